From an optimization exercise on the open Yosys and OpenROAD flow, aimed at small area, a short achievable clock period and few clock cycles; shortcuts taken in it are not production practice. RTL that was checked went through simulation tests only; none was proved equivalent to the original. Order is by start time. A run may have started before the one above it ended, and the first run may already hold edits. Some runs may be left out. An edit can pass the tests and still lose a function that they never use. The RTL of runs 6 to 12, 17 to 20, 26 to 29, 36 to 38, 40 and 44 was laid out without a check of its function. Power is estimated from default activity; no workload was simulated.

### flow/constraint.sdc
create_clock -name core_clock -period 6.0 [get_ports {clk}]
set_input_delay 1.2000 -clock core_clock [delete_from_list [all_inputs] [get_ports {clk}]]
set_output_delay 1.2000 -clock core_clock [all_outputs]
set_load 0.01 [all_outputs]
### flow/config.mk
export PLATFORM = sky130hd
export DESIGN_NAME = css_descramble
export DESIGN_NICKNAME = css_descramble
export VERILOG_FILES = /design/flow/design.v
export SDC_FILE = /design/flow/constraint.sdc
export NUM_CORES = 4
export LEC_CHECK = 0
export CAP_MARGIN = 20
export CORE_MARGIN = 2
export CORE_UTILIZATION = 40
export PLACE_DENSITY = 0.6
export SLEW_MARGIN = 20
### flow/design.v
module css_t1 (
    input  wire [7:0] a,
    output reg  [7:0] t1
);
    always @(*) begin
        case (a)
            8'h00: t1 = 8'h33;
            8'h01: t1 = 8'h73;
            8'h02: t1 = 8'h3B;
            8'h03: t1 = 8'h26;
            8'h04: t1 = 8'h63;
            8'h05: t1 = 8'h23;
            8'h06: t1 = 8'h6B;
            8'h07: t1 = 8'h76;
            8'h08: t1 = 8'h3E;
            8'h09: t1 = 8'h7E;
            8'h0A: t1 = 8'h36;
            8'h0B: t1 = 8'h2B;
            8'h0C: t1 = 8'h6E;
            8'h0D: t1 = 8'h2E;
            8'h0E: t1 = 8'h66;
            8'h0F: t1 = 8'h7B;
            8'h10: t1 = 8'hD3;
            8'h11: t1 = 8'h93;
            8'h12: t1 = 8'hDB;
            8'h13: t1 = 8'h06;
            8'h14: t1 = 8'h43;
            8'h15: t1 = 8'h03;
            8'h16: t1 = 8'h4B;
            8'h17: t1 = 8'h96;
            8'h18: t1 = 8'hDE;
            8'h19: t1 = 8'h9E;
            8'h1A: t1 = 8'hD6;
            8'h1B: t1 = 8'h0B;
            8'h1C: t1 = 8'h4E;
            8'h1D: t1 = 8'h0E;
            8'h1E: t1 = 8'h46;
            8'h1F: t1 = 8'h9B;
            8'h20: t1 = 8'h57;
            8'h21: t1 = 8'h17;
            8'h22: t1 = 8'h5F;
            8'h23: t1 = 8'h82;
            8'h24: t1 = 8'hC7;
            8'h25: t1 = 8'h87;
            8'h26: t1 = 8'hCF;
            8'h27: t1 = 8'h12;
            8'h28: t1 = 8'h5A;
            8'h29: t1 = 8'h1A;
            8'h2A: t1 = 8'h52;
            8'h2B: t1 = 8'h8F;
            8'h2C: t1 = 8'hCA;
            8'h2D: t1 = 8'h8A;
            8'h2E: t1 = 8'hC2;
            8'h2F: t1 = 8'h1F;
            8'h30: t1 = 8'hD9;
            8'h31: t1 = 8'h99;
            8'h32: t1 = 8'hD1;
            8'h33: t1 = 8'h00;
            8'h34: t1 = 8'h49;
            8'h35: t1 = 8'h09;
            8'h36: t1 = 8'h41;
            8'h37: t1 = 8'h90;
            8'h38: t1 = 8'hD8;
            8'h39: t1 = 8'h98;
            8'h3A: t1 = 8'hD0;
            8'h3B: t1 = 8'h01;
            8'h3C: t1 = 8'h48;
            8'h3D: t1 = 8'h08;
            8'h3E: t1 = 8'h40;
            8'h3F: t1 = 8'h91;
            8'h40: t1 = 8'h3D;
            8'h41: t1 = 8'h7D;
            8'h42: t1 = 8'h35;
            8'h43: t1 = 8'h24;
            8'h44: t1 = 8'h6D;
            8'h45: t1 = 8'h2D;
            8'h46: t1 = 8'h65;
            8'h47: t1 = 8'h74;
            8'h48: t1 = 8'h3C;
            8'h49: t1 = 8'h7C;
            8'h4A: t1 = 8'h34;
            8'h4B: t1 = 8'h25;
            8'h4C: t1 = 8'h6C;
            8'h4D: t1 = 8'h2C;
            8'h4E: t1 = 8'h64;
            8'h4F: t1 = 8'h75;
            8'h50: t1 = 8'hDD;
            8'h51: t1 = 8'h9D;
            8'h52: t1 = 8'hD5;
            8'h53: t1 = 8'h04;
            8'h54: t1 = 8'h4D;
            8'h55: t1 = 8'h0D;
            8'h56: t1 = 8'h45;
            8'h57: t1 = 8'h94;
            8'h58: t1 = 8'hDC;
            8'h59: t1 = 8'h9C;
            8'h5A: t1 = 8'hD4;
            8'h5B: t1 = 8'h05;
            8'h5C: t1 = 8'h4C;
            8'h5D: t1 = 8'h0C;
            8'h5E: t1 = 8'h44;
            8'h5F: t1 = 8'h95;
            8'h60: t1 = 8'h59;
            8'h61: t1 = 8'h19;
            8'h62: t1 = 8'h51;
            8'h63: t1 = 8'h80;
            8'h64: t1 = 8'hC9;
            8'h65: t1 = 8'h89;
            8'h66: t1 = 8'hC1;
            8'h67: t1 = 8'h10;
            8'h68: t1 = 8'h58;
            8'h69: t1 = 8'h18;
            8'h6A: t1 = 8'h50;
            8'h6B: t1 = 8'h81;
            8'h6C: t1 = 8'hC8;
            8'h6D: t1 = 8'h88;
            8'h6E: t1 = 8'hC0;
            8'h6F: t1 = 8'h11;
            8'h70: t1 = 8'hD7;
            8'h71: t1 = 8'h97;
            8'h72: t1 = 8'hDF;
            8'h73: t1 = 8'h02;
            8'h74: t1 = 8'h47;
            8'h75: t1 = 8'h07;
            8'h76: t1 = 8'h4F;
            8'h77: t1 = 8'h92;
            8'h78: t1 = 8'hDA;
            8'h79: t1 = 8'h9A;
            8'h7A: t1 = 8'hD2;
            8'h7B: t1 = 8'h0F;
            8'h7C: t1 = 8'h4A;
            8'h7D: t1 = 8'h0A;
            8'h7E: t1 = 8'h42;
            8'h7F: t1 = 8'h9F;
            8'h80: t1 = 8'h53;
            8'h81: t1 = 8'h13;
            8'h82: t1 = 8'h5B;
            8'h83: t1 = 8'h86;
            8'h84: t1 = 8'hC3;
            8'h85: t1 = 8'h83;
            8'h86: t1 = 8'hCB;
            8'h87: t1 = 8'h16;
            8'h88: t1 = 8'h5E;
            8'h89: t1 = 8'h1E;
            8'h8A: t1 = 8'h56;
            8'h8B: t1 = 8'h8B;
            8'h8C: t1 = 8'hCE;
            8'h8D: t1 = 8'h8E;
            8'h8E: t1 = 8'hC6;
            8'h8F: t1 = 8'h1B;
            8'h90: t1 = 8'hB3;
            8'h91: t1 = 8'hF3;
            8'h92: t1 = 8'hBB;
            8'h93: t1 = 8'hA6;
            8'h94: t1 = 8'hE3;
            8'h95: t1 = 8'hA3;
            8'h96: t1 = 8'hEB;
            8'h97: t1 = 8'hF6;
            8'h98: t1 = 8'hBE;
            8'h99: t1 = 8'hFE;
            8'h9A: t1 = 8'hB6;
            8'h9B: t1 = 8'hAB;
            8'h9C: t1 = 8'hEE;
            8'h9D: t1 = 8'hAE;
            8'h9E: t1 = 8'hE6;
            8'h9F: t1 = 8'hFB;
            8'hA0: t1 = 8'h37;
            8'hA1: t1 = 8'h77;
            8'hA2: t1 = 8'h3F;
            8'hA3: t1 = 8'h22;
            8'hA4: t1 = 8'h67;
            8'hA5: t1 = 8'h27;
            8'hA6: t1 = 8'h6F;
            8'hA7: t1 = 8'h72;
            8'hA8: t1 = 8'h3A;
            8'hA9: t1 = 8'h7A;
            8'hAA: t1 = 8'h32;
            8'hAB: t1 = 8'h2F;
            8'hAC: t1 = 8'h6A;
            8'hAD: t1 = 8'h2A;
            8'hAE: t1 = 8'h62;
            8'hAF: t1 = 8'h7F;
            8'hB0: t1 = 8'hB9;
            8'hB1: t1 = 8'hF9;
            8'hB2: t1 = 8'hB1;
            8'hB3: t1 = 8'hA0;
            8'hB4: t1 = 8'hE9;
            8'hB5: t1 = 8'hA9;
            8'hB6: t1 = 8'hE1;
            8'hB7: t1 = 8'hF0;
            8'hB8: t1 = 8'hB8;
            8'hB9: t1 = 8'hF8;
            8'hBA: t1 = 8'hB0;
            8'hBB: t1 = 8'hA1;
            8'hBC: t1 = 8'hE8;
            8'hBD: t1 = 8'hA8;
            8'hBE: t1 = 8'hE0;
            8'hBF: t1 = 8'hF1;
            8'hC0: t1 = 8'h5D;
            8'hC1: t1 = 8'h1D;
            8'hC2: t1 = 8'h55;
            8'hC3: t1 = 8'h84;
            8'hC4: t1 = 8'hCD;
            8'hC5: t1 = 8'h8D;
            8'hC6: t1 = 8'hC5;
            8'hC7: t1 = 8'h14;
            8'hC8: t1 = 8'h5C;
            8'hC9: t1 = 8'h1C;
            8'hCA: t1 = 8'h54;
            8'hCB: t1 = 8'h85;
            8'hCC: t1 = 8'hCC;
            8'hCD: t1 = 8'h8C;
            8'hCE: t1 = 8'hC4;
            8'hCF: t1 = 8'h15;
            8'hD0: t1 = 8'hBD;
            8'hD1: t1 = 8'hFD;
            8'hD2: t1 = 8'hB5;
            8'hD3: t1 = 8'hA4;
            8'hD4: t1 = 8'hED;
            8'hD5: t1 = 8'hAD;
            8'hD6: t1 = 8'hE5;
            8'hD7: t1 = 8'hF4;
            8'hD8: t1 = 8'hBC;
            8'hD9: t1 = 8'hFC;
            8'hDA: t1 = 8'hB4;
            8'hDB: t1 = 8'hA5;
            8'hDC: t1 = 8'hEC;
            8'hDD: t1 = 8'hAC;
            8'hDE: t1 = 8'hE4;
            8'hDF: t1 = 8'hF5;
            8'hE0: t1 = 8'h39;
            8'hE1: t1 = 8'h79;
            8'hE2: t1 = 8'h31;
            8'hE3: t1 = 8'h20;
            8'hE4: t1 = 8'h69;
            8'hE5: t1 = 8'h29;
            8'hE6: t1 = 8'h61;
            8'hE7: t1 = 8'h70;
            8'hE8: t1 = 8'h38;
            8'hE9: t1 = 8'h78;
            8'hEA: t1 = 8'h30;
            8'hEB: t1 = 8'h21;
            8'hEC: t1 = 8'h68;
            8'hED: t1 = 8'h28;
            8'hEE: t1 = 8'h60;
            8'hEF: t1 = 8'h71;
            8'hF0: t1 = 8'hB7;
            8'hF1: t1 = 8'hF7;
            8'hF2: t1 = 8'hBF;
            8'hF3: t1 = 8'hA2;
            8'hF4: t1 = 8'hE7;
            8'hF5: t1 = 8'hA7;
            8'hF6: t1 = 8'hEF;
            8'hF7: t1 = 8'hF2;
            8'hF8: t1 = 8'hBA;
            8'hF9: t1 = 8'hFA;
            8'hFA: t1 = 8'hB2;
            8'hFB: t1 = 8'hAF;
            8'hFC: t1 = 8'hEA;
            8'hFD: t1 = 8'hAA;
            8'hFE: t1 = 8'hE2;
            8'hFF: t1 = 8'hFF;
            default: t1 = 8'h00;
        endcase
    end
endmodule
module css_descramble (
    input  wire        clk,
    input  wire        rst,          
    input  wire        in_valid,
    output wire        in_ready,
    input  wire [31:0] in_data,
    input  wire [39:0] in_key,       
    input  wire [7:0]  in_cmi,
    output wire        out_valid,
    input  wire        out_ready,
    output wire [31:0] out_data
);
    localparam [1:0] S_IN = 2'd0, S_PROC = 2'd1, S_OUT = 2'd2;
    reg  [1:0]  state;
    reg  [8:0]  wcnt;           
    reg  [1:0]  bi;             
    reg  [31:0] wbuf;
    reg  [31:0] obuf;
    reg  [39:0] key_q;
    reg  [7:0]  cmi_q;
    reg  [1:0]  sc;             
    reg  [7:0]  sb [0:3];       
    reg  [8:0]  lfsr1_lo;
    reg  [7:0]  lfsr1_hi;
    reg  [31:0] lfsr0;
    reg         carry;
    function [7:0] rev8(input [7:0] b);
        integer k;
        begin
            for (k = 0; k < 8; k = k + 1) rev8[k] = b[7-k];
        end
    endfunction
    function [7:0] t2(input [7:0] i);
        t2 = i ^ (i >> 3) ^ (i >> 6);
    endfunction
    function [7:0] t3(input [8:0] i);
        case (i[2:0])
            3'd0: t3 = 8'h00; 3'd1: t3 = 8'h24; 3'd2: t3 = 8'h49; 3'd3: t3 = 8'h6D;
            3'd4: t3 = 8'h92; 3'd5: t3 = 8'hB6; 3'd6: t3 = 8'hDB; default: t3 = 8'hFF;
        endcase
    endfunction
    wire [10:0] pos  = {wcnt, bi};
    wire [7:0]  byte_in = wbuf[8*bi +: 8];
    wire gate_open = cmi_q[7] && (key_q != 40'd0) && (sc != 2'b00);
    wire [23:0] x = {key_q[39:32], key_q[31:24], key_q[23:16]} ^ {byte_in, sb[3], sb[2]};
    wire [31:0] lfsr0_seed = {7'd0, x[23:3], 1'b1, x[2:0]};    
    wire [7:0] o1  = t2(lfsr1_hi) ^ t3(lfsr1_lo);
    wire [7:0] o1f = ~rev8(o1);                                        
    wire [7:0] o0  = lfsr0[24:17] ^ lfsr0[21:14] ^ lfsr0[20:13] ^ lfsr0[12:5];
    wire [7:0] o0f = rev8(o0);                                         
    wire [8:0] sum = {8'd0, carry} + {1'b0, o0f} + {1'b0, o1f};
    wire [7:0] t1_out;
    css_t1 u_t1 (.a(byte_in), .t1(t1_out));
    always @(posedge clk) begin
        if (rst) begin
            state <= S_IN;
            wcnt  <= 9'd0;
        end else begin
            case (state)
                S_IN: begin
                    if (in_valid) begin
                        wbuf <= in_data;
                        if (wcnt == 9'd0) begin
                            key_q <= in_key;
                            cmi_q <= in_cmi;
                        end
                        bi    <= 2'd0;
                        state <= S_PROC;
                    end
                end
                S_PROC: begin
                    if (pos == 11'd20)
                        sc <= byte_in[5:4];
                    if (pos >= 11'h54 && pos <= 11'h57)
                        sb[pos[1:0]] <= byte_in;
                    if (pos == 11'h58) begin
                        lfsr1_lo <= {1'b1, key_q[7:0] ^ sb[0]};
                        lfsr1_hi <= key_q[15:8] ^ sb[1];
                        lfsr0    <= lfsr0_seed;
                        carry    <= 1'b0;
                    end
                    if (pos >= 11'd128 && gate_open) begin
                        lfsr1_hi <= lfsr1_lo[8:1];
                        lfsr1_lo <= {lfsr1_lo[0], o1};
                        lfsr0    <= {lfsr0[31:8], o0};
                        carry    <= sum[8];
                        obuf[8*bi +: 8] <= t1_out ^ sum[7:0];
                    end else begin
                        obuf[8*bi +: 8] <= byte_in;
                    end
                    bi <= bi + 2'd1;
                    if (bi == 2'd3) begin
                        wcnt  <= wcnt + 9'd1;
                        state <= S_OUT;
                    end
                end
                S_OUT: begin
                    if (out_ready)
                        state <= S_IN;
                end
                default: state <= S_IN;
            endcase
        end
    end
    assign in_ready  = (state == S_IN);
    assign out_valid = (state == S_OUT);
    assign out_data  = obuf;
endmodule
### flow/run.sh
#!/bin/bash
# synth_recipe.tcl (not shown) runs the flow's synth.tcl, then flattens the netlist and writes it again
# the make line also repeats each setting of config.mk as NAME=value (left out here)
make -C /OpenROAD-flow-scripts/flow DESIGN_CONFIG=/design/flow/config.mk WORK_HOME=/design/flow/orfs CLKGATE_MAP_FILE= SYNTH_SCRIPT=/design/flow/synth_recipe.tcl finish
==> results of run 1 <==
## kinds of logic (layout without fill, tap and decap cells)
family                     count (synthesis)  in the layout  synth area share, %
buffers and inverters                     40            161                 2.25
adders and majority gates                 17             17                 2.68
xor gates and xnor gates                  82             82                 8.62
DFF                                      186            186                 64.4
and+or+nand+nor                          147            147                 9.65
muxes                                      9              9                 2.28
AOI/OAI and AO/OA                        113            113                 10.1
## power groups by stage
stage	logic, mW	clock network [mW]	registers (mW)
global placement	0.300	0	1.53
floorplan	0.181	0	1.52
global route	0.333	1.18	1.50
CTS	0.309	1.13	1.50
detailed placement	0.308	0	1.53
finish	0.306	1.11	1.50
## flip-flops by register name, indices dropped and copies added, names as in the netlist, 2 cells and up
name and cells:
wcnt 9, lfsr1_hi 8, lfsr0 20, wbuf 32, obuf 32, sc 2
state 2, bi 2, sb 28, key_q 40, lfsr1_lo 9
## metal layers
metal	global-route usage, %	vias up	routed length, um
li1	-	2511	-
met1	22.6	2640	8210
met2	29.3	181	9370
met3	3.75	18	1090
met4	6.13	0	287
met5	0	-	0
## critical path, delay by kind of cell
family | cells | cell delay [ps]
and+or+nand+nor | 2 | 950
buffers and inverters | 1 | 670
AOI/OAI and AO/OA | 1 | 710
## layout make-up
type                       instances  area, um2  share of cell area (%)
multi-input combinational        368       2870                    27.4
sequential                       186       5480                    52.3
timing repair buffer             114       1130                    10.8
clock buffer                      18        429                    4.10
tap                              275        344                    3.29
inverter                          15       56.3                   0.538
clock inverter                    14        158                    1.51
## cell usage in the layout, fill, tap and decap left out, drive strengths merged, types with 17 or more instances in the layout
master / netlist / routed
o21ai: 17 / 17
edfxtp: 175 / 175
nand3: 18 / 18
nand2: 17 / 17
nand4: 19 / 19
xor2: 45 / 45
clkbuf: 8 / 18
a21oi: 23 / 23
inv: 14 / 21
xnor2: 37 / 37
nor2: 34 / 34
clkdlybuf4s50: 0 / 110
## worst max path at each step
stage                            endpoint  depth (start not counted)           startpoint
global placement    lfsr1_lo[5]$_DFFE_PP_                          4                  rst
detailed placement  lfsr1_hi[5]$_DFFE_PP_                          4                  rst
finish              lfsr1_lo[6]$_DFFE_PP_                          4                  rst
CTS                 lfsr1_lo[6]$_DFFE_PP_                          4                  rst
floorplan              cmi_q[7]$_DFFE_PP_                          4             in_valid
global route           obuf[10]$_DFFE_PP_                          6  bi[0]$_SDFFCE_PN0P_
## metrics by stage
| stage | utilization (%) | hold slack (ps) |
|---|---|---|
| 2_1_floorplan | - | 453 |
| 3_3_place_gp | 47.1 | 466 |
| 3_5_place_dp | 47.1 | 483 |
| 4_1_cts | 49.9 | 493 |
| 5_1_grt | 49.9 | 547 |
| 6_report | 49.9 | 509 |
==> results.txt, run 1 <==
Sequential area share after synthesis -> 64.4%
Vias per cell -> 5.40
Min Tclk post-route -> 3480 ps
Synthesized area -> 8500 um2
First-pass GRT wire length -> 29400 um
Die X-Extent -> 150 um
DRC violations left -> 0
Area grow syn2layout -> 23.1%
Post-place instance area -> 9880 um2
WL/cell -> 19.2 um
FMAX -> 288 MHz
Initial core utilization -> 40.6%
Post-route cell area -> 10500 um2
Reg2reg start -> bi[0]$_SDFFCE_PN0P_
Max-slew violation count -> 0
Clock power share -> 38.1%
YS warnings -> 2
Clock sinks -> 186
# setup viols final -> 0
CP endpoint kind -> flop
Core Box Area -> 21000 um2
Skew final -> 10.5 ps
Remaining antenna violation count -> 0
Clock edge transition at the registers on the reported setup and hold paths -> 70 ps
HP Start -> wcnt[8]$_SDFFE_PP0P_
CP peak stage delay -> 730 ps
Relative slew slack -> 42.2%
Switching Share -> 24.5%
Pwr dens -> 279 nW/um2
Largest net degree at the start of global routing -> 75
Net count after synthesis -> 695
IO Count -> 118
Pint -> 2.21 mW
Critical Path Start Type -> input pin
Worst path cell trace -> clkdlybuf4s50_1 -> nor2_2 -> and4_1 -> a21o_1
Vias in the first global route -> 5470
Resized cells post-CTS -> 0
Synth top area share -> 61.8%
Setup CP Type -> in -> reg
Die height -> 150 um
Proportion of layout cells with a drive suffix above 1 -> 8.81%
# diodes -> 0
Top FF cell, synth -> edfxtp_1
EDFF count, synth -> 175
Critical path peak fanout -> 21
Worst Path Arrival -> 3540 ps
HP Class -> reg -> reg
Drt first-iter violations -> 491
Period utilisation layout -> 57.9%
CTS Root Buffer Type -> clkbuf_16
Worst Reg-to-Reg Cells -> 6
Count leader, synth -> edfxtp_1
Placer's final routability congestion estimate -> 0.903
Worst Path Required -> 6070 ps
Syn Inst Count -> 594
Maximum VDD drop -> 0.000191 V
Synth top area cells -> edfxtp_1 62%, xor2_1 4.5%, xnor2_1 3.7%
Num CTS Buffers -> 17
Sequential share of power -> 51.4%
Status -> no timing/DRC/antenna violations
Worst-Skew Late Latency -> 440 ps
Sw power -> 715 uW
Rows -> 53
Postcts setup bufs -> 0
GR Util All Layers -> 17.5%
Cell variety after synth -> 65
Final hold vios -> 0
Via count -> 5350
Grt total ovfl -> 0
Dpl ws -> 2050 ps
DP Cell Count -> 958
Filler instances -> 1832
Hold-fix buffers at CTS -> 0
RR Endpoint -> obuf[18]$_DFFE_PP_
Post-layout nets -> 803
Drt pass-1 iters -> 6
Clock Tree Buf Depth -> 2
RSZ-0062 raised after global routing -> no
Synth cell count leaders -> 175 x edfxtp_1, 44 x xor2_1, 36 x xnor2_1
Port bufs -> 110
Hold EP -> wcnt[8]$_SDFFE_PP0P_
Cell taking the most area after synthesis -> edfxtp_1
FF-to-FF setup slack -> 2530 ps
Worst Hold Depth -> 2
Yosys reg bits -> 186
Max-cap violations -> 0
Worst-margin pin slew -> 867 ps
Final setup TNS -> 0 ps
Fraction of registers with async set/reset -> 0%
Crit-path slowest cell -> and4_1
WL final -> 19000 um
# H-tree levels -> 4
Comb pwr share -> 10.5%
Initial antenna violation count -> 0
Die area -> 22400 um2
CTS tree -> built
Tot Pwr -> 2.92 mW
Hpwl dp -> 13100 um
Avg Synthesized Cell Area -> 14.3 um2
Leak Pwr -> 3.51 nW
Cell Count, Final, Fillers Out -> 990
Final WS setup -> 2520 ps
Testbench counts, summed over its fixed seeds: cycles 196,608.
==> run 2: changes to the inputs <==
--- a/flow/design.v
+++ b/flow/design.v
@@ -276,20 +276,14 @@
     input  wire        out_ready,
     output wire [31:0] out_data
 );
-    localparam [1:0] S_IN = 2'd0, S_PROC = 2'd1, S_OUT = 2'd2;
-    reg  [1:0]  state;
-    reg  [8:0]  wcnt;           
-    reg  [1:0]  bi;             
-    reg  [31:0] wbuf;
     reg  [31:0] obuf;
-    reg  [39:0] key_q;
-    reg  [7:0]  cmi_q;
-    reg  [1:0]  sc;             
-    reg  [7:0]  sb [0:3];       
-    reg  [8:0]  lfsr1_lo;
-    reg  [7:0]  lfsr1_hi;
-    reg  [31:0] lfsr0;
+    reg         ov;
+    reg  [8:0]  wcnt;           
+    reg         gate;           
+    reg  [31:0] o1w;            
     reg         carry;
+    reg  [7:0]  o0c;            
+    reg  [2:0]  o0f;            
     function [7:0] rev8(input [7:0] b);
         integer k;
         begin
@@ -299,76 +293,76 @@
     function [7:0] t2(input [7:0] i);
         t2 = i ^ (i >> 3) ^ (i >> 6);
     endfunction
-    function [7:0] t3(input [8:0] i);
-        case (i[2:0])
-            3'd0: t3 = 8'h00; 3'd1: t3 = 8'h24; 3'd2: t3 = 8'h49; 3'd3: t3 = 8'h6D;
-            3'd4: t3 = 8'h92; 3'd5: t3 = 8'hB6; 3'd6: t3 = 8'hDB; default: t3 = 8'hFF;
-        endcase
+    function [7:0] t3(input [2:0] i);
+        t3 = (i[0] ? 8'h24 : 8'h00) ^ (i[1] ? 8'h49 : 8'h00) ^ (i[2] ? 8'h92 : 8'h00);
+    endfunction
+    function [31:0] lfsr1_word(input [31:0] w);
+        reg [8:0] lo;
+        reg [7:0] hi, o;
+        integer k;
+        begin
+            hi = {w[8], w[23:17]};
+            lo = {w[16], w[31:24]};
+            for (k = 0; k < 4; k = k + 1) begin
+                o  = t2(hi) ^ t3(lo[2:0]);
+                hi = lo[8:1];
+                lo = {lo[0], o};
+                lfsr1_word[8*k +: 8] = o;
+            end
+        end
+    endfunction
+    function [10:0] o0_of(input [23:0] x);
+        reg [24:0] l;
+        reg [7:0]  k;
+        begin
+            l = {x[23:3], 1'b1, x[2:0]};
+            k = l[24:17] ^ l[21:14] ^ l[20:13] ^ {l[12:8], 3'd0};
+            o0_of = {k ^ {5'd0, k[7:5]}, k[2:0] ^ l[7:5]};
+        end
     endfunction
-    wire [10:0] pos  = {wcnt, bi};
-    wire [7:0]  byte_in = wbuf[8*bi +: 8];
-    wire gate_open = cmi_q[7] && (key_q != 40'd0) && (sc != 2'b00);
-    wire [23:0] x = {key_q[39:32], key_q[31:24], key_q[23:16]} ^ {byte_in, sb[3], sb[2]};
-    wire [31:0] lfsr0_seed = {7'd0, x[23:3], 1'b1, x[2:0]};    
-    wire [7:0] o1  = t2(lfsr1_hi) ^ t3(lfsr1_lo);
-    wire [7:0] o1f = ~rev8(o1);                                        
-    wire [7:0] o0  = lfsr0[24:17] ^ lfsr0[21:14] ^ lfsr0[20:13] ^ lfsr0[12:5];
-    wire [7:0] o0f = rev8(o0);                                         
-    wire [8:0] sum = {8'd0, carry} + {1'b0, o0f} + {1'b0, o1f};
-    wire [7:0] t1_out;
-    css_t1 u_t1 (.a(byte_in), .t1(t1_out));
+    wire take = in_valid && in_ready;
+    wire [7:0] b0 = in_data[7:0], b1 = in_data[15:8], b2 = in_data[23:16];
+    wire [7:0]  o0first = {o0c[7:3], o0f};
+    wire [31:0] aw = {rev8(o0c), rev8(o0c), rev8(o0c), rev8(wcnt == 9'd32 ? o0first : o0c)};
+    wire [31:0] bw = ~{rev8(o1w[31:24]), rev8(o1w[23:16]), rev8(o1w[15:8]), rev8(o1w[7:0])};
+    wire [32:0] ks = {1'b0, aw} + {1'b0, bw} + {32'd0, carry};
+    wire [31:0] t1w;
+    css_t1 u_t10 (.a(in_data[7:0]),   .t1(t1w[7:0]));
+    css_t1 u_t11 (.a(in_data[15:8]),  .t1(t1w[15:8]));
+    css_t1 u_t12 (.a(in_data[23:16]), .t1(t1w[23:16]));
+    css_t1 u_t13 (.a(in_data[31:24]), .t1(t1w[31:24]));
+    wire scr = gate && wcnt[8:5] != 4'd0;      
     always @(posedge clk) begin
         if (rst) begin
-            state <= S_IN;
-            wcnt  <= 9'd0;
+            ov   <= 1'b0;
+            wcnt <= 9'd0;
         end else begin
-            case (state)
-                S_IN: begin
-                    if (in_valid) begin
-                        wbuf <= in_data;
-                        if (wcnt == 9'd0) begin
-                            key_q <= in_key;
-                            cmi_q <= in_cmi;
-                        end
-                        bi    <= 2'd0;
-                        state <= S_PROC;
-                    end
-                end
-                S_PROC: begin
-                    if (pos == 11'd20)
-                        sc <= byte_in[5:4];
-                    if (pos >= 11'h54 && pos <= 11'h57)
-                        sb[pos[1:0]] <= byte_in;
-                    if (pos == 11'h58) begin
-                        lfsr1_lo <= {1'b1, key_q[7:0] ^ sb[0]};
-                        lfsr1_hi <= key_q[15:8] ^ sb[1];
-                        lfsr0    <= lfsr0_seed;
-                        carry    <= 1'b0;
-                    end
-                    if (pos >= 11'd128 && gate_open) begin
-                        lfsr1_hi <= lfsr1_lo[8:1];
-                        lfsr1_lo <= {lfsr1_lo[0], o1};
-                        lfsr0    <= {lfsr0[31:8], o0};
-                        carry    <= sum[8];
-                        obuf[8*bi +: 8] <= t1_out ^ sum[7:0];
-                    end else begin
-                        obuf[8*bi +: 8] <= byte_in;
-                    end
-                    bi <= bi + 2'd1;
-                    if (bi == 2'd3) begin
-                        wcnt  <= wcnt + 9'd1;
-                        state <= S_OUT;
-                    end
-                end
-                S_OUT: begin
-                    if (out_ready)
-                        state <= S_IN;
-                end
-                default: state <= S_IN;
-            endcase
+            if (take) begin
+                ov   <= 1'b1;
+                wcnt <= wcnt + 9'd1;
+            end else if (out_ready) begin
+                ov   <= 1'b0;
+            end
+        end
+        if (take) begin
+            obuf <= scr ? (t1w ^ ks[31:0]) : in_data;
+            if (wcnt == 9'd5)
+                gate <= b0[5:4] != 2'b00;
+            if (wcnt == 9'd21) begin
+                gate  <= gate && in_cmi[7] && in_key != 40'd0;
+                o1w   <= {in_key[7:0] ^ b0, in_key[14:8] ^ b1[6:0], 1'b1, 7'd0, in_key[15] ^ b1[7], 8'd0};
+                {o0c, o0f} <= o0_of({8'd0, in_key[31:16] ^ in_data[31:16]});
+                carry <= 1'b0;
+            end
+            if (wcnt == 9'd22)
+                {o0c, o0f} <= {o0c, o0f} ^ o0_of({in_key[39:32] ^ b0, 16'd0});
+            if (wcnt >= 9'd31)
+                o1w <= lfsr1_word(o1w);
+            if (wcnt[8:5] != 4'd0)
+                carry <= ks[32];
         end
     end
-    assign in_ready  = (state == S_IN);
-    assign out_valid = (state == S_OUT);
+    assign in_ready  = out_ready || !ov;
+    assign out_valid = ov;
     assign out_data  = obuf;
 endmodule
==> run 2 against run 1 <==
Against the previous run: still clean; sequential share of layout area shrank 26 points; register-to-register slack lost 380 ps; sequential power shrank 54%; clock power shrank 46%; synthesized cell count grew 49%; critical path depth grew 7; non-clock buffer count is the same; final cell count grew 24%; area after synthesis shrank 7.2%; critical path type is now reg -> reg; critical endpoint is now obuf[30]$_DFFE_PP_.
==> results.txt, run 2 <==
Placer's final routability congestion estimate -> 0.926 (+2.5%)
Worst Reg-to-Reg Cells -> 11 (+5)
Status -> no timing/DRC/antenna violations
Postcts setup bufs -> 0 (unchanged)
Cell Count, Final, Fillers Out -> 1228 (+24%)
Met1 Use GR -> 31.9% (+9.3 points)
CTS Root Buffer Type -> clkbuf_16
RSZ-0062 raised after global routing -> no
Leak Pwr -> 3.59 nW (+2.3%)
Sequential area share after synthesis -> 31.8% (-33 points)
Maximum VDD drop -> 0.000113 V (-41%)
Proportion of layout cells with a drive suffix above 1 -> 5.09% (-3.7 points)
Max-slew violation count -> 0 (unchanged)
Worst-Skew Late Latency -> 360 ps (-80 ps)
Layer with the highest usage -> met2
Num CTS Buffers -> 9 (-8)
Synthesized area -> 7890 um2 (-7.2%)
Die height -> 144 um (-3.5%)
YS warnings -> 2 (unchanged)
Rows -> 51 (-3.8%)
Final setup TNS -> 0 ps (unchanged)
Yosys reg bits -> 87 (-53%)
Port bufs -> 110 (unchanged)
Avg Synthesized Cell Area -> 8.91 um2 (-38%)
Critical Path Start Type -> flop
Drt pass-1 iters -> 6 (unchanged)
Reg2reg start -> wcnt[2]$_SDFFE_PP0P_
Die X-Extent -> 144 um (-3.5%)
Drt first-iter violations -> 353 (-28%)
# setup viols final -> 0 (unchanged)
Most common cell after layout, fill and taps aside -> xnor2_1
Synth top area share -> 29.3% (-33 points)
Initial antenna violation count -> 0 (unchanged)
Hold-fix buffers at CTS -> 0 (unchanged)
DRC violations left -> 0 (unchanged)
# diodes -> 0 (unchanged)
IO Count -> 118 (unchanged)
Max-cap violations -> 0 (unchanged)
Final hold vios -> 0 (unchanged)
Skew final -> 10.1 ps (-0.447 ps)
Hpwl dp -> 17400 um (+33%)
Vias per cell -> 5.35 (-0.98%)
RR Endpoint -> obuf[30]$_DFFE_PP_
First-pass GRT wire length -> 34500 um (+17%)
Relative slew slack -> 49.0% (+6.8 points)
Worst-margin pin slew -> 757 ps (-111 ps)
Largest net degree at the start of global routing -> 59 (-21%)
Clock Tree Buf Depth -> 2 (unchanged)
Synth top area cells -> edfxtp_1 29%, xnor2_1 13%, ha_1 5.5%
Worst Path Arrival -> 3930 ps (+390 ps)
Net count after synthesis -> 1007 (+45%)
Critical path peak fanout -> 8 (-62%)
Remaining antenna violation count -> 0 (unchanged)
FF-to-FF setup slack -> 2150 ps (-380 ps)
CP endpoint kind -> flop
Count leader, synth -> xnor2_1
Worst Path Required -> 6090 ps (+20 ps)
CP Launch Point -> wcnt[2]$_SDFFE_PP0P_
Die area -> 20900 um2 (-7.0%)
WL final -> 22100 um (+17%)
Met2 Use GR -> 33.7% (+4.4 points)
EDFF count, synth -> 77 (-56%)
# H-tree levels -> 3 (-1)
Clock edge transition at the registers on the reported setup and hold paths -> 80 ps (about the same)
HP Class -> reg -> reg
Period utilisation layout -> 64.1% (+6.2 points)
Pwr dens -> 171 nW/um2 (-39%)
Cell taking the most area after synthesis -> edfxtp_1
Area grow syn2layout -> 20.0%
Vias in the first global route -> 6211 (+14%)
Layout Utilization -> 48.8% (-1.1 points)
FMAX -> 260 MHz (-9.6%)
DP Cell Count -> 1212 (+27%)
Most frequent cells in the layout -> 121 x xnor2_1, 110 x clkdlybuf4s50_1, 77 x nand2_1, 77 x edfxtp_1, 64 x a21oi_1
Via count -> 6571 (+23%)
CTS tree -> built
Initial core utilization -> 40.7% (+0.12 points)
Core Box Area -> 19400 um2 (-7.4%)
CP endpoint -> obuf[30]$_DFFE_PP_
Tot Pwr -> 1.62 mW (-44%)
Filler instances -> 1925 (+5.1%)
WL/cell -> 18.0 um (-5.9%)
Top FF cell, synth -> edfxtp_1
Min Tclk post-route -> 3850 ps (+369 ps)
Fraction of registers with async set/reset -> 0% (unchanged)
Area of the multi-input gates -> 4990 um2 (+74%)
GR Util All Layers -> 21.9% (+4.4 points)
Setup CP Type -> reg -> reg
Resized cells post-CTS -> 0 (unchanged)
Syn Inst Count -> 886 (+49%)
Clock sinks -> 87 (-53%)
Cell variety after synth -> 73 (+12%)
Grt total ovfl -> 0 (unchanged)
Post-layout nets -> 1079 (+34%)
Synth cell count leaders -> 121 x xnor2_1, 78 x nand2_1, 77 x edfxtp_1
Final hold slack -> 517 ps (+8.32 ps)
Register area -> 2510 um2 (-54%)
M3 GR Usage -> 2.62% (-1.1 points)
run 2: layer usage:
layer / up-vias / share of wire (%)
li1: 3292 / -
met1: 3063 / 48
met4: 0 / 2.1
met2: 189 / 44
met5: - / 0
met3: 27 / 5.5
run 2: logic make-up after synthesis:
group                    Yosys count  share of synthesized area, %
XOR/XNOR                         178                          21.8
AO/OA/AOI/OAI                    229                          18.7
adder cells (fa/ha/maj)           37                          6.05
flip-flops                        87                          31.8
buffers and inverters            104                          5.18
multiplexers                      16                          2.11
AND/OR/NAND/NOR                  235                          14.3
run 2: critical path, stage by stage, from the launching register on:
cell and delay, ps:
dfxtp_1 390, nor4b_1 330, nand3_1 230, mux2_2 360
ha_1 340, and3_1 170, a221oi_1 420, o22ai_1 270
a22oi_1 370, nand3_1 220, a21oi_1 300, o211ai_1 150
run 2: how the worst min path moves through the flow:
stage	endpoint	cells after the start	slack, ps	start
5_1_grt	wcnt[1]$_SDFFE_PP0P_	2	550	wcnt[1]$_SDFFE_PP0P_
3_5_place_dp	wcnt[1]$_SDFFE_PP0P_	2	510	wcnt[1]$_SDFFE_PP0P_
6_report	wcnt[1]$_SDFFE_PP0P_	2	520	wcnt[1]$_SDFFE_PP0P_
2_1_floorplan	wcnt[8]$_SDFFE_PP0P_	2	480	wcnt[8]$_SDFFE_PP0P_
3_3_place_gp	wcnt[8]$_SDFFE_PP0P_	2	500	wcnt[8]$_SDFFE_PP0P_
4_1_cts	wcnt[1]$_SDFFE_PP0P_	2	520	wcnt[1]$_SDFFE_PP0P_
run 2: layout make-up:
| class | instances | share of cell area (%) |
|---|---|---|
| Multi-Input combinational cell | 695 | 52.7 |
| Inverter | 51 | 2.02 |
| Clock inverter | 5 | 0.462 |
| Clock buffer | 11 | 2.91 |
| Tap cell | 265 | 3.50 |
| Sequential cell | 87 | 26.5 |
| Timing Repair Buffer | 114 | 11.9 |
run 2: power breakdown:
| group | internal, mW | switching (mW) |
|---|---|---|
| registers | 0.680 | 0.00545 |
| clock network | 0.337 | 0.266 |
| logic | 0.170 | 0.164 |
| total | 1.19 | 0.436 |
run 2: through the flow:
step	worst slack, ps	area (um2)
after floorplan	2400	7890
after global placement	2230	9150
after detailed placement	2270	9150
after CTS	2210	9470
after global routing	1980	9480
final	2150	9480
Testbench counts for the RTL of run 2, summed over its fixed seeds: cycles 32,776.
==> run 3: changes to the inputs <==
--- a/flow/design.v
+++ b/flow/design.v
@@ -278,6 +278,8 @@
 );
     reg  [31:0] obuf;
     reg         ov;
+    reg  [31:0] sbuf;           
+    reg         sv;
     reg  [8:0]  wcnt;           
     reg         gate;           
     reg  [31:0] o1w;            
@@ -320,7 +322,8 @@
             o0_of = {k ^ {5'd0, k[7:5]}, k[2:0] ^ l[7:5]};
         end
     endfunction
-    wire take = in_valid && in_ready;
+    wire take = in_valid && !sv;
+    wire can_load = !ov || out_ready;
     wire [7:0] b0 = in_data[7:0], b1 = in_data[15:8], b2 = in_data[23:16];
     wire [7:0]  o0first = {o0c[7:3], o0f};
     wire [31:0] aw = {rev8(o0c), rev8(o0c), rev8(o0c), rev8(wcnt == 9'd32 ? o0first : o0c)};
@@ -332,20 +335,31 @@
     css_t1 u_t12 (.a(in_data[23:16]), .t1(t1w[23:16]));
     css_t1 u_t13 (.a(in_data[31:24]), .t1(t1w[31:24]));
     wire scr = gate && wcnt[8:5] != 4'd0;      
+    wire [31:0] pw = scr ? (t1w ^ ks[31:0]) : in_data;
     always @(posedge clk) begin
         if (rst) begin
             ov   <= 1'b0;
+            sv   <= 1'b0;
             wcnt <= 9'd0;
         end else begin
-            if (take) begin
-                ov   <= 1'b1;
-                wcnt <= wcnt + 9'd1;
-            end else if (out_ready) begin
-                ov   <= 1'b0;
+            if (can_load) begin
+                ov <= sv || take;
+                sv <= 1'b0;
+            end else if (take) begin
+                sv <= 1'b1;
             end
+            if (take)
+                wcnt <= wcnt + 9'd1;
+        end
+        if (can_load) begin
+            if (sv)
+                obuf <= sbuf;
+            else if (take)
+                obuf <= pw;
+        end else if (take) begin
+            sbuf <= pw;
         end
         if (take) begin
-            obuf <= scr ? (t1w ^ ks[31:0]) : in_data;
             if (wcnt == 9'd5)
                 gate <= b0[5:4] != 2'b00;
             if (wcnt == 9'd21) begin
@@ -362,7 +376,7 @@
                 carry <= ks[32];
         end
     end
-    assign in_ready  = out_ready || !ov;
+    assign in_ready  = !sv;
     assign out_valid = ov;
     assign out_data  = obuf;
 endmodule
==> run 3 against run 2 <==
Against the previous run: final area rose by 15%; area after synthesis rose by 13%; die area rose by 13%; combinational power rose by 11%; fmax fell by 9.5%; critical endpoint is now obuf[31]$_DFFE_PP_; largest cell class unchanged; highest routed layer unchanged.
==> results.txt, run 3 <==
Final hold vios -> 0 (unchanged)
Initial core utilization -> 40.9% (+0.23 points)
Num CTS Buffers -> 17 (+8)
Post-layout nets -> 1152 (+6.8%)
Die X-Extent -> 154 um (+6.4%)
CTS Root Buffer Type -> clkbuf_16
Via count -> 7057 (+7.4%)
Drt first-iter violations -> 466 (+32%)
Synthesized area -> 8960 um2 (+13%)
Resized cells post-CTS -> 0 (unchanged)
Synth cell count leaders -> 133 x xnor2_1, 109 x edfxtp_1, 94 x nand2_1
CP endpoint kind -> flop
FMAX -> 235 MHz (-9.5%)
Vias in the first global route -> 6538 (+5.3%)
Critical path peak fanout -> 7 (-1)
Hpwl dp -> 18700 um (+7.4%)
Min Tclk post-route -> 4250 ps (+406 ps)
Synth top area share -> 36.5% (+7.2 points)
WL final -> 24500 um (+11%)
RSZ-0062 raised after global routing -> no
Worst Path Arrival -> 4400 ps (+470 ps)
Rows -> 54 (+5.9%)
Area grow syn2layout -> 21.4%
Clock Tree Buf Depth -> 2 (unchanged)
Proportion of layout cells with a drive suffix above 1 -> 8.33% (+3.2 points)
Worst-Skew Late Latency -> 430 ps (+70 ps)
Placer's final routability congestion estimate -> 0.899 (-2.9%)
Most common cell after layout, fill and taps aside -> xnor2_1
# diodes -> 0 (unchanged)
WL/cell -> 18.5 um (+2.7%)
Postcts setup bufs -> 0 (unchanged)
Clock sinks -> 120 (+38%)
Count leader, synth -> xnor2_1
Area of the multi-input gates -> 5110 um2 (+2.4%)
GR Util All Layers -> 20.8% (-1.1 points)
Hold-fix buffers at CTS -> 0 (unchanged)
Most frequent cells in the layout -> 133 x xnor2_1, 110 x clkdlybuf4s50_1, 109 x edfxtp_1
Top FF cell, synth -> edfxtp_1
Worst Path Required -> 6150 ps (+60 ps)
Final hold slack -> 514 ps (-2.75 ps)
Max-cap violations -> 0 (unchanged)
# H-tree levels -> 4 (+1)
IO Count -> 118 (unchanged)
Filler instances -> 2086 (+8.4%)
Worst-margin pin slew -> 1120 ps (+362 ps)
Skew final -> 12.1 ps (+2.02 ps)
Sequential area share after synthesis -> 39.0% (+7.2 points)
Largest net degree at the start of global routing -> 55 (-6.8%)
Pwr dens -> 214 nW/um2 (+25%)
Critical Path Start Type -> flop
Net count after synthesis -> 1063 (+5.6%)
Grt total ovfl -> 0 (unchanged)
HP Class -> reg -> reg
Core Box Area -> 21900 um2 (+13%)
Syn Inst Count -> 942 (+6.3%)
Yosys reg bits -> 120 (+38%)
Vias per cell -> 5.33 (-0.39%)
Remaining antenna violation count -> 0 (unchanged)
Status -> no timing/DRC/antenna violations
Die area -> 23600 um2 (+13%)
Initial antenna violation count -> 0 (unchanged)
Relative slew slack -> 25.4% (-24 points)
Port bufs -> 110 (unchanged)
Period utilisation layout -> 70.9% (+6.8 points)
Maximum VDD drop -> 0.000164 V (+45%)
First-pass GRT wire length -> 37700 um (+9.2%)
Drt pass-1 iters -> 5 (-1)
Cell taking the most area after synthesis -> edfxtp_1
Fraction of registers with async set/reset -> 0% (unchanged)
DRC violations left -> 0 (unchanged)
# setup viols final -> 0 (unchanged)
Clock edge transition at the registers on the reported setup and hold paths -> 60 ps (-20 ps)
Max-slew violation count -> 0 (unchanged)
Final setup TNS -> 0 ps (unchanged)
CTS tree -> built
Die height -> 154 um (+6.4%)
Leak Pwr -> 3.99 nW (+11%)
EDFF count, synth -> 109 (+42%)
Cell variety after synth -> 69 (-5.5%)
Avg Synthesized Cell Area -> 9.51 um2 (+6.7%)
YS warnings -> 2 (unchanged)
Setup CP Type -> reg -> reg
Register area -> 3490 um2 (+39%)
Synth top area cells -> edfxtp_1 37%, xnor2_1 13%, xor2_1 6.0%
==> run 3: through the flow <==
step / setup slack, ps / cell area [um2] / util, % / instances / total power, mW
4_1_cts: 1800 / 10900 / 49.7 / 1324 / 2.35
3_3_place_gp: 1880 / 10300 / 47.0 / 1292 / 1.33
3_5_place_dp: 1890 / 10300 / 47.0 / 1292 / 1.33
2_1_floorplan: 2510 / 8960 / - / 942 / 1.19
5_1_grt: 1500 / 10900 / 49.7 / 1324 / 2.41
6_report: 1750 / 10900 / 49.7 / 1324 / 2.33
==> run 3: per-layer routing <==
metal	GRT usage, %	part of all wire, %	up-vias
met2	32.8	46	182
li1	-	-	3513
met4	7.95	2.4	0
met1	29.0	48	3330
met5	0	0	-
met3	3.07	3.8	32
==> run 3: cells by family (layout without fill, tap and decap cells) <==
group / Yosys count / after routing / synth area share, %
compound gates: 210 / 210 / 15.3
xor+xnor: 194 / 194 / 19.0
fa+ha+maj: 37 / 37 / 5.34
buf+inv: 94 / 196 / 4.06
flops: 120 / 120 / 39.0
mux: 34 / 34 / 4.25
simple gates: 253 / 253 / 13.1
==> run 3: worst paths after layout <==
kind | start | end | slack (ps) | depth (start not counted)
max | wcnt[3]$_SDFFE_PP0P_ | obuf[31]$_DFFE_PP_ | 1750 | 12
min | wcnt[1]$_SDFFE_PP0P_ | wcnt[1]$_SDFFE_PP0P_ | 510 | 2
max reg2reg | wcnt[3]$_SDFFE_PP0P_ | obuf[31]$_DFFE_PP_ | 1750 | 12
min reg2reg | wcnt[1]$_SDFFE_PP0P_ | wcnt[1]$_SDFFE_PP0P_ | 510 | 2
==> run 3: final cells by class <==
type                    instances  share of cell area [%]
well taps                     280                    3.22
inverters                      45                    1.55
multi-input cells             728                    47.0
clock inverters                11                   0.736
repair buffers                119                    10.7
flip-flops and latches        120                    32.1
clock buffers                  21                    4.64
==> run 3: critical path: stages, from the launching register on <==
cell and delay (ps):
dfxtp_1 370, nor4b_1 300, nand3_1 260, mux2_2 390, ha_1 370, a211o_1 360, o311ai_0 580, o21a_1 330
o211ai_2 170, a31oi_2 300, o21ai_1 120, xnor2_1 250, o221ai_1 160
==> run 3: where the power goes <==
group / switching (mW) / internal (mW) / leakage (nW)
clock: 0.405 / 0.607 / 0.295
sequential: 0.00639 / 0.943 / 1.13
combinational: 0.184 / 0.185 / 2.57
Testbench counts for the RTL of run 3, summed over its fixed seeds: cycles 32,776.
==> run 4: changes to the inputs <==
--- a/flow/design.v
+++ b/flow/design.v
@@ -278,8 +278,6 @@
 );
     reg  [31:0] obuf;
     reg         ov;
-    reg  [31:0] sbuf;           
-    reg         sv;
     reg  [8:0]  wcnt;           
     reg         gate;           
     reg  [31:0] o1w;            
@@ -322,8 +320,7 @@
             o0_of = {k ^ {5'd0, k[7:5]}, k[2:0] ^ l[7:5]};
         end
     endfunction
-    wire take = in_valid && !sv;
-    wire can_load = !ov || out_ready;
+    wire take = in_valid && in_ready;
     wire [7:0] b0 = in_data[7:0], b1 = in_data[15:8], b2 = in_data[23:16];
     wire [7:0]  o0first = {o0c[7:3], o0f};
     wire [31:0] aw = {rev8(o0c), rev8(o0c), rev8(o0c), rev8(wcnt == 9'd32 ? o0first : o0c)};
@@ -335,31 +332,20 @@
     css_t1 u_t12 (.a(in_data[23:16]), .t1(t1w[23:16]));
     css_t1 u_t13 (.a(in_data[31:24]), .t1(t1w[31:24]));
     wire scr = gate && wcnt[8:5] != 4'd0;      
-    wire [31:0] pw = scr ? (t1w ^ ks[31:0]) : in_data;
     always @(posedge clk) begin
         if (rst) begin
             ov   <= 1'b0;
-            sv   <= 1'b0;
             wcnt <= 9'd0;
         end else begin
-            if (can_load) begin
-                ov <= sv || take;
-                sv <= 1'b0;
-            end else if (take) begin
-                sv <= 1'b1;
-            end
-            if (take)
+            if (take) begin
+                ov   <= 1'b1;
                 wcnt <= wcnt + 9'd1;
-        end
-        if (can_load) begin
-            if (sv)
-                obuf <= sbuf;
-            else if (take)
-                obuf <= pw;
-        end else if (take) begin
-            sbuf <= pw;
+            end else if (out_ready) begin
+                ov   <= 1'b0;
+            end
         end
         if (take) begin
+            obuf <= scr ? (t1w ^ ks[31:0]) : in_data;
             if (wcnt == 9'd5)
                 gate <= b0[5:4] != 2'b00;
             if (wcnt == 9'd21) begin
@@ -376,7 +362,7 @@
                 carry <= ks[32];
         end
     end
-    assign in_ready  = !sv;
+    assign in_ready  = out_ready || !ov;
     assign out_valid = ov;
     assign out_data  = obuf;
 endmodule
--- a/flow/config.mk
+++ b/flow/config.mk
@@ -5,8 +5,10 @@
 export SDC_FILE = /design/flow/constraint.sdc
 export NUM_CORES = 4
 export LEC_CHECK = 0
+export ABC_CLOCK_PERIOD_IN_PS = 3000
 export CAP_MARGIN = 20
 export CORE_MARGIN = 2
 export CORE_UTILIZATION = 40
 export PLACE_DENSITY = 0.6
+export SETUP_SLACK_MARGIN = 3.0
 export SLEW_MARGIN = 20
==> run 4 against run 3 <==
Against the previous run: utilization grew 2.9 points; combinational power shrank 7.9%; via count shrank 3.5%; clock power shrank 42%; critical path type unchanged; critical endpoint is now obuf[30]$_DFFE_PP_.
==> results.txt, run 4 <==
Status -> no timing/DRC/antenna violations
First-pass GRT wire length -> 35400 um (-5.9%)
Crit-path slowest cell -> dfxtp_4
Core Box Area -> 19400 um2 (-11%)
Avg Synthesized Cell Area -> 8.91 um2 (-6.3%)
Worst Reg-to-Reg Cells -> 13 (+1)
YS warnings -> 2 (unchanged)
GR Util All Layers -> 22.5% (+1.7 points)
Maximum VDD drop -> 0.000200 V (+22%)
Period utilisation layout -> 53.3% (-18 points)
WL/cell -> 18.2 um (-1.5%)
Worst Hold Depth -> 2 (unchanged)
Post-layout nets -> 1113 (-3.4%)
Critical path peak fanout -> 5 (-2)
Top delay family on crit path -> compound AO/OA/AOI/OAI gates
Setup CP Type -> reg -> reg
Area grow syn2layout -> 29.2%
DRC violations left -> 0 (unchanged)
Worst-margin pin slew -> 945 ps (-174 ps)
Skew final -> 9.12 ps (-2.97 ps)
Synthesized area -> 7890 um2 (-12%)
CP peak stage delay -> 370 ps (-210 ps)
Pwr dens -> 158 nW/um2 (-26%)
Num CTS Buffers -> 9 (-8)
Cell taking the most area after synthesis -> edfxtp_1
# setup viols final -> 0 (unchanged)
Reg2reg start -> wcnt[3]$_SDFFE_PP0P_
Clock edge transition at the registers on the reported setup and hold paths -> 70 ps (about the same)
Drt pass-1 iters -> 5 (unchanged)
Rows -> 51 (-5.6%)
CP endpoint kind -> flop
Most common cell after layout, fill and taps aside -> xnor2_1
Max-slew violation count -> 0 (unchanged)
Vias per cell -> 5.40 (+1.3%)
Leak Pwr -> 3.93 nW (-1.5%)
Multiplexer share of the synthesized area -> 2.11% (-2.1 points)
Met1 Use GR -> 31.4% (+2.5 points)
Adder-cell share of the synthesized area -> 6.05% (+0.72 points)
Die X-Extent -> 144 um (-6.0%)
# diodes -> 0 (unchanged)
Met2 Use GR -> 36.7% (+4.0 points)
Clock sinks -> 87 (-28%)
Largest net degree at the start of global routing -> 59 (+7.3%)
RSZ-0062 raised after global routing -> yes
Grt total ovfl -> 0 (unchanged)
Fraction of registers with async set/reset -> 0% (unchanged)
Vias in the first global route -> 6343 (-3.0%)
Critical path depth in cells -> 13 (+1)
CTS Root Buffer Type -> clkbuf_16
HP Class -> reg -> reg
Initial core utilization -> 40.7% (-0.23 points)
Bufs and invs on worst path -> 2 (+2)
Relative slew slack -> 36.9% (+12 points)
Largest family of logic cells by synthesized area -> XOR/XNOR gates
Worst Path Required -> 6190 ps (+40 ps)
FMAX -> 312 MHz (+33%)
Final setup TNS -> 0 ps (unchanged)
Max-cap violations -> 0 (unchanged)
Count leader, synth -> xnor2_1
Simple-Gate Fraction of Synth Area -> 14.3% (+1.3 points)
Post-synthesis compound-gate area fraction -> 18.7% (+3.4 points)
WL final -> 23000 um (-6.1%)
Cell Count, Final, Fillers Out -> 1262 (-4.7%)
# H-tree levels -> 3 (-1)
Syn Inst Count -> 886 (-5.9%)
Yosys reg bits -> 87 (-28%)
Synth top area share -> 29.3% (-7.2 points)
IO Count -> 118 (unchanged)
Most frequent cells in the layout -> 113 x xnor2_1, 97 x clkdlybuf4s50_1, 77 x nand2_1, 77 x edfxtp_1, 58 x a21oi_1
DP Cell Count -> 1212 (-6.2%)
Hpwl dp -> 17400 um (-6.8%)
Top FF cell, synth -> edfxtp_1
Cell variety after synth -> 73 (+5.8%)
Post-synthesis xor/xnor area fraction -> 21.8% (+2.9 points)
Layer with the highest usage -> met2
Placer's final routability congestion estimate -> 0.902 (+0.33%)
Port bufs -> 110 (unchanged)
EDFF count, synth -> 77 (-29%)
Worst Path Arrival -> 3390 ps (-1010 ps)
HP Start -> wcnt[1]$_SDFFE_PP0P_
Critical Path Start Type -> flop
Remaining antenna violation count -> 0 (unchanged)
Synth cell count leaders -> 121 x xnor2_1, 78 x nand2_1, 77 x edfxtp_1
Die area -> 20900 um2 (-12%)
Via count -> 6811 (-3.5%)
Drt first-iter violations -> 515 (+11%)
Worst path cell trace -> nor4b_4 -> nand3_2 -> mux2_4 -> ha_4 -> buf_6 -> buf_6 -> and3_4 -> a221oi_4 -> o22ai_4 -> a22oi_2 -> nand3_2 -> a211o_1 -> o211ai_1
Min Tclk post-route -> 3200 ps (-1050 ps)
Die height -> 144 um (-6.0%)
M3 GR Usage -> 2.65% (-0.42 points)
Net count after synthesis -> 1007 (-5.3%)
CP Launch Point -> wcnt[3]$_SDFFE_PP0P_
Final hold vios -> 0 (unchanged)
Initial antenna violation count -> 0 (unchanged)
Worst-Skew Late Latency -> 360 ps (-70 ps)
Sequential area share after synthesis -> 31.8% (-7.2 points)
CTS tree -> built
Synth top area cells -> edfxtp_1 29%, xnor2_1 13%, ha_1 5.5%
Proportion of layout cells with a drive suffix above 1 -> 13.8% (+5.5 points)
Clock Tree Buf Depth -> 2 (unchanged)
==> run 4: changes by cell type after synthesis, moves of 5 or more <==
cell | previous run | this run
a21oi_1 | 61 | 66
edfxtp_1 | 109 | 77
inv_1 | 45 | 50
mux2_2 | 27 | 5
mux2i_1 | 5 | 11
nand2_1 | 94 | 78
nand4_1 | 7 | 13
nor2_1 | 70 | 55
o21ai_0 | 60 | 46
o21ai_1 | 6 | 16
xnor2_1 | 133 | 121
xnor2_2 | 0 | 5
xor2_1 | 61 | 44
==> run 4: stage by stage <==
| step | util (%) | cell area [um2] | setup slack, ps | hold WS, ps | power, mW |
|---|---|---|---|---|---|
| final | 52.6 | 10200 | 2800 | 499 | 1.61 |
| after global routing | 52.6 | 10200 | 2660 | 537 | 1.67 |
| after CTS | 51.2 | 9940 | 2780 | 496 | 1.62 |
| after detailed placement | 47.4 | 9200 | 2360 | 517 | 1.03 |
| after global placement | 47.4 | 9200 | 2410 | 504 | 1.03 |
| after floorplan | - | 7960 | 2970 | 480 | 0.905 |
==> run 4: cell families (layout without fill, tap and decap cells) <==
logic type,count (synthesis),count (layout)
muxes,16,16
xor gates and xnor gates,178,178
buffers and inverters,104,215
adders and majority gates,37,37
AOI/OAI and AO/OA,229,229
and+or+nand+nor,235,235
DFF,87,87
==> run 4: worst paths after layout <==
check                    endpoint  slack, ps
max            obuf[30]$_DFFE_PP_       2800
min          wcnt[1]$_SDFFE_PP0P_        500
max reg2reg    obuf[30]$_DFFE_PP_       2800
min reg2reg  wcnt[1]$_SDFFE_PP0P_        500
==> run 4: metal layers <==
| layer | up-vias | part of all wire [%] |
|---|---|---|
| met2 | 196 | 47 |
| met5 | - | 0 |
| met1 | 3239 | 46 |
| li1 | 3351 | - |
| met3 | 25 | 5.1 |
| met4 | 0 | 2.0 |
==> run 4: cell type report <==
type	count	area, um2
Sequential cell	87	2530
Multi-Input combinational cell	695	5400
Clock inverter	6	47.5
Fill cell	1839	9200
Inverter	51	195
Tap cell	265	332
Timing Repair Buffer	148	1450
Clock buffer	10	250
==> run 4: power breakdown <==
group,switching [mW],internal [mW]
combinational,0.167,0.173
sequential,0.00556,0.679
clock,0.271,0.312
==> run 4: worst reg2reg max path, stage by stage, from the launching register on <==
cell and delay, ps:
dfxtp_4 370, nor4b_4 260, nand3_2 160, mux2_4 360, ha_4 230, buf_6 110
buf_6 110, and3_4 150, a221oi_4 280, o22ai_4 140, a22oi_2 250, nand3_2 170
a211o_1 320, o211ai_1 110
==> run 4: timing repair <==
action,CTS,global route
setup buffers,20,13
hold buffers,0,0
gates resized for setup,74,36
pin swaps,24,25
setup endpoints to repair,62,60
Testbench counts for the RTL of run 4, summed over its fixed seeds: cycles 32,776.
==> run 5: changes to the inputs <==
--- a/flow/config.mk
+++ b/flow/config.mk
@@ -5,10 +5,10 @@
 export SDC_FILE = /design/flow/constraint.sdc
 export NUM_CORES = 4
 export LEC_CHECK = 0
-export ABC_CLOCK_PERIOD_IN_PS = 3000
+export ABC_CLOCK_PERIOD_IN_PS = 2400
 export CAP_MARGIN = 20
 export CORE_MARGIN = 2
 export CORE_UTILIZATION = 40
 export PLACE_DENSITY = 0.6
-export SETUP_SLACK_MARGIN = 3.0
+export SETUP_SLACK_MARGIN = 3.6
 export SLEW_MARGIN = 20
==> run 5 against run 4 <==
Against the previous run: still clean on timing, DRC and antenna; sequential power about the same; fmax is 2.8% lower; non-clock buffer count grew 16; area after synthesis stayed put; critical path depth up 2; setup slack got worse by 92 ps; routed wire length increased by 4.8%; worst hold slack worse by 8.2 ps; critical path type unchanged; critical endpoint is now obuf[13]$_DFFE_PP_; largest cell class unchanged; highest routed layer unchanged.
==> results.txt, run 5 <==
Status -> no timing/DRC/antenna violations
Dpl ws -> 2410 ps (+56.5 ps)
Min Tclk post-route -> 3290 ps (+91.8 ps)
Area grow syn2layout -> 34.0%
Initial antenna violation count -> 0 (unchanged)
Setup CP Type -> reg -> reg
Die X-Extent -> 144 um (unchanged)
Switching Share -> 29.1% (+1.5 points)
Initial core utilization -> 40.7% (unchanged)
Sequential area share after synthesis -> 31.8% (unchanged)
Core Box Area -> 19400 um2 (unchanged)
Port bufs -> 110 (unchanged)
IO Count -> 118 (unchanged)
Num CTS Buffers -> 9 (unchanged)
Grt total ovfl -> 0 (unchanged)
Count leader, synth -> xnor2_1
Clock power share -> 37.0% (+0.7 points)
Placer's final routability congestion estimate -> 0.887 (-1.6%)
Max-cap violations -> 0 (unchanged)
Post-route cell area -> 10600 um2 (+3.7%)
FF-to-FF setup slack -> 2710 ps (-90 ps)
Avg Synthesized Cell Area -> 8.91 um2 (unchanged)
Cell variety after synth -> 73 (unchanged)
CTS tree -> built
Skew final -> 11.5 ps (+2.39 ps)
WL final -> 24100 um (+4.8%)
Most common cell after layout, fill and taps aside -> xnor2_1
Die area -> 20900 um2 (unchanged)
Clock edge transition at the registers on the reported setup and hold paths -> 80 ps (about the same)
Drt pass-1 iters -> 5 (unchanged)
Syn Inst Count -> 886 (unchanged)
Period utilisation layout -> 54.9% (+1.5 points)
Worst Path Arrival -> 3380 ps (about the same)
# H-tree levels -> 3 (unchanged)
Net count after synthesis -> 1007 (unchanged)
Remaining antenna violation count -> 0 (unchanged)
Hpwl dp -> 17500 um (+0.87%)
Synth top area share -> 29.3% (unchanged)
Vias per cell -> 5.43 (+0.61%)
GR Util All Layers -> 23.6% (+1.1 points)
FMAX -> 304 MHz (-2.8%)
RSZ-0062 raised after global routing -> yes
Synthesized area -> 7890 um2 (unchanged)
Final setup TNS -> 0 ps (unchanged)
EDFF count, synth -> 77 (unchanged)
Max-slew violation count -> 0 (unchanged)
Layout Utilization -> 54.5% (+1.9 points)
First-pass GRT wire length -> 37100 um (+4.6%)
Sw power -> 479 uW (+7.9%)
Drt first-iter violations -> 527 (+2.3%)
Post-layout nets -> 1131 (+1.6%)
# setup viols final -> 0 (unchanged)
Synth cell count leaders -> 121 x xnor2_1, 78 x nand2_1, 77 x edfxtp_1
Via count -> 6950 (+2.0%)
Sequential share of power -> 41.5% (-1.1 points)
Clock sinks -> 87 (unchanged)
Hold-fix buffers at CTS -> 0 (unchanged)
DRC violations left -> 0 (unchanged)
Cell taking the most area after synthesis -> edfxtp_1
Yosys reg bits -> 87 (unchanged)
CTS Root Buffer Type -> clkbuf_16
Comb pwr share -> 21.5% (+0.4 points)
Fraction of registers with async set/reset -> 0% (unchanged)
Final WS setup -> 2710 ps (-91.8 ps)
Pwr dens -> 156 nW/um2 (-1.2%)
Top FF cell, synth -> edfxtp_1
Post-place instance area -> 9370 um2 (+1.9%)
Die height -> 144 um (unchanged)
HP Class -> reg -> reg
Relative slew slack -> 55.3% (+18 points)
Worst-margin pin slew -> 665 ps (-281 ps)
Worst Reg-to-Reg Cells -> 15 (+2)
Tot Pwr -> 1.65 mW (+2.5%)
Critical path peak fanout -> 3 (-2)
Most frequent cells in the layout -> 101 x xnor2_1, 77 x edfxtp_1, 73 x nand2_1
# diodes -> 0 (unchanged)
DP Cell Count -> 1211 (-0.083%)
Synth top area cells -> edfxtp_1 29%, xnor2_1 13%, ha_1 5.5%
Rows -> 51 (unchanged)
Clock Tree Buf Depth -> 2 (unchanged)
Pint -> 1.17 mW (+0.39%)
Worst Path Required -> 6080 ps (-110 ps)
WL/cell -> 18.8 um (+3.3%)
Worst Hold Depth -> 2 (unchanged)
Vias in the first global route -> 6542 (+3.1%)
CP endpoint kind -> flop
YS warnings -> 2 (unchanged)
Final hold vios -> 0 (unchanged)
Proportion of layout cells with a drive suffix above 1 -> 21.0% (+7.1 points)
Largest net degree at the start of global routing -> 47 (-20%)
Worst-Skew Late Latency -> 360 ps (about the same)
Maximum VDD drop -> 0.000135 V (-32%)
Leak Pwr -> 4.19 nW (+6.5%)
Final hold slack -> 491 ps (-8.23 ps)
Critical Path Start Type -> flop
Cell Count, Final, Fillers Out -> 1280 (+1.4%)
==> run 5: cell types whose count changed in the layout (fill, tap and decap cells not counted), moves of 7 or more <==
cell / before / now
xnor2_1: 113 / 101
clkdlybuf4s50_1: 97 / 19
buf_2: 0 / 15
xnor2_2: 12 / 22
buf_4: 25 / 37
nor4_1: 11 / 3
clkdlybuf4s15_1: 0 / 8
dlygate4sd2_1: 8 / 55
o21ai_0: 35 / 28
o21ai_1: 22 / 29
==> run 5: worst paths after layout <==
check	start	endpoint
setup / recovery	wcnt[4]$_SDFFE_PP0P_	obuf[13]$_DFFE_PP_
hold / removal	wcnt[1]$_SDFFE_PP0P_	wcnt[1]$_SDFFE_PP0P_
setup reg to reg	wcnt[4]$_SDFFE_PP0P_	obuf[13]$_DFFE_PP_
hold reg to reg	wcnt[1]$_SDFFE_PP0P_	wcnt[1]$_SDFFE_PP0P_
==> run 5: logic make-up (layout without fill, tap and decap cells) <==
logic type	Yosys count	after routing	synth area share (%)
AO/OA/AOI/OAI	229	230	18.7
XOR/XNOR	178	178	21.8
adder cells (fa/ha/maj)	37	37	6.05
buffers and inverters	104	232	5.18
flip-flops	87	87	31.8
multiplexers	16	16	2.11
AND/OR/NAND/NOR	235	235	14.3
==> run 5: layout make-up <==
type	instances	area (um2)
timing repair inverter	1	7.51
fill	1824	8820
tap	265	332
multi-input combinational	696	5720
timing repair buffer	164	1480
sequential	87	2520
clock inverter	6	65.1
clock buffer	10	250
inverter	51	195
==> run 5: power by group through the flow <==
stage / sequential, mW / clock (mW) / combinational, mW
after global placement: 0.700 / 0 / 0.341
after floorplan: 0.707 / 0 / 0.211
final: 0.684 / 0.609 / 0.354
after CTS: 0.685 / 0.620 / 0.345
after global routing: 0.686 / 0.641 / 0.385
after detailed placement: 0.700 / 0 / 0.344
==> run 5: worst max-delay path, cell delays in order (launching register included) <==
cell	delay, ps
dfxtp_4	350
nor4b_4	280
nand3_2	170
buf_4	180
buf_6	110
mux2_4	320
ha_4	180
a21oi_4	170
nor2_1	60
a311oi_1	200
o31a_1	330
buf_4	170
buf_6	90
xnor2_2	110
mux2i_1	210
o2bb2ai_1	80
==> run 5: what timing repair did <==
action                                  in CTS  in global routing
cloned                                       2                  0
endpoints found under the setup margin     159                 66
pin swaps                                   54                 32
gates resized for setup                    223                 59
setup buffers                               38                 13
==> run 5: per-layer routing <==
metal / GRT usage (%) / vias to the layer above / wire [um]
li1: - / 3390 / -
met1: 33.0 / 3325 / 11100
met2: 38.8 / 207 / 11400
met3: 2.45 / 28 / 1090
met4: 6.90 / 0 / 457
met5: 0 / - / 0
==> run 6: changes to the inputs <==
==> flow/design.v (replaced) <==
module css_t1 (
    input  wire [7:0] a,
    output wire [7:0] t1
);
    wire a01 = a[0] & a[1];
    wire u   = a01 ^ a[3];
    wire v   = (a[4] & a[5]) ^ a[6];
    wire w   = a01 ^ a[2];
    wire z   = (a[4] | a[5]) ^ a[7];
    assign t1[0] = ~u;
    assign t1[1] = ~v;
    assign t1[2] = a[5] ^ (u | v);
    assign t1[3] = a[1] ^ (u | v);
    assign t1[4] = ~w;
    assign t1[5] = ~z;
    assign t1[6] = a[0] ^ (w | z);
    assign t1[7] = a[4] ^ (w & z);
endmodule
module css_descramble (
    input  wire        clk,
    input  wire        rst,          
    input  wire        in_valid,
    output wire        in_ready,
    input  wire [31:0] in_data,
    input  wire [39:0] in_key,       
    input  wire [7:0]  in_cmi,
    output wire        out_valid,
    input  wire        out_ready,
    output wire [31:0] out_data
);
    reg  [31:0] obuf;
    reg         ov;
    reg  [8:0]  wcnt;           
    reg         gate;           
    reg  [31:0] o1w;            
    reg  [31:0] ks;             
    reg         carry;
    reg  [7:0]  o0c;            
    reg  [2:0]  o0f;            
    function [7:0] rev8(input [7:0] b);
        integer k;
        begin
            for (k = 0; k < 8; k = k + 1) rev8[k] = b[7-k];
        end
    endfunction
    function [7:0] t2(input [7:0] i);
        t2 = i ^ (i >> 3) ^ (i >> 6);
    endfunction
    function [7:0] t3(input [2:0] i);
        t3 = (i[0] ? 8'h24 : 8'h00) ^ (i[1] ? 8'h49 : 8'h00) ^ (i[2] ? 8'h92 : 8'h00);
    endfunction
    function [31:0] lfsr1_word(input [31:0] w);
        reg [8:0] lo;
        reg [7:0] hi, o;
        integer k;
        begin
            hi = {w[8], w[23:17]};
            lo = {w[16], w[31:24]};
            for (k = 0; k < 4; k = k + 1) begin
                o  = t2(hi) ^ t3(lo[2:0]);
                hi = lo[8:1];
                lo = {lo[0], o};
                lfsr1_word[8*k +: 8] = o;
            end
        end
    endfunction
    function [10:0] o0_of(input [23:0] x);
        reg [24:0] l;
        reg [7:0]  k;
        begin
            l = {x[23:3], 1'b1, x[2:0]};
            k = l[24:17] ^ l[21:14] ^ l[20:13] ^ {l[12:8], 3'd0};
            o0_of = {k ^ {5'd0, k[7:5]}, k[2:0] ^ l[7:5]};
        end
    endfunction
    wire take = in_valid && in_ready;
    wire [7:0] b0 = in_data[7:0], b1 = in_data[15:8];
    wire [31:0] aw = {rev8(o0c), rev8(o0c), rev8(o0c), rev8({o0c[7:3], o0f})};
    wire [31:0] bw = ~{rev8(o1w[31:24]), rev8(o1w[23:16]), rev8(o1w[15:8]), rev8(o1w[7:0])};
    wire [32:0] ks_next = {1'b0, aw} + {1'b0, bw} + {32'd0, carry};
    wire [31:0] t1w;
    css_t1 u_t10 (.a(in_data[7:0]),   .t1(t1w[7:0]));
    css_t1 u_t11 (.a(in_data[15:8]),  .t1(t1w[15:8]));
    css_t1 u_t12 (.a(in_data[23:16]), .t1(t1w[23:16]));
    css_t1 u_t13 (.a(in_data[31:24]), .t1(t1w[31:24]));
    wire scr = gate && wcnt[8:5] != 4'd0;      
    always @(posedge clk) begin
        if (rst) begin
            ov   <= 1'b0;
            wcnt <= 9'd0;
        end else begin
            if (take) begin
                ov   <= 1'b1;
                wcnt <= wcnt + 9'd1;
            end else if (out_ready) begin
                ov   <= 1'b0;
            end
        end
        if (take) begin
            obuf <= scr ? (t1w ^ ks) : in_data;
            if (wcnt == 9'd5)
                gate <= b0[5:4] != 2'b00;
            if (wcnt == 9'd21) begin
                gate  <= gate && in_cmi[7] && in_key != 40'd0;
                o1w   <= {in_key[7:0] ^ b0, in_key[14:8] ^ b1[6:0], 1'b1, 7'd0, in_key[15] ^ b1[7], 8'd0};
                {o0c, o0f} <= o0_of({8'd0, in_key[31:16] ^ in_data[31:16]});
                carry <= 1'b0;
            end
            if (wcnt == 9'd22)
                {o0c, o0f} <= {o0c, o0f} ^ o0_of({in_key[39:32] ^ b0, 16'd0});
            if (wcnt >= 9'd30)
                o1w <= lfsr1_word(o1w);
            if (wcnt >= 9'd31)
                {carry, ks} <= ks_next;
            if (wcnt == 9'd31)
                o0f <= o0c[2:0];
        end
    end
    assign in_ready  = out_ready || !ov;
    assign out_valid = ov;
    assign out_data  = obuf;
endmodule
--- a/flow/config.mk
+++ b/flow/config.mk
@@ -5,10 +5,8 @@
 export SDC_FILE = /design/flow/constraint.sdc
 export NUM_CORES = 4
 export LEC_CHECK = 0
-export ABC_CLOCK_PERIOD_IN_PS = 2400
 export CAP_MARGIN = 20
 export CORE_MARGIN = 2
 export CORE_UTILIZATION = 40
 export PLACE_DENSITY = 0.6
-export SETUP_SLACK_MARGIN = 3.6
 export SLEW_MARGIN = 20
==> run 6 against run 5 <==
Against the previous run: total power up 35%; critical path type unchanged; setup slack got worse by 570 ps; flip-flop and latch count rose by 32; critical endpoint is now ks[30]$_DFFE_PP_; via count shrank 5.2%; clock skew is essentially flat; area after synthesis increased by 6.7%; routed wire length decreased by 3.5%; utilization decreased by 4.9 points; first-iteration DRC count decreased by 2.8%; fmax is 15% lower.
==> results.txt, run 6 <==
Synth top area cells -> edfxtp_1 39%, xnor2_1 15%, xor2_1 5.2%
Cell variety after synth -> 57 (-22%)
Largest family of logic cells by synthesized area -> XOR/XNOR gates
Fraction of registers with async set/reset -> 0% (unchanged)
Worst Path Arrival -> 4030 ps (+650 ps)
Synthesized area -> 8420 um2 (+6.7%)
Largest net degree at the start of global routing -> 55 (+17%)
Vias in the first global route -> 6290 (-3.9%)
HP Class -> reg -> reg
Clock Tree Buf Depth -> 2 (unchanged)
YS warnings -> 1 (-1)
Critical path peak fanout -> 5 (+2)
CTS Root Buffer Type -> clkbuf_16
Hpwl dp -> 18100 um (+3.3%)
Worst-Skew Late Latency -> 430 ps (+70 ps)
Grt total ovfl -> 0 (unchanged)
Pint -> 1.65 mW (+42%)
Yosys reg bits -> 119 (+37%)
Post-synthesis compound-gate area fraction -> 13.5% (-5.2 points)
Min Tclk post-route -> 3860 ps (+565 ps)
Net count after synthesis -> 1004 (-0.30%)
Initial core utilization -> 40.4% (-0.26 points)
Final hold vios -> 0 (unchanged)
Resized cells post-CTS -> 0 (-100%)
EDFF count, synth -> 109 (+42%)
Final setup TNS -> 0 ps (unchanged)
Hold-fix buffers at CTS -> 0 (unchanged)
Maximum VDD drop -> 0.000132 V (-2.5%)
Period utilisation layout -> 64.3% (+9.4 points)
Multiplexer share of the synthesized area -> 0.981% (-1.1 points)
RSZ-0062 raised after global routing -> no
Worst-margin pin slew -> 1030 ps (+368 ps)
Comb pwr share -> 14.7% (-6.8 points)
Initial antenna violation count -> 0 (unchanged)
FMAX -> 259 MHz (-15%)
Area grow syn2layout -> 22.7%
Skew final -> 11.3 ps (-0.249 ps)
Switching Share -> 25.8% (-3.3 points)
Proportion of layout cells with a drive suffix above 1 -> 5.24% (-16 points)
Core Box Area -> 20800 um2 (+7.3%)
Layout Utilization -> 49.6% (-4.9 points)
# diodes -> 0 (unchanged)
Placer's final routability congestion estimate -> 0.883 (-0.46%)
Relative slew slack -> 31.2% (-24 points)
Port bufs -> 110 (unchanged)
Post-layout nets -> 1099 (-2.8%)
Final hold slack -> 525 ps (+34.2 ps)
Max-slew violation count -> 0 (unchanged)
WL/cell -> 18.4 um (-2.5%)
Die area -> 22200 um2 (+6.5%)
Die X-Extent -> 149 um (+3.2%)
First-pass GRT wire length -> 35900 um (-3.0%)
Leak Pwr -> 3.77 nW (-10%)
# H-tree levels -> 4 (+1)
Sequential share of power -> 41.7% (+0.2 points)
# setup viols final -> 0 (unchanged)
Max-cap violations -> 0 (unchanged)
Num CTS Buffers -> 17 (+8)
Avg Synthesized Cell Area -> 9.52 um2 (+6.9%)
Rows -> 53 (+3.9%)
Sw power -> 575 uW (+20%)
Adder-cell share of the synthesized area -> 5.53% (-0.53 points)
Post-synthesis xor/xnor area fraction -> 21.9% (+0.064 points)
Worst Path Required -> 6170 ps (+90 ps)
Pwr dens -> 216 nW/um2 (+39%)
Clock edge transition at the registers on the reported setup and hold paths -> 60 ps (-20 ps)
Synth top area share -> 38.9% (+9.6 points)
Setup CP Type -> reg -> reg
CP endpoint kind -> flop
Clock sinks -> 119 (+37%)
GR Util All Layers -> 21.7% (-1.9 points)
IO Count -> 118 (unchanged)
Drt pass-1 iters -> 4 (-1)
Via count -> 6591 (-5.2%)
CTS tree -> built
Vias per cell -> 5.20 (-4.2%)
Sequential area share after synthesis -> 41.3% (+9.4 points)
Clock power share -> 43.7% (+6.7 points)
Remaining antenna violation count -> 0 (unchanged)
Postcts setup bufs -> 0 (-100%)
Status -> no timing/DRC/antenna violations
Count leader, synth -> xnor2_1
Synth cell count leaders -> 143 x xnor2_1, 109 x edfxtp_1, 83 x nor2_1
DRC violations left -> 0 (unchanged)
WL final -> 23300 um (-3.5%)
Top FF cell, synth -> edfxtp_1
Die height -> 149 um (+3.2%)
Most frequent cells in the layout -> 143 x xnor2_1, 110 x clkdlybuf4s50_1, 109 x edfxtp_1
Critical Path Start Type -> flop
Cell taking the most area after synthesis -> edfxtp_1
Most common cell after layout, fill and taps aside -> xnor2_1
Simple-Gate Fraction of Synth Area -> 12.3% (-2.0 points)
Syn Inst Count -> 884 (-0.23%)
Drt first-iter violations -> 512 (-2.8%)
-- run 6: power groups by stage --
stage	combinational, mW	sequential (mW)	clock [mW]
after detailed placement	0.323	0.947	0
after global routing	0.355	0.930	1.02
after global placement	0.322	0.946	0
after floorplan	0.177	0.954	0
after CTS	0.327	0.929	0.982
final	0.327	0.929	0.973
-- run 6: cell families after synthesis --
family	after synthesis
mux	8
compound gates	187
buf+inv	101
flops	119
xor+xnor	201
fa+ha+maj	36
simple gates	232
-- run 6: final cells by class --
type / count / area (um2)
fill: 1981 / 10500
multi-input combinational: 664 / 4580
sequential: 119 / 3470
timing repair buffer: 116 / 1150
clock buffer: 18 / 429
tap: 275 / 344
inverter: 61 / 229
clock inverter: 14 / 128
-- run 6: routing by layer --
layer	GRT usage (%)	wire, um	vias to the layer above	share of wire (%)
met4	7.00	494	0	2.1
met3	4.53	1540	32	6.6
met2	33.3	10200	230	44
met1	30.6	11100	3069	48
li1	-	-	3260	-
met5	0	0	-	0
-- run 6: worst max-delay path, stage by stage (launching register included) --
cell and delay (ps):
edfxtp_1 540, inv_1 100, fa_1 430, fa_1 420, nor2b_1 160, o31a_1 220, o211ai_1 170, a31oi_1 290
a21oi_1 180, o21ai_1 420, a21oi_1 250, o311ai_0 450
-- run 6: per-stage QoR --
step                      total power, mW  setup WS, ps  cell area, um2  std cells
after global routing                 2.30          1830           10300       1267
after detailed placement             1.27          2240            9770       1235
after CTS                            2.24          2210           10300       1267
final                                2.23          2140           10300       1267
after global placement               1.27          2200            9770       1235
after floorplan                      1.13          2440            8420        884
-- run 6: worst paths after layout --
kind                     from                to  slack [ps]  depth (start not counted)
max          o0c[7]$_DFFE_PP_  ks[30]$_DFFE_PP_        2140                         11
min           ov$_SDFFE_PP0P_   ov$_SDFFE_PP0P_         530                          2
max reg2reg  o0c[7]$_DFFE_PP_  ks[30]$_DFFE_PP_        2140                         11
min reg2reg   ov$_SDFFE_PP0P_   ov$_SDFFE_PP0P_         530                          2
==> run 7: changes to the inputs <==
--- a/flow/config.mk
+++ b/flow/config.mk
@@ -5,8 +5,10 @@
 export SDC_FILE = /design/flow/constraint.sdc
 export NUM_CORES = 4
 export LEC_CHECK = 0
+export ABC_CLOCK_PERIOD_IN_PS = 2500
 export CAP_MARGIN = 20
 export CORE_MARGIN = 2
 export CORE_UTILIZATION = 40
 export PLACE_DENSITY = 0.6
+export SETUP_SLACK_MARGIN = 3.5
 export SLEW_MARGIN = 20
==> run 7 against run 6 <==
Against the previous run: clock power increased by about 10%; sequential share of layout area decreased by 3.2 points; die area unchanged; critical path depth unchanged; non-clock buffer count increased by 45; worst hold slack improved by 34 ps; global-route usage increased by 1.4 points; combinational power increased by 5%; routed wire length increased by 7.7%; final cell count increased by 3.7%; final area increased by 11%; register-to-register slack improved by 860 ps; critical endpoint unchanged; largest cell class unchanged.
==> results.txt, run 7 <==
Via count -> 6901 (+4.7%)
CTS Root Buffer Type -> clkbuf_16
Cell taking the most area after synthesis -> edfxtp_1
Crit-path slowest cell -> edfxtp_1
Placer's final routability congestion estimate -> 0.919 (+4.1%)
Synthesized area -> 8420 um2 (unchanged)
Min Tclk post-route -> 3000 ps (-856 ps)
Worst-margin pin slew -> 885 ps (-148 ps)
Remaining antenna violation count -> 0 (unchanged)
Clock Tree Buf Depth -> 2 (unchanged)
Setup CP Type -> reg -> reg
Top FF cell, synth -> edfxtp_1
Pint -> 1.77 mW (+7.2%)
HP Class -> reg -> reg
Sequential share of power -> 39.6% (-2.1 points)
Worst Path Required -> 6230 ps (+60 ps)
Rows -> 53 (unchanged)
Initial core utilization -> 40.4% (unchanged)
Vias in the first global route -> 6731 (+7.0%)
CP peak stage delay -> 430 ps (-110 ps)
CTS tree -> built
Yosys reg bits -> 119 (unchanged)
Period utilisation layout -> 50.0% (-14 points)
Die area -> 22200 um2 (unchanged)
GR Util All Layers -> 23.0% (+1.4 points)
Syn Inst Count -> 884 (unchanged)
Proportion of layout cells with a drive suffix above 1 -> 17.8% (+13 points)
Core Box Area -> 20800 um2 (unchanged)
WL final -> 25100 um (+7.7%)
Largest net degree at the start of global routing -> 55 (unchanged)
Drt pass-1 iters -> 5 (+1)
Synth cell count leaders -> 143 x xnor2_1, 109 x edfxtp_1, 83 x nor2_1
Tot Pwr -> 2.35 mW (+5.3%)
Max-slew violation count -> 0 (unchanged)
Num CTS Buffers -> 17 (unchanged)
First-pass GRT wire length -> 38200 um (+6.2%)
Drt first-iter violations -> 407 (-21%)
Synth top area cells -> edfxtp_1 39%, xnor2_1 15%, xor2_1 5.2%
Vias per cell -> 5.25 (+0.96%)
Final hold vios -> 0 (unchanged)
Relative slew slack -> 40.8% (+9.6 points)
Sequential area share after synthesis -> 41.3% (unchanged)
Count leader, synth -> xnor2_1
Most frequent cells in the layout -> 128 x xnor2_1, 109 x edfxtp_1, 79 x nor2_1
Clock sinks -> 119 (unchanged)
Synth top area share -> 38.9% (unchanged)
Clock power share -> 45.8% (+2.1 points)
CP endpoint kind -> flop
Worst-Skew Late Latency -> 430 ps (about the same)
Most common cell after layout, fill and taps aside -> xnor2_1
Bufs and invs on worst path -> 1 (unchanged)
Fraction of registers with async set/reset -> 0% (unchanged)
Critical Path Start Type -> flop
Net count after synthesis -> 1004 (unchanged)
Hold-fix buffers at CTS -> 0 (unchanged)
Port bufs -> 110 (unchanged)
Sw power -> 575 uW (about the same)
IO Count -> 118 (unchanged)
Register area -> 3470 um2 (unchanged)
DRC violations left -> 0 (unchanged)
Worst Path Arrival -> 3230 ps (-800 ps)
Status -> no timing/DRC/antenna violations
Avg Synthesized Cell Area -> 9.52 um2 (unchanged)
YS warnings -> 1 (unchanged)
Switching Share -> 24.5% (-1.3 points)
FMAX -> 333 MHz (+29%)
Filler instances -> 1842 (-7.0%)
# diodes -> 0 (unchanged)
Top delay family on crit path -> compound AO/OA/AOI/OAI gates
Maximum VDD drop -> 0.000139 V (+5.0%)
Area of the multi-input gates -> 5240 um2 (+14%)
RSZ-0062 raised after global routing -> yes
Post-layout nets -> 1146 (+4.3%)
Max-cap violations -> 0 (unchanged)
Grt total ovfl -> 0 (unchanged)
WL/cell -> 19.1 um (+3.9%)
Area grow syn2layout -> 35.7%
EDFF count, synth -> 109 (unchanged)
Die height -> 149 um (unchanged)
CP most frequent cell -> fa_2
Skew final -> 11.4 ps (+0.190 ps)
Cell variety after synth -> 57 (unchanged)
# setup viols final -> 0 (unchanged)
Die X-Extent -> 149 um (unchanged)
Initial antenna violation count -> 0 (unchanged)
Worst path cell trace -> inv_1 -> fa_2 -> fa_2 -> nor2b_2 -> o31a_1 -> o211ai_1 -> a31oi_2 -> a21oi_2 -> o21ai_4 -> a21oi_4 -> o311ai_2
Final setup TNS -> 0 ps (unchanged)
# H-tree levels -> 4 (unchanged)
Critical path peak fanout -> 4 (-1)
Hpwl dp -> 18300 um (+0.82%)
Leak Pwr -> 4.51 nW (+20%)
Pwr dens -> 206 nW/um2 (-4.8%)
Comb pwr share -> 14.7% (about the same)
Clock edge transition at the registers on the reported setup and hold paths -> 60 ps (about the same)
==> run 7: per-layer routing <==
layer | vias up | routed length [um] | share of wire [%] | track usage (%)
li1 | 3357 | - | - | -
met1 | 3309 | 11900 | 47 | 31.7
met2 | 205 | 11500 | 46 | 37.1
met3 | 30 | 1210 | 4.8 | 4.01
met4 | 0 | 506 | 2.0 | 7.10
met5 | - | 0 | 0 | 0
==> run 7: cell families after synthesis <==
family / after synthesis / synth area share, %
buf+inv: 101 / 4.53
fa+ha+maj: 36 / 5.53
flops: 119 / 41.3
xor+xnor: 201 / 21.9
compound gates: 187 / 13.5
simple gates: 232 / 12.3
mux: 8 / 0.981
==> run 7: power groups by stage <==
stage / clock network (mW) / logic [mW] / registers (mW)
2_1_floorplan: 0 / 0.184 / 0.954
3_3_place_gp: 0 / 0.329 / 0.947
3_5_place_dp: 0 / 0.328 / 0.947
4_1_cts: 1.08 / 0.340 / 0.930
5_1_grt: 1.12 / 0.371 / 0.930
6_report: 1.07 / 0.344 / 0.929
==> run 7: timing repair <==
item | in CTS | in global routing
cloned | 2 | 0
pin swaps | 52 | 15
endpoints found under the setup margin | 144 | 97
gates resized for setup | 148 | 55
setup buffers | 33 | 14
==> run 7: through the flow <==
| step | hold slack [ps] | area, um2 | cells | utilization, % | setup WS [ps] |
|---|---|---|---|---|---|
| 2_1_floorplan | 493 | 8550 | 884 | - | 3310 |
| 5_1_grt | 584 | 11400 | 1314 | 54.9 | 2910 |
| 6_report | 559 | 11400 | 1314 | 54.9 | 3000 |
| 3_3_place_gp | 514 | 9870 | 1233 | 47.4 | 2460 |
| 4_1_cts | 546 | 11100 | 1300 | 53.5 | 2950 |
| 3_5_place_dp | 527 | 9870 | 1233 | 47.4 | 2480 |
==> run 7: cell type report <==
cell class / count / share of cell area [%]
Tap cell: 275 / 3.01
Clock buffer: 18 / 3.76
Multi-Input combinational cell: 666 / 45.9
Inverter: 61 / 2.23
Timing Repair Buffer: 161 / 13.1
Sequential cell: 119 / 30.4
Clock inverter: 14 / 1.59
==> run 7: worst paths after layout <==
kind                        startpoint                   end  slack [ps]  cells past startpoint
setup reg to reg      o0c[7]$_DFFE_PP_      ks[30]$_DFFE_PP_        3000                     11
hold reg to reg   wcnt[8]$_SDFFE_PP0P_  wcnt[8]$_SDFFE_PP0P_         560                      2
hold / removal    wcnt[8]$_SDFFE_PP0P_  wcnt[8]$_SDFFE_PP0P_         560                      2
setup / recovery      o0c[7]$_DFFE_PP_      ks[30]$_DFFE_PP_        3000                     11
==> run 8: changes to the inputs <==
--- a/flow/design.v
+++ b/flow/design.v
@@ -32,8 +32,9 @@
     reg         ov;
     reg  [8:0]  wcnt;           
     reg         gate;           
-    reg  [31:0] o1w;            
-    reg  [31:0] ks;             
+    reg  [8:0]  l1lo;           
+    reg  [7:0]  l1hi;
+    reg  [35:0] ssum;           
     reg         carry;
     reg  [7:0]  o0c;            
     reg  [2:0]  o0f;            
@@ -49,13 +50,13 @@
     function [7:0] t3(input [2:0] i);
         t3 = (i[0] ? 8'h24 : 8'h00) ^ (i[1] ? 8'h49 : 8'h00) ^ (i[2] ? 8'h92 : 8'h00);
     endfunction
-    function [31:0] lfsr1_word(input [31:0] w);
+    function [31:0] lfsr1_word(input [7:0] hi0, input [8:0] lo0);
         reg [8:0] lo;
         reg [7:0] hi, o;
         integer k;
         begin
-            hi = {w[8], w[23:17]};
-            lo = {w[16], w[31:24]};
+            hi = hi0;
+            lo = lo0;
             for (k = 0; k < 4; k = k + 1) begin
                 o  = t2(hi) ^ t3(lo[2:0]);
                 hi = lo[8:1];
@@ -75,9 +76,26 @@
     endfunction
     wire take = in_valid && in_ready;
     wire [7:0] b0 = in_data[7:0], b1 = in_data[15:8];
-    wire [31:0] aw = {rev8(o0c), rev8(o0c), rev8(o0c), rev8({o0c[7:3], o0f})};
-    wire [31:0] bw = ~{rev8(o1w[31:24]), rev8(o1w[23:16]), rev8(o1w[15:8]), rev8(o1w[7:0])};
-    wire [32:0] ks_next = {1'b0, aw} + {1'b0, bw} + {32'd0, carry};
+    wire [31:0] o1n = lfsr1_word(l1hi, l1lo);
+    wire [7:0]  a0  = rev8({o0c[7:3], o0f});
+    wire [7:0]  a1  = rev8(o0c);
+    wire [8:0]  sn0 = {1'b0, a0} + {1'b0, ~rev8(o1n[7:0])};
+    wire [8:0]  sn1 = {1'b0, a1} + {1'b0, ~rev8(o1n[15:8])};
+    wire [8:0]  sn2 = {1'b0, a1} + {1'b0, ~rev8(o1n[23:16])};
+    wire [8:0]  sn3 = {1'b0, a1} + {1'b0, ~rev8(o1n[31:24])};
+    wire [3:0] bc;              
+    wire [31:0] ks;
+    assign bc[0] = carry;
+    genvar j;
+    generate
+        for (j = 0; j < 4; j = j + 1) begin : g_ks
+            wire [8:0] sj = ssum[9*j +: 9];
+            if (j < 3)
+                assign bc[j+1] = sj[8] | (&sj[7:0] & bc[j]);
+            assign ks[8*j +: 8] = sj[7:0] + {7'd0, bc[j]};
+        end
+    endgenerate
+    wire carry_next = ssum[35] | (&ssum[34:27] & bc[3]);
     wire [31:0] t1w;
     css_t1 u_t10 (.a(in_data[7:0]),   .t1(t1w[7:0]));
     css_t1 u_t11 (.a(in_data[15:8]),  .t1(t1w[15:8]));
@@ -102,18 +120,22 @@
                 gate <= b0[5:4] != 2'b00;
             if (wcnt == 9'd21) begin
                 gate  <= gate && in_cmi[7] && in_key != 40'd0;
-                o1w   <= {in_key[7:0] ^ b0, in_key[14:8] ^ b1[6:0], 1'b1, 7'd0, in_key[15] ^ b1[7], 8'd0};
+                l1lo  <= {1'b1, in_key[7:0] ^ b0};
+                l1hi  <= in_key[15:8] ^ b1;
                 {o0c, o0f} <= o0_of({8'd0, in_key[31:16] ^ in_data[31:16]});
                 carry <= 1'b0;
             end
             if (wcnt == 9'd22)
                 {o0c, o0f} <= {o0c, o0f} ^ o0_of({in_key[39:32] ^ b0, 16'd0});
-            if (wcnt >= 9'd30)
-                o1w <= lfsr1_word(o1w);
-            if (wcnt >= 9'd31)
-                {carry, ks} <= ks_next;
+            if (wcnt >= 9'd31) begin
+                l1hi <= {o1n[8], o1n[23:17]};
+                l1lo <= {o1n[16], o1n[31:24]};
+                ssum <= {sn3, sn2, sn1, sn0};
+            end
             if (wcnt == 9'd31)
                 o0f <= o0c[2:0];
+            if (wcnt[8:5] != 4'd0)
+                carry <= carry_next;
         end
     end
     assign in_ready  = out_ready || !ov;
--- a/flow/config.mk
+++ b/flow/config.mk
@@ -5,10 +5,8 @@
 export SDC_FILE = /design/flow/constraint.sdc
 export NUM_CORES = 4
 export LEC_CHECK = 0
-export ABC_CLOCK_PERIOD_IN_PS = 2500
 export CAP_MARGIN = 20
 export CORE_MARGIN = 2
 export CORE_UTILIZATION = 40
 export PLACE_DENSITY = 0.6
-export SETUP_SLACK_MARGIN = 3.5
 export SLEW_MARGIN = 20
==> run 8 against run 7 <==
Against the previous run: largest cell class unchanged; synthesized cell count down 10%; flip-flop and latch count down 11; clock skew down 4.8 ps; sequential power down 9.0%; still clean; final cell count down 12%; die area down 5.7%; routed wire length down 18%; register-to-register slack worse by 490 ps.
==> results.txt, run 8 <==
Most common cell after layout, fill and taps aside -> xnor2_1
Cell taking the most area after synthesis -> edfxtp_1
Period utilisation layout -> 58.7% (+8.7 points)
Status -> no timing/DRC/antenna violations
Avg Synthesized Cell Area -> 10.0 um2 (+4.9%)
Pwr dens -> 185 nW/um2 (-10%)
Worst Path Required -> 4800 ps (-1430 ps)
Num CTS Buffers -> 9 (-8)
FMAX -> 284 MHz (-15%)
Comb pwr share -> 18.5% (+3.8 points)
Initial core utilization -> 40.7% (+0.29 points)
Core Box Area -> 19500 um2 (-6.5%)
Worst-Skew Late Latency -> 360 ps (-70 ps)
Count leader, synth -> xnor2_1
Cell variety after synth -> 53 (-7.0%)
Switching Share -> 24.9% (+0.40 points)
DRC violations left -> 0 (unchanged)
Drt first-iter violations -> 407 (unchanged)
CTS tree -> built
WL final -> 20700 um (-18%)
CTS Root Buffer Type -> clkbuf_16
Remaining antenna violation count -> 0 (unchanged)
Leak Pwr -> 3.45 nW (-24%)
Setup CP Type -> in -> out
Relative slew slack -> 42.1% (+1.3 points)
Skew final -> 6.67 ps (-4.77 ps)
Synth top area cells -> edfxtp_1 37%, xnor2_1 18%, ha_1 6.9%
Top FF cell, synth -> edfxtp_1
Via count -> 5877 (-15%)
Worst Reg-to-Reg Cells -> 11 (unchanged)
Die height -> 145 um (-2.9%)
Most frequent cells in the layout -> 160 x xnor2_1, 110 x clkdlybuf4s50_1, 98 x edfxtp_1
Clock Tree Buf Depth -> 2 (unchanged)
EDFF count, synth -> 98 (-10%)
Largest Register -> ssum
Worst-margin pin slew -> 868 ps (-16.4 ps)
Critical path peak fanout -> 3 (-1)
Worst Hold Depth -> 2 (unchanged)
GR Util All Layers -> 20.3% (-2.8 points)
Synth top area share -> 37.1% (-1.7 points)
CP endpoint kind -> output port
HP Class -> reg -> reg
Grt total ovfl -> 0 (unchanged)
Clock sinks -> 108 (-9.2%)
Area grow syn2layout -> 20.5%
Largest register FFs -> 36
Clock edge transition at the registers on the reported setup and hold paths -> 70 ps (about the same)
Die X-Extent -> 145 um (-2.9%)
YS warnings -> 1 (unchanged)
# setup viols final -> 0 (unchanged)
HP Start -> wcnt[8]$_SDFFE_PP0P_
Post-route cell area -> 9550 um2 (-16%)
Cell Count, Final, Fillers Out -> 1156 (-12%)
Critical Path Start Type -> input pin
Pint -> 1.33 mW (-25%)
Max-slew violation count -> 0 (unchanged)
IO Count -> 118 (unchanged)
DP Cell Count -> 1140 (-7.5%)
Synthesized area -> 7930 um2 (-5.9%)
Reg2reg start -> l1lo[2]$_DFFE_PP_
Max-cap violations -> 0 (unchanged)
Drt pass-1 iters -> 5 (unchanged)
FF-to-FF setup slack -> 2510 ps (-490 ps)
RR Endpoint -> ssum[35]$_DFFE_PP_
Dpl ws -> 2410 ps (-64.4 ps)
Min Tclk post-route -> 3520 ps (+521 ps)
Net count after synthesis -> 925 (-7.9%)
CP Launch Point -> out_ready
Maximum VDD drop -> 0.000110 V (-21%)
Hold EP -> wcnt[8]$_SDFFE_PP0P_
Port bufs -> 110 (unchanged)
Rows -> 51 (-3.8%)
Die area -> 21000 um2 (-5.7%)
Syn Inst Count -> 793 (-10%)
First-pass GRT wire length -> 31400 um (-18%)
Proportion of layout cells with a drive suffix above 1 -> 3.93% (-14 points)
Hpwl dp -> 16300 um (-10%)
Worst Path Arrival -> 2320 ps (-910 ps)
Post-layout nets -> 1018 (-11%)
Fraction of registers with async set/reset -> 0% (unchanged)
Sequential area share after synthesis -> 39.7% (-1.6 points)
Resized cells post-CTS -> 0 (-100%)
# H-tree levels -> 3 (-1)
Placer's final routability congestion estimate -> 0.907 (-1.4%)
# diodes -> 0 (unchanged)
Final WS setup -> 2480 ps (-521 ps)
Final setup TNS -> 0 ps (unchanged)
Synth cell count leaders -> 160 x xnor2_1, 98 x edfxtp_1, 77 x nand2_1
WL/cell -> 17.9 um (-6.3%)
Initial antenna violation count -> 0 (unchanged)
Yosys reg bits -> 108 (-9.2%)
Hold-fix buffers at CTS -> 0 (unchanged)
RSZ-0062 raised after global routing -> no
Sw power -> 440 uW (-23%)
Largest net degree at the start of global routing -> 41 (-25%)
Postcts setup bufs -> 0 (-100%)
Vias per cell -> 5.08 (-3.2%)
Post-place instance area -> 9270 um2 (-6.0%)
Sequential share of power -> 47.8% (+8.2 points)
Vias in the first global route -> 5491 (-18%)
Final hold vios -> 0 (unchanged)
Clock power share -> 33.7% (-12 points)
[run 8: worst max-delay path: stages]
cell and delay [ps]:
clkdlybuf4s50_1 450, nand2b_1 130, clkdlybuf4s50_1 540
[run 8: power groups by stage]
stage,clock network (mW),registers [mW],logic [mW]
finish,0.597,0.845,0.327
global placement,0,0.862,0.324
floorplan,0,0.869,0.188
detailed placement,0,0.862,0.325
CTS,0.609,0.845,0.327
global route,0.632,0.847,0.356
[run 8: metal layers]
| metal | vias to the layer above | wire (um) | GRT usage (%) |
|---|---|---|---|
| met4 | 0 | 341 | 6.29 |
| met2 | 171 | 9310 | 32.1 |
| met5 | - | 0 | 0 |
| met1 | 2732 | 9840 | 29.1 |
| met3 | 19 | 1180 | 2.30 |
| li1 | 2955 | - | - |
[run 8: how the worst max path moves through the flow]
stage	to	slack, ps	cells after the start
after detailed placement	o0f[0]$_DFFE_PP_	2410	7
final	in_ready	2480	3
after floorplan	ssum[0]$_DFFE_PP_	2460	3
after global routing	ssum[35]$_DFFE_PP_	2280	11
after CTS	in_ready	2470	3
after global placement	o0f[0]$_DFFE_PP_	2460	7
[run 8: final cells by class]
type	count	area, um2
Clock buffer	10	229
Clock inverter	6	55.1
Fill cell	1827	9910
Inverter	24	90.1
Multi-Input combinational cell	628	4570
Sequential cell	108	3140
Tap cell	265	332
Timing Repair Buffer	115	1140
[run 8: logic make-up after synthesis]
group	synth area share [%]
flip-flops	39.7
multiplexers	1.47
buffers and inverters	2.79
AND/OR/NAND/NOR	12.2
XOR/XNOR	25.8
AO/OA/AOI/OAI	10.1
adder cells (fa/ha/maj)	7.96
[run 8: per-stage QoR]
stage / util, % / hold slack, ps / total power [mW]
6_report: 49.1 / 516 / 1.77
5_1_grt: 49.1 / 554 / 1.84
4_1_cts: 49.1 / 514 / 1.78
3_5_place_dp: 47.6 / 502 / 1.19
3_3_place_gp: 47.6 / 491 / 1.19
2_1_floorplan: - / 471 / 1.06
==> run 9: changes to the inputs <==
--- a/flow/config.mk
+++ b/flow/config.mk
@@ -5,8 +5,10 @@
 export SDC_FILE = /design/flow/constraint.sdc
 export NUM_CORES = 4
 export LEC_CHECK = 0
+export ABC_CLOCK_PERIOD_IN_PS = 2500
 export CAP_MARGIN = 20
 export CORE_MARGIN = 2
 export CORE_UTILIZATION = 40
 export PLACE_DENSITY = 0.6
+export SETUP_SLACK_MARGIN = 3.5
 export SLEW_MARGIN = 20
==> run 9 against run 8 <==
Against the previous run: critical path depth is 8 higher; still clean; via count is 7.8% higher; fmax is 22% higher.
==> results.txt, run 9 <==
Maximum VDD drop -> 0.000119 V (+8.7%)
Worst Path Required -> 6120 ps (+1320 ps)
Vias per cell -> 5.20 (+2.2%)
Core Box Area -> 19500 um2 (unchanged)
FMAX -> 346 MHz (+22%)
Initial core utilization -> 40.7% (unchanged)
YS warnings -> 1 (unchanged)
CP peak stage delay -> 500 ps (-40 ps)
Final hold vios -> 0 (unchanged)
Critical Path Start Type -> flop
Vias in the first global route -> 5799 (+5.6%)
Most common cell after layout, fill and taps aside -> xnor2_1
Setup CP Type -> reg -> reg
Synth top area cells -> edfxtp_1 37%, xnor2_1 18%, ha_1 6.9%
DRC violations left -> 0 (unchanged)
Remaining antenna violation count -> 0 (unchanged)
Clock edge transition at the registers on the reported setup and hold paths -> 80 ps (about the same)
Port bufs -> 110 (unchanged)
Max-cap violations -> 0 (unchanged)
Rows -> 51 (unchanged)
Via count -> 6335 (+7.8%)
CTS Root Buffer Type -> clkbuf_16
Relative slew slack -> 44.4% (+2.3 points)
Cell variety after synth -> 53 (unchanged)
Avg Synthesized Cell Area -> 10.0 um2 (unchanged)
Synthesized area -> 7930 um2 (unchanged)
CTS tree -> built
Largest net degree at the start of global routing -> 41 (unchanged)
WL/cell -> 18.6 um (+4.2%)
Clock Tree Buf Depth -> 2 (unchanged)
HP Class -> reg -> reg
Tot Pwr -> 1.81 mW (+2.4%)
Die area -> 21000 um2 (unchanged)
Period utilisation layout -> 48.1% (-11 points)
Critical path peak fanout -> 4 (+1)
Num CTS Buffers -> 9 (unchanged)
Leak Pwr -> 4.29 nW (+24%)
Count leader, synth -> xnor2_1
# diodes -> 0 (unchanged)
# setup viols final -> 0 (unchanged)
Initial antenna violation count -> 0 (unchanged)
Synth cell count leaders -> 160 x xnor2_1, 98 x edfxtp_1, 77 x nand2_1
Worst-margin pin slew -> 833 ps (-34.9 ps)
Syn Inst Count -> 793 (unchanged)
# H-tree levels -> 3 (unchanged)
Top FF cell, synth -> edfxtp_1
Grt total ovfl -> 0 (unchanged)
Min Tclk post-route -> 2890 ps (-634 ps)
Filler instances -> 1665 (-8.9%)
Drt pass-1 iters -> 4 (-1)
Pwr dens -> 162 nW/um2 (-13%)
Status -> no timing/DRC/antenna violations
Most frequent cells in the layout -> 120 x xnor2_1, 98 x edfxtp_1, 72 x nand2_1
Worst-Skew Late Latency -> 360 ps (about the same)
Hold-fix buffers at CTS -> 0 (unchanged)
RSZ-0062 raised after global routing -> yes
Proportion of layout cells with a drive suffix above 1 -> 24.7% (+21 points)
EDFF count, synth -> 98 (unchanged)
First-pass GRT wire length -> 33000 um (+5.3%)
Area grow syn2layout -> 41.3%
Net count after synthesis -> 925 (unchanged)
Skew final -> 11.3 ps (+4.64 ps)
Largest Register -> ssum
GR Util All Layers -> 21.3% (+1.1 points)
Yosys reg bits -> 108 (unchanged)
Cell taking the most area after synthesis -> edfxtp_1
Worst path cell trace -> xnor2_4 -> xor2_4 -> xnor2_4 -> xor2_2 -> ha_2 -> fa_2 -> a21o_1 -> a21oi_2 -> o21bai_1 -> a21oi_2 -> o21ai_1
Max-slew violation count -> 0 (unchanged)
CP endpoint kind -> flop
Largest register FFs -> 36 (unchanged)
Die height -> 145 um (unchanged)
Clock sinks -> 108 (unchanged)
Worst Path Arrival -> 3000 ps (+680 ps)
Drt first-iter violations -> 486 (+19%)
Crit-path slowest cell -> edfxtp_1
Final setup TNS -> 0 ps (unchanged)
Synth top area share -> 37.1% (unchanged)
Sequential area share after synthesis -> 39.7% (unchanged)
Layout Utilization -> 57.6% (+8.5 points)
Die X-Extent -> 145 um (unchanged)
Fraction of registers with async set/reset -> 0% (unchanged)
Post-layout nets -> 1081 (+6.2%)
Placer's final routability congestion estimate -> 0.878 (-3.2%)
Hpwl dp -> 16500 um (+0.98%)
IO Count -> 118 (unchanged)
WL final -> 22700 um (+9.9%)
[run 9: cell types whose count changed in the layout (fill, tap and decap cells not counted), moves of 15 or more]
cell             change
buf_4               +50
o21ai_0             -15
xor2_1              -16
xnor2_1             -40
dlygate4sd2_1       +48
xnor2_2             +26
clkdlybuf4s50_1     -67
[run 9: path summary, 6_finish.rpt]
path                            cells past startpoint              endpoint  slack, ps                 start
worst max-delay path                               11    ssum[35]$_DFFE_PP_       3110     l1lo[2]$_DFFE_PP_
worst min-delay path                                2  wcnt[8]$_SDFFE_PP0P_        530  wcnt[8]$_SDFFE_PP0P_
worst max register to register                     11    ssum[35]$_DFFE_PP_       3110     l1lo[2]$_DFFE_PP_
worst min register to register                      2  wcnt[8]$_SDFFE_PP0P_        530  wcnt[8]$_SDFFE_PP0P_
[run 9: area by class of cell]
type	instances	area (um2)	area share (%)
Multi-Input combinational cell	629	5700	50.9
Sequential cell	108	3140	28.1
Timing Repair Buffer	177	1620	14.5
Tap cell	265	332	2.96
Clock buffer	10	239	2.13
Inverter	24	116	1.04
Clock inverter	6	46.3	0.413
[run 9: metrics by stage]
step                hold slack (ps)  instances  cell area (um2)  setup WS (ps)
finish                          526       1219            11200           3110
global route                    564       1219            11200           2980
CTS                             521       1194            10400           3100
detailed placement              508       1138             9470           2470
global placement                490       1138             9470           2480
floorplan                       471        793             8150           3240
[run 9: report_power, final]
group          switching [mW]  total, mW  internal [mW]
clock                   0.296      0.594          0.298
combinational           0.187      0.371          0.185
sequential            0.00628      0.845          0.838
total                   0.489       1.81           1.32
[run 9: metal layers]
| layer | routed length, um | track usage, % | vias to the layer above |
|---|---|---|---|
| li1 | - | - | 3076 |
| met4 | 437 | 6.90 | 0 |
| met3 | 1140 | 3.09 | 20 |
| met5 | 0 | 0 | - |
| met1 | 10700 | 30.5 | 3066 |
| met2 | 10500 | 33.4 | 173 |
[run 9: cell families (layout without fill, tap and decap cells)]
group	count (synthesis)	after routing	share of synthesized area, %
xor gates and xnor gates	223	223	25.8
and+or+nand+nor	209	210	12.2
adders and majority gates	48	48	7.96
DFF	108	108	39.7
muxes	9	9	1.47
AOI/OAI and AO/OA	139	139	10.1
buffers and inverters	57	217	2.79
[run 9: timing repair]
action	CTS	global route
gates cloned	1	0
endpoints found under the setup margin	123	116
setup buffers	39	25
resized for setup	138	101
pin swaps	62	56
[run 9: worst max-delay path: cells and delay by family, from the launching register on]
family,cells,cell delay (ps)
XOR/XNOR,4,910
AO/OA/AOI/OAI,5,660
adder cells (fa/ha/maj),2,560
flip-flops,1,500
==> run 10: changes to the inputs <==
--- a/flow/design.v
+++ b/flow/design.v
@@ -32,8 +32,7 @@
     reg         ov;
     reg  [8:0]  wcnt;           
     reg         gate;           
-    reg  [8:0]  l1lo;           
-    reg  [7:0]  l1hi;
+    reg  [31:0] o1w;            
     reg  [35:0] ssum;           
     reg         carry;
     reg  [7:0]  o0c;            
@@ -50,13 +49,13 @@
     function [7:0] t3(input [2:0] i);
         t3 = (i[0] ? 8'h24 : 8'h00) ^ (i[1] ? 8'h49 : 8'h00) ^ (i[2] ? 8'h92 : 8'h00);
     endfunction
-    function [31:0] lfsr1_word(input [7:0] hi0, input [8:0] lo0);
+    function [31:0] lfsr1_word(input [31:0] w);
         reg [8:0] lo;
         reg [7:0] hi, o;
         integer k;
         begin
-            hi = hi0;
-            lo = lo0;
+            hi = {w[8], w[23:17]};
+            lo = {w[16], w[31:24]};
             for (k = 0; k < 4; k = k + 1) begin
                 o  = t2(hi) ^ t3(lo[2:0]);
                 hi = lo[8:1];
@@ -76,7 +75,7 @@
     endfunction
     wire take = in_valid && in_ready;
     wire [7:0] b0 = in_data[7:0], b1 = in_data[15:8];
-    wire [31:0] o1n = lfsr1_word(l1hi, l1lo);
+    wire [31:0] o1n = o1w;
     wire [7:0]  a0  = rev8({o0c[7:3], o0f});
     wire [7:0]  a1  = rev8(o0c);
     wire [8:0]  sn0 = {1'b0, a0} + {1'b0, ~rev8(o1n[7:0])};
@@ -120,25 +119,23 @@
                 gate <= b0[5:4] != 2'b00;
             if (wcnt == 9'd21) begin
                 gate  <= gate && in_cmi[7] && in_key != 40'd0;
-                l1lo  <= {1'b1, in_key[7:0] ^ b0};
-                l1hi  <= in_key[15:8] ^ b1;
+                o1w   <= {in_key[7:0] ^ b0, in_key[14:8] ^ b1[6:0], 1'b1, 7'd0, in_key[15] ^ b1[7], 8'd0};
                 {o0c, o0f} <= o0_of({8'd0, in_key[31:16] ^ in_data[31:16]});
                 carry <= 1'b0;
             end
             if (wcnt == 9'd22)
                 {o0c, o0f} <= {o0c, o0f} ^ o0_of({in_key[39:32] ^ b0, 16'd0});
-            if (wcnt >= 9'd31) begin
-                l1hi <= {o1n[8], o1n[23:17]};
-                l1lo <= {o1n[16], o1n[31:24]};
+            if (wcnt >= 9'd30)
+                o1w  <= lfsr1_word(o1w);
+            if (wcnt >= 9'd31)
                 ssum <= {sn3, sn2, sn1, sn0};
-            end
             if (wcnt == 9'd31)
                 o0f <= o0c[2:0];
             if (wcnt[8:5] != 4'd0)
                 carry <= carry_next;
         end
     end
-    assign in_ready  = out_ready || !ov;
+    assign in_ready  = out_ready;
     assign out_valid = ov;
     assign out_data  = obuf;
 endmodule
--- a/flow/config.mk
+++ b/flow/config.mk
@@ -5,10 +5,10 @@
 export SDC_FILE = /design/flow/constraint.sdc
 export NUM_CORES = 4
 export LEC_CHECK = 0
-export ABC_CLOCK_PERIOD_IN_PS = 2500
+export ABC_CLOCK_PERIOD_IN_PS = 2600
 export CAP_MARGIN = 20
 export CORE_MARGIN = 2
 export CORE_UTILIZATION = 40
 export PLACE_DENSITY = 0.6
-export SETUP_SLACK_MARGIN = 3.5
+export SETUP_SLACK_MARGIN = 3.4
 export SLEW_MARGIN = 20
==> run 10 against run 9 <==
Against the previous run: total power rose by 28%; area after synthesis up 8.0%; critical path depth is 1 lower; sequential power grew 13%; synthesized cell count grew 5.9%; final area fell by 0.51%; setup slack improved by 100 ps; clock skew down 5.3 ps; flip-flop and latch count increased by 15.
==> results.txt, run 10 <==
Final hold vios -> 0 (unchanged)
Leak Pwr -> 4.28 nW (-0.29%)
# diodes -> 0 (unchanged)
Yosys reg bits -> 123 (+14%)
Largest register FFs -> 36 (unchanged)
Top FF cell, synth -> edfxtp_1
Fraction of registers with async set/reset -> 0% (unchanged)
Layout Utilization -> 53.0% (-4.5 points)
Post-layout nets -> 1101 (+1.9%)
Grt total ovfl -> 0 (unchanged)
Comb pwr share -> 14.7% (-5.8 points)
Synth top area cells -> edfxtp_1 40%, xnor2_1 16%, ha_1 6.4%
Drt first-iter violations -> 332 (-32%)
Pwr dens -> 208 nW/um2 (+29%)
Worst-margin pin slew -> 656 ps (-178 ps)
Synth cell count leaders -> 153 x xnor2_1, 113 x edfxtp_1, 74 x nand2_1
FMAX -> 359 MHz (+3.8%)
CP endpoint kind -> flop
Cell taking the most area after synthesis -> edfxtp_1
Remaining antenna violation count -> 0 (unchanged)
CP Launch Point -> ssum[3]$_DFFE_PP_
Via count -> 6254 (-1.3%)
Avg Synthesized Cell Area -> 10.2 um2 (+1.9%)
Min Tclk post-route -> 2780 ps (-105 ps)
Most common cell after layout, fill and taps aside -> xnor2_1
Status -> no timing/DRC/antenna violations
Proportion of layout cells with a drive suffix above 1 -> 13.1% (-12 points)
Sequential share of power -> 41.2% (-5.5 points)
Vias per cell -> 4.98 (-4.3%)
Clock sinks -> 123 (+14%)
Worst Path Required -> 6180 ps (+60 ps)
HP Class -> reg -> reg
Worst Reg-to-Reg Cells -> 10 (-1)
Most frequent cells in the layout -> 139 x xnor2_1, 113 x edfxtp_1, 70 x nor2_1
Max-slew violation count -> 0 (unchanged)
Clock edge transition at the registers on the reported setup and hold paths -> 60 ps (-20 ps)
Core Box Area -> 21000 um2 (+8.0%)
FF-to-FF setup slack -> 3220 ps (+100 ps)
Die area -> 22600 um2 (+7.7%)
Sequential area share after synthesis -> 42.0% (+2.3 points)
GR Util All Layers -> 20.1% (-1.2 points)
Initial core utilization -> 40.7% (about the same)
Switching Share -> 23.7% (-3.3 points)
Net count after synthesis -> 972 (+5.1%)
Initial antenna violation count -> 0 (unchanged)
IO Count -> 118 (unchanged)
# setup viols final -> 0 (unchanged)
YS warnings -> 1 (unchanged)
Synthesized area -> 8560 um2 (+8.0%)
Pint -> 1.76 mW (+34%)
Clock power share -> 44.1% (+11 points)
Cell Count, Final, Fillers Out -> 1257 (+3.1%)
WL final -> 22100 um (-2.9%)
First-pass GRT wire length -> 33700 um (+2.1%)
Cell variety after synth -> 59 (+11%)
Period utilisation layout -> 46.4% (-1.7 points)
CTS Root Buffer Type -> clkbuf_16
Placer's final routability congestion estimate -> 0.831 (-5.3%)
Largest Register -> ssum
RSZ-0062 raised after global routing -> yes
Sw power -> 549 uW (+12%)
Reg2reg start -> ssum[3]$_DFFE_PP_
Port bufs -> 110 (unchanged)
Dpl ws -> 2500 ps (+31.4 ps)
Die X-Extent -> 150 um (+3.8%)
EDFF count, synth -> 113 (+15%)
Final setup TNS -> 0 ps (unchanged)
CP endpoint -> obuf[31]$_DFFE_PP_
RR Endpoint -> obuf[31]$_DFFE_PP_
Critical Path Start Type -> flop
Drt pass-1 iters -> 4 (unchanged)
Max-cap violations -> 0 (unchanged)
Area grow syn2layout -> 30.2%
Worst-Skew Late Latency -> 420 ps (+60 ps)
Worst Path Arrival -> 2960 ps (-40 ps)
# H-tree levels -> 4 (+1)
CTS tree -> built
Syn Inst Count -> 840 (+5.9%)
Skew final -> 5.97 ps (-5.34 ps)
Vias in the first global route -> 6048 (+4.3%)
Die height -> 150 um (+3.8%)
Setup CP Type -> reg -> reg
Critical path peak fanout -> 2 (-2)
DRC violations left -> 0 (unchanged)
Relative slew slack -> 56.3% (+12 points)
Synth top area share -> 39.6% (+2.5 points)
Filler instances -> 1858 (+12%)
Maximum VDD drop -> 0.000157 V (+32%)
Hpwl dp -> 16800 um (+1.7%)
Largest net degree at the start of global routing -> 56 (+37%)
Final WS setup -> 3220 ps (+105 ps)
WL/cell -> 17.6 um (-5.8%)
Hold-fix buffers at CTS -> 0 (unchanged)
Rows -> 53 (+3.9%)
Num CTS Buffers -> 17 (+8)
DP Cell Count -> 1197 (+5.2%)
Clock Tree Buf Depth -> 2 (unchanged)
Count leader, synth -> xnor2_1
==> run 10: cell types whose count changed after synthesis, moves of 6 or more <==
cell,previous run,this run
edfxtp_1,98,113
inv_1,23,40
nor2_1,52,71
o21a_1,0,6
o21ai_0,53,35
o21ai_1,3,11
xnor2_1,160,153
xor2_1,52,61
==> run 10: what timing repair did <==
item                                    CTS  global route
pin swaps                                11            23
gates cloned                              1             0
endpoints found under the setup margin  104            60
setup buffers                            14            13
gates resized for setup                  71            45
==> run 10: cell families (layout without fill, tap and decap cells) <==
group	after synthesis	count (layout)	synth area share, %
compound gates	132	133	9.28
xor+xnor	222	222	23.9
mux	10	10	1.64
buf+inv	73	214	3.32
flops	123	123	42.0
fa+ha+maj	48	48	7.37
simple gates	232	232	12.5
==> run 10: worst min path at each step <==
stage                               from              endpoint  slack [ps]  depth (start not counted)
floorplan           wcnt[7]$_SDFFE_PP0P_  wcnt[7]$_SDFFE_PP0P_         480                          2
global placement         ov$_SDFFE_PP0P_       ov$_SDFFE_PP0P_         460                          2
detailed placement       ov$_SDFFE_PP0P_       ov$_SDFFE_PP0P_         470                          2
CTS                      ov$_SDFFE_PP0P_       ov$_SDFFE_PP0P_         480                          2
global route             ov$_SDFFE_PP0P_       ov$_SDFFE_PP0P_         530                          2
finish                   ov$_SDFFE_PP0P_       ov$_SDFFE_PP0P_         470                          2
==> run 10: final cells by class <==
cell class	count	area, um2	area share [%]
multi-input cells	645	5080	45.6
flip-flops and latches	123	3590	32.2
repair buffers	141	1370	12.3
clock buffers	28	572	5.13
well taps	275	344	3.09
inverters	41	170	1.53
clock inverters	4	21.3	0.191
==> run 10: worst max-delay path, cell delays in order (launching register included) <==
cell and delay (ps):
edfxtp_1 390, and4_1 230, a31o_2 270, a41o_1 200, a41o_1 230, ha_2 210, nand3_4 100, nor2_4 50
xnor2_2 200, mux4_2 510, a21boi_1 140
==> run 10: power groups by stage <==
stage | logic, mW | registers [mW] | clock network [mW]
floorplan | 0.184 | 0.975 | 0
global placement | 0.316 | 0.970 | 0
detailed placement | 0.315 | 0.971 | 0
CTS | 0.336 | 0.953 | 1.03
global route | 0.368 | 0.954 | 1.07
finish | 0.341 | 0.953 | 1.02
==> run 10: metrics by stage <==
stage                     hold slack, ps  total power, mW  area, um2
after floorplan                      481             1.16       8650
after global placement               458             1.29       9970
after detailed placement             469             1.29       9970
after CTS                            479             2.32      10900
after global routing                 531             2.39      11100
final                                473             2.31      11100
==> run 10: layer usage <==
metal | track usage, % | part of all wire [%]
met1 | 27.5 | 47
met2 | 31.5 | 47
met3 | 3.45 | 3.6
met4 | 8.44 | 3.0
met5 | 0 | 0
==> run 11: changes to the inputs <==
--- a/flow/config.mk
+++ b/flow/config.mk
@@ -5,10 +5,9 @@
 export SDC_FILE = /design/flow/constraint.sdc
 export NUM_CORES = 4
 export LEC_CHECK = 0
-export ABC_CLOCK_PERIOD_IN_PS = 2600
 export CAP_MARGIN = 20
 export CORE_MARGIN = 2
 export CORE_UTILIZATION = 40
 export PLACE_DENSITY = 0.6
-export SETUP_SLACK_MARGIN = 3.4
+export SETUP_SLACK_MARGIN = 3.2
 export SLEW_MARGIN = 20
==> run 11 against run 10 <==
Against the previous run: still clean; worst hold slack got worse by 3.7 ps; setup slack got worse by 21 ps; critical path depth fell by 4; first-iteration DRC count rose by 4.8%; sequential share of layout area rose by 0.71 points; area after synthesis did not move; final area fell by 2.1%; clock skew rose by 6.4 ps; routed wire length rose by 4.1%; utilization fell by 1.1 points; critical path type is now in -> reg.
==> results.txt, run 11 <==
Max-slew violation count -> 0 (unchanged)
YS warnings -> 1 (unchanged)
Initial core utilization -> 40.7% (unchanged)
Vias in the first global route -> 6025 (-0.38%)
IO Count -> 118 (unchanged)
Clock Tree Buf Depth -> 2 (unchanged)
# H-tree levels -> 4 (unchanged)
Syn Inst Count -> 840 (unchanged)
Drt first-iter violations -> 348 (+4.8%)
Setup CP Type -> in -> reg
GR Util All Layers -> 20.8% (+0.70 points)
Rows -> 53 (unchanged)
# setup viols final -> 0 (unchanged)
Max-cap violations -> 0 (unchanged)
First-pass GRT wire length -> 34400 um (+1.8%)
Layout Utilization -> 51.9% (-1.1 points)
Clock edge transition at the registers on the reported setup and hold paths -> 60 ps (about the same)
Synth top area cells -> edfxtp_1 40%, xnor2_1 16%, ha_1 6.4%
Die height -> 150 um (unchanged)
Die area -> 22600 um2 (unchanged)
CTS Root Buffer Type -> clkbuf_16
Sequential area share after synthesis -> 42.0% (unchanged)
Final setup TNS -> 0 ps (unchanged)
Final hold vios -> 0 (unchanged)
Synth cell count leaders -> 153 x xnor2_1, 113 x edfxtp_1, 74 x nand2_1
Post-layout nets -> 1095 (-0.54%)
Worst-margin pin slew -> 968 ps (+312 ps)
Area grow syn2layout -> 27.4%
Core Box Area -> 21000 um2 (unchanged)
Post-route cell area -> 10900 um2 (-2.1%)
Worst Path Required -> 6160 ps (-20 ps)
CP peak stage delay -> 490 ps (-20 ps)
Crit-path slowest cell -> nor4_2
Largest net degree at the start of global routing -> 42 (-25%)
RSZ-0062 raised after global routing -> yes
Dpl ws -> 2350 ps (-144 ps)
Maximum VDD drop -> 0.000176 V (+12%)
Relative slew slack -> 35.5% (-21 points)
Cell taking the most area after synthesis -> edfxtp_1
Clock sinks -> 123 (unchanged)
Status -> no timing/DRC/antenna violations
Synthesized area -> 8560 um2 (unchanged)
Drt pass-1 iters -> 5 (+1)
Min Tclk post-route -> 2800 ps (+21.2 ps)
Most frequent cells in the layout -> 145 x xnor2_1, 113 x edfxtp_1, 94 x clkdlybuf4s50_1
Proportion of layout cells with a drive suffix above 1 -> 10.6% (-2.6 points)
Num CTS Buffers -> 17 (unchanged)
Port bufs -> 110 (unchanged)
DRC violations left -> 0 (unchanged)
Cell Count, Final, Fillers Out -> 1250 (-0.56%)
Critical path peak fanout -> 2 (unchanged)
DP Cell Count -> 1199 (+0.17%)
Skew final -> 12.4 ps (+6.44 ps)
Via count -> 6244 (-0.16%)
Hpwl dp -> 17400 um (+3.6%)
FMAX -> 357 MHz (-0.75%)
Final WS setup -> 3200 ps (-21.2 ps)
Period utilisation layout -> 46.7% (+0.35 points)
WL/cell -> 18.4 um (+4.7%)
Synth top area share -> 39.6% (unchanged)
Top FF cell, synth -> edfxtp_1
EDFF count, synth -> 113 (unchanged)
Fraction of registers with async set/reset -> 0% (unchanged)
Placer's final routability congestion estimate -> 0.838 (+0.73%)
Worst-Skew Late Latency -> 420 ps (about the same)
Grt total ovfl -> 0 (unchanged)
Worst Path Arrival -> 2970 ps (about the same)
Critical Path Start Type -> input pin
Net count after synthesis -> 972 (unchanged)
Remaining antenna violation count -> 0 (unchanged)
Largest register FFs -> 36 (unchanged)
Yosys reg bits -> 123 (unchanged)
Avg Synthesized Cell Area -> 10.2 um2 (unchanged)
# diodes -> 0 (unchanged)
Vias per cell -> 5.00 (+0.40%)
Worst path cell trace -> clkdlybuf4s50_1 -> nor4_2 -> nand4_1 -> or3_1 -> a31oi_1 -> a21oi_1
CTS tree -> built
Pwr dens -> 211 nW/um2 (+1.5%)
HP Class -> reg -> reg
Leak Pwr -> 4.05 nW (-5.3%)
Most common cell after layout, fill and taps aside -> xnor2_1
Post-place instance area -> 9940 um2 (-0.29%)
WL final -> 23000 um (+4.1%)
Die X-Extent -> 150 um (unchanged)
Count leader, synth -> xnor2_1
Cell variety after synth -> 59 (unchanged)
CP endpoint kind -> flop
Largest Register -> ssum
Initial antenna violation count -> 0 (unchanged)
==> run 11: cell types whose count changed in the layout (fill, tap and decap cells not counted), sizes merged, moves of 3 or more <==
cell,before,now
buf,33,27
bufinv,0,3
clkbuf,29,24
clkdlybuf4s15,3,0
clkdlybuf4s50,69,94
clkinv,3,6
dlygate4sd2,19,6
dlymetal6s2s,16,6
==> run 11: what timing repair did <==
action	in CTS	in global routing
gates resized for setup	31	40
pin swaps	7	13
setup buffers	14	6
endpoints found under the setup margin	33	29
hold buffers	0	0
==> run 11: layer usage <==
metal	routed length, um	track usage, %	vias to the layer above
met4	418	6.13	0
met2	10300	32.2	147
met1	11100	28.9	2926
met5	0	0	-
li1	-	-	3148
met3	1210	5.09	23
==> run 11: path summary, 6_finish.rpt <==
| check | startpoint | endpoint | slack [ps] | cells past startpoint |
|---|---|---|---|---|
| worst min-delay path | ov$_SDFFE_PP0P_ | ov$_SDFFE_PP0P_ | 470 | 2 |
| worst max register to register | carry$_SDFFCE_PN0P_ | obuf[31]$_DFFE_PP_ | 3210 | 14 |
| worst min register to register | ov$_SDFFE_PP0P_ | ov$_SDFFE_PP0P_ | 470 | 2 |
| worst max-delay path | in_key[2] | gate$_DFFE_PP_ | 3200 | 6 |
==> run 11: worst max-delay path: cells and delay by family <==
family                 cells  cell delay (ps)
and+or+nand+nor            3             1050
AOI/OAI and AO/OA          2              240
buffers and inverters      1              470
==> run 11: cell families (layout without fill, tap and decap cells) <==
group / count (synthesis) / count (layout) / synth area share (%)
fa+ha+maj: 48 / 48 / 7.37
mux: 10 / 10 / 1.64
flops: 123 / 123 / 42.0
xor+xnor: 222 / 222 / 23.9
simple gates: 232 / 232 / 12.5
compound gates: 132 / 132 / 9.28
buf+inv: 73 / 208 / 3.32
==> run 11: power breakdown <==
group	internal (mW)	leakage [nW]	total (mW)	switching [mW]
clock	0.643	0.269	1.01	0.370
combinational	0.167	2.66	0.333	0.166
sequential	0.949	1.13	0.953	0.00436
total	1.76	4.05	2.30	0.540
==> run 11: layout make-up <==
class / count / area [um2]
Clock buffer: 21 / 440
Clock inverter: 10 / 125
Fill cell: 1910 / 10100
Inverter: 41 / 159
Multi-Input combinational cell: 644 / 4950
Sequential cell: 123 / 3590
Tap cell: 275 / 344
Timing Repair Buffer: 136 / 1290
==> run 11: metrics by stage <==
stage                     hold slack (ps)  power [mW]
after global placement                459        1.28
after global routing                  525        2.38
final                                 469        2.30
after floorplan                       481        1.16
after CTS                             472        2.30
after detailed placement              463        1.28
==> run 12: changes to the inputs <==
--- a/flow/design.v
+++ b/flow/design.v
@@ -33,7 +33,7 @@
     reg  [8:0]  wcnt;           
     reg         gate;           
     reg  [31:0] o1w;            
-    reg  [35:0] ssum;           
+    reg  [39:0] ssum;           
     reg         carry;
     reg  [7:0]  o0c;            
     reg  [2:0]  o0f;            
@@ -82,19 +82,23 @@
     wire [8:0]  sn1 = {1'b0, a1} + {1'b0, ~rev8(o1n[15:8])};
     wire [8:0]  sn2 = {1'b0, a1} + {1'b0, ~rev8(o1n[23:16])};
     wire [8:0]  sn3 = {1'b0, a1} + {1'b0, ~rev8(o1n[31:24])};
+    wire        pn0 = o1n[7:0]   == {o0c[7:3], o0f};
+    wire        pn1 = o1n[15:8]  == o0c;
+    wire        pn2 = o1n[23:16] == o0c;
+    wire        pn3 = o1n[31:24] == o0c;
     wire [3:0] bc;              
     wire [31:0] ks;
     assign bc[0] = carry;
     genvar j;
     generate
         for (j = 0; j < 4; j = j + 1) begin : g_ks
-            wire [8:0] sj = ssum[9*j +: 9];
+            wire [9:0] sj = ssum[10*j +: 10];
             if (j < 3)
-                assign bc[j+1] = sj[8] | (&sj[7:0] & bc[j]);
+                assign bc[j+1] = sj[8] | (sj[9] & bc[j]);
             assign ks[8*j +: 8] = sj[7:0] + {7'd0, bc[j]};
         end
     endgenerate
-    wire carry_next = ssum[35] | (&ssum[34:27] & bc[3]);
+    wire carry_next = ssum[38] | (ssum[39] & bc[3]);
     wire [31:0] t1w;
     css_t1 u_t10 (.a(in_data[7:0]),   .t1(t1w[7:0]));
     css_t1 u_t11 (.a(in_data[15:8]),  .t1(t1w[15:8]));
@@ -128,7 +132,7 @@
             if (wcnt >= 9'd30)
                 o1w  <= lfsr1_word(o1w);
             if (wcnt >= 9'd31)
-                ssum <= {sn3, sn2, sn1, sn0};
+                ssum <= {pn3, sn3, pn2, sn2, pn1, sn1, pn0, sn0};
             if (wcnt == 9'd31)
                 o0f <= o0c[2:0];
             if (wcnt[8:5] != 4'd0)
--- a/flow/config.mk
+++ b/flow/config.mk
@@ -5,9 +5,10 @@
 export SDC_FILE = /design/flow/constraint.sdc
 export NUM_CORES = 4
 export LEC_CHECK = 0
+export ABC_CLOCK_PERIOD_IN_PS = 2600
 export CAP_MARGIN = 20
 export CORE_MARGIN = 2
 export CORE_UTILIZATION = 40
 export PLACE_DENSITY = 0.6
-export SETUP_SLACK_MARGIN = 3.2
+export SETUP_SLACK_MARGIN = 3.4
 export SLEW_MARGIN = 20
==> run 12 against run 11 <==
Against the previous run: still clean; utilization down 0.59 points; sequential share of layout area decreased by 0.77 points; critical path depth fell by 4; total power rose by 0.56%; combinational power increased by 2%; sequential power rose by 3.0%; setup slack improved by 160 ps; critical endpoint is now in_ready; largest power group unchanged; highest routed layer unchanged.
==> results.txt, run 12 <==
Cell variety after synth -> 73 (+24%)
Hpwl dp -> 17400 um (+0.36%)
Count leader, synth -> xnor2_1
DRC violations left -> 0 (unchanged)
Avg Synthesized Cell Area -> 10.3 um2 (+0.65%)
Num CTS Buffers -> 17 (unchanged)
Crit-path slowest cell -> buf_2
Skew final -> 8.50 ps (-3.91 ps)
Synth top area cells -> edfxtp_1 39%, xnor2_1 13%, ha_1 6.0%
Drt pass-1 iters -> 5 (unchanged)
Met2 Use GR -> 31.6% (-0.63 points)
Die height -> 155 um (+3.1%)
Yosys reg bits -> 127 (+3.3%)
HP Class -> reg -> reg
FF-to-FF setup slack -> 3430 ps (+220 ps)
Status -> no timing/DRC/antenna violations
Largest net degree at the start of global routing -> 41 (-2.4%)
Via count -> 6790 (+8.7%)
Final setup TNS -> 0 ps (unchanged)
# setup viols final -> 0 (unchanged)
RR Endpoint -> obuf[31]$_DFFE_PP_
GR Util All Layers -> 19.9% (-0.84 points)
# diodes -> 0 (unchanged)
Clock edge transition at the registers on the reported setup and hold paths -> 50 ps (about the same)
Setup CP Type -> in -> out
RSZ-0062 raised after global routing -> yes
First-pass GRT wire length -> 36500 um (+6.1%)
Bufs and invs on worst path -> 2 (+1)
Syn Inst Count -> 888 (+5.7%)
Area grow syn2layout -> 26.7%
Final hold slack -> 474 ps (+5.03 ps)
Net count after synthesis -> 1020 (+4.9%)
Cell Count, Final, Fillers Out -> 1305 (+4.4%)
CP Launch Point -> out_ready
Tot Pwr -> 2.31 mW (+0.56%)
Pwr dens -> 200 nW/um2 (-5.0%)
Synth cell count leaders -> 138 x xnor2_1, 117 x edfxtp_1, 91 x nor2_1
Met1 Use GR -> 28.6% (-0.34 points)
WL/cell -> 18.2 um (-0.91%)
Grt total ovfl -> 0 (unchanged)
Post-route cell area -> 11500 um2 (+5.8%)
FMAX -> 378 MHz (+5.9%)
Initial core utilization -> 40.5% (-0.24 points)
Post-layout nets -> 1139 (+4.0%)
Clock Tree Buf Depth -> 2 (unchanged)
Initial antenna violation count -> 0 (unchanged)
Largest Register -> ssum
Core Box Area -> 22500 um2 (+7.0%)
Placer's final routability congestion estimate -> 0.817 (-2.4%)
Relative slew slack -> 54.8% (+19 points)
Proportion of layout cells with a drive suffix above 1 -> 13.7% (+3.2 points)
Top delay family on crit path -> buffers and inverters
Hold-fix buffers at CTS -> 0 (unchanged)
Max-cap violations -> 0 (unchanged)
M3 GR Usage -> 3.06% (-2.0 points)
IO Count -> 118 (unchanged)
Rows -> 55 (+3.8%)
Critical Path Start Type -> input pin
Most frequent cells in the layout -> 123 x xnor2_1, 117 x edfxtp_1, 90 x nor2_1
DP Cell Count -> 1248 (+4.1%)
Largest register FFs -> 40 (+11%)
Layer with the highest usage -> met2
Port bufs -> 110 (unchanged)
Critical path depth in cells -> 2 (-4)
CP endpoint -> in_ready
Vias per cell -> 5.20 (+4.2%)
CP endpoint kind -> output port
Max-slew violation count -> 0 (unchanged)
Vias in the first global route -> 6398 (+6.2%)
WL final -> 23800 um (+3.4%)
Worst-margin pin slew -> 679 ps (-289 ps)
CTS Root Buffer Type -> clkbuf_16
Reg2reg start -> carry$_SDFFCE_PN0P_
Fraction of registers with async set/reset -> 0% (unchanged)
Top FF cell, synth -> edfxtp_1
Clock sinks -> 127 (+3.3%)
Synth top area share -> 38.6% (-1.1 points)
Maximum VDD drop -> 0.000185 V (+4.9%)
# H-tree levels -> 4 (unchanged)
Worst Path Arrival -> 1450 ps (-1520 ps)
EDFF count, synth -> 117 (+3.5%)
Critical path peak fanout -> 4 (+2)
Cell taking the most area after synthesis -> edfxtp_1
Final hold vios -> 0 (unchanged)
Worst Path Required -> 4800 ps (-1360 ps)
Die X-Extent -> 155 um (+3.1%)
Period utilisation layout -> 44.1% (-2.6 points)
Sequential area share after synthesis -> 40.8% (-1.2 points)
Min Tclk post-route -> 2650 ps (-156 ps)
YS warnings -> 1 (unchanged)
CP peak stage delay -> 140 ps (-350 ps)
Most common cell after layout, fill and taps aside -> xnor2_1
CTS tree -> built
Remaining antenna violation count -> 0 (unchanged)
Die area -> 24000 um2 (+6.2%)
Leak Pwr -> 4.50 nW (+11%)
Drt first-iter violations -> 554 (+59%)
Synthesized area -> 9110 um2 (+6.4%)
Worst Reg-to-Reg Cells -> 9 (-5)
Worst path cell trace -> clkbuf_2 -> buf_2
Worst-Skew Late Latency -> 420 ps (about the same)
Post-place instance area -> 10500 um2 (+5.2%)
-- run 12: changes by cell type after synthesis, sizes merged, moves of 5 or more --
cell / previous run / this run
buf: 7 / 19
xnor2: 157 / 146
nor2: 71 / 91
o41ai: 1 / 7
nor4: 11 / 16
nor3: 8 / 13
a21oi: 41 / 48
nand2: 74 / 65
nand4: 9 / 17
nand3: 25 / 18
-- run 12: timing repair --
item / CTS / global route
endpoints found under the hold margin: 0 / 0
pin swaps: 21 / 21
setup buffers: 10 / 13
resized for setup: 79 / 49
cloned: 2 / 0
endpoints found under the setup margin: 96 / 56
-- run 12: how the worst min path moves through the flow --
stage	from	cells past startpoint	to
finish	ov$_SDFFE_PP0P_	2	ov$_SDFFE_PP0P_
CTS	ov$_SDFFE_PP0P_	2	ov$_SDFFE_PP0P_
global route	ov$_SDFFE_PP0P_	2	ov$_SDFFE_PP0P_
global placement	ov$_SDFFE_PP0P_	2	ov$_SDFFE_PP0P_
floorplan	ov$_SDFFE_PP0P_	2	ov$_SDFFE_PP0P_
detailed placement	ov$_SDFFE_PP0P_	2	ov$_SDFFE_PP0P_
-- run 12: power breakdown --
| part | leakage, nW | switching, mW | internal, mW |
|---|---|---|---|
| Sequential | 1.17 | 0.00384 | 0.978 |
| Combinational | 3.07 | 0.169 | 0.171 |
| Clock | 0.261 | 0.388 | 0.601 |
-- run 12: cells by family after synthesis --
logic type,synth area share (%)
multiplexers,0.921
adder cells (fa/ha/maj),6.93
buffers and inverters,3.87
XOR/XNOR,23.0
AND/OR/NAND/NOR,13.7
AO/OA/AOI/OAI,10.8
flip-flops,40.8
-- run 12: per-stage QoR --
stage | setup slack, ps | utilization (%)
2_1_floorplan | 3340 | -
3_5_place_dp | 2510 | 46.5
5_1_grt | 3320 | 51.3
4_1_cts | 3090 | 50.4
6_report | 3350 | 51.3
3_3_place_gp | 2510 | 46.4
-- run 12: layout make-up --
type                            count  area [um2]
Multi-Input combinational cell    679        5410
Timing Repair inverter              1        7.51
Tap cell                          285         357
Timing Repair Buffer              138        1330
Inverter                           43         165
Sequential cell                   127        3710
Clock buffer                       18         429
Clock inverter                     14         125
Fill cell                        1967       11000
-- run 12: metal layers --
layer,vias to the layer above,part of all wire (%)
met5,-,0
met4,0,1.7
met3,29,6.2
met2,199,46
met1,3201,46
li1,3361,-
==> run 13: changes to the inputs <==
--- a/flow/design.v
+++ b/flow/design.v
@@ -82,10 +82,10 @@
     wire [8:0]  sn1 = {1'b0, a1} + {1'b0, ~rev8(o1n[15:8])};
     wire [8:0]  sn2 = {1'b0, a1} + {1'b0, ~rev8(o1n[23:16])};
     wire [8:0]  sn3 = {1'b0, a1} + {1'b0, ~rev8(o1n[31:24])};
-    wire        pn0 = o1n[7:0]   == {o0c[7:3], o0f};
-    wire        pn1 = o1n[15:8]  == o0c;
-    wire        pn2 = o1n[23:16] == o0c;
-    wire        pn3 = o1n[31:24] == o0c;
+    wire        pn0 = &sn0[7:0];
+    wire        pn1 = &sn1[7:0];
+    wire        pn2 = &sn2[7:0];
+    wire        pn3 = &sn3[7:0];
     wire [3:0] bc;              
     wire [31:0] ks;
     assign bc[0] = carry;
==> run 13 against run 12 <==
Against the previous run: fmax is 1.3% higher; flip-flop and latch count stayed put; worst hold slack worse by 0.55 ps; non-clock buffer count fell by 6; clock skew is 1.2 ps lower; largest cell class unchanged; setup slack improved by 33 ps; sequential share of layout area increased by 0.42 points.
==> results.txt, run 13 <==
Status -> no timing/DRC/antenna violations
Top delay family on crit path -> simple AND/OR/NAND/NOR gates
Worst Reg-to-Reg Cells -> 10 (+1)
Skew final -> 7.28 ps (-1.22 ps)
FF-to-FF setup slack -> 3450 ps (+20 ps)
First-pass GRT wire length -> 36500 um (about the same)
Clock Tree Buf Depth -> 2 (unchanged)
Filler instances -> 1929 (-1.9%)
# setup viols final -> 0 (unchanged)
Max-slew violation count -> 0 (unchanged)
CTS Root Buffer Type -> clkbuf_16
Most frequent cells in the layout -> 140 x xnor2_1, 117 x edfxtp_1, 71 x nor2_1
WL/cell -> 18.2 um (about the same)
Final hold vios -> 0 (unchanged)
Worst Path Required -> 6150 ps (+1350 ps)
Reg2reg start -> carry$_SDFFCE_PN0P_
Largest Register -> ssum
DRT met1 WL -> 10500 um (-4.8%)
Bufs and invs on worst path -> 1 (-1)
Hold EP -> ov$_SDFFE_PP0P_
Die height -> 153 um (-1.4%)
Worst Path Arrival -> 2770 ps (+1320 ps)
Register area -> 3710 um2 (unchanged)
IO Count -> 118 (unchanged)
Rows -> 54 (-1.8%)
HP Class -> reg -> reg
WL final -> 23700 um (-0.55%)
Period utilisation layout -> 43.6% (-0.55 points)
YS warnings -> 1 (unchanged)
Placer's final routability congestion estimate -> 0.844 (+3.2%)
Leak Pwr -> 4.42 nW (-1.7%)
Count leader, synth -> xnor2_1
Final setup TNS -> 0 ps (unchanged)
Synthesized area -> 8850 um2 (-2.8%)
Pwr dens -> 195 nW/um2 (-2.9%)
Via count -> 6665 (-1.8%)
Area grow syn2layout -> 28.6%
DRC violations left -> 0 (unchanged)
Grt total ovfl -> 0 (unchanged)
Initial antenna violation count -> 0 (unchanged)
Met2 WL post-DR -> 11000 um (+1.1%)
Worst-Skew Late Latency -> 420 ps (about the same)
Worst Hold Depth -> 2 (unchanged)
Final hold slack -> 474 ps (-0.550 ps)
# diodes -> 0 (unchanged)
Max-cap violations -> 0 (unchanged)
Synth top area share -> 39.7% (+1.1 points)
Hpwl dp -> 17400 um (-0.36%)
Layout Utilization -> 52.4% (+1.1 points)
Cell variety after synth -> 57 (-22%)
Vias per cell -> 5.13 (-1.3%)
Avg Synthesized Cell Area -> 10.1 um2 (-1.9%)
Sequential area share after synthesis -> 41.9% (+1.2 points)
Area of the multi-input gates -> 5280 um2 (-2.5%)
Worst path cell trace -> clkdlybuf4s50_1 -> nor4_4 -> nand4_1 -> or3_4 -> a31oi_1 -> a21oi_1
Die area -> 23300 um2 (-2.7%)
Cell taking the most area after synthesis -> edfxtp_1
Largest net degree at the start of global routing -> 36 (-12%)
Clock sinks -> 127 (unchanged)
Tot Pwr -> 2.22 mW (-4.1%)
Die X-Extent -> 153 um (-1.4%)
Crit-path slowest cell -> clkdlybuf4s50_1
DR top layer -> met4
Remaining antenna violation count -> 0 (unchanged)
Clock edge transition at the registers on the reported setup and hold paths -> 60 ps (about the same)
Min Tclk post-route -> 2620 ps (-33.0 ps)
Critical Path Start Type -> input pin
Post-place instance area -> 10300 um2 (-1.9%)
FMAX -> 382 MHz (+1.3%)
Relative slew slack -> 27.5% (-27 points)
Port bufs -> 110 (unchanged)
Worst-margin pin slew -> 1080 ps (+402 ps)
Net count after synthesis -> 1012 (-0.78%)
Drt first-iter violations -> 375 (-32%)
Largest register FFs -> 40 (unchanged)
Yosys reg bits -> 127 (unchanged)
CP endpoint kind -> flop
Post-route cell area -> 11400 um2 (-1.3%)
CTS tree -> built
Proportion of layout cells with a drive suffix above 1 -> 12.6% (-1.2 points)
Post-layout nets -> 1137 (-0.18%)
Most common cell after layout, fill and taps aside -> xnor2_1
# H-tree levels -> 4 (unchanged)
CP peak stage delay -> 490 ps (+350 ps)
EDFF count, synth -> 117 (unchanged)
Vias in the first global route -> 6426 (+0.44%)
Core Box Area -> 21800 um2 (-3.3%)
Initial core utilization -> 40.7% (+0.23 points)
Syn Inst Count -> 880 (-0.90%)
Synth top area cells -> edfxtp_1 40%, xnor2_1 15%, ha_1 6.2%
HP Start -> ov$_SDFFE_PP0P_
GR Util All Layers -> 20.5% (+0.53 points)
RR Endpoint -> obuf[31]$_DFFE_PP_
Synth cell count leaders -> 154 x xnor2_1, 117 x edfxtp_1, 74 x nor2_1
Top FF cell, synth -> edfxtp_1
Fraction of registers with async set/reset -> 0% (unchanged)
Num CTS Buffers -> 17 (unchanged)
Maximum VDD drop -> 0.000108 V (-42%)
Critical path peak fanout -> 2 (-2)
Wire length on met3 -> 1800 um (+23%)
Drt pass-1 iters -> 5 (unchanged)
RSZ-0062 raised after global routing -> yes
Setup CP Type -> in -> reg
-- run 13: cell types whose count changed after synthesis, sizes merged, moves of 7 or more --
cell and change:
nand2b +7, buf -10, inv +14, and4 +7
o21ai +18, nor2 -17, and3 +7, o41ai -7
xnor2 +14, nand4 -8
-- run 13: routing by layer --
| metal | vias to the layer above | global-route usage (%) |
|---|---|---|
| li1 | 3309 | - |
| met1 | 3139 | 27.5 |
| met2 | 195 | 32.7 |
| met3 | 22 | 5.23 |
| met4 | 0 | 6.26 |
| met5 | - | 0 |
-- run 13: kinds of logic (layout without fill, tap and decap cells) --
group                    count (synthesis)  in the layout  share of synthesized area [%]
flip-flops                             127            127                           41.9
buffers and inverters                   87            223                           3.80
AO/OA/AOI/OAI                          157            158                           10.3
AND/OR/NAND/NOR                        234            235                           12.8
adder cells (fa/ha/maj)                 48             48                           7.12
multiplexers                            10             10                           1.20
XOR/XNOR                               217            217                           22.8
-- run 13: where the power goes --
part,internal (mW),switching [mW]
Combinational,0.163,0.175
Clock,0.514,0.381
Sequential,0.979,0.00444
-- run 13: what timing repair did --
item                       4_1_cts  5_1_grt
gates cloned                     3        0
pin swaps                       24       20
hold buffers                     0        0
resized for setup               85       50
setup endpoints to repair       96       20
setup buffers                   15        4
hold endpoints to repair         0        0
-- run 13: how the worst max path moves through the flow --
stage                 from                to  cells after the start
2_1_floorplan  in_data[29]  o0f[1]$_DFFE_PP_                      7
3_3_place_gp    in_key[37]    gate$_DFFE_PP_                      6
3_5_place_dp    in_key[37]    gate$_DFFE_PP_                      6
4_1_cts          out_ready          in_ready                      2
5_1_grt         in_key[27]    gate$_DFFE_PP_                      6
6_report         in_key[4]    gate$_DFFE_PP_                      6
-- run 13: final cells by class --
class	count	share of cell area [%]
clock buffers	17	3.74
clock inverters	15	0.703
repair buffers	132	11.4
repair inverters	1	0.0769
multi-input cells	668	46.3
inverters	58	2.04
flip-flops and latches	127	32.6
well taps	280	3.08
-- run 13: worst min-delay path: cells and delay by family (launching register included) --
kind             cells  cell delay (ps)
AND/OR/NAND/NOR      1               60
flip-flops           1              310
AO/OA/AOI/OAI        1               60
-- run 13: stage by stage --
stage          setup slack (ps)  instances
6_report                   3380       1298
3_5_place_dp               2500       1244
2_1_floorplan              3410        880
3_3_place_gp               2490       1243
4_1_cts                    3350       1294
5_1_grt                    3270       1298
Testbench counts for the RTL of run 13, summed over its fixed seeds: cycles 32,776.
==> run 14: changes to the inputs <==
==> flow/flow/run.sh (new file) <==
#!/bin/bash
# Layout flow: the standard ORFS flow (standard.sh, unchanged synthesis), with two
# extra ORFS settings passed to make:
#  - the port buffers that buffer_ports inserts on every input and output are
#    sky130_fd_sc_hd__buf_1 instead of the cell it picks by default (clkdlybuf4s50_1);
#  - RECOVER_POWER: after global-route timing repair, cells on paths with slack to spare
#    are downsized.
# make's full output goes to flow_make.log here; each ORFS step keeps its own log under
# orfs/logs/.
set -euo pipefail
EXTRA=(
  "BUFFER_PORTS_ARGS=-buffer_cell sky130_fd_sc_hd__buf_1"
)
if [[ -f flow/extra.txt ]]; then
  while IFS= read -r line; do
    [[ -n "$line" ]] && EXTRA+=("$line")
  done < flow/extra.txt
fi
bash standard.sh "${EXTRA[@]}" finish > flow_make.log 2>&1
==> flow/flow/extra.txt (new file) <==
RECOVER_POWER=100
==> flow/standard.sh (new file) <==
#!/bin/bash
# synth_recipe.tcl (not shown) runs the flow's synth.tcl, then flattens the netlist and writes it again
# the make line also repeats each setting of config.mk as NAME=value (left out here)
make -C /OpenROAD-flow-scripts/flow DESIGN_CONFIG=/design/flow/config.mk WORK_HOME=/design/flow/orfs CLKGATE_MAP_FILE= SYNTH_SCRIPT=/design/flow/synth_recipe.tcl "${@:-finish}"
removed: flow/run.sh
==> run 14 against run 13 <==
Against the previous run: the layout now fails its checks (capacitance limit, slew limit); die area did not move; total power rose by 4.3%; sequential power hardly changed; clock skew is essentially flat.
==> results.txt, run 14 <==
Most common cell after layout, fill and taps aside -> xnor2_1
Synth top area share -> 39.7% (unchanged)
Cell variety after synth -> 57 (unchanged)
Placer's final routability congestion estimate -> 0.849 (+0.64%)
Num CTS Buffers -> 17 (unchanged)
Post-place instance area -> 9570 um2 (-6.7%)
Avg Synthesized Cell Area -> 10.1 um2 (unchanged)
Pwr dens -> 223 nW/um2 (+15%)
# H-tree levels -> 4 (unchanged)
Hpwl dp -> 17300 um (-0.20%)
Cell Count, Final, Fillers Out -> 1292 (-0.46%)
# setup viols final -> 0 (unchanged)
WL final -> 23200 um (-1.9%)
Remaining antenna violation count -> 0 (unchanged)
Skew final -> 7.60 ps (+0.322 ps)
Port bufs -> 110 (unchanged)
Via count -> 6621 (-0.66%)
Initial antenna violation count -> 0 (unchanged)
Count leader, synth -> xnor2_1
Largest register FFs -> 40 (unchanged)
Worst-Skew Late Latency -> 430 ps (about the same)
Synth top area cells -> edfxtp_1 40%, xnor2_1 15%, ha_1 6.2%
Clock sinks -> 127 (unchanged)
Final setup TNS -> 0 ps (unchanged)
Proportion of layout cells with a drive suffix above 1 -> 7.51% (-5.1 points)
Leak Pwr -> 3.80 nW (-14%)
Drt pass-1 iters -> 4 (-1)
EDFF count, synth -> 117 (unchanged)
Worst-margin pin slew -> 1780 ps (+703 ps)
Critical Path Start Type -> flop
Hold-fix buffers at CTS -> 0 (unchanged)
CP endpoint kind -> flop
Largest net degree at the start of global routing -> 40 (+11%)
Reg2reg start -> wcnt[5]$_SDFFE_PP0P_
IO Count -> 118 (unchanged)
Most frequent cells in the layout -> 150 x xnor2_1, 117 x edfxtp_1, 107 x buf_1
DRC violations left -> 0 (unchanged)
Max-slew violation count -> 70 (+70)
First-pass GRT wire length -> 35100 um (-3.9%)
Die area -> 23300 um2 (unchanged)
Clock edge transition at the registers on the reported setup and hold paths -> 60 ps (about the same)
DP Cell Count -> 1244 (unchanged)
# diodes -> 0 (unchanged)
FMAX -> 268 MHz (-30%)
Status -> complete, but fails checks
Area grow syn2layout -> 16.8%
CP endpoint -> obuf[20]$_DFFE_PP_
Final hold vios -> 0 (unchanged)
Post-route cell area -> 10300 um2 (-9.2%)
Die height -> 153 um (unchanged)
HP Class -> reg -> reg
Dpl ws -> 2810 ps (+307 ps)
Period utilisation layout -> 62.3% (+19 points)
Crit-path slowest cell -> nor4_1
Initial core utilization -> 40.7% (unchanged)
Setup CP Type -> reg -> reg
Synthesized area -> 8850 um2 (unchanged)
Clock Tree Buf Depth -> 2 (unchanged)
Worst Reg-to-Reg Cells -> 4 (-6)
Max-cap violations -> 3 (+3)
Synth cell count leaders -> 154 x xnor2_1, 117 x edfxtp_1, 74 x nor2_1
Min Tclk post-route -> 3740 ps (+1120 ps)
Layout check faults -> capacitance limit, slew limit
FF-to-FF setup slack -> 2260 ps (-1190 ps)
YS warnings -> 1 (unchanged)
WL/cell -> 18.0 um (-1.4%)
Worst Path Required -> 6130 ps (-20 ps)
GR Util All Layers -> 19.7% (-0.76 points)
Top FF cell, synth -> edfxtp_1
Post-layout nets -> 1131 (-0.53%)
Net count after synthesis -> 1012 (unchanged)
CTS Root Buffer Type -> clkbuf_16
RSZ-0062 raised after global routing -> yes
Rows -> 54 (unchanged)
Worst Path Arrival -> 3860 ps (+1090 ps)
CP Launch Point -> wcnt[5]$_SDFFE_PP0P_
Worst path cell trace -> nor4_1 -> nand2b_1 -> clkbuf_1 -> o21ai_0
Core Box Area -> 21800 um2 (unchanged)
Yosys reg bits -> 127 (unchanged)
Vias in the first global route -> 6330 (-1.5%)
Grt total ovfl -> 0 (unchanged)
Fraction of registers with async set/reset -> 0% (unchanged)
Largest Register -> ssum
Final hold slack -> 476 ps (+2.15 ps)
CTS tree -> built
Critical path peak fanout -> 29 (+27)
Relative slew slack -> -19.3% (-47 points)
Syn Inst Count -> 880 (unchanged)
Vias per cell -> 5.12 (-0.20%)
Final WS setup -> 2260 ps (-1120 ps)
CP peak stage delay -> 990 ps (+500 ps)
Die X-Extent -> 153 um (unchanged)
Maximum VDD drop -> 0.000182 V (+68%)
Drt first-iter violations -> 478 (+27%)
RR Endpoint -> obuf[20]$_DFFE_PP_
Cell taking the most area after synthesis -> edfxtp_1
Sequential area share after synthesis -> 41.9% (unchanged)
[run 14: stage by stage]
stage / utilization [%] / power [mW]
after floorplan: - / 1.19
after global placement: 43.9 / 1.26
after detailed placement: 44.0 / 1.26
after CTS: 47.2 / 2.32
after global routing: 47.5 / 2.38
final: 47.5 / 2.31
[run 14: what timing repair did]
item	in CTS	in global routing
pin swaps	4	7
setup endpoints to repair	50	44
cloned	1	0
resized for setup	7	28
setup buffers	7	8
[run 14: worst min path at each step]
stage                         start  cells past startpoint         endpoint
finish              ov$_SDFFE_PP0P_                      2  ov$_SDFFE_PP0P_
global route        ov$_SDFFE_PP0P_                      2  ov$_SDFFE_PP0P_
CTS                 ov$_SDFFE_PP0P_                      2  ov$_SDFFE_PP0P_
detailed placement  ov$_SDFFE_PP0P_                      2  ov$_SDFFE_PP0P_
global placement    ov$_SDFFE_PP0P_                      2  ov$_SDFFE_PP0P_
floorplan           ov$_SDFFE_PP0P_                      2  ov$_SDFFE_PP0P_
[run 14: critical path, delay by kind of cell, from the launching register on]
family | cells | cell delay [ps]
AO/OA/AOI/OAI | 1 | 260
buffers and inverters | 1 | 840
flip-flops | 1 | 360
AND/OR/NAND/NOR | 2 | 1970
[run 14: cell families after synthesis]
group / after synthesis / synth area share, %
muxes: 10 / 1.20
xor gates and xnor gates: 217 / 22.8
adders and majority gates: 48 / 7.12
and+or+nand+nor: 234 / 12.8
DFF: 127 / 41.9
buffers and inverters: 87 / 3.80
AOI/OAI and AO/OA: 157 / 10.3
[run 14: layout make-up]
type	count	area [um2]
fill	2063	11400
multi-input combinational	667	4920
sequential	127	3710
timing repair buffer	128	531
clock buffer	18	429
tap	280	350
inverter	58	233
clock inverter	14	168
[run 14: report_power, final]
| group | internal, mW | total, mW | switching [mW] |
|---|---|---|---|
| sequential | 0.978 | 0.983 | 0.00430 |
| combinational | 0.112 | 0.269 | 0.157 |
| clock | 0.652 | 1.06 | 0.408 |
| total | 1.74 | 2.31 | 0.569 |
[run 14: layer usage]
metal / GRT usage [%] / wire (um) / vias to the layer above
met1: 25.9 / 10400 / 3122
li1: - / - / 3292
met3: 4.81 / 1380 / 26
met5: 0 / 0 / -
met2: 32.4 / 11100 / 181
met4: 5.82 / 362 / 0
==> run 15: changes to the inputs <==
removed: flow/flow/extra.txt
==> run 15 against run 14 <==
Against the previous run: now clean on timing, DRC and antenna; global-route usage stayed put; clock skew hardly changed; combinational power is 2% higher; critical path type is now in -> out; largest power group unchanged.
==> results.txt, run 15 <==
Top FF cell, synth -> edfxtp_1
CTS tree -> built
Vias in the first global route -> 6330 (unchanged)
Avg Synthesized Cell Area -> 10.1 um2 (unchanged)
Port bufs -> 110 (unchanged)
Initial antenna violation count -> 0 (unchanged)
HP Class -> reg -> reg
Grt total ovfl -> 0 (unchanged)
Maximum VDD drop -> 0.000182 V (-0.19%)
Critical path depth in cells -> 2 (-2)
Max-cap violations -> 0 (-3)
Yosys reg bits -> 127 (unchanged)
Tot Pwr -> 2.32 mW (+0.23%)
Worst Reg-to-Reg Cells -> 10 (+6)
Synth cell count leaders -> 154 x xnor2_1, 117 x edfxtp_1, 74 x nor2_1
# H-tree levels -> 4 (unchanged)
Setup CP Type -> in -> out
Min Tclk post-route -> 2610 ps (-1130 ps)
Sequential area share after synthesis -> 41.9% (unchanged)
EDFF count, synth -> 117 (unchanged)
WL/cell -> 17.9 um (-0.36%)
Largest Register -> ssum
Skew final -> 7.17 ps (-0.430 ps)
Synth top area share -> 39.7% (unchanged)
Die area -> 23300 um2 (unchanged)
Final hold vios -> 0 (unchanged)
Final setup TNS -> 0 ps (unchanged)
Pwr dens -> 221 nW/um2 (-1.1%)
Die height -> 153 um (unchanged)
Post-route cell area -> 10500 um2 (+1.3%)
DRC violations left -> 0 (unchanged)
RSZ-0062 raised after global routing -> yes
Layout Utilization -> 48.2% (+0.62 points)
Bufs and invs on worst path -> 2 (+1)
Critical path peak fanout -> 3 (-90%)
Clock sinks -> 127 (unchanged)
Proportion of layout cells with a drive suffix above 1 -> 9.39% (+1.9 points)
Filler instances -> 2039 (-1.2%)
Post-place instance area -> 9570 um2 (unchanged)
Worst Path Required -> 4800 ps (-1330 ps)
Most frequent cells in the layout -> 150 x xnor2_1, 117 x edfxtp_1, 108 x buf_1
Leak Pwr -> 3.87 nW (+1.9%)
Clock edge transition at the registers on the reported setup and hold paths -> 50 ps (about the same)
CP peak stage delay -> 110 ps (-880 ps)
Synthesized area -> 8850 um2 (unchanged)
CP endpoint kind -> output port
Net count after synthesis -> 1012 (unchanged)
Final WS setup -> 3390 ps (+1130 ps)
Count leader, synth -> xnor2_1
Syn Inst Count -> 880 (unchanged)
Remaining antenna violation count -> 0 (unchanged)
Hold-fix buffers at CTS -> 0 (unchanged)
Worst Hold Depth -> 2 (unchanged)
# setup viols final -> 0 (unchanged)
Most common cell after layout, fill and taps aside -> xnor2_1
Hpwl dp -> 17300 um (unchanged)
# diodes -> 0 (unchanged)
Core Box Area -> 21800 um2 (unchanged)
CTS Root Buffer Type -> clkbuf_16
Critical Path Start Type -> input pin
Dpl ws -> 2810 ps (unchanged)
Synth top area cells -> edfxtp_1 40%, xnor2_1 15%, ha_1 6.2%
Cell taking the most area after synthesis -> edfxtp_1
Worst path cell trace -> buf_8 -> buf_6
Die X-Extent -> 153 um (unchanged)
Relative slew slack -> 26.6% (+46 points)
Worst-Skew Late Latency -> 430 ps (about the same)
Top delay family on crit path -> buffers and inverters
First-pass GRT wire length -> 35100 um (unchanged)
Fraction of registers with async set/reset -> 0% (unchanged)
YS warnings -> 1 (unchanged)
GR Util All Layers -> 19.7% (unchanged)
Largest net degree at the start of global routing -> 40 (unchanged)
Final hold slack -> 476 ps (-0.319 ps)
Crit-path slowest cell -> buf_6
Clock Tree Buf Depth -> 2 (unchanged)
Drt pass-1 iters -> 5 (+1)
IO Count -> 118 (unchanged)
Period utilisation layout -> 43.5% (-19 points)
Drt first-iter violations -> 502 (+5.0%)
Post-layout nets -> 1131 (unchanged)
Cell Count, Final, Fillers Out -> 1292 (unchanged)
WL final -> 23100 um (-0.36%)
Area grow syn2layout -> 18.4%
Initial core utilization -> 40.7% (unchanged)
DP Cell Count -> 1244 (unchanged)
Max-slew violation count -> 0 (-100%)
Worst-margin pin slew -> 1090 ps (-690 ps)
Num CTS Buffers -> 17 (unchanged)
Cell variety after synth -> 57 (unchanged)
Largest register FFs -> 40 (unchanged)
Placer's final routability congestion estimate -> 0.849 (unchanged)
Vias per cell -> 5.12 (about the same)
FMAX -> 383 MHz (+43%)
Rows -> 54 (unchanged)
Status -> no timing/DRC/antenna violations
Worst Path Arrival -> 1410 ps (-2450 ps)
Via count -> 6616 (-0.076%)
-- run 15: cell counts after synthesis --
Identical to the previous run, type by type.
-- run 15: power by group --
group,switching (mW),internal [mW]
clock,0.407,0.652
sequential,0.00428,0.978
combinational,0.160,0.115
total,0.571,1.74
-- run 15: layer usage --
metal  wire, um  vias up  track usage, %
met1      10200     3106            25.9
met2      11000      188            32.4
met5          0        -               0
met3       1510       24            4.81
li1           -     3298               -
met4        359        0            5.82
-- run 15: what timing repair did --
| item | CTS | global route |
|---|---|---|
| endpoints found under the setup margin | 50 | 44 |
| resized for setup | 7 | 28 |
| setup buffers | 7 | 8 |
| endpoints found under the hold margin | 0 | 0 |
| pin swaps | 4 | 7 |
| cloned | 1 | 0 |
-- run 15: worst paths after layout --
path | slack, ps | end | from
worst min register to register | 480 | ov$_SDFFE_PP0P_ | ov$_SDFFE_PP0P_
worst max-delay path | 3390 | in_ready | out_ready
worst max register to register | 3450 | obuf[23]$_DFFE_PP_ | carry$_SDFFCE_PN0P_
worst min-delay path | 480 | ov$_SDFFE_PP0P_ | ov$_SDFFE_PP0P_
-- run 15: cell families (layout without fill, tap and decap cells) --
logic type	count (synthesis)	after routing	synth area share, %
AND/OR/NAND/NOR	234	234	12.8
XOR/XNOR	217	217	22.8
AO/OA/AOI/OAI	157	158	10.3
flip-flops	127	127	41.9
buffers and inverters	87	218	3.80
adder cells (fa/ha/maj)	48	48	7.12
multiplexers	10	10	1.20
-- run 15: tightest hold or removal path, stage by stage, from the launching register on --
cell and delay [ps]:
dfxtp_1 310, nand2b_1 60, a21oi_1 60
-- run 15: layout make-up --
cell class	instances	area [um2]	share of cell area, %
inverters	58	233	2.22
repair buffers	128	599	5.72
well taps	280	350	3.34
flip-flops and latches	127	3710	35.4
clock buffers	18	429	4.10
multi-input cells	667	4990	47.6
clock inverters	14	168	1.60
==> run 16: changes to the inputs <==
--- a/flow/config.mk
+++ b/flow/config.mk
@@ -8,7 +8,8 @@
 export ABC_CLOCK_PERIOD_IN_PS = 2600
 export CAP_MARGIN = 20
 export CORE_MARGIN = 2
-export CORE_UTILIZATION = 40
-export PLACE_DENSITY = 0.6
+export CORE_UTILIZATION = 60
+export CTS_BUF_LIST = sky130_fd_sc_hd__clkbuf_8
+export PLACE_DENSITY = 0.75
 export SETUP_SLACK_MARGIN = 3.4
 export SLEW_MARGIN = 20
==> run 16 against run 15 <==
Against the previous run: largest cell class unchanged; area after synthesis unchanged; highest routed layer unchanged; first-iteration DRC count increased by 34%; register-to-register slack got worse by 120 ps; critical path depth increased by 8; non-clock buffer count decreased by 1; flip-flop and latch count unchanged; critical path type is now reg -> reg.
==> results.txt, run 16 <==
Status -> no timing/DRC/antenna violations
Clock Tree Buf Depth -> 2 (unchanged)
Synth top area share -> 39.7% (unchanged)
RSZ-0062 raised after global routing -> yes
Clock sinks -> 127 (unchanged)
Avg Synthesized Cell Area -> 10.1 um2 (unchanged)
Die height -> 125 um (-18%)
FF-to-FF setup slack -> 3330 ps (-120 ps)
YS warnings -> 1 (unchanged)
Most frequent cells in the layout -> 151 x xnor2_1, 117 x edfxtp_1, 108 x buf_1
Worst Path Arrival -> 2860 ps (+1450 ps)
Initial antenna violation count -> 0 (unchanged)
CTS Root Buffer Type -> clkbuf_8
Largest register FFs -> 40 (unchanged)
Min Tclk post-route -> 2670 ps (+59.3 ps)
Max-cap violations -> 0 (unchanged)
Die X-Extent -> 125 um (-18%)
# diodes -> 0 (unchanged)
Drt pass-1 iters -> 5 (unchanged)
Relative slew slack -> 42.4% (+16 points)
Cell taking the most area after synthesis -> edfxtp_1
Worst Path Required -> 6190 ps (+1390 ps)
EDFF count, synth -> 117 (unchanged)
Adder-cell share of the synthesized area -> 7.12% (unchanged)
Worst Hold Depth -> 2 (unchanged)
Final hold slack -> 474 ps (-1.37 ps)
Synth top area cells -> edfxtp_1 40%, xnor2_1 15%, ha_1 6.2%
Period utilisation layout -> 44.5% (+0.99 points)
Post-synthesis compound-gate area fraction -> 10.3% (unchanged)
Dpl ws -> 2890 ps (+83.8 ps)
# H-tree levels -> 4 (unchanged)
Top delay family on crit path -> compound AO/OA/AOI/OAI gates
Largest Register -> ssum
Num CTS Buffers -> 17 (unchanged)
# setup viols final -> 0 (unchanged)
Critical path peak fanout -> 3 (unchanged)
Clock edge transition at the registers on the reported setup and hold paths -> 80 ps (+30 ps)
Post-synthesis xor/xnor area fraction -> 22.8% (unchanged)
Count leader, synth -> xnor2_1
HP Start -> ov$_SDFFE_PP0P_
Simple-Gate Fraction of Synth Area -> 12.8% (unchanged)
Skew final -> 14.3 ps (+7.10 ps)
Critical Path Start Type -> flop
Synth cell count leaders -> 154 x xnor2_1, 117 x edfxtp_1, 74 x nor2_1
Area grow syn2layout -> 14.5%
HP Class -> reg -> reg
WL final -> 22100 um (-4.2%)
Multiplexer share of the synthesized area -> 1.20% (unchanged)
Max-slew violation count -> 0 (unchanged)
Final setup TNS -> 0 ps (unchanged)
Pwr dens -> 206 nW/um2 (-6.8%)
Initial core utilization -> 61.1% (+20 points)
CP most frequent cell -> a21o_1
Hold EP -> ov$_SDFFE_PP0P_
Final hold vios -> 0 (unchanged)
Net count after synthesis -> 1012 (unchanged)
Bufs and invs on worst path -> 0 (-2)
Fraction of registers with async set/reset -> 0% (unchanged)
Layout Utilization -> 70.0% (+22 points)
FMAX -> 375 MHz (-2.2%)
CP Launch Point -> carry$_SDFFCE_PN0P_
Most common cell after layout, fill and taps aside -> xnor2_1
Leak Pwr -> 3.79 nW (-2.2%)
Die area -> 15700 um2 (-33%)
WL/cell -> 18.5 um (+3.5%)
Vias in the first global route -> 6348 (+0.28%)
Placer's final routability congestion estimate -> 0.884 (+4.1%)
Vias per cell -> 5.81 (+14%)
Worst Reg-to-Reg Cells -> 10 (unchanged)
Largest net degree at the start of global routing -> 41 (+2.5%)
Post-layout nets -> 1131 (unchanged)
Sequential area share after synthesis -> 41.9% (unchanged)
First-pass GRT wire length -> 33800 um (-3.7%)
CP peak stage delay -> 450 ps (+340 ps)
Port bufs -> 110 (unchanged)
Final WS setup -> 3330 ps (-59.3 ps)
Synthesized area -> 8850 um2 (unchanged)
Largest family of logic cells by synthesized area -> XOR/XNOR gates
CTS tree -> built
CP endpoint kind -> flop
Maximum VDD drop -> 0.000122 V (-33%)
Setup CP Type -> reg -> reg
Worst-Skew Late Latency -> 450 ps (+20 ps)
Drt first-iter violations -> 671 (+34%)
Yosys reg bits -> 127 (unchanged)
GR Util All Layers -> 28.0% (+8.3 points)
Tot Pwr -> 2.09 mW (-9.8%)
Syn Inst Count -> 880 (unchanged)
Top FF cell, synth -> edfxtp_1
Cell variety after synth -> 57 (unchanged)
Grt total ovfl -> 0 (unchanged)
IO Count -> 118 (unchanged)
Proportion of layout cells with a drive suffix above 1 -> 8.60% (-0.79 points)
Core Box Area -> 14500 um2 (-33%)
DRC violations left -> 0 (unchanged)
Via count -> 6954 (+5.1%)
Remaining antenna violation count -> 0 (unchanged)
Hpwl dp -> 16200 um (-6.7%)
Worst-margin pin slew -> 863 ps (-230 ps)
Rows -> 44 (-19%)
Reg2reg start -> carry$_SDFFCE_PN0P_
Worst path cell trace -> a21o_1 -> a21o_1 -> a21o_4 -> ha_1 -> nand3_2 -> nor2_1 -> xnor2_2 -> mux2_2 -> a31oi_1 -> o211ai_1
Crit-path slowest cell -> edfxtp_1
RR Endpoint -> obuf[31]$_DFFE_PP_
-- run 16: changes by cell type in the layout (fill, tap and decap cells not counted), sizes merged --
| cell | change |
|---|---|
| clkinv | -3 |
| inv | +3 |
| buf | -2 |
| bufinv | +2 |
| clkinvlp | -1 |
| nand2b | +1 |
-- run 16: repair_timing --
item	CTS	global route
pin swaps	5	9
gates cloned	1	1
hold buffers	0	0
hold endpoints to repair	0	0
gates resized for setup	10	17
setup buffers	4	10
endpoints found under the setup margin	47	45
-- run 16: worst min-delay path: cells and delay by family (launching register included) --
family / cells / cell delay, ps
flops: 1 / 310
simple gates: 1 / 60
compound gates: 1 / 60
-- run 16: worst max-delay path by stage --
stage | slack (ps) | endpoint | cells after the start
after floorplan | 3410 | o0f[1]$_DFFE_PP_ | 7
after global placement | 2910 | obuf[15]$_DFFE_PP_ | 7
after detailed placement | 2890 | obuf[15]$_DFFE_PP_ | 7
after CTS | 3240 | obuf[31]$_DFFE_PP_ | 10
after global routing | 3260 | obuf[31]$_DFFE_PP_ | 10
final | 3330 | obuf[31]$_DFFE_PP_ | 10
-- run 16: through the flow --
stage,area [um2],instances
6_report,10100,1196
5_1_grt,10100,1196
4_1_cts,9940,1183
3_5_place_dp,9410,1146
3_3_place_gp,9410,1146
2_1_floorplan,8880,880
-- run 16: cell families after synthesis --
logic type | Yosys count
adders and majority gates | 48
AOI/OAI and AO/OA | 157
DFF | 127
buffers and inverters | 87
muxes | 10
xor gates and xnor gates | 217
and+or+nand+nor | 234
-- run 16: where the power goes --
group,leakage (nW),internal (mW),switching (mW)
clock,0.230,0.486,0.348
combinational,2.39,0.113,0.160
sequential,1.16,0.977,0.00412
total,3.79,1.58,0.512
-- run 16: metal layers --
| metal | vias to the layer above | routed length (um) | share of wire (%) | track usage (%) |
|---|---|---|---|---|
| met3 | 34 | 2120 | 9.6 | 8.09 |
| met1 | 3279 | 9350 | 42 | 38.5 |
| met2 | 337 | 10200 | 46 | 42.5 |
| met5 | - | 0 | 0 | 0 |
| li1 | 3304 | - | - | - |
| met4 | 0 | 468 | 2.1 | 10.1 |
-- run 16: layout make-up --
class	count	area (um2)
clock inverters	15	204
flip-flops and latches	127	3710
fillers	1072	4340
repair buffers	127	568
multi-input cells	668	4950
clock buffers	17	234
inverters	58	233
well taps	184	230
==> run 17: changes to the inputs <==
--- a/flow/design.v
+++ b/flow/design.v
@@ -123,12 +123,12 @@
                 gate <= b0[5:4] != 2'b00;
             if (wcnt == 9'd21) begin
                 gate  <= gate && in_cmi[7] && in_key != 40'd0;
-                o1w   <= {in_key[7:0] ^ b0, in_key[14:8] ^ b1[6:0], 1'b1, 7'd0, in_key[15] ^ b1[7], 8'd0};
-                {o0c, o0f} <= o0_of({8'd0, in_key[31:16] ^ in_data[31:16]});
+                o1w   <= {in_key[7:0] ^ b0, in_key[14:8] ^ b1[6:0], 1'b1, 7'd0, in_key[15] ^ b1[7], in_data[23:16]};
+                o0c   <= in_data[31:24];
                 carry <= 1'b0;
             end
             if (wcnt == 9'd22)
-                {o0c, o0f} <= {o0c, o0f} ^ o0_of({in_key[39:32] ^ b0, 16'd0});
+                {o0c, o0f} <= o0_of(in_key[39:16] ^ {b0, o0c, o1w[7:0]});
             if (wcnt >= 9'd30)
                 o1w  <= lfsr1_word(o1w);
             if (wcnt >= 9'd31)
--- a/flow/config.mk
+++ b/flow/config.mk
@@ -8,8 +8,7 @@
 export ABC_CLOCK_PERIOD_IN_PS = 2600
 export CAP_MARGIN = 20
 export CORE_MARGIN = 2
-export CORE_UTILIZATION = 60
-export CTS_BUF_LIST = sky130_fd_sc_hd__clkbuf_8
-export PLACE_DENSITY = 0.75
+export CORE_UTILIZATION = 40
+export PLACE_DENSITY = 0.6
 export SETUP_SLACK_MARGIN = 3.4
 export SLEW_MARGIN = 20
==> run 17 against run 16 <==
Against the previous run: total power grew 12%; fmax shrank 1.6%; register-to-register slack lost 40 ps; clock power grew 34%; count of clock-buffer cells in the layout grew 1; first-iteration DRC count shrank 32%; non-clock buffer count grew 10; critical path depth is the same; global-route usage shrank 8.1 points; largest cell class unchanged.
==> results.txt, run 17 <==
Status -> no timing/DRC/antenna violations
Max-slew violation count -> 0 (unchanged)
CP endpoint kind -> flop
Sw power -> 536 uW (+4.7%)
GR Util All Layers -> 19.8% (-8.1 points)
Sequential share of power -> 41.8% (-5.2 points)
Critical Path Start Type -> flop
Period utilisation layout -> 45.2% (+0.71 points)
Synth cell count leaders -> 150 x xnor2_1, 117 x edfxtp_1, 75 x nand2_1
RSZ-0062 raised after global routing -> yes
EDFF count, synth -> 117 (unchanged)
Fraction of registers with async set/reset -> 0% (unchanged)
Comb pwr share -> 10.6% (-2.5 points)
Largest net degree at the start of global routing -> 44 (+7.3%)
Yosys reg bits -> 127 (unchanged)
Met1 Use GR -> 26.1% (-12 points)
Synth top area share -> 40.0% (+0.33 points)
Post-layout nets -> 1116 (-1.3%)
Die X-Extent -> 152 um (+21%)
DP Cell Count -> 1219 (+6.4%)
Core Box Area -> 21700 um2 (+50%)
Drt pass-1 iters -> 6 (+1)
Relative slew slack -> 31.3% (-11 points)
Initial core utilization -> 40.5% (-21 points)
Sequential area share after synthesis -> 42.3% (+0.35 points)
WL final -> 23200 um (+5.0%)
Max-cap violations -> 0 (unchanged)
Vias in the first global route -> 6302 (-0.72%)
Pwr dens -> 223 nW/um2 (+8.5%)
Num CTS Buffers -> 17 (unchanged)
HP Class -> reg -> reg
Pint -> 1.81 mW (+15%)
Die area -> 23200 um2 (+47%)
Leak Pwr -> 3.90 nW (+3.0%)
Die height -> 152 um (+21%)
CTS tree -> built
Via count -> 6532 (-6.1%)
Most frequent cells in the layout -> 143 x xnor2_1, 117 x edfxtp_1, 104 x buf_1
Worst-margin pin slew -> 1030 ps (+167 ps)
Top FF cell, synth -> edfxtp_1
M3 GR Usage -> 3.90% (-4.2 points)
Clock Tree Buf Depth -> 2 (unchanged)
Placer's final routability congestion estimate -> 0.868 (-1.8%)
# H-tree levels -> 4 (unchanged)
Seq group -> 981 uW (about the same)
Switching Share -> 22.8% (-1.7 points)
Hpwl dp -> 17300 um (+7.0%)
Clock edge transition at the registers on the reported setup and hold paths -> 60 ps (-20 ps)
IO Count -> 118 (unchanged)
YS warnings -> 1 (unchanged)
Remaining antenna violation count -> 0 (unchanged)
# setup viols final -> 0 (unchanged)
Clock group power -> 1.12 mW (+34%)
Most common cell after layout, fill and taps aside -> xnor2_1
Final setup TNS -> 0 ps (unchanged)
Final hold vios -> 0 (unchanged)
Skew final -> 7.30 ps (-6.97 ps)
Min Tclk post-route -> 2710 ps (+42.8 ps)
Initial antenna violation count -> 1 (+1)
Avg Synthesized Cell Area -> 10.3 um2 (+2.1%)
Setup CP Type -> reg -> reg
Synthesized area -> 8780 um2 (-0.82%)
Largest register FFs -> 40 (unchanged)
Drt first-iter violations -> 459 (-32%)
Vias per cell -> 5.11 (-12%)
Port bufs -> 110 (unchanged)
Net count after synthesis -> 987 (-2.5%)
Cell taking the most area after synthesis -> edfxtp_1
Met2 Use GR -> 33.2% (-9.3 points)
Rows -> 54 (+23%)
Count leader, synth -> xnor2_1
Worst Path Arrival -> 2890 ps (+30 ps)
First-pass GRT wire length -> 35100 um (+3.8%)
DRC violations left -> 0 (unchanged)
WL/cell -> 18.2 um (-1.8%)
Final hold slack -> 471 ps (-2.69 ps)
CTS Root Buffer Type -> clkbuf_16
Synth top area cells -> edfxtp_1 40%, xnor2_1 15%, ha_1 6.3%
Cell variety after synth -> 56 (-1.8%)
Grt total ovfl -> 0 (unchanged)
Largest Register -> ssum
Worst Path Required -> 6180 ps (about the same)
Syn Inst Count -> 855 (-2.8%)
Critical path peak fanout -> 2 (-1)
Cell Count, Final, Fillers Out -> 1278 (+6.9%)
Area grow syn2layout -> 19.7%
Clock power share -> 47.7% (+7.7 points)
Layer with the highest usage -> met2
Proportion of layout cells with a drive suffix above 1 -> 11.8% (+3.2 points)
Clock sinks -> 127 (unchanged)
Maximum VDD drop -> 0.000112 V (-7.9%)
Comb pwr -> 249 uW (-8.8%)
Worst-Skew Late Latency -> 430 ps (-20 ps)
Biggest consumer -> the clock network
FMAX -> 369 MHz (-1.6%)
==> run 17: cell count changes after synthesis, moves of 6 or more <==
cell and delta:
nand3_1 +7, o21ai_1 -36, nand2_1 +14, a21oi_1 -14, inv_1 -6, o21a_1 +8
nor2_1 -9, o21ai_0 +28
==> run 17: critical path, stage by stage, from the launching register on <==
cell	delay, ps
edfxtp_1	450
a21o_1	240
a21o_1	210
a21o_1	220
ha_1	200
and4_1	230
nand4_1	150
xor2_2	200
mux2i_1	200
a22oi_1	100
o221a_2	260
==> run 17: kinds of logic (layout without fill, tap and decap cells) <==
kind of cell               after synthesis  after routing  synth area share (%)
adders and majority gates               48             48                  7.18
xor gates and xnor gates               211            211                  22.5
AOI/OAI and AO/OA                      143            144                  9.85
DFF                                    127            127                  42.3
buffers and inverters                   79            219                  3.59
other                                    0              1                     0
and+or+nand+nor                        231            232                  12.6
muxes                                   16             16                  1.94
==> run 17: area by class of cell <==
class	count	area, um2
Fill cell	1993	11200
Multi-Input combinational cell	651	4950
Sequential cell	127	3710
Timing Repair Buffer	137	661
Clock buffer	18	429
Tap cell	280	350
Inverter	50	204
Clock inverter	14	196
Antenna cell	1	2.50
==> run 17: worst paths after layout <==
check / slack (ps) / startpoint / endpoint / cells after the start
setup reg to reg: 3290 / carry$_SDFFCE_PN0P_ / obuf[31]$_DFFE_PP_ / 10
setup / recovery: 3290 / carry$_SDFFCE_PN0P_ / obuf[31]$_DFFE_PP_ / 10
hold / removal: 470 / ov$_SDFFE_PP0P_ / ov$_SDFFE_PP0P_ / 2
hold reg to reg: 470 / ov$_SDFFE_PP0P_ / ov$_SDFFE_PP0P_ / 2
==> run 17: metal layers <==
| metal | routed length [um] | vias to the layer above |
|---|---|---|
| li1 | - | 3232 |
| met1 | 10400 | 3124 |
| met2 | 11200 | 149 |
| met3 | 1130 | 27 |
| met4 | 495 | 0 |
| met5 | 0 | - |
==> run 17: what timing repair did <==
action                     CTS  global route
gates resized for setup     14            29
setup buffers               12            12
hold buffers                 0             0
setup endpoints to repair   54            33
hold endpoints to repair     0             0
cloned                       1             1
pin swaps                    8             7
==> run 17: per-stage QoR <==
step | setup slack [ps] | power, mW | area [um2] | utilization (%)
6_report | 3290 | 2.35 | 10500 | 48.5
5_1_grt | 3160 | 2.42 | 10500 | 48.4
4_1_cts | 3280 | 2.36 | 10300 | 47.5
3_5_place_dp | 2680 | 1.24 | 9500 | 43.8
3_3_place_gp | 2670 | 1.24 | 9480 | 43.7
2_1_floorplan | 3410 | 1.17 | 8840 | -
==> run 18: changes to the inputs <==
--- a/flow/design.v
+++ b/flow/design.v
@@ -33,7 +33,8 @@
     reg  [8:0]  wcnt;           
     reg         gate;           
     reg  [31:0] o1w;            
-    reg  [39:0] ssum;           
+    reg  [31:0] ssum;           
+    reg  [3:0]  cg, cp;         
     reg         carry;
     reg  [7:0]  o0c;            
     reg  [2:0]  o0f;            
@@ -86,19 +87,25 @@
     wire        pn1 = &sn1[7:0];
     wire        pn2 = &sn2[7:0];
     wire        pn3 = &sn3[7:0];
+    wire [3:0]  cgn, cpn;
+    assign cgn[0] = sn0[8];
+    assign cpn[0] = pn0;
+    assign cgn[1] = sn1[8] | (pn1 & sn0[8]);
+    assign cpn[1] = pn1 & pn0;
+    assign cgn[2] = sn2[8] | (pn2 & sn1[8]) | (pn2 & pn1 & sn0[8]);
+    assign cpn[2] = pn2 & pn1 & pn0;
+    assign cgn[3] = sn3[8] | (pn3 & sn2[8]) | (pn3 & pn2 & sn1[8]) | (pn3 & pn2 & pn1 & sn0[8]);
+    assign cpn[3] = pn3 & pn2 & pn1 & pn0;
     wire [3:0] bc;              
     wire [31:0] ks;
-    assign bc[0] = carry;
+    assign bc = {cg[2:0] | (cp[2:0] & {3{carry}}), carry};
     genvar j;
     generate
         for (j = 0; j < 4; j = j + 1) begin : g_ks
-            wire [9:0] sj = ssum[10*j +: 10];
-            if (j < 3)
-                assign bc[j+1] = sj[8] | (sj[9] & bc[j]);
-            assign ks[8*j +: 8] = sj[7:0] + {7'd0, bc[j]};
+            assign ks[8*j +: 8] = ssum[8*j +: 8] + {7'd0, bc[j]};
         end
     endgenerate
-    wire carry_next = ssum[38] | (ssum[39] & bc[3]);
+    wire carry_next = cg[3] | (cp[3] & carry);
     wire [31:0] t1w;
     css_t1 u_t10 (.a(in_data[7:0]),   .t1(t1w[7:0]));
     css_t1 u_t11 (.a(in_data[15:8]),  .t1(t1w[15:8]));
@@ -131,8 +138,11 @@
                 {o0c, o0f} <= o0_of(in_key[39:16] ^ {b0, o0c, o1w[7:0]});
             if (wcnt >= 9'd30)
                 o1w  <= lfsr1_word(o1w);
-            if (wcnt >= 9'd31)
-                ssum <= {pn3, sn3, pn2, sn2, pn1, sn1, pn0, sn0};
+            if (wcnt >= 9'd31) begin
+                ssum <= {sn3[7:0], sn2[7:0], sn1[7:0], sn0[7:0]};
+                cg   <= cgn;
+                cp   <= cpn;
+            end
             if (wcnt == 9'd31)
                 o0f <= o0c[2:0];
             if (wcnt[8:5] != 4'd0)
==> run 18 against run 17 <==
Against the previous run: via count is 8.4% higher; final area up 4.2%; critical path depth up 1; utilization rose by 1.4 points; area after synthesis grew 2.5%; count of clock-buffer cells in the layout increased by 7; first-iteration DRC count decreased by 3.3%; total power decreased by 4.2%; sequential share of layout area is 1.4 points lower; combinational power about the same; die area up 2.4%; largest cell class unchanged.
==> results.txt, run 18 <==
Synth top area share -> 39.1% (-0.96 points)
Drt pass-1 iters -> 5 (-1)
RR Endpoint -> cg[3]$_DFFE_PP_
Hold-fix buffers at CTS -> 0 (unchanged)
FF-to-FF setup slack -> 3300 ps (about the same)
GR Util All Layers -> 21.2% (+1.3 points)
CP Launch Point -> o0c[7]$_DFFE_PP_
Sequential area share after synthesis -> 41.3% (-1.0 points)
Fraction of registers with async set/reset -> 0% (unchanged)
Relative slew slack -> 53.4% (+22 points)
Vias in the first global route -> 6846 (+8.6%)
Hold EP -> ov$_SDFFE_PP0P_
Synth cell count leaders -> 147 x xnor2_1, 117 x edfxtp_1, 83 x nor2_1
# diodes -> 0 (-1)
Initial antenna violation count -> 0 (-1)
Reg2reg start -> o0c[7]$_DFFE_PP_
Min Tclk post-route -> 2700 ps (-9.76 ps)
Die area -> 23700 um2 (+2.4%)
Grt total ovfl -> 0 (unchanged)
Most common cell after layout, fill and taps aside -> xnor2_1
Net count after synthesis -> 1032 (+4.6%)
Port bufs -> 110 (unchanged)
Pwr dens -> 205 nW/um2 (-8.1%)
Maximum VDD drop -> 0.000161 V (+44%)
Final setup TNS -> 0 ps (unchanged)
Hpwl dp -> 18200 um (+5.0%)
Clock edge transition at the registers on the reported setup and hold paths -> 60 ps (about the same)
Clock sinks -> 127 (unchanged)
Critical path peak fanout -> 4 (+2)
Rows -> 54 (unchanged)
EDFF count, synth -> 117 (unchanged)
First-pass GRT wire length -> 37900 um (+8.1%)
Top FF cell, synth -> edfxtp_1
M3 GR Usage -> 4.54% (+0.64 points)
Yosys reg bits -> 127 (unchanged)
HP Class -> reg -> reg
Initial core utilization -> 41.0% (+0.48 points)
Drt first-iter violations -> 444 (-3.3%)
Via count -> 7079 (+8.4%)
Skew final -> 8.00 ps (+0.701 ps)
Vias per cell -> 5.35 (+4.6%)
Die X-Extent -> 154 um (+1.2%)
WL final -> 25000 um (+7.6%)
Synth top area cells -> edfxtp_1 39%, xnor2_1 14%, ha_1 6.0%
Met1 Use GR -> 27.6% (+1.5 points)
Critical Path Start Type -> flop
Leak Pwr -> 3.97 nW (+1.8%)
# setup viols final -> 0 (unchanged)
CTS tree -> built
WL/cell -> 18.9 um (+3.9%)
RSZ-0062 raised after global routing -> yes
Syn Inst Count -> 901 (+5.4%)
Area grow syn2layout -> 21.7%
Count leader, synth -> xnor2_1
FMAX -> 370 MHz (+0.36%)
Num CTS Buffers -> 17 (unchanged)
IO Count -> 118 (unchanged)
Max-slew violation count -> 0 (unchanged)
Period utilisation layout -> 45.0% (-0.16 points)
Placer's final routability congestion estimate -> 0.877 (+1.0%)
DRC violations left -> 0 (unchanged)
Largest net degree at the start of global routing -> 56 (+27%)
# H-tree levels -> 4 (unchanged)
Layer with the highest usage -> met2
Avg Synthesized Cell Area -> 9.98 um2 (-2.8%)
Most frequent cells in the layout -> 139 x xnor2_1, 117 x edfxtp_1, 107 x buf_1
Worst Reg-to-Reg Cells -> 11 (+1)
Post-layout nets -> 1162 (+4.1%)
Max-cap violations -> 0 (unchanged)
Tot Pwr -> 2.25 mW (-4.2%)
Worst Hold Depth -> 2 (unchanged)
Cell variety after synth -> 63 (+13%)
Worst Path Required -> 6300 ps (+120 ps)
Proportion of layout cells with a drive suffix above 1 -> 13.8% (+2.0 points)
Core Box Area -> 22000 um2 (+1.2%)
CP endpoint kind -> flop
Status -> no timing/DRC/antenna violations
Met2 Use GR -> 34.1% (+0.88 points)
Worst-margin pin slew -> 697 ps (-333 ps)
Setup CP Type -> reg -> reg
Worst Path Arrival -> 3000 ps (+110 ps)
Worst-Skew Late Latency -> 430 ps (about the same)
Die height -> 154 um (+1.2%)
YS warnings -> 1 (unchanged)
HP Start -> ov$_SDFFE_PP0P_
Remaining antenna violation count -> 0 (unchanged)
CTS Root Buffer Type -> clkbuf_16
Synthesized area -> 9000 um2 (+2.5%)
Cell taking the most area after synthesis -> edfxtp_1
Final hold vios -> 0 (unchanged)
Clock Tree Buf Depth -> 2 (unchanged)
==> run 18: cell count changes after synthesis, sizes merged, moves of 5 or more <==
cell | before | now
a21oi | 29 | 58
nor2 | 65 | 83
and3 | 9 | 16
mux2 | 8 | 1
mux2i | 8 | 3
o22ai | 2 | 7
==> run 18: how the worst max path moves through the flow <==
stage                           end
2_1_floorplan       cg[3]$_DFFE_PP_
6_report            cg[3]$_DFFE_PP_
3_3_place_gp        cg[3]$_DFFE_PP_
5_1_grt             cg[3]$_DFFE_PP_
3_5_place_dp   wcnt[8]$_SDFFE_PP0P_
4_1_cts             cp[3]$_DFFE_PP_
==> run 18: kinds of logic after synthesis <==
| group | Yosys count | synth area share, % |
|---|---|---|
| and+or+nand+nor | 253 | 13.8 |
| xor gates and xnor gates | 211 | 21.9 |
| AOI/OAI and AO/OA | 181 | 12.3 |
| DFF | 127 | 41.3 |
| buffers and inverters | 78 | 3.37 |
| adders and majority gates | 47 | 6.87 |
| muxes | 4 | 0.459 |
==> run 18: per-layer routing <==
metal,wire length (um),vias up
met2,11800,196
met3,1350,46
met1,11000,3403
li1,-,3434
met4,813,0
met5,0,-
==> run 18: stage by stage <==
stage	setup WS (ps)	hold WS, ps	util, %	std cells	area, um2
after floorplan	3420	493	-	901	9030
after global placement	2910	463	44.2	1264	9700
after detailed placement	2910	472	44.3	1265	9730
after CTS	3310	480	48.5	1317	10700
after global routing	3240	500	49.9	1324	11000
final	3300	477	49.9	1324	11000
==> run 18: where the power goes <==
group          leakage [nW]  internal, mW  switching [mW]
clock                 0.294         0.624           0.397
combinational          2.53         0.104           0.144
sequential             1.15         0.976         0.00386
==> run 18: area by class of cell <==
type                    instances  area (um2)
flip-flops and latches        127        3710
repair buffers                140         719
clock inverters                 7        42.5
well taps                     280         350
fillers                      1973       11000
multi-input cells             698        5400
inverters                      47         190
clock buffers                  25         539
==> run 18: critical path, cell delays in order, from the launching register on <==
cell      delay [ps]
edfxtp_1         380
buf_6            160
ha_4             160
fa_2             340
a21o_1           230
a31oi_4          180
a21boi_2         100
a211oi_2         220
nand4_1          250
buf_4            220
o21ai_4          160
a221o_1          160
==> run 18: repair_timing <==
| item | in CTS | in global routing |
|---|---|---|
| gates cloned | 1 | 1 |
| endpoints found under the setup margin | 53 | 74 |
| pin swaps | 16 | 16 |
| gates resized for setup | 35 | 40 |
| setup buffers | 19 | 6 |
==> run 19: changes to the inputs <==
--- a/flow/design.v
+++ b/flow/design.v
@@ -50,6 +50,18 @@
     function [7:0] t3(input [2:0] i);
         t3 = (i[0] ? 8'h24 : 8'h00) ^ (i[1] ? 8'h49 : 8'h00) ^ (i[2] ? 8'h92 : 8'h00);
     endfunction
+    function [8:0] add8(input [7:0] a, input [7:0] b);
+        integer k;
+        reg c;
+        begin
+            c = 1'b0;
+            for (k = 0; k < 8; k = k + 1) begin
+                add8[k] = a[k] ^ b[k] ^ c;
+                c = (a[k] & b[k]) | ((a[k] ^ b[k]) & c);
+            end
+            add8[8] = c;
+        end
+    endfunction
     function [31:0] lfsr1_word(input [31:0] w);
         reg [8:0] lo;
         reg [7:0] hi, o;
@@ -79,10 +91,10 @@
     wire [31:0] o1n = o1w;
     wire [7:0]  a0  = rev8({o0c[7:3], o0f});
     wire [7:0]  a1  = rev8(o0c);
-    wire [8:0]  sn0 = {1'b0, a0} + {1'b0, ~rev8(o1n[7:0])};
-    wire [8:0]  sn1 = {1'b0, a1} + {1'b0, ~rev8(o1n[15:8])};
-    wire [8:0]  sn2 = {1'b0, a1} + {1'b0, ~rev8(o1n[23:16])};
-    wire [8:0]  sn3 = {1'b0, a1} + {1'b0, ~rev8(o1n[31:24])};
+    wire [8:0]  sn0 = add8(a0, ~rev8(o1n[7:0]));
+    wire [8:0]  sn1 = add8(a1, ~rev8(o1n[15:8]));
+    wire [8:0]  sn2 = add8(a1, ~rev8(o1n[23:16]));
+    wire [8:0]  sn3 = add8(a1, ~rev8(o1n[31:24]));
     wire        pn0 = &sn0[7:0];
     wire        pn1 = &sn1[7:0];
     wire        pn2 = &sn2[7:0];
@@ -102,7 +114,10 @@
     genvar j;
     generate
         for (j = 0; j < 4; j = j + 1) begin : g_ks
-            assign ks[8*j +: 8] = ssum[8*j +: 8] + {7'd0, bc[j]};
+            wire [7:0] sj = ssum[8*j +: 8];
+            assign ks[8*j +: 8] = sj ^ ({sj[6:0] & {sj[5:0], 1'b1} & {sj[4:0], 2'b11} & {sj[3:0], 3'b111}
+                                         & {sj[2:0], 4'hF} & {sj[1:0], 5'h1F} & {sj[0], 6'h3F}, 1'b1}
+                                        & {8{bc[j]}});
         end
     endgenerate
     wire carry_next = cg[3] | (cp[3] & carry);
==> run 19 against run 18 <==
Against the previous run: clock skew rose by 4.9 ps; utilization fell by 1.2 points; clock power barely moved; highest routed layer unchanged; largest cell class unchanged; final cell count fell by 12%; count of clock-buffer cells in the layout fell by 4.
==> results.txt, run 19 <==
Largest net degree at the start of global routing -> 57 (+1.8%)
HP Start -> ov$_SDFFE_PP0P_
Filler instances -> 1895 (-4.0%)
RSZ-0062 raised after global routing -> yes
Avg Synthesized Cell Area -> 10.9 um2 (+8.8%)
Die area -> 21900 um2 (-7.7%)
Hold-fix buffers at CTS -> 0 (unchanged)
Top FF cell, synth -> edfxtp_1
Die X-Extent -> 148 um (-3.9%)
Final hold vios -> 0 (unchanged)
Post-route cell area -> 9890 um2 (-9.7%)
Area grow syn2layout -> 19.3%
Core Box Area -> 20300 um2 (-7.6%)
First-pass GRT wire length -> 33500 um (-12%)
Port bufs -> 110 (unchanged)
FMAX -> 232 MHz (-37%)
Final WS setup -> 1700 ps (-1600 ps)
# diodes -> 0 (unchanged)
Dpl ws -> 1670 ps (-1230 ps)
GR Util All Layers -> 20.8% (-0.37 points)
CTS tree -> built
Synth top area share -> 42.4% (+3.3 points)
Cell taking the most area after synthesis -> edfxtp_1
Skew final -> 12.9 ps (+4.91 ps)
Max-slew violation count -> 0 (unchanged)
Placer's final routability congestion estimate -> 0.938 (+6.9%)
Grt total ovfl -> 0 (unchanged)
Status -> no timing/DRC/antenna violations
Pwr dens -> 227 nW/um2 (+11%)
Net count after synthesis -> 886 (-14%)
Initial core utilization -> 40.8% (-0.13 points)
Post-place instance area -> 9040 um2 (-7.1%)
Worst Hold Depth -> 2 (unchanged)
Clock edge transition at the registers on the reported setup and hold paths -> 60 ps (about the same)
Worst Reg-to-Reg Cells -> 16 (+5)
Cell Count, Final, Fillers Out -> 1161 (-12%)
YS warnings -> 1 (unchanged)
Synth top area cells -> edfxtp_1 42%, xnor2_1 15%, fa_1 6.8%
Cell variety after synth -> 54 (-14%)
Register area -> 3710 um2 (unchanged)
Reg2reg start -> o0c[7]$_DFFE_PP_
CP endpoint kind -> flop
HP Class -> reg -> reg
Count leader, synth -> xnor2_1
Final hold slack -> 478 ps (+0.591 ps)
Worst Path Arrival -> 4610 ps (+1610 ps)
Post-layout nets -> 1001 (-14%)
Relative slew slack -> 36.5% (-17 points)
Rows -> 52 (-3.7%)
Fraction of registers with async set/reset -> 0% (unchanged)
Remaining antenna violation count -> 0 (unchanged)
Final setup TNS -> 0 ps (unchanged)
Leak Pwr -> 3.49 nW (-12%)
Num CTS Buffers -> 17 (unchanged)
Worst-Skew Late Latency -> 430 ps (about the same)
WL final -> 21800 um (-13%)
Proportion of layout cells with a drive suffix above 1 -> 15.2% (+1.4 points)
DP Cell Count -> 1112 (-12%)
Vias per cell -> 5.07 (-5.3%)
Worst-margin pin slew -> 950 ps (+253 ps)
Hold EP -> ov$_SDFFE_PP0P_
FF-to-FF setup slack -> 1700 ps (-1600 ps)
# H-tree levels -> 4 (unchanged)
Die height -> 148 um (-3.9%)
Critical path peak fanout -> 4 (unchanged)
Period utilisation layout -> 71.7% (+27 points)
Drt pass-1 iters -> 5 (unchanged)
Most frequent cells in the layout -> 140 x xnor2_1, 117 x edfxtp_1, 99 x buf_1
EDFF count, synth -> 117 (unchanged)
Sequential area share after synthesis -> 44.8% (+3.5 points)
IO Count -> 118 (unchanged)
Initial antenna violation count -> 0 (unchanged)
Syn Inst Count -> 763 (-15%)
Max-cap violations -> 0 (unchanged)
WL/cell -> 18.8 um (-0.70%)
Clock sinks -> 127 (unchanged)
RR Endpoint -> cg[3]$_DFFE_PP_
Vias in the first global route -> 5822 (-15%)
Setup CP Type -> reg -> reg
# setup viols final -> 0 (unchanged)
Worst Path Required -> 6300 ps (about the same)
CTS Root Buffer Type -> clkbuf_16
Clock Tree Buf Depth -> 2 (unchanged)
Synth cell count leaders -> 140 x xnor2_1, 117 x edfxtp_1, 79 x nand2_1
Min Tclk post-route -> 4300 ps (+1600 ps)
Most common cell after layout, fill and taps aside -> xnor2_1
Maximum VDD drop -> 0.000230 V (+43%)
Drt first-iter violations -> 358 (-19%)
Hpwl dp -> 16700 um (-8.2%)
Yosys reg bits -> 127 (unchanged)
Tot Pwr -> 2.25 mW (-0.13%)
DRC violations left -> 0 (unchanged)
Critical Path Start Type -> flop
Synthesized area -> 8290 um2 (-7.9%)
Via count -> 5881 (-17%)
Layout Utilization -> 48.7% (-1.2 points)
Area of the multi-input gates -> 4480 um2 (-17%)
## run 19: changes by cell type in the layout (fill, tap and decap cells not counted), sizes merged, moves of 9 or more
cell and change:
xnor2 -13, xor2 -18, buf -13, ha -32
o21a -12, nand4 +9, fa +24, a21oi -34
nor2 -40, and3 -11
## run 19: kinds of logic after synthesis
| group | synth area share, % |
|---|---|
| xor gates and xnor gates | 21.8 |
| AOI/OAI and AO/OA | 7.28 |
| DFF | 44.8 |
| and+or+nand+nor | 12.6 |
| muxes | 1.25 |
| adders and majority gates | 8.42 |
| buffers and inverters | 3.86 |
## run 19: layout make-up
type,count,area share [%]
multi-input cells,556,45.3
flip-flops and latches,127,37.6
repair buffers,130,6.07
clock buffers,21,5.10
well taps,270,3.42
inverters,46,1.80
clock inverters,11,0.746
## run 19: worst max path at each step
stage                                start               to  slack, ps
final                     o0c[7]$_DFFE_PP_  cg[3]$_DFFE_PP_       1700
after global routing      o0c[7]$_DFFE_PP_  cg[3]$_DFFE_PP_       1550
after CTS                 o0c[7]$_DFFE_PP_  cg[3]$_DFFE_PP_       1740
after detailed placement  o0c[7]$_DFFE_PP_  cg[3]$_DFFE_PP_       1670
after global placement    o0c[7]$_DFFE_PP_  cg[3]$_DFFE_PP_       1730
after floorplan           o0c[7]$_DFFE_PP_  cg[3]$_DFFE_PP_       1980
## run 19: routing by layer
metal,vias up,GRT usage (%),share of wire (%)
li1,2865,-,-
met1,2806,27.5,44
met2,163,33.6,47
met3,47,4.60,4.9
met4,0,7.95,3.6
met5,-,0,0
## run 19: worst max-delay path, stage by stage, from the launching register on
cell and delay (ps):
edfxtp_1 410, buf_6 160, buf_4 130, ha_2 160, fa_2 330, fa_2 350, fa_2 340, fa_2 350
fa_2 340, fa_1 360, inv_1 80, fa_1 430, nand4b_1 200, nor2_2 170, nand2_1 100, a21o_1 190
nand2_1 50
## run 19: what timing repair did
action	in CTS	in global routing
gates cloned	0	1
resized for setup	24	15
endpoints found under the hold margin	0	0
pin swaps	7	8
setup buffers	10	6
setup endpoints to repair	38	62
## run 19: where the power goes
group          internal [mW]  switching, mW  total, mW
Clock                  0.603          0.411       1.01
Combinational          0.109          0.143      0.252
Sequential             0.976        0.00453      0.981
==> run 20: changes to the inputs <==
--- a/flow/config.mk
+++ b/flow/config.mk
@@ -5,7 +5,7 @@
 export SDC_FILE = /design/flow/constraint.sdc
 export NUM_CORES = 4
 export LEC_CHECK = 0
-export ABC_CLOCK_PERIOD_IN_PS = 2600
+export ABC_CLOCK_PERIOD_IN_PS = 1800
 export CAP_MARGIN = 20
 export CORE_MARGIN = 2
 export CORE_UTILIZATION = 40
==> run 20 against run 19 <==
Against the previous run: still clean; sequential power about the same; combinational power about the same; area after synthesis unchanged; critical path depth unchanged; fmax unchanged; utilization unchanged; total power unchanged; die area unchanged; clock skew unchanged; setup slack unchanged; synthesized cell count unchanged; non-clock buffer count unchanged; critical path type unchanged.
==> results.txt, run 20 <==
Status -> no timing/DRC/antenna violations
Worst Path Arrival -> 4610 ps (about the same)
IO Count -> 118 (unchanged)
Period utilisation layout -> 71.7% (unchanged)
Hold EP -> ov$_SDFFE_PP0P_
Cell variety after synth -> 54 (unchanged)
Synth cell count leaders -> 140 x xnor2_1, 117 x edfxtp_1, 79 x nand2_1
Rows -> 52 (unchanged)
Worst path cell trace -> buf_6 -> buf_4 -> ha_2 -> fa_2 -> fa_2 -> fa_2 -> fa_2 -> fa_2 -> fa_1 -> inv_1 -> fa_1 -> nand4b_1 -> nor2_2 -> nand2_1 -> a21o_1 -> nand2_1
Reg2reg start -> o0c[7]$_DFFE_PP_
Grt total ovfl -> 0 (unchanged)
Crit-path slowest cell -> fa_1
Max-cap violations -> 0 (unchanged)
Critical path peak fanout -> 4 (unchanged)
Drt pass-1 iters -> 5 (unchanged)
CTS tree -> built
RSZ-0062 raised after global routing -> yes
Placer's final routability congestion estimate -> 0.938 (unchanged)
Worst Hold Depth -> 2 (unchanged)
Worst-Skew Late Latency -> 430 ps (about the same)
Count leader, synth -> xnor2_1
Post-synthesis xor/xnor area fraction -> 21.8% (unchanged)
Relative slew slack -> 36.5% (unchanged)
Worst Path Required -> 6300 ps (about the same)
Vias in the first global route -> 5822 (unchanged)
CTS Root Buffer Type -> clkbuf_16
Core Box Area -> 20300 um2 (unchanged)
Largest net degree at the start of global routing -> 57 (unchanged)
First-pass GRT wire length -> 33500 um (unchanged)
# setup viols final -> 0 (unchanged)
Simple-Gate Fraction of Synth Area -> 12.6% (unchanged)
Num CTS Buffers -> 17 (unchanged)
GR Util All Layers -> 20.8% (unchanged)
Remaining antenna violation count -> 0 (unchanged)
Min Tclk post-route -> 4300 ps (unchanged)
Synth top area cells -> edfxtp_1 42%, xnor2_1 15%, fa_1 6.8%
Vias per cell -> 5.07 (unchanged)
# H-tree levels -> 4 (unchanged)
EDFF count, synth -> 117 (unchanged)
Final hold vios -> 0 (unchanged)
Clock edge transition at the registers on the reported setup and hold paths -> 60 ps (about the same)
Top FF cell, synth -> edfxtp_1
WL final -> 21800 um (unchanged)
Via count -> 5881 (unchanged)
HP Class -> reg -> reg
Leak Pwr -> 3.49 nW (unchanged)
YS warnings -> 1 (unchanged)
Max-slew violation count -> 0 (unchanged)
CP most frequent cell -> fa_2
Proportion of layout cells with a drive suffix above 1 -> 15.2% (unchanged)
Final setup TNS -> 0 ps (unchanged)
Syn Inst Count -> 763 (unchanged)
Die X-Extent -> 148 um (unchanged)
WL/cell -> 18.8 um (unchanged)
Avg Synthesized Cell Area -> 10.9 um2 (unchanged)
# diodes -> 0 (unchanged)
Adder-cell share of the synthesized area -> 8.42% (unchanged)
Synth top area share -> 42.4% (unchanged)
RR Endpoint -> cg[3]$_DFFE_PP_
Worst-margin pin slew -> 950 ps (unchanged)
Die area -> 21900 um2 (unchanged)
Synthesized area -> 8290 um2 (unchanged)
CP endpoint kind -> flop
Cell taking the most area after synthesis -> edfxtp_1
Worst Reg-to-Reg Cells -> 16 (unchanged)
Die height -> 148 um (unchanged)
Fraction of registers with async set/reset -> 0% (unchanged)
Setup CP Type -> reg -> reg
Sequential area share after synthesis -> 44.8% (unchanged)
Area grow syn2layout -> 19.3% (unchanged)
Post-layout nets -> 1001 (unchanged)
Maximum VDD drop -> 0.000230 V (unchanged)
FMAX -> 232 MHz (unchanged)
Yosys reg bits -> 127 (unchanged)
Net count after synthesis -> 886 (unchanged)
Area of the multi-input gates -> 4480 um2 (unchanged)
Most frequent cells in the layout -> 140 x xnor2_1, 117 x edfxtp_1, 99 x buf_1
Filler instances -> 1895 (unchanged)
Skew final -> 12.9 ps (unchanged)
Tot Pwr -> 2.25 mW (unchanged)
Hold-fix buffers at CTS -> 0 (unchanged)
Port bufs -> 110 (unchanged)
Hpwl dp -> 16700 um (unchanged)
FF-to-FF setup slack -> 1700 ps (about the same)
Initial antenna violation count -> 0 (unchanged)
DRC violations left -> 0 (unchanged)
Pwr dens -> 227 nW/um2 (unchanged)
Most common cell after layout, fill and taps aside -> xnor2_1
Register area -> 3710 um2 (unchanged)
Clock sinks -> 127 (unchanged)
Clock Tree Buf Depth -> 2 (unchanged)
Critical Path Start Type -> flop
CP peak stage delay -> 430 ps (about the same)
Initial core utilization -> 40.8% (unchanged)
Largest family of logic cells by synthesized area -> XOR/XNOR gates
Post-synthesis compound-gate area fraction -> 7.28% (unchanged)
Drt first-iter violations -> 358 (unchanged)
HP Start -> ov$_SDFFE_PP0P_
Multiplexer share of the synthesized area -> 1.25% (unchanged)
-- run 20: cell counts after synthesis --
No cell type changed its count.
-- run 20: metal layers --
layer / share of wire [%] / GRT usage [%] / vias to the layer above
met4: 3.6 / 7.95 / 0
li1: - / - / 2865
met1: 44 / 27.5 / 2806
met2: 47 / 33.6 / 163
met3: 4.9 / 4.60 / 47
met5: 0 / 0 / -
-- run 20: cell type report --
class	count	share of cell area (%)
Inverter	46	1.80
Sequential cell	127	37.6
Tap cell	270	3.42
Multi-Input combinational cell	556	45.3
Clock buffer	21	5.10
Clock inverter	11	0.746
Timing Repair Buffer	130	6.07
-- run 20: worst max-delay path by stage --
stage                           from              end  slack, ps  cells past startpoint
global route        o0c[7]$_DFFE_PP_  cg[3]$_DFFE_PP_       1550                     15
floorplan           o0c[7]$_DFFE_PP_  cg[3]$_DFFE_PP_       1980                     12
finish              o0c[7]$_DFFE_PP_  cg[3]$_DFFE_PP_       1700                     16
CTS                 o0c[7]$_DFFE_PP_  cg[3]$_DFFE_PP_       1740                     12
global placement    o0c[7]$_DFFE_PP_  cg[3]$_DFFE_PP_       1730                     14
detailed placement  o0c[7]$_DFFE_PP_  cg[3]$_DFFE_PP_       1670                     14
-- run 20: cells by family (layout without fill, tap and decap cells) --
family          count (synthesis)  count (layout)
simple gates                  215             215
xor+xnor                      188             188
buf+inv                        81             208
flops                         127             127
compound gates                103             104
mux                            10              10
fa+ha+maj                      39              39
-- run 20: worst max-delay path, delay by kind of cell (launching register included) --
kind	cells	cell delay, ps
adder cells (fa/ha/maj)	8	2660
flip-flops	1	410
AND/OR/NAND/NOR	4	520
buffers and inverters	3	370
AO/OA/AOI/OAI	1	190
-- run 20: where the power goes --
| group | total [mW] | switching [mW] | leakage, nW | internal [mW] |
|---|---|---|---|---|
| logic | 0.252 | 0.143 | 2.04 | 0.109 |
| registers | 0.981 | 0.00453 | 1.16 | 0.976 |
| clock network | 1.01 | 0.411 | 0.294 | 0.603 |
-- run 20: stage by stage --
step / util (%) / instance area, um2 / instances / hold slack, ps / setup slack, ps
2_1_floorplan: - / 8400 / 763 / 458 / 1980
3_3_place_gp: 44.5 / 9040 / 1112 / 463 / 1730
3_5_place_dp: 44.5 / 9040 / 1112 / 470 / 1670
4_1_cts: 48.2 / 9780 / 1154 / 486 / 1740
5_1_grt: 48.7 / 9890 / 1161 / 520 / 1550
6_report: 48.7 / 9890 / 1161 / 478 / 1700
-- run 20: repair_timing --
action / CTS / global route
gates cloned: 0 / 1
setup buffers: 10 / 6
gates resized for setup: 24 / 15
setup endpoints to repair: 38 / 62
pin swaps: 7 / 8
==> run 21: changes to the inputs <==
--- a/flow/design.v
+++ b/flow/design.v
@@ -33,8 +33,7 @@
     reg  [8:0]  wcnt;           
     reg         gate;           
     reg  [31:0] o1w;            
-    reg  [31:0] ssum;           
-    reg  [3:0]  cg, cp;         
+    reg  [39:0] ssum;           
     reg         carry;
     reg  [7:0]  o0c;            
     reg  [2:0]  o0f;            
@@ -49,18 +48,6 @@
     endfunction
     function [7:0] t3(input [2:0] i);
         t3 = (i[0] ? 8'h24 : 8'h00) ^ (i[1] ? 8'h49 : 8'h00) ^ (i[2] ? 8'h92 : 8'h00);
-    endfunction
-    function [8:0] add8(input [7:0] a, input [7:0] b);
-        integer k;
-        reg c;
-        begin
-            c = 1'b0;
-            for (k = 0; k < 8; k = k + 1) begin
-                add8[k] = a[k] ^ b[k] ^ c;
-                c = (a[k] & b[k]) | ((a[k] ^ b[k]) & c);
-            end
-            add8[8] = c;
-        end
     endfunction
     function [31:0] lfsr1_word(input [31:0] w);
         reg [8:0] lo;
@@ -91,36 +78,32 @@
     wire [31:0] o1n = o1w;
     wire [7:0]  a0  = rev8({o0c[7:3], o0f});
     wire [7:0]  a1  = rev8(o0c);
-    wire [8:0]  sn0 = add8(a0, ~rev8(o1n[7:0]));
-    wire [8:0]  sn1 = add8(a1, ~rev8(o1n[15:8]));
-    wire [8:0]  sn2 = add8(a1, ~rev8(o1n[23:16]));
-    wire [8:0]  sn3 = add8(a1, ~rev8(o1n[31:24]));
+    wire [8:0]  sn0 = {1'b0, a0} + {1'b0, ~rev8(o1n[7:0])};
+    wire [8:0]  sn1 = {1'b0, a1} + {1'b0, ~rev8(o1n[15:8])};
+    wire [8:0]  sn2 = {1'b0, a1} + {1'b0, ~rev8(o1n[23:16])};
+    wire [8:0]  sn3 = {1'b0, a1} + {1'b0, ~rev8(o1n[31:24])};
     wire        pn0 = &sn0[7:0];
     wire        pn1 = &sn1[7:0];
     wire        pn2 = &sn2[7:0];
     wire        pn3 = &sn3[7:0];
-    wire [3:0]  cgn, cpn;
-    assign cgn[0] = sn0[8];
-    assign cpn[0] = pn0;
-    assign cgn[1] = sn1[8] | (pn1 & sn0[8]);
-    assign cpn[1] = pn1 & pn0;
-    assign cgn[2] = sn2[8] | (pn2 & sn1[8]) | (pn2 & pn1 & sn0[8]);
-    assign cpn[2] = pn2 & pn1 & pn0;
-    assign cgn[3] = sn3[8] | (pn3 & sn2[8]) | (pn3 & pn2 & sn1[8]) | (pn3 & pn2 & pn1 & sn0[8]);
-    assign cpn[3] = pn3 & pn2 & pn1 & pn0;
     wire [3:0] bc;              
     wire [31:0] ks;
-    assign bc = {cg[2:0] | (cp[2:0] & {3{carry}}), carry};
+    wire [3:0] bg = {ssum[38], ssum[28], ssum[18], ssum[8]};    
+    wire [3:0] bp = {ssum[39], ssum[29], ssum[19], ssum[9]};    
+    assign bc[0] = carry;
+    assign bc[1] = bg[0] | (bp[0] & carry);
+    assign bc[2] = bg[1] | (bp[1] & bg[0]) | (bp[1] & bp[0] & carry);
+    assign bc[3] = bg[2] | (bp[2] & bg[1]) | (bp[2] & bp[1] & bg[0]) | (bp[2] & bp[1] & bp[0] & carry);
+    wire carry_next = bg[3] | (bp[3] & bc[3]);
     genvar j;
     generate
         for (j = 0; j < 4; j = j + 1) begin : g_ks
-            wire [7:0] sj = ssum[8*j +: 8];
+            wire [7:0] sj = ssum[10*j +: 8];
             assign ks[8*j +: 8] = sj ^ ({sj[6:0] & {sj[5:0], 1'b1} & {sj[4:0], 2'b11} & {sj[3:0], 3'b111}
                                          & {sj[2:0], 4'hF} & {sj[1:0], 5'h1F} & {sj[0], 6'h3F}, 1'b1}
                                         & {8{bc[j]}});
         end
     endgenerate
-    wire carry_next = cg[3] | (cp[3] & carry);
     wire [31:0] t1w;
     css_t1 u_t10 (.a(in_data[7:0]),   .t1(t1w[7:0]));
     css_t1 u_t11 (.a(in_data[15:8]),  .t1(t1w[15:8]));
@@ -153,11 +136,8 @@
                 {o0c, o0f} <= o0_of(in_key[39:16] ^ {b0, o0c, o1w[7:0]});
             if (wcnt >= 9'd30)
                 o1w  <= lfsr1_word(o1w);
-            if (wcnt >= 9'd31) begin
-                ssum <= {sn3[7:0], sn2[7:0], sn1[7:0], sn0[7:0]};
-                cg   <= cgn;
-                cp   <= cpn;
-            end
+            if (wcnt >= 9'd31)
+                ssum <= {pn3, sn3, pn2, sn2, pn1, sn1, pn0, sn0};
             if (wcnt == 9'd31)
                 o0f <= o0c[2:0];
             if (wcnt[8:5] != 4'd0)
==> flow/flow/run.sh (replaced) <==
#!/bin/bash
# Layout flow: the standard ORFS flow (standard.sh), with extra ORFS settings passed
# to make:
#  - the port buffers that buffer_ports puts on every input and output are
#    sky130_fd_sc_hd__buf_1 instead of the cell it picks by default (clkdlybuf4s50_1);
#  - if flow/abc.script exists, Yosys's ABC technology mapping uses it in place of ORFS's
#    abc_speed.script: ORFS's scripts folder is copied here (scripts_local/) with only that
#    file replaced. Synthesis is otherwise ORFS's and the standard flow's own (synth_recipe.tcl);
#    ABC maps only combinational logic, so the registers are the standard synthesis's;
#  - any further make settings listed one per line in flow/extra.txt.
# make's full output goes to flow_make.log here; each ORFS step keeps its own log under
# orfs/logs/.
set -euo pipefail
EXTRA=(
  "BUFFER_PORTS_ARGS=-buffer_cell sky130_fd_sc_hd__buf_1"
)
if [[ -f flow/abc.script ]]; then
  rm -rf scripts_local
  cp -r "$FLOW_HOME/scripts" scripts_local
  cp flow/abc.script scripts_local/abc_speed.script
  EXTRA+=("SCRIPTS_DIR=$PWD/scripts_local")
fi
if [[ -f flow/extra.txt ]]; then
  while IFS= read -r line; do
    [[ -n "$line" ]] && EXTRA+=("$line")
  done < flow/extra.txt
fi
bash standard.sh "${EXTRA[@]}" finish > flow_make.log 2>&1
==> flow/flow/abc.script (new file) <==
strash
dch -f
map -a
topo
--- a/flow/config.mk
+++ b/flow/config.mk
@@ -5,7 +5,6 @@
 export SDC_FILE = /design/flow/constraint.sdc
 export NUM_CORES = 4
 export LEC_CHECK = 0
-export ABC_CLOCK_PERIOD_IN_PS = 1800
 export CAP_MARGIN = 20
 export CORE_MARGIN = 2
 export CORE_UTILIZATION = 40
==> run 21 against run 20 <==
Against the previous run: final cell count grew 11%; sequential power is essentially flat; count of clock-buffer cells in the layout grew 5; critical path depth shrank 6; non-clock buffer count grew 10; largest power group unchanged.
==> results.txt, run 21 <==
Final setup TNS -> 0 ps (unchanged)
Die height -> 147 um (-0.78%)
YS warnings -> 1 (unchanged)
First-pass GRT wire length -> 32100 um (-4.2%)
Final hold vios -> 0 (unchanged)
Initial antenna violation count -> 0 (unchanged)
Min Tclk post-route -> 2640 ps (-1660 ps)
Period utilisation layout -> 44.0% (-28 points)
Avg Synthesized Cell Area -> 9.58 um2 (-12%)
Critical path peak fanout -> 4 (unchanged)
Cell taking the most area after synthesis -> edfxtp_1
Vias per cell -> 4.93 (-2.8%)
Synth top area share -> 43.1% (+0.69 points)
Largest register FFs -> 40
Largest Register -> ssum
Syn Inst Count -> 851 (+12%)
Met2 Use GR -> 32.0% (-1.5 points)
Proportion of layout cells with a drive suffix above 1 -> 11.5% (-3.6 points)
Relative slew slack -> 58.8% (+22 points)
Pwr dens -> 220 nW/um2 (-3.0%)
Max-cap violations -> 0 (unchanged)
Layer with the highest usage -> met2
Via count -> 6373 (+8.4%)
Initial core utilization -> 40.6% (-0.26 points)
Core Box Area -> 20100 um2 (-0.96%)
Reg2reg start -> o1w[8]$_DFFE_PP_
CP endpoint -> o1w[25]$_DFFE_PP_
Yosys reg bits -> 127 (unchanged)
Setup CP Type -> reg -> reg
FF-to-FF setup slack -> 3360 ps (+1660 ps)
# H-tree levels -> 4 (unchanged)
Vias in the first global route -> 6039 (+3.7%)
Net count after synthesis -> 978 (+10%)
Clock edge transition at the registers on the reported setup and hold paths -> 60 ps (about the same)
CP Launch Point -> o1w[8]$_DFFE_PP_
Most common cell after layout, fill and taps aside -> xor2_1
Placer's final routability congestion estimate -> 0.850 (-9.4%)
Worst-margin pin slew -> 619 ps (-332 ps)
Clock Tree Buf Depth -> 2 (unchanged)
Sequential area share after synthesis -> 45.5% (+0.73 points)
Post-place instance area -> 8960 um2 (-0.95%)
Area grow syn2layout -> 23.2%
Port bufs -> 110 (unchanged)
Skew final -> 7.12 ps (-5.79 ps)
CP most frequent cell -> xor2_2
Count leader, synth -> xor2_1
CP peak stage delay -> 450 ps (+20 ps)
Critical Path Start Type -> flop
Rows -> 52 (unchanged)
WL final -> 21400 um (-1.9%)
Met1 Use GR -> 26.5% (-1.0 points)
Hold-fix buffers at CTS -> 0 (unchanged)
Worst-Skew Late Latency -> 420 ps (about the same)
M3 GR Usage -> 4.60% (about the same)
Worst Path Arrival -> 2810 ps (-1800 ps)
Most frequent cells in the layout -> 118 x xor2_1, 117 x edfxtp_1, 107 x nand2_1
Crit-path slowest cell -> edfxtp_1
Worst Reg-to-Reg Cells -> 10 (-6)
Worst path cell trace -> xnor2_2 -> xor2_2 -> xor2_2 -> xor2_2 -> xor2_2 -> xor2_2 -> inv_2 -> a21oi_1 -> o21a_1 -> a31oi_1
Remaining antenna violation count -> 0 (unchanged)
Final WS setup -> 3360 ps (+1660 ps)
WL/cell -> 16.5 um (-12%)
Grt total ovfl -> 0 (unchanged)
Leak Pwr -> 3.69 nW (+5.9%)
Num CTS Buffers -> 17 (unchanged)
HP Class -> reg -> reg
CTS tree -> built
DRC violations left -> 0 (unchanged)
RR Endpoint -> o1w[25]$_DFFE_PP_
Maximum VDD drop -> 0.000177 V (-23%)
Dpl ws -> 2770 ps (+1100 ps)
Cell variety after synth -> 27 (-50%)
Drt pass-1 iters -> 5 (unchanged)
Max-slew violation count -> 0 (unchanged)
Worst Hold Depth -> 2 (unchanged)
Die area -> 21600 um2 (-1.6%)
# setup viols final -> 0 (unchanged)
Post-route cell area -> 10100 um2 (+1.6%)
Largest net degree at the start of global routing -> 49 (-14%)
# diodes -> 0 (unchanged)
EDFF count, synth -> 117 (unchanged)
Worst Path Required -> 6160 ps (-140 ps)
Synth top area cells -> edfxtp_1 43%, xor2_1 14%, xnor2_1 6.6%
Clock sinks -> 127 (unchanged)
Synthesized area -> 8160 um2 (-1.6%)
Post-layout nets -> 1138 (+14%)
GR Util All Layers -> 19.8% (-0.96 points)
CP endpoint kind -> flop
Fraction of registers with async set/reset -> 0% (unchanged)
Synth cell count leaders -> 134 x xor2_1, 117 x edfxtp_1, 108 x nand2_1
IO Count -> 118 (unchanged)
Die X-Extent -> 147 um (-0.78%)
Top FF cell, synth -> edfxtp_1
Hpwl dp -> 15700 um (-5.9%)
Drt first-iter violations -> 481 (+34%)
RSZ-0062 raised after global routing -> yes
Status -> no timing/DRC/antenna violations
FMAX -> 379 MHz (+63%)
CTS Root Buffer Type -> clkbuf_16
==> run 21: cell families after synthesis <==
logic type,count (synthesis),synth area share (%)
muxes,1,0.138
adders and majority gates,43,6.96
DFF,127,45.5
and+or+nand+nor,250,13.1
buffers and inverters,107,4.97
xor gates and xnor gates,195,20.9
AOI/OAI and AO/OA,128,8.34
==> run 21: worst min path at each step <==
stage / slack (ps) / startpoint / to
after floorplan: 480 / ov$_SDFFE_PP0P_ / ov$_SDFFE_PP0P_
after global placement: 450 / ov$_SDFFE_PP0P_ / ov$_SDFFE_PP0P_
after detailed placement: 450 / ov$_SDFFE_PP0P_ / ov$_SDFFE_PP0P_
after CTS: 460 / ov$_SDFFE_PP0P_ / ov$_SDFFE_PP0P_
after global routing: 510 / ov$_SDFFE_PP0P_ / ov$_SDFFE_PP0P_
final: 460 / ov$_SDFFE_PP0P_ / ov$_SDFFE_PP0P_
==> run 21: routing by layer <==
layer  routed length (um)  up-vias  part of all wire, %
li1                     -     3169                    -
met1                 9190     2956                   43
met2                10100      220                   47
met3                 1640       28                  7.7
met4                  434        0                  2.0
met5                    0        -                    0
==> run 21: layout make-up <==
type / instances / area, um2
well taps: 270 / 338
inverters: 106 / 417
repair buffers: 140 / 672
multi-input cells: 619 / 4350
clock buffers: 26 / 479
fillers: 1849 / 10100
clock inverters: 6 / 86.3
flip-flops and latches: 127 / 3710
==> run 21: report_power, final <==
part / internal (mW) / switching, mW / leakage, nW
Clock: 0.632 / 0.375 / 0.262
Combinational: 0.0930 / 0.134 / 2.28
Sequential: 0.976 / 0.00378 / 1.15
Total: 1.70 / 0.513 / 3.69
==> run 21: through the flow <==
step	utilization, %	instances	hold WS (ps)	power (mW)
CTS	49.0	1282	463	2.23
finish	50.0	1294	459	2.21
global route	50.0	1294	511	2.29
detailed placement	44.5	1232	454	1.22
floorplan	-	851	477	1.14
global placement	44.5	1232	447	1.22
==> run 21: worst max-delay path, delay by kind of cell (launching register included) <==
family	cells	cell delay [ps]
AO/OA/AOI/OAI	3	280
XOR/XNOR	6	1580
buffers and inverters	1	70
flip-flops	1	450
==> run 21: what timing repair did <==
| item | CTS | global route |
|---|---|---|
| gates cloned | 1 | 1 |
| setup endpoints to repair | 90 | 71 |
| pin swaps | 9 | 21 |
| resized for setup | 28 | 35 |
| setup buffers | 17 | 11 |
Testbench counts for the RTL of run 21, summed over its fixed seeds: cycles 32,776.
==> run 22: changes to the inputs <==
removed: flow/flow/abc.script
==> run 22 against run 21 <==
Against the previous run: still clean on timing, DRC and antenna; combinational power grew 12%; non-clock buffer count fell by 16; fmax increased by 1.2%; flip-flop and latch count unchanged; routed wire length rose by 5.7%; register-to-register slack improved by 150 ps; utilization shrank 1.9 points; count of clock-buffer cells in the layout decreased by 9; area after synthesis grew 5.6%; total power grew 2.3%; sequential share of layout area is 0.30 points lower; highest routed layer unchanged.
==> results.txt, run 22 <==
First-pass GRT wire length -> 34300 um (+6.7%)
Pwr dens -> 224 nW/um2 (+1.5%)
CP Launch Point -> out_ready
Worst Path Required -> 4800 ps (-1360 ps)
Synthesized area -> 8610 um2 (+5.6%)
Max-cap violations -> 0 (unchanged)
EDFF count, synth -> 117 (unchanged)
Top delay family on crit path -> buffers and inverters
Net count after synthesis -> 988 (+1.0%)
Count leader, synth -> xnor2_1
Avg Synthesized Cell Area -> 10.0 um2 (+4.3%)
Cell taking the most area after synthesis -> edfxtp_1
Clock sinks -> 127 (unchanged)
RSZ-0062 raised after global routing -> yes
Die X-Extent -> 151 um (+2.7%)
# setup viols final -> 0 (unchanged)
Synth top area share -> 40.8% (-2.3 points)
Skew final -> 5.82 ps (-1.30 ps)
Final setup TNS -> 0 ps (unchanged)
Syn Inst Count -> 861 (+1.2%)
Via count -> 6506 (+2.1%)
IO Count -> 118 (unchanged)
Core Box Area -> 21100 um2 (+4.9%)
Most frequent cells in the layout -> 154 x xnor2_1, 117 x edfxtp_1, 104 x buf_1
Most common cell after layout, fill and taps aside -> xnor2_1
Synth top area cells -> edfxtp_1 41%, xnor2_1 16%, ha_1 5.7%
DP Cell Count -> 1223 (-0.73%)
Leak Pwr -> 3.73 nW (+1.0%)
Final hold vios -> 0 (unchanged)
Period utilisation layout -> 43.5% (-0.53 points)
Critical Path Start Type -> input pin
Port bufs -> 110 (unchanged)
Grt total ovfl -> 0 (unchanged)
Setup CP Type -> in -> out
Relative slew slack -> 38.9% (-20 points)
HP Class -> reg -> reg
HP Start -> ov$_SDFFE_PP0P_
# diodes -> 0 (unchanged)
Largest register FFs -> 40 (unchanged)
Final WS setup -> 3390 ps (+31.9 ps)
Die area -> 22700 um2 (+5.4%)
Cell Count, Final, Fillers Out -> 1266 (-2.2%)
CP endpoint kind -> output port
Status -> no timing/DRC/antenna violations
GR Util All Layers -> 20.4% (+0.61 points)
Max-slew violation count -> 0 (unchanged)
Vias in the first global route -> 6083 (+0.73%)
Hpwl dp -> 17400 um (+11%)
WL/cell -> 17.8 um (+8.1%)
Worst Path Arrival -> 1410 ps (-1400 ps)
Proportion of layout cells with a drive suffix above 1 -> 8.07% (-3.5 points)
Initial antenna violation count -> 0 (unchanged)
Worst-Skew Late Latency -> 420 ps (about the same)
Remaining antenna violation count -> 0 (unchanged)
Rows -> 53 (+1.9%)
Cell variety after synth -> 55 (+100%)
Tot Pwr -> 2.26 mW (+2.3%)
# H-tree levels -> 4 (unchanged)
Initial core utilization -> 40.8% (+0.26 points)
Yosys reg bits -> 127 (unchanged)
Reg2reg start -> o0c[7]$_DFFE_PP_
FMAX -> 383 MHz (+1.2%)
CTS tree -> built
Largest Register -> ssum
Clock Tree Buf Depth -> 2 (unchanged)
Worst-margin pin slew -> 916 ps (+298 ps)
Die height -> 151 um (+2.7%)
YS warnings -> 1 (unchanged)
Maximum VDD drop -> 0.000163 V (-7.9%)
Bufs and invs on worst path -> 2 (+1)
Clock edge transition at the registers on the reported setup and hold paths -> 60 ps (about the same)
WL final -> 22600 um (+5.7%)
Fraction of registers with async set/reset -> 0% (unchanged)
Num CTS Buffers -> 17 (unchanged)
Drt first-iter violations -> 437 (-9.1%)
Sequential area share after synthesis -> 43.1% (-2.4 points)
Post-layout nets -> 1105 (-2.9%)
Vias per cell -> 5.14 (+4.3%)
Top FF cell, synth -> edfxtp_1
CP peak stage delay -> 110 ps (-340 ps)
DRC violations left -> 0 (unchanged)
Filler instances -> 1983 (+7.2%)
Placer's final routability congestion estimate -> 0.875 (+3.0%)
Crit-path slowest cell -> buf_6
Area grow syn2layout -> 17.7%
Worst path cell trace -> buf_8 -> buf_6
Min Tclk post-route -> 2610 ps (-31.9 ps)
Critical path peak fanout -> 3 (-1)
Drt pass-1 iters -> 5 (unchanged)
Synth cell count leaders -> 157 x xnor2_1, 117 x edfxtp_1, 75 x nand2_1
CTS Root Buffer Type -> clkbuf_16
Dpl ws -> 2870 ps (+102 ps)
Largest net degree at the start of global routing -> 59 (+20%)
[run 22: changes by cell type after synthesis, sizes merged, moves of 9 or more]
cell,before,now
xnor2,61,159
inv,0,53
clkbuf,0,23
xor2,134,40
nand2,108,75
nand2b,0,9
nor2,81,72
clkinv,106,1
[run 22: per-stage QoR]
step	util [%]	hold slack [ps]	cell area, um2
2_1_floorplan	-	493	8640
3_3_place_gp	44.2	460	9320
3_5_place_dp	44.3	471	9350
4_1_cts	47.6	479	10000
5_1_grt	48.0	516	10100
6_report	48.0	473	10100
[run 22: timing repair]
| item | CTS | global route |
|---|---|---|
| endpoints found under the setup margin | 52 | 46 |
| pin swaps | 2 | 2 |
| resized for setup | 8 | 20 |
| setup buffers | 5 | 5 |
| hold buffers | 0 | 0 |
| cloned | 1 | 0 |
[run 22: final timing paths]
kind / end / slack (ps) / depth (start not counted)
setup / recovery: in_ready / 3390 / 2
hold / removal: ov$_SDFFE_PP0P_ / 470 / 2
setup reg to reg: ssum[9]$_DFFE_PP_ / 3510 / 9
hold reg to reg: ov$_SDFFE_PP0P_ / 470 / 2
[run 22: report_power, final]
group / switching, mW / internal (mW)
Sequential: 0.00373 / 0.976
Combinational: 0.147 / 0.109
Clock: 0.414 / 0.616
Total: 0.564 / 1.70
[run 22: final cells by class]
type / count / area, um2 / share of cell area, %
multi-input combinational: 654 / 4700 / 46.4
sequential: 127 / 3710 / 36.7
timing repair buffer: 124 / 574 / 5.67
clock buffer: 17 / 425 / 4.20
tap: 275 / 344 / 3.40
inverter: 54 / 208 / 2.05
clock inverter: 15 / 163 / 1.61
[run 22: kinds of logic (layout without fill, tap and decap cells)]
logic type	after synthesis	count (layout)	share of synthesized area (%)
DFF	127	127	43.1
adders and majority gates	43	43	6.60
buffers and inverters	81	210	3.59
muxes	3	3	0.349
and+or+nand+nor	243	243	13.6
AOI/OAI and AO/OA	160	161	10.8
xor gates and xnor gates	204	204	22.0
[run 22: per-layer routing]
metal  share of wire (%)  routed length [um]  global-route usage, %  vias to the layer above
met4                 2.4                 543                   6.78                        0
li1                    -                   -                      -                     3238
met1                  45               10200                   28.4                     3044
met5                   0                   0                      0                        -
met3                 6.4                1440                   3.85                       36
met2                  46               10400                   32.2                      188
==> run 23: changes to the inputs <==
--- a/flow/config.mk
+++ b/flow/config.mk
@@ -7,7 +7,8 @@
 export LEC_CHECK = 0
 export CAP_MARGIN = 20
 export CORE_MARGIN = 2
-export CORE_UTILIZATION = 40
-export PLACE_DENSITY = 0.6
+export CORE_UTILIZATION = 55
+export CTS_BUF_LIST = sky130_fd_sc_hd__clkbuf_8
+export PLACE_DENSITY = 0.7
 export SETUP_SLACK_MARGIN = 3.4
 export SLEW_MARGIN = 20
==> run 23 against run 22 <==
Against the previous run: sequential share of layout area grew 1.0 points; area after synthesis unchanged; routed wire length fell by 4.3%; flip-flop and latch count unchanged; critical path depth unchanged; via count increased by 3.0%.
==> results.txt, run 23 <==
Status -> no timing/DRC/antenna violations
Placer's final routability congestion estimate -> 0.897 (+2.5%)
# setup viols final -> 0 (unchanged)
WL/cell -> 18.1 um (+1.3%)
RSZ-0062 raised after global routing -> yes
Setup CP Type -> in -> out
Synthesized area -> 8610 um2 (unchanged)
Worst-Skew Late Latency -> 460 ps (+40 ps)
Post-layout nets -> 1099 (-0.54%)
Filler instances -> 1289 (-35%)
EDFF count, synth -> 117 (unchanged)
Crit-path slowest cell -> buf_6
Adder-cell share of the synthesized area -> 6.60% (unchanged)
Proportion of layout cells with a drive suffix above 1 -> 6.50% (-1.6 points)
Die X-Extent -> 129 um (-14%)
Post-synthesis compound-gate area fraction -> 10.8% (unchanged)
Port bufs -> 110 (unchanged)
Most frequent cells in the layout -> 154 x xnor2_1, 117 x edfxtp_1, 108 x buf_1
Grt total ovfl -> 0 (unchanged)
FMAX -> 384 MHz (+0.24%)
Count leader, synth -> xnor2_1
YS warnings -> 1 (unchanged)
Max-cap violations -> 0 (unchanged)
WL final -> 21600 um (-4.3%)
Leak Pwr -> 3.66 nW (-1.8%)
Core Box Area -> 15300 um2 (-28%)
Clock Tree Buf Depth -> 2 (unchanged)
Die height -> 129 um (-14%)
Hpwl dp -> 16100 um (-7.4%)
Syn Inst Count -> 861 (unchanged)
Sequential area share after synthesis -> 43.1% (unchanged)
Initial antenna violation count -> 0 (unchanged)
Rows -> 45 (-15%)
DRT met1 WL -> 9580 um (-6.3%)
Critical path peak fanout -> 3 (unchanged)
CTS tree -> built
Final hold vios -> 0 (unchanged)
HP Class -> reg -> reg
CP most frequent cell -> buf_6
Register area -> 3710 um2 (unchanged)
CP peak stage delay -> 110 ps (about the same)
Via count -> 6698 (+3.0%)
Die area -> 16700 um2 (-27%)
Most common cell after layout, fill and taps aside -> xnor2_1
Largest register FFs -> 40 (unchanged)
DRC violations left -> 0 (unchanged)
Drt first-iter violations -> 548 (+25%)
CTS Root Buffer Type -> clkbuf_8
CP Launch Point -> out_ready
CP endpoint kind -> output port
Worst Path Arrival -> 1400 ps (about the same)
Wire length on met3 -> 1500 um (+3.7%)
Reg2reg start -> o0c[7]$_DFFE_PP_
Period utilisation layout -> 43.4% (-0.10 points)
Vias in the first global route -> 5941 (-2.3%)
First-pass GRT wire length -> 32700 um (-4.6%)
Met2 WL post-DR -> 9980 um (-3.8%)
Largest Register -> ssum
# diodes -> 0 (unchanged)
Maximum VDD drop -> 0.000145 V (-11%)
Tot Pwr -> 2.09 mW (-7.8%)
Cell variety after synth -> 55 (unchanged)
Worst Path Required -> 4800 ps (about the same)
Layout Utilization -> 64.6% (+17 points)
Clock sinks -> 127 (unchanged)
Critical Path Start Type -> input pin
Synth cell count leaders -> 157 x xnor2_1, 117 x edfxtp_1, 75 x nand2_1
Top FF cell, synth -> edfxtp_1
Final hold slack -> 485 ps (+11.4 ps)
Top delay family on crit path -> buffers and inverters
Fraction of registers with async set/reset -> 0% (unchanged)
Pwr dens -> 212 nW/um2 (-5.3%)
Relative slew slack -> 40.1% (+1.2 points)
Multiplexer share of the synthesized area -> 0.349% (unchanged)
Largest family of logic cells by synthesized area -> XOR/XNOR gates
Max-slew violation count -> 0 (unchanged)
Min Tclk post-route -> 2600 ps (-6.30 ps)
Remaining antenna violation count -> 0 (unchanged)
Area of the multi-input gates -> 4700 um2 (-0.11%)
# H-tree levels -> 4 (unchanged)
Largest net degree at the start of global routing -> 59 (unchanged)
Synth top area cells -> edfxtp_1 41%, xnor2_1 16%, ha_1 5.7%
Clock edge transition at the registers on the reported setup and hold paths -> 70 ps (about the same)
Vias per cell -> 5.60 (+9.0%)
Drt pass-1 iters -> 6 (+1)
Area grow syn2layout -> 14.5%
DR top layer -> met4
Net count after synthesis -> 988 (unchanged)
GR Util All Layers -> 26.6% (+6.2 points)
Num CTS Buffers -> 17 (unchanged)
Post-synthesis xor/xnor area fraction -> 22.0% (unchanged)
Initial core utilization -> 56.4% (+16 points)
Avg Synthesized Cell Area -> 10.0 um2 (unchanged)
Cell taking the most area after synthesis -> edfxtp_1
Worst path cell trace -> buf_6 -> buf_6
Worst-margin pin slew -> 899 ps (-17.4 ps)
Skew final -> 13.9 ps (+8.12 ps)
Simple-Gate Fraction of Synth Area -> 13.6% (unchanged)
HP Start -> ov$_SDFFE_PP0P_
Bufs and invs on worst path -> 2 (unchanged)
Final setup TNS -> 0 ps (unchanged)
IO Count -> 118 (unchanged)
Synth top area share -> 40.8% (unchanged)
Yosys reg bits -> 127 (unchanged)
-- run 23: through the flow --
| stage | instance area (um2) | setup WS (ps) | std cells |
|---|---|---|---|
| after floorplan | 8640 | 3450 | 861 |
| after detailed placement | 9240 | 2860 | 1158 |
| after global placement | 9240 | 2880 | 1158 |
| after global routing | 9860 | 3380 | 1196 |
| after CTS | 9770 | 3370 | 1193 |
| final | 9860 | 3400 | 1196 |
-- run 23: logic make-up after synthesis --
family                   Yosys count
multiplexers                       3
adder cells (fa/ha/maj)           43
XOR/XNOR                         204
AND/OR/NAND/NOR                  243
AO/OA/AOI/OAI                    160
flip-flops                       127
buffers and inverters             81
-- run 23: what timing repair did --
item                       CTS  global route
hold buffers                 0             0
setup buffers                2             3
gates resized for setup      8            11
gates cloned                 1             0
setup endpoints to repair   78            58
pin swaps                    1             1
-- run 23: cell type report --
| cell class | instances | share of cell area (%) |
|---|---|---|
| inverters | 54 | 2.19 |
| well taps | 211 | 2.68 |
| clock inverters | 13 | 1.97 |
| repair buffers | 118 | 5.20 |
| flip-flops and latches | 127 | 37.7 |
| multi-input cells | 654 | 47.7 |
| clock buffers | 19 | 2.65 |
-- run 23: worst paths after layout --
| check | endpoint | slack [ps] | cells after the start |
|---|---|---|---|
| worst max-delay path | in_ready | 3400 | 2 |
| worst min-delay path | ov$_SDFFE_PP0P_ | 480 | 2 |
| worst max register to register | ssum[9]$_DFFE_PP_ | 3470 | 8 |
| worst min register to register | ov$_SDFFE_PP0P_ | 480 | 2 |
-- run 23: metal layers --
metal  vias up  track usage, %
met3        36            5.16
met1      3168            37.7
li1       3238               -
met5         -               0
met4         0            8.89
met2       256            41.4
-- run 23: where the power goes --
| part | internal [mW] | switching [mW] |
|---|---|---|
| clock network | 0.511 | 0.348 |
| logic | 0.109 | 0.142 |
| registers | 0.975 | 0.00399 |
| total | 1.59 | 0.494 |
==> run 24: changes to the inputs <==
==> flow/config.mk (replaced) <==
export PLATFORM = sky130hd
export DESIGN_NAME = css_descramble
export DESIGN_NICKNAME = css_descramble
export VERILOG_FILES = /design/flow/design.v
export SDC_FILE = /design/flow/constraint.sdc
export NUM_CORES = 4
export LEC_CHECK = 0
export CAP_MARGIN = 0
export CORE_MARGIN = 2
export CORE_UTILIZATION = 40
export PLACE_DENSITY = 0.6
export SETUP_SLACK_MARGIN = 3.4
export SLEW_MARGIN = 0
==> run 24 against run 23 <==
Against the previous run: final area grew 2.6%; utilization shrank 17 points; routed wire length rose by 5.7%; critical path depth stayed put; critical path type unchanged; largest cell class unchanged; largest power group is now the clock network.
==> results.txt, run 24 <==
Status -> no timing/DRC/antenna violations
Hold-fix buffers at CTS -> 0 (unchanged)
Synth cell count leaders -> 157 x xnor2_1, 117 x edfxtp_1, 75 x nand2_1
Cell variety after synth -> 55 (unchanged)
Skew final -> 7.77 ps (-6.17 ps)
Die height -> 151 um (+17%)
# diodes -> 0 (unchanged)
EDFF count, synth -> 117 (unchanged)
Cell taking the most area after synthesis -> edfxtp_1
CTS Root Buffer Type -> clkbuf_16
# setup viols final -> 0 (unchanged)
Yosys reg bits -> 127 (unchanged)
Largest register FFs -> 40 (unchanged)
Critical Path Start Type -> input pin
Rows -> 53 (+18%)
Grt total ovfl -> 0 (unchanged)
Maximum VDD drop -> 0.000142 V (-2.5%)
Largest family of logic cells by synthesized area -> XOR/XNOR gates
Port bufs -> 110 (unchanged)
Leak Pwr -> 3.72 nW (+1.6%)
Cell Count, Final, Fillers Out -> 1265 (+5.8%)
Worst-Skew Late Latency -> 420 ps (-40 ps)
Core Box Area -> 21100 um2 (+38%)
Remaining antenna violation count -> 0 (unchanged)
Sequential area share after synthesis -> 43.1% (unchanged)
Initial core utilization -> 40.8% (-16 points)
Num CTS Buffers -> 17 (unchanged)
Post-layout nets -> 1104 (+0.45%)
Worst Path Arrival -> 1410 ps (about the same)
Drt pass-1 iters -> 4 (-2)
WL final -> 22900 um (+5.7%)
Final setup TNS -> 0 ps (unchanged)
DRC violations left -> 0 (unchanged)
Largest net degree at the start of global routing -> 59 (unchanged)
Relative slew slack -> 36.5% (-3.6 points)
Proportion of layout cells with a drive suffix above 1 -> 7.58% (+1.1 points)
Initial antenna violation count -> 0 (unchanged)
YS warnings -> 1 (unchanged)
Fraction of registers with async set/reset -> 0% (unchanged)
CP endpoint kind -> output port
Most frequent cells in the layout -> 154 x xnor2_1, 117 x edfxtp_1, 104 x buf_1
Clock edge transition at the registers on the reported setup and hold paths -> 60 ps (about the same)
Hpwl dp -> 17300 um (+7.5%)
Setup CP Type -> in -> out
Period utilisation layout -> 43.5% (+0.097 points)
Synthesized area -> 8610 um2 (unchanged)
Critical path peak fanout -> 3 (unchanged)
Vias in the first global route -> 6111 (+2.9%)
Via count -> 6600 (-1.5%)
Clock Tree Buf Depth -> 2 (unchanged)
WL/cell -> 18.1 um (about the same)
Filler instances -> 1970 (+53%)
Net count after synthesis -> 988 (unchanged)
Worst-margin pin slew -> 953 ps (+53.9 ps)
Vias per cell -> 5.22 (-6.8%)
Synth top area share -> 40.8% (unchanged)
Area grow syn2layout -> 17.5%
Most common cell after layout, fill and taps aside -> xnor2_1
Min Tclk post-route -> 2610 ps (+5.84 ps)
Post-synthesis compound-gate area fraction -> 10.8% (unchanged)
DP Cell Count -> 1222 (+5.5%)
Avg Synthesized Cell Area -> 10.0 um2 (unchanged)
Simple-Gate Fraction of Synth Area -> 13.6% (unchanged)
Worst Path Required -> 4800 ps (about the same)
Placer's final routability congestion estimate -> 0.875 (-2.4%)
HP Class -> reg -> reg
FMAX -> 383 MHz (-0.22%)
Max-slew violation count -> 0 (unchanged)
Final hold vios -> 0 (unchanged)
Die X-Extent -> 151 um (+17%)
Adder-cell share of the synthesized area -> 6.60% (unchanged)
# H-tree levels -> 4 (unchanged)
Worst path cell trace -> buf_8 -> buf_6
Synth top area cells -> edfxtp_1 41%, xnor2_1 16%, ha_1 5.7%
Count leader, synth -> xnor2_1
Crit-path slowest cell -> buf_6
Max-cap violations -> 0 (unchanged)
Top FF cell, synth -> edfxtp_1
Bufs and invs on worst path -> 2 (unchanged)
IO Count -> 118 (unchanged)
CTS tree -> built
Largest Register -> ssum
CP peak stage delay -> 110 ps (about the same)
Die area -> 22700 um2 (+36%)
RSZ-0062 raised after global routing -> yes
Syn Inst Count -> 861 (unchanged)
Top delay family on crit path -> buffers and inverters
Post-synthesis xor/xnor area fraction -> 22.0% (unchanged)
Clock sinks -> 127 (unchanged)
GR Util All Layers -> 20.6% (-6.0 points)
Multiplexer share of the synthesized area -> 0.349% (unchanged)
Final hold slack -> 472 ps (-12.4 ps)
First-pass GRT wire length -> 34500 um (+5.4%)
Pwr dens -> 226 nW/um2 (+6.7%)
Drt first-iter violations -> 434 (-21%)
==> run 24: repair_timing <==
item | 4_1_cts | 5_1_grt
endpoints found under the setup margin | 92 | 28
resized for setup | 8 | 19
pin swaps | 3 | 1
gates cloned | 2 | 0
setup buffers | 5 | 4
==> run 24: area by class of cell <==
cell class	count	area, um2	area share [%]
clock buffers	17	425	4.20
flip-flops and latches	127	3710	36.7
repair buffers	122	552	5.45
well taps	275	344	3.40
clock inverters	15	170	1.68
multi-input cells	655	4710	46.5
inverters	54	208	2.05
==> run 24: worst paths after layout <==
path,startpoint,end,slack [ps],depth (start not counted)
worst max-delay path,out_ready,in_ready,3390,2
worst min-delay path,ov$_SDFFE_PP0P_,ov$_SDFFE_PP0P_,470,2
worst max register to register,o0c[7]$_DFFE_PP_,ssum[39]$_DFFE_PP_,3440,8
worst min register to register,ov$_SDFFE_PP0P_,ov$_SDFFE_PP0P_,470,2
==> run 24: metal layers <==
layer  GRT usage, %  wire, um  up-vias
met4           6.50       499        0
li1               -         -     3238
met2           32.3     10500      175
met3           4.70      1260       34
met5              0         0        -
met1           28.4     10600     3153
==> run 24: logic make-up after synthesis <==
| family | Yosys count |
|---|---|
| multiplexers | 3 |
| XOR/XNOR | 204 |
| AND/OR/NAND/NOR | 243 |
| adder cells (fa/ha/maj) | 43 |
| flip-flops | 127 |
| buffers and inverters | 81 |
| AO/OA/AOI/OAI | 160 |
==> run 24: power by group <==
part | internal (mW) | switching (mW) | leakage (nW)
Sequential | 0.976 | 0.00376 | 1.15
Clock | 0.650 | 0.401 | 0.284
Combinational | 0.109 | 0.147 | 2.29
==> run 24: per-stage QoR <==
step / power (mW) / instance area (um2) / setup slack, ps / util, %
floorplan: 1.17 / 8640 / 3450 / -
global placement: 1.25 / 9320 / 2900 / 44.2
detailed placement: 1.25 / 9320 / 2880 / 44.2
CTS: 2.30 / 10000 / 3360 / 47.5
global route: 2.36 / 10100 / 3370 / 48.0
finish: 2.29 / 10100 / 3390 / 48.0
==> run 25: changes to the inputs <==
==> flow/config.mk (replaced) <==
export PLATFORM = sky130hd
export DESIGN_NAME = css_descramble
export DESIGN_NICKNAME = css_descramble
export VERILOG_FILES = /design/flow/design.v
export SDC_FILE = /design/flow/constraint.sdc
export NUM_CORES = 4
export LEC_CHECK = 0
export CAP_MARGIN = 20
export CORE_MARGIN = 2
export CORE_UTILIZATION = 70
export CTS_BUF_LIST = sky130_fd_sc_hd__clkbuf_4
export PLACE_DENSITY = 0.85
export SETUP_SLACK_MARGIN = 3.4
export SLEW_MARGIN = 20
==> run 25 against run 24 <==
Against the previous run: combinational power hardly changed; clock power is 57% lower; final area is 5.9% lower; final cell count is 11% lower; fmax is 0.18% higher; still clean; first-iteration DRC count is 58% higher.
==> results.txt, run 25 <==
Worst Path Required -> 4800 ps (about the same)
Area grow syn2layout -> 10.6%
Max-cap violations -> 0 (unchanged)
Die area -> 13200 um2 (-42%)
Via count -> 6863 (+4.0%)
Cell taking the most area after synthesis -> edfxtp_1
Count leader, synth -> xnor2_1
Status -> no timing/DRC/antenna violations
Initial antenna violation count -> 0 (unchanged)
Remaining antenna violation count -> 0 (unchanged)
Sequential area share after synthesis -> 43.1% (unchanged)
# diodes -> 0 (unchanged)
# setup viols final -> 0 (unchanged)
Drt pass-1 iters -> 6 (+2)
Bufs and invs on worst path -> 2 (unchanged)
Period utilisation layout -> 43.4% (-0.079 points)
HP Class -> reg -> reg
Clock edge transition at the registers on the reported setup and hold paths -> 90 ps (+30 ps)
Num CTS Buffers -> 17 (unchanged)
Max-slew violation count -> 0 (unchanged)
Post-layout nets -> 1103 (-0.091%)
Proportion of layout cells with a drive suffix above 1 -> 6.30% (-1.3 points)
Layout Utilization -> 79.3% (+31 points)
Top FF cell, synth -> edfxtp_1
Synth cell count leaders -> 157 x xnor2_1, 117 x edfxtp_1, 75 x nand2_1
Grt total ovfl -> 0 (unchanged)
Pwr dens -> 177 nW/um2 (-22%)
Post-route cell area -> 9530 um2 (-5.9%)
Cell variety after synth -> 55 (unchanged)
Final hold vios -> 0 (unchanged)
Largest Register -> ssum
Post-place instance area -> 9150 um2 (-1.8%)
Rows -> 40 (-25%)
Synth top area share -> 40.8% (unchanged)
Largest register FFs -> 40 (unchanged)
Setup CP Type -> in -> out
Initial core utilization -> 71.7% (+31 points)
Fraction of registers with async set/reset -> 0% (unchanged)
Drt first-iter violations -> 685 (+58%)
DR top layer -> met4
Largest net degree at the start of global routing -> 59 (unchanged)
Met2 WL post-DR -> 10100 um (-4.3%)
Avg Synthesized Cell Area -> 10.0 um2 (unchanged)
DRT met1 WL -> 8280 um (-22%)
CTS tree -> built
Yosys reg bits -> 127 (unchanged)
GR Util All Layers -> 33.6% (+13 points)
Crit-path slowest cell -> buf_6
Synth top area cells -> edfxtp_1 41%, xnor2_1 16%, ha_1 5.7%
Skew final -> 17.9 ps (+10.1 ps)
Final setup TNS -> 0 ps (unchanged)
Core Box Area -> 12000 um2 (-43%)
Worst Path Arrival -> 1400 ps (about the same)
# H-tree levels -> 4 (unchanged)
Die height -> 115 um (-24%)
IO Count -> 118 (unchanged)
Net count after synthesis -> 988 (unchanged)
Most frequent cells in the layout -> 153 x xnor2_1, 117 x edfxtp_1, 108 x buf_1
Leak Pwr -> 3.55 nW (-4.7%)
Vias in the first global route -> 6446 (+5.5%)
Vias per cell -> 6.07 (+16%)
YS warnings -> 1 (unchanged)
Hold-fix buffers at CTS -> 0 (unchanged)
Die X-Extent -> 115 um (-24%)
Clock Tree Buf Depth -> 2 (unchanged)
Critical Path Start Type -> input pin
FMAX -> 384 MHz (+0.18%)
CP most frequent cell -> buf_6
Most common cell after layout, fill and taps aside -> xnor2_1
RSZ-0062 raised after global routing -> yes
EDFF count, synth -> 117 (unchanged)
First-pass GRT wire length -> 32800 um (-4.8%)
Synthesized area -> 8610 um2 (unchanged)
CP endpoint kind -> output port
Port bufs -> 110 (unchanged)
Clock sinks -> 127 (unchanged)
Min Tclk post-route -> 2600 ps (-4.76 ps)
Wire length on met3 -> 2100 um (+67%)
Worst-margin pin slew -> 943 ps (-9.40 ps)
CP peak stage delay -> 110 ps (about the same)
Placer's final routability congestion estimate -> 0.951 (+8.7%)
Worst path cell trace -> buf_6 -> buf_6
Maximum VDD drop -> 0.000149 V (+5.0%)
WL/cell -> 19.0 um (+5.3%)
CTS Root Buffer Type -> clkbuf_4
Relative slew slack -> 37.1% (+0.63 points)
Worst-Skew Late Latency -> 570 ps (+150 ps)
Top delay family on crit path -> buffers and inverters
Hpwl dp -> 15800 um (-8.9%)
Syn Inst Count -> 861 (unchanged)
DRC violations left -> 0 (unchanged)
WL final -> 21500 um (-5.9%)
Critical path peak fanout -> 3 (unchanged)
## run 25: cell types whose count changed in the layout (fill, tap and decap cells not counted), moves of 3 or more
cell	delta
clkbuf_16	-17
clkinv_1	+3
buf_1	+4
clkbuf_2	-4
clkinvlp_4	-3
clkinv_4	-4
bufinv_16	-3
clkbuf_4	+21
## run 25: metal layers
layer  track usage (%)  up-vias
met5                 0        -
met4              16.3        0
met1              42.4     3190
met3              8.80       87
met2              54.2      363
li1                  -     3223
## run 25: cell families (layout without fill, tap and decap cells)
family / Yosys count / count (layout) / share of synthesized area (%)
xor+xnor: 204 / 204 / 22.0
buf+inv: 81 / 203 / 3.59
simple gates: 243 / 243 / 13.6
fa+ha+maj: 43 / 43 / 6.60
compound gates: 160 / 161 / 10.8
flops: 127 / 127 / 43.1
mux: 3 / 3 / 0.349
## run 25: path summary, 6_finish.rpt
| check | start | endpoint | slack (ps) | cells after the start |
|---|---|---|---|---|
| max | out_ready | in_ready | 3400 | 2 |
| min | ov$_SDFFE_PP0P_ | ov$_SDFFE_PP0P_ | 490 | 2 |
| max reg2reg | o1w[22]$_DFFE_PP_ | o1w[29]$_DFFE_PP_ | 3490 | 6 |
| min reg2reg | ov$_SDFFE_PP0P_ | ov$_SDFFE_PP0P_ | 490 | 2 |
## run 25: where the power goes
part           switching [mW]  total, mW  internal, mW
Clock                   0.290      0.452         0.163
Combinational           0.146      0.253         0.108
Sequential            0.00392      0.978         0.974
## run 25: final cells by class
type	count	area, um2
Fill cell	809	2480
Timing Repair Buffer	122	543
Clock buffer	21	158
Inverter	54	205
Tap cell	147	184
Sequential cell	127	3710
Clock inverter	6	23.8
Multi-Input combinational cell	654	4700
## run 25: through the flow
step                std cells  total power, mW  hold WS (ps)  setup WS (ps)
CTS                      1128             1.68           498           3350
floorplan                 861             1.17           493           3450
detailed placement       1093             1.24           483           2920
finish                   1131             1.68           490           3400
global placement         1093             1.24           459           2950
global route             1131             1.75           543           3390
## run 25: repair_timing
| action | CTS | global route |
|---|---|---|
| gates cloned | 1 | 0 |
| setup buffers | 7 | 2 |
| pin swaps | 2 | 0 |
| endpoints found under the setup margin | 56 | 32 |
| resized for setup | 5 | 14 |
==> run 26: changes to the inputs <==
--- a/flow/design.v
+++ b/flow/design.v
@@ -50,18 +50,17 @@
         t3 = (i[0] ? 8'h24 : 8'h00) ^ (i[1] ? 8'h49 : 8'h00) ^ (i[2] ? 8'h92 : 8'h00);
     endfunction
     function [31:0] lfsr1_word(input [31:0] w);
-        reg [8:0] lo;
-        reg [7:0] hi, o;
-        integer k;
+        reg [63:0] st;          
+        integer j, i, q;
         begin
-            hi = {w[8], w[23:17]};
-            lo = {w[16], w[31:24]};
-            for (k = 0; k < 4; k = k + 1) begin
-                o  = t2(hi) ^ t3(lo[2:0]);
-                hi = lo[8:1];
-                lo = {lo[0], o};
-                lfsr1_word[8*k +: 8] = o;
-            end
+            for (j = 0; j < 4; j = j + 1)
+                for (i = 0; i < 8; i = i + 1)
+                    st[8*j + 7 - i] = w[8*j + i];
+            for (q = 32; q < 64; q = q + 1)
+                st[q] = st[q-17] ^ st[q-3];
+            for (j = 0; j < 4; j = j + 1)
+                for (i = 0; i < 8; i = i + 1)
+                    lfsr1_word[8*j + i] = st[32 + 8*j + 7 - i];
         end
     endfunction
     function [10:0] o0_of(input [23:0] x);
--- a/flow/config.mk
+++ b/flow/config.mk
@@ -7,8 +7,8 @@
 export LEC_CHECK = 0
 export CAP_MARGIN = 20
 export CORE_MARGIN = 2
-export CORE_UTILIZATION = 70
-export CTS_BUF_LIST = sky130_fd_sc_hd__clkbuf_4
-export PLACE_DENSITY = 0.85
+export CORE_UTILIZATION = 55
+export CTS_BUF_LIST = sky130_fd_sc_hd__clkbuf_8
+export PLACE_DENSITY = 0.7
 export SETUP_SLACK_MARGIN = 3.4
 export SLEW_MARGIN = 20
==> run 26 against run 25 <==
Against the previous run: combinational power about the same; final cell count up 3.7%; first-iteration DRC count down 9.9%; setup slack worse by 1.9 ps.
==> results.txt, run 26 <==
Pint -> 1.48 mW (+19%)
Sequential share of power -> 50.0% (-8.1 points)
Vias in the first global route -> 6103 (-5.3%)
Cell taking the most area after synthesis -> edfxtp_1
Worst Path Required -> 4800 ps (about the same)
Clock sinks -> 127 (unchanged)
Largest Register -> ssum
Register area -> 3710 um2 (unchanged)
Proportion of layout cells with a drive suffix above 1 -> 7.21% (+0.91 points)
# setup viols final -> 0 (unchanged)
Wire length on met3 -> 1690 um (-20%)
CP peak stage delay -> 110 ps (about the same)
CP endpoint kind -> output port
Cell Count, Final, Fillers Out -> 1173 (+3.7%)
Cell variety after synth -> 57 (+3.6%)
DRC violations left -> 0 (unchanged)
FF-to-FF setup slack -> 3450 ps (-40 ps)
DP Cell Count -> 1134 (+3.8%)
Final hold slack -> 501 ps (+10.8 ps)
Remaining antenna violation count -> 0 (unchanged)
Leak Pwr -> 3.60 nW (+1.5%)
Max-cap violations -> 0 (unchanged)
Status -> no timing/DRC/antenna violations
Pwr dens -> 202 nW/um2 (+14%)
Net count after synthesis -> 985 (-0.30%)
Avg Synthesized Cell Area -> 9.99 um2 (-0.10%)
Critical Path Start Type -> input pin
# H-tree levels -> 4 (unchanged)
Reg2reg start -> o1w[23]$_DFFE_PP_
Post-layout nets -> 1100 (-0.27%)
CTS Root Buffer Type -> clkbuf_8
Skew final -> 10.4 ps (-7.43 ps)
Port bufs -> 110 (unchanged)
Largest net degree at the start of global routing -> 58 (-1.7%)
HP Class -> reg -> reg
YS warnings -> 1 (unchanged)
Via count -> 6689 (-2.5%)
Count leader, synth -> xnor2_1
WL/cell -> 18.7 um (-1.8%)
# diodes -> 0 (unchanged)
Placer's final routability congestion estimate -> 0.915 (-3.8%)
Synth cell count leaders -> 152 x xnor2_1, 117 x edfxtp_1, 82 x nand2_1
Die area -> 16600 um2 (+26%)
Final setup TNS -> 0 ps (unchanged)
Worst Path Arrival -> 1410 ps (about the same)
Worst-Skew Late Latency -> 460 ps (-110 ps)
Top FF cell, synth -> edfxtp_1
Most common cell after layout, fill and taps aside -> xnor2_1
Hold EP -> ov$_SDFFE_PP0P_
Worst-margin pin slew -> 989 ps (+45.8 ps)
Switching Share -> 24.7% (-1.4 points)
HP Start -> ov$_SDFFE_PP0P_
Sw power -> 485 uW (+10%)
Met2 WL post-DR -> 10200 um (+0.97%)
Drt pass-1 iters -> 5 (-1)
Drt first-iter violations -> 617 (-9.9%)
Core Box Area -> 15200 um2 (+27%)
Period utilisation layout -> 43.4% (about the same)
Area of the multi-input gates -> 4700 um2 (about the same)
Initial core utilization -> 56.4% (-15 points)
Layout Utilization -> 64.0% (-15 points)
Most frequent cells in the layout -> 151 x xnor2_1, 117 x edfxtp_1, 104 x buf_1
Initial antenna violation count -> 0 (unchanged)
Vias per cell -> 5.70 (-6.0%)
Yosys reg bits -> 127 (unchanged)
Clock power share -> 37.2% (+10 points)
Setup CP Type -> in -> out
Comb pwr share -> 12.8% (-2.2 points)
Filler instances -> 1266 (+56%)
GR Util All Layers -> 27.0% (-6.6 points)
Grt total ovfl -> 0 (unchanged)
Rows -> 45 (+13%)
RSZ-0062 raised after global routing -> yes
Final hold vios -> 0 (unchanged)
DR top layer -> met4
Largest register FFs -> 40 (unchanged)
Hold-fix buffers at CTS -> 0 (unchanged)
CTS tree -> built
First-pass GRT wire length -> 33200 um (+1.3%)
Max-slew violation count -> 0 (unchanged)
EDFF count, synth -> 117 (unchanged)
DRT met1 WL -> 9560 um (+16%)
Maximum VDD drop -> 0.000133 V (-11%)
Die height -> 129 um (+12%)
Synth top area share -> 41.0% (+0.18 points)
Syn Inst Count -> 858 (-0.35%)
Worst path cell trace -> buf_8 -> buf_6
Top delay family on crit path -> buffers and inverters
Area grow syn2layout -> 13.4%
Tot Pwr -> 1.96 mW (+16%)
Sequential area share after synthesis -> 43.3% (+0.20 points)
Crit-path slowest cell -> buf_6
FMAX -> 384 MHz (about the same)
Clock Tree Buf Depth -> 2 (unchanged)
IO Count -> 118 (unchanged)
RR Endpoint -> o1w[27]$_DFFE_PP_
Synth top area cells -> edfxtp_1 41%, xnor2_1 16%, ha_1 5.7%
WL final -> 21900 um (+1.9%)
Num CTS Buffers -> 17 (unchanged)
Fraction of registers with async set/reset -> 0% (unchanged)
Worst Reg-to-Reg Cells -> 6 (unchanged)
Clock edge transition at the registers on the reported setup and hold paths -> 70 ps (-20 ps)
Die X-Extent -> 129 um (+12%)
Synthesized area -> 8570 um2 (-0.45%)
Bufs and invs on worst path -> 2 (unchanged)
Hpwl dp -> 16300 um (+3.4%)
Worst Hold Depth -> 2 (unchanged)
Min Tclk post-route -> 2610 ps (+1.93 ps)
Relative slew slack -> 34.1% (-3.1 points)
Critical path peak fanout -> 3 (unchanged)
run 26: cell type report:
type	instances	area share [%]
inverter	49	1.94
clock buffer	17	2.41
timing repair buffer	120	5.26
sequential	127	38.2
tap	188	2.42
clock inverter	14	1.40
multi-input combinational	658	48.4
run 26: worst register-to-register path, stage by stage (launching register included):
cell      delay (ps)
edfxtp_1         440
xnor2_1          670
xnor2_2          220
xor2_2           430
xor2_2           300
xnor2_1          160
a21oi_1           90
run 26: kinds of logic (layout without fill, tap and decap cells):
group | after synthesis | count (layout) | share of synthesized area, %
muxes | 3 | 3 | 0.365
adders and majority gates | 43 | 43 | 6.63
DFF | 127 | 127 | 43.3
AOI/OAI and AO/OA | 162 | 162 | 11.3
buffers and inverters | 74 | 200 | 3.30
and+or+nand+nor | 238 | 239 | 12.8
xor gates and xnor gates | 211 | 211 | 22.3
run 26: repair_timing:
action,CTS,global route
setup buffers,2,5
setup endpoints to repair,98,105
pin swaps,0,3
resized for setup,6,22
endpoints found under the hold margin,0,0
cloned,0,1
run 26: stage by stage:
stage | worst slack [ps] | instance area [um2]
final | 3390 | 9720
after global routing | 3340 | 9720
after CTS | 3350 | 9590
after detailed placement | 2810 | 9170
after global placement | 2920 | 9170
after floorplan | 3300 | 8600
run 26: worst max path at each step:
| stage | depth (start not counted) | slack, ps | from | end |
|---|---|---|---|---|
| finish | 2 | 3390 | out_ready | in_ready |
| global route | 8 | 3340 | out_ready | wcnt[8]$_SDFFE_PP0P_ |
| CTS | 2 | 3350 | out_ready | in_ready |
| detailed placement | 8 | 2810 | out_ready | wcnt[8]$_SDFFE_PP0P_ |
| global placement | 8 | 2920 | out_ready | wcnt[8]$_SDFFE_PP0P_ |
| floorplan | 2 | 3300 | out_ready | o1w[0]$_DFFE_PP_ |
run 26: metal layers:
layer,up-vias,GRT usage (%)
met2,293,41.2
met5,-,0
met3,35,4.99
li1,3214,-
met4,0,10.4
met1,3147,38.4
run 26: power by group through the flow:
stage               registers, mW  logic [mW]  clock network, mW
floorplan                    1.00       0.165                  0
global placement            0.999       0.239                  0
detailed placement          0.999       0.243                  0
CTS                         0.980       0.245              0.733
global route                0.980       0.274              0.767
finish                      0.979       0.251              0.730
==> run 27: changes to the inputs <==
--- a/flow/config.mk
+++ b/flow/config.mk
@@ -7,8 +7,8 @@
 export LEC_CHECK = 0
 export CAP_MARGIN = 20
 export CORE_MARGIN = 2
-export CORE_UTILIZATION = 55
-export CTS_BUF_LIST = sky130_fd_sc_hd__clkbuf_8
-export PLACE_DENSITY = 0.7
+export CORE_UTILIZATION = 70
+export CTS_BUF_LIST = sky130_fd_sc_hd__clkbuf_4
+export PLACE_DENSITY = 0.85
 export SETUP_SLACK_MARGIN = 3.4
 export SLEW_MARGIN = 20
==> run 27 against run 26 <==
Against the previous run: flip-flop and latch count unchanged; still clean on timing, DRC and antenna; die area down 21%; final cell count is 3.2% lower; worst hold slack worse by 15 ps; first-iteration DRC count grew 12%; critical endpoint unchanged; register-to-register slack better by 70 ps; global-route usage grew 6.0 points; setup slack better by 2.3 ps; largest cell class unchanged; combinational power barely moved.
==> results.txt, run 27 <==
Worst Path Required -> 4800 ps (about the same)
First-pass GRT wire length -> 32200 um (-3.0%)
Maximum VDD drop -> 0.000171 V (+28%)
Syn Inst Count -> 858 (unchanged)
Final hold slack -> 486 ps (-14.7 ps)
Area of the multi-input gates -> 4660 um2 (-0.80%)
Via count -> 6817 (+1.9%)
FMAX -> 384 MHz (about the same)
CP endpoint kind -> output port
Relative slew slack -> 39.3% (+5.3 points)
Cell taking the most area after synthesis -> edfxtp_1
CP peak stage delay -> 110 ps (about the same)
# setup viols final -> 0 (unchanged)
Initial antenna violation count -> 0 (unchanged)
Most common cell after layout, fill and taps aside -> xnor2_1
Placer's final routability congestion estimate -> 1.04 (+14%)
Setup CP Type -> in -> out
Min Tclk post-route -> 2600 ps (-2.33 ps)
Vias per cell -> 6.01 (+5.3%)
Worst Path Arrival -> 1400 ps (about the same)
IO Count -> 118 (unchanged)
Synth cell count leaders -> 152 x xnor2_1, 117 x edfxtp_1, 82 x nand2_1
Fraction of registers with async set/reset -> 0% (unchanged)
Worst path cell trace -> buf_6 -> buf_6
Largest register FFs -> 40 (unchanged)
Count leader, synth -> xnor2_1
Max-cap violations -> 0 (unchanged)
Critical Path Start Type -> input pin
Most frequent cells in the layout -> 151 x xnor2_1, 117 x edfxtp_1, 108 x buf_1
Post-place instance area -> 9130 um2 (-0.48%)
Hold-fix buffers at CTS -> 0 (unchanged)
Leak Pwr -> 3.55 nW (-1.4%)
YS warnings -> 1 (unchanged)
# H-tree levels -> 4 (unchanged)
Worst-Skew Late Latency -> 560 ps (+100 ps)
Register area -> 3710 um2 (unchanged)
Rows -> 40 (-11%)
Die height -> 115 um (-11%)
Filler instances -> 789 (-38%)
Status -> no timing/DRC/antenna violations
Net count after synthesis -> 985 (unchanged)
DP Cell Count -> 1094 (-3.5%)
Post-layout nets -> 1102 (+0.18%)
Final hold vios -> 0 (unchanged)
Post-route cell area -> 9530 um2 (-2.0%)
Grt total ovfl -> 0 (unchanged)
Bufs and invs on worst path -> 2 (unchanged)
Vias in the first global route -> 6285 (+3.0%)
Port bufs -> 110 (unchanged)
EDFF count, synth -> 117 (unchanged)
Hpwl dp -> 15600 um (-4.1%)
Proportion of layout cells with a drive suffix above 1 -> 7.39% (+0.18 points)
Final setup TNS -> 0 ps (unchanged)
WL final -> 21200 um (-3.1%)
Area grow syn2layout -> 11.2%
Yosys reg bits -> 127 (unchanged)
Crit-path slowest cell -> buf_6
Largest Register -> ssum
# diodes -> 0 (unchanged)
GR Util All Layers -> 33.0% (+6.0 points)
Clock sinks -> 127 (unchanged)
Synth top area cells -> edfxtp_1 41%, xnor2_1 16%, ha_1 5.7%
HP Class -> reg -> reg
Cell Count, Final, Fillers Out -> 1135 (-3.2%)
CP most frequent cell -> buf_6
Max-slew violation count -> 0 (unchanged)
WL/cell -> 18.7 um (+0.14%)
RSZ-0062 raised after global routing -> yes
Clock Tree Buf Depth -> 2 (unchanged)
Worst-margin pin slew -> 910 ps (-79.1 ps)
Core Box Area -> 12000 um2 (-21%)
DRC violations left -> 0 (unchanged)
Top FF cell, synth -> edfxtp_1
Cell variety after synth -> 57 (unchanged)
Drt first-iter violations -> 688 (+12%)
Largest net degree at the start of global routing -> 58 (unchanged)
CTS tree -> built
Sequential area share after synthesis -> 43.3% (unchanged)
Drt pass-1 iters -> 6 (+1)
Synth top area share -> 41.0% (unchanged)
Num CTS Buffers -> 17 (unchanged)
Top delay family on crit path -> buffers and inverters
Avg Synthesized Cell Area -> 9.99 um2 (unchanged)
Synthesized area -> 8570 um2 (unchanged)
Initial core utilization -> 71.7% (+15 points)
CTS Root Buffer Type -> clkbuf_4
Die area -> 13100 um2 (-21%)
Remaining antenna violation count -> 0 (unchanged)
Period utilisation layout -> 43.4% (about the same)
Skew final -> 16.8 ps (+6.37 ps)
Die X-Extent -> 115 um (-11%)
Clock edge transition at the registers on the reported setup and hold paths -> 100 ps (+30 ps)
Critical path peak fanout -> 3 (unchanged)
Pwr dens -> 190 nW/um2 (-6.0%)
==> run 27: cell count changes in the layout (fill, tap and decap cells not counted), moves of 2 or more <==
cell | before | now
a21oi_1 | 36 | 38
buf_1 | 104 | 108
buf_4 | 10 | 12
clkbuf_2 | 4 | 0
clkbuf_4 | 0 | 23
clkbuf_8 | 17 | 0
clkinv_1 | 4 | 2
clkinv_2 | 1 | 5
inv_1 | 53 | 48
==> run 27: what timing repair did <==
| action | in CTS | in global routing |
|---|---|---|
| cloned | 0 | 1 |
| pin swaps | 0 | 2 |
| setup buffers | 2 | 6 |
| gates resized for setup | 5 | 11 |
| endpoints found under the setup margin | 97 | 108 |
==> run 27: metrics by stage <==
stage          setup WS, ps  utilization [%]  power (mW)
2_1_floorplan          3300                -        1.17
3_3_place_gp           2980             76.3        1.23
3_5_place_dp           2840             76.3        1.24
4_1_cts                3360             78.9        1.80
5_1_grt                3390             79.7        1.86
6_report               3400             79.7        1.81
==> run 27: layer usage <==
layer / global-route usage (%) / vias up / wire length [um]
met1: 42.7 / 3226 / 8410
met3: 8.26 / 57 / 2010
met4: 13.8 / 0 / 687
li1: - / 3230 / -
met2: 53.3 / 304 / 10100
met5: 0 / - / 0
==> run 27: path summary, 6_finish.rpt <==
kind	from	end	slack, ps	depth (start not counted)
setup / recovery	out_ready	in_ready	3400	2
hold / removal	ov$_SDFFE_PP0P_	ov$_SDFFE_PP0P_	490	2
setup reg to reg	o1w[23]$_DFFE_PP_	ssum[29]$_DFFE_PP_	3520	9
hold reg to reg	ov$_SDFFE_PP0P_	ov$_SDFFE_PP0P_	490	2
==> run 27: power by group <==
group          leakage [nW]  internal (mW)  switching (mW)
combinational          2.24          0.106           0.143
clock                 0.157          0.269           0.311
sequential             1.15          0.975         0.00381
==> run 27: cells by family (layout without fill, tap and decap cells) <==
logic type	after synthesis	count (layout)	share of synthesized area, %
xor+xnor	211	211	22.3
buf+inv	74	203	3.30
flops	127	127	43.3
mux	3	3	0.365
simple gates	238	239	12.8
compound gates	162	162	11.3
fa+ha+maj	43	43	6.63
==> run 27: final cells by class <==
class,count,area share (%)
multi-input cells,658,48.9
repair buffers,122,5.43
flip-flops and latches,127,39.0
well taps,147,1.93
inverters,49,1.96
clock inverters,9,0.971
clock buffers,23,1.81
==> run 28: changes to the inputs <==
==> flow/flow/abc.script (new file) <==
strash
&get -n
&fraig -x
&put
dc2
strash
&get -n
&dch -f
&nf
&put
--- a/flow/config.mk
+++ b/flow/config.mk
@@ -7,8 +7,8 @@
 export LEC_CHECK = 0
 export CAP_MARGIN = 20
 export CORE_MARGIN = 2
-export CORE_UTILIZATION = 70
+export CORE_UTILIZATION = 80
 export CTS_BUF_LIST = sky130_fd_sc_hd__clkbuf_4
-export PLACE_DENSITY = 0.85
+export PLACE_DENSITY = 0.9
 export SETUP_SLACK_MARGIN = 3.4
 export SLEW_MARGIN = 20
==> run 28 against run 27 <==
Against the previous run: the run now fails in global routing; synthesized cell count shrank 12%; area after synthesis decreased by 6.0%.
==> results.txt, run 28 <==
Hold-fix buffers at CTS -> 0 (unchanged)
Net count after synthesis -> 881 (-11%)
Die height -> 104 um (-9.0%)
Largest net degree at the start of global routing -> 42
Clock Tree Buf Depth -> 2 (unchanged)
Err -> [ERROR GRT-0232] Routing congestion too high. Check the congestion heatmap in the GUI.
Cell taking the most area after synthesis -> edfxtp_1
IO Count -> 118 (unchanged)
Synth top area cells -> edfxtp_1 44%, xnor2_1 15%, ha_1 6.1%
Port bufs -> 110 (unchanged)
Hpwl dp -> 15700 um (+0.42%)
Avg Synthesized Cell Area -> 10.7 um2 (+6.9%)
Rows -> 36 (-10%)
Status -> aborted with a tool error
Count leader, synth -> xnor2_1
DP Cell Count -> 999 (-8.7%)
Synthesized area -> 8050 um2 (-6.0%)
YS warnings -> 1 (unchanged)
Top FF cell, synth -> edfxtp_1
Initial core utilization -> 82.4% (+11 points)
Syn Inst Count -> 754 (-12%)
Yosys reg bits -> 127 (unchanged)
Worst-path end type -> register data pin
Grt total ovfl -> 891
GR Util All Layers -> 100%
Clock sinks -> 127 (unchanged)
Num CTS Buffers -> 17 (unchanged)
Cell variety after synth -> 33 (-42%)
Die X-Extent -> 104 um (-9.0%)
# H-tree levels -> 4 (unchanged)
Crit. endpoint post-GRT repair -> ssum[9]$_DFFE_PP_/D
EDFF count, synth -> 117 (unchanged)
Fraction of registers with async set/reset -> 0% (unchanged)
Synth cell count leaders -> 142 x xnor2_1, 117 x edfxtp_1, 76 x a21oi_1
Failed at -> global routing
Placer's final routability congestion estimate -> 0.941 (-9.7%)
Post-place instance area -> 8720 um2 (-4.5%)
Sequential area share after synthesis -> 46.1% (+2.8 points)
Synth top area share -> 43.6% (+2.6 points)
CTS Root Buffer Type -> clkbuf_4
-- run 28: logic make-up after synthesis --
group	count (synthesis)	share of synthesized area, %
multiplexers	9	1.24
buffers and inverters	54	2.56
AND/OR/NAND/NOR	187	11.2
flip-flops	127	46.1
adder cells (fa/ha/maj)	43	7.05
AO/OA/AOI/OAI	135	9.35
XOR/XNOR	199	22.5
-- run 28: worst min-delay path by stage --
stage                                 end  slack (ps)  cells past startpoint
after floorplan           ov$_SDFFE_PP0P_         490                      2
after CTS                 ov$_SDFFE_PP0P_         490                      2
after detailed placement  ov$_SDFFE_PP0P_         480                      2
after global placement    ov$_SDFFE_PP0P_         460                      2
-- run 28: power by group through the flow --
stage	logic (mW)	registers [mW]	clock network, mW
2_1_floorplan	0.153	1.00	0
3_5_place_dp	0.240	0.998	0
3_3_place_gp	0.229	0.998	0
4_1_cts	0.248	0.978	0.610
-- run 28: through the flow --
| stage | setup WS [ps] | total power [mW] | util, % |
|---|---|---|---|
| 2_1_floorplan | 3050 | 1.16 | - |
| 3_3_place_gp | 2790 | 1.23 | 89.0 |
| 3_5_place_dp | 2590 | 1.24 | 89.2 |
| 4_1_cts | 3370 | 1.84 | 94.5 |
-- run 28: repair_timing --
action | 4_1_cts
setup endpoints to repair | 115
cloned | 2
setup buffers | 11
gates resized for setup | 20
pin swaps | 5
-- run 28: metal layers --
metal,overflow,global-route usage (%)
met4,198,112
met1,15,88.9
met2,665,129
met5,2,32.9
met3,11,78.6
==> run 29: changes to the inputs <==
--- a/flow/config.mk
+++ b/flow/config.mk
@@ -7,8 +7,8 @@
 export LEC_CHECK = 0
 export CAP_MARGIN = 20
 export CORE_MARGIN = 2
-export CORE_UTILIZATION = 80
-export CTS_BUF_LIST = sky130_fd_sc_hd__clkbuf_4
-export PLACE_DENSITY = 0.9
+export CORE_UTILIZATION = 70
+export CTS_BUF_LIST = sky130_fd_sc_hd__clkbuf_8
+export PLACE_DENSITY = 0.85
 export SETUP_SLACK_MARGIN = 3.4
 export SLEW_MARGIN = 20
removed: flow/flow/abc.script
==> run 29 against run 28 <==
Against the previous run: the run now finishes clean; synthesized cell count increased by 14%; area after synthesis increased by 6.4%.
==> results.txt, run 29 <==
Die height -> 115 um (+9.9%)
Largest register FFs -> 40
IO Count -> 118 (unchanged)
CTS Root Buffer Type -> clkbuf_8
Pint -> 1.43 mW
Sw power -> 477 uW
DRT met1 WL -> 8340 um
Post-route cell area -> 9610 um2
Worst path cell trace -> buf_6 -> buf_6
Pwr dens -> 199 nW/um2
CP most frequent cell -> buf_6
Fraction of registers with async set/reset -> 0% (unchanged)
First-pass GRT wire length -> 32600 um
Synth top area cells -> edfxtp_1 41%, xnor2_1 16%, ha_1 5.7%
Most common cell after layout, fill and taps aside -> xnor2_1
Post-layout nets -> 1101
Critical path peak fanout -> 3
Placer's final routability congestion estimate -> 1.04 (+11%)
Core Box Area -> 12000 um2
Min Tclk post-route -> 2610 ps
CP endpoint kind -> output port
Worst-margin pin slew -> 996 ps
Port bufs -> 110 (unchanged)
Proportion of layout cells with a drive suffix above 1 -> 6.79%
Critical Path Start Type -> input pin
Syn Inst Count -> 858 (+14%)
RSZ-0062 raised after global routing -> yes
Cell taking the most area after synthesis -> edfxtp_1
# setup viols final -> 0
EDFF count, synth -> 117 (unchanged)
Synth top area share -> 41.0% (-2.6 points)
FMAX -> 383 MHz
Synthesized area -> 8570 um2 (+6.4%)
Final hold vios -> 0
Leak Pwr -> 3.59 nW
Largest Register -> ssum
Worst Path Required -> 4800 ps
Post-place instance area -> 9130 um2 (+4.7%)
GR Util All Layers -> 33.6%
Max-cap violations -> 0
Remaining antenna violation count -> 0
Status -> no timing/DRC/antenna violations
Clock edge transition at the registers on the reported setup and hold paths -> 70 ps
Period utilisation layout -> 43.5%
Crit-path slowest cell -> buf_6
Avg Synthesized Cell Area -> 9.99 um2 (-6.5%)
Wire length on met3 -> 2170 um
YS warnings -> 1 (unchanged)
Maximum VDD drop -> 0.000161 V
Switching Share -> 25.0%
Sequential area share after synthesis -> 43.3% (-2.8 points)
Max-slew violation count -> 0
Clock Tree Buf Depth -> 2 (unchanged)
Most frequent cells in the layout -> 150 x xnor2_1, 117 x edfxtp_1, 108 x buf_1
Clock power share -> 35.6%
Hpwl dp -> 15600 um (-0.42%)
Skew final -> 8.85 ps
Net count after synthesis -> 985 (+12%)
Reg2reg start -> carry$_SDFFCE_PN0P_
Comb pwr share -> 13.1%
Largest net degree at the start of global routing -> 58
# H-tree levels -> 4 (unchanged)
Count leader, synth -> xnor2_1
Final setup TNS -> 0 ps
Drt pass-1 iters -> 7
Vias in the first global route -> 6391
DRC violations left -> 0
Met2 WL post-DR -> 10300 um
Sequential share of power -> 51.3%
Initial core utilization -> 71.7% (-11 points)
Initial antenna violation count -> 0
HP Class -> reg -> reg
Setup CP Type -> in -> out
Die X-Extent -> 115 um (+9.9%)
CP Launch Point -> out_ready
CTS tree -> built
Drt first-iter violations -> 671
Area grow syn2layout -> 12.2%
Rows -> 40 (+11%)
DR top layer -> met4
Cell variety after synth -> 57 (+73%)
Grt total ovfl -> 0
Relative slew slack -> 33.6%
CP peak stage delay -> 110 ps
Hold-fix buffers at CTS -> 0 (unchanged)
Top FF cell, synth -> edfxtp_1
Yosys reg bits -> 127 (unchanged)
WL final -> 21500 um
Worst Path Arrival -> 1410 ps
# diodes -> 0
Synth cell count leaders -> 152 x xnor2_1, 117 x edfxtp_1, 82 x nand2_1
HP Start -> ov$_SDFFE_PP0P_
Vias per cell -> 6.01
Worst-Skew Late Latency -> 460 ps
Top delay family on crit path -> buffers and inverters
Clock sinks -> 127 (unchanged)
Die area -> 13100 um2
WL/cell -> 19.0 um
Via count -> 6817
Num CTS Buffers -> 17 (unchanged)
Bufs and invs on worst path -> 2
==> run 29: cell types whose count changed after synthesis, moves of 12 or more <==
| cell | previous run | this run |
|---|---|---|
| clkbuf_1 | 0 | 22 |
| o21ai_0 | 26 | 61 |
| inv_1 | 0 | 48 |
| nand3_1 | 8 | 20 |
| a21oi_1 | 76 | 41 |
| nand2_1 | 35 | 82 |
| clkinv_1 | 53 | 1 |
==> run 29: per-stage QoR <==
stage | setup slack [ps] | utilization, % | hold WS (ps) | power (mW) | instances
after floorplan | 3300 | - | 493 | 1.17 | 858
after global placement | 2980 | 76.3 | 459 | 1.23 | 1094
after detailed placement | 2840 | 76.3 | 471 | 1.24 | 1094
after CTS | 3360 | 79.6 | 482 | 1.91 | 1128
after global routing | 3390 | 80.4 | 485 | 1.97 | 1134
final | 3390 | 80.4 | 485 | 1.91 | 1134
==> run 29: cell families after synthesis <==
kind of cell / Yosys count / share of synthesized area, %
and+or+nand+nor: 238 / 12.8
xor gates and xnor gates: 211 / 22.3
AOI/OAI and AO/OA: 162 / 11.3
DFF: 127 / 43.3
buffers and inverters: 74 / 3.30
adders and majority gates: 43 / 6.63
muxes: 3 / 0.365
==> run 29: path summary, 6_finish.rpt <==
check	endpoint	cells past startpoint	slack, ps
max	in_ready	2	3390
min	ov$_SDFFE_PP0P_	2	480
max reg2reg	obuf[25]$_DFFE_PP_	10	3500
min reg2reg	ov$_SDFFE_PP0P_	2	480
==> run 29: tightest hold or removal path: stages, from the launching register on <==
cell and delay [ps]:
dfxtp_1 310, nand2b_1 70, a21oi_1 60
==> run 29: timing repair <==
action                                  CTS  global route
gates resized for setup                   6            10
cloned                                    0             1
hold endpoints to repair                  0             0
endpoints found under the setup margin   99           103
setup buffers                             2             5
pin swaps                                 0             1
==> run 29: cell type report <==
type / instances / area, um2
clock buffer: 17 / 234
sequential: 127 / 3710
multi-input combinational: 658 / 4670
clock inverter: 15 / 115
inverter: 49 / 189
fill: 776 / 2350
timing repair buffer: 121 / 510
tap: 147 / 184
==> run 29: routing by layer <==
layer | global-route usage, % | up-vias
met2 | 54.2 | 335
met4 | 15.2 | 0
met5 | 0 | -
li1 | - | 3226
met1 | 43.0 | 3193
met3 | 8.15 | 63
==> run 29: power by group through the flow <==
| stage | clock network, mW | logic, mW | registers, mW |
|---|---|---|---|
| 6_report | 0.681 | 0.251 | 0.980 |
| 3_5_place_dp | 0 | 0.242 | 0.999 |
| 4_1_cts | 0.683 | 0.245 | 0.980 |
| 3_3_place_gp | 0 | 0.236 | 0.999 |
| 2_1_floorplan | 0 | 0.165 | 1.00 |
| 5_1_grt | 0.720 | 0.273 | 0.980 |
==> run 30: changes to the inputs <==
--- a/flow/design.v
+++ b/flow/design.v
@@ -42,12 +42,6 @@
         begin
             for (k = 0; k < 8; k = k + 1) rev8[k] = b[7-k];
         end
-    endfunction
-    function [7:0] t2(input [7:0] i);
-        t2 = i ^ (i >> 3) ^ (i >> 6);
-    endfunction
-    function [7:0] t3(input [2:0] i);
-        t3 = (i[0] ? 8'h24 : 8'h00) ^ (i[1] ? 8'h49 : 8'h00) ^ (i[2] ? 8'h92 : 8'h00);
     endfunction
     function [31:0] lfsr1_word(input [31:0] w);
         reg [63:0] st;          
--- a/flow/config.mk
+++ b/flow/config.mk
@@ -8,7 +8,7 @@
 export CAP_MARGIN = 20
 export CORE_MARGIN = 2
 export CORE_UTILIZATION = 70
-export CTS_BUF_LIST = sky130_fd_sc_hd__clkbuf_8
+export CTS_BUF_LIST = sky130_fd_sc_hd__clkbuf_4
 export PLACE_DENSITY = 0.85
 export SETUP_SLACK_MARGIN = 3.4
 export SLEW_MARGIN = 20
==> run 30 against run 29 <==
Against the previous run: via count is the same; critical path type unchanged; non-clock buffer count increased by 1; still clean on timing, DRC and antenna; area after synthesis stayed put; largest power group unchanged; combinational power hardly changed; count of clock-buffer cells in the layout grew 6; critical path depth is the same; highest routed layer unchanged; global-route usage fell by 0.54 points; register-to-register slack better by 20 ps; sequential power about the same.
==> results.txt, run 30 <==
EDFF count, synth -> 117 (unchanged)
GR Util All Layers -> 33.0% (-0.54 points)
Skew final -> 16.8 ps (+7.95 ps)
Cell taking the most area after synthesis -> edfxtp_1
# H-tree levels -> 4 (unchanged)
CTS Root Buffer Type -> clkbuf_4
Die height -> 115 um (unchanged)
Drt pass-1 iters -> 6 (-1)
Status -> no timing/DRC/antenna violations
Maximum VDD drop -> 0.000171 V (+6.3%)
Worst-Skew Late Latency -> 560 ps (+100 ps)
# setup viols final -> 0 (unchanged)
Post-layout nets -> 1102 (+0.091%)
YS warnings -> 1 (unchanged)
Clock Tree Buf Depth -> 2 (unchanged)
Most common cell after layout, fill and taps aside -> xnor2_1
Largest Register -> ssum
Rows -> 40 (unchanged)
Crit-path slowest cell -> buf_6
Critical Path Start Type -> input pin
Final setup TNS -> 0 ps (unchanged)
WL/cell -> 18.7 um (-1.5%)
Vias in the first global route -> 6285 (-1.7%)
Period utilisation layout -> 43.4% (-0.075 points)
Net count after synthesis -> 985 (unchanged)
Clock sinks -> 127 (unchanged)
Via count -> 6817 (unchanged)
Pwr dens -> 190 nW/um2 (-4.6%)
WL final -> 21200 um (-1.4%)
Synth cell count leaders -> 152 x xnor2_1, 117 x edfxtp_1, 82 x nand2_1
Num CTS Buffers -> 17 (unchanged)
Avg Synthesized Cell Area -> 9.99 um2 (unchanged)
Die X-Extent -> 115 um (unchanged)
Worst Path Arrival -> 1400 ps (about the same)
Max-cap violations -> 0 (unchanged)
Top delay family on crit path -> buffers and inverters
CP most frequent cell -> buf_6
Placer's final routability congestion estimate -> 1.04 (unchanged)
Grt total ovfl -> 0 (unchanged)
Yosys reg bits -> 127 (unchanged)
DRC violations left -> 0 (unchanged)
Port bufs -> 110 (unchanged)
Relative slew slack -> 39.3% (+5.7 points)
Remaining antenna violation count -> 0 (unchanged)
Synth top area share -> 41.0% (unchanged)
Fraction of registers with async set/reset -> 0% (unchanged)
Top FF cell, synth -> edfxtp_1
Largest net degree at the start of global routing -> 58 (unchanged)
Worst path cell trace -> buf_6 -> buf_6
Setup CP Type -> in -> out
Proportion of layout cells with a drive suffix above 1 -> 7.39% (+0.60 points)
HP Class -> reg -> reg
Initial antenna violation count -> 0 (unchanged)
Critical path peak fanout -> 3 (unchanged)
FF-to-FF setup slack -> 3520 ps (+20 ps)
Bufs and invs on worst path -> 2 (unchanged)
Final hold vios -> 0 (unchanged)
Syn Inst Count -> 858 (unchanged)
FMAX -> 384 MHz (+0.17%)
First-pass GRT wire length -> 32200 um (-1.2%)
Core Box Area -> 12000 um2 (unchanged)
Synth top area cells -> edfxtp_1 41%, xnor2_1 16%, ha_1 5.7%
Count leader, synth -> xnor2_1
Final WS setup -> 3400 ps (+4.50 ps)
Die area -> 13100 um2 (unchanged)
CTS tree -> built
CP endpoint kind -> output port
Sequential area share after synthesis -> 43.3% (unchanged)
RSZ-0062 raised after global routing -> yes
Largest register FFs -> 40 (unchanged)
Hold-fix buffers at CTS -> 0 (unchanged)
# diodes -> 0 (unchanged)
Vias per cell -> 6.01 (about the same)
Hpwl dp -> 15600 um (unchanged)
Initial core utilization -> 71.7% (unchanged)
Drt first-iter violations -> 688 (+2.5%)
Area grow syn2layout -> 11.2%
Max-slew violation count -> 0 (unchanged)
Min Tclk post-route -> 2600 ps (-4.50 ps)
Dpl ws -> 2840 ps (unchanged)
Worst-margin pin slew -> 910 ps (-85.8 ps)
IO Count -> 118 (unchanged)
Worst Path Required -> 4800 ps (about the same)
Clock edge transition at the registers on the reported setup and hold paths -> 100 ps (+30 ps)
Synthesized area -> 8570 um2 (unchanged)
Cell variety after synth -> 57 (unchanged)
Most frequent cells in the layout -> 151 x xnor2_1, 117 x edfxtp_1, 108 x buf_1
CP peak stage delay -> 110 ps (about the same)
Leak Pwr -> 3.55 nW (-1.1%)
run 30: cell counts after synthesis:
Identical to the previous run, type by type.
run 30: cell type report:
class | count | area [um2]
fillers | 789 | 2430
multi-input cells | 658 | 4660
inverters | 49 | 186
clock inverters | 9 | 92.6
well taps | 147 | 184
clock buffers | 23 | 173
repair buffers | 122 | 518
flip-flops and latches | 127 | 3710
run 30: where the power goes:
| group | switching (mW) | internal [mW] | total, mW |
|---|---|---|---|
| Clock | 0.311 | 0.269 | 0.580 |
| Combinational | 0.143 | 0.106 | 0.249 |
| Sequential | 0.00381 | 0.975 | 0.979 |
run 30: logic make-up (layout without fill, tap and decap cells):
logic type	Yosys count	in the layout	share of synthesized area (%)
DFF	127	127	43.3
xor gates and xnor gates	211	211	22.3
muxes	3	3	0.365
adders and majority gates	43	43	6.63
AOI/OAI and AO/OA	162	162	11.3
buffers and inverters	74	203	3.30
and+or+nand+nor	238	239	12.8
run 30: path summary, 6_finish.rpt:
check	from	end	depth (start not counted)
worst max-delay path	out_ready	in_ready	2
worst min-delay path	ov$_SDFFE_PP0P_	ov$_SDFFE_PP0P_	2
worst max register to register	o1w[23]$_DFFE_PP_	ssum[29]$_DFFE_PP_	9
worst min register to register	ov$_SDFFE_PP0P_	ov$_SDFFE_PP0P_	2
run 30: per-layer routing:
layer | part of all wire [%] | GRT usage (%)
met5 | 0 | 0
met1 | 40 | 42.7
met4 | 3.2 | 13.8
met3 | 9.5 | 8.26
met2 | 48 | 53.3
run 30: stage by stage:
step / util, % / area, um2 / instances / power (mW) / hold slack [ps]
floorplan: - / 8600 / 858 / 1.17 / 493
global route: 79.7 / 9530 / 1135 / 1.86 / 491
global placement: 76.3 / 9130 / 1094 / 1.23 / 459
finish: 79.7 / 9530 / 1135 / 1.81 / 486
detailed placement: 76.3 / 9130 / 1094 / 1.24 / 471
CTS: 78.9 / 9440 / 1128 / 1.80 / 487
run 30: timing repair:
action,CTS,global route
cloned,0,1
resized for setup,5,11
endpoints found under the setup margin,97,108
setup buffers,2,6
pin swaps,0,2
Testbench counts for the RTL of run 30, summed over its fixed seeds: cycles 32,776.
==> run 31: changes to the inputs <==
==> flow/flow/abc.script (new file) <==
&get -n
&st
&dch
&nf
&st
&syn2
&if -g -K 6
&synch2
&nf
&put
--- a/flow/config.mk
+++ b/flow/config.mk
@@ -8,7 +8,7 @@
 export CAP_MARGIN = 20
 export CORE_MARGIN = 2
 export CORE_UTILIZATION = 70
-export CTS_BUF_LIST = sky130_fd_sc_hd__clkbuf_4
+export CTS_BUF_LIST = sky130_fd_sc_hd__clkbuf_4 sky130_fd_sc_hd__clkbuf_8
 export PLACE_DENSITY = 0.85
 export SETUP_SLACK_MARGIN = 3.4
 export SLEW_MARGIN = 20
==> run 31 against run 30 <==
Against the previous run: still clean on timing, DRC and antenna; utilization is 2.7 points higher; sequential share of layout area is 0.68 points higher; first-iteration DRC count is 15% higher; combinational power hardly changed; setup slack worse by 100 ps; clock power is 29% higher; clock skew is 3.9 ps lower; flip-flop and latch count stayed put; synthesized cell count is 8.5% lower; critical endpoint is now o1w[0]$_DFFE_PP_.
==> results.txt, run 31 <==
Status -> no timing/DRC/antenna violations
Largest register FFs -> 40 (unchanged)
Drt first-iter violations -> 791 (+15%)
Min Tclk post-route -> 2710 ps (+101 ps)
Post-synthesis xor/xnor area fraction -> 24.2% (+2.0 points)
Bufs and invs on worst path -> 1 (-1)
CTS tree -> built
Filler instances -> 675 (-14%)
Post-layout nets -> 1055 (-4.3%)
# H-tree levels -> 4 (unchanged)
Crit-path slowest cell -> a21oi_2
WL final -> 21000 um (-1.1%)
Clock power share -> 37.8% (+5.7 points)
Avg Synthesized Cell Area -> 10.4 um2 (+3.8%)
Simple-Gate Fraction of Synth Area -> 12.2% (-0.64 points)
Most common cell after layout, fill and taps aside -> xnor2_1
Remaining antenna violation count -> 0 (unchanged)
Sequential area share after synthesis -> 45.6% (+2.3 points)
Via count -> 6521 (-4.3%)
Most frequent cells in the layout -> 167 x xnor2_1, 117 x edfxtp_1, 107 x buf_1
Sw power -> 484 uW (+5.7%)
HP Class -> reg -> reg
Worst Reg-to-Reg Cells -> 5 (-4)
Synthesized area -> 8140 um2 (-5.1%)
FMAX -> 370 MHz (-3.7%)
Worst-Skew Late Latency -> 470 ps (-90 ps)
GR Util All Layers -> 33.2% (+0.17 points)
Pwr dens -> 211 nW/um2 (+11%)
Clock Tree Buf Depth -> 2 (unchanged)
Syn Inst Count -> 785 (-8.5%)
Rows -> 39 (-2.5%)
CP peak stage delay -> 870 ps (+760 ps)
Die height -> 112 um (-2.5%)
Hpwl dp -> 15300 um (-2.3%)
CP endpoint kind -> flop
CTS Root Buffer Type -> clkbuf_8
Setup CP Type -> reg -> reg
Clock sinks -> 127 (unchanged)
Top FF cell, synth -> edfxtp_1
Clock edge transition at the registers on the reported setup and hold paths -> 70 ps (-30 ps)
Largest Register -> ssum
Period utilisation layout -> 45.1% (+1.7 points)
Placer's final routability congestion estimate -> 0.950 (-8.8%)
YS warnings -> 1 (unchanged)
Drt pass-1 iters -> 8 (+2)
Largest family of logic cells by synthesized area -> XOR/XNOR gates
Post-synthesis compound-gate area fraction -> 8.78% (-2.5 points)
Yosys reg bits -> 127 (unchanged)
Maximum VDD drop -> 0.000223 V (+31%)
Multiplexer share of the synthesized area -> 0% (-0.36 points)
Pint -> 1.49 mW (+11%)
WL/cell -> 19.4 um (+3.6%)
DRC violations left -> 0 (unchanged)
Num CTS Buffers -> 17 (unchanged)
Synth top area cells -> edfxtp_1 43%, xnor2_1 19%, ha_1 6.0%
Core Box Area -> 11400 um2 (-4.9%)
Worst path cell trace -> nor4_1 -> buf_4 -> and3b_1 -> nand3_1 -> a21oi_2
Grt total ovfl -> 0 (unchanged)
RSZ-0062 raised after global routing -> yes
First-pass GRT wire length -> 31700 um (-1.7%)
Switching Share -> 24.5% (-0.87 points)
Synth top area share -> 43.2% (+2.2 points)
Max-slew violation count -> 0 (unchanged)
Top delay family on crit path -> simple AND/OR/NAND/NOR gates
Proportion of layout cells with a drive suffix above 1 -> 7.23% (-0.16 points)
Vias in the first global route -> 6304 (+0.30%)
Critical path depth in cells -> 5 (+3)
Skew final -> 12.9 ps (-3.93 ps)
Initial antenna violation count -> 0 (unchanged)
Initial core utilization -> 71.6% (-0.088 points)
Cell variety after synth -> 32 (-44%)
Die X-Extent -> 112 um (-2.5%)
Net count after synthesis -> 912 (-7.4%)
Final setup TNS -> 0 ps (unchanged)
Worst Path Required -> 6100 ps (+1300 ps)
DP Cell Count -> 1039 (-5.0%)
EDFF count, synth -> 117 (unchanged)
Cell taking the most area after synthesis -> edfxtp_1
Largest net degree at the start of global routing -> 61 (+5.2%)
Area grow syn2layout -> 15.1%
Sequential share of power -> 49.5% (-4.6 points)
Worst Path Arrival -> 2800 ps (+1400 ps)
# diodes -> 0 (unchanged)
Port bufs -> 110 (unchanged)
Vias per cell -> 6.02 (+0.16%)
Adder-cell share of the synthesized area -> 6.98% (+0.35 points)
Comb pwr share -> 12.7% (-1.1 points)
Critical path peak fanout -> 16 (+13)
Synth cell count leaders -> 173 x xnor2_1, 117 x edfxtp_1, 71 x nor2_1
IO Count -> 118 (unchanged)
Critical Path Start Type -> flop
Register area -> 3710 um2 (unchanged)
Relative slew slack -> 30.3% (-9.0 points)
Area of the multi-input gates -> 4370 um2 (-6.3%)
Count leader, synth -> xnor2_1
Fraction of registers with async set/reset -> 0% (unchanged)
Worst-margin pin slew -> 1050 ps (+135 ps)
Final hold vios -> 0 (unchanged)
# setup viols final -> 0 (unchanged)
Die area -> 12500 um2 (-4.9%)
Leak Pwr -> 3.36 nW (-5.4%)
Worst Hold Depth -> 2 (unchanged)
Cell Count, Final, Fillers Out -> 1084 (-4.5%)
Max-cap violations -> 0 (unchanged)
run 31: final cells by class:
cell class | instances | share of cell area (%)
Clock inverter | 5 | 0.548
Tap cell | 143 | 1.91
Multi-Input combinational cell | 613 | 46.7
Clock buffer | 27 | 3.70
Sequential cell | 127 | 39.6
Inverter | 46 | 1.87
Timing Repair Buffer | 123 | 5.66
run 31: path summary, 6_finish.rpt:
check	from	endpoint	slack, ps
worst max-delay path	wcnt[5]$_SDFFE_PP0P_	o1w[0]$_DFFE_PP_	3290
worst min-delay path	ov$_SDFFE_PP0P_	ov$_SDFFE_PP0P_	470
worst max register to register	wcnt[5]$_SDFFE_PP0P_	o1w[0]$_DFFE_PP_	3290
worst min register to register	ov$_SDFFE_PP0P_	ov$_SDFFE_PP0P_	470
run 31: metal layers:
layer,up-vias,track usage [%],share of wire [%]
li1,3005,-,-
met1,3051,44.0,38
met2,390,54.2,48
met3,75,7.84,10
met4,0,11.3,3.3
met5,-,0,0
run 31: worst reg2reg max path, cell delays in order, from the launching register on:
cell,delay (ps)
dfxtp_1,360
nor4_1,280
buf_4,210
and3b_1,260
nand3_1,350
a21oi_2,870
run 31: what timing repair did:
item	CTS	global route
cloned	0	2
setup buffers	0	11
hold buffers	0	0
resized for setup	10	13
endpoints found under the setup margin	44	97
pin swaps	1	4
run 31: metrics by stage:
stage                     utilization [%]  hold slack (ps)  worst slack (ps)  area (um2)  total power [mW]
after detailed placement             77.1              461              2890        8760              1.24
after floorplan                         -              480              3390        8160              1.17
final                                82.4              475              3290        9370              1.98
after global routing                 82.4              493              3200        9370              2.03
after global placement               77.1              459              2950        8760              1.23
after CTS                            81.0              473              3370        9210              1.97
run 31: power by group through the flow:
stage | Clock (mW) | Combinational (mW) | Sequential, mW
floorplan | 0 | 0.162 | 1.00
global placement | 0 | 0.234 | 0.999
detailed placement | 0 | 0.243 | 0.999
CTS | 0.743 | 0.246 | 0.980
global route | 0.782 | 0.271 | 0.980
finish | 0.748 | 0.251 | 0.979
run 31: logic make-up (layout without fill, tap and decap cells):
group / after synthesis / count (layout)
simple gates: 216 / 217
xor+xnor: 225 / 225
compound gates: 127 / 128
flops: 127 / 127
buf+inv: 47 / 201
fa+ha+maj: 43 / 43
==> run 32: changes to the inputs <==
--- a/flow/config.mk
+++ b/flow/config.mk
@@ -8,7 +8,9 @@
 export CAP_MARGIN = 20
 export CORE_MARGIN = 2
 export CORE_UTILIZATION = 70
-export CTS_BUF_LIST = sky130_fd_sc_hd__clkbuf_4 sky130_fd_sc_hd__clkbuf_8
+export CTS_BUF_LIST = sky130_fd_sc_hd__clkbuf_4
+export GPL_ROUTABILITY_DRIVEN = 0
+export GPL_TIMING_DRIVEN = 0
 export PLACE_DENSITY = 0.85
 export SETUP_SLACK_MARGIN = 3.4
 export SLEW_MARGIN = 20
removed: flow/flow/abc.script
==> run 32 against run 31 <==
Against the previous run: still clean on timing, DRC and antenna; area after synthesis up 5.3%; combinational power about the same; register-to-register slack better by 170 ps; setup slack better by 0.68 ps; total power down 4.9%; non-clock buffer count up 11; global-route usage up 2.6 points; critical endpoint is now in_ready; largest cell class unchanged.
==> results.txt, run 32 <==
WL final -> 23700 um (+13%)
Period utilisation layout -> 45.1% (about the same)
Sequential area share after synthesis -> 43.3% (-2.3 points)
Syn Inst Count -> 858 (+9.3%)
Hpwl dp -> 16900 um (+11%)
Final setup TNS -> 0 ps (unchanged)
Top FF cell, synth -> edfxtp_1
Initial antenna violation count -> 0 (unchanged)
Die height -> 115 um (+2.5%)
Relative slew slack -> 46.0% (+16 points)
GR Util All Layers -> 35.8% (+2.6 points)
Vias in the first global route -> 6557 (+4.0%)
Worst-margin pin slew -> 809 ps (-236 ps)
Count leader, synth -> xnor2_1
First-pass GRT wire length -> 34600 um (+9.1%)
Met2 Use GR -> 56.3% (+2.1 points)
CTS Root Buffer Type -> clkbuf_4
Clock Tree Buf Depth -> 2 (unchanged)
Vias per cell -> 6.29 (+4.6%)
Via count -> 7220 (+11%)
Critical path peak fanout -> 3 (-13)
Most common cell after layout, fill and taps aside -> xnor2_1
Status -> no timing/DRC/antenna violations
Drt first-iter violations -> 879 (+11%)
IO Count -> 118 (unchanged)
Clock sinks -> 127 (unchanged)
Maximum VDD drop -> 0.000154 V (-31%)
Largest Register -> ssum
# diodes -> 0 (unchanged)
DP Cell Count -> 1105 (+6.4%)
DRC violations left -> 0 (unchanged)
Cell taking the most area after synthesis -> edfxtp_1
Drt pass-1 iters -> 8 (unchanged)
Hold-fix buffers at CTS -> 0 (unchanged)
Cell variety after synth -> 57 (+78%)
Setup CP Type -> in -> out
Grt total ovfl -> 0 (unchanged)
EDFF count, synth -> 117 (unchanged)
CP endpoint kind -> output port
Net count after synthesis -> 985 (+8.0%)
Initial core utilization -> 71.7% (+0.088 points)
Worst Path Required -> 4800 ps (-1300 ps)
Synth top area share -> 41.0% (-2.2 points)
Synth cell count leaders -> 152 x xnor2_1, 117 x edfxtp_1, 82 x nand2_1
Remaining antenna violation count -> 0 (unchanged)
Synth top area cells -> edfxtp_1 41%, xnor2_1 16%, ha_1 5.7%
Area grow syn2layout -> 12.7%
Pwr dens -> 195 nW/um2 (-7.8%)
Met1 Use GR -> 46.0% (+2.0 points)
Largest register FFs -> 40 (unchanged)
WL/cell -> 20.6 um (+6.5%)
Tot Pwr -> 1.88 mW (-4.9%)
Rows -> 40 (+2.6%)
Clock edge transition at the registers on the reported setup and hold paths -> 120 ps (+50 ps)
Fraction of registers with async set/reset -> 0% (unchanged)
Die X-Extent -> 115 um (+2.5%)
HP Class -> reg -> reg
Layer with the highest usage -> met2
Num CTS Buffers -> 17 (unchanged)
Avg Synthesized Cell Area -> 9.99 um2 (-3.6%)
Final hold vios -> 0 (unchanged)
M3 GR Usage -> 9.48% (+1.6 points)
Die area -> 13100 um2 (+5.1%)
Port bufs -> 99 (-10%)
Yosys reg bits -> 127 (unchanged)
Max-slew violation count -> 0 (unchanged)
Cell Count, Final, Fillers Out -> 1147 (+5.8%)
Core Box Area -> 12000 um2 (+5.2%)
Most frequent cells in the layout -> 150 x xnor2_1, 117 x edfxtp_1, 98 x buf_1
Critical Path Start Type -> input pin
YS warnings -> 1 (unchanged)
# H-tree levels -> 4 (unchanged)
Largest net degree at the start of global routing -> 41 (-33%)
RSZ-0062 raised after global routing -> yes
Post-layout nets -> 1114 (+5.6%)
Worst Path Arrival -> 1500 ps (-1300 ps)
# setup viols final -> 0 (unchanged)
Skew final -> 19.8 ps (+6.89 ps)
Max-cap violations -> 0 (unchanged)
CTS tree -> built
Filler instances -> 742 (+9.9%)
Worst-Skew Late Latency -> 590 ps (+120 ps)
Synthesized area -> 8570 um2 (+5.3%)
Proportion of layout cells with a drive suffix above 1 -> 7.20% (-0.026 points)
FMAX -> 370 MHz (about the same)
Min Tclk post-route -> 2700 ps (-0.680 ps)
Leak Pwr -> 3.58 nW (+6.7%)
run 32: cell types whose count changed in the layout (fill, tap and decap cells not counted), moves of 7 or more:
cell and change:
xnor2_1 -17, nand2_1 +11, buf_1 -9, clkinv_1 -41
o21ai_0 +18, nor3_1 +10, clkbuf_8 -23, clkbuf_1 +19
inv_1 +48, clkbuf_4 +13, o21a_1 +7
run 32: routing by layer:
| layer | routed length [um] | share of wire, % |
|---|---|---|
| met5 | 0 | 0 |
| met4 | 1320 | 5.6 |
| met3 | 2960 | 13 |
| met2 | 10900 | 46 |
| met1 | 8490 | 36 |
run 32: logic make-up (layout without fill, tap and decap cells):
group	Yosys count	count (layout)	share of synthesized area, %
fa+ha+maj	43	43	6.63
buf+inv	74	215	3.30
mux	3	3	0.365
flops	127	127	43.3
xor+xnor	211	211	22.3
simple gates	238	239	12.8
compound gates	162	162	11.3
run 32: area by class of cell:
class / instances / area [um2] / area share [%]
plain buffers: 25 / 106 / 1.10
clock buffers: 17 / 128 / 1.32
clock inverters: 15 / 175 / 1.81
inverters: 49 / 189 / 1.96
multi-input cells: 658 / 4670 / 48.4
flip-flops and latches: 127 / 3710 / 38.4
well taps: 147 / 184 / 1.90
repair buffers: 109 / 494 / 5.11
run 32: worst paths after layout:
check | start | endpoint | slack [ps] | cells past startpoint
min | ov$_SDFFE_PP0P_ | ov$_SDFFE_PP0P_ | 480 | 2
max reg2reg | carry$_SDFFCE_PN0P_ | obuf[24]$_DFFE_PP_ | 3460 | 9
max | out_ready | in_ready | 3300 | 3
min reg2reg | ov$_SDFFE_PP0P_ | ov$_SDFFE_PP0P_ | 480 | 2
run 32: what timing repair did:
item | in CTS | in global routing
gates resized for setup | 6 | 13
setup buffers | 2 | 7
setup endpoints to repair | 91 | 90
cloned | 0 | 1
pin swaps | 0 | 3
run 32: per-stage QoR:
| stage | instance area (um2) | hold slack [ps] | utilization, % | setup WS, ps |
|---|---|---|---|---|
| 6_report | 9660 | 484 | 80.8 | 3300 |
| 5_1_grt | 9660 | 505 | 80.8 | 3290 |
| 4_1_cts | 9550 | 481 | 79.8 | 3270 |
| 3_5_place_dp | 9190 | 464 | 76.8 | 2750 |
| 3_3_place_gp | 9150 | 458 | 76.5 | 2650 |
| 2_1_floorplan | 8600 | 493 | - | 3300 |
run 32: where the power goes:
| part | total [mW] | leakage (nW) | internal (mW) | switching, mW |
|---|---|---|---|---|
| combinational | 0.254 | 2.26 | 0.107 | 0.147 |
| clock | 0.648 | 0.161 | 0.320 | 0.328 |
| sequential | 0.979 | 1.15 | 0.975 | 0.00400 |
run 32: worst max-delay path, cell delays in order:
cell and delay, ps:
buf_6 100, buf_6 100, buf_6 110
==> run 33: changes to the inputs <==
==> flow/config.mk (replaced) <==
export PLATFORM = sky130hd
export DESIGN_NAME = css_descramble
export DESIGN_NICKNAME = css_descramble
export VERILOG_FILES = /design/flow/design.v
export SDC_FILE = /design/flow/constraint.sdc
export NUM_CORES = 4
export LEC_CHECK = 0
export CAP_MARGIN = 20
export CORE_MARGIN = 2
export CORE_UTILIZATION = 65
export CTS_BUF_LIST = sky130_fd_sc_hd__clkbuf_4 sky130_fd_sc_hd__clkbuf_8
export CTS_CLUSTER_DIAMETER = 60
export CTS_CLUSTER_SIZE = 40
export PLACE_DENSITY = 0.8
export SETUP_SLACK_MARGIN = 3.4
export SLEW_MARGIN = 20
==> run 33 against run 32 <==
Against the previous run: fmax grew 3.8%; sequential share of layout area rose by 0.11 points; register-to-register slack hardly changed; largest cell class unchanged; final cell count up 0.70%; area after synthesis stayed put; non-clock buffer count fell by 17; critical path depth is 1 lower; global-route usage fell by 5.2 points; final area is 0.30% lower; worst hold slack better by 38 ps; clock power up about 10%; count of clock-buffer cells in the layout up 5.
==> results.txt, run 33 <==
Status -> no timing/DRC/antenna violations
# diodes -> 0 (unchanged)
Worst Path Arrival -> 1410 ps (-90 ps)
Largest Register -> ssum
Most frequent cells in the layout -> 151 x xnor2_1, 117 x edfxtp_1, 105 x buf_1
Initial antenna violation count -> 0 (unchanged)
Wire length on met3 -> 1740 um (-41%)
Max-cap violations -> 0 (unchanged)
Area of the multi-input gates -> 4670 um2 (-0.11%)
Proportion of layout cells with a drive suffix above 1 -> 7.02% (-0.18 points)
Synthesized area -> 8570 um2 (unchanged)
Rows -> 41 (+2.5%)
Met2 WL post-DR -> 10300 um (-5.7%)
DRT met1 WL -> 8460 um (-0.31%)
Max-slew violation count -> 0 (unchanged)
Core Box Area -> 12700 um2 (+6.4%)
Worst Path Required -> 4800 ps (about the same)
Yosys reg bits -> 127 (unchanged)
YS warnings -> 1 (unchanged)
Initial core utilization -> 67.4% (-4.3 points)
CTS Root Buffer Type -> clkbuf_8
Most common cell after layout, fill and taps aside -> xnor2_1
Avg Synthesized Cell Area -> 9.99 um2 (unchanged)
Grt total ovfl -> 0 (unchanged)
Sequential area share after synthesis -> 43.3% (unchanged)
Placer's final routability congestion estimate -> 0.984
Filler instances -> 944 (+27%)
WL/cell -> 18.4 um (-11%)
First-pass GRT wire length -> 32600 um (-5.6%)
Leak Pwr -> 3.57 nW (-0.28%)
Min Tclk post-route -> 2610 ps (-99.0 ps)
WL final -> 21300 um (-10%)
CTS tree -> built
CP peak stage delay -> 110 ps (about the same)
DR top layer -> met4
Vias in the first global route -> 6267 (-4.4%)
EDFF count, synth -> 117 (unchanged)
Vias per cell -> 5.83 (-7.4%)
Cell taking the most area after synthesis -> edfxtp_1
CP endpoint kind -> output port
Clock sinks -> 127 (unchanged)
Clock edge transition at the registers on the reported setup and hold paths -> 70 ps (-50 ps)
Worst path cell trace -> buf_6 -> buf_6
Num CTS Buffers -> 17 (unchanged)
Tot Pwr -> 1.94 mW (+3.1%)
Syn Inst Count -> 858 (unchanged)
Top delay family on crit path -> buffers and inverters
Synth top area cells -> edfxtp_1 41%, xnor2_1 16%, ha_1 5.7%
FMAX -> 384 MHz (+3.8%)
Area grow syn2layout -> 12.4%
Final hold vios -> 0 (unchanged)
Worst-margin pin slew -> 953 ps (+143 ps)
Final setup TNS -> 0 ps (unchanged)
Drt first-iter violations -> 626 (-29%)
Pwr dens -> 201 nW/um2 (+3.4%)
# H-tree levels -> 4 (unchanged)
HP Class -> reg -> reg
Hpwl dp -> 15900 um (-6.1%)
Die area -> 14100 um2 (+7.4%)
Critical path peak fanout -> 3 (unchanged)
Relative slew slack -> 36.5% (-9.6 points)
Post-place instance area -> 9160 um2 (-0.30%)
Clock Tree Buf Depth -> 2 (unchanged)
RSZ-0062 raised after global routing -> yes
Post-layout nets -> 1097 (-1.5%)
Port bufs -> 110 (+11%)
# setup viols final -> 0 (unchanged)
Post-route cell area -> 9630 um2 (-0.30%)
DRC violations left -> 0 (unchanged)
Via count -> 6730 (-6.8%)
Synth top area share -> 41.0% (unchanged)
Synth cell count leaders -> 152 x xnor2_1, 117 x edfxtp_1, 82 x nand2_1
Maximum VDD drop -> 0.000136 V (-12%)
Critical Path Start Type -> input pin
GR Util All Layers -> 30.6% (-5.2 points)
Register area -> 3710 um2 (unchanged)
Fraction of registers with async set/reset -> 0% (unchanged)
Period utilisation layout -> 43.4% (-1.6 points)
Largest net degree at the start of global routing -> 58 (+41%)
Worst-Skew Late Latency -> 450 ps (-140 ps)
Drt pass-1 iters -> 5 (-3)
IO Count -> 118 (unchanged)
Crit-path slowest cell -> buf_6
Largest register FFs -> 40 (unchanged)
Cell variety after synth -> 57 (unchanged)
Bufs and invs on worst path -> 2 (-1)
Skew final -> 12.0 ps (-7.75 ps)
Top FF cell, synth -> edfxtp_1
Remaining antenna violation count -> 0 (unchanged)
Setup CP Type -> in -> out
CP most frequent cell -> buf_6
Net count after synthesis -> 985 (unchanged)
Count leader, synth -> xnor2_1
Die X-Extent -> 119 um (+3.6%)
Die height -> 119 um (+3.6%)
## run 33: stage by stage
step / hold slack, ps / setup slack [ps] / util (%) / std cells
after floorplan: 493 / 3300 / - / 858
after global placement: 459 / 2920 / 72.0 / 1119
after detailed placement: 514 / 2850 / 72.0 / 1119
after CTS: 527 / 3320 / 75.2 / 1152
after global routing: 537 / 3390 / 75.7 / 1155
final: 522 / 3390 / 75.7 / 1155
## run 33: kinds of logic after synthesis
logic type	count (synthesis)	share of synthesized area [%]
xor+xnor	211	22.3
flops	127	43.3
simple gates	238	12.8
buf+inv	74	3.30
mux	3	0.365
compound gates	162	11.3
fa+ha+maj	43	6.63
## run 33: final timing paths
path / startpoint / endpoint / slack, ps / cells past startpoint
worst min-delay path: ov$_SDFFE_PP0P_ / ov$_SDFFE_PP0P_ / 520 / 2
worst max-delay path: out_ready / in_ready / 3390 / 2
worst min register to register: ov$_SDFFE_PP0P_ / ov$_SDFFE_PP0P_ / 520 / 2
worst max register to register: o0c[7]$_DFFE_PP_ / ssum[29]$_DFFE_PP_ / 3470 / 8
## run 33: area by class of cell
| class | instances | area share [%] |
|---|---|---|
| inverter | 49 | 1.94 |
| multi-input combinational | 658 | 48.5 |
| timing repair buffer | 117 | 5.03 |
| clock buffer | 22 | 2.82 |
| clock inverter | 10 | 0.987 |
| sequential | 127 | 38.5 |
| tap | 172 | 2.23 |
## run 33: power breakdown
| part | switching, mW | leakage [nW] | internal [mW] | total (mW) |
|---|---|---|---|---|
| Clock | 0.331 | 0.195 | 0.383 | 0.713 |
| Sequential | 0.00402 | 1.15 | 0.976 | 0.980 |
| Combinational | 0.141 | 2.22 | 0.106 | 0.247 |
## run 33: repair_timing
| action | 4_1_cts | 5_1_grt |
|---|---|---|
| cloned | 0 | 1 |
| endpoints found under the hold margin | 0 | 0 |
| resized for setup | 6 | 14 |
| pin swaps | 0 | 1 |
| setup endpoints to repair | 101 | 102 |
| setup buffers | 1 | 2 |
| hold buffers | 0 | 0 |
## run 33: routing by layer
| layer | up-vias | GRT usage (%) |
|---|---|---|
| met4 | 0 | 14.7 |
| met3 | 50 | 5.56 |
| met2 | 280 | 49.7 |
| met5 | - | 0 |
| met1 | 3192 | 39.6 |
| li1 | 3208 | - |
==> run 34: changes to the inputs <==
==> flow/config.mk (replaced) <==
export PLATFORM = sky130hd
export DESIGN_NAME = css_descramble
export DESIGN_NICKNAME = css_descramble
export VERILOG_FILES = /design/flow/design.v
export SDC_FILE = /design/flow/constraint.sdc
export NUM_CORES = 4
export LEC_CHECK = 0
export CAP_MARGIN = 20
export CORE_MARGIN = 2
export CORE_UTILIZATION = 70
export CTS_BUF_LIST = sky130_fd_sc_hd__clkbuf_4
export PLACE_DENSITY = 0.85
export SETUP_SLACK_MARGIN = 3.3
export SLEW_MARGIN = 20
==> run 34 against run 33 <==
Against the previous run: still clean on timing, DRC and antenna; die area shrank 6.9%; non-clock buffer count is 2 higher; sequential power about the same; final area down 1.9%; clock skew up 13 ps; setup slack lost 94 ps; routed wire length fell by 0.46%; register-to-register slack got worse by 80 ps; worst hold slack worse by 17 ps; critical endpoint is now ssum[9]$_DFFE_PP_.
==> results.txt, run 34 <==
Status -> no timing/DRC/antenna violations
Worst Path Required -> 6210 ps (+1410 ps)
CTS Root Buffer Type -> clkbuf_4
Synth cell count leaders -> 152 x xnor2_1, 117 x edfxtp_1, 82 x nand2_1
Synthesized area -> 8570 um2 (unchanged)
Largest register FFs -> 40 (unchanged)
Largest net degree at the start of global routing -> 58 (unchanged)
Period utilisation layout -> 45.0% (+1.6 points)
Area grow syn2layout -> 10.2%
Vias per cell -> 6.01 (+3.1%)
Die X-Extent -> 115 um (-3.5%)
Dpl ws -> 2840 ps (-5.80 ps)
Maximum VDD drop -> 0.000136 V (-0.19%)
Count leader, synth -> xnor2_1
Port bufs -> 110 (unchanged)
Net count after synthesis -> 985 (unchanged)
Cell variety after synth -> 57 (unchanged)
Die height -> 115 um (-3.5%)
Post-layout nets -> 1098 (+0.091%)
Die area -> 13100 um2 (-6.9%)
Num CTS Buffers -> 17 (unchanged)
Worst-margin pin slew -> 985 ps (+32.1 ps)
Pwr dens -> 190 nW/um2 (-5.9%)
EDFF count, synth -> 117 (unchanged)
Rows -> 40 (-2.4%)
YS warnings -> 1 (unchanged)
RSZ-0062 raised after global routing -> yes
Most frequent cells in the layout -> 151 x xnor2_1, 117 x edfxtp_1, 110 x buf_1
Initial antenna violation count -> 0 (unchanged)
WL/cell -> 18.7 um (+1.7%)
Initial core utilization -> 71.7% (+4.3 points)
Min Tclk post-route -> 2700 ps (+94.5 ps)
Yosys reg bits -> 127 (unchanged)
Critical path peak fanout -> 40 (+37)
Most common cell after layout, fill and taps aside -> xnor2_1
CP endpoint kind -> flop
GR Util All Layers -> 33.7% (+3.1 points)
Placer's final routability congestion estimate -> 0.962 (-2.2%)
Drt first-iter violations -> 687 (+9.7%)
Worst Path Arrival -> 2910 ps (+1500 ps)
Final WS setup -> 3300 ps (-94.5 ps)
Post-place instance area -> 9110 um2 (-0.52%)
Final hold vios -> 0 (unchanged)
Largest Register -> ssum
Max-cap violations -> 0 (unchanged)
Max-slew violation count -> 0 (unchanged)
Grt total ovfl -> 0 (unchanged)
Proportion of layout cells with a drive suffix above 1 -> 6.10% (-0.92 points)
Relative slew slack -> 34.4% (-2.1 points)
Synth top area cells -> edfxtp_1 41%, xnor2_1 16%, ha_1 5.7%
Via count -> 6795 (+0.97%)
Hpwl dp -> 15900 um (+0.11%)
# H-tree levels -> 4 (unchanged)
Clock sinks -> 127 (unchanged)
Vias in the first global route -> 6206 (-0.97%)
Top FF cell, synth -> edfxtp_1
First-pass GRT wire length -> 32700 um (+0.10%)
CTS tree -> built
# diodes -> 0 (unchanged)
Register area -> 3710 um2 (unchanged)
Skew final -> 24.6 ps (+12.6 ps)
# setup viols final -> 0 (unchanged)
Post-route cell area -> 9450 um2 (-1.9%)
Critical Path Start Type -> input pin
Syn Inst Count -> 858 (unchanged)
HP Class -> reg -> reg
Remaining antenna violation count -> 0 (unchanged)
Final setup TNS -> 0 ps (unchanged)
Drt pass-1 iters -> 5 (unchanged)
Clock edge transition at the registers on the reported setup and hold paths -> 100 ps (+30 ps)
Worst-Skew Late Latency -> 590 ps (+140 ps)
Synth top area share -> 41.0% (unchanged)
Filler instances -> 795 (-16%)
Sequential area share after synthesis -> 43.3% (unchanged)
FMAX -> 370 MHz (-3.5%)
DRC violations left -> 0 (unchanged)
Cell taking the most area after synthesis -> edfxtp_1
Setup CP Type -> in -> reg
Core Box Area -> 12000 um2 (-6.0%)
WL final -> 21200 um (-0.46%)
Area of the multi-input gates -> 4630 um2 (-0.80%)
Clock Tree Buf Depth -> 2 (unchanged)
IO Count -> 118 (unchanged)
Avg Synthesized Cell Area -> 9.99 um2 (unchanged)
Fraction of registers with async set/reset -> 0% (unchanged)
Leak Pwr -> 3.50 nW (-2.0%)
## run 34: cell counts after synthesis
Identical to the previous run, type by type.
## run 34: metrics by stage
step	hold slack, ps	power (mW)	std cells	utilization [%]
finish	506	1.79	1131	79.0
floorplan	493	1.17	858	-
global placement	465	1.23	1093	76.2
global route	541	1.85	1131	79.0
CTS	511	1.79	1125	78.5
detailed placement	492	1.24	1093	76.2
## run 34: power by group
part	leakage [nW]	internal (mW)	switching, mW
sequential	1.15	0.975	0.00400
combinational	2.20	0.105	0.141
clock	0.148	0.256	0.311
## run 34: what timing repair did
action                     CTS  global route
hold buffers                 0             0
setup endpoints to repair   55            18
setup buffers                0             6
resized for setup            3             3
hold endpoints to repair     0             0
## run 34: final timing paths
check / end / depth (start not counted) / from / slack (ps)
max: ssum[9]$_DFFE_PP_ / 4 / out_ready / 3300
min: ov$_SDFFE_PP0P_ / 2 / ov$_SDFFE_PP0P_ / 510
max reg2reg: obuf[25]$_DFFE_PP_ / 9 / carry$_SDFFCE_PN0P_ / 3390
min reg2reg: ov$_SDFFE_PP0P_ / 2 / ov$_SDFFE_PP0P_ / 510
## run 34: layout make-up
class,instances,share of cell area [%]
Clock buffer,21,1.67
Clock inverter,11,1.05
Inverter,49,1.96
Multi-Input combinational cell,657,49.0
Sequential cell,127,39.3
Tap cell,147,1.95
Timing Repair Buffer,119,5.08
## run 34: layer usage
metal | vias to the layer above | routed length, um | GRT usage, %
met1 | 3241 | 8550 | 45.0
met5 | - | 0 | 0
li1 | 3214 | - | -
met3 | 47 | 1900 | 7.94
met4 | 0 | 628 | 13.7
met2 | 293 | 10100 | 53.3
## run 34: kinds of logic after synthesis
logic type | count (synthesis) | share of synthesized area [%]
simple gates | 238 | 12.8
xor+xnor | 211 | 22.3
compound gates | 162 | 11.3
flops | 127 | 43.3
buf+inv | 74 | 3.30
fa+ha+maj | 43 | 6.63
mux | 3 | 0.365
## run 34: critical path, cell delays in order
cell	delay [ps]
buf_1	100
nand2_1	260
nor4_1	700
or2_4	620
==> run 35: changes to the inputs <==
--- a/flow/config.mk
+++ b/flow/config.mk
@@ -10,5 +10,5 @@
 export CORE_UTILIZATION = 70
 export CTS_BUF_LIST = sky130_fd_sc_hd__clkbuf_4
 export PLACE_DENSITY = 0.85
-export SETUP_SLACK_MARGIN = 3.3
+export SETUP_SLACK_MARGIN = 3.2
 export SLEW_MARGIN = 20
==> run 35 against run 34 <==
Against the previous run: setup slack gained 22 ps; global-route usage decreased by 0.57 points; still clean on timing, DRC and antenna; sequential power about the same; first-iteration DRC count fell by 8.0%; flip-flop and latch count is the same; critical path depth shrank 2; register-to-register slack worse by 40 ps; largest power group unchanged; via count barely moved.
==> results.txt, run 35 <==
Status -> no timing/DRC/antenna violations
Post-place instance area -> 9110 um2 (about the same)
Worst-Skew Late Latency -> 580 ps (about the same)
Core Box Area -> 12000 um2 (unchanged)
WL final -> 21000 um (-1.1%)
Placer's final routability congestion estimate -> 0.998 (+3.7%)
Final setup TNS -> 0 ps (unchanged)
Sequential area share after synthesis -> 43.3% (unchanged)
Largest Register -> ssum
Pint -> 1.43 mW (+6.8%)
Rows -> 40 (unchanged)
# diodes -> 0 (unchanged)
Synthesized area -> 8570 um2 (unchanged)
Clock edge transition at the registers on the reported setup and hold paths -> 100 ps (about the same)
IO Count -> 118 (unchanged)
Net count after synthesis -> 985 (unchanged)
Synth cell count leaders -> 152 x xnor2_1, 117 x edfxtp_1, 82 x nand2_1
Final hold vios -> 0 (unchanged)
Worst Path Arrival -> 1480 ps (-1430 ps)
Drt first-iter violations -> 632 (-8.0%)
WL/cell -> 18.6 um (-0.93%)
Post-layout nets -> 1096 (-0.18%)
Grt total ovfl -> 0 (unchanged)
Syn Inst Count -> 858 (unchanged)
Largest net degree at the start of global routing -> 58 (unchanged)
GR Util All Layers -> 33.1% (-0.57 points)
Leak Pwr -> 3.50 nW (+0.12%)
Worst path cell trace -> buf_1 -> buf_1
Top delay family on crit path -> buffers and inverters
Clock Tree Buf Depth -> 2 (unchanged)
CP endpoint kind -> output port
Pwr dens -> 199 nW/um2 (+4.9%)
Count leader, synth -> xnor2_1
Relative slew slack -> 34.6% (+0.21 points)
Sequential share of power -> 52.0% (-2.7 points)
Die height -> 115 um (unchanged)
Max-slew violation count -> 0 (unchanged)
Cell Count, Final, Fillers Out -> 1129 (-0.18%)
# setup viols final -> 0 (unchanged)
Sw power -> 455 uW (-0.18%)
FMAX -> 373 MHz (+0.84%)
Most common cell after layout, fill and taps aside -> xnor2_1
Max-cap violations -> 0 (unchanged)
EDFF count, synth -> 117 (unchanged)
Fraction of registers with async set/reset -> 0% (unchanged)
Worst-margin pin slew -> 982 ps (-3.15 ps)
Hold-fix buffers at CTS -> 0 (unchanged)
Initial core utilization -> 71.7% (unchanged)
Num CTS Buffers -> 17 (unchanged)
Crit-path slowest cell -> buf_1
Skew final -> 21.8 ps (-2.86 ps)
Remaining antenna violation count -> 0 (unchanged)
Bufs and invs on worst path -> 2 (+1)
Cell taking the most area after synthesis -> edfxtp_1
HP Class -> reg -> reg
Top FF cell, synth -> edfxtp_1
Synth top area share -> 41.0% (unchanged)
Critical path peak fanout -> 3 (-93%)
# H-tree levels -> 4 (unchanged)
Area grow syn2layout -> 10.4%
CP peak stage delay -> 170 ps (-530 ps)
Avg Synthesized Cell Area -> 9.99 um2 (unchanged)
Post-route cell area -> 9470 um2 (+0.16%)
Layout Utilization -> 79.1% (+0.13 points)
Via count -> 6800 (+0.074%)
Clock sinks -> 127 (unchanged)
CP most frequent cell -> buf_1
Period utilisation layout -> 44.6% (-0.37 points)
Largest register FFs -> 40 (unchanged)
Comb pwr share -> 12.9% (-0.8 points)
Maximum VDD drop -> 0.000145 V (+6.9%)
Switching Share -> 24.2% (-1.3 points)
Synth top area cells -> edfxtp_1 41%, xnor2_1 16%, ha_1 5.7%
Proportion of layout cells with a drive suffix above 1 -> 5.50% (-0.60 points)
Worst Path Required -> 4800 ps (-1410 ps)
Setup CP Type -> in -> out
Drt pass-1 iters -> 6 (+1)
Die area -> 13100 um2 (unchanged)
Critical Path Start Type -> input pin
DRC violations left -> 0 (unchanged)
YS warnings -> 1 (unchanged)
Cell variety after synth -> 57 (unchanged)
DP Cell Count -> 1094 (+0.091%)
Vias in the first global route -> 6319 (+1.8%)
CTS tree -> built
RSZ-0062 raised after global routing -> no
Initial antenna violation count -> 0 (unchanged)
Yosys reg bits -> 127 (unchanged)
Hpwl dp -> 15500 um (-2.4%)
Die X-Extent -> 115 um (unchanged)
CTS Root Buffer Type -> clkbuf_4
Most frequent cells in the layout -> 152 x xnor2_1, 117 x edfxtp_1, 110 x buf_1
Vias per cell -> 6.02 (+0.25%)
First-pass GRT wire length -> 32400 um (-0.93%)
Clock power share -> 35.0% (+3.4 points)
Port bufs -> 110 (unchanged)
Min Tclk post-route -> 2680 ps (-22.4 ps)
==> run 35: repair_timing <==
action,in CTS,in global routing
gates cloned,0,0
setup buffers,0,3
hold endpoints to repair,0,0
endpoints found under the setup margin,48,4
gates resized for setup,3,1
==> run 35: cell families after synthesis <==
group / count (synthesis) / synth area share, %
AO/OA/AOI/OAI: 162 / 11.3
XOR/XNOR: 211 / 22.3
adder cells (fa/ha/maj): 43 / 6.63
buffers and inverters: 74 / 3.30
flip-flops: 127 / 43.3
multiplexers: 3 / 0.365
AND/OR/NAND/NOR: 238 / 12.8
==> run 35: area by class of cell <==
cell class,instances,area [um2]
clock buffer,22,165
sequential,127,3710
clock inverter,10,144
timing repair buffer,117,465
tap,147,184
inverter,49,185
fill,798,2500
multi-input combinational,657,4610
==> run 35: final timing paths <==
kind                        startpoint          endpoint  slack [ps]  cells after the start
hold reg to reg        ov$_SDFFE_PP0P_   ov$_SDFFE_PP0P_         490                      2
setup reg to reg  wcnt[5]$_SDFFE_PP0P_  o0f[1]$_DFFE_PP_        3350                      4
setup / recovery             out_ready          in_ready        3320                      2
hold / removal         ov$_SDFFE_PP0P_   ov$_SDFFE_PP0P_         490                      2
==> run 35: through the flow <==
step | setup WS (ps) | total power, mW | hold WS (ps)
after floorplan | 3210 | 1.17 | 493
after global routing | 3200 | 1.94 | 507
after CTS | 3320 | 1.88 | 488
final | 3320 | 1.88 | 492
after global placement | 2650 | 1.23 | 460
after detailed placement | 2610 | 1.24 | 471
==> run 35: per-layer routing <==
metal | global-route usage [%] | vias to the layer above | part of all wire [%]
met5 | 0 | - | 0
met4 | 18.1 | 0 | 4.0
met3 | 7.15 | 60 | 8.6
met2 | 50.6 | 350 | 47
met1 | 44.2 | 3175 | 41
li1 | - | 3215 | -
==> run 35: power by group through the flow <==
stage | combinational, mW | clock [mW] | sequential, mW
after global placement | 0.234 | 0 | 0.999
after CTS | 0.241 | 0.657 | 0.979
after floorplan | 0.164 | 0 | 1.00
after global routing | 0.266 | 0.695 | 0.980
after detailed placement | 0.239 | 0 | 0.999
final | 0.244 | 0.659 | 0.979
==> run 36: changes to the inputs <==
--- a/flow/design.v
+++ b/flow/design.v
@@ -121,20 +121,19 @@
                 gate <= b0[5:4] != 2'b00;
             if (wcnt == 9'd21) begin
                 gate  <= gate && in_cmi[7] && in_key != 40'd0;
-                o1w   <= {in_key[7:0] ^ b0, in_key[14:8] ^ b1[6:0], 1'b1, 7'd0, in_key[15] ^ b1[7], in_data[23:16]};
-                o0c   <= in_data[31:24];
-                carry <= 1'b0;
+                o1w[31:16] <= {in_key[7:0] ^ b0, in_key[14:8] ^ b1[6:0], 1'b1};
+                o1w[8]      <= in_key[15] ^ b1[7];
+                o1w[7:0]    <= in_data[23:16];
+                o0c         <= in_data[31:24];
             end
             if (wcnt == 9'd22)
                 {o0c, o0f} <= o0_of(in_key[39:16] ^ {b0, o0c, o1w[7:0]});
             if (wcnt >= 9'd30)
                 o1w  <= lfsr1_word(o1w);
-            if (wcnt >= 9'd31)
-                ssum <= {pn3, sn3, pn2, sn2, pn1, sn1, pn0, sn0};
+            ssum  <= {pn3, sn3, pn2, sn2, pn1, sn1, pn0, sn0};
+            carry <= wcnt[8:5] != 4'd0 && carry_next;
             if (wcnt == 9'd31)
                 o0f <= o0c[2:0];
-            if (wcnt[8:5] != 4'd0)
-                carry <= carry_next;
         end
     end
     assign in_ready  = out_ready;
--- a/flow/config.mk
+++ b/flow/config.mk
@@ -10,5 +10,5 @@
 export CORE_UTILIZATION = 70
 export CTS_BUF_LIST = sky130_fd_sc_hd__clkbuf_4
 export PLACE_DENSITY = 0.85
-export SETUP_SLACK_MARGIN = 3.2
+export SETUP_SLACK_MARGIN = 3.4
 export SLEW_MARGIN = 20
==> run 36 against run 35 <==
Against the previous run: via count is 0.43% lower; global-route usage down 0.40 points; combinational power is 18% higher; still clean; critical path depth unchanged; routed wire length grew 1.2%; flip-flop and latch count stayed put; final area grew 1.3%; sequential share of layout area shrank 0.52 points; largest power group unchanged; die area up 1.3%.
==> results.txt, run 36 <==
Port bufs -> 110 (unchanged)
Worst Path Arrival -> 1400 ps (-80 ps)
Worst-Skew Late Latency -> 560 ps (-20 ps)
Post-synthesis xor/xnor area fraction -> 23.6% (+1.4 points)
Critical path peak fanout -> 3 (unchanged)
Tot Pwr -> 1.86 mW (-1.1%)
Clock Tree Buf Depth -> 2 (unchanged)
IO Count -> 118 (unchanged)
Pwr dens -> 194 nW/um2 (-2.4%)
Synth top area cells -> edfxtp_1 40%, xnor2_1 16%, ha_1 5.6%
Cell Count, Final, Fillers Out -> 1149 (+1.8%)
Max-slew violation count -> 0 (unchanged)
Relative slew slack -> 32.2% (-2.4 points)
Cell taking the most area after synthesis -> edfxtp_1
Area of the multi-input gates -> 4670 um2 (+1.3%)
Register area -> 3710 um2 (unchanged)
Status -> no timing/DRC/antenna violations
Initial core utilization -> 72.1% (+0.39 points)
First-pass GRT wire length -> 32300 um (-0.26%)
Die area -> 13300 um2 (+1.3%)
EDFF count, synth -> 117 (unchanged)
Area grow syn2layout -> 10.4% (about the same)
Worst Path Required -> 4800 ps (about the same)
Rows -> 40 (unchanged)
Die height -> 115 um (+0.67%)
Grt total ovfl -> 0 (unchanged)
Maximum VDD drop -> 0.000135 V (-6.8%)
CP most frequent cell -> buf_6
Proportion of layout cells with a drive suffix above 1 -> 6.93% (+1.4 points)
Hpwl dp -> 15200 um (-2.2%)
Post-synthesis compound-gate area fraction -> 9.82% (-1.5 points)
Yosys reg bits -> 127 (unchanged)
Clock edge transition at the registers on the reported setup and hold paths -> 110 ps (about the same)
Final hold vios -> 0 (unchanged)
RSZ-0062 raised after global routing -> yes
Largest net degree at the start of global routing -> 82 (+41%)
Largest register FFs -> 40 (unchanged)
# diodes -> 0 (unchanged)
HP Class -> reg -> reg
Syn Inst Count -> 861 (+0.35%)
Clock sinks -> 127 (unchanged)
Skew final -> 19.9 ps (-1.85 ps)
Worst-margin pin slew -> 1020 ps (+36.0 ps)
DP Cell Count -> 1111 (+1.6%)
Sequential area share after synthesis -> 42.7% (-0.59 points)
Synth top area share -> 40.4% (-0.56 points)
Period utilisation layout -> 43.4% (-1.2 points)
Core Box Area -> 12100 um2 (+0.84%)
Net count after synthesis -> 988 (+0.30%)
CTS tree -> built
Min Tclk post-route -> 2600 ps (-73.0 ps)
Simple-Gate Fraction of Synth Area -> 12.3% (-0.48 points)
GR Util All Layers -> 32.7% (-0.40 points)
Synthesized area -> 8690 um2 (+1.4%)
CP peak stage delay -> 110 ps (-60 ps)
Most common cell after layout, fill and taps aside -> xnor2_1
# H-tree levels -> 4 (unchanged)
Dpl ws -> 2840 ps (+227 ps)
Fraction of registers with async set/reset -> 0% (unchanged)
Adder-cell share of the synthesized area -> 6.54% (-0.091 points)
WL final -> 21200 um (+1.2%)
Worst path cell trace -> buf_6 -> buf_6
Hold-fix buffers at CTS -> 0 (unchanged)
Vias per cell -> 5.89 (-2.2%)
Count leader, synth -> xnor2_1
Avg Synthesized Cell Area -> 10.1 um2 (+1.0%)
Vias in the first global route -> 6256 (-1.0%)
Bufs and invs on worst path -> 2 (unchanged)
Post-place instance area -> 9250 um2 (+1.5%)
Filler instances -> 775 (-2.9%)
WL/cell -> 18.5 um (-0.58%)
Leak Pwr -> 3.57 nW (+2.0%)
Top delay family on crit path -> buffers and inverters
Drt first-iter violations -> 723 (+14%)
Crit-path slowest cell -> buf_6
Die X-Extent -> 115 um (+0.67%)
Final setup TNS -> 0 ps (unchanged)
Post-route cell area -> 9590 um2 (+1.3%)
Largest Register -> ssum
Via count -> 6771 (-0.43%)
Drt pass-1 iters -> 5 (-1)
Remaining antenna violation count -> 0 (unchanged)
Final WS setup -> 3400 ps (+73.0 ps)
CTS Root Buffer Type -> clkbuf_4
Initial antenna violation count -> 0 (unchanged)
FMAX -> 384 MHz (+2.8%)
Setup CP Type -> in -> out
DRC violations left -> 0 (unchanged)
Post-layout nets -> 1095 (-0.091%)
# setup viols final -> 0 (unchanged)
CP endpoint kind -> output port
Largest family of logic cells by synthesized area -> XOR/XNOR gates
Critical Path Start Type -> input pin
Top FF cell, synth -> edfxtp_1
Multiplexer share of the synthesized area -> 0.734% (+0.37 points)
YS warnings -> 1 (unchanged)
Cell variety after synth -> 52 (-8.8%)
Most frequent cells in the layout -> 153 x xnor2_1, 117 x edfxtp_1, 107 x buf_1
Synth cell count leaders -> 154 x xnor2_1, 117 x edfxtp_1, 72 x nor2_1
Num CTS Buffers -> 17 (unchanged)
Max-cap violations -> 0 (unchanged)
Placer's final routability congestion estimate -> 0.918 (-8.0%)
[run 36: cell type report]
class / instances / share of cell area (%)
Inverter: 62 / 2.57
Timing Repair Buffer: 118 / 5.10
Clock buffer: 19 / 1.49
Clock inverter: 13 / 1.28
Multi-Input combinational cell: 642 / 48.7
Tap cell: 168 / 2.19
Sequential cell: 127 / 38.7
[run 36: final timing paths]
kind                     startpoint  cells past startpoint                 end  slack [ps]
hold / removal      ov$_SDFFE_PP0P_                      2     ov$_SDFFE_PP0P_         490
setup reg to reg  o1w[23]$_DFFE_PP_                     10  ssum[29]$_DFFE_PP_        3490
setup / recovery          out_ready                      2            in_ready        3400
hold reg to reg     ov$_SDFFE_PP0P_                      2     ov$_SDFFE_PP0P_         490
[run 36: timing repair]
action / 4_1_cts / 5_1_grt
endpoints found under the setup margin: 42 / 25
gates resized for setup: 2 / 7
setup buffers: 2 / 2
gates cloned: 1 / 1
pin swaps: 1 / 1
[run 36: where the power goes]
part	leakage, nW	internal, mW	switching [mW]
registers	1.16	0.986	0.00978
logic	2.27	0.125	0.164
clock network	0.142	0.249	0.326
total	3.57	1.36	0.500
[run 36: logic make-up after synthesis]
group                      count (synthesis)
AOI/OAI and AO/OA                        149
xor gates and xnor gates                 217
adders and majority gates                 43
buffers and inverters                     94
DFF                                      127
muxes                                      6
and+or+nand+nor                          225
[run 36: through the flow]
| stage | util [%] | hold slack, ps |
|---|---|---|
| after floorplan | - | 479 |
| after global placement | 76.7 | 458 |
| after detailed placement | 76.7 | 470 |
| after CTS | 79.1 | 487 |
| after global routing | 79.5 | 524 |
| final | 79.5 | 489 |
[run 36: metal layers]
metal | routed length (um) | global-route usage, % | vias up
met1 | 8410 | 42.8 | 3163
met3 | 2090 | 7.43 | 69
met2 | 9940 | 52.6 | 360
met5 | 0 | 0 | -
met4 | 763 | 14.5 | 0
li1 | - | - | 3179
==> run 37: changes to the inputs <==
--- a/flow/design.v
+++ b/flow/design.v
@@ -32,7 +32,7 @@
     reg         ov;
     reg  [8:0]  wcnt;           
     reg         gate;           
-    reg  [31:0] o1w;            
+    reg  [16:0] l1;             
     reg  [39:0] ssum;           
     reg         carry;
     reg  [7:0]  o0c;            
@@ -68,7 +68,117 @@
     endfunction
     wire take = in_valid && in_ready;
     wire [7:0] b0 = in_data[7:0], b1 = in_data[15:8];
-    wire [31:0] o1n = o1w;
+    wire [31:0] o1n;
+    wire x0 = l1[0] ^ l1[11];
+    wire x1 = l1[8] ^ l1[10];
+    wire x2 = l1[7] ^ l1[9];
+    wire x3 = l1[6] ^ x0;
+    wire x4 = l1[5] ^ x1;
+    wire x5 = l1[4] ^ x2;
+    wire x6 = l1[3] ^ x3;
+    wire x7 = l1[2] ^ x4;
+    wire x8 = l1[1] ^ x5;
+    wire x9 = l1[16] ^ x6;
+    wire x10 = l1[15] ^ x7;
+    wire x11 = l1[14] ^ x8;
+    wire x12 = l1[3] ^ l1[6];
+    wire x13 = x0 ^ x12;
+    wire x14 = l1[16] ^ x13;
+    wire x15 = l1[13] ^ x14;
+    wire x16 = l1[2] ^ l1[5];
+    wire x17 = x16 ^ x1;
+    wire x18 = l1[15] ^ x17;
+    wire x19 = l1[12] ^ x18;
+    wire x20 = l1[1] ^ l1[4];
+    wire x21 = x20 ^ x2;
+    wire x22 = l1[14] ^ x21;
+    wire x23 = l1[11] ^ x22;
+    wire x24 = l1[0] ^ x22;
+    wire x25 = l1[13] ^ l1[16];
+    wire x26 = x12 ^ x25;
+    wire x27 = x0 ^ x26;
+    wire x28 = l1[10] ^ x27;
+    wire x29 = l1[12] ^ l1[15];
+    wire x30 = x1 ^ x29;
+    wire x31 = x16 ^ x30;
+    wire x32 = l1[9] ^ x31;
+    wire x33 = l1[8] ^ x27;
+    wire x34 = l1[7] ^ x31;
+    wire x35 = l1[11] ^ l1[14];
+    wire x36 = x2 ^ x35;
+    wire x37 = x20 ^ x36;
+    wire x38 = l1[6] ^ x37;
+    wire x39 = l1[0] ^ l1[14];
+    wire x40 = x39 ^ x21;
+    wire x41 = l1[3] ^ x40;
+    wire x42 = l1[3] ^ l1[10];
+    wire x43 = x42 ^ x25;
+    wire x44 = x3 ^ x43;
+    wire x45 = l1[5] ^ x44;
+    wire x46 = l1[9] ^ x16;
+    wire x47 = x46 ^ x30;
+    wire x48 = l1[4] ^ x47;
+    wire x49 = l1[3] ^ l1[8];
+    wire x50 = x49 ^ x25;
+    wire x51 = x3 ^ x50;
+    wire x52 = l1[2] ^ x51;
+    wire x53 = l1[7] ^ x16;
+    wire x54 = x53 ^ x30;
+    wire x55 = l1[1] ^ x54;
+    wire x56 = l1[6] ^ x20;
+    wire x57 = x56 ^ x36;
+    wire x58 = l1[16] ^ x57;
+    wire x59 = l1[3] ^ x39;
+    wire x60 = x59 ^ x21;
+    wire x61 = l1[13] ^ x60;
+    wire x62 = l1[5] ^ l1[10];
+    wire x63 = x62 ^ x25;
+    wire x64 = x13 ^ x63;
+    wire x65 = l1[15] ^ x64;
+    wire x66 = l1[4] ^ l1[9];
+    wire x67 = x16 ^ x66;
+    wire x68 = x67 ^ x30;
+    wire x69 = l1[14] ^ x68;
+    wire x70 = l1[2] ^ l1[6];
+    wire x71 = x0 ^ x70;
+    wire x72 = x71 ^ x50;
+    wire x73 = l1[12] ^ x72;
+    wire x74 = l1[1] ^ l1[7];
+    wire x75 = x74 ^ x16;
+    wire x76 = x75 ^ x30;
+    wire x77 = l1[11] ^ x76;
+    assign o1n[7] = x0;
+    assign o1n[6] = x1;
+    assign o1n[5] = x2;
+    assign o1n[4] = x3;
+    assign o1n[3] = x4;
+    assign o1n[2] = x5;
+    assign o1n[1] = x13;
+    assign o1n[0] = x17;
+    assign o1n[15] = x21;
+    assign o1n[14] = x14;
+    assign o1n[13] = x18;
+    assign o1n[12] = x22;
+    assign o1n[11] = x27;
+    assign o1n[10] = x31;
+    assign o1n[9] = x37;
+    assign o1n[8] = x44;
+    assign o1n[23] = x47;
+    assign o1n[22] = x40;
+    assign o1n[21] = x51;
+    assign o1n[20] = x54;
+    assign o1n[19] = x57;
+    assign o1n[18] = x64;
+    assign o1n[17] = x68;
+    assign o1n[16] = x60;
+    assign o1n[31] = x72;
+    assign o1n[30] = x76;
+    assign o1n[29] = x58;
+    assign o1n[28] = x65;
+    assign o1n[27] = x69;
+    assign o1n[26] = x61;
+    assign o1n[25] = x73;
+    assign o1n[24] = x77;
     wire [7:0]  a0  = rev8({o0c[7:3], o0f});
     wire [7:0]  a1  = rev8(o0c);
     wire [8:0]  sn0 = {1'b0, a0} + {1'b0, ~rev8(o1n[7:0])};
@@ -121,16 +231,15 @@
                 gate <= b0[5:4] != 2'b00;
             if (wcnt == 9'd21) begin
                 gate  <= gate && in_cmi[7] && in_key != 40'd0;
-                o1w[31:16] <= {in_key[7:0] ^ b0, in_key[14:8] ^ b1[6:0], 1'b1};
-                o1w[8]      <= in_key[15] ^ b1[7];
-                o1w[7:0]    <= in_data[23:16];
-                o0c         <= in_data[31:24];
+                l1  <= {in_key[7:0] ^ b0, in_key[14:8] ^ b1[6:0], 1'b1, in_key[15] ^ b1[7]};
+                o0c <= in_data[31:24];
             end
             if (wcnt == 9'd22)
-                {o0c, o0f} <= o0_of(in_key[39:16] ^ {b0, o0c, o1w[7:0]});
-            if (wcnt >= 9'd30)
-                o1w  <= lfsr1_word(o1w);
-            ssum  <= {pn3, sn3, pn2, sn2, pn1, sn1, pn0, sn0};
+                {o0c, o0f} <= o0_of(in_key[39:16] ^ {b0, o0c, ssum[7:0]});
+            if (wcnt >= 9'd31)
+                l1 <= {o1n[31:16], o1n[8]};
+            ssum  <= {pn3, sn3, pn2, sn2, pn1, sn1, pn0, sn0[8],
+                      wcnt == 9'd21 ? in_data[23:16] : sn0[7:0]};
             carry <= wcnt[8:5] != 4'd0 && carry_next;
             if (wcnt == 9'd31)
                 o0f <= o0c[2:0];
--- a/flow/config.mk
+++ b/flow/config.mk
@@ -8,7 +8,7 @@
 export CAP_MARGIN = 20
 export CORE_MARGIN = 2
 export CORE_UTILIZATION = 70
-export CTS_BUF_LIST = sky130_fd_sc_hd__clkbuf_4
+export CTS_BUF_LIST = sky130_fd_sc_hd__clkbuf_8
 export PLACE_DENSITY = 0.85
 export SETUP_SLACK_MARGIN = 3.4
 export SLEW_MARGIN = 20
==> run 37 against run 36 <==
Against the previous run: count of clock-buffer cells in the layout fell by 10; first-iteration DRC count increased by 22%; clock skew down 3.5 ps; largest power group unchanged; highest routed layer unchanged.
==> results.txt, run 37 <==
Min Tclk post-route -> 3380 ps (+772 ps)
RSZ-0062 raised after global routing -> yes
DRT met1 WL -> 8910 um (+6.0%)
Placer's final routability congestion estimate -> 0.968 (+5.5%)
Via count -> 6988 (+3.2%)
Sequential area share after synthesis -> 40.3% (-2.4 points)
Grt total ovfl -> 0 (unchanged)
Die X-Extent -> 112 um (-3.4%)
Initial antenna violation count -> 1 (+1)
DP Cell Count -> 1015 (-8.6%)
Clock sinks -> 112 (-12%)
DRC violations left -> 0 (unchanged)
Status -> no timing/DRC/antenna violations
WL final -> 24900 um (+18%)
Core Box Area -> 11400 um2 (-5.7%)
Port bufs -> 110 (unchanged)
CP endpoint -> ssum[19]$_DFFE_PP_
Critical path depth in cells -> 14 (+12)
Post-synthesis xor/xnor area fraction -> 27.9% (+4.3 points)
Vias per cell -> 6.36 (+8.0%)
Period utilisation layout -> 56.3% (+13 points)
Clock edge transition at the registers on the reported setup and hold paths -> 110 ps (about the same)
Worst Path Arrival -> 3600 ps (+2200 ps)
CP Launch Point -> l1[11]$_DFFE_PP_
FMAX -> 296 MHz (-23%)
Synth top area cells -> edfxtp_1 38%, xnor2_1 17%, xor2_1 7.2%
Final WS setup -> 2620 ps (-772 ps)
Most frequent cells in the layout -> 136 x xnor2_1, 102 x edfxtp_1, 99 x buf_1
Relative slew slack -> 55.3% (+23 points)
Setup CP Type -> reg -> reg
Die area -> 12400 um2 (-6.6%)
RR Endpoint -> ssum[19]$_DFFE_PP_
# diodes -> 0 (unchanged)
Largest family of logic cells by synthesized area -> XOR/XNOR gates
Largest Register -> ssum
Net count after synthesis -> 908 (-8.1%)
Hpwl dp -> 16300 um (+7.3%)
Maximum VDD drop -> 0.000182 V (+35%)
Worst-margin pin slew -> 670 ps (-348 ps)
Final hold vios -> 0 (unchanged)
# H-tree levels -> 3 (-1)
Clock Tree Buf Depth -> 2 (unchanged)
Die height -> 112 um (-3.4%)
Area grow syn2layout -> 22.5%
Final setup TNS -> 0 ps (unchanged)
HP Class -> reg -> reg
Reg2reg start -> l1[11]$_DFFE_PP_
Wire length on met3 -> 2480 um (+18%)
CP most frequent cell -> xor2_2
Syn Inst Count -> 794 (-7.8%)
CTS Root Buffer Type -> clkbuf_8
Simple-Gate Fraction of Synth Area -> 11.4% (-0.93 points)
Met2 WL post-DR -> 12000 um (+21%)
CP endpoint kind -> flop
Critical Path Start Type -> flop
Crit-path slowest cell -> edfxtp_1
Top delay family on crit path -> XOR/XNOR gates
Synth cell count leaders -> 160 x xnor2_1, 102 x edfxtp_1, 67 x nand2_1, 67 x xor2_1, 65 x a21oi_1
YS warnings -> 1 (unchanged)
Critical path peak fanout -> 2 (-1)
Yosys reg bits -> 112 (-12%)
Max-slew violation count -> 0 (unchanged)
GR Util All Layers -> 38.3% (+5.6 points)
EDFF count, synth -> 102 (-13%)
Drt pass-1 iters -> 6 (+1)
Avg Synthesized Cell Area -> 10.2 um2 (+1.0%)
Num CTS Buffers -> 9 (-8)
Skew final -> 16.5 ps (-3.46 ps)
Largest net degree at the start of global routing -> 83 (+1.2%)
Rows -> 39 (-2.5%)
Max-cap violations -> 0 (unchanged)
Worst path cell trace -> xor2_2 -> buf_6 -> xnor2_4 -> xor2_2 -> xor2_2 -> fa_2 -> a21o_1 -> a21oi_2 -> o21bai_1 -> a21oi_2 -> xnor2_1 -> and3_1 -> nand3b_1 -> mux2i_1
Remaining antenna violation count -> 0 (unchanged)
Filler instances -> 560 (-28%)
Bufs and invs on worst path -> 1 (-1)
CP peak stage delay -> 460 ps (+350 ps)
Post-synthesis compound-gate area fraction -> 10.0% (+0.21 points)
Post-layout nets -> 1064 (-2.8%)
Worst Path Required -> 6220 ps (+1420 ps)
CTS tree -> built
Worst Reg-to-Reg Cells -> 14 (+4)
FF-to-FF setup slack -> 2620 ps (-870 ps)
Cell Count, Final, Fillers Out -> 1098 (-4.4%)
Drt first-iter violations -> 879 (+22%)
Synth top area share -> 37.8% (-2.6 points)
First-pass GRT wire length -> 36300 um (+13%)
Largest register FFs -> 40 (unchanged)
IO Count -> 118 (unchanged)
Multiplexer share of the synthesized area -> 1.75% (+1.0 points)
Count leader, synth -> xnor2_1
Cell taking the most area after synthesis -> edfxtp_1
Pwr dens -> 167 nW/um2 (-14%)
Most common cell after layout, fill and taps aside -> xnor2_1
Vias in the first global route -> 6754 (+8.0%)
WL/cell -> 22.7 um (+23%)
Final hold slack -> 494 ps (+4.65 ps)
Proportion of layout cells with a drive suffix above 1 -> 21.6% (+15 points)
Adder-cell share of the synthesized area -> 5.61% (-0.93 points)
Initial core utilization -> 71.2% (-0.84 points)
Leak Pwr -> 3.72 nW (+4.1%)
# setup viols final -> 0 (unchanged)
Synthesized area -> 8100 um2 (-6.8%)
Dpl ws -> 2110 ps (-724 ps)
Worst-Skew Late Latency -> 410 ps (-150 ps)
Cell variety after synth -> 57 (+9.6%)
Fraction of registers with async set/reset -> 0% (unchanged)
Top FF cell, synth -> edfxtp_1
DR top layer -> met4
## run 37: layout make-up
class                   count  area [um2]  share of cell area [%]
inverters                  20         101                    1.02
clock buffers               9         124                    1.25
clock inverters             7        53.8                   0.542
repair buffers            178        1000                    10.1
well taps                 143         179                    1.80
multi-input cells         629        5200                    52.4
flip-flops and latches    112        3260                    32.9
## run 37: cells by family after synthesis
group	count (synthesis)
adder cells (fa/ha/maj)	36
AO/OA/AOI/OAI	142
XOR/XNOR	241
AND/OR/NAND/NOR	197
buffers and inverters	53
multiplexers	13
flip-flops	112
## run 37: report_power, final
part	total (mW)	internal [mW]	switching, mW
Sequential	0.882	0.872	0.00982
Combinational	0.329	0.133	0.196
Clock	0.443	0.156	0.287
Total	1.65	1.16	0.493
## run 37: per-stage QoR
step / total power, mW / cell area [um2] / util [%]
finish: 1.65 / 9920 / 87.3
global route: 1.69 / 9920 / 87.3
detailed placement: 1.20 / 8690 / 76.4
CTS: 1.62 / 9530 / 83.8
global placement: 1.19 / 8690 / 76.4
floorplan: 1.10 / 8260 / -
## run 37: worst min-delay path by stage
stage,start,end,cells after the start
floorplan,wcnt[7]$_SDFFE_PP0P_,wcnt[7]$_SDFFE_PP0P_,2
global placement,ov$_SDFFE_PP0P_,ov$_SDFFE_PP0P_,2
detailed placement,ov$_SDFFE_PP0P_,ov$_SDFFE_PP0P_,2
CTS,ov$_SDFFE_PP0P_,ov$_SDFFE_PP0P_,2
global route,ov$_SDFFE_PP0P_,ov$_SDFFE_PP0P_,2
finish,ov$_SDFFE_PP0P_,ov$_SDFFE_PP0P_,2
## run 37: worst reg2reg max path, stage by stage (launching register included)
cell and delay, ps:
edfxtp_1 460, xor2_2 210, buf_6 140, xnor2_4 180, xor2_2 210, xor2_2 140, fa_2 360, a21o_1 170
a21oi_2 190, o21bai_1 110, a21oi_2 190, xnor2_1 160, and3_1 240, nand3b_1 150, mux2i_1 260
## run 37: what timing repair did
action / 4_1_cts / 5_1_grt
pin swaps: 40 / 42
setup endpoints to repair: 69 / 71
gates resized for setup: 54 / 48
setup buffers: 44 / 23
hold buffers: 0 / 0
## run 37: routing by layer
layer  global-route usage, %  up-vias
li1                        -     3056
met1                    47.9     3327
met2                    64.4      476
met3                    6.80      129
met4                    19.3        0
met5                       0        -
==> run 38: changes to the inputs <==
--- a/flow/design.v
+++ b/flow/design.v
@@ -43,6 +43,23 @@
             for (k = 0; k < 8; k = k + 1) rev8[k] = b[7-k];
         end
     endfunction
+    function [31:0] o1_word(input [16:0] e);
+        reg [63:0] st;          
+        integer j, i, q;
+        begin
+            st = 64'd0;
+            for (i = 0; i < 8; i = i + 1) begin
+                st[63 - i] = e[9 + i];          
+                st[55 - i] = e[1 + i];          
+            end
+            st[47] = e[0];
+            for (q = 46; q >= 32; q = q - 1)
+                st[q] = st[q+17] ^ st[q+14];
+            for (j = 0; j < 4; j = j + 1)
+                for (i = 0; i < 8; i = i + 1)
+                    o1_word[8*j + i] = st[32 + 8*j + 7 - i];
+        end
+    endfunction
     function [31:0] lfsr1_word(input [31:0] w);
         reg [63:0] st;          
         integer j, i, q;
@@ -68,117 +85,8 @@
     endfunction
     wire take = in_valid && in_ready;
     wire [7:0] b0 = in_data[7:0], b1 = in_data[15:8];
-    wire [31:0] o1n;
-    wire x0 = l1[0] ^ l1[11];
-    wire x1 = l1[8] ^ l1[10];
-    wire x2 = l1[7] ^ l1[9];
-    wire x3 = l1[6] ^ x0;
-    wire x4 = l1[5] ^ x1;
-    wire x5 = l1[4] ^ x2;
-    wire x6 = l1[3] ^ x3;
-    wire x7 = l1[2] ^ x4;
-    wire x8 = l1[1] ^ x5;
-    wire x9 = l1[16] ^ x6;
-    wire x10 = l1[15] ^ x7;
-    wire x11 = l1[14] ^ x8;
-    wire x12 = l1[3] ^ l1[6];
-    wire x13 = x0 ^ x12;
-    wire x14 = l1[16] ^ x13;
-    wire x15 = l1[13] ^ x14;
-    wire x16 = l1[2] ^ l1[5];
-    wire x17 = x16 ^ x1;
-    wire x18 = l1[15] ^ x17;
-    wire x19 = l1[12] ^ x18;
-    wire x20 = l1[1] ^ l1[4];
-    wire x21 = x20 ^ x2;
-    wire x22 = l1[14] ^ x21;
-    wire x23 = l1[11] ^ x22;
-    wire x24 = l1[0] ^ x22;
-    wire x25 = l1[13] ^ l1[16];
-    wire x26 = x12 ^ x25;
-    wire x27 = x0 ^ x26;
-    wire x28 = l1[10] ^ x27;
-    wire x29 = l1[12] ^ l1[15];
-    wire x30 = x1 ^ x29;
-    wire x31 = x16 ^ x30;
-    wire x32 = l1[9] ^ x31;
-    wire x33 = l1[8] ^ x27;
-    wire x34 = l1[7] ^ x31;
-    wire x35 = l1[11] ^ l1[14];
-    wire x36 = x2 ^ x35;
-    wire x37 = x20 ^ x36;
-    wire x38 = l1[6] ^ x37;
-    wire x39 = l1[0] ^ l1[14];
-    wire x40 = x39 ^ x21;
-    wire x41 = l1[3] ^ x40;
-    wire x42 = l1[3] ^ l1[10];
-    wire x43 = x42 ^ x25;
-    wire x44 = x3 ^ x43;
-    wire x45 = l1[5] ^ x44;
-    wire x46 = l1[9] ^ x16;
-    wire x47 = x46 ^ x30;
-    wire x48 = l1[4] ^ x47;
-    wire x49 = l1[3] ^ l1[8];
-    wire x50 = x49 ^ x25;
-    wire x51 = x3 ^ x50;
-    wire x52 = l1[2] ^ x51;
-    wire x53 = l1[7] ^ x16;
-    wire x54 = x53 ^ x30;
-    wire x55 = l1[1] ^ x54;
-    wire x56 = l1[6] ^ x20;
-    wire x57 = x56 ^ x36;
-    wire x58 = l1[16] ^ x57;
-    wire x59 = l1[3] ^ x39;
-    wire x60 = x59 ^ x21;
-    wire x61 = l1[13] ^ x60;
-    wire x62 = l1[5] ^ l1[10];
-    wire x63 = x62 ^ x25;
-    wire x64 = x13 ^ x63;
-    wire x65 = l1[15] ^ x64;
-    wire x66 = l1[4] ^ l1[9];
-    wire x67 = x16 ^ x66;
-    wire x68 = x67 ^ x30;
-    wire x69 = l1[14] ^ x68;
-    wire x70 = l1[2] ^ l1[6];
-    wire x71 = x0 ^ x70;
-    wire x72 = x71 ^ x50;
-    wire x73 = l1[12] ^ x72;
-    wire x74 = l1[1] ^ l1[7];
-    wire x75 = x74 ^ x16;
-    wire x76 = x75 ^ x30;
-    wire x77 = l1[11] ^ x76;
-    assign o1n[7] = x0;
-    assign o1n[6] = x1;
-    assign o1n[5] = x2;
-    assign o1n[4] = x3;
-    assign o1n[3] = x4;
-    assign o1n[2] = x5;
-    assign o1n[1] = x13;
-    assign o1n[0] = x17;
-    assign o1n[15] = x21;
-    assign o1n[14] = x14;
-    assign o1n[13] = x18;
-    assign o1n[12] = x22;
-    assign o1n[11] = x27;
-    assign o1n[10] = x31;
-    assign o1n[9] = x37;
-    assign o1n[8] = x44;
-    assign o1n[23] = x47;
-    assign o1n[22] = x40;
-    assign o1n[21] = x51;
-    assign o1n[20] = x54;
-    assign o1n[19] = x57;
-    assign o1n[18] = x64;
-    assign o1n[17] = x68;
-    assign o1n[16] = x60;
-    assign o1n[31] = x72;
-    assign o1n[30] = x76;
-    assign o1n[29] = x58;
-    assign o1n[28] = x65;
-    assign o1n[27] = x69;
-    assign o1n[26] = x61;
-    assign o1n[25] = x73;
-    assign o1n[24] = x77;
+    wire [31:0] o1w = {l1[16:1], 7'd0, l1[0], 8'd0};     
+    wire [31:0] o1n = o1_word(l1);
     wire [7:0]  a0  = rev8({o0c[7:3], o0f});
     wire [7:0]  a1  = rev8(o0c);
     wire [8:0]  sn0 = {1'b0, a0} + {1'b0, ~rev8(o1n[7:0])};
@@ -213,6 +121,7 @@
     css_t1 u_t12 (.a(in_data[23:16]), .t1(t1w[23:16]));
     css_t1 u_t13 (.a(in_data[31:24]), .t1(t1w[31:24]));
     wire scr = gate && wcnt[8:5] != 4'd0;      
+    wire [31:0] o1step = lfsr1_word(o1w);
     always @(posedge clk) begin
         if (rst) begin
             ov   <= 1'b0;
@@ -236,8 +145,8 @@
             end
             if (wcnt == 9'd22)
                 {o0c, o0f} <= o0_of(in_key[39:16] ^ {b0, o0c, ssum[7:0]});
-            if (wcnt >= 9'd31)
-                l1 <= {o1n[31:16], o1n[8]};
+            if (wcnt >= 9'd30)
+                l1 <= {o1step[31:16], o1step[8]};
             ssum  <= {pn3, sn3, pn2, sn2, pn1, sn1, pn0, sn0[8],
                       wcnt == 9'd21 ? in_data[23:16] : sn0[7:0]};
             carry <= wcnt[8:5] != 4'd0 && carry_next;
==> run 38 against run 37 <==
Against the previous run: highest routed layer unchanged; largest power group unchanged; via count decreased by 3.6%; combinational power fell by 14%; critical path depth shrank 6; clock skew decreased by 3.7 ps; total power shrank 1.5%.
==> results.txt, run 38 <==
Avg Synthesized Cell Area -> 9.82 um2 (-3.7%)
Synth cell count leaders -> 161 x xnor2_1, 102 x edfxtp_1, 89 x nand2_1
Switching Share -> 27.2% (-2.6 points)
Placer's final routability congestion estimate -> 0.978 (+1.0%)
Clock edge transition at the registers on the reported setup and hold paths -> 110 ps (about the same)
Area of the multi-input gates -> 4770 um2 (-8.2%)
FMAX -> 364 MHz (+23%)
IO Count -> 118 (unchanged)
Net count after synthesis -> 957 (+5.4%)
FF-to-FF setup slack -> 3250 ps (+630 ps)
Post-route cell area -> 9110 um2 (-8.2%)
# H-tree levels -> 3 (unchanged)
Skew final -> 12.8 ps (-3.69 ps)
Relative slew slack -> 31.9% (-23 points)
Final hold slack -> 504 ps (+10.3 ps)
Num CTS Buffers -> 9 (unchanged)
Adder-cell share of the synthesized area -> 6.97% (+1.4 points)
HP Class -> reg -> reg
Via count -> 6738 (-3.6%)
Clock power share -> 28.4% (+1.6 points)
Most frequent cells in the layout -> 157 x xnor2_1, 106 x buf_1, 102 x edfxtp_1
Final setup TNS -> 0 ps (unchanged)
Synth top area share -> 37.6% (-0.25 points)
GR Util All Layers -> 34.0% (-4.2 points)
Final WS setup -> 3250 ps (+627 ps)
Pwr dens -> 179 nW/um2 (+7.2%)
Critical Path Start Type -> flop
Multiplexer share of the synthesized area -> 0.537% (-1.2 points)
Max-cap violations -> 0 (unchanged)
Top FF cell, synth -> edfxtp_1
Comb pwr share -> 17.4% (-2.5 points)
Rows -> 39 (unchanged)
Largest family of logic cells by synthesized area -> XOR/XNOR gates
Post-synthesis xor/xnor area fraction -> 24.4% (-3.5 points)
Port bufs -> 110 (unchanged)
Worst Path Arrival -> 2880 ps (-720 ps)
Vias per cell -> 6.21 (-2.4%)
Remaining antenna violation count -> 0 (unchanged)
Sw power -> 443 uW (-10%)
Largest register FFs -> 40 (unchanged)
Drt pass-1 iters -> 7 (+1)
Critical path peak fanout -> 4 (+2)
Clock sinks -> 112 (unchanged)
DP Cell Count -> 1054 (+3.8%)
CP endpoint kind -> flop
Grt total ovfl -> 0 (unchanged)
Worst-margin pin slew -> 1020 ps (+345 ps)
Yosys reg bits -> 112 (unchanged)
Largest net degree at the start of global routing -> 82 (-1.2%)
Post-synthesis compound-gate area fraction -> 10.8% (+0.73 points)
Die area -> 12500 um2 (+0.65%)
Synth top area cells -> edfxtp_1 38%, xnor2_1 17%, ha_1 6.0%
WL final -> 21600 um (-13%)
RSZ-0062 raised after global routing -> yes
Hpwl dp -> 15900 um (-2.2%)
CTS tree -> built
YS warnings -> 1 (unchanged)
Syn Inst Count -> 830 (+4.5%)
Vias in the first global route -> 6539 (-3.2%)
Initial antenna violation count -> 0 (-1)
Simple-Gate Fraction of Synth Area -> 14.0% (+2.5 points)
Cell variety after synth -> 55 (-3.5%)
CTS Root Buffer Type -> clkbuf_8
EDFF count, synth -> 102 (unchanged)
Sequential share of power -> 54.2% (+0.9 points)
Leak Pwr -> 3.30 nW (-11%)
Register area -> 3260 um2 (unchanged)
Proportion of layout cells with a drive suffix above 1 -> 7.43% (-14 points)
Wire length on met3 -> 2220 um (-11%)
Largest Register -> ssum
Setup CP Type -> reg -> reg
Cell taking the most area after synthesis -> edfxtp_1
Period utilisation layout -> 45.8% (-10 points)
Fraction of registers with async set/reset -> 0% (unchanged)
Met2 WL post-DR -> 10600 um (-12%)
Core Box Area -> 11400 um2 (unchanged)
Pint -> 1.19 mW (+2.1%)
Initial core utilization -> 71.7% (+0.47 points)
Final hold vios -> 0 (unchanged)
Post-layout nets -> 1064 (unchanged)
Layout Utilization -> 80.1% (-7.1 points)
Clock Tree Buf Depth -> 2 (unchanged)
First-pass GRT wire length -> 33100 um (-9.0%)
Cell Count, Final, Fillers Out -> 1085 (-1.2%)
DRT met1 WL -> 8090 um (-9.3%)
DRC violations left -> 0 (unchanged)
# setup viols final -> 0 (unchanged)
Tot Pwr -> 1.63 mW (-1.5%)
Filler instances -> 750 (+34%)
Maximum VDD drop -> 0.000137 V (-25%)
Area grow syn2layout -> 11.8%
Worst Path Required -> 6130 ps (-90 ps)
Dpl ws -> 2880 ps (+766 ps)
Count leader, synth -> xnor2_1
Die height -> 112 um (+0.32%)
# diodes -> 0 (unchanged)
WL/cell -> 19.9 um (-12%)
Min Tclk post-route -> 2750 ps (-627 ps)
Die X-Extent -> 112 um (+0.32%)
Max-slew violation count -> 0 (unchanged)
Synthesized area -> 8150 um2 (+0.66%)
Drt first-iter violations -> 885 (+0.68%)
Most common cell after layout, fill and taps aside -> xnor2_1
Worst-Skew Late Latency -> 400 ps (about the same)
Post-place instance area -> 8640 um2 (-0.50%)
DR top layer -> met4
Status -> no timing/DRC/antenna violations
Sequential area share after synthesis -> 40.0% (-0.27 points)
run 38: cell types whose count changed in the layout (fill, tap and decap cells not counted), moves of 11 or more:
| cell | before | now |
|---|---|---|
| nand2_1 | 63 | 89 |
| o211ai_1 | 0 | 12 |
| inv_1 | 18 | 36 |
| o21ai_0 | 36 | 61 |
| buf_4 | 57 | 16 |
| o21a_1 | 1 | 13 |
| xnor2_2 | 20 | 6 |
| ha_1 | 24 | 38 |
| xnor2_1 | 136 | 157 |
| xnor2_4 | 12 | 1 |
| a21oi_1 | 53 | 27 |
| xor2_1 | 57 | 46 |
run 38: routing by layer:
| metal | GRT usage, % | up-vias |
|---|---|---|
| met4 | 11.9 | 0 |
| met5 | 0 | - |
| met1 | 44.4 | 3170 |
| li1 | - | 3100 |
| met3 | 5.55 | 70 |
| met2 | 57.9 | 398 |
run 38: timing repair:
item	4_1_cts	5_1_grt
setup endpoints to repair	19	35
setup buffers	8	7
gates cloned	0	0
hold buffers	0	0
pin swaps	6	9
resized for setup	12	25
run 38: power groups by stage:
stage / Combinational (mW) / Sequential (mW) / Clock (mW)
floorplan: 0.191 / 0.903 / 0
global placement: 0.260 / 0.899 / 0
detailed placement: 0.270 / 0.901 / 0
CTS: 0.274 / 0.883 / 0.460
global route: 0.307 / 0.885 / 0.489
finish: 0.283 / 0.883 / 0.463
run 38: final timing paths:
check,startpoint,to,cells past startpoint
worst max register to register,l1[6]$_DFFE_PP_,ssum[5]$_DFFE_PP_,8
worst min-delay path,ov$_SDFFE_PP0P_,ov$_SDFFE_PP0P_,2
worst min register to register,ov$_SDFFE_PP0P_,ov$_SDFFE_PP0P_,2
worst max-delay path,l1[6]$_DFFE_PP_,ssum[5]$_DFFE_PP_,8
run 38: cell type report:
class                   count  area share [%]
well taps                 143            1.96
inverters                  38            1.72
repair buffers            126            6.08
clock buffers               9            1.36
flip-flops and latches    112            35.8
clock inverters             7           0.687
multi-input cells         650            52.4
run 38: worst max-delay path, stage by stage (launching register included):
cell,delay (ps)
edfxtp_1,540
xnor2_2,330
ha_1,310
a21o_1,220
a21oi_2,270
o21ai_0,160
a21oi_1,220
xor2_1,280
o21ai_0,150
run 38: cell families (layout without fill, tap and decap cells):
kind of cell,Yosys count,count (layout)
AND/OR/NAND/NOR,237,237
AO/OA/AOI/OAI,148,148
adder cells (fa/ha/maj),43,43
flip-flops,112,112
multiplexers,4,4
buffers and inverters,68,180
XOR/XNOR,218,218
==> run 39: changes to the inputs <==
--- a/flow/design.v
+++ b/flow/design.v
@@ -141,14 +141,13 @@
             if (wcnt == 9'd21) begin
                 gate  <= gate && in_cmi[7] && in_key != 40'd0;
                 l1  <= {in_key[7:0] ^ b0, in_key[14:8] ^ b1[6:0], 1'b1, in_key[15] ^ b1[7]};
-                o0c <= in_data[31:24];
+                {o0c, o0f} <= o0_of({8'd0, in_key[31:16] ^ in_data[31:16]});
             end
             if (wcnt == 9'd22)
-                {o0c, o0f} <= o0_of(in_key[39:16] ^ {b0, o0c, ssum[7:0]});
+                {o0c, o0f} <= {o0c, o0f} ^ o0_of({in_key[39:32] ^ b0, 16'd0});
             if (wcnt >= 9'd30)
                 l1 <= {o1step[31:16], o1step[8]};
-            ssum  <= {pn3, sn3, pn2, sn2, pn1, sn1, pn0, sn0[8],
-                      wcnt == 9'd21 ? in_data[23:16] : sn0[7:0]};
+            ssum  <= {pn3, sn3, pn2, sn2, pn1, sn1, pn0, sn0};
             carry <= wcnt[8:5] != 4'd0 && carry_next;
             if (wcnt == 9'd31)
                 o0f <= o0c[2:0];
==> run 39 against run 38 <==
Against the previous run: still clean; combinational power grew 12%; critical endpoint is now ssum[9]$_DFFE_PP_; global-route usage shrank 0.65 points; flip-flop and latch count is the same; routed wire length shrank 7.4%.
==> results.txt, run 39 <==
Status -> no timing/DRC/antenna violations
Period utilisation layout -> 44.5% (-1.3 points)
Critical Path Start Type -> flop
Clock sinks -> 112 (unchanged)
GR Util All Layers -> 33.4% (-0.65 points)
Die height -> 110 um (-1.5%)
Count leader, synth -> xnor2_1
Most common cell after layout, fill and taps aside -> xnor2_1
IO Count -> 118 (unchanged)
CTS tree -> built
Synthesized area -> 7900 um2 (-3.1%)
Clock Tree Buf Depth -> 2 (unchanged)
Setup CP Type -> reg -> reg
Synth cell count leaders -> 170 x xnor2_1, 102 x edfxtp_1, 64 x nand2_1
# H-tree levels -> 3 (unchanged)
Avg Synthesized Cell Area -> 10.1 um2 (+3.0%)
Die X-Extent -> 110 um (-1.5%)
DRC violations left -> 0 (unchanged)
Most frequent cells in the layout -> 164 x xnor2_1, 102 x edfxtp_1, 101 x buf_1
Die area -> 12100 um2 (-3.0%)
YS warnings -> 1 (unchanged)
Layout Utilization -> 81.5% (+1.4 points)
Fraction of registers with async set/reset -> 0% (unchanged)
Via count -> 6185 (-8.2%)
HP Class -> reg -> reg
Grt total ovfl -> 0 (unchanged)
First-pass GRT wire length -> 29900 um (-9.5%)
WL/cell -> 19.2 um (-3.5%)
Net count after synthesis -> 908 (-5.1%)
Tot Pwr -> 1.64 mW (+0.71%)
# setup viols final -> 0 (unchanged)
Remaining antenna violation count -> 0 (unchanged)
Sequential area share after synthesis -> 41.3% (+1.3 points)
CTS Root Buffer Type -> clkbuf_8
Hold-fix buffers at CTS -> 0 (unchanged)
Final setup TNS -> 0 ps (unchanged)
Num CTS Buffers -> 9 (unchanged)
Maximum VDD drop -> 0.000116 V (-15%)
Max-cap violations -> 0 (unchanged)
Filler instances -> 693 (-7.6%)
Skew final -> 9.97 ps (-2.79 ps)
Proportion of layout cells with a drive suffix above 1 -> 10.4% (+3.0 points)
Placer's final routability congestion estimate -> 0.972 (-0.66%)
Final hold slack -> 492 ps (-12.1 ps)
Worst-margin pin slew -> 822 ps (-193 ps)
Core Box Area -> 10900 um2 (-3.8%)
Final hold vios -> 0 (unchanged)
Vias in the first global route -> 5897 (-9.8%)
WL final -> 20000 um (-7.4%)
Largest Register -> ssum
Clock edge transition at the registers on the reported setup and hold paths -> 110 ps (about the same)
Rows -> 38 (-2.6%)
Synth top area share -> 38.8% (+1.2 points)
Initial core utilization -> 72.2% (+0.52 points)
Top FF cell, synth -> edfxtp_1
Drt first-iter violations -> 698 (-21%)
FMAX -> 374 MHz (+2.9%)
Leak Pwr -> 3.36 nW (+1.8%)
Pwr dens -> 184 nW/um2 (+2.9%)
Cell variety after synth -> 46 (-16%)
Largest register FFs -> 40 (unchanged)
RSZ-0062 raised after global routing -> yes
CP endpoint kind -> flop
Relative slew slack -> 44.7% (+13 points)
Drt pass-1 iters -> 5 (-2)
Syn Inst Count -> 781 (-5.9%)
Area grow syn2layout -> 12.9%
Final WS setup -> 3330 ps (+78.7 ps)
EDFF count, synth -> 102 (unchanged)
Hpwl dp -> 14700 um (-7.9%)
Port bufs -> 110 (unchanged)
Worst-Skew Late Latency -> 390 ps (about the same)
Min Tclk post-route -> 2670 ps (-78.7 ps)
Max-slew violation count -> 0 (unchanged)
Synth top area cells -> edfxtp_1 39%, xnor2_1 19%, ha_1 6.2%
Dpl ws -> 2940 ps (+59.0 ps)
# diodes -> 0 (unchanged)
Worst Path Arrival -> 2830 ps (-50 ps)
Largest net degree at the start of global routing -> 82 (unchanged)
Post-layout nets -> 1024 (-3.8%)
Vias per cell -> 5.94 (-4.4%)
Critical path peak fanout -> 2 (-2)
Worst Path Required -> 6160 ps (+30 ps)
Initial antenna violation count -> 0 (unchanged)
Cell taking the most area after synthesis -> edfxtp_1
Yosys reg bits -> 112 (unchanged)
==> run 39: what timing repair did <==
| item | CTS | global route |
|---|---|---|
| cloned | 0 | 0 |
| pin swaps | 3 | 9 |
| setup buffers | 9 | 11 |
| setup endpoints to repair | 14 | 19 |
| resized for setup | 9 | 31 |
==> run 39: cells by family after synthesis <==
logic type / Yosys count / synth area share, %
AND/OR/NAND/NOR: 185 / 10.9
XOR/XNOR: 227 / 26.0
multiplexers: 9 / 1.24
AO/OA/AOI/OAI: 134 / 9.76
flip-flops: 112 / 41.3
adder cells (fa/ha/maj): 43 / 7.19
buffers and inverters: 71 / 3.53
==> run 39: final cells by class <==
cell class / count / area [um2] / area share (%)
multi-input cells: 598 / 4500 / 50.5
inverters: 43 / 174 / 1.95
clock inverters: 6 / 43.8 / 0.491
clock buffers: 10 / 138 / 1.54
well taps: 140 / 175 / 1.96
repair buffers: 133 / 622 / 6.98
flip-flops and latches: 112 / 3260 / 36.6
==> run 39: metal layers <==
metal / up-vias / wire length (um) / global-route usage, %
met2: 355 / 9540 / 53.8
li1: 2914 / - / -
met3: 52 / 2030 / 4.47
met1: 2864 / 7770 / 45.3
met5: - / 0 / 0
met4: 0 / 686 / 14.6
==> run 39: final timing paths <==
path,to,cells after the start,from,slack (ps)
hold / removal,ov$_SDFFE_PP0P_,2,ov$_SDFFE_PP0P_,490
setup reg to reg,ssum[9]$_DFFE_PP_,10,l1[12]$_DFFE_PP_,3330
setup / recovery,ssum[9]$_DFFE_PP_,10,l1[12]$_DFFE_PP_,3330
hold reg to reg,ov$_SDFFE_PP0P_,2,ov$_SDFFE_PP0P_,490
==> run 39: power by group <==
group          switching [mW]  total [mW]  internal (mW)  leakage (nW)
Sequential            0.00950       0.884          0.875          1.03
Combinational           0.178       0.318          0.140          2.23
Clock                   0.273       0.438          0.165        0.0984
==> run 39: critical path, cell delays in order (launching register included) <==
cell and delay [ps]:
edfxtp_1 510, xor2_2 290, xnor2_1 120, ha_2 210, a21o_1 190, a21oi_2 220, o21bai_1 110, or3_1 300
a31oi_1 190, xnor2_1 120, and4_1 180
==> run 39: stage by stage <==
stage	instances	instance area (um2)
global placement	1006	8410
finish	1042	8910
global route	1042	8910
floorplan	781	7920
detailed placement	1006	8410
CTS	1031	8720
Testbench counts for the RTL of run 39, summed over its fixed seeds: cycles 32,776.
==> run 40: changes to the inputs <==
--- a/flow/design.v
+++ b/flow/design.v
@@ -89,14 +89,16 @@
     wire [31:0] o1n = o1_word(l1);
     wire [7:0]  a0  = rev8({o0c[7:3], o0f});
     wire [7:0]  a1  = rev8(o0c);
-    wire [8:0]  sn0 = {1'b0, a0} + {1'b0, ~rev8(o1n[7:0])};
-    wire [8:0]  sn1 = {1'b0, a1} + {1'b0, ~rev8(o1n[15:8])};
-    wire [8:0]  sn2 = {1'b0, a1} + {1'b0, ~rev8(o1n[23:16])};
-    wire [8:0]  sn3 = {1'b0, a1} + {1'b0, ~rev8(o1n[31:24])};
-    wire        pn0 = &sn0[7:0];
-    wire        pn1 = &sn1[7:0];
-    wire        pn2 = &sn2[7:0];
-    wire        pn3 = &sn3[7:0];
+    wire [7:0]  bb0 = ~rev8(o1n[7:0]),   bb1 = ~rev8(o1n[15:8]);
+    wire [7:0]  bb2 = ~rev8(o1n[23:16]), bb3 = ~rev8(o1n[31:24]);
+    wire [8:0]  sn0 = {1'b0, a0} + {1'b0, bb0};
+    wire [8:0]  sn1 = {1'b0, a1} + {1'b0, bb1};
+    wire [8:0]  sn2 = {1'b0, a1} + {1'b0, bb2};
+    wire [8:0]  sn3 = {1'b0, a1} + {1'b0, bb3};
+    wire        pn0 = &(a0 ^ bb0);
+    wire        pn1 = &(a1 ^ bb1);
+    wire        pn2 = &(a1 ^ bb2);
+    wire        pn3 = &(a1 ^ bb3);
     wire [3:0] bc;              
     wire [31:0] ks;
     wire [3:0] bg = {ssum[38], ssum[28], ssum[18], ssum[8]};    
--- a/flow/config.mk
+++ b/flow/config.mk
@@ -8,7 +8,7 @@
 export CAP_MARGIN = 20
 export CORE_MARGIN = 2
 export CORE_UTILIZATION = 70
-export CTS_BUF_LIST = sky130_fd_sc_hd__clkbuf_8
+export CTS_BUF_LIST = sky130_fd_sc_hd__clkbuf_4 sky130_fd_sc_hd__clkbuf_8
 export PLACE_DENSITY = 0.85
 export SETUP_SLACK_MARGIN = 3.4
 export SLEW_MARGIN = 20
==> run 40 against run 39 <==
Against the previous run: still clean on timing, DRC and antenna; via count rose by 5.8%; routed wire length rose by 9.0%; global-route usage rose by 1.8 points; sequential share of layout area rose by 0.093 points; area after synthesis rose by 1.1%; setup slack improved by 50 ps; flip-flop and latch count did not move; worst hold slack got worse by 3.5 ps; final area fell by 0.25%; utilization fell by 0.56 points.
==> results.txt, run 40 <==
Pwr dens -> 195 nW/um2 (+5.7%)
Cell taking the most area after synthesis -> edfxtp_1
Simple-Gate Fraction of Synth Area -> 12.7% (+1.8 points)
Grt total ovfl -> 0 (unchanged)
CTS tree -> built
Synthesized area -> 7980 um2 (+1.1%)
Dpl ws -> 2970 ps (+34.1 ps)
Largest family of logic cells by synthesized area -> XOR/XNOR gates
Skew final -> 9.16 ps (-0.812 ps)
Min Tclk post-route -> 2620 ps (-50.1 ps)
Reg2reg start -> l1[9]$_DFFE_PP_
Critical Path Start Type -> input pin
YS warnings -> 1 (unchanged)
Worst-Skew Late Latency -> 390 ps (about the same)
Leak Pwr -> 3.26 nW (-2.9%)
Final hold vios -> 0 (unchanged)
Via count -> 6546 (+5.8%)
Post-layout nets -> 1034 (+0.98%)
Worst Path Required -> 4800 ps (-1360 ps)
# setup viols final -> 0 (unchanged)
Die height -> 111 um (+0.53%)
Port bufs -> 110 (unchanged)
Area of the multi-input gates -> 4580 um2 (+1.8%)
Clock Tree Buf Depth -> 2 (unchanged)
Fraction of registers with async set/reset -> 0% (unchanged)
Initial antenna violation count -> 0 (unchanged)
Initial core utilization -> 72.7% (+0.48 points)
Final WS setup -> 3380 ps (+50.1 ps)
Max-cap violations -> 0 (unchanged)
Final setup TNS -> 0 ps (unchanged)
Hpwl dp -> 16700 um (+14%)
First-pass GRT wire length -> 33300 um (+11%)
Largest Register -> ssum
Rows -> 38 (unchanged)
Bufs and invs on worst path -> 2 (+2)
Vias per cell -> 6.22 (+4.8%)
Avg Synthesized Cell Area -> 9.92 um2 (-1.9%)
Post-synthesis compound-gate area fraction -> 9.61% (-0.15 points)
Largest net degree at the start of global routing -> 82 (unchanged)
Worst path cell trace -> buf_1 -> buf_2
Worst-margin pin slew -> 928 ps (+105 ps)
Core Box Area -> 11000 um2 (+0.43%)
Die X-Extent -> 111 um (+0.53%)
Top FF cell, synth -> edfxtp_1
Relative slew slack -> 38.0% (-6.6 points)
Worst Path Arrival -> 1420 ps (-1410 ps)
Setup CP Type -> in -> out
Net count after synthesis -> 932 (+2.6%)
Period utilisation layout -> 43.7% (-0.83 points)
Multiplexer share of the synthesized area -> 0.956% (-0.28 points)
CTS Root Buffer Type -> clkbuf_8
Met1 Use GR -> 49.9% (+4.6 points)
Max-slew violation count -> 0 (unchanged)
Proportion of layout cells with a drive suffix above 1 -> 6.69% (-3.7 points)
Post-synthesis xor/xnor area fraction -> 25.6% (-0.43 points)
Filler instances -> 688 (-0.72%)
Placer's final routability congestion estimate -> 0.964 (-0.83%)
Drt pass-1 iters -> 5 (unchanged)
# diodes -> 0 (unchanged)
Clock edge transition at the registers on the reported setup and hold paths -> 110 ps (about the same)
M3 GR Usage -> 6.23% (+1.8 points)
IO Count -> 118 (unchanged)
Remaining antenna violation count -> 0 (unchanged)
Sequential area share after synthesis -> 40.9% (-0.45 points)
HP Class -> reg -> reg
Layer with the highest usage -> met2
EDFF count, synth -> 102 (unchanged)
Syn Inst Count -> 805 (+3.1%)
Synth top area share -> 38.4% (-0.43 points)
Status -> no timing/DRC/antenna violations
WL/cell -> 20.7 um (+7.9%)
Drt first-iter violations -> 735 (+5.3%)
Cell variety after synth -> 50 (+8.7%)
Register area -> 3260 um2 (unchanged)
Die area -> 12300 um2 (+1.1%)
Clock sinks -> 112 (unchanged)
Largest register FFs -> 40 (unchanged)
Vias in the first global route -> 6036 (+2.4%)
HP Start -> ov$_SDFFE_PP0P_
Synth top area cells -> edfxtp_1 38%, xnor2_1 19%, ha_1 6.1%
Maximum VDD drop -> 0.000166 V (+43%)
Synth cell count leaders -> 177 x xnor2_1, 102 x edfxtp_1, 73 x nor2_1
Most common cell after layout, fill and taps aside -> xnor2_1
CP endpoint kind -> output port
Area grow syn2layout -> 11.4%
Critical path peak fanout -> 2 (unchanged)
Crit-path slowest cell -> buf_2
Num CTS Buffers -> 9 (unchanged)
GR Util All Layers -> 35.2% (+1.8 points)
Yosys reg bits -> 112 (unchanged)
RSZ-0062 raised after global routing -> yes
CP Launch Point -> out_ready
# H-tree levels -> 3 (unchanged)
Most frequent cells in the layout -> 172 x xnor2_1, 104 x buf_1, 102 x edfxtp_1
DRC violations left -> 0 (unchanged)
Met2 Use GR -> 55.5% (+1.7 points)
Count leader, synth -> xnor2_1
FMAX -> 381 MHz (+1.9%)
Top delay family on crit path -> buffers and inverters
Adder-cell share of the synthesized area -> 7.11% (-0.079 points)
WL final -> 21800 um (+9.0%)
CP peak stage delay -> 130 ps (-380 ps)
[run 40: changes by cell type after synthesis, moves of 5 or more]
| cell | change |
|---|---|
| o21ai_1 | -23 |
| and3_1 | -6 |
| nand4_1 | +10 |
| xnor2_1 | +7 |
| o22ai_1 | -6 |
| nor3_1 | +5 |
| nor2_1 | +18 |
| nand2_1 | +7 |
| inv_1 | -7 |
| nor2b_1 | +7 |
| xnor2_2 | -7 |
| o21ai_0 | +18 |
[run 40: worst paths after layout]
kind                            end  slack, ps  depth (start not counted)
setup reg to reg  ssum[6]$_DFFE_PP_       3410                         11
hold / removal      ov$_SDFFE_PP0P_        490                          2
setup / recovery           in_ready       3380                          2
hold reg to reg     ov$_SDFFE_PP0P_        490                          2
[run 40: area by class of cell]
class | count | area share [%]
tap | 140 | 1.97
timing repair buffer | 118 | 5.40
clock buffer | 9 | 1.39
inverter | 35 | 1.77
multi-input combinational | 629 | 51.5
timing repair inverter | 2 | 0.197
sequential | 112 | 36.7
clock inverter | 7 | 1.08
[run 40: per-stage QoR]
step | power [mW] | hold slack, ps | area (um2) | utilization [%] | std cells
floorplan | 1.12 | 493 | 8020 | - | 805
global placement | 1.21 | 465 | 8500 | 77.4 | 1028
CTS | 1.71 | 489 | 8740 | 79.6 | 1045
detailed placement | 1.22 | 468 | 8500 | 77.4 | 1028
finish | 1.73 | 488 | 8890 | 81.0 | 1052
global route | 1.79 | 521 | 8890 | 81.0 | 1052
[run 40: layer usage]
| layer | part of all wire [%] | wire length, um | vias to the layer above |
|---|---|---|---|
| met5 | 0 | 0 | - |
| met4 | 2.9 | 628 | 0 |
| met3 | 11 | 2420 | 60 |
| met2 | 46 | 9950 | 437 |
| met1 | 40 | 8820 | 3079 |
| li1 | - | - | 2970 |
[run 40: cells by family after synthesis]
group / after synthesis
adder cells (fa/ha/maj): 43
XOR/XNOR: 230
multiplexers: 7
AND/OR/NAND/NOR: 221
buffers and inverters: 64
AO/OA/AOI/OAI: 128
flip-flops: 112
[run 40: power breakdown]
part	internal [mW]	leakage, nW	switching (mW)	total, mW
Combinational	0.141	2.12	0.195	0.336
Clock	0.236	0.113	0.272	0.508
Sequential	0.875	1.03	0.0108	0.886
Total	1.25	3.26	0.478	1.73
[run 40: what timing repair did]
| item | 4_1_cts | 5_1_grt |
|---|---|---|
| pin swaps | 0 | 1 |
| endpoints found under the setup margin | 5 | 19 |
| resized for setup | 3 | 17 |
| cloned | 0 | 2 |
| setup buffers | 1 | 5 |
| hold buffers | 0 | 0 |
==> run 41: changes to the inputs <==
--- a/flow/design.v
+++ b/flow/design.v
@@ -89,16 +89,14 @@
     wire [31:0] o1n = o1_word(l1);
     wire [7:0]  a0  = rev8({o0c[7:3], o0f});
     wire [7:0]  a1  = rev8(o0c);
-    wire [7:0]  bb0 = ~rev8(o1n[7:0]),   bb1 = ~rev8(o1n[15:8]);
-    wire [7:0]  bb2 = ~rev8(o1n[23:16]), bb3 = ~rev8(o1n[31:24]);
-    wire [8:0]  sn0 = {1'b0, a0} + {1'b0, bb0};
-    wire [8:0]  sn1 = {1'b0, a1} + {1'b0, bb1};
-    wire [8:0]  sn2 = {1'b0, a1} + {1'b0, bb2};
-    wire [8:0]  sn3 = {1'b0, a1} + {1'b0, bb3};
-    wire        pn0 = &(a0 ^ bb0);
-    wire        pn1 = &(a1 ^ bb1);
-    wire        pn2 = &(a1 ^ bb2);
-    wire        pn3 = &(a1 ^ bb3);
+    wire [8:0]  sn0 = {1'b0, a0} + {1'b0, ~rev8(o1n[7:0])};
+    wire [8:0]  sn1 = {1'b0, a1} + {1'b0, ~rev8(o1n[15:8])};
+    wire [8:0]  sn2 = {1'b0, a1} + {1'b0, ~rev8(o1n[23:16])};
+    wire [8:0]  sn3 = {1'b0, a1} + {1'b0, ~rev8(o1n[31:24])};
+    wire        pn0 = &sn0[7:0];
+    wire        pn1 = &sn1[7:0];
+    wire        pn2 = &sn2[7:0];
+    wire        pn3 = &sn3[7:0];
     wire [3:0] bc;              
     wire [31:0] ks;
     wire [3:0] bg = {ssum[38], ssum[28], ssum[18], ssum[8]};    
==> run 41 against run 40 <==
Against the previous run: worst hold slack gained 3.5 ps; via count shrank 5.9%; first-iteration DRC count shrank 6.1%; count of clock-buffer cells in the layout grew 2; sequential share of layout area is essentially flat; global-route usage shrank 2.0 points; final cell count shrank 1.0%; routed wire length shrank 8.9%; clock skew grew 2.4 ps; combinational power shrank 6.2%; critical path depth grew 8; die area shrank 1.1%; critical path type is now reg -> reg; critical endpoint is now ssum[9]$_DFFE_PP_; highest routed layer unchanged.
==> results.txt, run 41 <==
Final hold vios -> 0 (unchanged)
CP most frequent cell -> xnor2_1
Max-slew violation count -> 0 (unchanged)
Tot Pwr -> 1.64 mW (-5.0%)
Sequential share of power -> 53.8% (+2.6 points)
CP endpoint kind -> flop
Initial core utilization -> 72.2% (-0.48 points)
Post-synthesis xor/xnor area fraction -> 26.0% (+0.43 points)
Simple-Gate Fraction of Synth Area -> 10.9% (-1.8 points)
Post-layout nets -> 1023 (-1.1%)
Max-cap violations -> 0 (unchanged)
Largest net degree at the start of global routing -> 82 (unchanged)
CTS tree -> built
Period utilisation layout -> 44.2% (+0.55 points)
GR Util All Layers -> 33.1% (-2.0 points)
WL/cell -> 19.1 um (-8.0%)
Pint -> 1.19 mW (-5.3%)
Syn Inst Count -> 781 (-3.0%)
Dpl ws -> 2940 ps (-34.1 ps)
Grt total ovfl -> 0 (unchanged)
Most frequent cells in the layout -> 165 x xnor2_1, 102 x edfxtp_1, 102 x buf_1
Relative slew slack -> 45.6% (+7.5 points)
Largest Register -> ssum
Clock edge transition at the registers on the reported setup and hold paths -> 110 ps (about the same)
Sequential area share after synthesis -> 41.3% (+0.45 points)
Switching Share -> 27.9% (+0.28 points)
Largest register FFs -> 40 (unchanged)
Count leader, synth -> xnor2_1
Met2 Use GR -> 53.2% (-2.3 points)
Multiplexer share of the synthesized area -> 1.24% (+0.28 points)
Final WS setup -> 3350 ps (-32.7 ps)
Post-synthesis compound-gate area fraction -> 9.76% (+0.15 points)
Clock power share -> 27.0% (-2.4 points)
Synth top area share -> 38.8% (+0.43 points)
Layer with the highest usage -> met2
Synthesized area -> 7900 um2 (-1.1%)
Synth cell count leaders -> 170 x xnor2_1, 102 x edfxtp_1, 64 x nand2_1
Net count after synthesis -> 908 (-2.6%)
Final setup TNS -> 0 ps (unchanged)
Adder-cell share of the synthesized area -> 7.19% (+0.079 points)
Worst Path Arrival -> 2820 ps (+1400 ps)
Worst Path Required -> 6160 ps (+1360 ps)
Cell taking the most area after synthesis -> edfxtp_1
Rows -> 38 (unchanged)
Drt first-iter violations -> 690 (-6.1%)
Area grow syn2layout -> 12.7%
Drt pass-1 iters -> 7 (+2)
Top FF cell, synth -> edfxtp_1
Worst-margin pin slew -> 809 ps (-119 ps)
Skew final -> 11.6 ps (+2.41 ps)
Clock Tree Buf Depth -> 2 (unchanged)
Synth top area cells -> edfxtp_1 39%, xnor2_1 19%, ha_1 6.2%
Port bufs -> 110 (unchanged)
Fraction of registers with async set/reset -> 0% (unchanged)
Remaining antenna violation count -> 0 (unchanged)
Top delay family on crit path -> compound AO/OA/AOI/OAI gates
M3 GR Usage -> 5.76% (-0.47 points)
Final hold slack -> 492 ps (+3.52 ps)
Cell variety after synth -> 46 (-8.0%)
RSZ-0062 raised after global routing -> yes
Filler instances -> 690 (+0.29%)
Largest family of logic cells by synthesized area -> XOR/XNOR gates
Die area -> 12100 um2 (-1.1%)
Sw power -> 459 uW (-4.0%)
FMAX -> 377 MHz (-1.2%)
Worst path cell trace -> xor2_2 -> xnor2_1 -> ha_2 -> a21o_1 -> a21oi_2 -> o21bai_1 -> or3_1 -> a31oi_1 -> xnor2_1 -> and4_1
Avg Synthesized Cell Area -> 10.1 um2 (+1.9%)
Comb pwr share -> 19.2% (-0.2 points)
Maximum VDD drop -> 0.000116 V (-30%)
Initial antenna violation count -> 0 (unchanged)
Die X-Extent -> 110 um (-0.53%)
Min Tclk post-route -> 2650 ps (+32.7 ps)
WL final -> 19900 um (-8.9%)
Bufs and invs on worst path -> 0 (-2)
Vias in the first global route -> 5904 (-2.2%)
CP peak stage delay -> 500 ps (+370 ps)
Num CTS Buffers -> 9 (unchanged)
Clock sinks -> 112 (unchanged)
Critical Path Start Type -> flop
IO Count -> 118 (unchanged)
Via count -> 6162 (-5.9%)
Setup CP Type -> reg -> reg
EDFF count, synth -> 102 (unchanged)
Pwr dens -> 185 nW/um2 (-5.1%)
Proportion of layout cells with a drive suffix above 1 -> 10.2% (+3.5 points)
Most common cell after layout, fill and taps aside -> xnor2_1
Hpwl dp -> 14700 um (-12%)
Worst-Skew Late Latency -> 390 ps (about the same)
Hold-fix buffers at CTS -> 0 (unchanged)
Vias per cell -> 5.92 (-4.9%)
Leak Pwr -> 3.34 nW (+2.5%)
# diodes -> 0 (unchanged)
HP Class -> reg -> reg
# H-tree levels -> 3 (unchanged)
Placer's final routability congestion estimate -> 0.972 (+0.84%)
First-pass GRT wire length -> 29700 um (-11%)
Die height -> 110 um (-0.53%)
Yosys reg bits -> 112 (unchanged)
Status -> no timing/DRC/antenna violations
DRC violations left -> 0 (unchanged)
Met1 Use GR -> 44.5% (-5.4 points)
Critical path peak fanout -> 2 (unchanged)
Core Box Area -> 10900 um2 (-0.43%)
CTS Root Buffer Type -> clkbuf_8
# setup viols final -> 0 (unchanged)
Crit-path slowest cell -> edfxtp_1
YS warnings -> 1 (unchanged)
## run 41: changes by cell type after synthesis, moves of 7 or more
cell,change
nand4_1,-10
nor2b_1,-7
nand2_1,-7
nor2_1,-18
xnor2_1,-7
inv_1,+7
xnor2_2,+7
o21ai_0,-18
o21ai_1,+23
## run 41: routing by layer
layer	vias up	part of all wire, %
li1	2910	-
met1	2856	38
met2	339	47
met3	57	11
met4	0	3.6
met5	-	0
## run 41: cell type report
class,instances,area [um2],area share (%)
Timing Repair Buffer,132,613,6.89
Sequential cell,112,3260,36.7
Clock buffer,11,145,1.63
Inverter,43,174,1.95
Multi-Input combinational cell,598,4490,50.5
Clock inverter,5,40.0,0.450
Tap cell,140,175,1.97
## run 41: cell families (layout without fill, tap and decap cells)
| family | count (synthesis) | in the layout |
|---|---|---|
| buffers and inverters | 71 | 191 |
| xor gates and xnor gates | 227 | 227 |
| AOI/OAI and AO/OA | 134 | 134 |
| and+or+nand+nor | 185 | 185 |
| muxes | 9 | 9 |
| DFF | 112 | 112 |
| adders and majority gates | 43 | 43 |
## run 41: power by group through the flow
| stage | registers (mW) | clock network [mW] | logic (mW) |
|---|---|---|---|
| after floorplan | 0.905 | 0 | 0.218 |
| after global placement | 0.901 | 0 | 0.289 |
| after detailed placement | 0.902 | 0 | 0.300 |
| after CTS | 0.884 | 0.445 | 0.306 |
| after global routing | 0.887 | 0.472 | 0.341 |
| final | 0.884 | 0.444 | 0.315 |
## run 41: worst register-to-register path, stage by stage (launching register included)
cell	delay, ps
edfxtp_1	500
xor2_2	280
xnor2_1	120
ha_2	210
a21o_1	190
a21oi_2	220
o21bai_1	110
or3_1	300
a31oi_1	190
xnor2_1	110
and4_1	180
## run 41: path summary, 6_finish.rpt
check / from / endpoint / slack (ps) / cells after the start
min reg2reg: ov$_SDFFE_PP0P_ / ov$_SDFFE_PP0P_ / 490 / 2
min: ov$_SDFFE_PP0P_ / ov$_SDFFE_PP0P_ / 490 / 2
max reg2reg: l1[12]$_DFFE_PP_ / ssum[9]$_DFFE_PP_ / 3350 / 10
max: l1[12]$_DFFE_PP_ / ssum[9]$_DFFE_PP_ / 3350 / 10
## run 41: repair_timing
action | 4_1_cts | 5_1_grt
pin swaps | 2 | 9
setup endpoints to repair | 14 | 18
resized for setup | 9 | 29
setup buffers | 10 | 9
## run 41: per-stage QoR
| step | utilization (%) | area [um2] | instances |
|---|---|---|---|
| final | 81.4 | 8900 | 1041 |
| after global routing | 81.4 | 8900 | 1041 |
| after CTS | 79.8 | 8730 | 1032 |
| after detailed placement | 76.9 | 8410 | 1006 |
| after global placement | 76.9 | 8410 | 1006 |
| after floorplan | - | 7920 | 781 |
Testbench counts for the RTL of run 41, summed over its fixed seeds: cycles 32,776.
==> run 42: changes to the inputs <==
--- a/flow/design.v
+++ b/flow/design.v
@@ -41,6 +41,23 @@
         integer k;
         begin
             for (k = 0; k < 8; k = k + 1) rev8[k] = b[7-k];
+        end
+    endfunction
+    function [8:0] add8(input [7:0] a, input [7:0] b);
+        reg [7:0] g, p, gg, pp;
+        integer i, d;
+        begin
+            g = a & b;
+            p = a ^ b;
+            gg = g;
+            pp = p;
+            for (d = 1; d < 8; d = d * 2)
+                for (i = 7; i >= 0; i = i - 1)
+                    if ((i / d) % 2 == 1) begin
+                        gg[i] = gg[i] | (pp[i] & gg[(i / d) * d - 1]);
+                        pp[i] = pp[i] & pp[(i / d) * d - 1];
+                    end
+            add8 = {gg[7], p ^ {gg[6:0], 1'b0}};
         end
     endfunction
     function [31:0] o1_word(input [16:0] e);
@@ -89,14 +106,16 @@
     wire [31:0] o1n = o1_word(l1);
     wire [7:0]  a0  = rev8({o0c[7:3], o0f});
     wire [7:0]  a1  = rev8(o0c);
-    wire [8:0]  sn0 = {1'b0, a0} + {1'b0, ~rev8(o1n[7:0])};
-    wire [8:0]  sn1 = {1'b0, a1} + {1'b0, ~rev8(o1n[15:8])};
-    wire [8:0]  sn2 = {1'b0, a1} + {1'b0, ~rev8(o1n[23:16])};
-    wire [8:0]  sn3 = {1'b0, a1} + {1'b0, ~rev8(o1n[31:24])};
-    wire        pn0 = &sn0[7:0];
-    wire        pn1 = &sn1[7:0];
-    wire        pn2 = &sn2[7:0];
-    wire        pn3 = &sn3[7:0];
+    wire [7:0]  bb0 = ~rev8(o1n[7:0]),   bb1 = ~rev8(o1n[15:8]);
+    wire [7:0]  bb2 = ~rev8(o1n[23:16]), bb3 = ~rev8(o1n[31:24]);
+    wire [8:0]  sn0 = add8(a0, bb0);
+    wire [8:0]  sn1 = add8(a1, bb1);
+    wire [8:0]  sn2 = add8(a1, bb2);
+    wire [8:0]  sn3 = add8(a1, bb3);
+    wire        pn0 = &(a0 ^ bb0);
+    wire        pn1 = &(a1 ^ bb1);
+    wire        pn2 = &(a1 ^ bb2);
+    wire        pn3 = &(a1 ^ bb3);
     wire [3:0] bc;              
     wire [31:0] ks;
     wire [3:0] bg = {ssum[38], ssum[28], ssum[18], ssum[8]};    
==> run 42 against run 41 <==
Against the previous run: flip-flop and latch count did not move; non-clock buffer count fell by 13; worst hold slack got worse by 13 ps; clock power barely moved; sequential share of layout area rose by 0.25 points; first-iteration DRC count rose by 22%; via count rose by 3.3%; fmax rose by 1.9%; final area fell by 0.69%; synthesized cell count fell by 0.90%; routed wire length rose by 7.7%.
==> results.txt, run 42 <==
Worst Path Required -> 4800 ps (-1360 ps)
Top FF cell, synth -> edfxtp_1
Final setup TNS -> 0 ps (unchanged)
# setup viols final -> 0 (unchanged)
Core Box Area -> 11000 um2 (+0.43%)
Count leader, synth -> xnor2_1
Die area -> 12200 um2 (+0.82%)
Critical Path Start Type -> input pin
Most frequent cells in the layout -> 150 x xnor2_1, 102 x edfxtp_1, 99 x buf_1
Fraction of registers with async set/reset -> 0% (unchanged)
Final hold vios -> 0 (unchanged)
Period utilisation layout -> 43.4% (-0.84 points)
Clock sinks -> 112 (unchanged)
Synth cell count leaders -> 155 x xnor2_1, 102 x edfxtp_1, 72 x nand2_1
Initial antenna violation count -> 0 (unchanged)
Via count -> 6364 (+3.3%)
WL/cell -> 21.0 um (+9.9%)
Worst-margin pin slew -> 750 ps (-59.4 ps)
Synth top area cells -> edfxtp_1 38%, xnor2_1 17%, ha_1 6.1%
Num CTS Buffers -> 9 (unchanged)
CP endpoint kind -> output port
Worst-Skew Late Latency -> 400 ps (about the same)
Leak Pwr -> 3.34 nW (about the same)
Top delay family on crit path -> buffers and inverters
WL final -> 21400 um (+7.7%)
Placer's final routability congestion estimate -> 1.01 (+3.8%)
Die X-Extent -> 111 um (+0.41%)
Skew final -> 21.9 ps (+10.3 ps)
Grt total ovfl -> 0 (unchanged)
Sequential area share after synthesis -> 41.0% (-0.35 points)
Largest net degree at the start of global routing -> 82 (unchanged)
Maximum VDD drop -> 0.000141 V (+21%)
Relative slew slack -> 49.8% (+4.3 points)
CP peak stage delay -> 110 ps (-390 ps)
Initial core utilization -> 72.5% (+0.30 points)
Die height -> 111 um (+0.41%)
HP Class -> reg -> reg
Layout Utilization -> 80.5% (-0.91 points)
Post-layout nets -> 1009 (-1.4%)
Largest register FFs -> 40 (unchanged)
EDFF count, synth -> 102 (unchanged)
FMAX -> 384 MHz (+1.9%)
CTS Root Buffer Type -> clkbuf_8
Net count after synthesis -> 908 (unchanged)
Max-cap violations -> 0 (unchanged)
Port bufs -> 110 (unchanged)
Synth top area share -> 38.5% (-0.33 points)
Cell variety after synth -> 53 (+15%)
Area of the multi-input gates -> 4550 um2 (+1.3%)
Bufs and invs on worst path -> 2 (+2)
Drt first-iter violations -> 843 (+22%)
CP Launch Point -> out_ready
Syn Inst Count -> 774 (-0.90%)
Pwr dens -> 186 nW/um2 (+0.96%)
Remaining antenna violation count -> 0 (unchanged)
Hpwl dp -> 16400 um (+12%)
Yosys reg bits -> 112 (unchanged)
IO Count -> 118 (unchanged)
Most common cell after layout, fill and taps aside -> xnor2_1
Critical path peak fanout -> 3 (+1)
Proportion of layout cells with a drive suffix above 1 -> 8.64% (-1.6 points)
DRC violations left -> 0 (unchanged)
Hold-fix buffers at CTS -> 0 (unchanged)
Min Tclk post-route -> 2600 ps (-50.7 ps)
Clock Tree Buf Depth -> 2 (unchanged)
Drt pass-1 iters -> 5 (-2)
First-pass GRT wire length -> 33100 um (+11%)
Vias in the first global route -> 6194 (+4.9%)
RSZ-0062 raised after global routing -> yes
Crit-path slowest cell -> buf_6
YS warnings -> 1 (unchanged)
Area grow syn2layout -> 11.0%
Filler instances -> 725 (+5.1%)
Reg2reg start -> l1[12]$_DFFE_PP_
Avg Synthesized Cell Area -> 10.3 um2 (+1.8%)
# diodes -> 0 (unchanged)
CP most frequent cell -> buf_6
GR Util All Layers -> 35.1% (+2.0 points)
Setup CP Type -> in -> out
Max-slew violation count -> 0 (unchanged)
Rows -> 38 (unchanged)
Worst Path Arrival -> 1400 ps (-1420 ps)
HP Start -> ov$_SDFFE_PP0P_
Register area -> 3260 um2 (unchanged)
# H-tree levels -> 3 (unchanged)
CTS tree -> built
Clock edge transition at the registers on the reported setup and hold paths -> 100 ps (about the same)
Vias per cell -> 6.24 (+5.4%)
Largest Register -> ssum
Cell taking the most area after synthesis -> edfxtp_1
Synthesized area -> 7960 um2 (+0.86%)
Status -> no timing/DRC/antenna violations
Worst path cell trace -> buf_6 -> buf_6
==> run 42: power breakdown <==
| part | internal [mW] | switching [mW] | total (mW) |
|---|---|---|---|
| registers | 0.875 | 0.0106 | 0.886 |
| logic | 0.137 | 0.184 | 0.321 |
| clock network | 0.177 | 0.265 | 0.442 |
| total | 1.19 | 0.460 | 1.65 |
==> run 42: area by class of cell <==
cell class | count | area share [%]
clock buffer | 13 | 1.81
clock inverter | 3 | 0.212
inverter | 41 | 1.88
multi-input combinational | 592 | 51.5
sequential | 112 | 36.9
tap | 140 | 1.98
timing repair buffer | 119 | 5.73
==> run 42: timing repair <==
action | 4_1_cts | 5_1_grt
setup buffers | 5 | 2
pin swaps | 0 | 11
gates resized for setup | 10 | 26
gates cloned | 0 | 0
setup endpoints to repair | 9 | 36
==> run 42: per-layer routing <==
layer,share of wire (%),vias to the layer above,global-route usage (%)
li1,-,2859,-
met1,39,3045,47.6
met2,48,408,57.5
met3,9.8,52,4.76
met4,3.7,0,14.5
met5,0,-,0
==> run 42: metrics by stage <==
step	setup WS [ps]	cells	hold slack, ps	cell area [um2]	power (mW)
3_3_place_gp	2990	997	460	8470	1.20
6_report	3400	1020	479	8840	1.65
2_1_floorplan	3270	774	493	8000	1.12
4_1_cts	3380	1018	482	8730	1.63
3_5_place_dp	2970	997	461	8470	1.21
5_1_grt	3380	1020	514	8840	1.70
==> run 42: cell families (layout without fill, tap and decap cells) <==
kind of cell | after synthesis | in the layout | share of synthesized area, %
AOI/OAI and AO/OA | 121 | 121 | 9.24
adders and majority gates | 50 | 50 | 8.89
DFF | 112 | 112 | 41.0
xor gates and xnor gates | 212 | 212 | 24.6
muxes | 6 | 6 | 0.817
and+or+nand+nor | 203 | 203 | 12.0
buffers and inverters | 70 | 176 | 3.49
==> run 42: worst paths after layout <==
check,slack (ps),cells after the start,endpoint
max,3400,2,in_ready
min,480,2,ov$_SDFFE_PP0P_
min reg2reg,480,2,ov$_SDFFE_PP0P_
max reg2reg,3490,10,ssum[7]$_DFFE_PP_
Testbench counts for the RTL of run 42, summed over its fixed seeds: cycles 32,776.
==> run 43: changes to the inputs <==
--- a/flow/config.mk
+++ b/flow/config.mk
@@ -7,8 +7,8 @@
 export LEC_CHECK = 0
 export CAP_MARGIN = 20
 export CORE_MARGIN = 2
-export CORE_UTILIZATION = 70
+export CORE_UTILIZATION = 75
 export CTS_BUF_LIST = sky130_fd_sc_hd__clkbuf_4 sky130_fd_sc_hd__clkbuf_8
-export PLACE_DENSITY = 0.85
+export PLACE_DENSITY = 0.88
 export SETUP_SLACK_MARGIN = 3.4
 export SLEW_MARGIN = 20
==> run 43 against run 42 <==
Against the previous run: still clean; utilization increased by 6.3 points; area after synthesis did not move; final area up 1.3%; critical endpoint unchanged.
==> results.txt, run 43 <==
Status -> no timing/DRC/antenna violations
Maximum VDD drop -> 0.000174 V (+23%)
Leak Pwr -> 3.40 nW (+1.8%)
Post-layout nets -> 1022 (+1.3%)
Syn Inst Count -> 774 (unchanged)
Fraction of registers with async set/reset -> 0% (unchanged)
Pwr dens -> 189 nW/um2 (+1.3%)
Worst-Skew Late Latency -> 390 ps (about the same)
HP Class -> reg -> reg
CTS Root Buffer Type -> clkbuf_8
Sw power -> 474 uW (+3.1%)
Rows -> 37 (-2.6%)
Placer's final routability congestion estimate -> 1.04 (+3.4%)
Skew final -> 19.3 ps (-2.61 ps)
Num CTS Buffers -> 9 (unchanged)
Synthesized area -> 7960 um2 (unchanged)
FMAX -> 382 MHz (-0.56%)
Grt total ovfl -> 0 (unchanged)
CP peak stage delay -> 130 ps (+20 ps)
Avg Synthesized Cell Area -> 10.3 um2 (unchanged)
Max-cap violations -> 0 (unchanged)
Hpwl dp -> 15900 um (-2.8%)
Proportion of layout cells with a drive suffix above 1 -> 9.97% (+1.3 points)
Most common cell after layout, fill and taps aside -> xnor2_1
Most frequent cells in the layout -> 151 x xnor2_1, 102 x edfxtp_1, 101 x buf_1
Cell Count, Final, Fillers Out -> 1029 (+0.88%)
Clock power share -> 28.0% (+1.2 points)
Net count after synthesis -> 908 (unchanged)
Relative slew slack -> 47.5% (-2.3 points)
Filler instances -> 537 (-26%)
Top delay family on crit path -> buffers and inverters
Clock Tree Buf Depth -> 2 (unchanged)
Switching Share -> 28.0% (+0.14 points)
CTS tree -> built
# diodes -> 0 (unchanged)
# H-tree levels -> 3 (unchanged)
# setup viols final -> 0 (unchanged)
Via count -> 6583 (+3.4%)
Synth top area share -> 38.5% (unchanged)
Port bufs -> 110 (unchanged)
Vias per cell -> 6.40 (+2.5%)
DRC violations left -> 0 (unchanged)
Final setup TNS -> 0 ps (unchanged)
Hold-fix buffers at CTS -> 0 (unchanged)
YS warnings -> 1 (unchanged)
Sequential share of power -> 52.3% (-1.4 points)
Setup CP Type -> in -> out
Pint -> 1.22 mW (+2.4%)
WL final -> 22300 um (+4.1%)
Tot Pwr -> 1.69 mW (+2.6%)
DP Cell Count -> 993 (-0.40%)
CP endpoint kind -> output port
Cell variety after synth -> 53 (unchanged)
Worst Path Arrival -> 1420 ps (+20 ps)
Critical Path Start Type -> input pin
Cell taking the most area after synthesis -> edfxtp_1
Die area -> 11500 um2 (-6.4%)
Worst-margin pin slew -> 785 ps (+34.9 ps)
Area grow syn2layout -> 12.5%
Core Box Area -> 10300 um2 (-6.0%)
Synth top area cells -> edfxtp_1 38%, xnor2_1 17%, ha_1 6.1%
RSZ-0062 raised after global routing -> yes
Max-slew violation count -> 0 (unchanged)
Worst Path Required -> 4800 ps (about the same)
Largest net degree at the start of global routing -> 82 (unchanged)
Yosys reg bits -> 112 (unchanged)
Remaining antenna violation count -> 0 (unchanged)
IO Count -> 118 (unchanged)
EDFF count, synth -> 102 (unchanged)
Top FF cell, synth -> edfxtp_1
Initial core utilization -> 77.1% (+4.6 points)
Period utilisation layout -> 43.6% (+0.25 points)
Drt first-iter violations -> 869 (+3.1%)
Comb pwr share -> 19.6% (about the same)
Die height -> 107 um (-3.3%)
Critical path peak fanout -> 2 (-1)
Vias in the first global route -> 6101 (-1.5%)
Clock edge transition at the registers on the reported setup and hold paths -> 110 ps (about the same)
Clock sinks -> 112 (unchanged)
GR Util All Layers -> 38.1% (+3.0 points)
Sequential area share after synthesis -> 41.0% (unchanged)
Largest register FFs -> 40 (unchanged)
Count leader, synth -> xnor2_1
Drt pass-1 iters -> 6 (+1)
Worst path cell trace -> buf_1 -> buf_2
Min Tclk post-route -> 2620 ps (+14.7 ps)
Synth cell count leaders -> 155 x xnor2_1, 102 x edfxtp_1, 72 x nand2_1
Crit-path slowest cell -> buf_2
Initial antenna violation count -> 0 (unchanged)
Bufs and invs on worst path -> 2 (unchanged)
Largest Register -> ssum
Die X-Extent -> 107 um (-3.3%)
WL/cell -> 21.7 um (+3.2%)
First-pass GRT wire length -> 32200 um (-2.5%)
Final hold vios -> 0 (unchanged)
-- run 43: cell counts after synthesis --
No cell type changed its count.
-- run 43: logic make-up after synthesis --
kind of cell               share of synthesized area [%]
xor gates and xnor gates                            24.6
and+or+nand+nor                                     12.0
AOI/OAI and AO/OA                                   9.24
DFF                                                 41.0
buffers and inverters                               3.49
adders and majority gates                           8.89
muxes                                              0.817
-- run 43: routing by layer --
| metal | vias to the layer above | track usage (%) | routed length, um |
|---|---|---|---|
| li1 | 2891 | - | - |
| met1 | 3070 | 51.2 | 8050 |
| met2 | 530 | 60.7 | 10400 |
| met3 | 92 | 7.17 | 2830 |
| met4 | 0 | 16.5 | 1070 |
| met5 | - | 0 | 0 |
-- run 43: power by group through the flow --
stage	combinational, mW	sequential [mW]	clock, mW
finish	0.332	0.885	0.474
CTS	0.313	0.885	0.465
global placement	0.294	0.902	0
detailed placement	0.306	0.903	0
global route	0.352	0.887	0.490
floorplan	0.216	0.906	0
-- run 43: final timing paths --
check                           depth (start not counted)                 to  slack (ps)       startpoint
worst min-delay path                                    2    ov$_SDFFE_PP0P_         480  ov$_SDFFE_PP0P_
worst max-delay path                                    2           in_ready        3380        out_ready
worst min register to register                          2    ov$_SDFFE_PP0P_         480  ov$_SDFFE_PP0P_
worst max register to register                         10  ssum[6]$_DFFE_PP_        3430  l1[9]$_DFFE_PP_
-- run 43: cell type report --
class,instances,area (um2),share of cell area [%]
timing repair inverter,2,17.5,0.196
timing repair buffer,130,574,6.41
clock inverter,5,57.6,0.643
inverter,41,180,2.01
tap,136,170,1.90
sequential,112,3260,36.4
multi-input combinational,592,4560,50.9
clock buffer,11,139,1.55
-- run 43: through the flow --
stage / cell area, um2 / util [%] / hold WS (ps) / setup slack (ps)
detailed placement: 8470 / 82.0 / 465 / 2870
global route: 8960 / 86.8 / 518 / 3350
CTS: 8770 / 84.9 / 480 / 3390
finish: 8960 / 86.8 / 485 / 3380
global placement: 8470 / 82.0 / 460 / 3020
floorplan: 8000 / - / 493 / 3270
-- run 43: repair_timing --
item	in CTS	in global routing
endpoints found under the setup margin	10	32
resized for setup	8	30
cloned	0	2
setup buffers	10	8
pin swaps	2	4
==> run 44: changes to the inputs <==
--- a/flow/design.v
+++ b/flow/design.v
@@ -146,15 +146,14 @@
             ov   <= 1'b0;
             wcnt <= 9'd0;
         end else begin
-            if (take) begin
-                ov   <= 1'b1;
+            if (out_ready)
+                ov   <= in_valid;
+            if (take)
                 wcnt <= wcnt + 9'd1;
-            end else if (out_ready) begin
-                ov   <= 1'b0;
-            end
         end
+        if (out_ready)
+            obuf <= scr ? (t1w ^ ks) : in_data;
         if (take) begin
-            obuf <= scr ? (t1w ^ ks) : in_data;
             if (wcnt == 9'd5)
                 gate <= b0[5:4] != 2'b00;
             if (wcnt == 9'd21) begin
--- a/flow/config.mk
+++ b/flow/config.mk
@@ -7,8 +7,8 @@
 export LEC_CHECK = 0
 export CAP_MARGIN = 20
 export CORE_MARGIN = 2
-export CORE_UTILIZATION = 75
+export CORE_UTILIZATION = 70
 export CTS_BUF_LIST = sky130_fd_sc_hd__clkbuf_4 sky130_fd_sc_hd__clkbuf_8
-export PLACE_DENSITY = 0.88
+export PLACE_DENSITY = 0.85
 export SETUP_SLACK_MARGIN = 3.4
 export SLEW_MARGIN = 20
==> run 44 against run 43 <==
Against the previous run: combinational power shrank 2%; worst hold slack lost 6.1 ps; final area shrank 0.74%; flip-flop and latch count is the same; sequential share of layout area grew 0.27 points; final cell count grew 0.78%; critical path depth is the same; highest routed layer unchanged; routed wire length shrank 2.6%; register-to-register slack gained 20 ps.
==> results.txt, run 44 <==
Synthesized area -> 7880 um2 (-1.1%)
CP endpoint kind -> output port
Avg Synthesized Cell Area -> 10.2 um2 (-1.1%)
Tot Pwr -> 1.70 mW (+0.74%)
Drt pass-1 iters -> 5 (-1)
Worst Reg-to-Reg Cells -> 9 (-1)
RSZ-0062 raised after global routing -> yes
Largest net degree at the start of global routing -> 59 (-28%)
Top FF cell, synth -> edfxtp_1
Period utilisation layout -> 44.3% (+0.66 points)
Cell taking the most area after synthesis -> edfxtp_1
Hpwl dp -> 16600 um (+4.3%)
Synth top area share -> 38.9% (+0.42 points)
Worst Path Arrival -> 1460 ps (+40 ps)
Die X-Extent -> 110 um (+2.8%)
# H-tree levels -> 3 (unchanged)
Drt first-iter violations -> 678 (-22%)
Post-layout nets -> 1026 (+0.39%)
Largest Register -> ssum
Worst Path Required -> 4800 ps (about the same)
Setup CP Type -> in -> out
First-pass GRT wire length -> 32100 um (-0.26%)
Placer's final routability congestion estimate -> 1.06 (+2.0%)
EDFF count, synth -> 102 (unchanged)
Critical Path Start Type -> input pin
Fraction of registers with async set/reset -> 0% (unchanged)
Bufs and invs on worst path -> 2 (unchanged)
Net count after synthesis -> 908 (unchanged)
Synth top area cells -> edfxtp_1 39%, xnor2_1 18%, ha_1 6.2%
Vias per cell -> 6.14 (-4.0%)
Rows -> 38 (+2.7%)
Count leader, synth -> xnor2_1
Top delay family on crit path -> buffers and inverters
Max-slew violation count -> 0 (unchanged)
CP Launch Point -> out_ready
Pwr dens -> 192 nW/um2 (+1.5%)
Via count -> 6368 (-3.3%)
WL/cell -> 20.9 um (-3.3%)
HP Class -> reg -> reg
FMAX -> 376 MHz (-1.5%)
Relative slew slack -> 44.5% (-3.0 points)
CTS Root Buffer Type -> clkbuf_8
Crit-path slowest cell -> clkbuf_16
Leak Pwr -> 3.34 nW (-1.8%)
Final hold vios -> 0 (unchanged)
Worst-margin pin slew -> 824 ps (+39.8 ps)
Max-cap violations -> 0 (unchanged)
Remaining antenna violation count -> 0 (unchanged)
Skew final -> 17.0 ps (-2.28 ps)
WL final -> 21700 um (-2.6%)
Clock sinks -> 112 (unchanged)
Sequential area share after synthesis -> 41.4% (+0.44 points)
Clock edge transition at the registers on the reported setup and hold paths -> 100 ps (about the same)
Hold-fix buffers at CTS -> 0 (unchanged)
GR Util All Layers -> 36.6% (-1.5 points)
Hold EP -> ov$_SDFFE_PP0P_
FF-to-FF setup slack -> 3450 ps (+20 ps)
CTS tree -> built
Most frequent cells in the layout -> 159 x xnor2_1, 102 x edfxtp_1, 102 x buf_1
YS warnings -> 1 (unchanged)
IO Count -> 118 (unchanged)
Proportion of layout cells with a drive suffix above 1 -> 8.58% (-1.4 points)
CP peak stage delay -> 140 ps (about the same)
Synth cell count leaders -> 161 x xnor2_1, 102 x edfxtp_1, 77 x nand2_1
Reg2reg start -> l1[2]$_DFFE_PP_
# setup viols final -> 0 (unchanged)
Min Tclk post-route -> 2660 ps (+39.4 ps)
Die height -> 110 um (+2.8%)
Core Box Area -> 10900 um2 (+5.5%)
Yosys reg bits -> 112 (unchanged)
Syn Inst Count -> 774 (unchanged)
Vias in the first global route -> 6037 (-1.0%)
Critical path depth in cells -> 2 (unchanged)
HP Start -> ov$_SDFFE_PP0P_
Worst path cell trace -> clkbuf_16 -> buf_6
Most common cell after layout, fill and taps aside -> xnor2_1
DRC violations left -> 0 (unchanged)
Cell variety after synth -> 50 (-5.7%)
Clock Tree Buf Depth -> 2 (unchanged)
Worst-Skew Late Latency -> 400 ps (about the same)
Status -> no timing/DRC/antenna violations
# diodes -> 0 (unchanged)
Largest register FFs -> 40 (unchanged)
Initial antenna violation count -> 0 (unchanged)
Critical path peak fanout -> 4 (+2)
RR Endpoint -> ssum[18]$_DFFE_PP_
Port bufs -> 110 (unchanged)
Initial core utilization -> 72.4% (-4.8 points)
Maximum VDD drop -> 0.000137 V (-21%)
Final setup TNS -> 0 ps (unchanged)
Die area -> 12100 um2 (+5.8%)
Area grow syn2layout -> 12.8%
Grt total ovfl -> 0 (unchanged)
Num CTS Buffers -> 9 (unchanged)
Worst Hold Depth -> 2 (unchanged)
Filler instances -> 706 (+31%)
## run 44: how the worst max path moves through the flow
stage	endpoint
3_5_place_dp	o0f[2]$_DFFE_PP_
6_report	in_ready
2_1_floorplan	l1[0]$_DFFE_PP_
5_1_grt	in_ready
4_1_cts	in_ready
3_3_place_gp	o0f[1]$_DFFE_PP_
## run 44: worst register-to-register path: cells and delay by family, from the launching register on
kind / cells / cell delay (ps)
xor gates and xnor gates: 1 / 200
DFF: 1 / 500
adders and majority gates: 2 / 550
AOI/OAI and AO/OA: 6 / 1070
## run 44: cells by family (layout without fill, tap and decap cells)
| group | Yosys count | after routing | share of synthesized area [%] |
|---|---|---|---|
| xor+xnor | 216 | 216 | 24.7 |
| fa+ha+maj | 50 | 50 | 8.99 |
| mux | 3 | 3 | 0.413 |
| buf+inv | 69 | 192 | 3.41 |
| flops | 112 | 112 | 41.4 |
| simple gates | 208 | 208 | 12.2 |
| compound gates | 116 | 116 | 8.85 |
## run 44: timing repair
action / in CTS / in global routing
endpoints found under the setup margin: 57 / 17
pin swaps: 1 / 5
setup buffers: 12 / 5
cloned: 1 / 0
gates resized for setup: 11 / 19
## run 44: layout make-up
cell class	count	area [um2]	share of cell area, %
clock inverters	7	75.1	0.844
inverters	45	181	2.04
well taps	140	175	1.97
flip-flops and latches	112	3260	36.7
clock buffers	9	124	1.39
repair buffers	131	626	7.04
multi-input cells	593	4450	50.0
## run 44: report_power, final
group          total [mW]  switching (mW)  internal (mW)  leakage [nW]
Sequential          0.890          0.0120          0.878          1.04
Combinational       0.327           0.188          0.139          2.20
Clock               0.487           0.288          0.199         0.106
Total                1.70           0.488           1.22          3.34
## run 44: per-layer routing
metal / routed length [um] / GRT usage (%) / vias up
met5: 0 / 0 / -
met4: 782 / 15.2 / 0
met3: 2370 / 7.64 / 66
met2: 10300 / 58.2 / 391
met1: 8290 / 48.9 / 3025
li1: - / - / 2886
## run 44: stage by stage
stage	area (um2)	setup slack, ps	utilization, %	std cells	hold slack [ps]
after CTS	8770	3340	80.6	1032	484
after global placement	8410	2450	77.2	1003	462
final	8890	3340	81.7	1037	479
after floorplan	7900	3390	-	774	493
after detailed placement	8410	2320	77.2	1003	468
after global routing	8890	3340	81.7	1037	508
==> run 45: changes to the inputs <==
--- a/flow/design.v
+++ b/flow/design.v
@@ -101,7 +101,7 @@
         end
     endfunction
     wire take = in_valid && in_ready;
-    wire [7:0] b0 = in_data[7:0], b1 = in_data[15:8];
+    wire [7:0] b0 = in_data[7:0];
     wire [31:0] o1w = {l1[16:1], 7'd0, l1[0], 8'd0};     
     wire [31:0] o1n = o1_word(l1);
     wire [7:0]  a0  = rev8({o0c[7:3], o0f});
@@ -146,23 +146,23 @@
             ov   <= 1'b0;
             wcnt <= 9'd0;
         end else begin
-            if (out_ready)
-                ov   <= in_valid;
-            if (take)
+            if (take) begin
+                ov   <= 1'b1;
                 wcnt <= wcnt + 9'd1;
+            end else if (out_ready) begin
+                ov   <= 1'b0;
+            end
         end
-        if (out_ready)
+        if (take) begin
             obuf <= scr ? (t1w ^ ks) : in_data;
-        if (take) begin
             if (wcnt == 9'd5)
                 gate <= b0[5:4] != 2'b00;
-            if (wcnt == 9'd21) begin
-                gate  <= gate && in_cmi[7] && in_key != 40'd0;
-                l1  <= {in_key[7:0] ^ b0, in_key[14:8] ^ b1[6:0], 1'b1, in_key[15] ^ b1[7]};
-                {o0c, o0f} <= o0_of({8'd0, in_key[31:16] ^ in_data[31:16]});
+            if (wcnt == 9'd22) begin
+                gate       <= gate && in_cmi[7] && in_key != 40'd0;
+                l1         <= {in_key[7:0] ^ obuf[7:0], in_key[14:8] ^ obuf[14:8], 1'b1,
+                               in_key[15] ^ obuf[15]};
+                {o0c, o0f} <= o0_of(in_key[39:16] ^ {b0, obuf[31:16]});
             end
-            if (wcnt == 9'd22)
-                {o0c, o0f} <= {o0c, o0f} ^ o0_of({in_key[39:32] ^ b0, 16'd0});
             if (wcnt >= 9'd30)
                 l1 <= {o1step[31:16], o1step[8]};
             ssum  <= {pn3, sn3, pn2, sn2, pn1, sn1, pn0, sn0};
==> run 45 against run 44 <==
Against the previous run: routed wire length down 8.5%; final area fell by 2.5%; count of clock-buffer cells in the layout is the same; non-clock buffer count fell by 10; utilization is 1.7 points lower; global-route usage is 2.8 points lower; still clean; critical path depth did not move.
==> results.txt, run 45 <==
Status -> no timing/DRC/antenna violations
Cell variety after synth -> 48 (-4.0%)
Num CTS Buffers -> 9 (unchanged)
Min Tclk post-route -> 2610 ps (-50.4 ps)
CP peak stage delay -> 110 ps (-30 ps)
# H-tree levels -> 3 (unchanged)
Synthesized area -> 7760 um2 (-1.4%)
Synth cell count leaders -> 158 x xnor2_1, 102 x edfxtp_1, 67 x nand2_1
Crit-path slowest cell -> buf_6
Placer's final routability congestion estimate -> 0.931 (-13%)
Worst Path Required -> 4800 ps (about the same)
Max-slew violation count -> 0 (unchanged)
Most common cell after layout, fill and taps aside -> xnor2_1
Filler instances -> 679 (-3.8%)
Net count after synthesis -> 874 (-3.7%)
Synth top area cells -> edfxtp_1 39%, xnor2_1 18%, ha_1 6.3%
Core Box Area -> 10800 um2 (-0.44%)
First-pass GRT wire length -> 29300 um (-8.8%)
Worst path cell trace -> buf_6 -> buf_6
Maximum VDD drop -> 0.000147 V (+7.5%)
Critical path peak fanout -> 3 (-1)
Bufs and invs on worst path -> 2 (unchanged)
Yosys reg bits -> 112 (unchanged)
RR Endpoint -> ssum[8]$_DFFE_PP_
CTS Root Buffer Type -> clkbuf_8
Die height -> 109 um (-0.70%)
FF-to-FF setup slack -> 3460 ps (about the same)
Die area -> 12000 um2 (-1.4%)
DRC violations left -> 0 (unchanged)
HP Class -> reg -> reg
Worst Hold Depth -> 2 (unchanged)
WL/cell -> 19.9 um (-5.2%)
Drt first-iter violations -> 596 (-12%)
FMAX -> 384 MHz (+1.9%)
Largest Register -> ssum
CTS tree -> built
GR Util All Layers -> 33.8% (-2.8 points)
Leak Pwr -> 3.19 nW (-4.6%)
Drt pass-1 iters -> 6 (+1)
Critical Path Start Type -> input pin
Via count -> 5988 (-6.0%)
Syn Inst Count -> 740 (-4.4%)
Remaining antenna violation count -> 0 (unchanged)
Reg2reg start -> l1[9]$_DFFE_PP_
Setup CP Type -> in -> out
Cell taking the most area after synthesis -> edfxtp_1
Grt total ovfl -> 0 (unchanged)
HP Start -> ov$_SDFFE_PP0P_
Worst Reg-to-Reg Cells -> 10 (+1)
IO Count -> 118 (unchanged)
Worst Path Arrival -> 1410 ps (-50 ps)
Final hold vios -> 0 (unchanged)
Layout Utilization -> 80.0% (-1.7 points)
Period utilisation layout -> 43.5% (-0.84 points)
CP endpoint kind -> output port
Largest register FFs -> 40 (unchanged)
WL final -> 19900 um (-8.5%)
Most frequent cells in the layout -> 156 x xnor2_1, 108 x buf_1, 102 x edfxtp_1
Count leader, synth -> xnor2_1
Avg Synthesized Cell Area -> 10.5 um2 (+3.1%)
Top FF cell, synth -> edfxtp_1
Clock edge transition at the registers on the reported setup and hold paths -> 100 ps (about the same)
Skew final -> 10.2 ps (-6.80 ps)
Hpwl dp -> 15000 um (-9.9%)
Fraction of registers with async set/reset -> 0% (unchanged)
Initial antenna violation count -> 1 (+1)
Relative slew slack -> 50.4% (+5.9 points)
Synth top area share -> 39.4% (+0.57 points)
Post-layout nets -> 989 (-3.6%)
Rows -> 38 (unchanged)
Sequential area share after synthesis -> 42.0% (+0.61 points)
# setup viols final -> 0 (unchanged)
Hold EP -> ov$_SDFFE_PP0P_
Pwr dens -> 187 nW/um2 (-2.2%)
Area grow syn2layout -> 11.6%
CP most frequent cell -> buf_6
Max-cap violations -> 0 (unchanged)
Top delay family on crit path -> buffers and inverters
Vias per cell -> 5.98 (-2.6%)
Final setup TNS -> 0 ps (unchanged)
Port bufs -> 110 (unchanged)
Proportion of layout cells with a drive suffix above 1 -> 7.33% (-1.3 points)
EDFF count, synth -> 102 (unchanged)
Die X-Extent -> 109 um (-0.70%)
YS warnings -> 1 (unchanged)
Clock sinks -> 112 (unchanged)
RSZ-0062 raised after global routing -> yes
Worst-Skew Late Latency -> 390 ps (about the same)
Vias in the first global route -> 5787 (-4.1%)
Clock Tree Buf Depth -> 2 (unchanged)
Worst-margin pin slew -> 738 ps (-86.1 ps)
Initial core utilization -> 71.6% (-0.73 points)
Largest net degree at the start of global routing -> 59 (unchanged)
Hold-fix buffers at CTS -> 0 (unchanged)
## run 45: cell count changes in the layout (fill, tap and decap cells not counted), sizes merged, moves of 3 or more
cell / change
clkbuf: -8
o21ai: -3
xor2: -5
xnor3: +3
clkinv: +4
nor3: -3
nand2: -10
nor2: -5
inv: -3
nand3: +4
## run 45: metal layers
layer | share of wire, % | wire (um) | GRT usage, %
met5 | 0 | 0 | 0
met1 | 39 | 7690 | 43.4
met3 | 9.7 | 1920 | 6.28
met4 | 4.0 | 788 | 14.9
met2 | 48 | 9470 | 56.1
## run 45: timing repair
item                                    4_1_cts  5_1_grt
gates resized for setup                       7       19
gates cloned                                  1        0
endpoints found under the setup margin       20       40
pin swaps                                     1        5
setup buffers                                 4        5
## run 45: logic make-up (layout without fill, tap and decap cells)
logic type      count (synthesis)  in the layout  share of synthesized area (%)
fa+ha+maj                      50             50                           9.12
buf+inv                        62            182                           3.14
compound gates                104            104                           7.94
xor+xnor                      212            212                           25.2
simple gates                  194            194                           11.7
other cells                     0              1                              0
mux                             6              6                          0.838
flops                         112            112                           42.0
## run 45: per-stage QoR
step | power, mW | std cells | area, um2 | hold slack [ps] | setup WS (ps)
3_3_place_gp | 1.19 | 974 | 8320 | 460 | 3050
6_report | 1.62 | 1001 | 8670 | 485 | 3390
5_1_grt | 1.69 | 1000 | 8670 | 545 | 3300
3_5_place_dp | 1.20 | 974 | 8320 | 471 | 2940
2_1_floorplan | 1.11 | 740 | 7800 | 493 | 3440
4_1_cts | 1.62 | 995 | 8560 | 489 | 3360
## run 45: worst max-delay path by stage
stage / startpoint / to / slack, ps / cells past startpoint
floorplan: l1[12]$_DFFE_PP_ / ssum[8]$_DFFE_PP_ / 3440 / 10
global placement: out_ready / o0f[0]$_DFFE_PP_ / 3050 / 7
detailed placement: out_ready / o0f[1]$_DFFE_PP_ / 2940 / 7
CTS: out_ready / in_ready / 3360 / 2
global route: l1[2]$_DFFE_PP_ / ssum[17]$_DFFE_PP_ / 3300 / 9
finish: out_ready / in_ready / 3390 / 2
## run 45: layout make-up
cell class	instances	area [um2]	share of cell area (%)
diodes	1	2.50	0.0289
well taps	140	175	2.02
multi-input cells	566	4350	50.2
flip-flops and latches	112	3260	37.6
clock buffers	9	124	1.43
repair inverters	1	8.76	0.101
repair buffers	121	510	5.89
inverters	44	178	2.05
clock inverters	7	53.8	0.621
## run 45: report_power, final
group	switching [mW]	internal (mW)
Sequential	0.0151	0.881
Combinational	0.167	0.129
Clock	0.276	0.157
Total	0.458	1.17
Testbench counts for the RTL of run 45, summed over its fixed seeds: cycles 32,776.
==> run 46: changes to the inputs <==
==> flow/flow/run.sh (replaced) <==
#!/bin/bash
# Layout flow: the standard ORFS flow (standard.sh: the standard flow's own synthesis and every
# later step unchanged), with one extra ORFS setting passed to make: the buffers that
# buffer_ports puts on every input and output port are sky130_fd_sc_hd__buf_1 instead of
# the cell it picks by default (clkdlybuf4s50_1, a slow delay cell more than twice the
# area). Every port still gets its own buffer, and the resizer may still resize them.
# make's full output goes to flow_make.log here; each ORFS step keeps its own log under
# orfs/logs/.
set -euo pipefail
bash standard.sh "BUFFER_PORTS_ARGS=-buffer_cell sky130_fd_sc_hd__buf_1" finish > flow_make.log 2>&1
==> run 46 against run 45 <==
Against the previous run: still clean; combinational power barely moved; global-route usage is the same; flip-flop and latch count stayed put; clock power hardly changed; register-to-register slack about the same; sequential power hardly changed; final area unchanged; clock skew stayed put; setup slack unchanged; first-iteration DRC count stayed put; sequential share of layout area unchanged; routed wire length unchanged; critical path type unchanged; largest power group unchanged.
==> results.txt, run 46 <==
Core Box Area -> 10800 um2 (unchanged)
Cell taking the most area after synthesis -> edfxtp_1
Drt pass-1 iters -> 6 (unchanged)
WL final -> 19900 um (unchanged)
Pint -> 1.17 mW (unchanged)
Filler instances -> 679 (unchanged)
# H-tree levels -> 3 (unchanged)
Synthesized area -> 7760 um2 (unchanged)
Worst Path Required -> 4800 ps (about the same)
Relative slew slack -> 50.4% (unchanged)
Tot Pwr -> 1.62 mW (unchanged)
Post-layout nets -> 989 (unchanged)
Leak Pwr -> 3.19 nW (unchanged)
Placer's final routability congestion estimate -> 0.931 (unchanged)
Register area -> 3260 um2 (unchanged)
Worst-margin pin slew -> 738 ps (unchanged)
Largest Register -> ssum
DRC violations left -> 0 (unchanged)
Initial core utilization -> 71.6% (unchanged)
Drt first-iter violations -> 596 (unchanged)
Worst path cell trace -> buf_6 -> buf_6
Area grow syn2layout -> 11.6% (unchanged)
Max-slew violation count -> 0 (unchanged)
Port bufs -> 110 (unchanged)
FMAX -> 384 MHz (unchanged)
Skew final -> 10.2 ps (unchanged)
Fraction of registers with async set/reset -> 0% (unchanged)
Post-place instance area -> 8320 um2 (unchanged)
Final hold vios -> 0 (unchanged)
Initial antenna violation count -> 1 (unchanged)
Cell variety after synth -> 48 (unchanged)
Sw power -> 458 uW (unchanged)
Worst-Skew Late Latency -> 390 ps (about the same)
CP endpoint kind -> output port
Critical Path Start Type -> input pin
Hpwl dp -> 15000 um (unchanged)
Maximum VDD drop -> 0.000147 V (unchanged)
Synth cell count leaders -> 158 x xnor2_1, 102 x edfxtp_1, 67 x nand2_1
Top FF cell, synth -> edfxtp_1
Worst Path Arrival -> 1410 ps (about the same)
Sequential area share after synthesis -> 42.0% (unchanged)
Die area -> 12000 um2 (unchanged)
Clock Tree Buf Depth -> 2 (unchanged)
Clock edge transition at the registers on the reported setup and hold paths -> 100 ps (about the same)
Setup CP Type -> in -> out
CP most frequent cell -> buf_6
Net count after synthesis -> 874 (unchanged)
Largest net degree at the start of global routing -> 59 (unchanged)
GR Util All Layers -> 33.8% (unchanged)
EDFF count, synth -> 102 (unchanged)
Clock power share -> 26.6% (about the same)
CTS tree -> built
Syn Inst Count -> 740 (unchanged)
Proportion of layout cells with a drive suffix above 1 -> 7.33% (unchanged)
CTS Root Buffer Type -> clkbuf_8
Comb pwr share -> 18.2% (about the same)
Layout Utilization -> 80.0% (unchanged)
Period utilisation layout -> 43.5% (unchanged)
Avg Synthesized Cell Area -> 10.5 um2 (unchanged)
Final hold slack -> 485 ps (unchanged)
Clock sinks -> 112 (unchanged)
Area of the multi-input gates -> 4350 um2 (unchanged)
Die X-Extent -> 109 um (unchanged)
Grt total ovfl -> 0 (unchanged)
Largest register FFs -> 40 (unchanged)
Min Tclk post-route -> 2610 ps (unchanged)
CP peak stage delay -> 110 ps (about the same)
IO Count -> 118 (unchanged)
Pwr dens -> 187 nW/um2 (unchanged)
Yosys reg bits -> 112 (unchanged)
Vias in the first global route -> 5787 (unchanged)
Rows -> 38 (unchanged)
Final setup TNS -> 0 ps (unchanged)
WL/cell -> 19.9 um (unchanged)
Remaining antenna violation count -> 0 (unchanged)
YS warnings -> 1 (unchanged)
Post-route cell area -> 8670 um2 (unchanged)
Die height -> 109 um (unchanged)
Most common cell after layout, fill and taps aside -> xnor2_1
RSZ-0062 raised after global routing -> yes
HP Class -> reg -> reg
Vias per cell -> 5.98 (unchanged)
First-pass GRT wire length -> 29300 um (unchanged)
Synth top area share -> 39.4% (unchanged)
Critical path peak fanout -> 3 (unchanged)
# setup viols final -> 0 (unchanged)
Max-cap violations -> 0 (unchanged)
Count leader, synth -> xnor2_1
Num CTS Buffers -> 9 (unchanged)
Crit-path slowest cell -> buf_6
Synth top area cells -> edfxtp_1 39%, xnor2_1 18%, ha_1 6.3%
Sequential share of power -> 55.2% (about the same)
Switching Share -> 28.2% (unchanged)
Status -> no timing/DRC/antenna violations
Most frequent cells in the layout -> 156 x xnor2_1, 108 x buf_1, 102 x edfxtp_1
Bufs and invs on worst path -> 2 (unchanged)
Via count -> 5988 (unchanged)
Top delay family on crit path -> buffers and inverters
[run 46: cell counts after synthesis]
No cell type changed its count.
[run 46: power by group through the flow]
stage                     registers, mW  logic [mW]  clock network, mW
after floorplan                   0.914       0.196                  0
after CTS                         0.896       0.290              0.434
after detailed placement          0.914       0.283                  0
after global routing              0.898       0.322              0.467
final                             0.896       0.296              0.432
after global placement            0.913       0.276                  0
[run 46: layer usage]
layer  vias to the layer above  track usage [%]  routed length [um]
met3                        60             6.28                1920
met2                       322             56.1                9470
met5                         -                0                   0
met4                         0             14.9                 788
li1                       2775                -                   -
met1                      2831             43.4                7690
[run 46: per-stage QoR]
step | setup slack [ps] | std cells
after floorplan | 3440 | 740
after global placement | 3050 | 974
after detailed placement | 2940 | 974
after CTS | 3360 | 995
after global routing | 3300 | 1000
final | 3390 | 1001
[run 46: cell type report]
class,count,area share (%)
multi-input combinational,566,50.2
sequential,112,37.6
clock buffer,9,1.43
clock inverter,7,0.621
inverter,44,2.05
timing repair buffer,121,5.89
timing repair inverter,1,0.101
tap,140,2.02
antenna,1,0.0289
[run 46: cell families (layout without fill, tap and decap cells)]
group | after synthesis | count (layout) | share of synthesized area (%)
xor gates and xnor gates | 212 | 212 | 25.2
and+or+nand+nor | 194 | 194 | 11.7
DFF | 112 | 112 | 42.0
AOI/OAI and AO/OA | 104 | 104 | 7.94
buffers and inverters | 62 | 182 | 3.14
adders and majority gates | 50 | 50 | 9.12
muxes | 6 | 6 | 0.838
other | 0 | 1 | 0
[run 46: what timing repair did]
item	in CTS	in global routing
pin swaps	1	5
setup buffers	4	5
cloned	1	0
resized for setup	7	19
hold buffers	0	0
endpoints found under the setup margin	20	40
[run 46: worst paths after layout]
kind | startpoint | to | slack, ps | cells after the start
max | out_ready | in_ready | 3390 | 2
min | ov$_SDFFE_PP0P_ | ov$_SDFFE_PP0P_ | 490 | 2
max reg2reg | l1[9]$_DFFE_PP_ | ssum[8]$_DFFE_PP_ | 3460 | 10
min reg2reg | ov$_SDFFE_PP0P_ | ov$_SDFFE_PP0P_ | 490 | 2
==> run 47: changes to the inputs <==
==> flow/flow/run.sh (replaced) <==
#!/bin/bash
# Layout flow: the standard ORFS flow (standard.sh), with extra ORFS settings passed
# to make:
#  - the port buffers that buffer_ports puts on every input and output are
#    sky130_fd_sc_hd__buf_1 instead of the cell it picks by default (clkdlybuf4s50_1);
#  - if flow/abc.script exists, Yosys's ABC technology mapping uses it in place of ORFS's
#    abc_speed.script: ORFS's scripts folder is copied here (scripts_local/) with only that
#    file replaced. Synthesis is otherwise ORFS's and the standard flow's own (synth_recipe.tcl);
#    ABC maps only combinational logic, so the registers are the standard synthesis's;
#  - any further make settings listed one per line in flow/extra.txt.
# make's full output goes to flow_make.log here; each ORFS step keeps its own log under
# orfs/logs/.
set -euo pipefail
EXTRA=(
  "BUFFER_PORTS_ARGS=-buffer_cell sky130_fd_sc_hd__buf_1"
)
if [[ -f flow/abc.script ]]; then
  rm -rf scripts_local
  cp -r "$FLOW_HOME/scripts" scripts_local
  cp flow/abc.script scripts_local/abc_speed.script
  EXTRA+=("SCRIPTS_DIR=$PWD/scripts_local")
fi
if [[ -f flow/extra.txt ]]; then
  while IFS= read -r line; do
    [[ -n "$line" ]] && EXTRA+=("$line")
  done < flow/extra.txt
fi
bash standard.sh "${EXTRA[@]}" finish > flow_make.log 2>&1
--- a/flow/config.mk
+++ b/flow/config.mk
@@ -9,6 +9,6 @@
 export CORE_MARGIN = 2
 export CORE_UTILIZATION = 70
 export CTS_BUF_LIST = sky130_fd_sc_hd__clkbuf_4 sky130_fd_sc_hd__clkbuf_8
-export PLACE_DENSITY = 0.85
+export PLACE_DENSITY = 0.9
 export SETUP_SLACK_MARGIN = 3.4
 export SLEW_MARGIN = 20
==> run 47 against run 46 <==
Against the previous run: still clean on timing, DRC and antenna; non-clock buffer count is the same; count of clock-buffer cells in the layout is the same; synthesized cell count is the same; combinational power grew 2%; global-route usage grew 1.1 points; utilization grew 0.42 points; die area is the same; via count grew 2.1%; first-iteration DRC count grew 15%; final cell count is essentially flat; clock skew grew 2.6 ps; critical path type unchanged; largest power group unchanged.
==> results.txt, run 47 <==
Status -> no timing/DRC/antenna violations
Bufs and invs on worst path -> 2 (unchanged)
Synth cell count leaders -> 158 x xnor2_1, 102 x edfxtp_1, 67 x nand2_1
Max-slew violation count -> 0 (unchanged)
Worst path cell trace -> buf_6 -> buf_6
Worst Reg-to-Reg Cells -> 9 (-1)
YS warnings -> 1 (unchanged)
Most frequent cells in the layout -> 157 x xnor2_1, 108 x buf_1, 102 x edfxtp_1
Largest Register -> ssum
Num CTS Buffers -> 9 (unchanged)
Synth top area share -> 39.4% (unchanged)
Final hold vios -> 0 (unchanged)
Worst Hold Depth -> 2 (unchanged)
Largest register FFs -> 40 (unchanged)
Via count -> 6112 (+2.1%)
RSZ-0062 raised after global routing -> yes
Syn Inst Count -> 740 (unchanged)
Top delay family on crit path -> buffers and inverters
Skew final -> 12.8 ps (+2.55 ps)
Max-cap violations -> 0 (unchanged)
Drt pass-1 iters -> 6 (unchanged)
DRC violations left -> 0 (unchanged)
WL/cell -> 20.4 um (+2.9%)
Avg Synthesized Cell Area -> 10.5 um2 (unchanged)
Tot Pwr -> 1.67 mW (+2.8%)
Top FF cell, synth -> edfxtp_1
Most common cell after layout, fill and taps aside -> xnor2_1
EDFF count, synth -> 102 (unchanged)
Critical path peak fanout -> 3 (unchanged)
Proportion of layout cells with a drive suffix above 1 -> 7.33% (unchanged)
Setup CP Type -> in -> out
Worst-Skew Late Latency -> 390 ps (about the same)
Cell variety after synth -> 48 (unchanged)
Port bufs -> 110 (unchanged)
Core Box Area -> 10800 um2 (unchanged)
Yosys reg bits -> 112 (unchanged)
Final setup TNS -> 0 ps (unchanged)
Initial antenna violation count -> 0 (-1)
CP peak stage delay -> 110 ps (about the same)
Relative slew slack -> 47.7% (-2.7 points)
CP most frequent cell -> buf_6
Cell taking the most area after synthesis -> edfxtp_1
Clock Tree Buf Depth -> 2 (unchanged)
First-pass GRT wire length -> 30100 um (+2.7%)
CTS Root Buffer Type -> clkbuf_8
Fraction of registers with async set/reset -> 0% (unchanged)
Net count after synthesis -> 874 (unchanged)
Drt first-iter violations -> 683 (+15%)
HP Start -> ov$_SDFFE_PP0P_
RR Endpoint -> ssum[17]$_DFFE_PP_
Crit-path slowest cell -> buf_6
Largest net degree at the start of global routing -> 59 (unchanged)
CTS tree -> built
# diodes -> 0 (-1)
# H-tree levels -> 3 (unchanged)
Vias in the first global route -> 5856 (+1.2%)
WL final -> 20400 um (+2.8%)
Sequential area share after synthesis -> 42.0% (unchanged)
IO Count -> 118 (unchanged)
CP endpoint kind -> output port
Clock edge transition at the registers on the reported setup and hold paths -> 110 ps (about the same)
Synth top area cells -> edfxtp_1 39%, xnor2_1 18%, ha_1 6.3%
FF-to-FF setup slack -> 3480 ps (+20 ps)
Min Tclk post-route -> 2610 ps (-0.150 ps)
Grt total ovfl -> 0 (unchanged)
Pwr dens -> 192 nW/um2 (+2.3%)
Worst Path Arrival -> 1410 ps (about the same)
Hold EP -> ov$_SDFFE_PP0P_
Worst Path Required -> 4800 ps (about the same)
Maximum VDD drop -> 0.000122 V (-17%)
Remaining antenna violation count -> 0 (unchanged)
Initial core utilization -> 71.6% (unchanged)
GR Util All Layers -> 34.9% (+1.1 points)
Synthesized area -> 7760 um2 (unchanged)
HP Class -> reg -> reg
Vias per cell -> 6.11 (+2.2%)
FMAX -> 384 MHz (about the same)
Hpwl dp -> 15200 um (+1.8%)
Count leader, synth -> xnor2_1
Post-layout nets -> 990 (+0.10%)
Die X-Extent -> 109 um (unchanged)
Period utilisation layout -> 43.5% (about the same)
Die height -> 109 um (unchanged)
Hold-fix buffers at CTS -> 0 (unchanged)
Rows -> 38 (unchanged)
Filler instances -> 650 (-4.3%)
Area grow syn2layout -> 12.2%
Leak Pwr -> 3.20 nW (+0.24%)
Placer's final routability congestion estimate -> 0.954 (+2.4%)
Reg2reg start -> l1[2]$_DFFE_PP_
# setup viols final -> 0 (unchanged)
Clock sinks -> 112 (unchanged)
Die area -> 12000 um2 (unchanged)
Worst-margin pin slew -> 779 ps (+40.4 ps)
Critical Path Start Type -> input pin
[run 47: how the worst max path moves through the flow]
stage          cells after the start             start                 to  slack (ps)
2_1_floorplan                     10  l1[12]$_DFFE_PP_  ssum[8]$_DFFE_PP_        3440
3_3_place_gp                       5         out_ready   o0c[0]$_DFFE_PP_        3030
3_5_place_dp                       7        in_data[0]  obuf[6]$_DFFE_PP_        2960
4_1_cts                            2         out_ready           in_ready        3370
5_1_grt                            2         out_ready           in_ready        3390
6_report                           2         out_ready           in_ready        3390
[run 47: logic make-up after synthesis]
kind of cell / after synthesis / synth area share [%]
xor+xnor: 212 / 25.2
simple gates: 194 / 11.7
flops: 112 / 42.0
compound gates: 104 / 7.94
buf+inv: 62 / 3.14
fa+ha+maj: 50 / 9.12
mux: 6 / 0.838
[run 47: where the power goes]
part	total (mW)	leakage (nW)	switching [mW]	internal [mW]
sequential	0.896	1.03	0.0153	0.881
clock	0.472	0.103	0.273	0.199
combinational	0.302	2.07	0.171	0.131
total	1.67	3.20	0.459	1.21
[run 47: timing repair]
item                       4_1_cts  5_1_grt
pin swaps                        2        2
setup buffers                    7        2
cloned                           1        1
gates resized for setup          5       20
setup endpoints to repair       19       32
[run 47: layout make-up]
class                      instances  area [um2]  area share [%]
timing repair buffer             121         510            5.86
clock buffer                       9         124            1.42
tap                              140         175            2.01
sequential                       112        3260            37.4
inverter                          44         191            2.20
clock inverter                     6        78.8           0.905
timing repair inverter             2        17.5           0.201
multi-input combinational        566        4350            50.0
[run 47: metal layers]
metal  vias up  share of wire, %  wire, um  global-route usage [%]
li1       2781                 -         -                       -
met1      2970                39      7870                    43.9
met2       302                49      9940                    57.8
met3        59               9.0      1840                    6.70
met4         0               3.8       778                    17.3
met5         -                 0         0                       0
[run 47: stage by stage]
stage | instance area (um2) | hold slack [ps] | cells | utilization, % | setup slack, ps
floorplan | 7800 | 493 | 740 | - | 3440
global placement | 8320 | 460 | 974 | 76.8 | 3030
detailed placement | 8320 | 471 | 974 | 76.8 | 2960
CTS | 8610 | 487 | 997 | 79.4 | 3370
global route | 8710 | 528 | 1000 | 80.4 | 3390
finish | 8710 | 493 | 1000 | 80.4 | 3390
==> run 48: changes to the inputs <==
--- a/flow/config.mk
+++ b/flow/config.mk
@@ -9,6 +9,6 @@
 export CORE_MARGIN = 2
 export CORE_UTILIZATION = 70
 export CTS_BUF_LIST = sky130_fd_sc_hd__clkbuf_4 sky130_fd_sc_hd__clkbuf_8
-export PLACE_DENSITY = 0.9
-export SETUP_SLACK_MARGIN = 3.4
+export PLACE_DENSITY = 0.85
+export SETUP_SLACK_MARGIN = 3.45
 export SLEW_MARGIN = 20
==> run 48 against run 47 <==
Against the previous run: flip-flop and latch count unchanged; via count decreased by 0.92%; utilization shrank 0.16 points; worst hold slack worse by 8.4 ps; total power down 2.6%; non-clock buffer count increased by 1; fmax hardly changed; clock skew is 2.9 ps lower; final area down 0.20%; combinational power decreased by 3%; die area unchanged; register-to-register slack better by 30 ps.
==> results.txt, run 48 <==
Min Tclk post-route -> 2610 ps (-1.99 ps)
Count leader, synth -> xnor2_1
# H-tree levels -> 3 (unchanged)
Post-layout nets -> 990 (unchanged)
Worst-Skew Late Latency -> 400 ps (about the same)
Worst path cell trace -> buf_6 -> buf_6
Largest register FFs -> 40 (unchanged)
M3 GR Usage -> 5.57% (-1.1 points)
Area grow syn2layout -> 12.0%
Layer with the highest usage -> met2
Initial core utilization -> 71.6% (unchanged)
Via count -> 6056 (-0.92%)
Leak Pwr -> 3.19 nW (-0.25%)
Skew final -> 9.84 ps (-2.92 ps)
Clock Tree Buf Depth -> 2 (unchanged)
CTS tree -> built
WL final -> 19900 um (-2.8%)
Top delay family on crit path -> buffers and inverters
# diodes -> 0 (unchanged)
Most common cell after layout, fill and taps aside -> xnor2_1
DRC violations left -> 0 (unchanged)
Max-cap violations -> 0 (unchanged)
Crit-path slowest cell -> buf_6
Pwr dens -> 187 nW/um2 (-2.4%)
Synth top area share -> 39.4% (unchanged)
Final setup TNS -> 0 ps (unchanged)
Worst-margin pin slew -> 762 ps (-16.4 ps)
FMAX -> 384 MHz (about the same)
CP peak stage delay -> 110 ps (about the same)
RSZ-0062 raised after global routing -> yes
Most frequent cells in the layout -> 157 x xnor2_1, 105 x buf_1, 102 x edfxtp_1
CTS Root Buffer Type -> clkbuf_8
Bufs and invs on worst path -> 2 (unchanged)
Placer's final routability congestion estimate -> 0.960 (+0.68%)
Worst Path Arrival -> 1410 ps (about the same)
Met2 Use GR -> 54.9% (-2.9 points)
Maximum VDD drop -> 0.000156 V (+28%)
Synthesized area -> 7760 um2 (unchanged)
Core Box Area -> 10800 um2 (unchanged)
Yosys reg bits -> 112 (unchanged)
Drt first-iter violations -> 698 (+2.2%)
Clock sinks -> 112 (unchanged)
YS warnings -> 1 (unchanged)
Largest Register -> ssum
CP endpoint kind -> output port
Filler instances -> 673 (+3.5%)
Reg2reg start -> l1[9]$_DFFE_PP_
Proportion of layout cells with a drive suffix above 1 -> 8.13% (+0.80 points)
Largest net degree at the start of global routing -> 59 (unchanged)
CP Launch Point -> out_ready
Clock edge transition at the registers on the reported setup and hold paths -> 100 ps (about the same)
Critical path peak fanout -> 3 (unchanged)
CP most frequent cell -> buf_6
Area of the multi-input gates -> 4370 um2 (+0.37%)
Remaining antenna violation count -> 0 (unchanged)
GR Util All Layers -> 33.3% (-1.6 points)
Met1 Use GR -> 44.0% (about the same)
Cell taking the most area after synthesis -> edfxtp_1
Rows -> 38 (unchanged)
Final hold vios -> 0 (unchanged)
Tot Pwr -> 1.63 mW (-2.6%)
Avg Synthesized Cell Area -> 10.5 um2 (unchanged)
EDFF count, synth -> 102 (unchanged)
Drt pass-1 iters -> 8 (+2)
Die height -> 109 um (unchanged)
Net count after synthesis -> 874 (unchanged)
Synth top area cells -> edfxtp_1 39%, xnor2_1 18%, ha_1 6.3%
Cell variety after synth -> 48 (unchanged)
HP Class -> reg -> reg
Top FF cell, synth -> edfxtp_1
Max-slew violation count -> 0 (unchanged)
Vias in the first global route -> 5723 (-2.3%)
Num CTS Buffers -> 9 (unchanged)
Fraction of registers with async set/reset -> 0% (unchanged)
Worst Path Required -> 4800 ps (about the same)
Initial antenna violation count -> 0 (unchanged)
Critical Path Start Type -> input pin
WL/cell -> 19.8 um (-2.8%)
Status -> no timing/DRC/antenna violations
Die X-Extent -> 109 um (unchanged)
Vias per cell -> 6.05 (-1.0%)
First-pass GRT wire length -> 29000 um (-3.7%)
Syn Inst Count -> 740 (unchanged)
HP Start -> ov$_SDFFE_PP0P_
Die area -> 12000 um2 (unchanged)
Hpwl dp -> 15000 um (-1.9%)
# setup viols final -> 0 (unchanged)
Period utilisation layout -> 43.4% (about the same)
Relative slew slack -> 48.8% (+1.1 points)
IO Count -> 118 (unchanged)
Grt total ovfl -> 0 (unchanged)
Port bufs -> 110 (unchanged)
Setup CP Type -> in -> out
Synth cell count leaders -> 158 x xnor2_1, 102 x edfxtp_1, 67 x nand2_1
Register area -> 3260 um2 (unchanged)
Sequential area share after synthesis -> 42.0% (unchanged)
==> run 48: timing repair <==
item | CTS | global route
hold buffers | 0 | 0
gates resized for setup | 7 | 23
pin swaps | 1 | 10
endpoints found under the setup margin | 23 | 41
setup buffers | 6 | 4
cloned | 1 | 0
==> run 48: path summary, 6_finish.rpt <==
| path | end | slack (ps) | cells past startpoint |
|---|---|---|---|
| worst min-delay path | ov$_SDFFE_PP0P_ | 480 | 2 |
| worst min register to register | ov$_SDFFE_PP0P_ | 480 | 2 |
| worst max register to register | ssum[8]$_DFFE_PP_ | 3510 | 10 |
| worst max-delay path | in_ready | 3390 | 2 |
==> run 48: cell families after synthesis <==
group	count (synthesis)	share of synthesized area, %
adder cells (fa/ha/maj)	50	9.12
multiplexers	6	0.838
flip-flops	112	42.0
buffers and inverters	62	3.14
XOR/XNOR	212	25.2
AND/OR/NAND/NOR	194	11.7
AO/OA/AOI/OAI	104	7.94
==> run 48: per-stage QoR <==
stage / hold slack [ps] / setup slack, ps / utilization, % / instance area [um2] / instances
floorplan: 493 / 3480 / - / 7810 / 740
global placement: 460 / 3050 / 76.9 / 8330 / 974
detailed placement: 466 / 2950 / 76.9 / 8330 / 974
CTS: 488 / 3350 / 79.2 / 8590 / 997
global route: 533 / 3390 / 80.2 / 8700 / 1001
finish: 484 / 3390 / 80.2 / 8700 / 1001
==> run 48: layer usage <==
| layer | wire length (um) | share of wire, % |
|---|---|---|
| met5 | 0 | 0 |
| met4 | 745 | 3.7 |
| met3 | 1850 | 9.3 |
| met2 | 9380 | 47 |
| met1 | 7900 | 40 |
==> run 48: layout make-up <==
type                       count  share of cell area (%)
timing repair buffer         122                    6.00
timing repair inverter         1                   0.101
inverter                      44                    2.04
multi-input combinational    566                    50.3
clock inverter                 7                   0.647
sequential                   112                    37.5
clock buffer                   9                    1.42
tap                          140                    2.01
==> run 48: power by group <==
group          leakage [nW]  internal (mW)  switching, mW
Combinational          2.07          0.129          0.165
Sequential             1.03          0.881         0.0146
Clock                0.0907          0.156          0.280
Total                  3.19           1.17          0.460
==> run 48: worst min-delay path, stage by stage (launching register included) <==
cell and delay, ps:
dfxtp_1 330, nand2b_1 60, a21oi_1 60

separate check: timing with driven ports:
In the flow no input, the clock included, has a driving cell. The finished layouts below were timed again as built, in two steps. Step 1, drivers: a clkbuf_16 drives clk and a buf_2 each remaining input, both assumed. Step 2, shift: input delay + t, output delay - t, t = (earliest + latest rising clock arrival at the registers) / 2. This alone moves slack from input paths to output paths. a / b / c = ideal ports / drivers / drivers and shift; a / b = the first two.
run | t, ns | slack for setup (ns) | cell pins on the clock port's net
run 1 | 0.481 | 2.523 / 2.529 / 2.067 | 1
run 2 | 0.398 | 2.154 / 2.154 / 2.154 | 1
run 3 | 0.462 | 1.748 / 1.748 / 1.748 | 1
run 4 | 0.400 | 2.799 / 2.799 / 2.505 | 1
run 5 | 0.399 | 2.708 / 2.708 / 2.503 | 1
run 6 | 0.465 | 2.142 / 2.142 / 2.142 | 1
run 7 | 0.472 | 2.998 / 2.998 / 2.998 | 1
run 8 | 0.398 | 2.477 / 2.447 / 2.447 | 1
run 9 | 0.404 | 3.111 / 3.111 / 2.993 | 1
run 10 | 0.468 | 3.216 / 3.216 / 2.777 | 1
run 11 | 0.462 | 3.195 / 3.208 / 2.753 | 1
run 12 | 0.460 | 3.351 / 3.330 / 3.007 | 1
run 13 | 0.461 | 3.384 / 3.356 / 2.935 | 1
run 14 | 0.467 | 2.264 / 2.264 / 2.264 | 1
run 15 | 0.467 | 3.392 / 3.349 / 2.983 | 1
run 16 | 0.480 | 3.332 / 3.332 / 2.984 | 1
run 17 | 0.468 | 3.289 / 3.289 / 2.991 | 1
run 18 | 0.469 | 3.299 / 3.299 / 3.024 | 1
run 19 | 0.473 | 1.697 / 1.697 / 1.697 | 1
run 20 | 0.473 | 1.697 / 1.697 / 1.697 | 1
run 21 | 0.466 | 3.359 / 3.349 / 3.037 | 1
run 22 | 0.466 | 3.390 / 3.349 / 3.051 | 1
run 23 | 0.493 | 3.397 / 3.366 / 3.020 | 1
run 24 | 0.465 | 3.391 / 3.350 / 3.058 | 1
run 25 | 0.591 | 3.396 / 3.362 / 2.989 | 1
run 26 | 0.492 | 3.394 / 3.349 / 2.954 | 1
run 27 | 0.589 | 3.396 / 3.364 / 2.910 | 1
run 29 | 0.491 | 3.392 / 3.344 / 2.947 | 1
run 30 | 0.589 | 3.396 / 3.364 / 2.910 | 1
run 31 | 0.504 | 3.295 / 3.295 / 2.932 | 1
run 32 | 0.609 | 3.295 / 3.261 / 2.912 | 1
run 33 | 0.489 | 3.394 / 3.361 / 3.022 | 1
run 34 | 0.609 | 3.300 / 3.313 / 2.703 | 1
run 35 | 0.601 | 3.322 / 3.290 / 2.806 | 1
run 36 | 0.584 | 3.395 / 3.360 / 2.881 | 1
run 37 | 0.443 | 2.623 / 2.623 / 2.623 | 1
run 38 | 0.432 | 3.250 / 3.250 / 3.032 | 1
run 39 | 0.421 | 3.328 / 3.328 / 3.005 | 1
run 40 | 0.422 | 3.378 / 3.357 / 3.011 | 1
run 41 | 0.422 | 3.346 / 3.346 / 3.017 | 1
run 42 | 0.424 | 3.396 / 3.363 / 3.034 | 1
run 43 | 0.420 | 3.382 / 3.360 / 2.984 | 1
run 44 | 0.427 | 3.342 / 3.263 / 3.004 | 1
run 45 | 0.424 | 3.393 / 3.362 / 3.043 | 1
run 46 | 0.424 | 3.393 / 3.362 / 3.043 | 1
run 47 | 0.419 | 3.393 / 3.358 / 3.071 | 1
run 48 | 0.431 | 3.395 / 3.360 / 3.098 | 1
For run 34, which loses most, drivers alone change the setup slack by +0.013 ns; drivers and shift together by -0.597 ns.
